This is an optimization exercise on Yosys and OpenROAD, whose aim is small area, a short achievable clock period and few clock cycles, not a production implementation. Only simulation tests tie the RTL to the original design; equivalence was not proved. The runs stand in the order in which they began. Some may have run side by side, so a run need not build on the results above it, and the first need not be the original design. Some runs may be left out. An edit can pass the tests and still lose a function that they never use. Power is estimated from default activity; no workload was simulated.

==> flow/design.v <==
`timescale 1ns/1ps
module radixconv (
    input  wire        clk,
    input  wire        rst,
    input  wire        host_valid,
    input  wire        host_we,
    input  wire        host_buf,
    input  wire [6:0]  host_addr,
    input  wire [15:0] host_wdata,
    output reg  [15:0] host_rdata
);
    localparam BUF_SIZE = 128;
    localparam [3:0] ERR_ILLEGAL = 4'd1;
    localparam [3:0] ERR_WIDTH   = 4'd2;
    localparam [3:0] ERR_BOUNDS  = 4'd3;
    localparam [3:0] ERR_OVERLAP = 4'd4;
    localparam [3:0] ERR_SYMBOL  = 4'd5;
    localparam [3:0] ERR_BUSY    = 4'd6;
    localparam [2:0] E_IDLE   = 3'd0;
    localparam [2:0] E_START  = 3'd1;
    localparam [2:0] E_DIV    = 3'd2;
    localparam [2:0] E_CHECK  = 3'd3;
    localparam [2:0] E_MOVE   = 3'd4;
    localparam [2:0] E_STREAM = 3'd5;
    localparam [2:0] E_ALPHA  = 3'd6;
    reg [7:0]  buf_mem [0:BUF_SIZE-1];
    reg [15:0] cmdl, srcaddr, srclen, dstaddr, dstlen;
    reg        busy, done, err;
    reg [3:0]  errcode;
    wire [15:0] status = {8'h00, errcode, 1'b0, err, done, busy};
    reg [2:0]  state;
    reg [19:0] div_num;      
    reg [19:0] div_q;        
    reg [4:0]  div_rem;
    reg [4:0]  div_cnt;
    reg [19:0] m_len;        
    reg [15:0] work;
    reg [3:0]  workbits;
    reg [7:0]  cnt_i;        
    reg [7:0]  cnt_k;        
    reg [6:0]  rp, wp;       
    wire [3:0] op  = cmdl[15:12];
    wire [3:0] a_w = cmdl[11:8];
    wire [3:0] b_w = cmdl[7:4];
    wire       p_f = cmdl[3];
    wire op_conv   = (op == 4'h1);
    wire op_convip = (op == 4'h2);
    wire op_conv_any = op_conv | op_convip;
    wire emit_part = op_conv | p_f;    
    wire host_rd_reg = host_valid & ~host_we & ~host_buf;
    wire host_wr_reg = host_valid &  host_we & ~host_buf;
    wire host_acc_buf = host_valid & host_buf;
    wire [15:0] w = host_wdata;
    wire wr_cmd     = host_wr_reg & (host_addr[2:0] == 3'd0);
    wire wr_srcaddr = host_wr_reg & (host_addr[2:0] == 3'd2);
    wire wr_srclen  = host_wr_reg & (host_addr[2:0] == 3'd3);
    wire wr_dstaddr = host_wr_reg & (host_addr[2:0] == 3'd4);
    wire wr_param   = wr_srcaddr | wr_srclen | wr_dstaddr;
    wire is_srst = wr_cmd & (w == 16'hF000);
    reg legal;
    always @* begin
        case (w[15:12])
            4'h0, 4'h4, 4'h5, 4'h6, 4'h7, 4'hF: legal = (w[11:0] == 12'h000);
            4'h1: legal = (w[3:0] == 4'h0);
            4'h2: legal = (w[2:0] == 3'h0);
            default: legal = 1'b0;
        endcase
    end
    wire busy_violation = busy & (host_acc_buf | wr_param | (wr_cmd & ~is_srst));
    wire cmd_illegal = wr_cmd & ~is_srst & ~err & ~busy & ~legal;
    wire cmd_accept  = wr_cmd & ~is_srst & ~err & ~busy & legal & (w != 16'h0000);
    wire [15:0] n_len = srclen;
    wire width_bad = (a_w == 4'd0) | (a_w > 4'd8) | (b_w == 4'd0) | (b_w > 4'd8);
    wire [15:0] dbase = op_conv ? dstaddr : srcaddr;
    wire [20:0] src_end = {5'd0, srcaddr} + {5'd0, n_len};
    wire [20:0] dst_end = {5'd0, dbase} + {1'b0, m_len};
    wire src_ok = (n_len == 16'd0) | (src_end <= BUF_SIZE);
    wire dst_ok = (m_len == 20'd0) | (dst_end <= BUF_SIZE);
    wire overlap = op_conv & (n_len != 16'd0) & (m_len != 20'd0) &
                   ({5'd0, srcaddr} < dst_end) & ({5'd0, dstaddr} < src_end);
    wire [4:0] div_sh  = {div_rem[3:0], div_num[19]};
    wire       div_ge  = (div_sh >= {1'b0, b_w});
    wire [7:0] rd_byte = buf_mem[rp];
    wire [7:0] sym_mask = (8'hFF << a_w);
    wire       sym_bad  = |(rd_byte & sym_mask);
    wire [15:0] b_mask = ~(16'hFFFF << b_w);
    wire [15:0] work_in = work | ({8'd0, rd_byte} << workbits);
    reg [7:0] tbl_out;
    reg       tbl_bad;
    always @* begin
        tbl_out = 8'h00;
        tbl_bad = 1'b0;
        case (op)
            4'h4: begin  
                if (rd_byte >= 8'd32)      tbl_bad = 1'b1;
                else if (rd_byte < 8'd26)  tbl_out = 8'h61 + rd_byte;
                else                       tbl_out = 8'h32 + (rd_byte - 8'd26);
            end
            4'h5: begin  
                if (rd_byte >= 8'h61 && rd_byte <= 8'h7A)      tbl_out = rd_byte - 8'h61;
                else if (rd_byte >= 8'h32 && rd_byte <= 8'h37) tbl_out = rd_byte - 8'h32 + 8'd26;
                else                                           tbl_out = 8'h00;
            end
            4'h6: begin  
                if (rd_byte >= 8'd64)      tbl_bad = 1'b1;
                else if (rd_byte == 8'd0)  tbl_out = 8'h2C;
                else if (rd_byte == 8'd1)  tbl_out = 8'h2D;
                else if (rd_byte < 8'd12)  tbl_out = 8'h30 + (rd_byte - 8'd2);
                else if (rd_byte < 8'd38)  tbl_out = 8'h41 + (rd_byte - 8'd12);
                else                       tbl_out = 8'h61 + (rd_byte - 8'd38);
            end
            4'h7: begin  
                if (rd_byte == 8'h2C)                          tbl_out = 8'd0;
                else if (rd_byte == 8'h2D)                     tbl_out = 8'd1;
                else if (rd_byte >= 8'h30 && rd_byte <= 8'h39) tbl_out = rd_byte - 8'h30 + 8'd2;
                else if (rd_byte >= 8'h41 && rd_byte <= 8'h5A) tbl_out = rd_byte - 8'h41 + 8'd12;
                else if (rd_byte >= 8'h61 && rd_byte <= 8'h7A) tbl_out = rd_byte - 8'h61 + 8'd38;
                else                                           tbl_out = 8'h00;
            end
            default: ;
        endcase
    end
    reg       eng_we;
    reg [6:0] eng_waddr;
    reg [7:0] eng_wdata;
    reg       eng_fault;
    reg [3:0] eng_code;
    reg       eng_finish;
    always @* begin
        eng_we     = 1'b0;
        eng_waddr  = wp;
        eng_wdata  = 8'h00;
        eng_fault  = 1'b0;
        eng_code   = 4'd0;
        eng_finish = 1'b0;
        case (state)
            E_START: begin
                if (op_conv_any && width_bad) begin
                    eng_fault = 1'b1;
                    eng_code  = ERR_WIDTH;
                end
            end
            E_CHECK: begin
                if (!src_ok || !dst_ok) begin
                    eng_fault = 1'b1;
                    eng_code  = ERR_BOUNDS;
                end else if (overlap) begin
                    eng_fault = 1'b1;
                    eng_code  = ERR_OVERLAP;
                end else if (n_len == 16'd0) begin
                    eng_finish = 1'b1;
                end
            end
            E_MOVE: begin
                eng_we    = 1'b1;
                eng_wdata = rd_byte;
            end
            E_STREAM: begin
                if (workbits >= b_w && {12'd0, cnt_k} < m_len) begin
                    eng_we    = 1'b1;
                    eng_wdata = work[7:0] & b_mask[7:0];
                end else if ({8'd0, cnt_i} < n_len) begin
                    if (sym_bad) begin
                        eng_fault = 1'b1;
                        eng_code  = ERR_SYMBOL;
                    end
                end else if ({12'd0, cnt_k} < m_len) begin
                    eng_we     = 1'b1;
                    eng_wdata  = work[7:0] & b_mask[7:0];
                    eng_finish = 1'b1;
                end else begin
                    eng_finish = 1'b1;
                end
            end
            E_ALPHA: begin
                if (tbl_bad) begin
                    eng_fault = 1'b1;
                    eng_code  = ERR_SYMBOL;
                end else begin
                    eng_we    = 1'b1;
                    eng_waddr = rp;
                    eng_wdata = tbl_out;
                    if ({8'd0, cnt_i} == n_len - 16'd1)
                        eng_finish = 1'b1;
                end
            end
            default: ;
        endcase
    end
    wire host_buf_wr = host_valid & host_we & host_buf & ~busy;
    always @(posedge clk) begin
        if (host_buf_wr)
            buf_mem[host_addr] <= host_wdata[7:0];
        else if (busy && !busy_violation && !is_srst && eng_we && !eng_fault)
            buf_mem[eng_waddr] <= eng_wdata;
    end
    reg [15:0] reg_rd;
    always @* begin
        case (host_addr[2:0])
            3'd0: reg_rd = cmdl;
            3'd1: reg_rd = status;
            3'd2: reg_rd = srcaddr;
            3'd3: reg_rd = srclen;
            3'd4: reg_rd = dstaddr;
            3'd5: reg_rd = dstlen;
            default: reg_rd = 16'h0000;
        endcase
    end
    always @(posedge clk) begin
        if (host_valid && !host_we)
            host_rdata <= host_buf ? {8'h00, buf_mem[host_addr]} : reg_rd;
    end
    always @(posedge clk) begin
        if (rst || is_srst) begin
            cmdl     <= 16'h0000;
            srcaddr  <= 16'h0000;
            srclen   <= 16'h0000;
            dstaddr  <= 16'h0000;
            dstlen   <= 16'h0000;
            busy     <= 1'b0;
            done     <= 1'b0;
            err      <= 1'b0;
            errcode  <= 4'd0;
            state    <= E_IDLE;
        end else if (busy_violation) begin
            busy    <= 1'b0;
            done    <= 1'b0;
            err     <= 1'b1;
            errcode <= ERR_BUSY;
            state   <= E_IDLE;
        end else begin
            if (wr_srcaddr) srcaddr <= w;
            if (wr_srclen)  srclen  <= w;
            if (wr_dstaddr) dstaddr <= w;
            if (cmd_illegal) begin
                err     <= 1'b1;
                errcode <= ERR_ILLEGAL;
                done    <= 1'b0;
            end else if (cmd_accept) begin
                cmdl  <= w;
                busy  <= 1'b1;
                done  <= 1'b0;
                state <= E_START;
            end
            if (busy) begin
                if (eng_fault) begin
                    busy    <= 1'b0;
                    err     <= 1'b1;
                    errcode <= eng_code;
                    state   <= E_IDLE;
                end else if (eng_finish) begin
                    busy    <= 1'b0;
                    done    <= 1'b1;
                    dstlen  <= m_len[15:0];
                    state   <= E_IDLE;
                end else begin
                    case (state)
                        E_START: begin
                            work     <= 16'd0;
                            workbits <= 4'd0;
                            cnt_i    <= 8'd0;
                            cnt_k    <= 8'd0;
                            if (op_conv_any) begin
                                div_num <= n_len * a_w;
                                div_q   <= 20'd0;
                                div_rem <= 5'd0;
                                div_cnt <= 5'd0;
                                state   <= E_DIV;
                            end else begin
                                m_len <= {4'd0, n_len};
                                state <= E_CHECK;
                            end
                        end
                        E_DIV: begin
                            div_num <= {div_num[18:0], 1'b0};
                            div_rem <= div_ge ? (div_sh - {1'b0, b_w}) : div_sh;
                            div_q   <= {div_q[18:0], div_ge};
                            div_cnt <= div_cnt + 5'd1;
                            if (div_cnt == 5'd19) begin
                                m_len <= {div_q[18:0], div_ge} +
                                         {19'd0, emit_part & ((div_ge ? (div_sh - {1'b0, b_w}) : div_sh) != 5'd0)};
                                state <= E_CHECK;
                            end
                        end
                        E_CHECK: begin
                            if (op_convip && (b_w < a_w) && (m_len[7:0] != n_len[7:0])) begin
                                rp    <= srcaddr[6:0] + n_len[6:0] - 7'd1;
                                wp    <= srcaddr[6:0] + m_len[6:0] - 7'd1;
                                state <= E_MOVE;
                            end else begin
                                rp    <= srcaddr[6:0];
                                wp    <= dbase[6:0];
                                state <= op_conv_any ? E_STREAM : E_ALPHA;
                            end
                        end
                        E_MOVE: begin
                            rp    <= rp - 7'd1;
                            wp    <= wp - 7'd1;
                            cnt_i <= cnt_i + 8'd1;
                            if ({8'd0, cnt_i} == n_len - 16'd1) begin
                                cnt_i <= 8'd0;
                                rp    <= srcaddr[6:0] + m_len[6:0] - n_len[6:0];
                                wp    <= srcaddr[6:0];
                                state <= E_STREAM;
                            end
                        end
                        E_STREAM: begin
                            if (workbits >= b_w && {12'd0, cnt_k} < m_len) begin
                                work     <= work >> b_w;
                                workbits <= workbits - b_w;
                                cnt_k    <= cnt_k + 8'd1;
                                wp       <= wp + 7'd1;
                            end else if ({8'd0, cnt_i} < n_len) begin
                                work     <= work_in;
                                workbits <= workbits + a_w;
                                cnt_i    <= cnt_i + 8'd1;
                                rp       <= rp + 7'd1;
                            end
                        end
                        E_ALPHA: begin
                            cnt_i <= cnt_i + 8'd1;
                            rp    <= rp + 7'd1;
                        end
                        default: ;
                    endcase
                end
            end
        end
    end
endmodule
==> flow/run.sh <==
#!/bin/bash
# synth_recipe.tcl (not shown) runs the flow's synth.tcl, then flattens the netlist and writes it again
# the make line also repeats each setting of config.mk as NAME=value (left out here)
make -C /OpenROAD-flow-scripts/flow DESIGN_CONFIG=/design/flow/config.mk WORK_HOME=/design/flow/orfs CLKGATE_MAP_FILE= SYNTH_SCRIPT=/design/flow/synth_recipe.tcl finish
==> flow/config.mk <==
export PLATFORM = sky130hd
export DESIGN_NAME = radixconv
export DESIGN_NICKNAME = radixconv
export VERILOG_FILES = /design/flow/design.v
export SDC_FILE = /design/flow/constraint.sdc
export NUM_CORES = 4
export LEC_CHECK = 0
export CAP_MARGIN = 20
export CORE_MARGIN = 2
export CORE_UTILIZATION = 40
export SLEW_MARGIN = 20
==> flow/constraint.sdc <==
create_clock -name core_clock -period 10.0 [get_ports {clk}]
set_input_delay 2.0000 -clock core_clock [delete_from_list [all_inputs] [get_ports {clk}]]
set_output_delay 2.0000 -clock core_clock [all_outputs]
set_load 0.01 [all_outputs]
==> results of run 1 <==
registers in the layout (all words and copies together) (netlist names), 7 cells and up, named ones only:
| signal | cells |
|---|---|
| buf_mem | 1024 |
| cmdl | 16 |
| wp | 7 |
| srclen | 16 |
| cnt_i | 8 |
| srcaddr | 16 |
| div_q | 19 |
| cnt_k | 8 |
| dstaddr | 16 |
| div_num | 20 |
| work | 16 |
| dstlen | 16 |
| rp | 7 |
| host_rdata | 16 |
| m_len | 20 |
metal layers:
metal  up-vias  GRT usage [%]  wire (um)
met1     24050          35.20      91860
met2      2582          40.62     106600
met4         4          11.85      11840
met3       475          5.819      22010
li1      19550              -          -
met5         -              0         23
logic make-up after synthesis:
family	after synthesis	synth area share, %
adder cells (fa/ha/maj)	198	3.987
XOR/XNOR	135	1.716
flip-flops	1255	53.28
AO/OA/AOI/OAI	810	7.893
AND/OR/NAND/NOR	1152	7.842
buffers and inverters	475	2.907
multiplexers	911	22.37
per-stage QoR:
| stage | utilization (%) | setup WS [ns] | hold WS, ns | cell area, um2 | instances |
|---|---|---|---|---|---|
| after floorplan | - | 0.8038 | 0.4398 | 68910 | 4936 |
| after global placement | 42.03 | 2.192 | 0.4569 | 72020 | 7084 |
| after detailed placement | 42.05 | 2.136 | 0.4636 | 72060 | 7085 |
| after CTS | 44.74 | 2.125 | 0.4769 | 76660 | 7345 |
| after global routing | 44.74 | 1.596 | 0.4910 | 76670 | 7346 |
| final | 44.74 | 2.140 | 0.4788 | 76670 | 7347 |
area by class of cell:
class | count | area, um2 | share of cell area [%]
flip-flops and latches | 1255 | 36720 | 47.90
multi-input cells | 3206 | 30400 | 39.66
clock buffers | 171 | 3651 | 4.762
well taps | 2310 | 2890 | 3.770
repair buffers | 163 | 1485 | 1.937
clock inverters | 89 | 944.7 | 1.232
inverters | 151 | 566.8 | 0.7393
diodes | 2 | 5.005 | 0.006528
cells in the mapped netlist, types with 36 or more instances:
| cell type | instances | area (um2) |
|---|---|---|
| mux2_2 | 44 | 495.5 |
| nor3_1 | 60 | 300.3 |
| a21o_1 | 50 | 375.4 |
| and2_1 | 39 | 244.0 |
| a211oi_1 | 46 | 345.3 |
| xnor2_1 | 79 | 691.9 |
| a21oi_1 | 192 | 960.9 |
| mux2i_1 | 368 | 3684 |
| and3_1 | 51 | 319.1 |
| inv_1 | 148 | 555.5 |
| o21ai_0 | 134 | 670.6 |
| nand2_1 | 272 | 1021 |
| mux4_2 | 499 | 11240 |
| clkbuf_1 | 188 | 705.7 |
| nand3_1 | 124 | 620.6 |
| a31oi_1 | 36 | 225.2 |
| ha_1 | 162 | 2027 |
| fa_1 | 36 | 720.7 |
| buf_1 | 51 | 191.4 |
| dfxtp_1 | 97 | 1942 |
| a22oi_1 | 90 | 675.7 |
| xor2_1 | 56 | 490.5 |
| edfxtp_1 | 1158 | 34770 |
| buf_2 | 50 | 250.2 |
| nor2_1 | 408 | 1531 |
worst max-delay path by stage:
stage	cells after the start	end	slack, ns
2_1_floorplan	19	buf_mem[0][4]	0.80
3_3_place_gp	17	buf_mem[62][2]	2.19
3_5_place_dp	23	cnt_i[3]	2.14
4_1_cts	23	cnt_i[4]	2.12
5_1_grt	23	cnt_k[3]	1.60
6_report	18	buf_mem[125][0]	2.14
power by group:
group / internal [mW] / switching, mW / leakage, nW / total, mW
combinational: 0.209 / 0.349 / 12.8 / 0.557
clock: 2.86 / 2.32 / 2.20 / 5.18
sequential: 5.73 / 0.00729 / 11.4 / 5.73
total: 8.80 / 2.68 / 26.4 / 11.5
cell usage in the layout (no fill, tap or decap), types with 23 or more instances in the layout:
| cell | netlist | final |
|---|---|---|
| a211oi_1 | 46 | 45 |
| a21o_1 | 50 | 49 |
| a21oi_1 | 192 | 191 |
| a22oi_1 | 90 | 90 |
| a31oi_1 | 36 | 32 |
| and2_1 | 39 | 38 |
| and3_1 | 51 | 51 |
| buf_4 | 28 | 110 |
| clkbuf_1 | 188 | 29 |
| clkbuf_16 | 0 | 141 |
| clkdlybuf4s50_1 | 0 | 39 |
| clkinv_1 | 2 | 23 |
| clkinv_2 | 0 | 28 |
| dfxtp_1 | 97 | 94 |
| edfxtp_1 | 1158 | 1158 |
| fa_1 | 36 | 36 |
| ha_1 | 162 | 162 |
| inv_1 | 148 | 148 |
| mux2_2 | 44 | 44 |
| mux2i_1 | 368 | 368 |
| mux4_2 | 499 | 499 |
| nand2_1 | 272 | 271 |
| nand2b_1 | 24 | 24 |
| nand3_1 | 124 | 124 |
| nand4_1 | 35 | 35 |
| nor2_1 | 408 | 401 |
| nor2b_1 | 31 | 27 |
| nor3_1 | 60 | 55 |
| o211ai_1 | 28 | 28 |
| o21ai_0 | 134 | 132 |
| o22ai_1 | 29 | 29 |
| xnor2_1 | 79 | 79 |
| xor2_1 | 56 | 56 |
worst register-to-register path, cell delays in order (launching register included):
cell and delay [ns]:
dfxtp_4 0.85, nor2b_4 1.12, buf_4 0.49, a22oi_1 0.13, nand3_1 0.15, a31oi_1 0.14, nor3_2 0.41, buf_4 0.32
ha_1 0.40, inv_1 0.17, nor4_1 0.84, nand4_1 0.17, o2111a_1 0.36, nand2_1 0.25, o211ai_1 0.13, a221oi_1 0.49
o21ai_4 0.13, buf_4 0.38, buf_4 0.54
==> flow_summary_export.csv, run 1 <==
group,metric,value,unit
yosys,syn_area_per_cell,13.96,um2
run_status,status,"finished clean",
worst_setup_path,reg2reg_depth,18,
timing,min_period,7.860,ns
power_and_ir_drop,p_per_area,149.7,nW/um2
timing,relSlewSlack,19.39,%
timing,fmax,127.2,MHz
yosys,ys_seq_area_share,53.28,%
timing,hold_viol,0,
die,core,171400,um2
run,cap_violations,0,
yosys,netlist_area,68910,um2
yosys,synth_nets,5162,
worst_setup_path,crit_required,10.45,ns
worst_setup_path,startpoint_type,"flop",
timing,finClkSkew,0.05491,ns
timing,rsz0062_at_grt,"no",
yosys,ys_ff_latch,1255,
timing,period_share,78.60,%
power_and_ir_drop,ir_drop,0.1896,mV
clock_network,cts_tree,"built",
clock_network,cts_sinks,1255,
worst_setup_path,end_kind,"flop",
finish,layout.nets,5144,
finish,num-fill-cells,15080,
worst_hold_path,hold_depth,1,
yosys,yosys_warnings,1,
timing,finalSetupTns,0,ns
die,ioPinCount,44,
global_routing,globalRoute.totalOverflow,0,
clock_network,h-tree-depth,4,
global_routing,groute.usage.overall,26.19,%
die,die_height,419.1,um
yosys,postSynthCellCount,4936,
global_routing,grt_pass1_vias,45460,
die,row_count,152,
worst_setup_path,critPathMostFrequentCell,"buf_4",
drt,ant_nets,0,
timing,worst_pin_slew,1.207,ns
clock_network,cts_resized,0,
yosys,synth_ff_type,"edfxtp_1",
yosys,synth_edf_count,1158,
worst_setup_path,cpPeakStageDelay,1.08,ns
clock_network,hold_buffers,0,
yosys,synthArstFlopShare,0,%
die,dieWidth,419.1,um
die,die-area,175600,um2
clock_network,insertion_delay,0.82,ns
power_and_ir_drop,power.leakage,26.38,nW
timing,setup_viol,0,
placed_design,io_buffers,43,
drt,first_iter_violations,6558,
drt,avgViaCountPerCell,6.350,
yosys,yosysUniqueCellTypes,88,
clock_network,cts_setup_buffers,0,
worst_setup_path,critPathKind,"reg2reg",
clock_network,cts_max_path_buffers,3,
worst_hold_path,min_to,"cmdl[2]",
timing,maxSlewViolCount,0,
worst_setup_path,r2r_slack,2.14,ns
worst_setup_path,crit_arrival,8.31,ns
drt,drcViolationCount,0,
worst_setup_path,critical_path.top_delay_family,"simple AND/OR/NAND/NOR gates",
drt,finalWirelength,232300,um
drt,vias,46660,
worst_setup_path,worstPathMaxFanout,65,
finish,syn_to_final_growth,11.26,%
global_routing,grt_pass1_wl,332600,um
clock_network,cts_buffers,141,
worst_setup_path,worst-path-buf-inv,5,
worst_setup_path,critPathSlowestCell,"nor2b_4",
power_and_ir_drop,p_total,11.48,mW
worst_setup_path,timing.rr.end,"buf_mem[125][0]",
worst_hold_path,holdCritPathClass,"reg2reg",
die,initial_utilization,40.21,%
clock_network,clkTransAtPathRegs,0.06,ns
clock_network,root_buffer,"clkbuf_16",
global_routing,grt_max_degree,129,
drt,first_pass_iters,6,
worst_hold_path,hp-start,"cmdl[2]",
worst_setup_path,cp_cell_sequence,"nor2b_4 > buf_4 > a22oi_1 > nand3_1 > a31oi_1 > nor3_2 > buf_4 > ha_1 > inv_1 > nor4_1 > nand4_1 > o2111a_1 > nand2_1 > o211ai_1 > a221oi_1 > o21ai_4 > buf_4 > buf_4",
finish,drive_gt1_share,18.93,%
placed_design,hpwl,160200,um
placed_design,gp_congestion,0.9494,
global_routing,antenna_found_initial,7,
drt,wire_per_inst,31.62,um
Testbench counts, summed over its fixed seeds: cycles 60,651.
==> run 2, diff against run 1 <==
==> flow/design.v (replaced) <==
`timescale 1ns/1ps
module radixconv (
    input  wire        clk,
    input  wire        rst,
    input  wire        host_valid,
    input  wire        host_we,
    input  wire        host_buf,
    input  wire [6:0]  host_addr,
    input  wire [15:0] host_wdata,
    output reg  [15:0] host_rdata
);
    localparam BUF_SIZE = 128;
    localparam [3:0] ERR_ILLEGAL = 4'd1;
    localparam [3:0] ERR_WIDTH   = 4'd2;
    localparam [3:0] ERR_BOUNDS  = 4'd3;
    localparam [3:0] ERR_OVERLAP = 4'd4;
    localparam [3:0] ERR_SYMBOL  = 4'd5;
    localparam [3:0] ERR_BUSY    = 4'd6;
    localparam [1:0] S_CHK   = 2'd0;    
    localparam [1:0] S_DIV   = 2'd1;    
    localparam [1:0] S_CONV  = 2'd2;    
    localparam [1:0] S_ALPHA = 2'd3;    
    reg [7:0]  buf_mem [0:BUF_SIZE-1];
    reg [15:0] cmdl, srcaddr, srclen, dstaddr, dstlen;
    reg        busy, done, err;
    reg [3:0]  errcode;
    reg [1:0]  state;
    reg [1:0]  div_cnt;
    reg [11:0] div_l;        
    reg [11:0] div_q;        
    reg [2:0]  div_r;        
    reg [10:0] m_len;        
    reg        first;        
    reg        fwd;          
    reg        skip;         
    reg [15:0] work;
    reg [4:0]  wbits;
    reg [7:0]  ins_left;
    reg [7:0]  outs_left;
    reg [6:0]  rp, wp;
    reg [4:0]  wi;           
    wire [3:0] op  = cmdl[15:12];
    wire [3:0] a_w = cmdl[11:8];
    wire [3:0] b_w = cmdl[7:4];
    wire       p_f = cmdl[3];
    wire op_conv     = (op == 4'h1);
    wire op_convip   = (op == 4'h2);
    wire op_conv_any = op_conv | op_convip;
    wire emit_part   = op_conv | p_f;    
    wire host_wr_reg  = host_valid &  host_we & ~host_buf;
    wire host_acc_buf = host_valid & host_buf;
    wire [15:0] w = host_wdata;
    wire wr_cmd     = host_wr_reg & (host_addr[2:0] == 3'd0);
    wire wr_srcaddr = host_wr_reg & (host_addr[2:0] == 3'd2);
    wire wr_srclen  = host_wr_reg & (host_addr[2:0] == 3'd3);
    wire wr_dstaddr = host_wr_reg & (host_addr[2:0] == 3'd4);
    wire wr_param   = wr_srcaddr | wr_srclen | wr_dstaddr;
    wire is_srst = wr_cmd & (w == 16'hF000);
    reg legal;
    always @* begin
        case (w[15:12])
            4'h0, 4'h4, 4'h5, 4'h6, 4'h7, 4'hF: legal = (w[11:0] == 12'h000);
            4'h1: legal = (w[3:0] == 4'h0);
            4'h2: legal = (w[2:0] == 3'h0);
            default: legal = 1'b0;
        endcase
    end
    wire busy_violation = busy & (host_acc_buf | wr_param | (wr_cmd & ~is_srst));
    wire cmd_illegal = wr_cmd & ~is_srst & ~err & ~busy & ~legal;
    wire cmd_accept  = wr_cmd & ~is_srst & ~err & ~busy & legal & (w != 16'h0000);
    reg  [4:0]  eng_ridx;
    wire [4:0]  ridx = busy ? eng_ridx : host_addr[6:2];
    wire [31:0] rword = {buf_mem[{ridx, 2'd3}], buf_mem[{ridx, 2'd2}],
                         buf_mem[{ridx, 2'd1}], buf_mem[{ridx, 2'd0}]};
    wire [7:0]  rlane [0:3];
    assign rlane[0] = rword[7:0];
    assign rlane[1] = rword[15:8];
    assign rlane[2] = rword[23:16];
    assign rlane[3] = rword[31:24];
    wire [15:0] n_len = srclen;
    wire        n_zero = (n_len == 16'd0);
    wire        width_bad = (a_w == 4'd0) | (a_w > 4'd8) | (b_w == 4'd0) | (b_w > 4'd8);
    wire [16:0] src_end = {1'b0, srcaddr} + {1'b0, n_len};
    wire        src_ok  = n_zero | (src_end <= BUF_SIZE);
    wire [15:0] dbase   = op_conv ? dstaddr : srcaddr;
    wire [16:0] dst_end = {1'b0, dbase} + {6'd0, m_len};
    wire        dst_ok  = (m_len == 11'd0) | (dst_end <= BUF_SIZE);
    wire        overlap = op_conv & (m_len != 11'd0) &
                          ({1'b0, srcaddr} < dst_end) & ({1'b0, dstaddr} < src_end);
    reg [2:0] dv_r;
    reg [3:0] dv_q;
    reg [3:0] dv_t;
    integer   di;
    always @* begin
        dv_r = div_r;
        for (di = 0; di < 4; di = di + 1) begin
            dv_t = {dv_r, div_l[11 - di]};
            if (dv_t >= b_w) begin
                dv_t = dv_t - b_w;
                dv_q[3 - di] = 1'b1;
            end else begin
                dv_q[3 - di] = 1'b0;
            end
            dv_r = dv_t[2:0];
        end
    end
    wire [11:0] q_fin = {div_q[7:0], dv_q};
    wire [11:0] m_fin = q_fin + {11'd0, emit_part & (dv_r != 3'd0)};
    wire        fwd_fin = ~(op_convip & (b_w < a_w));
    wire [3:0]  z_fin = (dv_r == 3'd0) ? 4'd0 : (b_w - {1'b0, dv_r});
    wire        skip_fin = ~fwd_fin & ~p_f & (dv_r != 3'd0);
    wire [7:0] sym = rlane[rp[1:0]];
    wire [7:0] a_mask = ~(8'hFF << a_w);
    wire [7:0] b_mask = ~(8'hFF << b_w);
    wire       sym_bad = |(sym & ~a_mask);
    wire [7:0] sym_rev8 = {sym[0], sym[1], sym[2], sym[3], sym[4], sym[5], sym[6], sym[7]};
    wire [7:0] sym_in = fwd ? sym : (sym_rev8 >> (4'd8 - a_w));
    wire       have_in = (ins_left != 8'd0);
    wire       have_out = (outs_left != 8'd0);
    wire       emit = have_out & ((wbits >= {1'b0, b_w}) | (fwd & ~have_in & (wbits != 5'd0)));
    wire [4:0] wrem = ~have_out ? 5'd0 :
                      emit ? ((wbits >= {1'b0, b_w}) ? wbits - {1'b0, b_w} : 5'd0) : wbits;
    wire       do_read = have_in & ((wrem + {1'b0, a_w}) <= 5'd16);
    wire [15:0] work_sh = emit ? (work >> b_w) : work;
    wire [15:0] work_nx = work_sh | (do_read ? ({8'd0, sym_in} << wrem) : 16'd0);
    wire [4:0]  wbits_nx = wrem + (do_read ? {1'b0, a_w} : 5'd0);
    wire [7:0] chunk = work[7:0] & b_mask;
    wire [7:0] chunk_rev8 = {chunk[0], chunk[1], chunk[2], chunk[3], chunk[4], chunk[5], chunk[6], chunk[7]};
    wire [7:0] cout = fwd ? chunk : (chunk_rev8 >> (4'd8 - b_w));
    wire       c_we = emit & ~skip;
    wire       c_fault_chk = ~dst_ok | overlap;
    wire       c_fault = (first & c_fault_chk) | (do_read & sym_bad);
    wire [7:0] ins_nx  = ins_left - {7'd0, do_read};
    wire [7:0] outs_nx = outs_left - {7'd0, emit};
    wire       c_finish = (ins_nx == 8'd0) & (outs_nx == 8'd0);
    function [8:0] alpha;    
        input [3:0] o;
        input [7:0] v;
        reg   [7:0] t;
        reg         bad;
        begin
            t = 8'h00;
            bad = 1'b0;
            case (o[1:0])
                2'd0: begin  
                    if (v >= 8'd32)      bad = 1'b1;
                    else if (v < 8'd26)  t = 8'h61 + v;
                    else                 t = 8'h32 + (v - 8'd26);
                end
                2'd1: begin  
                    if (v >= 8'h61 && v <= 8'h7A)      t = v - 8'h61;
                    else if (v >= 8'h32 && v <= 8'h37) t = v - 8'h32 + 8'd26;
                    else                               t = 8'h00;
                end
                2'd2: begin  
                    if (v >= 8'd64)      bad = 1'b1;
                    else if (v == 8'd0)  t = 8'h2C;
                    else if (v == 8'd1)  t = 8'h2D;
                    else if (v < 8'd12)  t = 8'h30 + (v - 8'd2);
                    else if (v < 8'd38)  t = 8'h41 + (v - 8'd12);
                    else                 t = 8'h61 + (v - 8'd38);
                end
                default: begin  
                    if (v == 8'h2C)                    t = 8'd0;
                    else if (v == 8'h2D)               t = 8'd1;
                    else if (v >= 8'h30 && v <= 8'h39) t = v - 8'h30 + 8'd2;
                    else if (v >= 8'h41 && v <= 8'h5A) t = v - 8'h41 + 8'd12;
                    else if (v >= 8'h61 && v <= 8'h7A) t = v - 8'h61 + 8'd38;
                    else                               t = 8'h00;
                end
            endcase
            alpha = {bad, t};
        end
    endfunction
    wire [6:0] a_end = srcaddr[6:0] + n_len[6:0] - 7'd1;      
    wire [4:0] a_idx = (state == S_CHK) ? srcaddr[6:2] : wi;
    wire       a_lo_w = (a_idx == srcaddr[6:2]);
    wire       a_hi_w = (a_idx == a_end[6:2]);
    reg  [3:0] a_en;
    reg  [7:0] a_val [0:3];
    reg        a_bad;
    reg  [8:0] a_t;
    integer    li;
    always @* begin
        a_bad = 1'b0;
        for (li = 0; li < 4; li = li + 1) begin
            a_en[li] = (~a_lo_w | (li[1:0] >= srcaddr[1:0])) & (~a_hi_w | (li[1:0] <= a_end[1:0]));
            a_t = alpha(op, rlane[li]);
            a_val[li] = a_t[7:0];
            if (a_en[li] & a_t[8]) a_bad = 1'b1;
        end
    end
    reg        eng_fault;
    reg [3:0]  eng_code;
    reg        eng_finish;
    reg [10:0] fin_len;
    reg [3:0]  eng_we;       
    reg [4:0]  eng_widx [0:3];
    reg [7:0]  eng_wd   [0:3];
    integer    ej;
    always @* begin
        eng_fault  = 1'b0;
        eng_code   = 4'd0;
        eng_finish = 1'b0;
        fin_len    = m_len;
        eng_ridx   = rp[6:2];
        for (ej = 0; ej < 4; ej = ej + 1) begin
            eng_we[ej]   = 1'b0;
            eng_widx[ej] = wp[6:2];
            eng_wd[ej]   = cout;
        end
        case (state)
            S_CHK: begin
                eng_ridx = srcaddr[6:2];
                if (op_conv_any) begin
                    if (width_bad) begin
                        eng_fault = 1'b1;
                        eng_code  = ERR_WIDTH;
                    end else if (!src_ok) begin
                        eng_fault = 1'b1;
                        eng_code  = ERR_BOUNDS;
                    end else if (n_zero) begin
                        eng_finish = 1'b1;
                        fin_len    = 11'd0;
                    end
                end else begin
                    if (!src_ok) begin
                        eng_fault = 1'b1;
                        eng_code  = ERR_BOUNDS;
                    end else if (n_zero) begin
                        eng_finish = 1'b1;
                        fin_len    = 11'd0;
                    end else begin
                        for (ej = 0; ej < 4; ej = ej + 1) begin
                            eng_we[ej]   = a_en[ej];
                            eng_widx[ej] = a_idx;
                            eng_wd[ej]   = a_val[ej];
                        end
                        if (a_bad) begin
                            eng_fault = 1'b1;
                            eng_code  = ERR_SYMBOL;
                        end else if (a_hi_w) begin
                            eng_finish = 1'b1;
                            fin_len    = n_len[10:0];
                        end
                    end
                end
            end
            S_ALPHA: begin
                eng_ridx = wi;
                for (ej = 0; ej < 4; ej = ej + 1) begin
                    eng_we[ej]   = a_en[ej];
                    eng_widx[ej] = a_idx;
                    eng_wd[ej]   = a_val[ej];
                end
                if (a_bad) begin
                    eng_fault = 1'b1;
                    eng_code  = ERR_SYMBOL;
                end else if (a_hi_w) begin
                    eng_finish = 1'b1;
                    fin_len    = n_len[10:0];
                end
            end
            S_CONV: begin
                for (ej = 0; ej < 4; ej = ej + 1)
                    eng_we[ej] = c_we & (wp[1:0] == ej[1:0]);
                if (first & ~dst_ok) begin
                    eng_fault = 1'b1;
                    eng_code  = ERR_BOUNDS;
                end else if (first & overlap) begin
                    eng_fault = 1'b1;
                    eng_code  = ERR_OVERLAP;
                end else if (do_read & sym_bad) begin
                    eng_fault = 1'b1;
                    eng_code  = ERR_SYMBOL;
                end else if (c_finish) begin
                    eng_finish = 1'b1;
                end
            end
            default: ;
        endcase
        if (!busy) begin
            eng_fault  = 1'b0;
            eng_finish = 1'b0;
            for (ej = 0; ej < 4; ej = ej + 1) eng_we[ej] = 1'b0;
        end
    end
    wire host_buf_wr = host_valid & host_we & host_buf & ~busy;
    reg  [3:0] l_we;
    reg  [4:0] l_idx [0:3];
    reg  [7:0] l_wd  [0:3];
    integer    lj;
    always @* begin
        for (lj = 0; lj < 4; lj = lj + 1) begin
            if (busy) begin
                l_we[lj]  = eng_we[lj];
                l_idx[lj] = eng_widx[lj];
                l_wd[lj]  = eng_wd[lj];
            end else begin
                l_we[lj]  = host_buf_wr & (host_addr[1:0] == lj[1:0]);
                l_idx[lj] = host_addr[6:2];
                l_wd[lj]  = host_wdata[7:0];
            end
        end
    end
    genvar gb;
    generate
        for (gb = 0; gb < BUF_SIZE; gb = gb + 1) begin : g_buf
            always @(posedge clk) begin
                if (l_we[gb % 4] && l_idx[gb % 4] == (gb / 4))
                    buf_mem[gb] <= l_wd[gb % 4];
            end
        end
    endgenerate
    reg        busy_n, done_n, err_n;
    reg [3:0]  errcode_n;
    reg [15:0] dstlen_n;
    always @* begin
        busy_n    = busy;
        done_n    = done;
        err_n     = err;
        errcode_n = errcode;
        dstlen_n  = dstlen;
        if (rst || is_srst) begin
            busy_n = 1'b0; done_n = 1'b0; err_n = 1'b0; errcode_n = 4'd0; dstlen_n = 16'd0;
        end else if (busy_violation) begin
            busy_n = 1'b0; done_n = 1'b0; err_n = 1'b1; errcode_n = ERR_BUSY;
        end else if (cmd_illegal) begin
            err_n = 1'b1; errcode_n = ERR_ILLEGAL; done_n = 1'b0;
        end else if (cmd_accept) begin
            busy_n = 1'b1; done_n = 1'b0;
        end else if (eng_fault) begin
            busy_n = 1'b0; err_n = 1'b1; errcode_n = eng_code;
        end else if (eng_finish) begin
            busy_n = 1'b0; done_n = 1'b1; dstlen_n = {5'd0, fin_len};
        end
    end
    wire [15:0] status_n = {8'h00, errcode_n, 1'b0, err_n, done_n, busy_n};
    reg [15:0] reg_rd;
    always @* begin
        case (host_addr[2:0])
            3'd0: reg_rd = cmdl;
            3'd1: reg_rd = status_n;
            3'd2: reg_rd = srcaddr;
            3'd3: reg_rd = srclen;
            3'd4: reg_rd = dstaddr;
            3'd5: reg_rd = dstlen_n;
            default: reg_rd = 16'h0000;
        endcase
    end
    always @(posedge clk) begin
        if (host_valid && !host_we)
            host_rdata <= host_buf ? {8'h00, rlane[host_addr[1:0]]} : reg_rd;
    end
    always @(posedge clk) begin
        busy    <= busy_n;
        done    <= done_n;
        err     <= err_n;
        errcode <= errcode_n;
        dstlen  <= dstlen_n;
        if (rst || is_srst) begin
            cmdl    <= 16'h0000;
            srcaddr <= 16'h0000;
            srclen  <= 16'h0000;
            dstaddr <= 16'h0000;
        end else if (!busy_violation) begin
            if (wr_srcaddr) srcaddr <= w;
            if (wr_srclen)  srclen  <= w;
            if (wr_dstaddr) dstaddr <= w;
            if (cmd_accept) begin
                cmdl  <= w;
                state <= S_CHK;
            end
        end
        if (busy) begin
            case (state)
                S_CHK: begin
                    wi      <= srcaddr[6:2] + 5'd1;
                    div_l   <= {4'd0, n_len[7:0]} * {8'd0, a_w};
                    div_q   <= 12'd0;
                    div_r   <= 3'd0;
                    div_cnt <= 2'd0;
                    state   <= op_conv_any ? S_DIV : S_ALPHA;
                end
                S_ALPHA: begin
                    wi <= wi + 5'd1;
                end
                S_DIV: begin
                    div_l   <= {div_l[7:0], 4'd0};
                    div_q   <= q_fin;
                    div_r   <= dv_r;
                    div_cnt <= div_cnt + 2'd1;
                    if (div_cnt == 2'd2) begin
                        m_len     <= m_fin[10:0];
                        fwd       <= fwd_fin;
                        skip      <= skip_fin;
                        first     <= 1'b1;
                        work      <= 16'd0;
                        wbits     <= fwd_fin ? 5'd0 : {1'b0, z_fin};
                        ins_left  <= n_len[7:0];
                        outs_left <= m_fin[7:0] + {7'd0, skip_fin};
                        rp        <= fwd_fin ? srcaddr[6:0] : a_end;
                        wp        <= fwd_fin ? dbase[6:0] : (srcaddr[6:0] + m_fin[6:0] - 7'd1);
                        state     <= S_CONV;
                    end
                end
                S_CONV: begin
                    first     <= 1'b0;
                    work      <= work_nx;
                    wbits     <= wbits_nx;
                    ins_left  <= ins_nx;
                    outs_left <= outs_nx;
                    if (do_read) rp <= fwd ? rp + 7'd1 : rp - 7'd1;
                    if (emit) begin
                        skip <= 1'b0;
                        if (!skip) wp <= fwd ? wp + 7'd1 : wp - 7'd1;
                    end
                end
                default: ;
            endcase
        end
    end
endmodule
==> flow_summary_export.csv, run 2 <==
group,metric,value,unit
run_status,status,"finished clean",
die,dieWidth,407.8,um
yosys,ys_ff_latch,1223,
yosys,syn_area_per_cell,11.26,um2
timing,relSlewSlack,12.44,%
die,ioPinCount,44,
die,initial_utilization,40.17,%
run,cap_violations,0,
worst_setup_path,cpPeakStageDelay,0.39,ns
die,die-area,166300,um2
finish,mostFrequentLayoutCells,"edfxtp_1, nand2_1, nor2_1, a21oi_1, buf_4",
timing,finClkSkew,0.08143,ns
yosys,yosysUniqueCellTypes,104,
drt,first_iter_violations,9489,
worst_setup_path,critPathKind,"reg2reg",
worst_setup_path,end_kind,"flop",
power_and_ir_drop,p_comb_share,13.5,%
global_routing,globalRoute.totalOverflow,0,
yosys,synth_ff_type,"edfxtp_1",
power_and_ir_drop,p_int,8.808,mW
global_routing,grt_pass1_wl,395000,um
global_routing,antenna_found_initial,15,
yosys,ys_top_cells_by_count,"edfxtp_1, nand2_1, nor2_1, a21oi_1, mux2i_1",
placed_design,gp_congestion,1.029,
drt,vias,54580,
finish,syn_to_final_growth,13.98,%
yosys,netlist_area,65230,um2
finish,regMostFlops,"buf_mem",
yosys,yosys_warnings,7,
placed_design,io_buffers,43,
finish,layout.nets,6242,
yosys,yosysTopAreaCell,"edfxtp_1",
placed_design,hpwl,201100,um
global_routing,groute.usage.overall,33.13,%
worst_hold_path,holdCritPathClass,"reg2reg",
placed_design,pre_cts_slack,0.7542,ns
timing,min_period,9.041,ns
yosys,ys_seq_area_share,54.93,%
finish,drive_gt1_share,12.50,%
power_and_ir_drop,p_sw,3.400,mW
clock_network,insertion_delay,0.84,ns
clock_network,root_buffer,"clkbuf_16",
drt,avgViaCountPerCell,6.615,
drt,first_pass_iters,8,
worst_setup_path,crit_required,10.54,ns
timing,worst_pin_slew,1.311,ns
power_and_ir_drop,ir_drop,0.2042,mV
yosys,yosysMostFrequentCell,"edfxtp_1",
worst_setup_path,startpoint_type,"flop",
worst_setup_path,critPathMostFrequentCell,"ha_1",
power_and_ir_drop,power.leakage,25.87,nW
yosys,synthTopCellsByArea,"edfxtp_1, ha_1, mux2i_1",
timing,maxSlewViolCount,0,
timing,rsz0062_at_grt,"no",
yosys,synthArstFlopShare,0,%
drt,drcViolationCount,0,
timing,finalSetupTns,0,ns
timing,setup_viol,0,
clock_network,clkTransAtPathRegs,0.06,ns
clock_network,cts_sinks,1223,
power_and_ir_drop,switching_share,27.85,%
yosys,postSynthCellCount,5791,
power_and_ir_drop,p_seq_share,45.8,%
drt,ant_nets,0,
die,core,162400,um2
clock_network,cts_tree,"built",
timing,period_share,90.41,%
timing,fmax,110.6,MHz
yosys,synth_top_area_share,52.20,%
global_routing,grt_pass1_vias,50830,
power_and_ir_drop,p_per_area,164.2,nW/um2
timing,layout_setup_ws,0.9586,ns
yosys,synth_nets,6065,
global_routing,grt_max_degree,57,
worst_setup_path,critPathSlowestCell,"edfxtp_1",
clock_network,cts_buffers,134,
worst_setup_path,worstPathMaxFanout,8,
clock_network,cts_setup_buffers,0,
worst_setup_path,crit_arrival,9.58,ns
drt,wire_per_inst,34.36,um
finish,layout_commonest_cell,"edfxtp_1",
clock_network,h-tree-depth,4,
die,row_count,148,
yosys,synth_edf_count,1134,
timing,hold_viol,0,
die,die_height,407.8,um
power_and_ir_drop,power.share.clock,40.7,%
drt,finalWirelength,283500,um
clock_network,cts_max_path_buffers,3,
finish,largest_reg_flops,1024,
==> run 2: kinds of logic (layout without fill, tap and decap cells) <==
| kind of cell | Yosys count | in the layout | synth area share, % |
|---|---|---|---|
| DFF | 1223 | 1223 | 54.93 |
| AOI/OAI and AO/OA | 1557 | 1557 | 16.27 |
| and+or+nand+nor | 1707 | 1707 | 12.09 |
| adders and majority gates | 246 | 246 | 5.018 |
| buffers and inverters | 547 | 829 | 3.591 |
| muxes | 333 | 333 | 5.708 |
| xor gates and xnor gates | 178 | 178 | 2.390 |
| other | 0 | 4 | 0 |
==> run 2: per-layer routing <==
layer	vias to the layer above	share of wire, %	track usage (%)	wire length (um)
li1	22440	-	-	-
met1	27120	39	45.25	110300
met2	4227	41	46.71	116100
met3	785	15	12.23	41830
met4	16	5.3	14.74	15100
met5	-	0.062	0.2299	176
==> run 2: power by group through the flow <==
stage	logic, mW	registers [mW]	clock network, mW
global route	1.70	5.59	5.17
detailed placement	1.57	5.71	0
floorplan	0.879	5.71	0
global placement	1.57	5.70	0
finish	1.65	5.60	4.96
CTS	1.57	5.60	4.97
==> run 2: worst max-delay path: cells and delay by family, from the launching register on <==
| kind | cells | cell delay (ns) |
|---|---|---|
| AOI/OAI and AO/OA | 19 | 3.48 |
| xor gates and xnor gates | 3 | 0.44 |
| adders and majority gates | 9 | 2.35 |
| buffers and inverters | 8 | 0.74 |
| DFF | 1 | 0.39 |
| muxes | 2 | 0.77 |
| and+or+nand+nor | 8 | 0.61 |
==> run 2: final cells by class <==
class                      instances  area [um2]
tap                             2175        2721
clock inverter                    67       832.0
sequential                      1223       35840
clock buffer                     174        3533
fill                           14910       88050
antenna                            4       10.01
inverter                         212       795.8
multi-input combinational       4021       27480
timing repair buffer             376        3147
==> run 2: worst paths after layout <==
check	cells after the start	end	start	slack (ns)
setup reg to reg	49	wp[6]	div_l[11]	0.96
hold / removal	1	cmdl[0]	cmdl[0]	0.46
setup / recovery	49	wp[6]	div_l[11]	0.96
hold reg to reg	1	cmdl[0]	cmdl[0]	0.46
==> run 2: metrics by stage <==
| stage | hold WS [ns] | util, % | power (mW) | area, um2 | instances |
|---|---|---|---|---|---|
| 2_1_floorplan | 0.4291 | - | 6.587 | 65230 | 5791 |
| 3_3_place_gp | 0.4418 | 42.96 | 7.276 | 69770 | 7998 |
| 3_5_place_dp | 0.4471 | 43.03 | 7.273 | 69880 | 8002 |
| 4_1_cts | 0.4608 | 45.72 | 12.14 | 74240 | 8243 |
| 5_1_grt | 0.4716 | 45.78 | 12.46 | 74350 | 8248 |
| 6_report | 0.4627 | 45.78 | 12.21 | 74360 | 8252 |
==> run 2: timing repair <==
item | in CTS | in global routing
hold buffers | 0 | 0
gates resized for setup | 0 | 1
setup endpoints to repair | 0 | 1
Testbench counts for the RTL of run 2, summed over its fixed seeds: cycles 35,870.
==> run 3, diff against run 2 <==
==> flow/design.v (replaced) <==
`timescale 1ns/1ps
module radixconv (
    input  wire        clk,
    input  wire        rst,
    input  wire        host_valid,
    input  wire        host_we,
    input  wire        host_buf,
    input  wire [6:0]  host_addr,
    input  wire [15:0] host_wdata,
    output reg  [15:0] host_rdata
);
    localparam BUF_SIZE = 128;
    localparam [3:0] ERR_ILLEGAL = 4'd1;
    localparam [3:0] ERR_WIDTH   = 4'd2;
    localparam [3:0] ERR_BOUNDS  = 4'd3;
    localparam [3:0] ERR_OVERLAP = 4'd4;
    localparam [3:0] ERR_SYMBOL  = 4'd5;
    localparam [3:0] ERR_BUSY    = 4'd6;
    localparam [2:0] S_CHK   = 3'd0;    
    localparam [2:0] S_DIV   = 3'd1;    
    localparam [2:0] S_SET   = 3'd2;    
    localparam [2:0] S_CONV  = 3'd3;    
    localparam [2:0] S_ALPHA = 3'd4;    
    reg [7:0]  buf_mem [0:BUF_SIZE-1];
    reg [15:0] cmdl, srcaddr, srclen, dstaddr, dstlen;
    reg        busy, done, err;
    reg [3:0]  errcode;
    reg [2:0]  state;
    reg [1:0]  div_cnt;
    reg [11:0] div_l;        
    reg [11:0] div_q;        
    reg [2:0]  div_r;        
    reg [10:0] m_len;        
    reg        fwd;          
    reg        fip;          
    reg        skip;         
    reg [31:0] work;
    reg [5:0]  wbits;
    reg [7:0]  ins_left;
    reg [6:0]  rp, wp;
    reg [4:0]  wi;           
    wire [3:0] op  = cmdl[15:12];
    wire [3:0] a_w = cmdl[11:8];
    wire [3:0] b_w = cmdl[7:4];
    wire       p_f = cmdl[3];
    wire op_conv     = (op == 4'h1);
    wire op_convip   = (op == 4'h2);
    wire op_conv_any = op_conv | op_convip;
    wire emit_part   = op_conv | p_f;    
    wire host_wr_reg  = host_valid &  host_we & ~host_buf;
    wire host_acc_buf = host_valid & host_buf;
    wire [15:0] w = host_wdata;
    wire wr_cmd     = host_wr_reg & (host_addr[2:0] == 3'd0);
    wire wr_srcaddr = host_wr_reg & (host_addr[2:0] == 3'd2);
    wire wr_srclen  = host_wr_reg & (host_addr[2:0] == 3'd3);
    wire wr_dstaddr = host_wr_reg & (host_addr[2:0] == 3'd4);
    wire wr_param   = wr_srcaddr | wr_srclen | wr_dstaddr;
    wire is_srst = wr_cmd & (w == 16'hF000);
    reg legal;
    always @* begin
        case (w[15:12])
            4'h0, 4'h4, 4'h5, 4'h6, 4'h7, 4'hF: legal = (w[11:0] == 12'h000);
            4'h1: legal = (w[3:0] == 4'h0);
            4'h2: legal = (w[2:0] == 3'h0);
            default: legal = 1'b0;
        endcase
    end
    wire busy_violation = busy & (host_acc_buf | wr_param | (wr_cmd & ~is_srst));
    wire cmd_illegal = wr_cmd & ~is_srst & ~err & ~busy & ~legal;
    wire cmd_accept  = wr_cmd & ~is_srst & ~err & ~busy & legal & (w != 16'h0000);
    wire w_fwd = ~((w[15:12] == 4'h2) & (w[7:4] < w[11:8]));
    wire w_fip = (w[15:12] == 4'h2) & w_fwd;
    reg  [4:0]  eng_ridx;
    wire [4:0]  ridx = busy ? eng_ridx : host_addr[6:2];
    wire [31:0] rword = {buf_mem[{ridx, 2'd3}], buf_mem[{ridx, 2'd2}],
                         buf_mem[{ridx, 2'd1}], buf_mem[{ridx, 2'd0}]};
    wire [7:0]  rlane [0:3];
    assign rlane[0] = rword[7:0];
    assign rlane[1] = rword[15:8];
    assign rlane[2] = rword[23:16];
    assign rlane[3] = rword[31:24];
    wire [15:0] n_len = srclen;
    wire        n_zero = (n_len == 16'd0);
    wire        width_bad = (a_w == 4'd0) | (a_w > 4'd8) | (b_w == 4'd0) | (b_w > 4'd8);
    wire [16:0] src_end = {1'b0, srcaddr} + {1'b0, n_len};
    wire        src_ok  = n_zero | (src_end <= BUF_SIZE);
    wire [15:0] dbase   = op_conv ? dstaddr : srcaddr;
    wire [16:0] dst_end = {1'b0, dbase} + {6'd0, m_len};
    wire        dst_ok  = (m_len == 11'd0) | (dst_end <= BUF_SIZE);
    wire        overlap = op_conv & (m_len != 11'd0) &
                          ({1'b0, srcaddr} < dst_end) & ({1'b0, dstaddr} < src_end);
    function [3:0] div_step;    
        input [3:0] b;
        input [2:0] r;
        input       x;
        reg   [3:0] d;
        begin
            case ({b, r, x})
                {4'd1, 3'd0, 1'b0}: d = {1'b0, 3'd0};
                {4'd1, 3'd0, 1'b1}: d = {1'b1, 3'd0};
                {4'd2, 3'd0, 1'b0}: d = {1'b0, 3'd0};
                {4'd2, 3'd0, 1'b1}: d = {1'b0, 3'd1};
                {4'd2, 3'd1, 1'b0}: d = {1'b1, 3'd0};
                {4'd2, 3'd1, 1'b1}: d = {1'b1, 3'd1};
                {4'd3, 3'd0, 1'b0}: d = {1'b0, 3'd0};
                {4'd3, 3'd0, 1'b1}: d = {1'b0, 3'd1};
                {4'd3, 3'd1, 1'b0}: d = {1'b0, 3'd2};
                {4'd3, 3'd1, 1'b1}: d = {1'b1, 3'd0};
                {4'd3, 3'd2, 1'b0}: d = {1'b1, 3'd1};
                {4'd3, 3'd2, 1'b1}: d = {1'b1, 3'd2};
                {4'd4, 3'd0, 1'b0}: d = {1'b0, 3'd0};
                {4'd4, 3'd0, 1'b1}: d = {1'b0, 3'd1};
                {4'd4, 3'd1, 1'b0}: d = {1'b0, 3'd2};
                {4'd4, 3'd1, 1'b1}: d = {1'b0, 3'd3};
                {4'd4, 3'd2, 1'b0}: d = {1'b1, 3'd0};
                {4'd4, 3'd2, 1'b1}: d = {1'b1, 3'd1};
                {4'd4, 3'd3, 1'b0}: d = {1'b1, 3'd2};
                {4'd4, 3'd3, 1'b1}: d = {1'b1, 3'd3};
                {4'd5, 3'd0, 1'b0}: d = {1'b0, 3'd0};
                {4'd5, 3'd0, 1'b1}: d = {1'b0, 3'd1};
                {4'd5, 3'd1, 1'b0}: d = {1'b0, 3'd2};
                {4'd5, 3'd1, 1'b1}: d = {1'b0, 3'd3};
                {4'd5, 3'd2, 1'b0}: d = {1'b0, 3'd4};
                {4'd5, 3'd2, 1'b1}: d = {1'b1, 3'd0};
                {4'd5, 3'd3, 1'b0}: d = {1'b1, 3'd1};
                {4'd5, 3'd3, 1'b1}: d = {1'b1, 3'd2};
                {4'd5, 3'd4, 1'b0}: d = {1'b1, 3'd3};
                {4'd5, 3'd4, 1'b1}: d = {1'b1, 3'd4};
                {4'd6, 3'd0, 1'b0}: d = {1'b0, 3'd0};
                {4'd6, 3'd0, 1'b1}: d = {1'b0, 3'd1};
                {4'd6, 3'd1, 1'b0}: d = {1'b0, 3'd2};
                {4'd6, 3'd1, 1'b1}: d = {1'b0, 3'd3};
                {4'd6, 3'd2, 1'b0}: d = {1'b0, 3'd4};
                {4'd6, 3'd2, 1'b1}: d = {1'b0, 3'd5};
                {4'd6, 3'd3, 1'b0}: d = {1'b1, 3'd0};
                {4'd6, 3'd3, 1'b1}: d = {1'b1, 3'd1};
                {4'd6, 3'd4, 1'b0}: d = {1'b1, 3'd2};
                {4'd6, 3'd4, 1'b1}: d = {1'b1, 3'd3};
                {4'd6, 3'd5, 1'b0}: d = {1'b1, 3'd4};
                {4'd6, 3'd5, 1'b1}: d = {1'b1, 3'd5};
                {4'd7, 3'd0, 1'b0}: d = {1'b0, 3'd0};
                {4'd7, 3'd0, 1'b1}: d = {1'b0, 3'd1};
                {4'd7, 3'd1, 1'b0}: d = {1'b0, 3'd2};
                {4'd7, 3'd1, 1'b1}: d = {1'b0, 3'd3};
                {4'd7, 3'd2, 1'b0}: d = {1'b0, 3'd4};
                {4'd7, 3'd2, 1'b1}: d = {1'b0, 3'd5};
                {4'd7, 3'd3, 1'b0}: d = {1'b0, 3'd6};
                {4'd7, 3'd3, 1'b1}: d = {1'b1, 3'd0};
                {4'd7, 3'd4, 1'b0}: d = {1'b1, 3'd1};
                {4'd7, 3'd4, 1'b1}: d = {1'b1, 3'd2};
                {4'd7, 3'd5, 1'b0}: d = {1'b1, 3'd3};
                {4'd7, 3'd5, 1'b1}: d = {1'b1, 3'd4};
                {4'd7, 3'd6, 1'b0}: d = {1'b1, 3'd5};
                {4'd7, 3'd6, 1'b1}: d = {1'b1, 3'd6};
                {4'd8, 3'd0, 1'b0}: d = {1'b0, 3'd0};
                {4'd8, 3'd0, 1'b1}: d = {1'b0, 3'd1};
                {4'd8, 3'd1, 1'b0}: d = {1'b0, 3'd2};
                {4'd8, 3'd1, 1'b1}: d = {1'b0, 3'd3};
                {4'd8, 3'd2, 1'b0}: d = {1'b0, 3'd4};
                {4'd8, 3'd2, 1'b1}: d = {1'b0, 3'd5};
                {4'd8, 3'd3, 1'b0}: d = {1'b0, 3'd6};
                {4'd8, 3'd3, 1'b1}: d = {1'b0, 3'd7};
                {4'd8, 3'd4, 1'b0}: d = {1'b1, 3'd0};
                {4'd8, 3'd4, 1'b1}: d = {1'b1, 3'd1};
                {4'd8, 3'd5, 1'b0}: d = {1'b1, 3'd2};
                {4'd8, 3'd5, 1'b1}: d = {1'b1, 3'd3};
                {4'd8, 3'd6, 1'b0}: d = {1'b1, 3'd4};
                {4'd8, 3'd6, 1'b1}: d = {1'b1, 3'd5};
                {4'd8, 3'd7, 1'b0}: d = {1'b1, 3'd6};
                {4'd8, 3'd7, 1'b1}: d = {1'b1, 3'd7};
                default: d = 4'd0;
            endcase
            div_step = d;
        end
    endfunction
    wire [3:0] dv1 = div_step(b_w, div_r,     div_l[11]);
    wire [3:0] dv2 = div_step(b_w, dv1[2:0],  div_l[10]);
    wire [3:0] dv3 = div_step(b_w, dv2[2:0],  div_l[9]);
    wire [11:0] q_nx = {div_q[8:0], dv1[3], dv2[3], dv3[3]};
    wire [2:0]  r_nx = dv3[2:0];
    wire [3:0] g_w = 4'd8 - b_w;                     
    wire [7:0] a_mask = ~(8'hFF << a_w);
    wire [7:0] b_mask = ~(8'hFF << b_w);
    wire [7:0] g_mask = ~(8'hFF << g_w);
    wire [6:0] rp1  = fwd ? rp + 7'd1 : rp - 7'd1;
    wire       pair = fwd ? (rp[1:0] != 2'd3) : (rp[1:0] != 2'd0);
    wire [7:0] s0 = rlane[rp[1:0]];
    wire [7:0] s1 = rlane[rp1[1:0]];
    wire       bad0 = |(s0 & ~a_mask);
    wire       bad1 = |(s1 & ~a_mask);
    wire [7:0] u0 = fwd ? s0 : {s0[0], s0[1], s0[2], s0[3], s0[4], s0[5], s0[6], s0[7]};
    wire [7:0] u1 = fwd ? s1 : {s1[0], s1[1], s1[2], s1[3], s1[4], s1[5], s1[6], s1[7]};
    wire [5:0] b6  = {2'd0, b_w};
    wire [5:0] b26 = {1'b0, b_w, 1'b0};
    wire       ge1 = (wbits >= b6);
    wire       ge2 = (wbits >= b26);
    wire       ins_done = (ins_left == 8'd0);
    wire       part_ok  = fwd & ins_done & emit_part;
    wire [1:0] k = ge2 ? 2'd2 :
                   ge1 ? ((part_ok & (wbits != b6)) ? 2'd2 : 2'd1) :
                   ((part_ok & (wbits != 6'd0)) ? 2'd1 : 2'd0);
    wire       k_part = part_ok & ~ge2;                   
    wire [5:0] wrem = k_part & (k != 2'd0) ? 6'd0 :
                      (k == 2'd2) ? wbits - b26 :
                      (k == 2'd1) ? wbits - b6 : wbits;
    wire [5:0] cap  = fwd ? 6'd32 : (6'd24 + b6);
    wire [5:0] a6   = {2'd0, a_w};
    wire       fit2 = ({1'b0, wbits} + {a6, 1'b0}) <= {1'b0, cap};
    wire       fit1 = ({1'b0, wbits} + {1'b0, a6}) <= {1'b0, cap};
    wire [1:0] nin  = (pair & (ins_left >= 8'd2) & fit2) ? 2'd2 :
                      (~ins_done & fit1) ? 2'd1 : 2'd0;
    wire       sym_bad = ((nin != 2'd0) & bad0) | ((nin == 2'd2) & bad1);
    wire [15:0] qin = {8'd0, u0} | ((nin == 2'd2) ? ({8'd0, u1} << a_w) : 16'd0);
    wire [5:0]  ins_off = fwd ? wrem : wrem + a6 - b6;
    wire [5:0]  cons = (k == 2'd2) ? b26 : (k == 2'd1) ? b6 : 6'd0;
    wire [31:0] work_c = (work >> cons) & (fwd ? 32'hFFFFFFFF : ~{24'd0, g_mask});
    wire [31:0] work_nx = work_c | (nin != 2'd0 ? ({16'd0, qin} << ins_off) : 32'd0);
    wire [5:0]  wbits_nx = wrem + ((nin == 2'd2) ? {a6[4:0], 1'b0} : (nin == 2'd1) ? a6 : 6'd0);
    wire [7:0]  ins_nx = ins_left - {6'd0, nin};
    wire [7:0] win0 = work[7:0];
    wire [7:0] win1 = work[b_w +: 8];
    wire [7:0] wm0  = win0 & ~g_mask;
    wire [7:0] wm1  = win1 & ~g_mask;
    wire [7:0] o0 = fwd ? (win0 & b_mask) : {wm0[0], wm0[1], wm0[2], wm0[3], wm0[4], wm0[5], wm0[6], wm0[7]};
    wire [7:0] o1 = fwd ? (win1 & b_mask) : {wm1[0], wm1[1], wm1[2], wm1[3], wm1[4], wm1[5], wm1[6], wm1[7]};
    wire       skip_now = skip & (k != 2'd0);
    wire [1:0] nw  = k - {1'b0, skip_now};
    wire [7:0] d0  = skip_now ? o1 : o0;
    wire [6:0] wp1 = fwd ? wp + 7'd1 : wp - 7'd1;
    wire [6:0] wp2 = fwd ? wp + 7'd2 : wp - 7'd2;
    wire [6:0] wp_nx = (nw == 2'd2) ? wp2 : (nw == 2'd1) ? wp1 : wp;
    wire       c_done = (ins_nx == 8'd0) &
                        (fwd ? ((wbits_nx < b6) & (~emit_part | (wbits_nx == 6'd0)))
                             : (wbits_nx == 6'd0));
    function [7:0] t_n2p32;
        input [4:0] v;
        reg   [7:0] t;
        begin
            case (v)
                5'd0: t = 8'h61;
                5'd1: t = 8'h62;
                5'd2: t = 8'h63;
                5'd3: t = 8'h64;
                5'd4: t = 8'h65;
                5'd5: t = 8'h66;
                5'd6: t = 8'h67;
                5'd7: t = 8'h68;
                5'd8: t = 8'h69;
                5'd9: t = 8'h6A;
                5'd10: t = 8'h6B;
                5'd11: t = 8'h6C;
                5'd12: t = 8'h6D;
                5'd13: t = 8'h6E;
                5'd14: t = 8'h6F;
                5'd15: t = 8'h70;
                5'd16: t = 8'h71;
                5'd17: t = 8'h72;
                5'd18: t = 8'h73;
                5'd19: t = 8'h74;
                5'd20: t = 8'h75;
                5'd21: t = 8'h76;
                5'd22: t = 8'h77;
                5'd23: t = 8'h78;
                5'd24: t = 8'h79;
                5'd25: t = 8'h7A;
                5'd26: t = 8'h32;
                5'd27: t = 8'h33;
                5'd28: t = 8'h34;
                5'd29: t = 8'h35;
                5'd30: t = 8'h36;
                5'd31: t = 8'h37;
                default: t = 8'h00;
            endcase
            t_n2p32 = t;
        end
    endfunction
    function [7:0] t_p2n32;
        input [7:0] v;
        reg   [7:0] t;
        begin
            case (v)
                8'h62: t = 8'd1;
                8'h63: t = 8'd2;
                8'h64: t = 8'd3;
                8'h65: t = 8'd4;
                8'h66: t = 8'd5;
                8'h67: t = 8'd6;
                8'h68: t = 8'd7;
                8'h69: t = 8'd8;
                8'h6A: t = 8'd9;
                8'h6B: t = 8'd10;
                8'h6C: t = 8'd11;
                8'h6D: t = 8'd12;
                8'h6E: t = 8'd13;
                8'h6F: t = 8'd14;
                8'h70: t = 8'd15;
                8'h71: t = 8'd16;
                8'h72: t = 8'd17;
                8'h73: t = 8'd18;
                8'h74: t = 8'd19;
                8'h75: t = 8'd20;
                8'h76: t = 8'd21;
                8'h77: t = 8'd22;
                8'h78: t = 8'd23;
                8'h79: t = 8'd24;
                8'h7A: t = 8'd25;
                8'h32: t = 8'd26;
                8'h33: t = 8'd27;
                8'h34: t = 8'd28;
                8'h35: t = 8'd29;
                8'h36: t = 8'd30;
                8'h37: t = 8'd31;
                default: t = 8'h00;
            endcase
            t_p2n32 = t;
        end
    endfunction
    function [7:0] t_n2p64;
        input [5:0] v;
        reg   [7:0] t;
        begin
            case (v)
                6'd0: t = 8'h2C;
                6'd1: t = 8'h2D;
                6'd2: t = 8'h30;
                6'd3: t = 8'h31;
                6'd4: t = 8'h32;
                6'd5: t = 8'h33;
                6'd6: t = 8'h34;
                6'd7: t = 8'h35;
                6'd8: t = 8'h36;
                6'd9: t = 8'h37;
                6'd10: t = 8'h38;
                6'd11: t = 8'h39;
                6'd12: t = 8'h41;
                6'd13: t = 8'h42;
                6'd14: t = 8'h43;
                6'd15: t = 8'h44;
                6'd16: t = 8'h45;
                6'd17: t = 8'h46;
                6'd18: t = 8'h47;
                6'd19: t = 8'h48;
                6'd20: t = 8'h49;
                6'd21: t = 8'h4A;
                6'd22: t = 8'h4B;
                6'd23: t = 8'h4C;
                6'd24: t = 8'h4D;
                6'd25: t = 8'h4E;
                6'd26: t = 8'h4F;
                6'd27: t = 8'h50;
                6'd28: t = 8'h51;
                6'd29: t = 8'h52;
                6'd30: t = 8'h53;
                6'd31: t = 8'h54;
                6'd32: t = 8'h55;
                6'd33: t = 8'h56;
                6'd34: t = 8'h57;
                6'd35: t = 8'h58;
                6'd36: t = 8'h59;
                6'd37: t = 8'h5A;
                6'd38: t = 8'h61;
                6'd39: t = 8'h62;
                6'd40: t = 8'h63;
                6'd41: t = 8'h64;
                6'd42: t = 8'h65;
                6'd43: t = 8'h66;
                6'd44: t = 8'h67;
                6'd45: t = 8'h68;
                6'd46: t = 8'h69;
                6'd47: t = 8'h6A;
                6'd48: t = 8'h6B;
                6'd49: t = 8'h6C;
                6'd50: t = 8'h6D;
                6'd51: t = 8'h6E;
                6'd52: t = 8'h6F;
                6'd53: t = 8'h70;
                6'd54: t = 8'h71;
                6'd55: t = 8'h72;
                6'd56: t = 8'h73;
                6'd57: t = 8'h74;
                6'd58: t = 8'h75;
                6'd59: t = 8'h76;
                6'd60: t = 8'h77;
                6'd61: t = 8'h78;
                6'd62: t = 8'h79;
                6'd63: t = 8'h7A;
                default: t = 8'h00;
            endcase
            t_n2p64 = t;
        end
    endfunction
    function [7:0] t_p2n64;
        input [7:0] v;
        reg   [7:0] t;
        begin
            case (v)
                8'h2D: t = 8'd1;
                8'h30: t = 8'd2;
                8'h31: t = 8'd3;
                8'h32: t = 8'd4;
                8'h33: t = 8'd5;
                8'h34: t = 8'd6;
                8'h35: t = 8'd7;
                8'h36: t = 8'd8;
                8'h37: t = 8'd9;
                8'h38: t = 8'd10;
                8'h39: t = 8'd11;
                8'h41: t = 8'd12;
                8'h42: t = 8'd13;
                8'h43: t = 8'd14;
                8'h44: t = 8'd15;
                8'h45: t = 8'd16;
                8'h46: t = 8'd17;
                8'h47: t = 8'd18;
                8'h48: t = 8'd19;
                8'h49: t = 8'd20;
                8'h4A: t = 8'd21;
                8'h4B: t = 8'd22;
                8'h4C: t = 8'd23;
                8'h4D: t = 8'd24;
                8'h4E: t = 8'd25;
                8'h4F: t = 8'd26;
                8'h50: t = 8'd27;
                8'h51: t = 8'd28;
                8'h52: t = 8'd29;
                8'h53: t = 8'd30;
                8'h54: t = 8'd31;
                8'h55: t = 8'd32;
                8'h56: t = 8'd33;
                8'h57: t = 8'd34;
                8'h58: t = 8'd35;
                8'h59: t = 8'd36;
                8'h5A: t = 8'd37;
                8'h61: t = 8'd38;
                8'h62: t = 8'd39;
                8'h63: t = 8'd40;
                8'h64: t = 8'd41;
                8'h65: t = 8'd42;
                8'h66: t = 8'd43;
                8'h67: t = 8'd44;
                8'h68: t = 8'd45;
                8'h69: t = 8'd46;
                8'h6A: t = 8'd47;
                8'h6B: t = 8'd48;
                8'h6C: t = 8'd49;
                8'h6D: t = 8'd50;
                8'h6E: t = 8'd51;
                8'h6F: t = 8'd52;
                8'h70: t = 8'd53;
                8'h71: t = 8'd54;
                8'h72: t = 8'd55;
                8'h73: t = 8'd56;
                8'h74: t = 8'd57;
                8'h75: t = 8'd58;
                8'h76: t = 8'd59;
                8'h77: t = 8'd60;
                8'h78: t = 8'd61;
                8'h79: t = 8'd62;
                8'h7A: t = 8'd63;
                default: t = 8'h00;
            endcase
            t_p2n64 = t;
        end
    endfunction
    function [8:0] alpha;    
        input [1:0] o;
        input [7:0] v;
        begin
            case (o)
                2'd0:    alpha = {|v[7:5], t_n2p32(v[4:0])};
                2'd1:    alpha = {1'b0,    t_p2n32(v)};
                2'd2:    alpha = {|v[7:6], t_n2p64(v[5:0])};
                default: alpha = {1'b0,    t_p2n64(v)};
            endcase
        end
    endfunction
    wire [6:0] a_end = srcaddr[6:0] + n_len[6:0] - 7'd1;      
    wire       a_lo_w = (wi == srcaddr[6:2]);
    wire       a_hi_w = (wi == a_end[6:2]);
    reg  [3:0] a_en;
    reg  [7:0] a_val [0:3];
    reg        a_bad;
    reg  [8:0] a_t;
    integer    li;
    always @* begin
        a_bad = 1'b0;
        for (li = 0; li < 4; li = li + 1) begin
            a_en[li] = (~a_lo_w | (li[1:0] >= srcaddr[1:0])) & (~a_hi_w | (li[1:0] <= a_end[1:0]));
            a_t = alpha(op[1:0], rlane[li]);
            a_val[li] = a_t[7:0];
            if (a_en[li] & a_t[8]) a_bad = 1'b1;
        end
    end
    wire stream_on = (state == S_CONV) | (fip & ((state == S_CHK) | (state == S_DIV)));
    wire stream_wr = (state == S_CONV) | (fip & (state == S_DIV));    
    reg        eng_fault;
    reg [3:0]  eng_code;
    reg        eng_finish;
    reg [10:0] fin_len;
    reg [3:0]  eng_we;       
    reg [4:0]  eng_widx [0:3];
    reg [7:0]  eng_wd   [0:3];
    integer    ej;
    always @* begin
        eng_fault  = 1'b0;
        eng_code   = 4'd0;
        eng_finish = 1'b0;
        fin_len    = m_len;
        eng_ridx   = op_conv_any ? rp[6:2] : wi;
        for (ej = 0; ej < 4; ej = ej + 1) begin
            eng_we[ej]   = 1'b0;
            eng_widx[ej] = wi;
            eng_wd[ej]   = a_val[ej];
        end
        if (op_conv_any) begin
            for (ej = 0; ej < 4; ej = ej + 1) begin
                if ((nw == 2'd2) && (wp1[1:0] == ej[1:0])) begin
                    eng_we[ej]   = stream_wr;
                    eng_widx[ej] = wp1[6:2];
                    eng_wd[ej]   = o1;
                end else begin
                    eng_we[ej]   = stream_wr & (nw != 2'd0) & (wp[1:0] == ej[1:0]);
                    eng_widx[ej] = wp[6:2];
                    eng_wd[ej]   = d0;
                end
            end
            case (state)
                S_CHK: begin
                    if (width_bad) begin
                        eng_fault = 1'b1;
                        eng_code  = ERR_WIDTH;
                    end else if (!src_ok) begin
                        eng_fault = 1'b1;
                        eng_code  = ERR_BOUNDS;
                    end else if (n_zero) begin
                        eng_finish = 1'b1;
                        fin_len    = 11'd0;
                    end else if (fip & sym_bad) begin
                        eng_fault = 1'b1;
                        eng_code  = ERR_SYMBOL;
                    end
                end
                S_DIV: begin
                    if (fip & sym_bad) begin
                        eng_fault = 1'b1;
                        eng_code  = ERR_SYMBOL;
                    end
                end
                S_SET: begin
                    if (!dst_ok) begin
                        eng_fault = 1'b1;
                        eng_code  = ERR_BOUNDS;
                    end else if (overlap) begin
                        eng_fault = 1'b1;
                        eng_code  = ERR_OVERLAP;
                    end
                end
                S_CONV: begin
                    if (sym_bad) begin
                        eng_fault = 1'b1;
                        eng_code  = ERR_SYMBOL;
                    end else if (c_done) begin
                        eng_finish = 1'b1;
                    end
                end
                default: ;
            endcase
        end else begin
            if (state == S_CHK && !src_ok) begin
                eng_fault = 1'b1;
                eng_code  = ERR_BOUNDS;
            end else if (state == S_CHK && n_zero) begin
                eng_finish = 1'b1;
                fin_len    = 11'd0;
            end else begin
                for (ej = 0; ej < 4; ej = ej + 1)
                    eng_we[ej] = a_en[ej];
                if (a_bad) begin
                    eng_fault = 1'b1;
                    eng_code  = ERR_SYMBOL;
                end else if (a_hi_w) begin
                    eng_finish = 1'b1;
                    fin_len    = n_len[10:0];
                end
            end
        end
        if (!busy) begin
            eng_fault  = 1'b0;
            eng_finish = 1'b0;
            for (ej = 0; ej < 4; ej = ej + 1) eng_we[ej] = 1'b0;
        end
    end
    wire host_buf_wr = host_valid & host_we & host_buf & ~busy;
    reg  [3:0] l_we;
    reg  [4:0] l_idx [0:3];
    reg  [7:0] l_wd  [0:3];
    integer    lj;
    always @* begin
        for (lj = 0; lj < 4; lj = lj + 1) begin
            if (busy) begin
                l_we[lj]  = eng_we[lj];
                l_idx[lj] = eng_widx[lj];
                l_wd[lj]  = eng_wd[lj];
            end else begin
                l_we[lj]  = host_buf_wr & (host_addr[1:0] == lj[1:0]);
                l_idx[lj] = host_addr[6:2];
                l_wd[lj]  = host_wdata[7:0];
            end
        end
    end
    genvar gb;
    generate
        for (gb = 0; gb < BUF_SIZE; gb = gb + 1) begin : g_buf
            always @(posedge clk) begin
                if (l_we[gb % 4] && l_idx[gb % 4] == (gb / 4))
                    buf_mem[gb] <= l_wd[gb % 4];
            end
        end
    endgenerate
    reg        busy_n, done_n, err_n;
    reg [3:0]  errcode_n;
    reg [15:0] dstlen_n;
    always @* begin
        busy_n    = busy;
        done_n    = done;
        err_n     = err;
        errcode_n = errcode;
        dstlen_n  = dstlen;
        if (rst || is_srst) begin
            busy_n = 1'b0; done_n = 1'b0; err_n = 1'b0; errcode_n = 4'd0; dstlen_n = 16'd0;
        end else if (busy_violation) begin
            busy_n = 1'b0; done_n = 1'b0; err_n = 1'b1; errcode_n = ERR_BUSY;
        end else if (cmd_illegal) begin
            err_n = 1'b1; errcode_n = ERR_ILLEGAL; done_n = 1'b0;
        end else if (cmd_accept) begin
            busy_n = 1'b1; done_n = 1'b0;
        end else if (eng_fault) begin
            busy_n = 1'b0; err_n = 1'b1; errcode_n = eng_code;
        end else if (eng_finish) begin
            busy_n = 1'b0; done_n = 1'b1; dstlen_n = {5'd0, fin_len};
        end
    end
    wire [15:0] status_n = {8'h00, errcode_n, 1'b0, err_n, done_n, busy_n};
    reg [15:0] reg_rd;
    always @* begin
        case (host_addr[2:0])
            3'd0: reg_rd = cmdl;
            3'd1: reg_rd = status_n;
            3'd2: reg_rd = srcaddr;
            3'd3: reg_rd = srclen;
            3'd4: reg_rd = dstaddr;
            3'd5: reg_rd = dstlen_n;
            default: reg_rd = 16'h0000;
        endcase
    end
    always @(posedge clk) begin
        if (host_valid && !host_we)
            host_rdata <= host_buf ? {8'h00, rlane[host_addr[1:0]]} : reg_rd;
    end
    always @(posedge clk) begin
        busy    <= busy_n;
        done    <= done_n;
        err     <= err_n;
        errcode <= errcode_n;
        dstlen  <= dstlen_n;
        if (rst || is_srst) begin
            cmdl    <= 16'h0000;
            srcaddr <= 16'h0000;
            srclen  <= 16'h0000;
            dstaddr <= 16'h0000;
        end else if (!busy_violation) begin
            if (wr_srcaddr) srcaddr <= w;
            if (wr_srclen)  srclen  <= w;
            if (wr_dstaddr) dstaddr <= w;
            if (cmd_accept) begin
                cmdl     <= w;
                state    <= S_CHK;
                fwd      <= w_fwd;
                fip      <= w_fip;
                skip     <= 1'b0;
                rp       <= srcaddr[6:0];
                wp       <= srcaddr[6:0];
                wi       <= srcaddr[6:2];
                work     <= 32'd0;
                wbits    <= 6'd0;
                ins_left <= srclen[7:0];
            end
        end
        if (busy) begin
            if (stream_on) begin
                work     <= work_nx;
                wbits    <= wbits_nx;
                ins_left <= ins_nx;
                if (nin == 2'd2)      rp <= fwd ? rp + 7'd2 : rp - 7'd2;
                else if (nin == 2'd1) rp <= rp1;
                wp <= wp_nx;
                if (k != 2'd0) skip <= 1'b0;
            end
            case (state)
                S_CHK: begin
                    wi      <= wi + 5'd1;
                    div_l   <= {4'd0, n_len[7:0]} * {8'd0, a_w};
                    div_q   <= 12'd0;
                    div_r   <= 3'd0;
                    div_cnt <= 2'd0;
                    state   <= op_conv_any ? S_DIV : S_ALPHA;
                end
                S_ALPHA: begin
                    wi <= wi + 5'd1;
                end
                S_DIV: begin
                    div_l   <= {div_l[8:0], 3'd0};
                    div_q   <= q_nx;
                    div_r   <= r_nx;
                    div_cnt <= div_cnt + 2'd1;
                    if (div_cnt == 2'd3) begin
                        m_len <= q_nx[10:0] + {10'd0, emit_part & (r_nx != 3'd0)};
                        state <= fip ? S_CONV : S_SET;
                    end
                end
                S_SET: begin
                    work     <= 32'd0;
                    wbits    <= (fwd | (div_r == 3'd0)) ? 6'd0 : (b6 - {3'd0, div_r});
                    skip     <= ~fwd & ~p_f & (div_r != 3'd0);
                    ins_left <= n_len[7:0];
                    rp       <= fwd ? srcaddr[6:0] : a_end;
                    wp       <= fwd ? dbase[6:0] : (srcaddr[6:0] + m_len[6:0] - 7'd1);
                    state    <= S_CONV;
                end
                default: ;
            endcase
        end
    end
endmodule
==> flow_summary_export.csv, run 3 <==
group,metric,value,unit
yosys,syn_area_per_cell,10.33,um2
global_routing,use_met1,44.40,%
clock_network,hold_buffers,0,
run,cap_violations,0,
drt,wire_per_inst,34.95,um
yosys,synth_compound_area_share,21.72,%
finish,syn_to_final_growth,13.28,%
drt,first_iter_violations,9882,
yosys,synth_nets,7192,
yosys,yosysMostFrequentCell,"edfxtp_1",
yosys,ys_ff_latch,1234,
yosys,netlist_area,71180,um2
die,dieWidth,425.8,um
clock_network,cts_sinks,1234,
clock_network,clkTransAtPathRegs,0.06,ns
worst_setup_path,r2r-start,"busy",
yosys,yosys_warnings,7,
die,die-area,181300,um2
timing,relSlewSlack,15.72,%
worst_setup_path,reg2reg_depth,21,
yosys,synth_comb_area_leader,"compound AO/OA/AOI/OAI gates",
worst_setup_path,crit_path_start,"host_addr[3]",
finish,layout.nets,7288,
finish,layout_commonest_cell,"edfxtp_1",
worst_hold_path,holdCritPathClass,"reg2reg",
timing,worst_pin_slew,1.255,ns
placed_design,placed_area,76090,um2
yosys,synth_top_area_share,45.82,%
global_routing,grt_pass1_vias,60000,
die,initial_utilization,40.33,%
worst_setup_path,crit_arrival,9.32,ns
placed_design,gp_congestion,1.008,
clock_network,cts_tree,"built",
worst_setup_path,cp_cell_sequence,"clkdlybuf4s50_1 > or3b_2 > a22oi_2 > nor2_2 > buf_4 > a311oi_1 > a2111oi_0 > o2111ai_1 > a21oi_1 > o221ai_2 > a22oi_1 > o211ai_1 > a221oi_1 > buf_4 > a21oi_2 > o41ai_2 > and2b_1 > buf_4 > mux2i_1 > o21ai_0 > a21o_1",
timing,rsz0062_at_grt,"no",
drt,ant_nets,0,
drt,finalWirelength,330000,um
timing,period_share,87.77,%
timing,setup_viol,0,
power_and_ir_drop,ir_drop,0.1812,mV
worst_setup_path,timing.rr.end,"host_rdata[7]",
timing,fmax,113.9,MHz
timing,finClkSkew,0.06055,ns
yosys,synth_ff_type,"edfxtp_1",
yosys,synth_fa_ha_area_share,5.105,%
yosys,muxShareOfSynthArea,4.651,%
die,core,176500,um2
die,die_height,425.8,um
placed_design,hpwl,234900,um
global_routing,groute.usage.overall,35.41,%
finish,largest_reg_flops,1024,
worst_setup_path,critPathKind,"in2reg",
clock_network,cts_setup_buffers,0,
global_routing,antenna_found_initial,15,
power_and_ir_drop,p_per_area,151.2,nW/um2
clock_network,insertion_delay,0.83,ns
die,ioPinCount,44,
yosys,postSynthCellCount,6893,
drt,first_pass_iters,8,
clock_network,cts_max_path_buffers,3,
timing,min_period,8.777,ns
timing,finalSetupTns,0,ns
clock_network,h-tree-depth,4,
drt,drcViolationCount,0,
run_status,status,"finished clean",
yosys,synth_edf_count,1086,
worst_setup_path,cpPeakStageDelay,0.74,ns
yosys,yosys.area_share.simple,13.18,%
worst_hold_path,min_to,"cmdl[0]",
finish,drive_gt1_share,12.76,%
timing,hold_viol,0,
yosys,ys_seq_area_share,49.98,%
placed_design,pre_cts_slack,0.6142,ns
finish,largestRegisters,"buf_mem: 1024 flops, work: 32 flops",
worst_setup_path,worstPathMaxFanout,11,
finish,mostFrequentLayoutCells,"edfxtp_1, nand2_1, nor2_1, a21oi_1, o21ai_0",
drt,avgViaCountPerCell,6.764,
drt,vias,63860,
worst_setup_path,critPathSlowestCell,"o2111ai_1",
die,row_count,154,
timing,maxSlewViolCount,0,
yosys,synthArstFlopShare,0,%
worst_setup_path,r2r_slack,1.36,ns
yosys,yosysTopAreaCell,"edfxtp_1",
worst_hold_path,hold_depth,1,
worst_setup_path,critPathMostFrequentCell,"buf_4",
clock_network,root_buffer,"clkbuf_16",
yosys,ys_top_cells_by_count,"edfxtp_1, nand2_1, nor2_1, a21oi_1, o21ai_0",
worst_setup_path,startpoint_type,"input pin",
yosys,synth_xor_area_share,1.427,%
worst_setup_path,crit_required,10.55,ns
worst_hold_path,hp-start,"cmdl[0]",
timing,layout_setup_ws,1.223,ns
clock_network,cts_resized,0,
timing,timing.hold.ws,0.4578,ns
global_routing,grt_max_degree,83,
global_routing,grt_busiest_layer,"met2",
global_routing,grt_pass1_wl,460100,um
finish,regMostFlops,"buf_mem",
power_and_ir_drop,power.leakage,28.03,nW
yosys,synthTopCellsByArea,"edfxtp_1, ha_1, dfxtp_1",
global_routing,groute.layer.met3.usage,9.283,%
finish,design_area,80630,um2
worst_setup_path,end_kind,"flop",
clock_network,cts_buffers,137,
placed_design,io_buffers,43,
global_routing,globalRoute.totalOverflow,0,
yosys,yosysUniqueCellTypes,119,
global_routing,met2_usage,54.08,%
==> run 3: worst max-delay path, delay by kind of cell <==
| family | cells | cell delay [ns] |
|---|---|---|
| multiplexers | 1 | 0.24 |
| AND/OR/NAND/NOR | 3 | 1.37 |
| AO/OA/AOI/OAI | 13 | 4.17 |
| buffers and inverters | 4 | 1.49 |
==> run 3: where the power goes <==
group          switching [mW]  internal, mW  total, mW
combinational            1.08         0.426       1.50
clock                    2.21          2.87       5.08
sequential            0.00705          5.60       5.61
total                    3.30          8.89       12.2
==> run 3: routing by layer <==
metal	up-vias	wire [um]
met5	-	95
met4	14	25390
met3	1122	39670
met2	4690	145400
met1	31270	119500
li1	26760	-
==> run 3: per-stage QoR <==
| step | utilization (%) | power [mW] | instances |
|---|---|---|---|
| floorplan | - | 6.497 | 6893 |
| global placement | 43.03 | 7.165 | 9181 |
| detailed placement | 43.11 | 7.153 | 9186 |
| CTS | 45.62 | 12.12 | 9429 |
| global route | 45.67 | 12.42 | 9434 |
| finish | 45.68 | 12.19 | 9441 |
==> run 3: worst max path at each step <==
stage / slack [ns] / cells past startpoint / endpoint
global placement: 0.59 / 21 / host_rdata[7]
finish: 1.22 / 21 / host_rdata[7]
detailed placement: 0.61 / 21 / host_rdata[7]
CTS: 1.50 / 21 / host_rdata[7]
global route: 1.17 / 21 / host_rdata[7]
floorplan: 2.35 / 31 / host_rdata[2]
==> run 3: cells by family (layout without fill, tap and decap cells) <==
kind of cell,Yosys count,in the layout
compound gates,2268,2268
simple gates,2039,2039
flops,1234,1234
buf+inv,672,872
mux,295,295
fa+ha+maj,272,272
xor+xnor,113,113
other cells,0,8
==> run 3: cell type report <==
type                            count  area [um2]
Inverter                          195       732.0
Clock inverter                     81       809.5
Tap cell                         2340        2928
Timing Repair Buffer              434        3500
Fill cell                       16570       95870
Antenna cell                        8       20.02
Multi-Input combinational cell   4987       33440
Sequential cell                  1234       35580
Clock buffer                      162        3616
Testbench counts for the RTL of run 3, summed over its fixed seeds: cycles 30,218.
==> run 4, diff against run 3 <==
==> flow/design.v (replaced) <==
`timescale 1ns/1ps
module radixconv (
    input  wire        clk,
    input  wire        rst,
    input  wire        host_valid,
    input  wire        host_we,
    input  wire        host_buf,
    input  wire [6:0]  host_addr,
    input  wire [15:0] host_wdata,
    output reg  [15:0] host_rdata
);
    localparam BUF_SIZE = 128;
    localparam [3:0] ERR_ILLEGAL = 4'd1;
    localparam [3:0] ERR_WIDTH   = 4'd2;
    localparam [3:0] ERR_BOUNDS  = 4'd3;
    localparam [3:0] ERR_OVERLAP = 4'd4;
    localparam [3:0] ERR_SYMBOL  = 4'd5;
    localparam [3:0] ERR_BUSY    = 4'd6;
    localparam [2:0] S_CHK   = 3'd0;    
    localparam [2:0] S_DIV   = 3'd1;    
    localparam [2:0] S_SET   = 3'd2;    
    localparam [2:0] S_CONV  = 3'd3;    
    localparam [2:0] S_ALPHA = 3'd4;    
    reg [8*BUF_SIZE-1:0] buf_mem;    
    reg [15:0] cmdl, srcaddr, srclen, dstaddr, dstlen;
    reg        busy, done, err;
    reg [3:0]  errcode;
    reg [2:0]  state;
    reg [1:0]  div_cnt;
    reg [11:0] div_l;        
    reg [2:0]  div_r;        
    reg [10:0] m_len;        
    reg        fwd;          
    reg        fip;          
    reg        skip;         
    reg [31:0] work;
    reg [5:0]  wbits;
    reg [7:0]  ins_left;
    reg [6:0]  rp, wp;
    reg [4:0]  wi;           
    reg [4:0]  wq;           
    reg        primed;       
    reg [31:0] rword_q;      
    wire [3:0] op  = cmdl[15:12];
    wire [3:0] a_w = cmdl[11:8];
    wire [3:0] b_w = cmdl[7:4];
    wire       p_f = cmdl[3];
    wire op_conv     = (op == 4'h1);
    wire op_convip   = (op == 4'h2);
    wire op_conv_any = op_conv | op_convip;
    wire emit_part   = op_conv | p_f;    
    wire host_wr_reg  = host_valid &  host_we & ~host_buf;
    wire host_acc_buf = host_valid & host_buf;
    wire [15:0] w = host_wdata;
    wire wr_cmd     = host_wr_reg & (host_addr[2:0] == 3'd0);
    wire wr_srcaddr = host_wr_reg & (host_addr[2:0] == 3'd2);
    wire wr_srclen  = host_wr_reg & (host_addr[2:0] == 3'd3);
    wire wr_dstaddr = host_wr_reg & (host_addr[2:0] == 3'd4);
    wire wr_param   = wr_srcaddr | wr_srclen | wr_dstaddr;
    wire is_srst = wr_cmd & (w == 16'hF000);
    reg legal;
    always @* begin
        case (w[15:12])
            4'h0, 4'h4, 4'h5, 4'h6, 4'h7, 4'hF: legal = (w[11:0] == 12'h000);
            4'h1: legal = (w[3:0] == 4'h0);
            4'h2: legal = (w[2:0] == 3'h0);
            default: legal = 1'b0;
        endcase
    end
    wire busy_violation = busy & (host_acc_buf | wr_param | (wr_cmd & ~is_srst));
    wire cmd_illegal = wr_cmd & ~is_srst & ~err & ~busy & ~legal;
    wire cmd_accept  = wr_cmd & ~is_srst & ~err & ~busy & legal & (w != 16'h0000);
    wire w_fwd = ~((w[15:12] == 4'h2) & (w[7:4] < w[11:8]));
    wire w_fip = (w[15:12] == 4'h2) & w_fwd;
    reg  [4:0]  eng_ridx;
    wire [4:0]  ridx = busy ? eng_ridx : host_addr[6:2];
    wire [31:0] bwords [0:31];
    genvar gw;
    generate
        for (gw = 0; gw < 32; gw = gw + 1) begin : g_words
            assign bwords[gw] = buf_mem[32*gw +: 32];
        end
    endgenerate
    wire [31:0] rword = bwords[ridx];
    wire [7:0]  rlane [0:3];
    assign rlane[0] = rword[7:0];
    assign rlane[1] = rword[15:8];
    assign rlane[2] = rword[23:16];
    assign rlane[3] = rword[31:24];
    wire [7:0]  qlane [0:3];
    assign qlane[0] = rword_q[7:0];
    assign qlane[1] = rword_q[15:8];
    assign qlane[2] = rword_q[23:16];
    assign qlane[3] = rword_q[31:24];
    always @(posedge clk) rword_q <= rword;
    wire [15:0] n_len = srclen;
    wire        n_zero = (n_len == 16'd0);
    wire        width_bad = (a_w == 4'd0) | (a_w > 4'd8) | (b_w == 4'd0) | (b_w > 4'd8);
    wire [16:0] src_end = {1'b0, srcaddr} + {1'b0, n_len};
    wire        src_ok  = n_zero | (src_end <= BUF_SIZE);
    wire [15:0] dbase   = op_conv ? dstaddr : srcaddr;
    wire [16:0] dst_end = {1'b0, dbase} + {6'd0, m_len};
    wire        dst_ok  = (m_len == 11'd0) | (dst_end <= BUF_SIZE);
    wire        overlap = op_conv & (m_len != 11'd0) &
                          ({1'b0, srcaddr} < dst_end) & ({1'b0, dstaddr} < src_end);
    function [3:0] div_step;    
        input [3:0] b;
        input [2:0] r;
        input       x;
        reg   [7:0] v;
        reg   [3:0] t;
        begin
            v = {b, r, x};
            t[0] = (v == 8'd33) |
                   (v == 8'd35) |
                   (v == 8'd49) |
                   (v == 8'd52) |
                   (v == 8'd65) |
                   (v == 8'd67) |
                   (v == 8'd69) |
                   (v == 8'd71) |
                   (v == 8'd81) |
                   (v == 8'd83) |
                   (v == 8'd86) |
                   (v == 8'd88) |
                   (v == 8'd97) |
                   (v == 8'd99) |
                   (v == 8'd101) |
                   (v == 8'd103) |
                   (v == 8'd105) |
                   (v == 8'd107) |
                   (v == 8'd113) |
                   (v == 8'd115) |
                   (v == 8'd117) |
                   (v == 8'd120) |
                   (v == 8'd122) |
                   (v == 8'd124) |
                   (v == 8'd129) |
                   (v == 8'd131) |
                   (v == 8'd133) |
                   (v == 8'd135) |
                   (v == 8'd137) |
                   (v == 8'd139) |
                   (v == 8'd141) |
                   (v == 8'd143);
            t[1] = (v == 8'd50) |
                   (v == 8'd53) |
                   (v == 8'd66) |
                   (v == 8'd67) |
                   (v == 8'd70) |
                   (v == 8'd71) |
                   (v == 8'd82) |
                   (v == 8'd83) |
                   (v == 8'd87) |
                   (v == 8'd88) |
                   (v == 8'd98) |
                   (v == 8'd99) |
                   (v == 8'd104) |
                   (v == 8'd105) |
                   (v == 8'd114) |
                   (v == 8'd115) |
                   (v == 8'd118) |
                   (v == 8'd121) |
                   (v == 8'd122) |
                   (v == 8'd125) |
                   (v == 8'd130) |
                   (v == 8'd131) |
                   (v == 8'd134) |
                   (v == 8'd135) |
                   (v == 8'd138) |
                   (v == 8'd139) |
                   (v == 8'd142) |
                   (v == 8'd143);
            t[2] = (v == 8'd84) |
                   (v == 8'd89) |
                   (v == 8'd100) |
                   (v == 8'd101) |
                   (v == 8'd106) |
                   (v == 8'd107) |
                   (v == 8'd116) |
                   (v == 8'd117) |
                   (v == 8'd118) |
                   (v == 8'd123) |
                   (v == 8'd124) |
                   (v == 8'd125) |
                   (v == 8'd132) |
                   (v == 8'd133) |
                   (v == 8'd134) |
                   (v == 8'd135) |
                   (v == 8'd140) |
                   (v == 8'd141) |
                   (v == 8'd142) |
                   (v == 8'd143);
            t[3] = (v == 8'd17) |
                   (v == 8'd34) |
                   (v == 8'd35) |
                   (v == 8'd51) |
                   (v == 8'd52) |
                   (v == 8'd53) |
                   (v == 8'd68) |
                   (v == 8'd69) |
                   (v == 8'd70) |
                   (v == 8'd71) |
                   (v == 8'd85) |
                   (v == 8'd86) |
                   (v == 8'd87) |
                   (v == 8'd88) |
                   (v == 8'd89) |
                   (v == 8'd102) |
                   (v == 8'd103) |
                   (v == 8'd104) |
                   (v == 8'd105) |
                   (v == 8'd106) |
                   (v == 8'd107) |
                   (v == 8'd119) |
                   (v == 8'd120) |
                   (v == 8'd121) |
                   (v == 8'd122) |
                   (v == 8'd123) |
                   (v == 8'd124) |
                   (v == 8'd125) |
                   (v == 8'd136) |
                   (v == 8'd137) |
                   (v == 8'd138) |
                   (v == 8'd139) |
                   (v == 8'd140) |
                   (v == 8'd141) |
                   (v == 8'd142) |
                   (v == 8'd143);
            div_step = t;
        end
    endfunction
    wire [3:0] dv1 = div_step(b_w, div_r,     div_l[11]);
    wire [3:0] dv2 = div_step(b_w, dv1[2:0],  div_l[10]);
    wire [3:0] dv3 = div_step(b_w, dv2[2:0],  div_l[9]);
    wire [11:0] q_nx = {div_l[8:0], dv1[3], dv2[3], dv3[3]};
    wire [2:0]  r_nx = dv3[2:0];
    wire [3:0] g_w = 4'd8 - b_w;                     
    wire [7:0] a_mask = ~(8'hFF << a_w);
    wire [7:0] b_mask = ~(8'hFF << b_w);
    wire [7:0] g_mask = ~(8'hFF << g_w);
    wire [6:0] rp1  = fwd ? rp + 7'd1 : rp - 7'd1;
    wire       pair = fwd ? (rp[1:0] != 2'd3) : (rp[1:0] != 2'd0);
    wire [7:0] s0 = qlane[rp[1:0]];
    wire [7:0] s1 = qlane[rp1[1:0]];
    wire       bad0 = |(s0 & ~a_mask);
    wire       bad1 = |(s1 & ~a_mask);
    wire [7:0] u0 = fwd ? s0 : {s0[0], s0[1], s0[2], s0[3], s0[4], s0[5], s0[6], s0[7]};
    wire [7:0] u1 = fwd ? s1 : {s1[0], s1[1], s1[2], s1[3], s1[4], s1[5], s1[6], s1[7]};
    wire [5:0] b6  = {2'd0, b_w};
    wire [5:0] b26 = {1'b0, b_w, 1'b0};
    wire       ge1 = (wbits >= b6);
    wire       ge2 = (wbits >= b26);
    wire       ins_done = (ins_left == 8'd0);
    wire       part_ok  = fwd & ins_done & emit_part;
    wire [1:0] k = ge2 ? 2'd2 :
                   ge1 ? ((part_ok & (wbits != b6)) ? 2'd2 : 2'd1) :
                   ((part_ok & (wbits != 6'd0)) ? 2'd1 : 2'd0);
    wire       k_part = part_ok & ~ge2;                   
    wire [5:0] wrem = k_part & (k != 2'd0) ? 6'd0 :
                      (k == 2'd2) ? wbits - b26 :
                      (k == 2'd1) ? wbits - b6 : wbits;
    wire [5:0] cap  = fwd ? 6'd32 : (6'd24 + b6);
    wire [5:0] a6   = {2'd0, a_w};
    wire       fit2 = ({1'b0, wbits} + {a6, 1'b0}) <= {1'b0, cap};
    wire       fit1 = ({1'b0, wbits} + {1'b0, a6}) <= {1'b0, cap};
    wire [1:0] nin  = ~primed ? 2'd0 :
                      (pair & (ins_left >= 8'd2) & fit2) ? 2'd2 :
                      (~ins_done & fit1) ? 2'd1 : 2'd0;
    wire [6:0] rp2  = fwd ? rp + 7'd2 : rp - 7'd2;
    wire [6:0] rp_nx = (nin == 2'd2) ? rp2 : (nin == 2'd1) ? rp1 : rp;
    wire       sym_bad = ((nin != 2'd0) & bad0) | ((nin == 2'd2) & bad1);
    wire [15:0] qin = {8'd0, u0} | ((nin == 2'd2) ? ({8'd0, u1} << a_w) : 16'd0);
    wire [5:0]  ins_off = fwd ? wrem : wrem + a6 - b6;
    wire [5:0]  cons = (k == 2'd2) ? b26 : (k == 2'd1) ? b6 : 6'd0;
    wire [31:0] work_c = (work >> cons) & (fwd ? 32'hFFFFFFFF : ~{24'd0, g_mask});
    wire [31:0] work_nx = work_c | (nin != 2'd0 ? ({16'd0, qin} << ins_off) : 32'd0);
    wire [5:0]  wbits_nx = wrem + ((nin == 2'd2) ? {a6[4:0], 1'b0} : (nin == 2'd1) ? a6 : 6'd0);
    wire [7:0]  ins_nx = ins_left - {6'd0, nin};
    wire [7:0] win0 = work[7:0];
    wire [7:0] win1 = work[b_w +: 8];
    wire [7:0] wm0  = win0 & ~g_mask;
    wire [7:0] wm1  = win1 & ~g_mask;
    wire [7:0] o0 = fwd ? (win0 & b_mask) : {wm0[0], wm0[1], wm0[2], wm0[3], wm0[4], wm0[5], wm0[6], wm0[7]};
    wire [7:0] o1 = fwd ? (win1 & b_mask) : {wm1[0], wm1[1], wm1[2], wm1[3], wm1[4], wm1[5], wm1[6], wm1[7]};
    wire       skip_now = skip & (k != 2'd0);
    wire [1:0] nw  = k - {1'b0, skip_now};
    wire [7:0] d0  = skip_now ? o1 : o0;
    wire [6:0] wp1 = fwd ? wp + 7'd1 : wp - 7'd1;
    wire [6:0] wp2 = fwd ? wp + 7'd2 : wp - 7'd2;
    wire [6:0] wp_nx = (nw == 2'd2) ? wp2 : (nw == 2'd1) ? wp1 : wp;
    wire       c_done = (ins_nx == 8'd0) &
                        (fwd ? ((wbits_nx < b6) & (~emit_part | (wbits_nx == 6'd0)))
                             : (wbits_nx == 6'd0));
    function [7:0] t_n2p32;
        input [4:0] v;
        reg   [7:0] t;
        begin
            t[0] = (v == 5'd0) |
                   (v == 5'd2) |
                   (v == 5'd4) |
                   (v == 5'd6) |
                   (v == 5'd8) |
                   (v == 5'd10) |
                   (v == 5'd12) |
                   (v == 5'd14) |
                   (v == 5'd16) |
                   (v == 5'd18) |
                   (v == 5'd20) |
                   (v == 5'd22) |
                   (v == 5'd24) |
                   (v == 5'd27) |
                   (v == 5'd29) |
                   (v == 5'd31);
            t[1] = (v == 5'd1) |
                   (v == 5'd2) |
                   (v == 5'd5) |
                   (v == 5'd6) |
                   (v == 5'd9) |
                   (v == 5'd10) |
                   (v == 5'd13) |
                   (v == 5'd14) |
                   (v == 5'd17) |
                   (v == 5'd18) |
                   (v == 5'd21) |
                   (v == 5'd22) |
                   (v == 5'd25) |
                   (v == 5'd26) |
                   (v == 5'd27) |
                   (v == 5'd30) |
                   (v == 5'd31);
            t[2] = (v == 5'd3) |
                   (v == 5'd4) |
                   (v == 5'd5) |
                   (v == 5'd6) |
                   (v == 5'd11) |
                   (v == 5'd12) |
                   (v == 5'd13) |
                   (v == 5'd14) |
                   (v == 5'd19) |
                   (v == 5'd20) |
                   (v == 5'd21) |
                   (v == 5'd22) |
                   (v == 5'd28) |
                   (v == 5'd29) |
                   (v == 5'd30) |
                   (v == 5'd31);
            t[3] = (v == 5'd7) |
                   (v == 5'd8) |
                   (v == 5'd9) |
                   (v == 5'd10) |
                   (v == 5'd11) |
                   (v == 5'd12) |
                   (v == 5'd13) |
                   (v == 5'd14) |
                   (v == 5'd23) |
                   (v == 5'd24) |
                   (v == 5'd25);
            t[4] = (v == 5'd15) |
                   (v == 5'd16) |
                   (v == 5'd17) |
                   (v == 5'd18) |
                   (v == 5'd19) |
                   (v == 5'd20) |
                   (v == 5'd21) |
                   (v == 5'd22) |
                   (v == 5'd23) |
                   (v == 5'd24) |
                   (v == 5'd25) |
                   (v == 5'd26) |
                   (v == 5'd27) |
                   (v == 5'd28) |
                   (v == 5'd29) |
                   (v == 5'd30) |
                   (v == 5'd31);
            t[5] = (v == 5'd0) |
                   (v == 5'd1) |
                   (v == 5'd2) |
                   (v == 5'd3) |
                   (v == 5'd4) |
                   (v == 5'd5) |
                   (v == 5'd6) |
                   (v == 5'd7) |
                   (v == 5'd8) |
                   (v == 5'd9) |
                   (v == 5'd10) |
                   (v == 5'd11) |
                   (v == 5'd12) |
                   (v == 5'd13) |
                   (v == 5'd14) |
                   (v == 5'd15) |
                   (v == 5'd16) |
                   (v == 5'd17) |
                   (v == 5'd18) |
                   (v == 5'd19) |
                   (v == 5'd20) |
                   (v == 5'd21) |
                   (v == 5'd22) |
                   (v == 5'd23) |
                   (v == 5'd24) |
                   (v == 5'd25) |
                   (v == 5'd26) |
                   (v == 5'd27) |
                   (v == 5'd28) |
                   (v == 5'd29) |
                   (v == 5'd30) |
                   (v == 5'd31);
            t[6] = (v == 5'd0) |
                   (v == 5'd1) |
                   (v == 5'd2) |
                   (v == 5'd3) |
                   (v == 5'd4) |
                   (v == 5'd5) |
                   (v == 5'd6) |
                   (v == 5'd7) |
                   (v == 5'd8) |
                   (v == 5'd9) |
                   (v == 5'd10) |
                   (v == 5'd11) |
                   (v == 5'd12) |
                   (v == 5'd13) |
                   (v == 5'd14) |
                   (v == 5'd15) |
                   (v == 5'd16) |
                   (v == 5'd17) |
                   (v == 5'd18) |
                   (v == 5'd19) |
                   (v == 5'd20) |
                   (v == 5'd21) |
                   (v == 5'd22) |
                   (v == 5'd23) |
                   (v == 5'd24) |
                   (v == 5'd25);
            t[7] = 1'b0;
            t_n2p32 = t;
        end
    endfunction
    function [7:0] t_p2n32;
        input [7:0] v;
        reg   [7:0] t;
        begin
            t[0] = (v == 8'd51) |
                   (v == 8'd53) |
                   (v == 8'd55) |
                   (v == 8'd98) |
                   (v == 8'd100) |
                   (v == 8'd102) |
                   (v == 8'd104) |
                   (v == 8'd106) |
                   (v == 8'd108) |
                   (v == 8'd110) |
                   (v == 8'd112) |
                   (v == 8'd114) |
                   (v == 8'd116) |
                   (v == 8'd118) |
                   (v == 8'd120) |
                   (v == 8'd122);
            t[1] = (v == 8'd50) |
                   (v == 8'd51) |
                   (v == 8'd54) |
                   (v == 8'd55) |
                   (v == 8'd99) |
                   (v == 8'd100) |
                   (v == 8'd103) |
                   (v == 8'd104) |
                   (v == 8'd107) |
                   (v == 8'd108) |
                   (v == 8'd111) |
                   (v == 8'd112) |
                   (v == 8'd115) |
                   (v == 8'd116) |
                   (v == 8'd119) |
                   (v == 8'd120);
            t[2] = (v == 8'd52) |
                   (v == 8'd53) |
                   (v == 8'd54) |
                   (v == 8'd55) |
                   (v == 8'd101) |
                   (v == 8'd102) |
                   (v == 8'd103) |
                   (v == 8'd104) |
                   (v == 8'd109) |
                   (v == 8'd110) |
                   (v == 8'd111) |
                   (v == 8'd112) |
                   (v == 8'd117) |
                   (v == 8'd118) |
                   (v == 8'd119) |
                   (v == 8'd120);
            t[3] = (v == 8'd50) |
                   (v == 8'd51) |
                   (v == 8'd52) |
                   (v == 8'd53) |
                   (v == 8'd54) |
                   (v == 8'd55) |
                   (v == 8'd105) |
                   (v == 8'd106) |
                   (v == 8'd107) |
                   (v == 8'd108) |
                   (v == 8'd109) |
                   (v == 8'd110) |
                   (v == 8'd111) |
                   (v == 8'd112) |
                   (v == 8'd121) |
                   (v == 8'd122);
            t[4] = (v == 8'd50) |
                   (v == 8'd51) |
                   (v == 8'd52) |
                   (v == 8'd53) |
                   (v == 8'd54) |
                   (v == 8'd55) |
                   (v == 8'd113) |
                   (v == 8'd114) |
                   (v == 8'd115) |
                   (v == 8'd116) |
                   (v == 8'd117) |
                   (v == 8'd118) |
                   (v == 8'd119) |
                   (v == 8'd120) |
                   (v == 8'd121) |
                   (v == 8'd122);
            t[5] = 1'b0;
            t[6] = 1'b0;
            t[7] = 1'b0;
            t_p2n32 = t;
        end
    endfunction
    function [7:0] t_n2p64;
        input [5:0] v;
        reg   [7:0] t;
        begin
            t[0] = (v == 6'd1) |
                   (v == 6'd3) |
                   (v == 6'd5) |
                   (v == 6'd7) |
                   (v == 6'd9) |
                   (v == 6'd11) |
                   (v == 6'd12) |
                   (v == 6'd14) |
                   (v == 6'd16) |
                   (v == 6'd18) |
                   (v == 6'd20) |
                   (v == 6'd22) |
                   (v == 6'd24) |
                   (v == 6'd26) |
                   (v == 6'd28) |
                   (v == 6'd30) |
                   (v == 6'd32) |
                   (v == 6'd34) |
                   (v == 6'd36) |
                   (v == 6'd38) |
                   (v == 6'd40) |
                   (v == 6'd42) |
                   (v == 6'd44) |
                   (v == 6'd46) |
                   (v == 6'd48) |
                   (v == 6'd50) |
                   (v == 6'd52) |
                   (v == 6'd54) |
                   (v == 6'd56) |
                   (v == 6'd58) |
                   (v == 6'd60) |
                   (v == 6'd62);
            t[1] = (v == 6'd4) |
                   (v == 6'd5) |
                   (v == 6'd8) |
                   (v == 6'd9) |
                   (v == 6'd13) |
                   (v == 6'd14) |
                   (v == 6'd17) |
                   (v == 6'd18) |
                   (v == 6'd21) |
                   (v == 6'd22) |
                   (v == 6'd25) |
                   (v == 6'd26) |
                   (v == 6'd29) |
                   (v == 6'd30) |
                   (v == 6'd33) |
                   (v == 6'd34) |
                   (v == 6'd37) |
                   (v == 6'd39) |
                   (v == 6'd40) |
                   (v == 6'd43) |
                   (v == 6'd44) |
                   (v == 6'd47) |
                   (v == 6'd48) |
                   (v == 6'd51) |
                   (v == 6'd52) |
                   (v == 6'd55) |
                   (v == 6'd56) |
                   (v == 6'd59) |
                   (v == 6'd60) |
                   (v == 6'd63);
            t[2] = (v == 6'd0) |
                   (v == 6'd1) |
                   (v == 6'd6) |
                   (v == 6'd7) |
                   (v == 6'd8) |
                   (v == 6'd9) |
                   (v == 6'd15) |
                   (v == 6'd16) |
                   (v == 6'd17) |
                   (v == 6'd18) |
                   (v == 6'd23) |
                   (v == 6'd24) |
                   (v == 6'd25) |
                   (v == 6'd26) |
                   (v == 6'd31) |
                   (v == 6'd32) |
                   (v == 6'd33) |
                   (v == 6'd34) |
                   (v == 6'd41) |
                   (v == 6'd42) |
                   (v == 6'd43) |
                   (v == 6'd44) |
                   (v == 6'd49) |
                   (v == 6'd50) |
                   (v == 6'd51) |
                   (v == 6'd52) |
                   (v == 6'd57) |
                   (v == 6'd58) |
                   (v == 6'd59) |
                   (v == 6'd60);
            t[3] = (v == 6'd0) |
                   (v == 6'd1) |
                   (v == 6'd10) |
                   (v == 6'd11) |
                   (v == 6'd19) |
                   (v == 6'd20) |
                   (v == 6'd21) |
                   (v == 6'd22) |
                   (v == 6'd23) |
                   (v == 6'd24) |
                   (v == 6'd25) |
                   (v == 6'd26) |
                   (v == 6'd35) |
                   (v == 6'd36) |
                   (v == 6'd37) |
                   (v == 6'd45) |
                   (v == 6'd46) |
                   (v == 6'd47) |
                   (v == 6'd48) |
                   (v == 6'd49) |
                   (v == 6'd50) |
                   (v == 6'd51) |
                   (v == 6'd52) |
                   (v == 6'd61) |
                   (v == 6'd62) |
                   (v == 6'd63);
            t[4] = (v == 6'd2) |
                   (v == 6'd3) |
                   (v == 6'd4) |
                   (v == 6'd5) |
                   (v == 6'd6) |
                   (v == 6'd7) |
                   (v == 6'd8) |
                   (v == 6'd9) |
                   (v == 6'd10) |
                   (v == 6'd11) |
                   (v == 6'd27) |
                   (v == 6'd28) |
                   (v == 6'd29) |
                   (v == 6'd30) |
                   (v == 6'd31) |
                   (v == 6'd32) |
                   (v == 6'd33) |
                   (v == 6'd34) |
                   (v == 6'd35) |
                   (v == 6'd36) |
                   (v == 6'd37) |
                   (v == 6'd53) |
                   (v == 6'd54) |
                   (v == 6'd55) |
                   (v == 6'd56) |
                   (v == 6'd57) |
                   (v == 6'd58) |
                   (v == 6'd59) |
                   (v == 6'd60) |
                   (v == 6'd61) |
                   (v == 6'd62) |
                   (v == 6'd63);
            t[5] = (v == 6'd0) |
                   (v == 6'd1) |
                   (v == 6'd2) |
                   (v == 6'd3) |
                   (v == 6'd4) |
                   (v == 6'd5) |
                   (v == 6'd6) |
                   (v == 6'd7) |
                   (v == 6'd8) |
                   (v == 6'd9) |
                   (v == 6'd10) |
                   (v == 6'd11) |
                   (v == 6'd38) |
                   (v == 6'd39) |
                   (v == 6'd40) |
                   (v == 6'd41) |
                   (v == 6'd42) |
                   (v == 6'd43) |
                   (v == 6'd44) |
                   (v == 6'd45) |
                   (v == 6'd46) |
                   (v == 6'd47) |
                   (v == 6'd48) |
                   (v == 6'd49) |
                   (v == 6'd50) |
                   (v == 6'd51) |
                   (v == 6'd52) |
                   (v == 6'd53) |
                   (v == 6'd54) |
                   (v == 6'd55) |
                   (v == 6'd56) |
                   (v == 6'd57) |
                   (v == 6'd58) |
                   (v == 6'd59) |
                   (v == 6'd60) |
                   (v == 6'd61) |
                   (v == 6'd62) |
                   (v == 6'd63);
            t[6] = (v == 6'd12) |
                   (v == 6'd13) |
                   (v == 6'd14) |
                   (v == 6'd15) |
                   (v == 6'd16) |
                   (v == 6'd17) |
                   (v == 6'd18) |
                   (v == 6'd19) |
                   (v == 6'd20) |
                   (v == 6'd21) |
                   (v == 6'd22) |
                   (v == 6'd23) |
                   (v == 6'd24) |
                   (v == 6'd25) |
                   (v == 6'd26) |
                   (v == 6'd27) |
                   (v == 6'd28) |
                   (v == 6'd29) |
                   (v == 6'd30) |
                   (v == 6'd31) |
                   (v == 6'd32) |
                   (v == 6'd33) |
                   (v == 6'd34) |
                   (v == 6'd35) |
                   (v == 6'd36) |
                   (v == 6'd37) |
                   (v == 6'd38) |
                   (v == 6'd39) |
                   (v == 6'd40) |
                   (v == 6'd41) |
                   (v == 6'd42) |
                   (v == 6'd43) |
                   (v == 6'd44) |
                   (v == 6'd45) |
                   (v == 6'd46) |
                   (v == 6'd47) |
                   (v == 6'd48) |
                   (v == 6'd49) |
                   (v == 6'd50) |
                   (v == 6'd51) |
                   (v == 6'd52) |
                   (v == 6'd53) |
                   (v == 6'd54) |
                   (v == 6'd55) |
                   (v == 6'd56) |
                   (v == 6'd57) |
                   (v == 6'd58) |
                   (v == 6'd59) |
                   (v == 6'd60) |
                   (v == 6'd61) |
                   (v == 6'd62) |
                   (v == 6'd63);
            t[7] = 1'b0;
            t_n2p64 = t;
        end
    endfunction
    function [7:0] t_p2n64;
        input [7:0] v;
        reg   [7:0] t;
        begin
            t[0] = (v == 8'd45) |
                   (v == 8'd49) |
                   (v == 8'd51) |
                   (v == 8'd53) |
                   (v == 8'd55) |
                   (v == 8'd57) |
                   (v == 8'd66) |
                   (v == 8'd68) |
                   (v == 8'd70) |
                   (v == 8'd72) |
                   (v == 8'd74) |
                   (v == 8'd76) |
                   (v == 8'd78) |
                   (v == 8'd80) |
                   (v == 8'd82) |
                   (v == 8'd84) |
                   (v == 8'd86) |
                   (v == 8'd88) |
                   (v == 8'd90) |
                   (v == 8'd98) |
                   (v == 8'd100) |
                   (v == 8'd102) |
                   (v == 8'd104) |
                   (v == 8'd106) |
                   (v == 8'd108) |
                   (v == 8'd110) |
                   (v == 8'd112) |
                   (v == 8'd114) |
                   (v == 8'd116) |
                   (v == 8'd118) |
                   (v == 8'd120) |
                   (v == 8'd122);
            t[1] = (v == 8'd48) |
                   (v == 8'd49) |
                   (v == 8'd52) |
                   (v == 8'd53) |
                   (v == 8'd56) |
                   (v == 8'd57) |
                   (v == 8'd67) |
                   (v == 8'd68) |
                   (v == 8'd71) |
                   (v == 8'd72) |
                   (v == 8'd75) |
                   (v == 8'd76) |
                   (v == 8'd79) |
                   (v == 8'd80) |
                   (v == 8'd83) |
                   (v == 8'd84) |
                   (v == 8'd87) |
                   (v == 8'd88) |
                   (v == 8'd97) |
                   (v == 8'd98) |
                   (v == 8'd101) |
                   (v == 8'd102) |
                   (v == 8'd105) |
                   (v == 8'd106) |
                   (v == 8'd109) |
                   (v == 8'd110) |
                   (v == 8'd113) |
                   (v == 8'd114) |
                   (v == 8'd117) |
                   (v == 8'd118) |
                   (v == 8'd121) |
                   (v == 8'd122);
            t[2] = (v == 8'd50) |
                   (v == 8'd51) |
                   (v == 8'd52) |
                   (v == 8'd53) |
                   (v == 8'd65) |
                   (v == 8'd66) |
                   (v == 8'd67) |
                   (v == 8'd68) |
                   (v == 8'd73) |
                   (v == 8'd74) |
                   (v == 8'd75) |
                   (v == 8'd76) |
                   (v == 8'd81) |
                   (v == 8'd82) |
                   (v == 8'd83) |
                   (v == 8'd84) |
                   (v == 8'd89) |
                   (v == 8'd90) |
                   (v == 8'd97) |
                   (v == 8'd98) |
                   (v == 8'd103) |
                   (v == 8'd104) |
                   (v == 8'd105) |
                   (v == 8'd106) |
                   (v == 8'd111) |
                   (v == 8'd112) |
                   (v == 8'd113) |
                   (v == 8'd114) |
                   (v == 8'd119) |
                   (v == 8'd120) |
                   (v == 8'd121) |
                   (v == 8'd122);
            t[3] = (v == 8'd54) |
                   (v == 8'd55) |
                   (v == 8'd56) |
                   (v == 8'd57) |
                   (v == 8'd65) |
                   (v == 8'd66) |
                   (v == 8'd67) |
                   (v == 8'd68) |
                   (v == 8'd77) |
                   (v == 8'd78) |
                   (v == 8'd79) |
                   (v == 8'd80) |
                   (v == 8'd81) |
                   (v == 8'd82) |
                   (v == 8'd83) |
                   (v == 8'd84) |
                   (v == 8'd99) |
                   (v == 8'd100) |
                   (v == 8'd101) |
                   (v == 8'd102) |
                   (v == 8'd103) |
                   (v == 8'd104) |
                   (v == 8'd105) |
                   (v == 8'd106) |
                   (v == 8'd115) |
                   (v == 8'd116) |
                   (v == 8'd117) |
                   (v == 8'd118) |
                   (v == 8'd119) |
                   (v == 8'd120) |
                   (v == 8'd121) |
                   (v == 8'd122);
            t[4] = (v == 8'd69) |
                   (v == 8'd70) |
                   (v == 8'd71) |
                   (v == 8'd72) |
                   (v == 8'd73) |
                   (v == 8'd74) |
                   (v == 8'd75) |
                   (v == 8'd76) |
                   (v == 8'd77) |
                   (v == 8'd78) |
                   (v == 8'd79) |
                   (v == 8'd80) |
                   (v == 8'd81) |
                   (v == 8'd82) |
                   (v == 8'd83) |
                   (v == 8'd84) |
                   (v == 8'd107) |
                   (v == 8'd108) |
                   (v == 8'd109) |
                   (v == 8'd110) |
                   (v == 8'd111) |
                   (v == 8'd112) |
                   (v == 8'd113) |
                   (v == 8'd114) |
                   (v == 8'd115) |
                   (v == 8'd116) |
                   (v == 8'd117) |
                   (v == 8'd118) |
                   (v == 8'd119) |
                   (v == 8'd120) |
                   (v == 8'd121) |
                   (v == 8'd122);
            t[5] = (v == 8'd85) |
                   (v == 8'd86) |
                   (v == 8'd87) |
                   (v == 8'd88) |
                   (v == 8'd89) |
                   (v == 8'd90) |
                   (v == 8'd97) |
                   (v == 8'd98) |
                   (v == 8'd99) |
                   (v == 8'd100) |
                   (v == 8'd101) |
                   (v == 8'd102) |
                   (v == 8'd103) |
                   (v == 8'd104) |
                   (v == 8'd105) |
                   (v == 8'd106) |
                   (v == 8'd107) |
                   (v == 8'd108) |
                   (v == 8'd109) |
                   (v == 8'd110) |
                   (v == 8'd111) |
                   (v == 8'd112) |
                   (v == 8'd113) |
                   (v == 8'd114) |
                   (v == 8'd115) |
                   (v == 8'd116) |
                   (v == 8'd117) |
                   (v == 8'd118) |
                   (v == 8'd119) |
                   (v == 8'd120) |
                   (v == 8'd121) |
                   (v == 8'd122);
            t[6] = 1'b0;
            t[7] = 1'b0;
            t_p2n64 = t;
        end
    endfunction
    function [8:0] alpha;    
        input [1:0] o;
        input [7:0] v;
        begin
            case (o)
                2'd0:    alpha = {|v[7:5], t_n2p32(v[4:0])};
                2'd1:    alpha = {1'b0,    t_p2n32(v)};
                2'd2:    alpha = {|v[7:6], t_n2p64(v[5:0])};
                default: alpha = {1'b0,    t_p2n64(v)};
            endcase
        end
    endfunction
    wire [6:0] a_end = srcaddr[6:0] + n_len[6:0] - 7'd1;      
    wire       a_lo_w = (wq == srcaddr[6:2]);
    wire       a_hi_w = (wq == a_end[6:2]);
    reg  [3:0] a_en;
    reg  [7:0] a_val [0:3];
    reg        a_bad;
    reg  [8:0] a_t;
    integer    li;
    always @* begin
        a_bad = 1'b0;
        for (li = 0; li < 4; li = li + 1) begin
            a_en[li] = (~a_lo_w | (li[1:0] >= srcaddr[1:0])) & (~a_hi_w | (li[1:0] <= a_end[1:0]));
            a_t = alpha(op[1:0], qlane[li]);
            a_val[li] = a_t[7:0];
            if (a_en[li] & a_t[8]) a_bad = 1'b1;
        end
    end
    wire stream_on = (state == S_CONV) | (fip & ((state == S_CHK) | (state == S_DIV)));
    wire stream_wr = (state == S_CONV) | (fip & (state == S_DIV));    
    reg        eng_fault;
    reg [3:0]  eng_code;
    reg        eng_finish;
    reg [10:0] fin_len;
    reg [3:0]  eng_we;       
    reg [4:0]  eng_widx [0:3];
    reg [7:0]  eng_wd   [0:3];
    integer    ej;
    always @* begin
        eng_fault  = 1'b0;
        eng_code   = 4'd0;
        eng_finish = 1'b0;
        fin_len    = m_len;
        eng_ridx   = op_conv_any ? (stream_on ? rp_nx[6:2] : rp[6:2]) : wi;
        for (ej = 0; ej < 4; ej = ej + 1) begin
            eng_we[ej]   = 1'b0;
            eng_widx[ej] = wq;
            eng_wd[ej]   = a_val[ej];
        end
        if (op_conv_any) begin
            for (ej = 0; ej < 4; ej = ej + 1) begin
                if ((nw == 2'd2) && (wp1[1:0] == ej[1:0])) begin
                    eng_we[ej]   = stream_wr;
                    eng_widx[ej] = wp1[6:2];
                    eng_wd[ej]   = o1;
                end else begin
                    eng_we[ej]   = stream_wr & (nw != 2'd0) & (wp[1:0] == ej[1:0]);
                    eng_widx[ej] = wp[6:2];
                    eng_wd[ej]   = d0;
                end
            end
            case (state)
                S_CHK: begin
                    if (width_bad) begin
                        eng_fault = 1'b1;
                        eng_code  = ERR_WIDTH;
                    end else if (!src_ok) begin
                        eng_fault = 1'b1;
                        eng_code  = ERR_BOUNDS;
                    end else if (n_zero) begin
                        eng_finish = 1'b1;
                        fin_len    = 11'd0;
                    end else if (fip & sym_bad) begin
                        eng_fault = 1'b1;
                        eng_code  = ERR_SYMBOL;
                    end
                end
                S_DIV: begin
                    if (fip & sym_bad) begin
                        eng_fault = 1'b1;
                        eng_code  = ERR_SYMBOL;
                    end
                end
                S_SET: begin
                    if (!dst_ok) begin
                        eng_fault = 1'b1;
                        eng_code  = ERR_BOUNDS;
                    end else if (overlap) begin
                        eng_fault = 1'b1;
                        eng_code  = ERR_OVERLAP;
                    end
                end
                S_CONV: begin
                    if (sym_bad) begin
                        eng_fault = 1'b1;
                        eng_code  = ERR_SYMBOL;
                    end else if (c_done) begin
                        eng_finish = 1'b1;
                    end
                end
                default: ;
            endcase
        end else begin
            if (state == S_CHK) begin
                if (!src_ok) begin
                    eng_fault = 1'b1;
                    eng_code  = ERR_BOUNDS;
                end else if (n_zero) begin
                    eng_finish = 1'b1;
                    fin_len    = 11'd0;
                end
            end else begin
                for (ej = 0; ej < 4; ej = ej + 1)
                    eng_we[ej] = a_en[ej];
                if (a_bad) begin
                    eng_fault = 1'b1;
                    eng_code  = ERR_SYMBOL;
                end else if (a_hi_w) begin
                    eng_finish = 1'b1;
                    fin_len    = n_len[10:0];
                end
            end
        end
        if (!busy) begin
            eng_fault  = 1'b0;
            eng_finish = 1'b0;
            for (ej = 0; ej < 4; ej = ej + 1) eng_we[ej] = 1'b0;
        end
    end
    wire host_buf_wr = host_valid & host_we & host_buf & ~busy;
    reg  [3:0] l_we;
    reg  [4:0] l_idx [0:3];
    reg  [7:0] l_wd  [0:3];
    integer    lj;
    always @* begin
        for (lj = 0; lj < 4; lj = lj + 1) begin
            if (busy) begin
                l_we[lj]  = eng_we[lj];
                l_idx[lj] = eng_widx[lj];
                l_wd[lj]  = eng_wd[lj];
            end else begin
                l_we[lj]  = host_buf_wr & (host_addr[1:0] == lj[1:0]);
                l_idx[lj] = host_addr[6:2];
                l_wd[lj]  = host_wdata[7:0];
            end
        end
    end
    genvar gb;
    generate
        for (gb = 0; gb < BUF_SIZE; gb = gb + 1) begin : g_buf
            always @(posedge clk) begin
                if (l_we[gb % 4] && l_idx[gb % 4] == (gb / 4))
                    buf_mem[8*gb +: 8] <= l_wd[gb % 4];
            end
        end
    endgenerate
    reg        busy_n, done_n, err_n;
    reg [3:0]  errcode_n;
    reg [15:0] dstlen_n;
    always @* begin
        busy_n    = busy;
        done_n    = done;
        err_n     = err;
        errcode_n = errcode;
        dstlen_n  = dstlen;
        if (rst || is_srst) begin
            busy_n = 1'b0; done_n = 1'b0; err_n = 1'b0; errcode_n = 4'd0; dstlen_n = 16'd0;
        end else if (busy_violation) begin
            busy_n = 1'b0; done_n = 1'b0; err_n = 1'b1; errcode_n = ERR_BUSY;
        end else if (cmd_illegal) begin
            err_n = 1'b1; errcode_n = ERR_ILLEGAL; done_n = 1'b0;
        end else if (cmd_accept) begin
            busy_n = 1'b1; done_n = 1'b0;
        end else if (eng_fault) begin
            busy_n = 1'b0; err_n = 1'b1; errcode_n = eng_code;
        end else if (eng_finish) begin
            busy_n = 1'b0; done_n = 1'b1; dstlen_n = {5'd0, fin_len};
        end
    end
    wire [15:0] status_n = {8'h00, errcode_n, 1'b0, err_n, done_n, busy_n};
    reg [15:0] reg_rd;
    always @* begin
        case (host_addr[2:0])
            3'd0: reg_rd = cmdl;
            3'd1: reg_rd = status_n;
            3'd2: reg_rd = srcaddr;
            3'd3: reg_rd = srclen;
            3'd4: reg_rd = dstaddr;
            3'd5: reg_rd = dstlen_n;
            default: reg_rd = 16'h0000;
        endcase
    end
    always @(posedge clk) begin
        if (host_valid && !host_we)
            host_rdata <= host_buf ? {8'h00, rlane[host_addr[1:0]]} : reg_rd;
    end
    always @(posedge clk) begin
        busy    <= busy_n;
        done    <= done_n;
        err     <= err_n;
        errcode <= errcode_n;
        dstlen  <= dstlen_n;
        if (rst || is_srst) begin
            cmdl    <= 16'h0000;
            srcaddr <= 16'h0000;
            srclen  <= 16'h0000;
            dstaddr <= 16'h0000;
        end else if (!busy_violation) begin
            if (wr_srcaddr) srcaddr <= w;
            if (wr_srclen)  srclen  <= w;
            if (wr_dstaddr) dstaddr <= w;
            if (cmd_accept) begin
                cmdl     <= w;
                state    <= S_CHK;
                fwd      <= w_fwd;
                fip      <= w_fip;
                skip     <= 1'b0;
                rp       <= srcaddr[6:0];
                wp       <= srcaddr[6:0];
                wi       <= srcaddr[6:2];
                primed   <= 1'b0;
                work     <= 32'd0;
                wbits    <= 6'd0;
                ins_left <= srclen[7:0];
            end
        end
        if (busy) begin
            if (stream_on) begin
                primed   <= 1'b1;
                work     <= work_nx;
                wbits    <= wbits_nx;
                ins_left <= ins_nx;
                rp       <= rp_nx;
                wp <= wp_nx;
                if (k != 2'd0) skip <= 1'b0;
            end
            case (state)
                S_CHK: begin
                    wi      <= wi + 5'd1;
                    wq      <= wi;
                    div_l   <= {4'd0, n_len[7:0]} * {8'd0, a_w};
                    div_r   <= 3'd0;
                    div_cnt <= 2'd0;
                    state   <= op_conv_any ? S_DIV : S_ALPHA;
                end
                S_ALPHA: begin
                    wi <= wi + 5'd1;
                    wq <= wi;
                end
                S_DIV: begin
                    div_l   <= q_nx;
                    div_r   <= r_nx;
                    div_cnt <= div_cnt + 2'd1;
                    if (div_cnt == 2'd3) begin
                        m_len <= q_nx[10:0] + {10'd0, emit_part & (r_nx != 3'd0)};
                        state <= fip ? S_CONV : S_SET;
                    end
                end
                S_SET: begin
                    work     <= 32'd0;
                    wbits    <= (fwd | (div_r == 3'd0)) ? 6'd0 : (b6 - {3'd0, div_r});
                    skip     <= ~fwd & ~p_f & (div_r != 3'd0);
                    ins_left <= n_len[7:0];
                    rp       <= fwd ? srcaddr[6:0] : a_end;
                    primed   <= 1'b0;
                    wp       <= fwd ? dbase[6:0] : (srcaddr[6:0] + m_len[6:0] - 7'd1);
                    state    <= S_CONV;
                end
                default: ;
            endcase
        end
    end
endmodule
==> flow_summary_export.csv, run 4 <==
group,metric,value,unit
run_status,status,"finished clean",
drt,ant_nets,0,
clock_network,cts_setup_buffers,0,
yosys,netlist_area,69670,um2
yosys,synth_fa_ha_area_share,4.087,%
yosys,ys_ff_latch,1264,
die,core,173400,um2
worst_setup_path,timing.rr.end,"host_rdata[4]",
finish,layout_commonest_cell,"edfxtp_1",
worst_setup_path,r2r-start,"cmdl[8]",
yosys,yosysTopAreaCell,"edfxtp_1",
timing,finClkSkew,0.06724,ns
yosys,yosys.area_share.simple,14.25,%
worst_setup_path,critPathMostFrequentCell,"a21oi_1",
timing,fmax,121.3,MHz
die,ioPinCount,44,
power_and_ir_drop,p_comb_share,10.9,%
drt,dr_wl_met2,124900,um
yosys,ys_seq_area_share,51.89,%
worst_setup_path,crit_arrival,8.73,ns
yosys,postSynthCellCount,6698,
timing,maxSlewViolCount,0,
clock_network,cts_tree,"built",
finish,mostFrequentLayoutCells,"edfxtp_1, nand2_1, nor2_1, a21oi_1, o21ai_0",
finish,ff_latch_area,36160,um2
timing,rsz0062_at_grt,"no",
worst_setup_path,end_kind,"flop",
worst_hold_path,hold_depth,1,
finish,syn_to_final_growth,11.10,%
global_routing,antenna_found_initial,10,
finish,regMostFlops,"buf_mem",
power_and_ir_drop,power.leakage,26.51,nW
worst_hold_path,holdCritPathClass,"reg2reg",
drt,vias,59140,
yosys,yosysUniqueCellTypes,97,
clock_network,cts_max_path_buffers,3,
power_and_ir_drop,power.share.clock,41.5,%
worst_setup_path,crit_required,10.49,ns
yosys,syn_area_per_cell,10.40,um2
worst_setup_path,cpPeakStageDelay,0.82,ns
worst_setup_path,cp_cell_sequence,"buf_4 > ha_1 > fa_1 > a21o_1 > a21oi_1 > xnor2_1 > ha_1 > a21o_1 > a21oi_1 > a21oi_1 > a211o_1 > o31ai_4 > o21a_1 > nor3_2 > and2_1 > buf_4 > a22oi_1 > nand4_1 > nor4_1 > a21oi_1 > a22oi_1 > nand4b_1",
placed_design,gp_congestion,0.9813,
power_and_ir_drop,p_int,8.881,mW
power_and_ir_drop,p_seq_share,47.7,%
drt,wl_met1,105800,um
clock_network,root_buffer,"clkbuf_16",
yosys,synthArstFlopShare,0,%
drt,first_iter_violations,8421,
timing,min_period,8.246,ns
global_routing,grt_pass1_wl,395700,um
yosys,synth_edf_count,1084,
power_and_ir_drop,switching_share,27.07,%
yosys,muxShareOfSynthArea,4.675,%
power_and_ir_drop,p_sw,3.296,mW
global_routing,grt_max_degree,82,
worst_hold_path,min_to,"dstlen[11]",
worst_setup_path,startpoint_type,"flop",
clock_network,cts_sinks,1264,
global_routing,grt_pass1_vias,55100,
clock_network,insertion_delay,0.84,ns
timing,relSlewSlack,17.51,%
clock_network,clkTransAtPathRegs,0.06,ns
yosys,synthTopCellsByArea,"edfxtp_1, dfxtp_1, nor2_1",
finish,num-fill-cells,16260,
worst_setup_path,reg2reg_depth,22,
drt,wire_per_inst,30.48,um
finish,multi_input_area,31240,um2
yosys,yosys_warnings,6,
timing,hold_viol,0,
timing,worst_pin_slew,1.232,ns
clock_network,hold_buffers,0,
yosys,synth_compound_area_share,19.84,%
worst_setup_path,critPathSlowestCell,"a22oi_1",
drt,avgViaCountPerCell,6.538,
yosys,yosysMostFrequentCell,"edfxtp_1",
timing,setup_viol,0,
timing,finalSetupTns,0,ns
drt,finalWirelength,275700,um
placed_design,hpwl,194000,um
yosys,synth_comb_area_leader,"compound AO/OA/AOI/OAI gates",
die,die_height,421.3,um
power_and_ir_drop,ir_drop,0.1742,mV
global_routing,groute.usage.overall,30.01,%
yosys,synth_ff_type,"edfxtp_1",
finish,largest_reg_flops,1024,
global_routing,globalRoute.totalOverflow,0,
finish,layout.nets,6845,
placed_design,io_buffers,43,
power_and_ir_drop,p_per_area,157.3,nW/um2
die,initial_utilization,40.17,%
timing,period_share,82.46,%
die,die-area,177500,um2
worst_setup_path,worst-path-buf-inv,2,
clock_network,h-tree-depth,4,
worst_setup_path,r2r_slack,1.75,ns
clock_network,cts_resized,0,
yosys,synth_top_area_share,46.72,%
clock_network,cts_buffers,134,
drt,drcViolationCount,0,
drt,route.met3.wl,29720,um
drt,first_pass_iters,7,
worst_hold_path,hp-start,"dstlen[11]",
worst_setup_path,critPathKind,"reg2reg",
power_and_ir_drop,p_total,12.18,mW
die,dieWidth,421.3,um
finish,largestRegisters,"buf_mem: 1024 flops, rword_q: 32 flops, work: 32 flops",
die,row_count,153,
yosys,synth_nets,6935,
yosys,ys_top_cells_by_count,"edfxtp_1, nor2_1, nand2_1, a21oi_1, o21ai_0",
worst_setup_path,worstPathMaxFanout,20,
worst_setup_path,critical_path.top_delay_family,"compound AO/OA/AOI/OAI gates",
run,cap_violations,0,
yosys,synth_xor_area_share,1.543,%
finish,drive_gt1_share,8.872,%
drt,highest_layer,"met5",
## run 4: final cells by class
cell class / instances / share of cell area (%)
clock inverters: 84 / 1.154
diodes: 3 / 0.009699
inverters: 183 / 0.8874
multi-input cells: 4779 / 40.36
well taps: 2325 / 3.758
repair buffers: 246 / 2.523
clock buffers: 162 / 4.587
flip-flops and latches: 1264 / 46.72
## run 4: logic make-up (layout without fill, tap and decap cells)
kind of cell / Yosys count / in the layout
and+or+nand+nor: 2134 / 2134
AOI/OAI and AO/OA: 2024 / 2024
DFF: 1264 / 1264
buffers and inverters: 655 / 675
muxes: 294 / 294
adders and majority gates: 209 / 209
xor gates and xnor gates: 118 / 118
other: 0 / 3
## run 4: worst max-delay path by stage
stage	depth (start not counted)	startpoint	end	slack (ns)
floorplan	32	fwd	host_rdata[11]	2.58
global placement	22	cmdl[8]	host_rdata[4]	1.69
detailed placement	22	cmdl[8]	host_rdata[2]	1.79
CTS	22	cmdl[8]	host_rdata[2]	1.75
global route	19	cmdl[6]	buf_mem[894]	1.52
finish	22	cmdl[8]	host_rdata[4]	1.75
## run 4: power by group through the flow
stage          clock, mW  sequential, mW  combinational, mW
2_1_floorplan          0            5.88              0.801
3_5_place_dp           0            5.91               1.27
3_3_place_gp           0            5.91               1.27
4_1_cts             5.07            5.80               1.27
6_report            5.05            5.80               1.33
5_1_grt             5.29            5.80               1.39
## run 4: worst reg2reg max path, cell delays in order (launching register included)
cell	delay [ns]
dfxtp_1	0.31
buf_4	0.25
ha_1	0.26
fa_1	0.41
a21o_1	0.17
a21oi_1	0.34
xnor2_1	0.13
ha_1	0.33
a21o_1	0.18
a21oi_1	0.13
a21oi_1	0.21
a211o_1	0.51
o31ai_4	0.44
o21a_1	0.81
nor3_2	0.33
and2_1	0.56
buf_4	0.39
a22oi_1	0.20
nand4_1	0.16
nor4_1	0.62
a21oi_1	0.23
a22oi_1	0.82
nand4b_1	0.17
## run 4: per-stage QoR
stage | util [%] | cell area [um2] | instances | setup WS (ns) | hold slack (ns)
2_1_floorplan | - | 69670 | 6698 | 2.580 | 0.4283
6_report | 44.63 | 77400 | 9046 | 1.754 | 0.4579
4_1_cts | 44.59 | 77340 | 9040 | 1.753 | 0.4578
5_1_grt | 44.63 | 77400 | 9044 | 1.517 | 0.4903
3_5_place_dp | 42.03 | 72900 | 8794 | 1.791 | 0.4443
3_3_place_gp | 41.99 | 72830 | 8791 | 1.692 | 0.4420
## run 4: layer usage
metal  global-route usage, %  vias to the layer above
met1                   39.33                    29090
li1                        -                    25550
met4                   14.40                        4
met3                   6.389                      693
met2                   47.31                     3797
met5                       0                        -
Testbench counts for the RTL of run 4, summed over its fixed seeds: cycles 30,602.
==> run 5, diff against run 4 <==
--- a/flow/design.v
+++ b/flow/design.v
@@ -30,24 +30,41 @@
     reg [11:0] div_l;        
     reg [2:0]  div_r;        
-    reg [10:0] m_len;        
+    reg        m_inc;        
     reg        fwd;          
     reg        fip;          
     reg        skip;         
-    reg [31:0] work;
-    reg [5:0]  wbits;
-    reg [7:0]  ins_left;
-    reg [6:0]  rp, wp;
+    reg [31:0] work;         
+    reg [5:0]  wbits;        
+    reg [7:0]  ins_left;     
+    reg [6:0]  rp, wp;       
+    reg [6:0]  wpn;          
+    reg [31:0] cur, nxt;     
+    reg [1:0]  prime;        
+    reg        son;          
+    reg [4:0]  pf;           
+    reg        done_r;       
+    reg        bad_r;        
     reg [4:0]  wi;           
     reg [4:0]  wq;           
-    reg        primed;       
-    reg [31:0] rword_q;      
+    reg [6:0]  a_end;        
+    reg        src_ok;       
+    reg        dst_bad;      
+    reg        ovl_bad;      
+    reg [5:0]  c_b;          
+    reg [5:0]  c_b2;         
+    reg [5:0]  c_t1, c_t2;   
+    reg [5:0]  c_off;        
+    reg        f_ge1, f_ge2;    
+    reg        f_eqb, f_nz;     
+    reg        f_fit1, f_fit2;  
+    reg        f_idone;         
+    reg        f_ige2;          
     wire [3:0] op  = cmdl[15:12];
     wire [3:0] a_w = cmdl[11:8];
     wire [3:0] b_w = cmdl[7:4];
     wire       p_f = cmdl[3];
-    wire op_conv     = (op == 4'h1);
-    wire op_convip   = (op == 4'h2);
-    wire op_conv_any = op_conv | op_convip;
-    wire emit_part   = op_conv | p_f;    
+    reg  op_conv;        
+    reg  op_conv_any;    
+    reg  emit_part;      
     wire host_wr_reg  = host_valid &  host_we & ~host_buf;
     wire host_acc_buf = host_valid & host_buf;
@@ -71,7 +88,9 @@
     wire cmd_illegal = wr_cmd & ~is_srst & ~err & ~busy & ~legal;
     wire cmd_accept  = wr_cmd & ~is_srst & ~err & ~busy & legal & (w != 16'h0000);
-    wire w_fwd = ~((w[15:12] == 4'h2) & (w[7:4] < w[11:8]));
-    wire w_fip = (w[15:12] == 4'h2) & w_fwd;
-    reg  [4:0]  eng_ridx;
+    wire       w_fwd = ~((w[15:12] == 4'h2) & (w[7:4] < w[11:8]));
+    wire       w_fip = (w[15:12] == 4'h2) & w_fwd;
+    wire [6:0] w_end = srcaddr[6:0] + srclen[6:0] - 7'd1;
+    wire [6:0] w_rp  = w_fwd ? srcaddr[6:0] : w_end;
+    wire [4:0]  eng_ridx = op_conv_any ? pf : wi;
     wire [4:0]  ridx = busy ? eng_ridx : host_addr[6:2];
     wire [31:0] bwords [0:31];
@@ -88,15 +107,14 @@
     assign rlane[2] = rword[23:16];
     assign rlane[3] = rword[31:24];
-    wire [7:0]  qlane [0:3];
-    assign qlane[0] = rword_q[7:0];
-    assign qlane[1] = rword_q[15:8];
-    assign qlane[2] = rword_q[23:16];
-    assign qlane[3] = rword_q[31:24];
-    always @(posedge clk) rword_q <= rword;
+    wire [7:0]  clane [0:3];
+    assign clane[0] = cur[7:0];
+    assign clane[1] = cur[15:8];
+    assign clane[2] = cur[23:16];
+    assign clane[3] = cur[31:24];
     wire [15:0] n_len = srclen;
     wire        n_zero = (n_len == 16'd0);
     wire        width_bad = (a_w == 4'd0) | (a_w > 4'd8) | (b_w == 4'd0) | (b_w > 4'd8);
     wire [16:0] src_end = {1'b0, srcaddr} + {1'b0, n_len};
-    wire        src_ok  = n_zero | (src_end <= BUF_SIZE);
+    wire [10:0] m_len   = div_l[10:0] + {10'd0, m_inc};    
     wire [15:0] dbase   = op_conv ? dstaddr : srcaddr;
     wire [16:0] dst_end = {1'b0, dbase} + {6'd0, m_len};
@@ -231,66 +249,4 @@
         end
     endfunction
-    wire [3:0] dv1 = div_step(b_w, div_r,     div_l[11]);
-    wire [3:0] dv2 = div_step(b_w, dv1[2:0],  div_l[10]);
-    wire [3:0] dv3 = div_step(b_w, dv2[2:0],  div_l[9]);
-    wire [11:0] q_nx = {div_l[8:0], dv1[3], dv2[3], dv3[3]};
-    wire [2:0]  r_nx = dv3[2:0];
-    wire [3:0] g_w = 4'd8 - b_w;                     
-    wire [7:0] a_mask = ~(8'hFF << a_w);
-    wire [7:0] b_mask = ~(8'hFF << b_w);
-    wire [7:0] g_mask = ~(8'hFF << g_w);
-    wire [6:0] rp1  = fwd ? rp + 7'd1 : rp - 7'd1;
-    wire       pair = fwd ? (rp[1:0] != 2'd3) : (rp[1:0] != 2'd0);
-    wire [7:0] s0 = qlane[rp[1:0]];
-    wire [7:0] s1 = qlane[rp1[1:0]];
-    wire       bad0 = |(s0 & ~a_mask);
-    wire       bad1 = |(s1 & ~a_mask);
-    wire [7:0] u0 = fwd ? s0 : {s0[0], s0[1], s0[2], s0[3], s0[4], s0[5], s0[6], s0[7]};
-    wire [7:0] u1 = fwd ? s1 : {s1[0], s1[1], s1[2], s1[3], s1[4], s1[5], s1[6], s1[7]};
-    wire [5:0] b6  = {2'd0, b_w};
-    wire [5:0] b26 = {1'b0, b_w, 1'b0};
-    wire       ge1 = (wbits >= b6);
-    wire       ge2 = (wbits >= b26);
-    wire       ins_done = (ins_left == 8'd0);
-    wire       part_ok  = fwd & ins_done & emit_part;
-    wire [1:0] k = ge2 ? 2'd2 :
-                   ge1 ? ((part_ok & (wbits != b6)) ? 2'd2 : 2'd1) :
-                   ((part_ok & (wbits != 6'd0)) ? 2'd1 : 2'd0);
-    wire       k_part = part_ok & ~ge2;                   
-    wire [5:0] wrem = k_part & (k != 2'd0) ? 6'd0 :
-                      (k == 2'd2) ? wbits - b26 :
-                      (k == 2'd1) ? wbits - b6 : wbits;
-    wire [5:0] cap  = fwd ? 6'd32 : (6'd24 + b6);
-    wire [5:0] a6   = {2'd0, a_w};
-    wire       fit2 = ({1'b0, wbits} + {a6, 1'b0}) <= {1'b0, cap};
-    wire       fit1 = ({1'b0, wbits} + {1'b0, a6}) <= {1'b0, cap};
-    wire [1:0] nin  = ~primed ? 2'd0 :
-                      (pair & (ins_left >= 8'd2) & fit2) ? 2'd2 :
-                      (~ins_done & fit1) ? 2'd1 : 2'd0;
-    wire [6:0] rp2  = fwd ? rp + 7'd2 : rp - 7'd2;
-    wire [6:0] rp_nx = (nin == 2'd2) ? rp2 : (nin == 2'd1) ? rp1 : rp;
-    wire       sym_bad = ((nin != 2'd0) & bad0) | ((nin == 2'd2) & bad1);
-    wire [15:0] qin = {8'd0, u0} | ((nin == 2'd2) ? ({8'd0, u1} << a_w) : 16'd0);
-    wire [5:0]  ins_off = fwd ? wrem : wrem + a6 - b6;
-    wire [5:0]  cons = (k == 2'd2) ? b26 : (k == 2'd1) ? b6 : 6'd0;
-    wire [31:0] work_c = (work >> cons) & (fwd ? 32'hFFFFFFFF : ~{24'd0, g_mask});
-    wire [31:0] work_nx = work_c | (nin != 2'd0 ? ({16'd0, qin} << ins_off) : 32'd0);
-    wire [5:0]  wbits_nx = wrem + ((nin == 2'd2) ? {a6[4:0], 1'b0} : (nin == 2'd1) ? a6 : 6'd0);
-    wire [7:0]  ins_nx = ins_left - {6'd0, nin};
-    wire [7:0] win0 = work[7:0];
-    wire [7:0] win1 = work[b_w +: 8];
-    wire [7:0] wm0  = win0 & ~g_mask;
-    wire [7:0] wm1  = win1 & ~g_mask;
-    wire [7:0] o0 = fwd ? (win0 & b_mask) : {wm0[0], wm0[1], wm0[2], wm0[3], wm0[4], wm0[5], wm0[6], wm0[7]};
-    wire [7:0] o1 = fwd ? (win1 & b_mask) : {wm1[0], wm1[1], wm1[2], wm1[3], wm1[4], wm1[5], wm1[6], wm1[7]};
-    wire       skip_now = skip & (k != 2'd0);
-    wire [1:0] nw  = k - {1'b0, skip_now};
-    wire [7:0] d0  = skip_now ? o1 : o0;
-    wire [6:0] wp1 = fwd ? wp + 7'd1 : wp - 7'd1;
-    wire [6:0] wp2 = fwd ? wp + 7'd2 : wp - 7'd2;
-    wire [6:0] wp_nx = (nw == 2'd2) ? wp2 : (nw == 2'd1) ? wp1 : wp;
-    wire       c_done = (ins_nx == 8'd0) &
-                        (fwd ? ((wbits_nx < b6) & (~emit_part | (wbits_nx == 6'd0)))
-                             : (wbits_nx == 6'd0));
     function [7:0] t_n2p32;
         input [4:0] v;
@@ -987,5 +943,75 @@
         end
     endfunction
-    wire [6:0] a_end = srcaddr[6:0] + n_len[6:0] - 7'd1;      
+    wire [3:0] dv1 = div_step(b_w, div_r,     div_l[11]);
+    wire [3:0] dv2 = div_step(b_w, dv1[2:0],  div_l[10]);
+    wire [3:0] dv3 = div_step(b_w, dv2[2:0],  div_l[9]);
+    wire [11:0] q_nx = {div_l[8:0], dv1[3], dv2[3], dv3[3]};
+    wire [2:0]  r_nx = dv3[2:0];
+    wire [3:0] g_w = 4'd8 - b_w;                     
+    wire [7:0] a_mask = ~(8'hFF << a_w);
+    wire [7:0] b_mask = ~(8'hFF << b_w);
+    wire [7:0] g_mask = ~(8'hFF << g_w);
+    wire       primed    = (prime == 2'd2);
+    wire       stream_on = son;
+    wire [7:0] s0 = clane[rp[1:0]];
+    wire [7:0] s1 = fwd ? ((rp[1:0] == 2'd3) ? nxt[7:0]   : clane[rp[1:0] + 2'd1])
+                        : ((rp[1:0] == 2'd0) ? nxt[31:24] : clane[rp[1:0] - 2'd1]);
+    wire       bad0 = |(s0 & ~a_mask);
+    wire       bad1 = |(s1 & ~a_mask);
+    wire [7:0] u0 = fwd ? s0 : {s0[0], s0[1], s0[2], s0[3], s0[4], s0[5], s0[6], s0[7]};
+    wire [7:0] u1 = fwd ? s1 : {s1[0], s1[1], s1[2], s1[3], s1[4], s1[5], s1[6], s1[7]};
+    wire       part_ok  = fwd & f_idone & emit_part;
+    wire [1:0] k = ~stream_on ? 2'd0 :
+                   f_ge2 ? 2'd2 :
+                   f_ge1 ? ((part_ok & ~f_eqb) ? 2'd2 : 2'd1) :
+                   ((part_ok & f_nz) ? 2'd1 : 2'd0);
+    wire       k_part = part_ok & ~f_ge2;                 
+    wire [5:0] wr0 = wbits;
+    wire [5:0] wr1 = wbits - c_b;
+    wire [5:0] wr2 = wbits - c_b2;
+    wire [5:0] wrem = (k_part & (k != 2'd0)) ? 6'd0 :
+                      (k == 2'd2) ? wr2 : (k == 2'd1) ? wr1 : wr0;
+    wire [5:0] io0 = wbits + c_off;
+    wire [5:0] io1 = io0 - c_b;
+    wire [5:0] io2 = io0 - c_b2;
+    wire [5:0] ins_off = (k_part & (k != 2'd0)) ? 6'd0 :
+                         (k == 2'd2) ? io2 : (k == 2'd1) ? io1 : io0;
+    wire [1:0] nin = ~stream_on ? 2'd0 :
+                     (f_ige2 & f_fit2) ? 2'd2 :
+                     (~f_idone & f_fit1) ? 2'd1 : 2'd0;
+    wire       sym_bad = ((nin != 2'd0) & bad0) | ((nin == 2'd2) & bad1);
+    wire [15:0] qin = {8'd0, u0} | ((nin == 2'd2) ? ({8'd0, u1} << a_w) : 16'd0);
+    wire [5:0]  cons = (k == 2'd2) ? c_b2 : (k == 2'd1) ? c_b : 6'd0;
+    wire [31:0] work_c = (work >> cons) & (fwd ? 32'hFFFFFFFF : ~{24'd0, g_mask});
+    wire [31:0] work_nx = work_c | ((nin != 2'd0) ? ({16'd0, qin} << ins_off) : 32'd0);
+    wire [5:0]  wbits_nx = wrem + ((nin == 2'd2) ? {1'b0, a_w, 1'b0} : (nin == 2'd1) ? {2'd0, a_w} : 6'd0);
+    wire [7:0]  ins_nx = ins_left - {6'd0, nin};
+    wire [6:0]  rp1 = fwd ? rp + 7'd1 : rp - 7'd1;
+    wire [6:0]  rp2 = fwd ? rp + 7'd2 : rp - 7'd2;
+    wire [6:0]  rp_nx = (nin == 2'd2) ? rp2 : (nin == 2'd1) ? rp1 : rp;
+    wire        wcross = fwd ? (((nin == 2'd1) & (rp[1:0] == 2'd3)) | ((nin == 2'd2) & rp[1]))
+                             : (((nin == 2'd1) & (rp[1:0] == 2'd0)) | ((nin == 2'd2) & ~rp[1]));
+    wire [7:0] win0 = work[7:0];
+    wire [7:0] win1 = work[b_w +: 8];
+    wire [7:0] wm0  = win0 & ~g_mask;
+    wire [7:0] wm1  = win1 & ~g_mask;
+    wire [7:0] o0 = fwd ? (win0 & b_mask) : {wm0[0], wm0[1], wm0[2], wm0[3], wm0[4], wm0[5], wm0[6], wm0[7]};
+    wire [7:0] o1 = fwd ? (win1 & b_mask) : {wm1[0], wm1[1], wm1[2], wm1[3], wm1[4], wm1[5], wm1[6], wm1[7]};
+    wire       skip_now = skip & (k != 2'd0);
+    wire       k1  = (k == 2'd1);
+    wire       k2  = (k == 2'd2);
+    wire       we0 = k2 | (k1 & ~skip);             
+    wire       we1 = k2 & ~skip;                    
+    wire [1:0] nw  = {we1, we0 & ~we1};
+    wire [7:0] d0  = skip_now ? o1 : o0;
+    wire [6:0] wp1 = wpn;
+    wire [6:0] wp2 = fwd ? wp + 7'd2 : wp - 7'd2;
+    wire [6:0] wp3 = fwd ? wp + 7'd3 : wp - 7'd3;
+    wire [6:0] wp_nx  = (nw == 2'd2) ? wp2 : (nw == 2'd1) ? wp1 : wp;
+    wire [6:0] wpn_nx = (nw == 2'd2) ? wp3 : (nw == 2'd1) ? wp2 : wpn;
+    wire       n_idone = (ins_nx == 8'd0);
+    wire       n_ge1   = (wbits_nx >= c_b);
+    wire       n_nz    = (wbits_nx != 6'd0);
+    wire       c_done  = n_idone & (fwd ? (~n_ge1 & (~emit_part | ~n_nz)) : ~n_nz);
     wire       a_lo_w = (wq == srcaddr[6:2]);
     wire       a_hi_w = (wq == a_end[6:2]);
@@ -999,11 +1025,9 @@
         for (li = 0; li < 4; li = li + 1) begin
             a_en[li] = (~a_lo_w | (li[1:0] >= srcaddr[1:0])) & (~a_hi_w | (li[1:0] <= a_end[1:0]));
-            a_t = alpha(op[1:0], qlane[li]);
+            a_t = alpha(op[1:0], clane[li]);
             a_val[li] = a_t[7:0];
             if (a_en[li] & a_t[8]) a_bad = 1'b1;
         end
     end
-    wire stream_on = (state == S_CONV) | (fip & ((state == S_CHK) | (state == S_DIV)));
-    wire stream_wr = (state == S_CONV) | (fip & (state == S_DIV));    
     reg        eng_fault;
     reg [3:0]  eng_code;
@@ -1019,5 +1043,4 @@
         eng_finish = 1'b0;
         fin_len    = m_len;
-        eng_ridx   = op_conv_any ? (stream_on ? rp_nx[6:2] : rp[6:2]) : wi;
         for (ej = 0; ej < 4; ej = ej + 1) begin
             eng_we[ej]   = 1'b0;
@@ -1027,55 +1050,45 @@
         if (op_conv_any) begin
             for (ej = 0; ej < 4; ej = ej + 1) begin
-                if ((nw == 2'd2) && (wp1[1:0] == ej[1:0])) begin
-                    eng_we[ej]   = stream_wr;
+                if (wp1[1:0] == ej[1:0]) begin
+                    eng_we[ej]   = we1;
                     eng_widx[ej] = wp1[6:2];
                     eng_wd[ej]   = o1;
                 end else begin
-                    eng_we[ej]   = stream_wr & (nw != 2'd0) & (wp[1:0] == ej[1:0]);
+                    eng_we[ej]   = we0 & (wp[1:0] == ej[1:0]);
                     eng_widx[ej] = wp[6:2];
                     eng_wd[ej]   = d0;
                 end
             end
-            case (state)
-                S_CHK: begin
-                    if (width_bad) begin
-                        eng_fault = 1'b1;
-                        eng_code  = ERR_WIDTH;
-                    end else if (!src_ok) begin
-                        eng_fault = 1'b1;
-                        eng_code  = ERR_BOUNDS;
-                    end else if (n_zero) begin
-                        eng_finish = 1'b1;
-                        fin_len    = 11'd0;
-                    end else if (fip & sym_bad) begin
-                        eng_fault = 1'b1;
-                        eng_code  = ERR_SYMBOL;
-                    end
-                end
-                S_DIV: begin
-                    if (fip & sym_bad) begin
-                        eng_fault = 1'b1;
-                        eng_code  = ERR_SYMBOL;
+            if (bad_r) begin
+                eng_fault = 1'b1;
+                eng_code  = ERR_SYMBOL;
+            end else begin
+                case (state)
+                    S_CHK: begin
+                        if (width_bad) begin
+                            eng_fault = 1'b1;
+                            eng_code  = ERR_WIDTH;
+                        end else if (!src_ok) begin
+                            eng_fault = 1'b1;
+                            eng_code  = ERR_BOUNDS;
+                        end else if (n_zero) begin
+                            eng_finish = 1'b1;
+                            fin_len    = 11'd0;
+                        end
                     end
-                end
-                S_SET: begin
-                    if (!dst_ok) begin
-                        eng_fault = 1'b1;
-                        eng_code  = ERR_BOUNDS;
-                    end else if (overlap) begin
-                        eng_fault = 1'b1;
-                        eng_code  = ERR_OVERLAP;
+                    S_CONV: begin
+                        if (dst_bad) begin
+                            eng_fault = 1'b1;
+                            eng_code  = ERR_BOUNDS;
+                        end else if (ovl_bad) begin
+                            eng_fault = 1'b1;
+                            eng_code  = ERR_OVERLAP;
+                        end else if (done_r) begin
+                            eng_finish = 1'b1;
+                        end
                     end
-                end
-                S_CONV: begin
-                    if (sym_bad) begin
-                        eng_fault = 1'b1;
-                        eng_code  = ERR_SYMBOL;
-                    end else if (c_done) begin
-                        eng_finish = 1'b1;
-                    end
-                end
-                default: ;
-            endcase
+                    default: ;
+                endcase
+            end
         end else begin
             if (state == S_CHK) begin
@@ -1155,14 +1168,19 @@
         end
     end
-    wire [15:0] status_n = {8'h00, errcode_n, 1'b0, err_n, done_n, busy_n};
+    wire        busy_e    = busy & ~eng_fault & ~eng_finish;
+    wire        done_e    = eng_finish | done;
+    wire        err_e     = eng_fault | err;
+    wire [3:0]  errcode_e = eng_fault ? eng_code : errcode;
+    wire [15:0] dstlen_e  = eng_finish ? {5'd0, fin_len} : dstlen;
+    wire [15:0] status_e  = {8'h00, errcode_e, 1'b0, err_e, done_e, busy_e};
     reg [15:0] reg_rd;
     always @* begin
         case (host_addr[2:0])
             3'd0: reg_rd = cmdl;
-            3'd1: reg_rd = status_n;
+            3'd1: reg_rd = status_e;
             3'd2: reg_rd = srcaddr;
             3'd3: reg_rd = srclen;
             3'd4: reg_rd = dstaddr;
-            3'd5: reg_rd = dstlen_n;
+            3'd5: reg_rd = dstlen_e;
             default: reg_rd = 16'h0000;
         endcase
@@ -1178,4 +1196,5 @@
         errcode <= errcode_n;
         dstlen  <= dstlen_n;
+        src_ok  <= n_zero | (src_end <= BUF_SIZE);
         if (rst || is_srst) begin
             cmdl    <= 16'h0000;
@@ -1188,27 +1207,70 @@
             if (wr_dstaddr) dstaddr <= w;
             if (cmd_accept) begin
-                cmdl     <= w;
+                cmdl        <= w;
+                op_conv     <= (w[15:12] == 4'h1);
+                op_conv_any <= (w[15:12] == 4'h1) | (w[15:12] == 4'h2);
+                emit_part   <= (w[15:12] == 4'h1) | w[3];
                 state    <= S_CHK;
                 fwd      <= w_fwd;
                 fip      <= w_fip;
                 skip     <= 1'b0;
-                rp       <= srcaddr[6:0];
+                rp       <= w_rp;
+                pf       <= w_rp[6:2];
+                prime    <= 2'd0;
                 wp       <= srcaddr[6:0];
+                wpn      <= srcaddr[6:0] + 7'd1;
                 wi       <= srcaddr[6:2];
-                primed   <= 1'b0;
+                a_end    <= w_end;
                 work     <= 32'd0;
                 wbits    <= 6'd0;
                 ins_left <= srclen[7:0];
+                f_ge1    <= 1'b0;
+                f_ge2    <= 1'b0;
+                f_eqb    <= 1'b0;
+                f_nz     <= 1'b0;
+                f_fit1   <= 1'b1;
+                f_fit2   <= 1'b1;
+                f_idone  <= (srclen[7:0] == 8'd0);
+                f_ige2   <= (srclen[7:0] >= 8'd2);
+                done_r   <= 1'b0;
+                son      <= 1'b0;
+                bad_r    <= 1'b0;
+                dst_bad  <= 1'b0;
+                ovl_bad  <= 1'b0;
             end
         end
         if (busy) begin
+            if (op_conv_any) begin
+                if (!primed) begin
+                    if (prime == 2'd0) cur <= rword;
+                    else               nxt <= rword;
+                    prime <= prime + 2'd1;
+                    pf    <= fwd ? pf + 5'd1 : pf - 5'd1;
+                end else if (wcross) begin
+                    cur <= nxt;
+                    nxt <= rword;
+                    pf  <= fwd ? pf + 5'd1 : pf - 5'd1;
+                end
+            end else begin
+                cur <= rword;
+            end
             if (stream_on) begin
-                primed   <= 1'b1;
                 work     <= work_nx;
                 wbits    <= wbits_nx;
                 ins_left <= ins_nx;
                 rp       <= rp_nx;
-                wp <= wp_nx;
+                wp       <= wp_nx;
+                wpn      <= wpn_nx;
+                f_ge1    <= n_ge1;
+                f_ge2    <= (wbits_nx >= c_b2);
+                f_eqb    <= (wbits_nx == c_b);
+                f_nz     <= n_nz;
+                f_fit1   <= (wbits_nx <= c_t1);
+                f_fit2   <= (wbits_nx <= c_t2);
+                f_idone  <= n_idone;
+                f_ige2   <= (ins_nx >= 8'd2);
                 if (k != 2'd0) skip <= 1'b0;
+                done_r   <= c_done;
+                bad_r    <= sym_bad;
             end
             case (state)
@@ -1219,4 +1281,9 @@
                     div_r   <= 3'd0;
                     div_cnt <= 2'd0;
+                    c_b     <= {2'd0, b_w};
+                    c_b2    <= {1'b0, b_w, 1'b0};
+                    c_off   <= fwd ? 6'd0 : ({2'd0, a_w} - {2'd0, b_w});
+                    c_t1    <= (fwd ? 6'd32 : 6'd24 + {2'd0, b_w}) - {2'd0, a_w};
+                    c_t2    <= (fwd ? 6'd32 : 6'd24 + {2'd0, b_w}) - {1'b0, a_w, 1'b0};
                     state   <= op_conv_any ? S_DIV : S_ALPHA;
                 end
@@ -1229,18 +1296,20 @@
                     div_r   <= r_nx;
                     div_cnt <= div_cnt + 2'd1;
+                    if (div_cnt == 2'd0) son <= fip;     
                     if (div_cnt == 2'd3) begin
-                        m_len <= q_nx[10:0] + {10'd0, emit_part & (r_nx != 3'd0)};
+                        m_inc <= emit_part & (r_nx != 3'd0);
                         state <= fip ? S_CONV : S_SET;
                     end
                 end
                 S_SET: begin
-                    work     <= 32'd0;
-                    wbits    <= (fwd | (div_r == 3'd0)) ? 6'd0 : (b6 - {3'd0, div_r});
-                    skip     <= ~fwd & ~p_f & (div_r != 3'd0);
-                    ins_left <= n_len[7:0];
-                    rp       <= fwd ? srcaddr[6:0] : a_end;
-                    primed   <= 1'b0;
-                    wp       <= fwd ? dbase[6:0] : (srcaddr[6:0] + m_len[6:0] - 7'd1);
-                    state    <= S_CONV;
+                    wbits <= (fwd | (div_r == 3'd0)) ? 6'd0 : (c_b - {3'd0, div_r});
+                    f_nz  <= ~fwd & (div_r != 3'd0);
+                    skip  <= ~fwd & ~p_f & (div_r != 3'd0);
+                    dst_bad <= ~dst_ok;
+                    ovl_bad <= overlap;
+                    wp    <= fwd ? dbase[6:0] : (srcaddr[6:0] + m_len[6:0] - 7'd1);
+                    wpn   <= fwd ? dbase[6:0] + 7'd1 : (srcaddr[6:0] + m_len[6:0] - 7'd2);
+                    son   <= 1'b1;
+                    state <= S_CONV;
                 end
                 default: ;
--- a/flow/config.mk
+++ b/flow/config.mk
@@ -9,3 +9,4 @@
 export CORE_MARGIN = 2
 export CORE_UTILIZATION = 40
+export SETUP_SLACK_MARGIN = 5
 export SLEW_MARGIN = 20
==> flow_summary_export.csv, run 5 <==
group,metric,value,unit
drt,drcViolationCount,0,
timing,hold_viol,0,
timing,relSlewSlack,-23.47,%
worst_setup_path,startpoint_type,"input pin",
worst_setup_path,timing.rr.end,"buf_mem[147]",
yosys,synth_xor_area_share,1.858,%
timing,layout_setup_ws,4.995,ns
clock_network,cts_max_path_buffers,3,
yosys,synth_comb_area_leader,"compound AO/OA/AOI/OAI gates",
clock_network,root_buffer,"clkbuf_16",
drt,vias,60310,
die,initial_utilization,40.33,%
yosys,ys_ff_latch,1339,
clock_network,cts_sinks,1339,
drt,first_iter_violations,9926,
worst_setup_path,critPathKind,"in2reg",
global_routing,antenna_found_initial,4,
worst_hold_path,hp-start,"f_eqb",
timing,fmax,199.8,MHz
drt,first_pass_iters,7,
yosys,netlist_area,72120,um2
timing,finalSetupTns,0,ns
drt,wire_per_inst,30.20,um
timing,rsz0062_at_grt,"yes",
clock_network,cts_tree,"built",
yosys,ys_seq_area_share,53.49,%
power_and_ir_drop,power.leakage,27.91,nW
finish,largest_reg_flops,1024,
clock_network,insertion_delay,0.80,ns
yosys,synth_ff_type,"edfxtp_1",
finish,drive_gt1_share,12.21,%
finish,num-fill-cells,16390,
power_and_ir_drop,p_int,9.251,mW
yosys,yosys.area_share.simple,13.35,%
timing,maxSlewViolCount,5,
finish,regMostFlops,"buf_mem",
worst_setup_path,r2r_slack,5.03,ns
yosys,muxShareOfSynthArea,4.962,%
power_and_ir_drop,p_comb_share,7.6,%
global_routing,grt_max_degree,74,
run,cap_violations,1,
die,die_height,428.6,um
yosys,syn_area_per_cell,10.62,um2
yosys,synthArstFlopShare,0,%
clock_network,clkTransAtPathRegs,0.06,ns
worst_setup_path,crit_required,10.54,ns
run_status,status,"complete, but fails checks",
yosys,yosysUniqueCellTypes,107,
yosys,yosys_warnings,6,
yosys,synth_fa_ha_area_share,4.108,%
worst_setup_path,reg2reg_depth,11,
finish,layout_commonest_cell,"edfxtp_1",
drt,avgViaCountPerCell,6.541,
placed_design,pre_cts_slack,2.897,ns
yosys,synthTopCellsByArea,"edfxtp_1, a22oi_1, dfxtp_1",
finish,layout.nets,7003,
global_routing,grt_pass1_wl,396900,um
worst_setup_path,end_kind,"flop",
yosys,synth_top_area_share,48.97,%
timing,setup_viol,0,
drt,ant_nets,0,
power_and_ir_drop,power.share.clock,42.1,%
placed_design,gp_congestion,0.9630,
run_status,check.faults,"capacitance limit, slew limit",
drt,finalWirelength,278400,um
finish,syn_to_final_growth,12.84,%
timing,worst_pin_slew,1.845,ns
worst_hold_path,holdCritPathClass,"reg2reg",
power_and_ir_drop,p_sw,2.965,mW
global_routing,groute.usage.overall,29.01,%
clock_network,h-tree-depth,4,
global_routing,globalRoute.totalOverflow,0,
worst_setup_path,r2r-start,"cur[22]",
die,core,178800,um2
clock_network,cts_buffers,137,
yosys,synth_edf_count,1176,
worst_setup_path,worstPathMaxFanout,23,
yosys,yosysTopAreaCell,"edfxtp_1",
worst_hold_path,min_to,"f_eqb",
yosys,synth_compound_area_share,18.49,%
yosys,ys_top_cells_by_count,"edfxtp_1, nor2_1, nand2_1, a22oi_1, a21oi_1",
power_and_ir_drop,p_seq_share,50.3,%
timing,min_period,5.005,ns
yosys,yosysMostFrequentCell,"edfxtp_1",
die,ioPinCount,44,
clock_network,hold_buffers,0,
placed_design,hpwl,186300,um
yosys,synth_nets,7038,
power_and_ir_drop,ir_drop,0.1923,mV
global_routing,grt_pass1_vias,55960,
worst_setup_path,crit_arrival,5.54,ns
die,dieWidth,428.6,um
placed_design,io_buffers,43,
die,die-area,183700,um2
power_and_ir_drop,p_per_area,150.1,nW/um2
finish,mostFrequentLayoutCells,"edfxtp_1, nand2_1, nor2_1, a22oi_1, a21oi_1",
yosys,postSynthCellCount,6792,
power_and_ir_drop,switching_share,24.27,%
timing,period_share,50.05,%
worst_hold_path,hold_depth,2,
timing,finClkSkew,0.04398,ns
die,row_count,155,
[run 5: cell types whose count changed in the layout (fill, tap and decap cells not counted), moves of 42 or more]
cell | previous run | this run
edfxtp_1 | 1084 | 1176
and2_1 | 72 | 28
a22o_1 | 80 | 28
a22oi_1 | 299 | 447
mux2i_1 | 222 | 180
a221oi_1 | 96 | 32
[run 5: power by group through the flow]
stage	Combinational (mW)	Sequential, mW	Clock (mW)
finish	0.929	6.14	5.15
global route	0.977	6.14	5.39
CTS	0.888	6.14	5.17
detailed placement	0.846	6.26	0
global placement	0.837	6.26	0
floorplan	0.520	6.24	0
[run 5: final cells by class]
cell class / count / area (um2) / share of cell area [%]
multi-input cells: 4773 / 31960 / 39.27
clock inverters: 66 / 765.7 / 0.9410
clock buffers: 178 / 3675 / 4.516
repair buffers: 306 / 2675 / 3.287
well taps: 2355 / 2947 / 3.621
diodes: 3 / 7.507 / 0.009225
inverters: 200 / 762.0 / 0.9364
flip-flops and latches: 1339 / 38590 / 47.42
[run 5: worst max path at each step]
| stage | slack (ns) | end | cells past startpoint | start |
|---|---|---|---|---|
| 5_1_grt | 4.86 | f_fit2 | 18 | fwd |
| 2_1_floorplan | 5.18 | buf_mem[1021] | 16 | cmdl[5] |
| 4_1_cts | 4.99 | host_rdata[4] | 13 | host_addr[2] |
| 6_report | 5.00 | host_rdata[5] | 14 | host_addr[2] |
| 3_5_place_dp | 2.90 | work[22] | 14 | host_buf |
| 3_3_place_gp | 3.01 | work[20] | 14 | host_buf |
[run 5: logic make-up after synthesis]
family / after synthesis
buffers and inverters: 684
AOI/OAI and AO/OA: 1990
adders and majority gates: 219
and+or+nand+nor: 2113
xor gates and xnor gates: 153
DFF: 1339
muxes: 294
[run 5: repair_timing]
item / 4_1_cts / 5_1_grt
pin swaps: 30 / 12
endpoints found under the setup margin: 649 / 327
hold endpoints to repair: 0 / 0
gates resized for setup: 172 / 44
gates cloned: 2 / 5
setup buffers: 31 / 25
[run 5: stage by stage]
step	hold slack [ns]	cells	area [um2]	total power, mW	util, %
after floorplan	0.4247	6792	72120	6.763	-
after global placement	0.4500	8908	75360	7.094	42.15
after detailed placement	0.4468	8908	75420	7.103	42.18
after CTS	0.4622	9185	80850	12.20	45.22
after global routing	0.5000	9218	81370	12.50	45.51
final	0.4630	9220	81380	12.22	45.51
[run 5: routing by layer]
metal  routed length (um)  track usage [%]  up-vias
met5                   30                0        -
li1                     -                -    25870
met1               107900            39.40    29590
met3                31870            5.795      674
met4                14240            12.25        4
met2               124400            45.19     4172
[run 5: worst max-delay path, stage by stage]
cell and delay (ns):
dlymetal6s2s_1 0.21, buf_12 0.20, nor2_4 0.16, a21o_1 0.20, buf_4 0.15, nor3_2 0.07
and2_4 0.26, buf_6 0.25, a22oi_1 0.23, nand3_1 0.17, nor3_1 0.62, a21oi_4 0.22
mux4_2 0.53, a22o_1 0.24
Testbench counts for the RTL of run 5, summed over its fixed seeds: cycles 30,579.
==> run 6, diff against run 5 <==
--- a/flow/design.v
+++ b/flow/design.v
@@ -90,7 +90,6 @@
     wire       w_fwd = ~((w[15:12] == 4'h2) & (w[7:4] < w[11:8]));
     wire       w_fip = (w[15:12] == 4'h2) & w_fwd;
-    wire [6:0] w_end = srcaddr[6:0] + srclen[6:0] - 7'd1;
-    wire [6:0] w_rp  = w_fwd ? srcaddr[6:0] : w_end;
-    wire [4:0]  eng_ridx = op_conv_any ? pf : wi;
+    wire [6:0] s_rp  = fwd ? srcaddr[6:0] : a_end;     
+    wire [4:0]  eng_ridx = (state == S_CHK) ? s_rp[6:2] : op_conv_any ? pf : wi;
     wire [4:0]  ridx = busy ? eng_ridx : host_addr[6:2];
     wire [31:0] bwords [0:31];
@@ -1197,4 +1196,5 @@
         dstlen  <= dstlen_n;
         src_ok  <= n_zero | (src_end <= BUF_SIZE);
+        a_end   <= srcaddr[6:0] + srclen[6:0] - 7'd1;
         if (rst || is_srst) begin
             cmdl    <= 16'h0000;
@@ -1214,23 +1214,4 @@
                 fwd      <= w_fwd;
                 fip      <= w_fip;
-                skip     <= 1'b0;
-                rp       <= w_rp;
-                pf       <= w_rp[6:2];
-                prime    <= 2'd0;
-                wp       <= srcaddr[6:0];
-                wpn      <= srcaddr[6:0] + 7'd1;
-                wi       <= srcaddr[6:2];
-                a_end    <= w_end;
-                work     <= 32'd0;
-                wbits    <= 6'd0;
-                ins_left <= srclen[7:0];
-                f_ge1    <= 1'b0;
-                f_ge2    <= 1'b0;
-                f_eqb    <= 1'b0;
-                f_nz     <= 1'b0;
-                f_fit1   <= 1'b1;
-                f_fit2   <= 1'b1;
-                f_idone  <= (srclen[7:0] == 8'd0);
-                f_ige2   <= (srclen[7:0] >= 8'd2);
                 done_r   <= 1'b0;
                 son      <= 1'b0;
@@ -1241,5 +1222,9 @@
         end
         if (busy) begin
-            if (op_conv_any) begin
+            if (state == S_CHK) begin
+                cur   <= rword;
+                prime <= 2'd1;
+                pf    <= fwd ? s_rp[6:2] + 5'd1 : s_rp[6:2] - 5'd1;
+            end else if (op_conv_any) begin
                 if (!primed) begin
                     if (prime == 2'd0) cur <= rword;
@@ -1276,6 +1261,21 @@
             case (state)
                 S_CHK: begin
-                    wi      <= wi + 5'd1;
-                    wq      <= wi;
+                    skip     <= 1'b0;
+                    rp       <= s_rp;
+                    wp       <= srcaddr[6:0];
+                    wpn      <= srcaddr[6:0] + 7'd1;
+                    work     <= 32'd0;
+                    wbits    <= 6'd0;
+                    ins_left <= srclen[7:0];
+                    f_ge1    <= 1'b0;
+                    f_ge2    <= 1'b0;
+                    f_eqb    <= 1'b0;
+                    f_nz     <= 1'b0;
+                    f_fit1   <= 1'b1;
+                    f_fit2   <= 1'b1;
+                    f_idone  <= (srclen[7:0] == 8'd0);
+                    f_ige2   <= (srclen[7:0] >= 8'd2);
+                    wi      <= srcaddr[6:2] + 5'd1;
+                    wq      <= srcaddr[6:2];
                     div_l   <= {4'd0, n_len[7:0]} * {8'd0, a_w};
                     div_r   <= 3'd0;
==> flow/flow/run.sh (new file) <==
#!/bin/bash
# The standard layout (standard.sh: ORFS synthesis to finish), with timing repair aimed at a
# setup margin of 6 ns and without gate cloning. The make output goes to flow.log; ORFS keeps each
# step's own log under orfs/logs/.
set -euo pipefail
bash standard.sh SETUP_SLACK_MARGIN=6 SKIP_GATE_CLONING=1 finish > flow.log 2>&1
==> flow/standard.sh (new file) <==
#!/bin/bash
# synth_recipe.tcl (not shown) runs the flow's synth.tcl, then flattens the netlist and writes it again
# the make line also repeats each setting of config.mk as NAME=value (left out here)
make -C /OpenROAD-flow-scripts/flow DESIGN_CONFIG=/design/flow/config.mk WORK_HOME=/design/flow/orfs CLKGATE_MAP_FILE= SYNTH_SCRIPT=/design/flow/synth_recipe.tcl "${@:-finish}"
--- a/flow/config.mk
+++ b/flow/config.mk
@@ -9,4 +9,3 @@
 export CORE_MARGIN = 2
 export CORE_UTILIZATION = 40
-export SETUP_SLACK_MARGIN = 5
 export SLEW_MARGIN = 20
removed: flow/run.sh
==> flow_summary_export.csv, run 6 <==
group,metric,value,unit
clock_network,h-tree-depth,4,
clock_network,clkTransAtPathRegs,0.06,ns
worst_setup_path,r2r-start,"op_conv_any",
global_routing,antenna_found_initial,8,
global_routing,grt_pass1_wl,436700,um
drt,ant_nets,0,
worst_setup_path,critical_path.top_delay_family,"compound AO/OA/AOI/OAI gates",
die,die-area,187000,um2
timing,setup_viol,0,
yosys,synth_ff_type,"edfxtp_1",
finish,design_area,91590,um2
timing,worst_pin_slew,1.070,ns
clock_network,cts_buffers,140,
yosys,yosysMostFrequentCell,"edfxtp_1",
worst_setup_path,end_kind,"flop",
yosys,synthTopCellsByArea,"edfxtp_1, a22oi_1, nor2_1",
global_routing,groute.layer.met3.usage,7.894,%
drt,first_pass_iters,10,
die,core,182700,um2
worst_setup_path,critPathKind,"in2reg",
yosys,yosysTopAreaCell,"edfxtp_1",
die,dieWidth,432.4,um
global_routing,use_met1,41.55,%
worst_setup_path,cp_cell_sequence,"buf_6 > nor2b_4 > buf_6 > a41oi_4 > buf_6 > nor3_4 > buf_6 > buf_12 > and2_4 > buf_12 > a22oi_2 > nand2_1 > or4_4 > o32a_1 > mux2i_1 > o221ai_1",
finish,drive_gt1_share,23.20,%
yosys,ys_ff_latch,1339,
power_and_ir_drop,ir_drop,0.1346,mV
power_and_ir_drop,power.leakage,32.09,nW
global_routing,grt_pass1_vias,59940,
worst_setup_path,crit_path_start,"host_addr[5]",
worst_hold_path,holdCritPathClass,"reg2reg",
power_and_ir_drop,p_per_area,132.1,nW/um2
finish,layout.nets,7495,
finish,regMostFlops,"buf_mem",
placed_design,hpwl,198300,um
timing,rsz0062_at_grt,"yes",
clock_network,cts_max_path_buffers,3,
worst_setup_path,cpPeakStageDelay,0.54,ns
timing,hold_viol,0,
timing,period_share,46.37,%
placed_design,dp_cells,9000,
clock_network,hold_buffers,0,
timing,timing.hold.ws,0.4750,ns
placed_design,io_buffers,43,
worst_setup_path,critPathSlowestCell,"or4_4",
worst_setup_path,crit_arrival,5.14,ns
yosys,synth_edf_count,1236,
worst_setup_path,worstPathMaxFanout,8,
finish,largest_reg_flops,1024,
global_routing,globalRoute.totalOverflow,0,
global_routing,groute.usage.overall,32.10,%
finish,mostFrequentLayoutCells,"edfxtp_1, nand2_1, nor2_1, buf_4, a21oi_1",
timing,relSlewSlack,28.38,%
clock_network,root_buffer,"clkbuf_16",
timing,finalSetupTns,0,ns
yosys,synth_nets,7126,
global_routing,grt_max_degree,87,
global_routing,met2_usage,49.45,%
worst_setup_path,crit_required,10.50,ns
finish,syn_to_final_growth,24.77,%
die,die_height,432.4,um
worst_setup_path,worst-path-buf-inv,6,
finish,layout_commonest_cell,"edfxtp_1",
clock_network,cts_sinks,1339,
placed_design,gp_congestion,0.9911,
yosys,synthArstFlopShare,0,%
finish,instances_no_fill,9742,
yosys,syn_area_per_cell,10.67,um2
drt,drcViolationCount,0,
yosys,ys_top_cells_by_count,"edfxtp_1, nor2_1, nand2_1, a21oi_1, clkbuf_1",
yosys,yosys_warnings,6,
yosys,yosysUniqueCellTypes,98,
finish,post-route-util,50.13,%
drt,finalWirelength,317200,um
clock_network,cts_tree,"built",
drt,wire_per_inst,32.56,um
yosys,netlist_area,73410,um2
worst_setup_path,startpoint_type,"input pin",
die,row_count,157,
timing,layout_setup_ws,5.363,ns
clock_network,insertion_delay,0.83,ns
yosys,synth_top_area_share,50.56,%
run,cap_violations,0,
worst_hold_path,hp-start,"cmdl[15]",
drt,vias,65300,
timing,fmax,215.7,MHz
die,initial_utilization,40.18,%
placed_design,placed_area,77020,um2
worst_setup_path,critPathMostFrequentCell,"buf_6",
placed_design,pre_cts_slack,2.700,ns
power_and_ir_drop,p_total,12.10,mW
run_status,status,"finished clean",
die,ioPinCount,44,
drt,first_iter_violations,10540,
yosys,postSynthCellCount,6879,
timing,min_period,4.637,ns
drt,avgViaCountPerCell,6.703,
yosys,ys_seq_area_share,53.37,%
global_routing,grt_busiest_layer,"met2",
timing,finClkSkew,0.05570,ns
timing,maxSlewViolCount,0,
==> run 6: cell count changes in the layout (fill, tap and decap cells not counted), sizes merged, moves of 60 or more <==
cell	change
a22oi	-94
dfxtp	-60
nand3	+182
edfxtp	+60
nand2	-80
buf	+424
==> run 6: where the power goes <==
part           switching, mW  internal, mW
logic                  0.489         0.272
clock network           2.39          2.81
registers             0.0122          6.12
==> run 6: final cells by class <==
cell class | count | area [um2]
diodes | 2 | 5.005
clock buffers | 167 | 3605
clock inverters | 82 | 869.6
fillers | 15850 | 91100
inverters | 170 | 723.2
multi-input cells | 4865 | 35960
flip-flops and latches | 1339 | 39210
well taps | 2385 | 2984
repair buffers | 732 | 8233
==> run 6: cells by family (layout without fill, tap and decap cells) <==
family | Yosys count | after routing | synth area share [%]
xor+xnor | 157 | 157 | 1.894
fa+ha+maj | 220 | 220 | 4.053
simple gates | 2289 | 2289 | 14.65
flops | 1339 | 1339 | 53.37
other cells | 0 | 2 | 0
mux | 327 | 327 | 5.264
compound gates | 1872 | 1872 | 17.20
buf+inv | 675 | 1151 | 3.566
==> run 6: worst paths after layout <==
| check | to | cells past startpoint | slack, ns |
|---|---|---|---|
| setup / recovery | host_rdata[2] | 16 | 5.36 |
| hold reg to reg | cmdl[15] | 1 | 0.48 |
| setup reg to reg | host_rdata[2] | 16 | 5.42 |
| hold / removal | cmdl[15] | 1 | 0.48 |
==> run 6: metal layers <==
layer  wire [um]  up-vias  share of wire [%]
met4       23140        8                7.3
met3       40060     1122                 13
met5          92        -              0.029
met2      138700     5143                 44
li1            -    27110                  -
met1      115200    31920                 36
==> run 6: what timing repair did <==
item                                    in CTS  in global routing
setup buffers                              324                166
cloned                                       0                  0
gates resized for setup                    887                340
pin swaps                                  166                162
endpoints found under the setup margin    1878               1583
Testbench counts for the RTL of run 6, summed over its fixed seeds: cycles 30,579.
==> run 7, diff against run 6 <==
==> flow/flow/run.sh (replaced) <==
#!/bin/bash
# The standard layout (standard.sh: ORFS synthesis to finish), with timing repair aimed at a
# setup margin of 5.5 ns and without gate cloning. The make output goes to flow.log; ORFS keeps each
# step's own log under orfs/logs/.
set -euo pipefail
bash standard.sh SETUP_SLACK_MARGIN=5.5 SKIP_GATE_CLONING=1 finish > flow.log 2>&1
==> flow_summary_export.csv, run 7 <==
group,metric,value,unit
timing,setup_viol,0,
timing,hold_viol,0,
drt,wire_per_inst,31.92,um
worst_setup_path,reg2reg_depth,17,
finish,num-fill-cells,16270,
yosys,synthArstFlopShare,0,%
yosys,ys_seq_area_share,53.37,%
worst_setup_path,startpoint_type,"input pin",
yosys,synth_edf_count,1236,
worst_setup_path,r2r-start,"state[0]",
global_routing,groute.usage.overall,31.18,%
worst_hold_path,holdCritPathClass,"reg2reg",
worst_setup_path,crit_path_start,"host_addr[5]",
die,initial_utilization,40.18,%
die,dieWidth,432.4,um
power_and_ir_drop,switching_share,23.23,%
finish,layout.nets,7288,
yosys,syn_area_per_cell,10.67,um2
timing,finalSetupTns,0,ns
run_status,status,"finished clean",
global_routing,grt_max_degree,88,
worst_setup_path,critPathMostFrequentCell,"buf_12",
yosys,yosysUniqueCellTypes,98,
global_routing,grt_pass1_wl,425300,um
yosys,synth_top_area_share,50.56,%
worst_setup_path,worstPathMaxFanout,7,
yosys,netlist_area,73410,um2
yosys,ys_ff_latch,1339,
power_and_ir_drop,p_sw,2.799,mW
die,core,182700,um2
clock_network,cts_max_path_buffers,3,
power_and_ir_drop,power.leakage,30.38,nW
timing,relSlewSlack,15.00,%
yosys,synth_ff_type,"edfxtp_1",
global_routing,antenna_found_initial,10,
power_and_ir_drop,ir_drop,0.1799,mV
finish,mostFrequentLayoutCells,"edfxtp_1, nand2_1, nor2_1, a21oi_1, buf_4",
yosys,postSynthCellCount,6879,
worst_setup_path,critPathSlowestCell,"or4_1",
worst_setup_path,cpPeakStageDelay,0.61,ns
clock_network,cts_tree,"built",
yosys,yosys_warnings,6,
die,row_count,157,
placed_design,hpwl,197200,um
die,ioPinCount,44,
drt,vias,64220,
yosys,synth_nets,7126,
placed_design,gp_congestion,1.014,
yosys,yosysMostFrequentCell,"edfxtp_1",
finish,drive_gt1_share,17.38,%
worst_setup_path,r2r_slack,5.42,ns
timing,min_period,4.685,ns
clock_network,cts_buffers,136,
timing,fmax,213.4,MHz
worst_setup_path,worst-path-buf-inv,7,
worst_setup_path,end_kind,"flop",
power_and_ir_drop,p_comb_share,5.8,%
worst_setup_path,crit_required,10.52,ns
timing,rsz0062_at_grt,"yes",
drt,ant_nets,0,
power_and_ir_drop,p_seq_share,50.9,%
power_and_ir_drop,p_per_area,138.8,nW/um2
worst_setup_path,timing.rr.end,"host_rdata[6]",
worst_setup_path,cp_cell_sequence,"buf_6 > nor2b_4 > buf_6 > a41oi_4 > buf_12 > nor3_4 > buf_12 > buf_12 > buf_16 > buf_12 > nand3_1 > nand4_1 > or4_1 > o32a_4 > a22o_1 > o21ai_2 > nand2_1",
drt,avgViaCountPerCell,6.729,
global_routing,grt_pass1_vias,58950,
timing,maxSlewViolCount,0,
clock_network,cts_sinks,1339,
finish,regMostFlops,"buf_mem",
clock_network,clkTransAtPathRegs,0.07,ns
global_routing,globalRoute.totalOverflow,0,
clock_network,h-tree-depth,4,
finish,syn_to_final_growth,18.24,%
drt,first_iter_violations,11350,
run,cap_violations,0,
clock_network,root_buffer,"clkbuf_16",
timing,period_share,46.85,%
clock_network,insertion_delay,0.83,ns
worst_setup_path,critPathKind,"in2reg",
yosys,synthTopCellsByArea,"edfxtp_1, a22oi_1, nor2_1",
timing,worst_pin_slew,1.270,ns
worst_setup_path,crit_arrival,5.20,ns
worst_setup_path,critical_path.top_delay_family,"compound AO/OA/AOI/OAI gates",
die,die-area,187000,um2
drt,finalWirelength,304700,um
worst_setup_path,cp.depth,17,
timing,finClkSkew,0.06419,ns
drt,drcViolationCount,0,
power_and_ir_drop,power.share.clock,43.3,%
finish,layout_commonest_cell,"edfxtp_1",
yosys,ys_top_cells_by_count,"edfxtp_1, nor2_1, nand2_1, a21oi_1, clkbuf_1",
power_and_ir_drop,p_total,12.05,mW
placed_design,io_buffers,43,
worst_setup_path,crit_end,"host_rdata[6]",
yosys,yosysTopAreaCell,"edfxtp_1",
finish,largest_reg_flops,1024,
drt,first_pass_iters,10,
power_and_ir_drop,p_int,9.247,mW
die,die_height,432.4,um
==> run 7: cell counts after synthesis <==
No cell type changed its count.
==> run 7: layer usage <==
layer	up-vias	part of all wire [%]	routed length, um	track usage [%]
met4	10	7.2	21870	17.75
li1	26650	-	-	-
met1	31260	37	111600	40.42
met5	-	0.057	175	0.2082
met2	5178	43	131200	47.05
met3	1123	13	39720	8.353
==> run 7: cell families (layout without fill, tap and decap cells) <==
family | Yosys count | after routing | share of synthesized area, %
AO/OA/AOI/OAI | 1872 | 1872 | 17.20
XOR/XNOR | 157 | 157 | 1.894
adder cells (fa/ha/maj) | 220 | 220 | 4.053
buffers and inverters | 675 | 948 | 3.566
flip-flops | 1339 | 1339 | 53.37
multiplexers | 327 | 327 | 5.264
other | 0 | 7 | 0
AND/OR/NAND/NOR | 2289 | 2289 | 14.65
==> run 7: worst min-delay path by stage <==
stage	cells after the start	startpoint	end
2_1_floorplan	0	cmdl[7]	c_b[3]
3_5_place_dp	2	done	done
6_report	2	done	done
3_3_place_gp	2	done	done
5_1_grt	1	errcode[3]	errcode[3]
4_1_cts	2	done	done
==> run 7: power groups by stage <==
stage	clock network [mW]	registers (mW)	logic (mW)
floorplan	0	6.25	0.264
global placement	0	6.25	0.490
detailed placement	0	6.25	0.497
CTS	5.21	6.13	0.611
global route	5.43	6.13	0.698
finish	5.22	6.13	0.700
==> run 7: final cells by class <==
class | instances | area, um2 | area share, %
Sequential cell | 1339 | 39200 | 45.17
Antenna cell | 7 | 17.52 | 0.02018
Inverter | 170 | 666.9 | 0.7683
Tap cell | 2385 | 2984 | 3.438
Multi-Input combinational cell | 4865 | 33970 | 39.13
Clock buffer | 172 | 3643 | 4.198
Timing Repair Buffer | 529 | 5453 | 6.282
Clock inverter | 77 | 864.6 | 0.9961
==> run 7: worst min-delay path: cells and delay by family, from the launching register on <==
kind	cells	cell delay, ns
compound gates	1	0.07
buf+inv	1	0.07
flops	1	0.30
==> run 7: metrics by stage <==
step	setup WS, ns	util [%]	hold WS [ns]	instances	area [um2]
3_5_place_dp	2.719	42.16	0.4591	9019	77010
3_3_place_gp	2.810	42.10	0.4554	9017	76920
4_1_cts	5.334	46.55	0.4716	9463	85030
2_1_floorplan	5.225	-	0.4029	6879	73740
5_1_grt	5.361	47.50	0.4866	9540	86790
6_report	5.315	47.51	0.4771	9544	86800
==> run 7: what timing repair did <==
item / in CTS / in global routing
cloned: 0 / 0
hold buffers: 0 / 0
endpoints found under the hold margin: 0 / 0
setup buffers: 195 / 74
pin swaps: 69 / 63
resized for setup: 431 / 221
setup endpoints to repair: 768 / 908
==> run 8, diff against run 7 <==
--- a/flow/design.v
+++ b/flow/design.v
@@ -23,5 +23,6 @@
     localparam [2:0] S_ALPHA = 3'd4;    
     reg [8*BUF_SIZE-1:0] buf_mem;    
-    reg [15:0] cmdl, srcaddr, srclen, dstaddr, dstlen;
+    reg [15:0] cmdl, srcaddr, srclen, dstaddr;
+    reg [7:0]  dstlen;       
     reg        busy, done, err;
     reg [3:0]  errcode;
@@ -51,6 +52,4 @@
     reg        dst_bad;      
     reg        ovl_bad;      
-    reg [5:0]  c_b;          
-    reg [5:0]  c_b2;         
     reg [5:0]  c_t1, c_t2;   
     reg [5:0]  c_off;        
@@ -63,4 +62,6 @@
     wire [3:0] a_w = cmdl[11:8];
     wire [3:0] b_w = cmdl[7:4];
+    wire [5:0] c_b  = {2'd0, b_w};           
+    wire [5:0] c_b2 = {1'b0, b_w, 1'b0};     
     wire       p_f = cmdl[3];
     reg  op_conv;        
@@ -91,6 +92,7 @@
     wire       w_fip = (w[15:12] == 4'h2) & w_fwd;
     wire [6:0] s_rp  = fwd ? srcaddr[6:0] : a_end;     
-    wire [4:0]  eng_ridx = (state == S_CHK) ? s_rp[6:2] : op_conv_any ? pf : wi;
-    wire [4:0]  ridx = busy ? eng_ridx : host_addr[6:2];
+    wire [4:0]  eng_ridx = (state == S_CHK) ? (fwd ? s_rp[6:2] + 5'd1 : s_rp[6:2]) :
+                           op_conv_any ? pf : wi;
+    wire [4:0]  ridx = busy ? eng_ridx : host_buf ? host_addr[6:2] : srcaddr[6:2];
     wire [31:0] bwords [0:31];
     genvar gw;
@@ -1013,6 +1015,7 @@
     wire       n_nz    = (wbits_nx != 6'd0);
     wire       c_done  = n_idone & (fwd ? (~n_ge1 & (~emit_part | ~n_nz)) : ~n_nz);
-    wire       a_lo_w = (wq == srcaddr[6:2]);
-    wire       a_hi_w = (wq == a_end[6:2]);
+    wire [4:0] wq_e   = (state == S_CHK) ? srcaddr[6:2] : wq;    
+    wire       a_lo_w = (wq_e == srcaddr[6:2]);
+    wire       a_hi_w = (wq_e == a_end[6:2]);
     reg  [3:0] a_en;
     reg  [7:0] a_val [0:3];
@@ -1044,5 +1047,5 @@
         for (ej = 0; ej < 4; ej = ej + 1) begin
             eng_we[ej]   = 1'b0;
-            eng_widx[ej] = wq;
+            eng_widx[ej] = wq_e;
             eng_wd[ej]   = a_val[ej];
         end
@@ -1091,12 +1094,10 @@
             end
         end else begin
-            if (state == S_CHK) begin
-                if (!src_ok) begin
-                    eng_fault = 1'b1;
-                    eng_code  = ERR_BOUNDS;
-                end else if (n_zero) begin
-                    eng_finish = 1'b1;
-                    fin_len    = 11'd0;
-                end
+            if (state == S_CHK && !src_ok) begin
+                eng_fault = 1'b1;
+                eng_code  = ERR_BOUNDS;
+            end else if (state == S_CHK && n_zero) begin
+                eng_finish = 1'b1;
+                fin_len    = 11'd0;
             end else begin
                 for (ej = 0; ej < 4; ej = ej + 1)
@@ -1146,5 +1147,5 @@
     reg        busy_n, done_n, err_n;
     reg [3:0]  errcode_n;
-    reg [15:0] dstlen_n;
+    reg [7:0]  dstlen_n;
     always @* begin
         busy_n    = busy;
@@ -1154,5 +1155,5 @@
         dstlen_n  = dstlen;
         if (rst || is_srst) begin
-            busy_n = 1'b0; done_n = 1'b0; err_n = 1'b0; errcode_n = 4'd0; dstlen_n = 16'd0;
+            busy_n = 1'b0; done_n = 1'b0; err_n = 1'b0; errcode_n = 4'd0; dstlen_n = 8'd0;
         end else if (busy_violation) begin
             busy_n = 1'b0; done_n = 1'b0; err_n = 1'b1; errcode_n = ERR_BUSY;
@@ -1164,5 +1165,5 @@
             busy_n = 1'b0; err_n = 1'b1; errcode_n = eng_code;
         end else if (eng_finish) begin
-            busy_n = 1'b0; done_n = 1'b1; dstlen_n = {5'd0, fin_len};
+            busy_n = 1'b0; done_n = 1'b1; dstlen_n = fin_len[7:0];
         end
     end
@@ -1171,5 +1172,5 @@
     wire        err_e     = eng_fault | err;
     wire [3:0]  errcode_e = eng_fault ? eng_code : errcode;
-    wire [15:0] dstlen_e  = eng_finish ? {5'd0, fin_len} : dstlen;
+    wire [15:0] dstlen_e  = {8'd0, eng_finish ? fin_len[7:0] : dstlen};
     wire [15:0] status_e  = {8'h00, errcode_e, 1'b0, err_e, done_e, busy_e};
     reg [15:0] reg_rd;
@@ -1223,7 +1224,15 @@
         if (busy) begin
             if (state == S_CHK) begin
-                cur   <= rword;
-                prime <= 2'd1;
-                pf    <= fwd ? s_rp[6:2] + 5'd1 : s_rp[6:2] - 5'd1;
+                if (!op_conv_any) begin
+                    cur   <= rword;
+                end else if (fwd) begin
+                    nxt   <= rword;
+                    prime <= 2'd2;
+                    pf    <= s_rp[6:2] + 5'd2;
+                end else begin
+                    cur   <= rword;
+                    prime <= 2'd1;
+                    pf    <= s_rp[6:2] - 5'd1;
+                end
             end else if (op_conv_any) begin
                 if (!primed) begin
@@ -1276,11 +1285,10 @@
                     f_idone  <= (srclen[7:0] == 8'd0);
                     f_ige2   <= (srclen[7:0] >= 8'd2);
-                    wi      <= srcaddr[6:2] + 5'd1;
-                    wq      <= srcaddr[6:2];
+                    wi      <= srcaddr[6:2] + 5'd2;
+                    wq      <= srcaddr[6:2] + 5'd1;
+                    son     <= fip;
                     div_l   <= {4'd0, n_len[7:0]} * {8'd0, a_w};
                     div_r   <= 3'd0;
                     div_cnt <= 2'd0;
-                    c_b     <= {2'd0, b_w};
-                    c_b2    <= {1'b0, b_w, 1'b0};
                     c_off   <= fwd ? 6'd0 : ({2'd0, a_w} - {2'd0, b_w});
                     c_t1    <= (fwd ? 6'd32 : 6'd24 + {2'd0, b_w}) - {2'd0, a_w};
@@ -1296,5 +1304,4 @@
                     div_r   <= r_nx;
                     div_cnt <= div_cnt + 2'd1;
-                    if (div_cnt == 2'd0) son <= fip;     
                     if (div_cnt == 2'd3) begin
                         m_inc <= emit_part & (r_nx != 3'd0);
@@ -1315,4 +1322,6 @@
                 default: ;
             endcase
+        end else begin
+            cur <= rword;
         end
     end
==> flow_summary_export.csv, run 8 <==
group,metric,value,unit
die,initial_utilization,40.16,%
timing,relSlewSlack,13.15,%
die,row_count,156,
finish,largest_reg_flops,1024,
timing,maxSlewViolCount,0,
worst_setup_path,critPathSlowestCell,"a222oi_1",
run,cap_violations,0,
worst_setup_path,r2r_slack,5.12,ns
die,ioPinCount,44,
yosys,synth_edf_count,1232,
placed_design,io_buffers,43,
drt,first_pass_iters,9,
yosys,syn_area_per_cell,10.71,um2
yosys,yosys_warnings,6,
drt,vias,62030,
worst_setup_path,crit_arrival,5.58,ns
clock_network,hold_buffers,0,
die,core,180200,um2
clock_network,clkTransAtPathRegs,0.06,ns
placed_design,dp_cells,8940,
placed_design,gp_congestion,0.9674,
global_routing,grt_max_degree,63,
timing,worst_pin_slew,1.300,ns
run_status,status,"finished clean",
drt,finalWirelength,294200,um
finish,num-fill-cells,15950,
yosys,yosysTopAreaCell,"edfxtp_1",
clock_network,insertion_delay,0.85,ns
power_and_ir_drop,power.leakage,30.40,nW
yosys,netlist_area,72340,um2
global_routing,globalRoute.totalOverflow,0,
clock_network,cts_sinks,1327,
worst_hold_path,min_to,"errcode[3]",
drt,wire_per_inst,31.17,um
die,die_height,429.3,um
worst_setup_path,reg2reg_depth,14,
yosys,muxShareOfSynthArea,5.650,%
placed_design,hpwl,189400,um
worst_hold_path,hp-start,"errcode[3]",
clock_network,h-tree-depth,4,
finish,regMostFlops,"buf_mem",
yosys,ys_ff_latch,1327,
finish,layout_commonest_cell,"edfxtp_1",
yosys,yosysUniqueCellTypes,96,
power_and_ir_drop,ir_drop,0.2245,mV
timing,setup_viol,0,
yosys,synth_xor_area_share,2.046,%
yosys,synth_ff_type,"edfxtp_1",
finish,design_area,86500,um2
timing,layout_setup_ws,5.019,ns
yosys,synth_comb_area_leader,"compound AO/OA/AOI/OAI gates",
worst_setup_path,end_kind,"flop",
finish,mostFrequentLayoutCells,"edfxtp_1, nand2_1, nor2_1, a22oi_1, a21oi_1",
drt,first_iter_violations,9724,
finish,layout.nets,7209,
worst_setup_path,critPathMostFrequentCell,"buf_6",
finish,drive_gt1_share,18.88,%
drt,avgViaCountPerCell,6.572,
timing,timing.hold.ws,0.4523,ns
global_routing,antenna_found_initial,8,
worst_setup_path,crit_required,10.60,ns
timing,finClkSkew,0.07859,ns
yosys,synth_compound_area_share,18.08,%
worst_setup_path,cpPeakStageDelay,0.79,ns
timing,hold_viol,0,
worst_setup_path,startpoint_type,"input pin",
global_routing,grt_pass1_vias,57340,
global_routing,grt_pass1_wl,409900,um
clock_network,cts_max_path_buffers,3,
yosys,synthTopCellsByArea,"edfxtp_1, a22oi_1, nand2_1",
worst_hold_path,hold_depth,2,
worst_setup_path,r2r-start,"state[1]",
die,dieWidth,429.3,um
drt,ant_nets,0,
yosys,synth_fa_ha_area_share,4.248,%
global_routing,groute.usage.overall,30.23,%
timing,rsz0062_at_grt,"yes",
finish,syn_to_final_growth,19.57,%
timing,period_share,49.81,%
power_and_ir_drop,p_per_area,152.6,nW/um2
worst_setup_path,critPathKind,"in2reg",
placed_design,pre_cts_slack,2.385,ns
timing,min_period,4.981,ns
finish,instances_no_fill,9438,
worst_setup_path,cp_cell_sequence,"buf_16 > mux2i_4 > nor2_4 > a211oi_4 > buf_12 > buf_6 > nor3_2 > buf_6 > a222oi_1 > and3_1 > nand4_1 > nor3_4 > a21oi_4 > mux4_2 > a22o_1",
worst_hold_path,holdCritPathClass,"reg2reg",
yosys,synth_nets,7010,
worst_setup_path,worstPathMaxFanout,6,
yosys,ys_top_cells_by_count,"edfxtp_1, nand2_1, nor2_1, a22oi_1, a21oi_1",
timing,finalSetupTns,0,ns
clock_network,cts_buffers,135,
drt,drcViolationCount,0,
yosys,postSynthCellCount,6756,
clock_network,root_buffer,"clkbuf_16",
yosys,yosys.area_share.simple,12.80,%
yosys,yosysMostFrequentCell,"edfxtp_1",
yosys,synthArstFlopShare,0,%
placed_design,placed_area,76580,um2
worst_setup_path,timing.rr.end,"host_rdata[0]",
yosys,synth_top_area_share,51.14,%
worst_setup_path,crit_path_start,"host_buf",
clock_network,cts_tree,"built",
timing,fmax,200.8,MHz
yosys,ys_seq_area_share,53.77,%
die,die-area,184300,um2
run 8: cell types whose count changed after synthesis, sizes merged, moves of 26 or more:
cell,change
nand4,-58
nor2b,-33
nor3,+60
and3,-56
a221oi,-27
a22oi,+141
buf,-26
nand3,-229
a21oi,+31
nand2,+153
run 8: how the worst max path moves through the flow:
stage | to | slack (ns) | cells past startpoint
floorplan | host_rdata[5] | 5.13 | 13
global placement | host_rdata[0] | 2.49 | 14
detailed placement | host_rdata[0] | 2.38 | 14
global route | host_rdata[0] | 5.15 | 14
finish | host_rdata[0] | 5.02 | 15
CTS | host_rdata[0] | 5.41 | 14
run 8: critical path: cells and delay by family:
kind | cells | cell delay [ns]
simple gates | 5 | 0.92
mux | 2 | 0.73
buf+inv | 4 | 0.52
compound gates | 4 | 1.40
run 8: power breakdown:
part	switching, mW	total (mW)	leakage, nW	internal, mW
combinational	1.17	1.70	16.3	0.533
clock	2.34	5.35	2.24	3.01
sequential	0.0507	6.15	11.9	6.10
total	3.56	13.2	30.4	9.64
run 8: logic make-up (layout without fill, tap and decap cells):
kind of cell | after synthesis | count (layout)
adder cells (fa/ha/maj) | 228 | 228
AND/OR/NAND/NOR | 2092 | 2092
multiplexers | 345 | 345
flip-flops | 1327 | 1327
buffers and inverters | 640 | 946
XOR/XNOR | 169 | 169
AO/OA/AOI/OAI | 1955 | 1955
other | 0 | 6
run 8: metrics by stage:
stage          power, mW  utilization (%)
3_5_place_dp       7.735            42.51
6_report           13.20            48.02
3_3_place_gp       7.732            42.47
4_1_cts            13.06            46.87
2_1_floorplan      7.180                -
5_1_grt            13.49            48.01
run 8: final cells by class:
class | instances | area, um2 | area share, %
Tap cell | 2370 | 2965 | 3.428
Clock buffer | 155 | 3485 | 4.028
Clock inverter | 89 | 1119 | 1.293
Inverter | 184 | 711.9 | 0.8230
Antenna cell | 6 | 15.01 | 0.01736
Timing Repair Buffer | 518 | 5157 | 5.962
Multi-Input combinational cell | 4789 | 34140 | 39.47
Sequential cell | 1327 | 38910 | 44.98
run 8: timing repair:
item | 4_1_cts | 5_1_grt
resized for setup | 428 | 248
setup endpoints to repair | 2242 | 1026
pin swaps | 97 | 109
setup buffers | 146 | 100
run 8: per-layer routing:
layer	up-vias	routed length [um]	track usage [%]
met5	-	13	0
met4	2	17650	13.05
met3	935	35840	6.837
met2	4585	130400	47.12
met1	30400	110300	40.42
li1	26110	-	-
Testbench counts for the RTL of run 8, summed over its fixed seeds: cycles 30,301.
==> run 9, diff against run 8 <==
--- a/flow/config.mk
+++ b/flow/config.mk
@@ -8,4 +8,5 @@
 export CAP_MARGIN = 20
 export CORE_MARGIN = 2
-export CORE_UTILIZATION = 40
+export CORE_UTILIZATION = 60
+export CTS_BUF_LIST = sky130_fd_sc_hd__clkbuf_8
 export SLEW_MARGIN = 20
==> flow_summary_export.csv, run 9 <==
group,metric,value,unit
run_status,status,"finished clean",
worst_setup_path,crit_required,10.69,ns
global_routing,antenna_found_initial,13,
timing,fmax,201.9,MHz
yosys,yosysUniqueCellTypes,96,
yosys,ys_ff_latch,1327,
die,core,119800,um2
yosys,yosys_warnings,6,
timing,min_period,4.953,ns
placed_design,hpwl,180700,um
die,ioPinCount,44,
finish,post-route-util,70.48,%
drt,finalWirelength,284400,um
die,die-area,123400,um2
worst_setup_path,startpoint_type,"input pin",
worst_setup_path,worstPathMaxFanout,19,
run,cap_violations,0,
finish,layout.nets,7230,
timing,finalSetupTns,0,ns
clock_network,cts_buffers,207,
yosys,syn_area_per_cell,10.71,um2
clock_network,insertion_delay,0.97,ns
finish,syn_to_final_growth,16.73,%
global_routing,grt_pass1_vias,57530,
power_and_ir_drop,p_per_area,145.3,nW/um2
global_routing,grt_max_degree,77,
yosys,synth_ff_type,"edfxtp_1",
yosys,ys_seq_area_share,53.77,%
worst_setup_path,crit_arrival,5.64,ns
timing,worst_pin_slew,1.233,ns
timing,relSlewSlack,16.96,%
worst_setup_path,r2r_slack,5.09,ns
global_routing,groute.usage.overall,43.51,%
die,dieWidth,351.2,um
worst_setup_path,end_kind,"flop",
timing,rsz0062_at_grt,"yes",
clock_network,hold_buffers,0,
die,initial_utilization,60.38,%
yosys,yosysTopAreaCell,"edfxtp_1",
clock_network,cts_max_path_buffers,3,
yosys,ys_top_cells_by_count,"edfxtp_1, nand2_1, nor2_1, a22oi_1, a21oi_1",
finish,layout_commonest_cell,"edfxtp_1",
finish,num-fill-cells,8623,
drt,first_iter_violations,11710,
drt,first_pass_iters,9,
yosys,synthArstFlopShare,0,%
yosys,synth_nets,7010,
clock_network,clkTransAtPathRegs,0.06,ns
yosys,synth_top_area_share,51.14,%
placed_design,io_buffers,43,
yosys,yosysMostFrequentCell,"edfxtp_1",
clock_network,root_buffer,"clkbuf_8",
global_routing,globalRoute.totalOverflow,0,
clock_network,cts_sinks,1327,
clock_network,h-tree-depth,4,
timing,hold_viol,0,
finish,largest_reg_flops,1024,
timing,finClkSkew,0.05453,ns
clock_network,cts_tree,"built",
timing,maxSlewViolCount,0,
timing,timing.hold.ws,0.4761,ns
worst_setup_path,critPathKind,"in2reg",
worst_hold_path,holdCritPathClass,"reg2reg",
drt,ant_nets,0,
timing,setup_viol,0,
yosys,netlist_area,72340,um2
drt,drcViolationCount,0,
placed_design,gp_congestion,1.056,
yosys,postSynthCellCount,6756,
drt,avgViaCountPerCell,7.186,
power_and_ir_drop,p_total,12.27,mW
global_routing,grt_pass1_wl,390600,um
die,die_height,351.2,um
power_and_ir_drop,ir_drop,0.2476,mV
yosys,synthTopCellsByArea,"edfxtp_1, a22oi_1, nand2_1",
timing,period_share,49.53,%
finish,mostFrequentLayoutCells,"edfxtp_1, nand2_1, nor2_1, a22oi_1, a21oi_1",
finish,instances_no_fill,8770,
drt,wire_per_inst,32.43,um
placed_design,dp_cells,8154,
die,row_count,127,
finish,regMostFlops,"buf_mem",
finish,drive_gt1_share,18.74,%
power_and_ir_drop,power.leakage,30.10,nW
yosys,synth_edf_count,1232,
drt,vias,63030,
run 9: cell counts after synthesis:
No cell type changed its count.
run 9: path summary, 6_finish.rpt:
check,to,depth (start not counted),from
setup reg to reg,host_rdata[2],22,fwd
hold reg to reg,cmdl[1],1,cmdl[1]
setup / recovery,host_rdata[2],16,host_buf
hold / removal,cmdl[1],1,cmdl[1]
run 9: routing by layer:
layer	vias to the layer above	share of wire, %	global-route usage (%)	wire [um]
met5	-	0.037	0	105
met4	10	8.1	25.41	23130
met3	1341	15	11.13	42180
met2	5549	42	64.98	120700
met1	29930	35	57.77	98290
li1	26190	-	-	-
run 9: cell type report:
class                   count  area, um2  share of cell area, %
well taps                1612       2017                  2.388
clock buffers             216       2973                  3.520
flip-flops and latches   1327      38910                  46.08
multi-input cells        4789      34190                  40.49
inverters                 184      709.4                 0.8401
repair buffers            467       4682                  5.544
diodes                      6      15.01                0.01778
clock inverters           169      944.7                  1.119
run 9: kinds of logic (layout without fill, tap and decap cells):
logic type | Yosys count | count (layout) | share of synthesized area [%]
buffers and inverters | 640 | 1036 | 3.412
muxes | 345 | 345 | 5.650
DFF | 1327 | 1327 | 53.77
AOI/OAI and AO/OA | 1955 | 1955 | 18.08
xor gates and xnor gates | 169 | 169 | 2.046
other | 0 | 6 | 0
and+or+nand+nor | 2092 | 2092 | 12.80
adders and majority gates | 228 | 228 | 4.248
run 9: through the flow:
stage	area (um2)	worst slack (ns)
floorplan	73120	5.131
global placement	75320	2.502
detailed placement	75450	2.360
CTS	81720	5.288
global route	84430	5.107
finish	84450	5.047
run 9: critical path: stages:
cell	delay (ns)
buf_12	0.17
mux2i_2	0.26
nor2_2	0.09
a211oi_4	0.30
buf_4	0.18
buf_8	0.14
buf_6	0.12
nor3_4	0.04
buf_12	0.17
buf_12	0.17
a22oi_2	0.16
nand4_1	0.28
nor3_2	0.48
a21oi_4	0.19
mux4_2	0.51
a221o_1	0.37
run 9: report_power, final:
group	total (mW)	switching (mW)	internal [mW]
Clock	4.45	2.32	2.14
Combinational	1.67	1.16	0.514
Sequential	6.14	0.0456	6.10
run 9: what timing repair did:
action                     in CTS  in global routing
setup endpoints to repair    1488               1097
pin swaps                      62                119
resized for setup             379                299
setup buffers                  91                134
==> run 10, diff against run 9 <==
--- a/flow/design.v
+++ b/flow/design.v
@@ -92,7 +92,6 @@
     wire       w_fip = (w[15:12] == 4'h2) & w_fwd;
     wire [6:0] s_rp  = fwd ? srcaddr[6:0] : a_end;     
-    wire [4:0]  eng_ridx = (state == S_CHK) ? (fwd ? s_rp[6:2] + 5'd1 : s_rp[6:2]) :
-                           op_conv_any ? pf : wi;
-    wire [4:0]  ridx = busy ? eng_ridx : host_buf ? host_addr[6:2] : srcaddr[6:2];
+    wire [4:0]  eng_ridx = (state == S_CHK) ? s_rp[6:2] : op_conv_any ? pf : wi;
+    wire [4:0]  ridx = busy ? eng_ridx : host_addr[6:2];
     wire [31:0] bwords [0:31];
     genvar gw;
@@ -1015,7 +1014,6 @@
     wire       n_nz    = (wbits_nx != 6'd0);
     wire       c_done  = n_idone & (fwd ? (~n_ge1 & (~emit_part | ~n_nz)) : ~n_nz);
-    wire [4:0] wq_e   = (state == S_CHK) ? srcaddr[6:2] : wq;    
-    wire       a_lo_w = (wq_e == srcaddr[6:2]);
-    wire       a_hi_w = (wq_e == a_end[6:2]);
+    wire       a_lo_w = (wq == srcaddr[6:2]);
+    wire       a_hi_w = (wq == a_end[6:2]);
     reg  [3:0] a_en;
     reg  [7:0] a_val [0:3];
@@ -1047,5 +1045,5 @@
         for (ej = 0; ej < 4; ej = ej + 1) begin
             eng_we[ej]   = 1'b0;
-            eng_widx[ej] = wq_e;
+            eng_widx[ej] = wq;
             eng_wd[ej]   = a_val[ej];
         end
@@ -1094,10 +1092,12 @@
             end
         end else begin
-            if (state == S_CHK && !src_ok) begin
-                eng_fault = 1'b1;
-                eng_code  = ERR_BOUNDS;
-            end else if (state == S_CHK && n_zero) begin
-                eng_finish = 1'b1;
-                fin_len    = 11'd0;
+            if (state == S_CHK) begin
+                if (!src_ok) begin
+                    eng_fault = 1'b1;
+                    eng_code  = ERR_BOUNDS;
+                end else if (n_zero) begin
+                    eng_finish = 1'b1;
+                    fin_len    = 11'd0;
+                end
             end else begin
                 for (ej = 0; ej < 4; ej = ej + 1)
@@ -1224,15 +1224,7 @@
         if (busy) begin
             if (state == S_CHK) begin
-                if (!op_conv_any) begin
-                    cur   <= rword;
-                end else if (fwd) begin
-                    nxt   <= rword;
-                    prime <= 2'd2;
-                    pf    <= s_rp[6:2] + 5'd2;
-                end else begin
-                    cur   <= rword;
-                    prime <= 2'd1;
-                    pf    <= s_rp[6:2] - 5'd1;
-                end
+                cur   <= rword;
+                prime <= 2'd1;
+                pf    <= fwd ? s_rp[6:2] + 5'd1 : s_rp[6:2] - 5'd1;
             end else if (op_conv_any) begin
                 if (!primed) begin
@@ -1285,7 +1277,6 @@
                     f_idone  <= (srclen[7:0] == 8'd0);
                     f_ige2   <= (srclen[7:0] >= 8'd2);
-                    wi      <= srcaddr[6:2] + 5'd2;
-                    wq      <= srcaddr[6:2] + 5'd1;
-                    son     <= fip;
+                    wi      <= srcaddr[6:2] + 5'd1;
+                    wq      <= srcaddr[6:2];
                     div_l   <= {4'd0, n_len[7:0]} * {8'd0, a_w};
                     div_r   <= 3'd0;
@@ -1304,4 +1295,5 @@
                     div_r   <= r_nx;
                     div_cnt <= div_cnt + 2'd1;
+                    if (div_cnt == 2'd0) son <= fip;     
                     if (div_cnt == 2'd3) begin
                         m_inc <= emit_part & (r_nx != 3'd0);
@@ -1322,6 +1314,4 @@
                 default: ;
             endcase
-        end else begin
-            cur <= rword;
         end
     end
--- a/flow/config.mk
+++ b/flow/config.mk
@@ -8,5 +8,5 @@
 export CAP_MARGIN = 20
 export CORE_MARGIN = 2
-export CORE_UTILIZATION = 60
+export CORE_UTILIZATION = 55
 export CTS_BUF_LIST = sky130_fd_sc_hd__clkbuf_8
 export SLEW_MARGIN = 20
==> flow_summary_export.csv, run 10 <==
group,metric,value,unit
clock_network,h-tree-depth,4,
yosys,synthArstFlopShare,0,%
global_routing,grt_busiest_layer,"met2",
finish,regMostFlops,"buf_mem",
timing,relSlewSlack,-0.1794,%
yosys,ys_seq_area_share,55.25,%
clock_network,root_buffer,"clkbuf_8",
yosys,synthTopCellsByArea,"edfxtp_1, ha_1, mux2i_1",
global_routing,grt_pass1_vias,54850,
run,cap_violations,1,
timing,rsz0062_at_grt,"yes",
finish,multi_input_area,31490,um2
worst_setup_path,cp_cell_sequence,"clkdlybuf4s50_1 > nand2_1 > nor3b_1 > nand2_1 > o211ai_1 > nor2b_1 > o21ai_1 > nor2_2",
finish,layout_commonest_cell,"edfxtp_1",
drt,first_pass_iters,7,
worst_setup_path,reg2reg_depth,18,
yosys,netlist_area,70400,um2
timing,period_share,46.86,%
placed_design,placed_area,73630,um2
global_routing,use_met1,54.42,%
power_and_ir_drop,p_total,11.35,mW
worst_setup_path,r2r_slack,5.43,ns
worst_setup_path,r2r-start,"state[1]",
timing,timing.hold.ws,0.4731,ns
timing,finClkSkew,0.06703,ns
timing,min_period,4.686,ns
die,initial_utilization,55.28,%
yosys,ys_ff_latch,1327,
run_status,check.faults,"capacitance limit, slew limit",
timing,hold_viol,0,
timing,finalSetupTns,0,ns
clock_network,cts_tree,"built",
drt,vias,59590,
worst_setup_path,worst-path-buf-inv,1,
clock_network,cts_max_path_buffers,3,
finish,largest_reg_flops,1024,
die,ioPinCount,44,
clock_network,clkTransAtPathRegs,0.07,ns
yosys,yosys_warnings,6,
placed_design,gp_congestion,0.9774,
worst_setup_path,crit_required,10.60,ns
global_routing,grt_pass1_wl,395400,um
worst_hold_path,holdCritPathClass,"reg2reg",
clock_network,cts_buffers,211,
yosys,synth_ff_type,"edfxtp_1",
finish,num-fill-cells,9756,
die,die-area,130900,um2
placed_design,hpwl,179000,um
clock_network,cts_sinks,1327,
die,row_count,131,
global_routing,groute.usage.overall,42.08,%
die,dieWidth,361.8,um
worst_setup_path,crit_arrival,5.29,ns
drt,avgViaCountPerCell,7.116,
global_routing,met2_usage,64.44,%
timing,layout_setup_ws,5.314,ns
yosys,yosysTopAreaCell,"edfxtp_1",
run_status,status,"complete, but fails checks",
global_routing,antenna_found_initial,5,
finish,drive_gt1_share,19.67,%
timing,worst_pin_slew,1.493,ns
global_routing,globalRoute.totalOverflow,0,
power_and_ir_drop,ir_drop,0.1479,mV
finish,instances_no_fill,8373,
drt,first_iter_violations,9458,
timing,maxSlewViolCount,1,
yosys,ys_top_cells_by_count,"edfxtp_1, nor2_1, nand2_1, a21oi_1, o21ai_0",
worst_setup_path,worstPathMaxFanout,8,
clock_network,insertion_delay,1.00,ns
finish,post-route-util,64.99,%
finish,layout.nets,6763,
placed_design,dp_cells,7711,
yosys,synth_edf_count,1232,
die,core,127400,um2
worst_setup_path,crit_path_start,"host_we",
global_routing,grt_max_degree,78,
worst_setup_path,cp.depth,8,
worst_setup_path,critical_path.top_delay_family,"simple AND/OR/NAND/NOR gates",
yosys,yosysMostFrequentCell,"edfxtp_1",
worst_setup_path,critPathSlowestCell,"nor2_2",
yosys,synth_top_area_share,52.55,%
drt,wire_per_inst,34.21,um
timing,fmax,213.4,MHz
finish,mostFrequentLayoutCells,"edfxtp_1, nand2_1, nor2_1, a21oi_1, buf_4",
drt,drcViolationCount,0,
worst_setup_path,end_kind,"flop",
worst_setup_path,cpPeakStageDelay,0.77,ns
yosys,yosysUniqueCellTypes,98,
drt,finalWirelength,286400,um
finish,syn_to_final_growth,17.57,%
clock_network,hold_buffers,0,
timing,setup_viol,0,
worst_setup_path,critPathKind,"in2reg",
worst_setup_path,critPathMostFrequentCell,"nand2_1",
die,die_height,361.8,um
power_and_ir_drop,power.leakage,29.20,nW
yosys,syn_area_per_cell,11.33,um2
placed_design,io_buffers,43,
worst_setup_path,timing.rr.end,"host_rdata[3]",
power_and_ir_drop,p_per_area,137.1,nW/um2
finish,design_area,82770,um2
yosys,synth_nets,6460,
worst_setup_path,startpoint_type,"input pin",
placed_design,pre_cts_slack,2.784,ns
yosys,postSynthCellCount,6213,
worst_setup_path,crit_end,"buf_mem[740]",
drt,ant_nets,0,
global_routing,groute.layer.met3.usage,11.53,%
finish,ff_latch_area,38930,um2
## run 10: cell types whose count changed in the layout (fill, tap and decap cells not counted), sizes merged, moves of 49 or more
cell / delta
a21oi: -61
buf: +49
nand2: -239
a22o: +155
a221oi: +165
a22oi: -313
nor3: -58
nor2: -98
## run 10: report_power, final
| part | switching [mW] | total [mW] | leakage (nW) | internal (mW) |
|---|---|---|---|---|
| clock | 2.33 | 4.65 | 2.33 | 2.32 |
| sequential | 0.0130 | 6.08 | 11.8 | 6.07 |
| combinational | 0.404 | 0.616 | 15.1 | 0.212 |
| total | 2.75 | 11.3 | 29.2 | 8.60 |
## run 10: cells by family (layout without fill, tap and decap cells)
family          after synthesis  after routing  share of synthesized area (%)
simple gates               1699           1699                          10.97
compound gates             1863           1863                          18.40
flops                      1327           1327                          55.25
mux                         340            340                          5.698
other cells                   0             10                              0
buf+inv                     604           1092                          3.462
fa+ha+maj                   220            220                          4.226
xor+xnor                    160            160                          1.991
## run 10: worst min-delay path by stage
stage                          from        end  slack [ns]  depth (start not counted)
after global placement    dstlen[3]  dstlen[3]        0.46                          2
after global routing      dstlen[3]  dstlen[3]        0.48                          2
after floorplan           dstlen[3]  dstlen[3]        0.45                          2
after CTS                 dstlen[3]  dstlen[3]        0.48                          2
after detailed placement  dstlen[3]  dstlen[3]        0.47                          2
final                     dstlen[3]  dstlen[3]        0.47                          2
## run 10: timing repair
item	4_1_cts	5_1_grt
endpoints found under the setup margin	1473	596
pin swaps	62	95
gates resized for setup	354	213
setup buffers	160	93
## run 10: final cells by class
type                       instances  area share (%)
tap                             1662           2.512
sequential                      1327           47.03
antenna                           10         0.03023
clock buffer                     214           3.559
clock inverter                   184           1.444
timing repair buffer             516           6.546
inverter                         178          0.8239
multi-input combinational       4282           38.05
## run 10: worst reg2reg max path, delay by kind of cell, from the launching register on
| kind | cells | cell delay (ns) |
|---|---|---|
| AND/OR/NAND/NOR | 5 | 1.01 |
| multiplexers | 1 | 0.52 |
| AO/OA/AOI/OAI | 4 | 1.04 |
| buffers and inverters | 8 | 1.39 |
| flip-flops | 1 | 0.34 |
## run 10: layer usage
metal | share of wire [%] | vias up
met5 | 0.031 | -
li1 | - | 24760
met1 | 36 | 29030
met4 | 7.3 | 6
met2 | 44 | 4711
met3 | 13 | 1084
Testbench counts for the RTL of run 10, summed over its fixed seeds: cycles 30,579.
==> run 11, diff against run 10 <==
--- a/flow/config.mk
+++ b/flow/config.mk
@@ -6,7 +6,7 @@
 export NUM_CORES = 4
 export LEC_CHECK = 0
-export CAP_MARGIN = 20
+export CAP_MARGIN = 30
 export CORE_MARGIN = 2
 export CORE_UTILIZATION = 55
 export CTS_BUF_LIST = sky130_fd_sc_hd__clkbuf_8
-export SLEW_MARGIN = 20
+export SLEW_MARGIN = 30
==> flow_summary_export.csv, run 11 <==
group,metric,value,unit
placed_design,pre_cts_slack,2.820,ns
yosys,syn_area_per_cell,11.33,um2
finish,layout.nets,6783,
yosys,ys_top_cells_by_count,"edfxtp_1, nor2_1, nand2_1, a21oi_1, o21ai_0",
worst_setup_path,critical_path.top_delay_family,"compound AO/OA/AOI/OAI gates",
global_routing,globalRoute.totalOverflow,0,
yosys,synthArstFlopShare,0,%
finish,drive_gt1_share,19.99,%
die,core,127400,um2
power_and_ir_drop,p_total,11.46,mW
power_and_ir_drop,ir_drop,0.1598,mV
worst_setup_path,cp_cell_sequence,"buf_16 > clkinvlp_4 > nor2_4 > a21oi_4 > nand2b_4 > buf_4 > nor3_2 > clkbuf_16 > buf_8 > buf_4 > a22o_1 > a221oi_1 > nand4_1 > o32a_1 > mux4_2 > a21oi_2 > o31ai_1",
timing,rsz0062_at_grt,"yes",
timing,relSlewSlack,12.79,%
die,die_height,361.8,um
placed_design,io_buffers,43,
global_routing,grt_max_degree,78,
timing,fmax,214.7,MHz
run_status,status,"finished clean",
die,ioPinCount,44,
die,die-area,130900,um2
finish,regMostFlops,"buf_mem",
power_and_ir_drop,power.leakage,29.38,nW
drt,finalWirelength,290800,um
power_and_ir_drop,p_per_area,137.8,nW/um2
clock_network,h-tree-depth,4,
global_routing,antenna_found_initial,13,
run,cap_violations,0,
clock_network,cts_max_path_buffers,3,
die,row_count,131,
yosys,synth_top_area_share,52.55,%
timing,layout_setup_ws,5.343,ns
timing,hold_viol,0,
finish,mostFrequentLayoutCells,"edfxtp_1, nand2_1, nor2_1, a21oi_1, buf_4",
worst_setup_path,cpPeakStageDelay,0.53,ns
placed_design,dp_cells,7710,
worst_setup_path,critPathSlowestCell,"mux4_2",
timing,finalSetupTns,0,ns
timing,min_period,4.657,ns
timing,period_share,46.57,%
drt,drcViolationCount,0,
worst_setup_path,crit_arrival,5.33,ns
yosys,yosysMostFrequentCell,"edfxtp_1",
global_routing,groute.usage.overall,41.77,%
worst_setup_path,worstPathMaxFanout,9,
timing,worst_pin_slew,1.299,ns
timing,maxSlewViolCount,0,
worst_setup_path,startpoint_type,"input pin",
yosys,ys_seq_area_share,55.25,%
yosys,ys_ff_latch,1327,
worst_setup_path,critPathKind,"in2reg",
timing,setup_viol,0,
finish,largest_reg_flops,1024,
yosys,synth_nets,6460,
die,dieWidth,361.8,um
global_routing,grt_pass1_wl,393800,um
clock_network,cts_buffers,212,
yosys,synthTopCellsByArea,"edfxtp_1, ha_1, mux2i_1",
worst_setup_path,end_kind,"flop",
finish,syn_to_final_growth,18.08,%
placed_design,gp_congestion,0.9774,
yosys,yosysUniqueCellTypes,98,
drt,ant_nets,0,
yosys,yosys_warnings,6,
worst_setup_path,critPathMostFrequentCell,"buf_4",
worst_hold_path,holdCritPathClass,"reg2reg",
drt,avgViaCountPerCell,7.125,
yosys,synth_ff_type,"edfxtp_1",
finish,layout_commonest_cell,"edfxtp_1",
drt,wire_per_inst,34.68,um
global_routing,grt_pass1_vias,55020,
worst_setup_path,worst-path-buf-inv,6,
drt,vias,59750,
finish,instances_no_fill,8385,
drt,first_pass_iters,8,
finish,design_area,83130,um2
yosys,netlist_area,70400,um2
drt,first_iter_violations,9248,
yosys,postSynthCellCount,6213,
yosys,synth_edf_count,1232,
placed_design,placed_area,73760,um2
yosys,yosysTopAreaCell,"edfxtp_1",
die,initial_utilization,55.28,%
finish,num-fill-cells,9718,
clock_network,root_buffer,"clkbuf_8",
clock_network,cts_tree,"built",
placed_design,hpwl,179000,um
worst_setup_path,crit_required,10.68,ns
timing,finClkSkew,0.05750,ns
clock_network,insertion_delay,1.01,ns
clock_network,cts_sinks,1327,
clock_network,clkTransAtPathRegs,0.05,ns
[run 11: cell counts after synthesis]
Identical to the previous run, type by type.
[run 11: where the power goes]
part	switching (mW)	leakage, nW	internal [mW]
Combinational	0.413	15.2	0.219
Sequential	0.0126	11.8	6.07
Clock	2.36	2.37	2.39
Total	2.78	29.4	8.67
[run 11: cell type report]
class / instances / area, um2 / share of cell area [%]
well taps: 1662 / 2079 / 2.502
inverters: 178 / 688.2 / 0.8279
clock inverters: 175 / 1246 / 1.499
clock buffers: 216 / 2973 / 3.576
diodes: 10 / 25.02 / 0.03010
flip-flops and latches: 1327 / 38920 / 46.82
multi-input cells: 4282 / 31520 / 37.92
repair buffers: 535 / 5667 / 6.817
[run 11: worst paths after layout]
check | depth (start not counted) | slack, ns | from | endpoint
setup / recovery | 17 | 5.34 | host_addr[2] | host_rdata[2]
hold / removal | 2 | 0.48 | dstlen[3] | dstlen[3]
setup reg to reg | 18 | 5.34 | fwd | host_rdata[2]
hold reg to reg | 2 | 0.48 | dstlen[3] | dstlen[3]
[run 11: per-stage QoR]
step	util (%)	hold slack, ns
final	65.27	0.4780
after global routing	65.26	0.4878
after CTS	63.36	0.4744
after detailed placement	57.91	0.4660
after global placement	57.74	0.4571
after floorplan	-	0.4472
[run 11: tightest hold or removal path: cells and delay by family (launching register included)]
kind / cells / cell delay [ns]
AO/OA/AOI/OAI: 1 / 0.07
buffers and inverters: 1 / 0.05
flip-flops: 1 / 0.31
[run 11: cells by family (layout without fill, tap and decap cells)]
group	after synthesis	after routing	share of synthesized area [%]
mux	340	340	5.698
xor+xnor	160	160	1.991
buf+inv	604	1104	3.462
other cells	0	10	0
flops	1327	1327	55.25
fa+ha+maj	220	220	4.226
simple gates	1699	1699	10.97
compound gates	1863	1863	18.40
[run 11: timing repair]
item / in CTS / in global routing
setup endpoints to repair: 1443 / 629
endpoints found under the hold margin: 0 / 0
pin swaps: 61 / 91
hold buffers: 0 / 0
setup buffers: 136 / 135
gates resized for setup: 305 / 214
[run 11: per-layer routing]
metal  vias up  global-route usage (%)  share of wire [%]
li1      24760                       -                  -
met1     28900                   53.52                 35
met2      4866                   63.72                 43
met3      1218                   11.57                 13
met4        10                   24.55                8.3
met5         -                       0              0.058
==> run 12, diff against run 11 <==
--- a/flow/design.v
+++ b/flow/design.v
@@ -44,6 +44,4 @@
     reg        son;          
     reg [4:0]  pf;           
-    reg        done_r;       
-    reg        bad_r;        
     reg [4:0]  wi;           
     reg [4:0]  wq;           
@@ -1060,8 +1058,5 @@
                 end
             end
-            if (bad_r) begin
-                eng_fault = 1'b1;
-                eng_code  = ERR_SYMBOL;
-            end else begin
+            begin
                 case (state)
                     S_CHK: begin
@@ -1084,8 +1079,17 @@
                             eng_fault = 1'b1;
                             eng_code  = ERR_OVERLAP;
-                        end else if (done_r) begin
+                        end else if (sym_bad) begin
+                            eng_fault = 1'b1;
+                            eng_code  = ERR_SYMBOL;
+                        end else if (c_done) begin
                             eng_finish = 1'b1;
                         end
                     end
+                    S_DIV: begin
+                        if (sym_bad) begin
+                            eng_fault = 1'b1;
+                            eng_code  = ERR_SYMBOL;
+                        end
+                    end
                     default: ;
                 endcase
@@ -1215,7 +1219,5 @@
                 fwd      <= w_fwd;
                 fip      <= w_fip;
-                done_r   <= 1'b0;
                 son      <= 1'b0;
-                bad_r    <= 1'b0;
                 dst_bad  <= 1'b0;
                 ovl_bad  <= 1'b0;
@@ -1257,6 +1259,4 @@
                 f_ige2   <= (ins_nx >= 8'd2);
                 if (k != 2'd0) skip <= 1'b0;
-                done_r   <= c_done;
-                bad_r    <= sym_bad;
             end
             case (state)
==> flow_summary_export.csv, run 12 <==
group,metric,value,unit
yosys,synthTopCellsByArea,"edfxtp_1, a22oi_1, nand2_1",
clock_network,root_buffer,"clkbuf_8",
yosys,synthArstFlopShare,0,%
timing,period_share,52.58,%
clock_network,h-tree-depth,4,
drt,first_pass_iters,11,
finish,instances_no_fill,8807,
power_and_ir_drop,power.share.clock,41.3,%
worst_setup_path,worstPathMaxFanout,6,
yosys,synth_edf_count,1232,
yosys,yosys_warnings,6,
timing,finalSetupTns,0,ns
placed_design,gp_congestion,0.9728,
worst_setup_path,end_kind,"flop",
die,die-area,133400,um2
finish,ff_latch_area,38900,um2
global_routing,grt_max_degree,76,
power_and_ir_drop,power.leakage,29.28,nW
die,row_count,132,
finish,mostFrequentLayoutCells,"edfxtp_1, nand2_1, nor2_1, a22oi_1, a21oi_1",
power_and_ir_drop,p_seq_share,53.9,%
timing,finClkSkew,0.07202,ns
finish,drive_gt1_share,17.36,%
die,core,129500,um2
power_and_ir_drop,ir_drop,0.1467,mV
clock_network,cts_tree,"built",
yosys,ys_ff_latch,1325,
finish,post-route-util,63.84,%
timing,maxSlewViolCount,0,
power_and_ir_drop,p_int,8.528,mW
yosys,yosysMostFrequentCell,"edfxtp_1",
drt,wire_per_inst,31.63,um
global_routing,groute.usage.overall,40.73,%
placed_design,dp_cells,8214,
timing,hold_viol,0,
timing,fmax,190.2,MHz
run_status,status,"finished clean",
yosys,yosysUniqueCellTypes,102,
worst_setup_path,critPathKind,"reg2reg",
clock_network,cts_max_path_buffers,3,
yosys,postSynthCellCount,6684,
clock_network,hold_buffers,0,
die,initial_utilization,55.42,%
global_routing,grt_pass1_wl,393500,um
drt,finalWirelength,278600,um
power_and_ir_drop,p_per_area,136.3,nW/um2
clock_network,clkTransAtPathRegs,0.07,ns
worst_setup_path,crit_required,10.71,ns
timing,rsz0062_at_grt,"yes",
die,die_height,365.2,um
global_routing,globalRoute.totalOverflow,0,
finish,syn_to_final_growth,15.21,%
clock_network,insertion_delay,1.01,ns
clock_network,cts_buffers,208,
worst_setup_path,crit_arrival,5.97,ns
timing,min_period,5.258,ns
die,ioPinCount,44,
drt,vias,60530,
finish,layout_commonest_cell,"edfxtp_1",
finish,layout.nets,7127,
clock_network,cts_sinks,1325,
placed_design,io_buffers,43,
timing,worst_pin_slew,1.077,ns
global_routing,antenna_found_initial,4,
run,cap_violations,0,
yosys,synth_top_area_share,51.56,%
drt,drcViolationCount,0,
yosys,ys_seq_area_share,54.15,%
yosys,syn_area_per_cell,10.74,um2
worst_hold_path,holdCritPathClass,"reg2reg",
finish,largest_reg_flops,1024,
worst_setup_path,startpoint_type,"flop",
die,dieWidth,365.2,um
yosys,synth_ff_type,"edfxtp_1",
drt,ant_nets,0,
placed_design,hpwl,184800,um
yosys,netlist_area,71760,um2
finish,multi_input_area,32430,um2
yosys,ys_top_cells_by_count,"edfxtp_1, nand2_1, nor2_1, a22oi_1, a21oi_1",
power_and_ir_drop,switching_share,24.31,%
finish,num-fill-cells,10390,
worst_setup_path,reg2reg_depth,20,
finish,regMostFlops,"buf_mem",
power_and_ir_drop,p_sw,2.739,mW
global_routing,grt_pass1_vias,56470,
timing,setup_viol,0,
worst_hold_path,hold_depth,2,
yosys,yosysTopAreaCell,"edfxtp_1",
drt,avgViaCountPerCell,6.873,
drt,first_iter_violations,9095,
timing,relSlewSlack,27.46,%
yosys,synth_nets,6931,
power_and_ir_drop,p_comb_share,4.8,%
-- run 12: changes by cell type in the layout (fill, tap and decap cells not counted), sizes merged, moves of 16 or more --
cell,before,now
a21oi,379,417
nor4,23,53
a221oi,188,44
buf,493,405
and2,38,77
nand2,503,725
o22ai,56,72
nand3,149,120
a22o,180,24
a22oi,188,485
nor2,584,669
-- run 12: power groups by stage --
stage	clock [mW]	combinational [mW]	sequential [mW]
2_1_floorplan	0	0.231	6.19
3_3_place_gp	0	0.451	6.19
3_5_place_dp	0	0.459	6.19
4_1_cts	4.66	0.500	6.07
5_1_grt	4.90	0.554	6.07
6_report	4.65	0.544	6.07
-- run 12: kinds of logic (layout without fill, tap and decap cells) --
family,after synthesis,in the layout,synth area share [%]
and+or+nand+nor,2085,2085,13.17
AOI/OAI and AO/OA,1935,1935,18.10
DFF,1325,1325,54.15
buffers and inverters,652,1029,3.582
muxes,305,305,4.870
adders and majority gates,220,220,4.146
xor gates and xnor gates,162,162,1.977
other,0,4,0
-- run 12: cell type report --
| class | count | area share, % |
|---|---|---|
| antenna | 4 | 0.01211 |
| clock inverter | 183 | 1.559 |
| multi-input combinational | 4707 | 39.23 |
| inverter | 185 | 0.8778 |
| tap | 1742 | 2.637 |
| timing repair buffer | 453 | 5.172 |
| clock buffer | 208 | 3.463 |
| sequential | 1325 | 47.05 |
-- run 12: what timing repair did --
action	4_1_cts	5_1_grt
gates resized for setup	319	175
setup endpoints to repair	1448	998
pin swaps	47	76
endpoints found under the hold margin	0	0
setup buffers	100	95
-- run 12: metrics by stage --
stage | hold slack [ns] | worst slack, ns | cell area [um2] | power [mW]
final | 0.4598 | 4.742 | 82670 | 11.27
after global routing | 0.4814 | 4.536 | 82660 | 11.53
after CTS | 0.4508 | 4.897 | 80980 | 11.23
after detailed placement | 0.4379 | 2.870 | 74650 | 6.649
after global placement | 0.4324 | 2.851 | 74460 | 6.641
after floorplan | 0.4208 | 4.815 | 72060 | 6.419
-- run 12: worst paths after layout --
path,startpoint,end,slack (ns)
setup / recovery,fwd,host_rdata[7],4.74
hold reg to reg,errcode[0],errcode[0],0.46
setup reg to reg,fwd,host_rdata[7],4.74
hold / removal,errcode[0],errcode[0],0.46
-- run 12: routing by layer --
metal	part of all wire (%)	track usage, %	vias to the layer above
met2	45	62.99	4174
met1	37	53.32	29560
li1	-	-	25870
met3	11	9.279	922
met4	6.8	22.42	2
met5	0.0039	0	-
-- run 12: worst max-delay path, cell delays in order, from the launching register on --
cell,delay [ns]
edfxtp_1,0.52
and4b_1,0.28
mux2_4,0.29
or2_4,0.26
o22ai_2,0.11
a211oi_2,0.07
buf_4,0.15
fa_2,0.41
xor2_2,0.17
buf_4,0.14
buf_4,0.15
or4_1,0.49
nor3b_2,0.26
mux2i_2,0.15
a2111oi_4,0.30
buf_4,0.21
o221a_4,0.27
mux2i_1,0.20
a2bb2oi_1,0.18
nor2_1,0.06
a221o_1,0.29
Testbench counts for the RTL of run 12, summed over its fixed seeds: cycles 30,387.
==> run 13, diff against run 12 <==
--- a/flow/design.v
+++ b/flow/design.v
@@ -44,4 +44,6 @@
     reg        son;          
     reg [4:0]  pf;           
+    reg        done_r;       
+    reg        bad_r;        
     reg [4:0]  wi;           
     reg [4:0]  wq;           
@@ -1058,5 +1060,8 @@
                 end
             end
-            begin
+            if (bad_r) begin
+                eng_fault = 1'b1;
+                eng_code  = ERR_SYMBOL;
+            end else begin
                 case (state)
                     S_CHK: begin
@@ -1079,17 +1084,8 @@
                             eng_fault = 1'b1;
                             eng_code  = ERR_OVERLAP;
-                        end else if (sym_bad) begin
-                            eng_fault = 1'b1;
-                            eng_code  = ERR_SYMBOL;
-                        end else if (c_done) begin
+                        end else if (done_r) begin
                             eng_finish = 1'b1;
                         end
                     end
-                    S_DIV: begin
-                        if (sym_bad) begin
-                            eng_fault = 1'b1;
-                            eng_code  = ERR_SYMBOL;
-                        end
-                    end
                     default: ;
                 endcase
@@ -1219,5 +1215,7 @@
                 fwd      <= w_fwd;
                 fip      <= w_fip;
+                done_r   <= 1'b0;
                 son      <= 1'b0;
+                bad_r    <= 1'b0;
                 dst_bad  <= 1'b0;
                 ovl_bad  <= 1'b0;
@@ -1259,4 +1257,6 @@
                 f_ige2   <= (ins_nx >= 8'd2);
                 if (k != 2'd0) skip <= 1'b0;
+                done_r   <= c_done;
+                bad_r    <= sym_bad;
             end
             case (state)
--- a/flow/config.mk
+++ b/flow/config.mk
@@ -8,5 +8,5 @@
 export CAP_MARGIN = 30
 export CORE_MARGIN = 2
-export CORE_UTILIZATION = 55
+export CORE_UTILIZATION = 65
 export CTS_BUF_LIST = sky130_fd_sc_hd__clkbuf_8
 export SLEW_MARGIN = 30
==> flow_summary_export.csv, run 13 <==
group,metric,value,unit
worst_setup_path,critPathKind,"in2reg",
drt,finalWirelength,280300,um
drt,drcViolationCount,0,
yosys,synth_ff_type,"edfxtp_1",
power_and_ir_drop,ir_drop,0.1883,mV
yosys,netlist_area,70400,um2
yosys,yosysTopAreaCell,"edfxtp_1",
worst_hold_path,hold_depth,1,
yosys,yosysMostFrequentCell,"edfxtp_1",
yosys,synthArstFlopShare,0,%
drt,avgViaCountPerCell,7.605,
clock_network,clkTransAtPathRegs,0.07,ns
timing,period_share,49.40,%
worst_setup_path,crit_required,10.65,ns
yosys,postSynthCellCount,6213,
drt,ant_nets,0,
global_routing,grt_max_degree,78,
timing,finalSetupTns,0,ns
finish,layout.nets,6724,
power_and_ir_drop,power.leakage,28.84,nW
die,die_height,333.1,um
finish,drive_gt1_share,19.11,%
drt,wire_per_inst,34.72,um
yosys,synth_nets,6460,
yosys,yosysUniqueCellTypes,98,
yosys,synth_edf_count,1232,
clock_network,insertion_delay,0.97,ns
timing,maxSlewViolCount,0,
yosys,ys_ff_latch,1327,
placed_design,io_buffers,43,
yosys,ys_top_cells_by_count,"edfxtp_1, nor2_1, nand2_1, a21oi_1, o21ai_0",
finish,regMostFlops,"buf_mem",
timing,setup_viol,0,
finish,instances_no_fill,8072,
worst_setup_path,reg2reg_depth,16,
finish,mostFrequentLayoutCells,"edfxtp_1, nand2_1, nor2_1, a21oi_1, buf_4",
timing,min_period,4.940,ns
die,initial_utilization,65.67,%
global_routing,grt_pass1_wl,388000,um
run_status,status,"finished clean",
timing,timing.hold.ws,0.4741,ns
clock_network,cts_tree,"built",
power_and_ir_drop,p_int,8.522,mW
global_routing,groute.usage.overall,48.23,%
timing,finClkSkew,0.08733,ns
die,ioPinCount,44,
finish,largest_reg_flops,1024,
power_and_ir_drop,power.share.clock,40.8,%
placed_design,pre_cts_slack,2.831,ns
finish,syn_to_final_growth,16.27,%
worst_setup_path,crit_arrival,5.59,ns
placed_design,dp_cells,7413,
power_and_ir_drop,p_seq_share,53.5,%
clock_network,cts_max_path_buffers,3,
drt,first_iter_violations,11340,
run,cap_violations,0,
die,die-area,111000,um2
die,core,107200,um2
worst_hold_path,holdCritPathClass,"reg2reg",
worst_setup_path,startpoint_type,"input pin",
clock_network,h-tree-depth,4,
yosys,synthTopCellsByArea,"edfxtp_1, ha_1, mux2i_1",
worst_setup_path,end_kind,"flop",
timing,fmax,202.4,MHz
clock_network,hold_buffers,0,
clock_network,cts_buffers,204,
clock_network,root_buffer,"clkbuf_8",
clock_network,cts_sinks,1327,
power_and_ir_drop,p_per_area,138.8,nW/um2
yosys,syn_area_per_cell,11.33,um2
yosys,synth_top_area_share,52.55,%
power_and_ir_drop,p_sw,2.837,mW
timing,hold_viol,0,
timing,relSlewSlack,26.13,%
power_and_ir_drop,switching_share,24.97,%
placed_design,gp_congestion,1.014,
global_routing,grt_pass1_vias,56420,
global_routing,antenna_found_initial,25,
power_and_ir_drop,p_comb_share,5.7,%
timing,layout_setup_ws,5.060,ns
yosys,ys_seq_area_share,55.25,%
die,dieWidth,333.1,um
drt,vias,61390,
finish,layout_commonest_cell,"edfxtp_1",
yosys,yosys_warnings,6,
timing,rsz0062_at_grt,"yes",
worst_setup_path,worstPathMaxFanout,10,
timing,worst_pin_slew,1.108,ns
placed_design,hpwl,167500,um
worst_setup_path,r2r_slack,5.21,ns
drt,first_pass_iters,13,
global_routing,globalRoute.totalOverflow,0,
die,row_count,120,
[run 13: cell types whose count changed in the layout (fill, tap and decap cells not counted), sizes merged, moves of 30 or more]
cell,previous run,this run
a22o,24,180
a221oi,44,188
nor2,669,584
nand2,725,503
nor4,53,23
and2,77,38
a22oi,485,188
buf,405,442
a21oi,417,379
[run 13: worst paths after layout]
kind | from | to
worst max-delay path | host_addr[2] | host_rdata[7]
worst min-delay path | cmdl[2] | cmdl[2]
worst max register to register | state[0] | host_rdata[7]
worst min register to register | cmdl[2] | cmdl[2]
[run 13: worst max-delay path: stages]
cell and delay [ns]:
buf_12 0.09, clkinvlp_4 0.24, nor2_4 0.28, a21oi_4 0.10, buf_6 0.14, nand2b_4 0.09
buf_4 0.13, nor3_4 0.04, buf_12 0.17, buf_12 0.16, a22o_1 0.27, a221oi_4 0.21
nand4_1 0.45, o32a_4 0.53, mux4_2 0.52, nand2_2 0.09, o21ai_1 0.07
[run 13: through the flow]
step,cell area [um2],power (mW),util (%)
finish,81850,11.36,76.35
global route,81820,11.51,76.32
CTS,80150,11.13,74.76
detailed placement,73170,6.659,68.25
global placement,72910,6.646,68.01
floorplan,71130,6.449,-
[run 13: cells by family after synthesis]
family	share of synthesized area [%]
DFF	55.25
adders and majority gates	4.226
AOI/OAI and AO/OA	18.40
xor gates and xnor gates	1.991
and+or+nand+nor	10.97
muxes	5.698
buffers and inverters	3.462
[run 13: layout make-up]
class	count	area [um2]
multi-input cells	4282	31420
fillers	6687	25350
clock buffers	209	2877
clock inverters	172	1184
well taps	1403	1755
repair buffers	484	4951
inverters	178	694.4
flip-flops and latches	1327	38930
diodes	17	42.54
[run 13: repair_timing]
item                       in CTS  in global routing
setup endpoints to repair    1104                701
hold endpoints to repair        0                  0
gates resized for setup       311                173
pin swaps                      70                 83
setup buffers                 165                 94
[run 13: power groups by stage]
stage | combinational, mW | clock, mW | sequential, mW
CTS | 0.542 | 4.51 | 6.08
detailed placement | 0.463 | 0 | 6.20
floorplan | 0.254 | 0 | 6.20
global route | 0.642 | 4.79 | 6.07
finish | 0.651 | 4.63 | 6.08
global placement | 0.449 | 0 | 6.20
[run 13: layer usage]
metal	track usage, %	vias up	share of wire (%)
met2	70.07	6113	42
met3	18.64	1800	16
met1	58.96	28790	32
met4	34.55	20	9.8
li1	-	24660	-
met5	0.8250	-	0.23
Testbench counts for the RTL of run 13, summed over its fixed seeds: cycles 30,579.
==> run 14, diff against run 13 <==
--- a/flow/config.mk
+++ b/flow/config.mk
@@ -8,5 +8,5 @@
 export CAP_MARGIN = 30
 export CORE_MARGIN = 2
-export CORE_UTILIZATION = 65
-export CTS_BUF_LIST = sky130_fd_sc_hd__clkbuf_8
+export CORE_UTILIZATION = 55
+export CTS_BUF_LIST = sky130_fd_sc_hd__clkbuf_4
 export SLEW_MARGIN = 30
==> flow_summary_export.csv, run 14 <==
group,metric,value,unit
worst_setup_path,r2r-start,"op_conv",
yosys,ys_top_cells_by_count,"edfxtp_1, nor2_1, nand2_1, a21oi_1, o21ai_0",
finish,mostFrequentLayoutCells,"edfxtp_1, nor2_1, nand2_1, clkbuf_4, a21oi_1",
worst_setup_path,crit_required,11.00,ns
worst_setup_path,critPathSlowestCell,"o32a_4",
power_and_ir_drop,ir_drop,0.1280,mV
finish,post-route-util,62.96,%
finish,syn_to_final_growth,13.89,%
run,cap_violations,0,
drt,vias,58770,
global_routing,grt_pass1_vias,55300,
die,ioPinCount,44,
die,dieWidth,361.8,um
worst_setup_path,critPathKind,"in2reg",
clock_network,insertion_delay,1.35,ns
yosys,synth_nets,6460,
clock_network,cts_tree,"built",
yosys,synth_ff_type,"edfxtp_1",
yosys,synthArstFlopShare,0,%
clock_network,clkTransAtPathRegs,0.07,ns
yosys,synth_top_area_share,52.55,%
yosys,synthTopCellsByArea,"edfxtp_1, ha_1, mux2i_1",
worst_setup_path,crit_path_start,"host_addr[3]",
drt,ant_nets,0,
yosys,syn_area_per_cell,11.33,um2
yosys,yosysTopAreaCell,"edfxtp_1",
worst_setup_path,end_kind,"flop",
drt,wire_per_inst,32.36,um
die,die-area,130900,um2
finish,multi_input_area,30750,um2
drt,finalWirelength,272100,um
yosys,yosysMostFrequentCell,"edfxtp_1",
timing,maxSlewViolCount,0,
clock_network,cts_max_path_buffers,4,
worst_setup_path,r2r_slack,5.45,ns
worst_hold_path,holdCritPathClass,"reg2reg",
worst_setup_path,cp_cell_sequence,"dlygate4sd2_1 > nor2b_2 > buf_6 > a31oi_2 > buf_6 > or2_4 > nor3_2 > buf_12 > a22o_1 > a221oi_1 > nand4_1 > o32a_4 > mux4_2 > nand2_1 > o21ai_1",
clock_network,root_buffer,"clkbuf_4",
yosys,postSynthCellCount,6213,
worst_setup_path,crit_arrival,5.55,ns
clock_network,cts_sinks,1327,
yosys,ys_seq_area_share,55.25,%
timing,setup_viol,0,
die,row_count,131,
clock_network,hold_buffers,0,
finish,num-fill-cells,10190,
yosys,yosys_warnings,6,
timing,worst_pin_slew,1.162,ns
global_routing,grt_max_degree,78,
die,initial_utilization,55.28,%
clock_network,cts_buffers,353,
timing,min_period,4.555,ns
timing,rsz0062_at_grt,"yes",
drt,first_pass_iters,9,
run_status,status,"finished clean",
worst_setup_path,critPathMostFrequentCell,"buf_6",
timing,hold_viol,0,
worst_setup_path,timing.rr.end,"ovl_bad",
power_and_ir_drop,p_per_area,139.6,nW/um2
global_routing,antenna_found_initial,12,
die,die_height,361.8,um
power_and_ir_drop,power.leakage,28.22,nW
placed_design,hpwl,179000,um
drt,drcViolationCount,0,
finish,largest_reg_flops,1024,
yosys,netlist_area,70400,um2
finish,ff_latch_area,38930,um2
timing,finClkSkew,0.1069,ns
timing,period_share,45.55,%
drt,avgViaCountPerCell,6.991,
finish,regMostFlops,"buf_mem",
drt,first_iter_violations,8095,
worst_setup_path,reg2reg_depth,24,
global_routing,globalRoute.totalOverflow,0,
die,core,127400,um2
worst_setup_path,startpoint_type,"input pin",
timing,relSlewSlack,21.33,%
finish,layout_commonest_cell,"edfxtp_1",
finish,drive_gt1_share,19.44,%
global_routing,grt_pass1_wl,384200,um
worst_setup_path,cpPeakStageDelay,0.52,ns
worst_setup_path,crit_end,"host_rdata[3]",
clock_network,h-tree-depth,5,
finish,layout.nets,6768,
global_routing,groute.usage.overall,40.44,%
worst_setup_path,worstPathMaxFanout,32,
placed_design,io_buffers,43,
placed_design,gp_congestion,0.9774,
yosys,synth_edf_count,1232,
yosys,ys_ff_latch,1327,
yosys,yosysUniqueCellTypes,98,
timing,finalSetupTns,0,ns
timing,fmax,219.5,MHz
==> run 14: cell counts after synthesis <==
No cell type changed its count.
==> run 14: worst min-delay path by stage <==
stage,from,endpoint,cells past startpoint,slack (ns)
final,cmdl[15],cmdl[15],1,0.48
after CTS,dstlen[3],dstlen[3],2,0.48
after detailed placement,dstlen[3],dstlen[3],2,0.47
after floorplan,dstlen[3],dstlen[3],2,0.45
after global routing,cmdl[15],cmdl[15],1,0.49
after global placement,dstlen[3],dstlen[3],2,0.46
==> run 14: routing by layer <==
| layer | wire length, um | vias up | track usage (%) |
|---|---|---|---|
| li1 | - | 24860 | - |
| met1 | 100100 | 28580 | 52.53 |
| met2 | 122600 | 4411 | 62.63 |
| met3 | 32740 | 906 | 10.31 |
| met4 | 16550 | 12 | 21.51 |
| met5 | 81 | - | 0 |
==> run 14: worst max-delay path, delay by kind of cell <==
kind / cells / cell delay [ns]
AO/OA/AOI/OAI: 5 / 1.26
buffers and inverters: 4 / 0.82
multiplexers: 1 / 0.46
AND/OR/NAND/NOR: 5 / 0.92
==> run 14: area by class of cell <==
type	instances	area share (%)
inverters	178	0.8645
well taps	1662	2.594
diodes	7	0.02185
clock buffers	488	4.569
flip-flops and latches	1327	48.55
clock inverters	83	0.5306
multi-input cells	4282	38.36
repair buffers	379	4.512
==> run 14: timing repair <==
| item | CTS | global route |
|---|---|---|
| setup buffers | 70 | 46 |
| pin swaps | 30 | 25 |
| endpoints found under the setup margin | 1085 | 309 |
| gates resized for setup | 181 | 98 |
==> run 14: through the flow <==
stage / total power [mW] / hold WS, ns / std cells / setup WS [ns] / area [um2]
floorplan: 6.449 / 0.4472 / 6213 / 5.336 / 71130
finish: 11.19 / 0.4800 / 8406 / 5.445 / 80180
CTS: 11.18 / 0.4765 / 8351 / 5.434 / 79200
global placement: 6.664 / 0.4571 / 7706 / 2.876 / 73530
detailed placement: 6.670 / 0.4660 / 7710 / 2.820 / 73760
global route: 11.50 / 0.4882 / 8405 / 5.278 / 80170
==> run 14: kinds of logic (layout without fill, tap and decap cells) <==
| family | count (synthesis) | count (layout) | synth area share (%) |
|---|---|---|---|
| AOI/OAI and AO/OA | 1863 | 1863 | 18.40 |
| and+or+nand+nor | 1699 | 1699 | 10.97 |
| DFF | 1327 | 1327 | 55.25 |
| buffers and inverters | 604 | 1128 | 3.462 |
| muxes | 340 | 340 | 5.698 |
| adders and majority gates | 220 | 220 | 4.226 |
| xor gates and xnor gates | 160 | 160 | 1.991 |
| other | 0 | 7 | 0 |
==> run 14: where the power goes <==
group	switching, mW	total [mW]	internal [mW]
Sequential	0.0124	6.08	6.07
Combinational	0.363	0.534	0.170
Clock	2.25	4.58	2.33
Total	2.63	11.2	8.57
==> run 15, diff against run 14 <==
--- a/flow/config.mk
+++ b/flow/config.mk
@@ -8,5 +8,5 @@
 export CAP_MARGIN = 30
 export CORE_MARGIN = 2
-export CORE_UTILIZATION = 55
+export CORE_UTILIZATION = 65
 export CTS_BUF_LIST = sky130_fd_sc_hd__clkbuf_4
 export SLEW_MARGIN = 30
==> flow_summary_export.csv, run 15 <==
group,metric,value,unit
drt,ant_nets,0,
finish,instances_no_fill,8175,
finish,drive_gt1_share,20.42,%
timing,finClkSkew,0.1335,ns
timing,finalSetupTns,0,ns
die,dieWidth,333.1,um
worst_setup_path,end_kind,"flop",
finish,syn_to_final_growth,14.69,%
clock_network,clkTransAtPathRegs,0.07,ns
timing,setup_viol,0,
yosys,synthArstFlopShare,0,%
global_routing,grt_pass1_vias,56000,
drt,first_pass_iters,8,
yosys,postSynthCellCount,6213,
yosys,yosys_warnings,6,
global_routing,grt_max_degree,78,
yosys,yosysUniqueCellTypes,98,
drt,drcViolationCount,0,
yosys,synth_top_area_share,52.55,%
timing,fmax,207.5,MHz
yosys,synth_nets,6460,
yosys,ys_ff_latch,1327,
power_and_ir_drop,p_total,11.39,mW
global_routing,antenna_found_initial,15,
timing,period_share,48.20,%
yosys,syn_area_per_cell,11.33,um2
worst_hold_path,holdCritPathClass,"reg2reg",
global_routing,grt_busiest_layer,"met2",
yosys,yosysMostFrequentCell,"edfxtp_1",
worst_setup_path,startpoint_type,"input pin",
clock_network,root_buffer,"clkbuf_4",
drt,wire_per_inst,32.65,um
yosys,synth_comb_area_leader,"compound AO/OA/AOI/OAI gates",
die,die_height,333.1,um
die,die-area,111000,um2
drt,finalWirelength,266900,um
run,cap_violations,0,
yosys,yosys.area_share.simple,10.97,%
timing,layout_setup_ws,5.180,ns
drt,first_iter_violations,10980,
finish,mostFrequentLayoutCells,"edfxtp_1, nand2_1, clkbuf_4, nor2_1, a21oi_1",
power_and_ir_drop,p_per_area,141.0,nW/um2
finish,largest_reg_flops,1024,
global_routing,grt_pass1_wl,370900,um
worst_setup_path,crit_required,10.88,ns
global_routing,globalRoute.totalOverflow,0,
finish,ff_latch_area,38930,um2
placed_design,gp_congestion,1.014,
yosys,ys_top_cells_by_count,"edfxtp_1, nor2_1, nand2_1, a21oi_1, o21ai_0",
die,core,107200,um2
finish,layout_commonest_cell,"edfxtp_1",
worst_setup_path,crit_arrival,5.70,ns
global_routing,groute.layer.met3.usage,14.25,%
worst_setup_path,worstPathMaxFanout,30,
die,ioPinCount,44,
yosys,synth_fa_ha_area_share,4.226,%
placed_design,pre_cts_slack,2.831,ns
yosys,yosysTopAreaCell,"edfxtp_1",
power_and_ir_drop,ir_drop,0.1492,mV
worst_setup_path,critPathKind,"in2reg",
placed_design,dp_cells,7413,
timing,maxSlewViolCount,0,
timing,hold_viol,0,
yosys,muxShareOfSynthArea,5.698,%
timing,rsz0062_at_grt,"yes",
run_status,status,"finished clean",
yosys,synth_edf_count,1232,
global_routing,met2_usage,68.60,%
clock_network,cts_max_path_buffers,4,
yosys,synthTopCellsByArea,"edfxtp_1, ha_1, mux2i_1",
clock_network,h-tree-depth,5,
placed_design,hpwl,167500,um
clock_network,hold_buffers,0,
placed_design,io_buffers,43,
clock_network,cts_buffers,341,
clock_network,insertion_delay,1.25,ns
clock_network,cts_tree,"built",
placed_design,placed_area,73170,um2
power_and_ir_drop,power.leakage,28.51,nW
yosys,synth_ff_type,"edfxtp_1",
global_routing,groute.usage.overall,45.57,%
timing,relSlewSlack,25.68,%
drt,vias,60600,
yosys,synth_compound_area_share,18.40,%
finish,design_area,80740,um2
finish,layout.nets,6780,
clock_network,cts_sinks,1327,
die,row_count,120,
timing,min_period,4.820,ns
finish,regMostFlops,"buf_mem",
timing,worst_pin_slew,1.110,ns
finish,num-fill-cells,6988,
drt,avgViaCountPerCell,7.412,
die,initial_utilization,65.67,%
finish,multi_input_area,31040,um2
global_routing,use_met1,57.27,%
yosys,ys_seq_area_share,55.25,%
yosys,netlist_area,70400,um2
yosys,synth_xor_area_share,1.991,%
## run 15: logic make-up after synthesis
group / Yosys count
compound gates: 1863
simple gates: 1699
flops: 1327
buf+inv: 604
mux: 340
fa+ha+maj: 220
xor+xnor: 160
## run 15: repair_timing
item                                    in CTS  in global routing
setup buffers                               77                101
gates cloned                                 0                  0
pin swaps                                   34                 57
resized for setup                          173                188
endpoints found under the setup margin     805                526
## run 15: cell type report
cell class	count	share of cell area (%)
Multi-Input combinational cell	4282	38.45
Tap cell	1403	2.174
Clock buffer	487	4.528
Antenna cell	14	0.04339
Sequential cell	1327	48.22
Clock inverter	81	0.6958
Inverter	178	0.8647
Timing Repair Buffer	403	5.028
## run 15: stage by stage
| stage | hold WS (ns) | utilization (%) |
|---|---|---|
| floorplan | 0.4472 | - |
| global placement | 0.4574 | 68.01 |
| detailed placement | 0.4655 | 68.25 |
| CTS | 0.4751 | 73.53 |
| global route | 0.4976 | 75.30 |
| finish | 0.4805 | 75.32 |
## run 15: worst paths after layout
kind	startpoint	endpoint	slack, ns	depth (start not counted)
worst max-delay path	host_addr[5]	host_rdata[7]	5.18	13
worst min-delay path	cmdl[2]	cmdl[2]	0.48	1
worst max register to register	op_conv_any	host_rdata[7]	5.30	16
worst min register to register	cmdl[2]	cmdl[2]	0.48	1
## run 15: worst max-delay path, cell delays in order
cell             delay (ns)
clkdlybuf4s15_1        0.33
nor2b_4                0.24
a31oi_4                0.35
buf_12                 0.16
nor3_4                 0.06
buf_6                  0.26
a22o_1                 0.33
a221oi_2               0.23
nand4_1                0.41
o32a_4                 0.56
mux4_2                 0.49
nand2_1                0.10
o21ai_1                0.07
## run 15: where the power goes
group / internal, mW / leakage, nW / switching, mW
sequential: 6.06 / 11.8 / 0.00959
combinational: 0.189 / 14.2 / 0.399
clock: 2.45 / 2.51 / 2.27
total: 8.71 / 28.5 / 2.68
## run 15: routing by layer
metal	part of all wire, %	up-vias
met5	0.036	-
met4	8.3	12
met3	15	1464
met2	43	5811
met1	33	28390
li1	-	24920
==> run 16, diff against run 15 <==
--- a/flow/config.mk
+++ b/flow/config.mk
@@ -8,5 +8,7 @@
 export CAP_MARGIN = 30
 export CORE_MARGIN = 2
-export CORE_UTILIZATION = 65
+export CORE_UTILIZATION = 55
 export CTS_BUF_LIST = sky130_fd_sc_hd__clkbuf_4
+export CTS_CLUSTER_DIAMETER = 50
+export CTS_CLUSTER_SIZE = 8
 export SLEW_MARGIN = 30
==> flow_summary_export.csv, run 16 <==
group,metric,value,unit
die,row_count,131,
power_and_ir_drop,p_int,7.435,mW
finish,layout_commonest_cell,"edfxtp_1",
clock_network,h-tree-depth,4,
worst_setup_path,critPathKind,"in2reg",
finish,design_area,78700,um2
drt,vias,57850,
worst_setup_path,critPathSlowestCell,"mux4_2",
yosys,ys_top_cells_by_count,"edfxtp_1, nor2_1, nand2_1, a21oi_1, o21ai_0",
yosys,synth_ff_type,"edfxtp_1",
finish,multi_input_area,30920,um2
drt,ant_nets,0,
placed_design,gp_congestion,0.9774,
drt,first_pass_iters,8,
power_and_ir_drop,p_per_area,124.2,nW/um2
yosys,postSynthCellCount,6213,
global_routing,grt_max_degree,78,
die,core,127400,um2
power_and_ir_drop,switching_share,23.94,%
worst_setup_path,worst-path-buf-inv,5,
drt,drcViolationCount,0,
clock_network,insertion_delay,1.29,ns
finish,ff_latch_area,38930,um2
clock_network,cts_tree,"built",
die,die-area,130900,um2
yosys,yosysTopAreaCell,"edfxtp_1",
worst_setup_path,crit_required,10.96,ns
yosys,ys_ff_latch,1327,
finish,largest_reg_flops,1024,
clock_network,cts_max_path_buffers,3,
finish,syn_to_final_growth,11.79,%
timing,maxSlewViolCount,0,
timing,worst_pin_slew,1.016,ns
worst_setup_path,cp_cell_sequence,"dlygate4sd2_1 > nor2b_1 > buf_6 > a31oi_4 > nand2b_4 > buf_12 > buf_4 > nor2_4 > buf_12 > a22o_1 > a221oi_2 > nand4_1 > o32a_4 > mux4_2 > nand2_1 > o21ai_1",
timing,relSlewSlack,31.83,%
timing,finClkSkew,0.08478,ns
yosys,netlist_area,70400,um2
clock_network,root_buffer,"clkbuf_4",
timing,fmax,218.0,MHz
run,cap_violations,0,
power_and_ir_drop,ir_drop,0.1535,mV
worst_setup_path,crit_path_start,"host_addr[6]",
yosys,yosysUniqueCellTypes,98,
timing,period_share,45.87,%
yosys,synth_edf_count,1232,
drt,route.met3.wl,32690,um
global_routing,antenna_found_initial,6,
power_and_ir_drop,power.leakage,27.19,nW
die,ioPinCount,44,
worst_hold_path,holdCritPathClass,"reg2reg",
finish,post-route-util,61.80,%
drt,wire_per_inst,33.44,um
die,initial_utilization,55.28,%
placed_design,io_buffers,43,
finish,num-fill-cells,10150,
drt,wl_met1,99870,um
worst_setup_path,crit_arrival,5.55,ns
placed_design,placed_area,73760,um2
clock_network,cts_buffers,198,
finish,drive_gt1_share,17.23,%
global_routing,globalRoute.totalOverflow,0,
drt,avgViaCountPerCell,7.119,
power_and_ir_drop,power.share.clock,32.3,%
timing,min_period,4.587,ns
yosys,synth_nets,6460,
drt,finalWirelength,271800,um
timing,rsz0062_at_grt,"yes",
yosys,synthArstFlopShare,0,%
drt,highest_layer,"met5",
power_and_ir_drop,p_total,9.775,mW
clock_network,clkTransAtPathRegs,0.10,ns
die,die_height,361.8,um
worst_setup_path,worstPathMaxFanout,16,
placed_design,hpwl,179000,um
yosys,synthTopCellsByArea,"edfxtp_1, ha_1, mux2i_1",
yosys,ys_seq_area_share,55.25,%
worst_setup_path,startpoint_type,"input pin",
global_routing,grt_pass1_wl,383200,um
worst_setup_path,r2r-start,"srcaddr[0]",
global_routing,groute.usage.overall,40.44,%
yosys,yosys_warnings,6,
timing,timing.hold.ws,0.4847,ns
worst_setup_path,critical_path.top_delay_family,"compound AO/OA/AOI/OAI gates",
power_and_ir_drop,p_seq_share,62.1,%
drt,dr_wl_met2,122200,um
timing,setup_viol,0,
worst_setup_path,critPathMostFrequentCell,"buf_12",
worst_hold_path,hp-start,"dstlen[3]",
power_and_ir_drop,p_comb_share,5.6,%
finish,regMostFlops,"buf_mem",
global_routing,grt_pass1_vias,54160,
finish,mostFrequentLayoutCells,"edfxtp_1, nor2_1, nand2_1, a21oi_1, buf_4",
die,dieWidth,361.8,um
drt,first_iter_violations,8154,
power_and_ir_drop,p_sw,2.340,mW
worst_setup_path,cpPeakStageDelay,0.51,ns
yosys,synth_top_area_share,52.55,%
yosys,yosysMostFrequentCell,"edfxtp_1",
finish,layout.nets,6640,
yosys,syn_area_per_cell,11.33,um2
run_status,status,"finished clean",
worst_setup_path,end_kind,"flop",
timing,hold_viol,0,
timing,finalSetupTns,0,ns
clock_network,cts_sinks,1327,
==> run 16: path summary, 6_finish.rpt <==
| check | end | slack (ns) | cells past startpoint |
|---|---|---|---|
| max | host_rdata[3] | 5.41 | 16 |
| min | dstlen[3] | 0.48 | 2 |
| max reg2reg | ovl_bad | 5.44 | 23 |
| min reg2reg | dstlen[3] | 0.48 | 2 |
==> run 16: cell type report <==
cell class / count / share of cell area [%]
well taps: 1662 / 2.642
multi-input cells: 4282 / 39.29
flip-flops and latches: 1327 / 49.46
diodes: 10 / 0.03180
inverters: 178 / 0.8760
clock inverters: 44 / 0.5866
repair buffers: 406 / 5.048
clock buffers: 217 / 2.070
==> run 16: routing by layer <==
layer / global-route usage, % / vias up
met2: 62.73 / 4311
met1: 53.13 / 28280
met5: 0 / -
met4: 21.35 / 2
li1: - / 24410
met3: 9.391 / 841
==> run 16: power groups by stage <==
stage | combinational (mW) | sequential (mW) | clock, mW
after global placement | 0.465 | 6.20 | 0
after floorplan | 0.254 | 6.20 | 0
final | 0.547 | 6.07 | 3.16
after detailed placement | 0.471 | 6.20 | 0
after global routing | 0.557 | 6.07 | 3.40
after CTS | 0.510 | 6.07 | 3.18
==> run 16: worst min-delay path, stage by stage, from the launching register on <==
cell and delay, ns:
dfxtp_1 0.33, inv_1 0.05, a221oi_1 0.06
==> run 16: stage by stage <==
| step | setup slack [ns] | std cells |
|---|---|---|
| 2_1_floorplan | 5.336 | 6213 |
| 3_3_place_gp | 2.876 | 7706 |
| 3_5_place_dp | 2.820 | 7710 |
| 4_1_cts | 5.446 | 8051 |
| 5_1_grt | 5.275 | 8124 |
| 6_report | 5.413 | 8126 |
==> run 16: cell families (layout without fill, tap and decap cells) <==
group | Yosys count | count (layout) | share of synthesized area (%)
AOI/OAI and AO/OA | 1863 | 1863 | 18.40
xor gates and xnor gates | 160 | 160 | 1.991
other | 0 | 10 | 0
muxes | 340 | 340 | 5.698
and+or+nand+nor | 1699 | 1699 | 10.97
DFF | 1327 | 1327 | 55.25
buffers and inverters | 604 | 845 | 3.462
adders and majority gates | 220 | 220 | 4.226
==> run 16: what timing repair did <==
action,CTS,global route
gates cloned,0,0
pin swaps,37,42
hold buffers,0,0
setup buffers,80,64
endpoints found under the hold margin,0,0
resized for setup,227,101
endpoints found under the setup margin,1127,452
==> run 17, diff against run 16 <==
==> flow/flow/run.sh (replaced) <==
#!/bin/bash
# The standard layout (standard.sh: ORFS synthesis to finish), with timing repair aimed at a
# setup margin of 5.25 ns and without gate cloning. The make output goes to flow.log; ORFS keeps each
# step's own log under orfs/logs/.
set -euo pipefail
bash standard.sh SETUP_SLACK_MARGIN=5.25 SKIP_GATE_CLONING=1 finish > flow.log 2>&1
==> flow_summary_export.csv, run 17 <==
group,metric,value,unit
power_and_ir_drop,p_per_area,125.8,nW/um2
worst_setup_path,crit_end,"host_rdata[2]",
power_and_ir_drop,power.share.clock,31.7,%
worst_setup_path,r2r-start,"cmdl[7]",
die,initial_utilization,55.28,%
finish,mostFrequentLayoutCells,"edfxtp_1, nor2_1, nand2_1, a21oi_1, o21ai_0",
worst_setup_path,timing.rr.end,"buf_mem[1018]",
yosys,yosysMostFrequentCell,"edfxtp_1",
drt,first_pass_iters,9,
yosys,ys_seq_area_share,55.25,%
worst_setup_path,startpoint_type,"input pin",
power_and_ir_drop,switching_share,23.83,%
global_routing,antenna_found_initial,9,
worst_setup_path,crit_required,11.00,ns
die,row_count,131,
placed_design,placed_area,73360,um2
finish,ff_latch_area,38920,um2
timing,finalSetupTns,0,ns
drt,avgViaCountPerCell,7.082,
timing,period_share,47.86,%
clock_network,cts_tree,"built",
timing,maxSlewViolCount,0,
finish,num-fill-cells,10460,
yosys,yosysUniqueCellTypes,98,
timing,worst_pin_slew,1.111,ns
global_routing,groute.usage.overall,39.26,%
placed_design,dp_cells,7714,
power_and_ir_drop,p_sw,2.297,mW
finish,multi_input_area,30140,um2
run_status,status,"finished clean",
finish,regMostFlops,"buf_mem",
yosys,ys_ff_latch,1327,
yosys,syn_area_per_cell,11.33,um2
global_routing,grt_max_degree,77,
power_and_ir_drop,p_int,7.342,mW
timing,setup_viol,0,
drt,vias,56810,
clock_network,clkTransAtPathRegs,0.11,ns
yosys,synth_edf_count,1232,
clock_network,hold_buffers,0,
drt,drcViolationCount,0,
clock_network,root_buffer,"clkbuf_4",
yosys,postSynthCellCount,6213,
global_routing,globalRoute.totalOverflow,0,
finish,largest_reg_flops,1024,
finish,layout.nets,6543,
run,cap_violations,0,
die,core,127400,um2
timing,rsz0062_at_grt,"yes",
timing,relSlewSlack,25.47,%
finish,post-route-util,60.14,%
finish,syn_to_final_growth,8.803,%
worst_setup_path,crit_arrival,5.79,ns
finish,design_area,76600,um2
finish,drive_gt1_share,14.37,%
yosys,yosysTopAreaCell,"edfxtp_1",
yosys,synth_top_area_share,52.55,%
yosys,synth_ff_type,"edfxtp_1",
drt,first_iter_violations,8196,
worst_setup_path,critPathKind,"in2reg",
die,dieWidth,361.8,um
placed_design,gp_congestion,0.9915,
timing,timing.hold.ws,0.4789,ns
yosys,synth_nets,6460,
timing,min_period,4.786,ns
die,die_height,361.8,um
drt,finalWirelength,263700,um
placed_design,io_buffers,43,
timing,hold_viol,0,
finish,instances_no_fill,8022,
worst_setup_path,end_kind,"flop",
timing,finClkSkew,0.08920,ns
yosys,synthArstFlopShare,0,%
worst_hold_path,holdCritPathClass,"reg2reg",
power_and_ir_drop,power.leakage,26.23,nW
drt,ant_nets,0,
yosys,synthTopCellsByArea,"edfxtp_1, ha_1, mux2i_1",
worst_setup_path,reg2reg_depth,10,
placed_design,hpwl,177000,um
clock_network,h-tree-depth,4,
clock_network,cts_sinks,1327,
clock_network,insertion_delay,1.32,ns
power_and_ir_drop,p_comb_share,5.3,%
worst_setup_path,worstPathMaxFanout,19,
worst_setup_path,crit_path_start,"host_addr[4]",
yosys,ys_top_cells_by_count,"edfxtp_1, nor2_1, nand2_1, a21oi_1, o21ai_0",
global_routing,grt_pass1_wl,372500,um
yosys,netlist_area,70400,um2
finish,layout_commonest_cell,"edfxtp_1",
worst_setup_path,r2r_slack,5.28,ns
power_and_ir_drop,ir_drop,0.1598,mV
clock_network,cts_buffers,193,
die,die-area,130900,um2
clock_network,cts_max_path_buffers,3,
drt,wire_per_inst,32.87,um
yosys,yosys_warnings,6,
die,ioPinCount,44,
power_and_ir_drop,p_seq_share,63.0,%
timing,fmax,208.9,MHz
global_routing,grt_pass1_vias,52710,
-- run 17: cell counts after synthesis --
No cell type changed its count.
-- run 17: final cells by class --
cell class | count | share of cell area, %
diodes | 8 | 0.02614
clock buffers | 216 | 2.117
clock inverters | 35 | 0.4508
inverters | 178 | 0.8821
multi-input cells | 4282 | 39.34
flip-flops and latches | 1327 | 50.82
well taps | 1662 | 2.715
repair buffers | 314 | 3.649
-- run 17: worst max-delay path, cell delays in order --
cell,delay (ns)
clkdlybuf4s50_1,0.39
nor2b_1,0.14
buf_6,0.19
a21oi_4,0.26
nand2b_4,0.26
buf_4,0.15
nor3_2,0.04
buf_4,0.26
a22o_1,0.28
a221oi_1,0.21
nand4_1,0.24
o32a_1,0.46
mux4_2,0.56
a21oi_1,0.18
o31ai_1,0.10
-- run 17: timing repair --
action | in CTS | in global routing
gates cloned | 0 | 0
resized for setup | 74 | 124
setup endpoints to repair | 310 | 542
pin swaps | 6 | 22
setup buffers | 19 | 30
-- run 17: power groups by stage --
| stage | Sequential, mW | Combinational [mW] | Clock, mW |
|---|---|---|---|
| floorplan | 6.20 | 0.237 | 0 |
| global placement | 6.20 | 0.458 | 0 |
| detailed placement | 6.20 | 0.464 | 0 |
| CTS | 6.07 | 0.475 | 3.08 |
| global route | 6.07 | 0.519 | 3.29 |
| finish | 6.07 | 0.509 | 3.06 |
-- run 17: stage by stage --
step,setup WS (ns),total power [mW]
after floorplan,5.164,6.432
after global placement,2.598,6.658
after detailed placement,2.498,6.663
after CTS,5.125,9.625
after global routing,5.226,9.880
final,5.214,9.639
-- run 17: per-layer routing --
layer | GRT usage, % | vias to the layer above | routed length, um
li1 | - | 24220 | -
met1 | 52.02 | 27770 | 98240
met2 | 61.66 | 3953 | 119600
met3 | 8.849 | 862 | 30510
met4 | 18.46 | 2 | 15360
met5 | 0 | - | 13
-- run 17: kinds of logic after synthesis --
family	after synthesis	synth area share (%)
AOI/OAI and AO/OA	1863	18.40
xor gates and xnor gates	160	1.991
adders and majority gates	220	4.226
buffers and inverters	604	3.462
DFF	1327	55.25
muxes	340	5.698
and+or+nand+nor	1699	10.97
-- run 17: worst min-delay path by stage --
stage | endpoint | from | depth (start not counted) | slack (ns)
4_1_cts | dstlen[6] | dstlen[6] | 2 | 0.48
3_5_place_dp | dstlen[6] | dstlen[6] | 2 | 0.46
2_1_floorplan | dstlen[3] | dstlen[3] | 2 | 0.45
5_1_grt | cmdl[15] | cmdl[15] | 1 | 0.49
3_3_place_gp | dstlen[3] | dstlen[3] | 2 | 0.46
6_report | dstlen[6] | dstlen[6] | 2 | 0.48
==> run 18, diff against run 17 <==
--- a/flow/design.v
+++ b/flow/design.v
@@ -249,696 +249,40 @@
         end
     endfunction
-    function [7:0] t_n2p32;
-        input [4:0] v;
-        reg   [7:0] t;
-        begin
-            t[0] = (v == 5'd0) |
-                   (v == 5'd2) |
-                   (v == 5'd4) |
-                   (v == 5'd6) |
-                   (v == 5'd8) |
-                   (v == 5'd10) |
-                   (v == 5'd12) |
-                   (v == 5'd14) |
-                   (v == 5'd16) |
-                   (v == 5'd18) |
-                   (v == 5'd20) |
-                   (v == 5'd22) |
-                   (v == 5'd24) |
-                   (v == 5'd27) |
-                   (v == 5'd29) |
-                   (v == 5'd31);
-            t[1] = (v == 5'd1) |
-                   (v == 5'd2) |
-                   (v == 5'd5) |
-                   (v == 5'd6) |
-                   (v == 5'd9) |
-                   (v == 5'd10) |
-                   (v == 5'd13) |
-                   (v == 5'd14) |
-                   (v == 5'd17) |
-                   (v == 5'd18) |
-                   (v == 5'd21) |
-                   (v == 5'd22) |
-                   (v == 5'd25) |
-                   (v == 5'd26) |
-                   (v == 5'd27) |
-                   (v == 5'd30) |
-                   (v == 5'd31);
-            t[2] = (v == 5'd3) |
-                   (v == 5'd4) |
-                   (v == 5'd5) |
-                   (v == 5'd6) |
-                   (v == 5'd11) |
-                   (v == 5'd12) |
-                   (v == 5'd13) |
-                   (v == 5'd14) |
-                   (v == 5'd19) |
-                   (v == 5'd20) |
-                   (v == 5'd21) |
-                   (v == 5'd22) |
-                   (v == 5'd28) |
-                   (v == 5'd29) |
-                   (v == 5'd30) |
-                   (v == 5'd31);
-            t[3] = (v == 5'd7) |
-                   (v == 5'd8) |
-                   (v == 5'd9) |
-                   (v == 5'd10) |
-                   (v == 5'd11) |
-                   (v == 5'd12) |
-                   (v == 5'd13) |
-                   (v == 5'd14) |
-                   (v == 5'd23) |
-                   (v == 5'd24) |
-                   (v == 5'd25);
-            t[4] = (v == 5'd15) |
-                   (v == 5'd16) |
-                   (v == 5'd17) |
-                   (v == 5'd18) |
-                   (v == 5'd19) |
-                   (v == 5'd20) |
-                   (v == 5'd21) |
-                   (v == 5'd22) |
-                   (v == 5'd23) |
-                   (v == 5'd24) |
-                   (v == 5'd25) |
-                   (v == 5'd26) |
-                   (v == 5'd27) |
-                   (v == 5'd28) |
-                   (v == 5'd29) |
-                   (v == 5'd30) |
-                   (v == 5'd31);
-            t[5] = (v == 5'd0) |
-                   (v == 5'd1) |
-                   (v == 5'd2) |
-                   (v == 5'd3) |
-                   (v == 5'd4) |
-                   (v == 5'd5) |
-                   (v == 5'd6) |
-                   (v == 5'd7) |
-                   (v == 5'd8) |
-                   (v == 5'd9) |
-                   (v == 5'd10) |
-                   (v == 5'd11) |
-                   (v == 5'd12) |
-                   (v == 5'd13) |
-                   (v == 5'd14) |
-                   (v == 5'd15) |
-                   (v == 5'd16) |
-                   (v == 5'd17) |
-                   (v == 5'd18) |
-                   (v == 5'd19) |
-                   (v == 5'd20) |
-                   (v == 5'd21) |
-                   (v == 5'd22) |
-                   (v == 5'd23) |
-                   (v == 5'd24) |
-                   (v == 5'd25) |
-                   (v == 5'd26) |
-                   (v == 5'd27) |
-                   (v == 5'd28) |
-                   (v == 5'd29) |
-                   (v == 5'd30) |
-                   (v == 5'd31);
-            t[6] = (v == 5'd0) |
-                   (v == 5'd1) |
-                   (v == 5'd2) |
-                   (v == 5'd3) |
-                   (v == 5'd4) |
-                   (v == 5'd5) |
-                   (v == 5'd6) |
-                   (v == 5'd7) |
-                   (v == 5'd8) |
-                   (v == 5'd9) |
-                   (v == 5'd10) |
-                   (v == 5'd11) |
-                   (v == 5'd12) |
-                   (v == 5'd13) |
-                   (v == 5'd14) |
-                   (v == 5'd15) |
-                   (v == 5'd16) |
-                   (v == 5'd17) |
-                   (v == 5'd18) |
-                   (v == 5'd19) |
-                   (v == 5'd20) |
-                   (v == 5'd21) |
-                   (v == 5'd22) |
-                   (v == 5'd23) |
-                   (v == 5'd24) |
-                   (v == 5'd25);
-            t[7] = 1'b0;
-            t_n2p32 = t;
-        end
-    endfunction
-    function [7:0] t_p2n32;
-        input [7:0] v;
-        reg   [7:0] t;
-        begin
-            t[0] = (v == 8'd51) |
-                   (v == 8'd53) |
-                   (v == 8'd55) |
-                   (v == 8'd98) |
-                   (v == 8'd100) |
-                   (v == 8'd102) |
-                   (v == 8'd104) |
-                   (v == 8'd106) |
-                   (v == 8'd108) |
-                   (v == 8'd110) |
-                   (v == 8'd112) |
-                   (v == 8'd114) |
-                   (v == 8'd116) |
-                   (v == 8'd118) |
-                   (v == 8'd120) |
-                   (v == 8'd122);
-            t[1] = (v == 8'd50) |
-                   (v == 8'd51) |
-                   (v == 8'd54) |
-                   (v == 8'd55) |
-                   (v == 8'd99) |
-                   (v == 8'd100) |
-                   (v == 8'd103) |
-                   (v == 8'd104) |
-                   (v == 8'd107) |
-                   (v == 8'd108) |
-                   (v == 8'd111) |
-                   (v == 8'd112) |
-                   (v == 8'd115) |
-                   (v == 8'd116) |
-                   (v == 8'd119) |
-                   (v == 8'd120);
-            t[2] = (v == 8'd52) |
-                   (v == 8'd53) |
-                   (v == 8'd54) |
-                   (v == 8'd55) |
-                   (v == 8'd101) |
-                   (v == 8'd102) |
-                   (v == 8'd103) |
-                   (v == 8'd104) |
-                   (v == 8'd109) |
-                   (v == 8'd110) |
-                   (v == 8'd111) |
-                   (v == 8'd112) |
-                   (v == 8'd117) |
-                   (v == 8'd118) |
-                   (v == 8'd119) |
-                   (v == 8'd120);
-            t[3] = (v == 8'd50) |
-                   (v == 8'd51) |
-                   (v == 8'd52) |
-                   (v == 8'd53) |
-                   (v == 8'd54) |
-                   (v == 8'd55) |
-                   (v == 8'd105) |
-                   (v == 8'd106) |
-                   (v == 8'd107) |
-                   (v == 8'd108) |
-                   (v == 8'd109) |
-                   (v == 8'd110) |
-                   (v == 8'd111) |
-                   (v == 8'd112) |
-                   (v == 8'd121) |
-                   (v == 8'd122);
-            t[4] = (v == 8'd50) |
-                   (v == 8'd51) |
-                   (v == 8'd52) |
-                   (v == 8'd53) |
-                   (v == 8'd54) |
-                   (v == 8'd55) |
-                   (v == 8'd113) |
-                   (v == 8'd114) |
-                   (v == 8'd115) |
-                   (v == 8'd116) |
-                   (v == 8'd117) |
-                   (v == 8'd118) |
-                   (v == 8'd119) |
-                   (v == 8'd120) |
-                   (v == 8'd121) |
-                   (v == 8'd122);
-            t[5] = 1'b0;
-            t[6] = 1'b0;
-            t[7] = 1'b0;
-            t_p2n32 = t;
-        end
-    endfunction
-    function [7:0] t_n2p64;
-        input [5:0] v;
-        reg   [7:0] t;
-        begin
-            t[0] = (v == 6'd1) |
-                   (v == 6'd3) |
-                   (v == 6'd5) |
-                   (v == 6'd7) |
-                   (v == 6'd9) |
-                   (v == 6'd11) |
-                   (v == 6'd12) |
-                   (v == 6'd14) |
-                   (v == 6'd16) |
-                   (v == 6'd18) |
-                   (v == 6'd20) |
-                   (v == 6'd22) |
-                   (v == 6'd24) |
-                   (v == 6'd26) |
-                   (v == 6'd28) |
-                   (v == 6'd30) |
-                   (v == 6'd32) |
-                   (v == 6'd34) |
-                   (v == 6'd36) |
-                   (v == 6'd38) |
-                   (v == 6'd40) |
-                   (v == 6'd42) |
-                   (v == 6'd44) |
-                   (v == 6'd46) |
-                   (v == 6'd48) |
-                   (v == 6'd50) |
-                   (v == 6'd52) |
-                   (v == 6'd54) |
-                   (v == 6'd56) |
-                   (v == 6'd58) |
-                   (v == 6'd60) |
-                   (v == 6'd62);
-            t[1] = (v == 6'd4) |
-                   (v == 6'd5) |
-                   (v == 6'd8) |
-                   (v == 6'd9) |
-                   (v == 6'd13) |
-                   (v == 6'd14) |
-                   (v == 6'd17) |
-                   (v == 6'd18) |
-                   (v == 6'd21) |
-                   (v == 6'd22) |
-                   (v == 6'd25) |
-                   (v == 6'd26) |
-                   (v == 6'd29) |
-                   (v == 6'd30) |
-                   (v == 6'd33) |
-                   (v == 6'd34) |
-                   (v == 6'd37) |
-                   (v == 6'd39) |
-                   (v == 6'd40) |
-                   (v == 6'd43) |
-                   (v == 6'd44) |
-                   (v == 6'd47) |
-                   (v == 6'd48) |
-                   (v == 6'd51) |
-                   (v == 6'd52) |
-                   (v == 6'd55) |
-                   (v == 6'd56) |
-                   (v == 6'd59) |
-                   (v == 6'd60) |
-                   (v == 6'd63);
-            t[2] = (v == 6'd0) |
-                   (v == 6'd1) |
-                   (v == 6'd6) |
-                   (v == 6'd7) |
-                   (v == 6'd8) |
-                   (v == 6'd9) |
-                   (v == 6'd15) |
-                   (v == 6'd16) |
-                   (v == 6'd17) |
-                   (v == 6'd18) |
-                   (v == 6'd23) |
-                   (v == 6'd24) |
-                   (v == 6'd25) |
-                   (v == 6'd26) |
-                   (v == 6'd31) |
-                   (v == 6'd32) |
-                   (v == 6'd33) |
-                   (v == 6'd34) |
-                   (v == 6'd41) |
-                   (v == 6'd42) |
-                   (v == 6'd43) |
-                   (v == 6'd44) |
-                   (v == 6'd49) |
-                   (v == 6'd50) |
-                   (v == 6'd51) |
-                   (v == 6'd52) |
-                   (v == 6'd57) |
-                   (v == 6'd58) |
-                   (v == 6'd59) |
-                   (v == 6'd60);
-            t[3] = (v == 6'd0) |
-                   (v == 6'd1) |
-                   (v == 6'd10) |
-                   (v == 6'd11) |
-                   (v == 6'd19) |
-                   (v == 6'd20) |
-                   (v == 6'd21) |
-                   (v == 6'd22) |
-                   (v == 6'd23) |
-                   (v == 6'd24) |
-                   (v == 6'd25) |
-                   (v == 6'd26) |
-                   (v == 6'd35) |
-                   (v == 6'd36) |
-                   (v == 6'd37) |
-                   (v == 6'd45) |
-                   (v == 6'd46) |
-                   (v == 6'd47) |
-                   (v == 6'd48) |
-                   (v == 6'd49) |
-                   (v == 6'd50) |
-                   (v == 6'd51) |
-                   (v == 6'd52) |
-                   (v == 6'd61) |
-                   (v == 6'd62) |
-                   (v == 6'd63);
-            t[4] = (v == 6'd2) |
-                   (v == 6'd3) |
-                   (v == 6'd4) |
-                   (v == 6'd5) |
-                   (v == 6'd6) |
-                   (v == 6'd7) |
-                   (v == 6'd8) |
-                   (v == 6'd9) |
-                   (v == 6'd10) |
-                   (v == 6'd11) |
-                   (v == 6'd27) |
-                   (v == 6'd28) |
-                   (v == 6'd29) |
-                   (v == 6'd30) |
-                   (v == 6'd31) |
-                   (v == 6'd32) |
-                   (v == 6'd33) |
-                   (v == 6'd34) |
-                   (v == 6'd35) |
-                   (v == 6'd36) |
-                   (v == 6'd37) |
-                   (v == 6'd53) |
-                   (v == 6'd54) |
-                   (v == 6'd55) |
-                   (v == 6'd56) |
-                   (v == 6'd57) |
-                   (v == 6'd58) |
-                   (v == 6'd59) |
-                   (v == 6'd60) |
-                   (v == 6'd61) |
-                   (v == 6'd62) |
-                   (v == 6'd63);
-            t[5] = (v == 6'd0) |
-                   (v == 6'd1) |
-                   (v == 6'd2) |
-                   (v == 6'd3) |
-                   (v == 6'd4) |
-                   (v == 6'd5) |
-                   (v == 6'd6) |
-                   (v == 6'd7) |
-                   (v == 6'd8) |
-                   (v == 6'd9) |
-                   (v == 6'd10) |
-                   (v == 6'd11) |
-                   (v == 6'd38) |
-                   (v == 6'd39) |
-                   (v == 6'd40) |
-                   (v == 6'd41) |
-                   (v == 6'd42) |
-                   (v == 6'd43) |
-                   (v == 6'd44) |
-                   (v == 6'd45) |
-                   (v == 6'd46) |
-                   (v == 6'd47) |
-                   (v == 6'd48) |
-                   (v == 6'd49) |
-                   (v == 6'd50) |
-                   (v == 6'd51) |
-                   (v == 6'd52) |
-                   (v == 6'd53) |
-                   (v == 6'd54) |
-                   (v == 6'd55) |
-                   (v == 6'd56) |
-                   (v == 6'd57) |
-                   (v == 6'd58) |
-                   (v == 6'd59) |
-                   (v == 6'd60) |
-                   (v == 6'd61) |
-                   (v == 6'd62) |
-                   (v == 6'd63);
-            t[6] = (v == 6'd12) |
-                   (v == 6'd13) |
-                   (v == 6'd14) |
-                   (v == 6'd15) |
-                   (v == 6'd16) |
-                   (v == 6'd17) |
-                   (v == 6'd18) |
-                   (v == 6'd19) |
-                   (v == 6'd20) |
-                   (v == 6'd21) |
-                   (v == 6'd22) |
-                   (v == 6'd23) |
-                   (v == 6'd24) |
-                   (v == 6'd25) |
-                   (v == 6'd26) |
-                   (v == 6'd27) |
-                   (v == 6'd28) |
-                   (v == 6'd29) |
-                   (v == 6'd30) |
-                   (v == 6'd31) |
-                   (v == 6'd32) |
-                   (v == 6'd33) |
-                   (v == 6'd34) |
-                   (v == 6'd35) |
-                   (v == 6'd36) |
-                   (v == 6'd37) |
-                   (v == 6'd38) |
-                   (v == 6'd39) |
-                   (v == 6'd40) |
-                   (v == 6'd41) |
-                   (v == 6'd42) |
-                   (v == 6'd43) |
-                   (v == 6'd44) |
-                   (v == 6'd45) |
-                   (v == 6'd46) |
-                   (v == 6'd47) |
-                   (v == 6'd48) |
-                   (v == 6'd49) |
-                   (v == 6'd50) |
-                   (v == 6'd51) |
-                   (v == 6'd52) |
-                   (v == 6'd53) |
-                   (v == 6'd54) |
-                   (v == 6'd55) |
-                   (v == 6'd56) |
-                   (v == 6'd57) |
-                   (v == 6'd58) |
-                   (v == 6'd59) |
-                   (v == 6'd60) |
-                   (v == 6'd61) |
-                   (v == 6'd62) |
-                   (v == 6'd63);
-            t[7] = 1'b0;
-            t_n2p64 = t;
-        end
-    endfunction
-    function [7:0] t_p2n64;
-        input [7:0] v;
-        reg   [7:0] t;
-        begin
-            t[0] = (v == 8'd45) |
-                   (v == 8'd49) |
-                   (v == 8'd51) |
-                   (v == 8'd53) |
-                   (v == 8'd55) |
-                   (v == 8'd57) |
-                   (v == 8'd66) |
-                   (v == 8'd68) |
-                   (v == 8'd70) |
-                   (v == 8'd72) |
-                   (v == 8'd74) |
-                   (v == 8'd76) |
-                   (v == 8'd78) |
-                   (v == 8'd80) |
-                   (v == 8'd82) |
-                   (v == 8'd84) |
-                   (v == 8'd86) |
-                   (v == 8'd88) |
-                   (v == 8'd90) |
-                   (v == 8'd98) |
-                   (v == 8'd100) |
-                   (v == 8'd102) |
-                   (v == 8'd104) |
-                   (v == 8'd106) |
-                   (v == 8'd108) |
-                   (v == 8'd110) |
-                   (v == 8'd112) |
-                   (v == 8'd114) |
-                   (v == 8'd116) |
-                   (v == 8'd118) |
-                   (v == 8'd120) |
-                   (v == 8'd122);
-            t[1] = (v == 8'd48) |
-                   (v == 8'd49) |
-                   (v == 8'd52) |
-                   (v == 8'd53) |
-                   (v == 8'd56) |
-                   (v == 8'd57) |
-                   (v == 8'd67) |
-                   (v == 8'd68) |
-                   (v == 8'd71) |
-                   (v == 8'd72) |
-                   (v == 8'd75) |
-                   (v == 8'd76) |
-                   (v == 8'd79) |
-                   (v == 8'd80) |
-                   (v == 8'd83) |
-                   (v == 8'd84) |
-                   (v == 8'd87) |
-                   (v == 8'd88) |
-                   (v == 8'd97) |
-                   (v == 8'd98) |
-                   (v == 8'd101) |
-                   (v == 8'd102) |
-                   (v == 8'd105) |
-                   (v == 8'd106) |
-                   (v == 8'd109) |
-                   (v == 8'd110) |
-                   (v == 8'd113) |
-                   (v == 8'd114) |
-                   (v == 8'd117) |
-                   (v == 8'd118) |
-                   (v == 8'd121) |
-                   (v == 8'd122);
-            t[2] = (v == 8'd50) |
-                   (v == 8'd51) |
-                   (v == 8'd52) |
-                   (v == 8'd53) |
-                   (v == 8'd65) |
-                   (v == 8'd66) |
-                   (v == 8'd67) |
-                   (v == 8'd68) |
-                   (v == 8'd73) |
-                   (v == 8'd74) |
-                   (v == 8'd75) |
-                   (v == 8'd76) |
-                   (v == 8'd81) |
-                   (v == 8'd82) |
-                   (v == 8'd83) |
-                   (v == 8'd84) |
-                   (v == 8'd89) |
-                   (v == 8'd90) |
-                   (v == 8'd97) |
-                   (v == 8'd98) |
-                   (v == 8'd103) |
-                   (v == 8'd104) |
-                   (v == 8'd105) |
-                   (v == 8'd106) |
-                   (v == 8'd111) |
-                   (v == 8'd112) |
-                   (v == 8'd113) |
-                   (v == 8'd114) |
-                   (v == 8'd119) |
-                   (v == 8'd120) |
-                   (v == 8'd121) |
-                   (v == 8'd122);
-            t[3] = (v == 8'd54) |
-                   (v == 8'd55) |
-                   (v == 8'd56) |
-                   (v == 8'd57) |
-                   (v == 8'd65) |
-                   (v == 8'd66) |
-                   (v == 8'd67) |
-                   (v == 8'd68) |
-                   (v == 8'd77) |
-                   (v == 8'd78) |
-                   (v == 8'd79) |
-                   (v == 8'd80) |
-                   (v == 8'd81) |
-                   (v == 8'd82) |
-                   (v == 8'd83) |
-                   (v == 8'd84) |
-                   (v == 8'd99) |
-                   (v == 8'd100) |
-                   (v == 8'd101) |
-                   (v == 8'd102) |
-                   (v == 8'd103) |
-                   (v == 8'd104) |
-                   (v == 8'd105) |
-                   (v == 8'd106) |
-                   (v == 8'd115) |
-                   (v == 8'd116) |
-                   (v == 8'd117) |
-                   (v == 8'd118) |
-                   (v == 8'd119) |
-                   (v == 8'd120) |
-                   (v == 8'd121) |
-                   (v == 8'd122);
-            t[4] = (v == 8'd69) |
-                   (v == 8'd70) |
-                   (v == 8'd71) |
-                   (v == 8'd72) |
-                   (v == 8'd73) |
-                   (v == 8'd74) |
-                   (v == 8'd75) |
-                   (v == 8'd76) |
-                   (v == 8'd77) |
-                   (v == 8'd78) |
-                   (v == 8'd79) |
-                   (v == 8'd80) |
-                   (v == 8'd81) |
-                   (v == 8'd82) |
-                   (v == 8'd83) |
-                   (v == 8'd84) |
-                   (v == 8'd107) |
-                   (v == 8'd108) |
-                   (v == 8'd109) |
-                   (v == 8'd110) |
-                   (v == 8'd111) |
-                   (v == 8'd112) |
-                   (v == 8'd113) |
-                   (v == 8'd114) |
-                   (v == 8'd115) |
-                   (v == 8'd116) |
-                   (v == 8'd117) |
-                   (v == 8'd118) |
-                   (v == 8'd119) |
-                   (v == 8'd120) |
-                   (v == 8'd121) |
-                   (v == 8'd122);
-            t[5] = (v == 8'd85) |
-                   (v == 8'd86) |
-                   (v == 8'd87) |
-                   (v == 8'd88) |
-                   (v == 8'd89) |
-                   (v == 8'd90) |
-                   (v == 8'd97) |
-                   (v == 8'd98) |
-                   (v == 8'd99) |
-                   (v == 8'd100) |
-                   (v == 8'd101) |
-                   (v == 8'd102) |
-                   (v == 8'd103) |
-                   (v == 8'd104) |
-                   (v == 8'd105) |
-                   (v == 8'd106) |
-                   (v == 8'd107) |
-                   (v == 8'd108) |
-                   (v == 8'd109) |
-                   (v == 8'd110) |
-                   (v == 8'd111) |
-                   (v == 8'd112) |
-                   (v == 8'd113) |
-                   (v == 8'd114) |
-                   (v == 8'd115) |
-                   (v == 8'd116) |
-                   (v == 8'd117) |
-                   (v == 8'd118) |
-                   (v == 8'd119) |
-                   (v == 8'd120) |
-                   (v == 8'd121) |
-                   (v == 8'd122);
-            t[6] = 1'b0;
-            t[7] = 1'b0;
-            t_p2n64 = t;
-        end
-    endfunction
     function [8:0] alpha;    
         input [1:0] o;
         input [7:0] v;
+        reg   [7:0] k;
+        reg         ok;
+        reg         bad;
         begin
+            ok  = 1'b1;
+            bad = 1'b0;
+            k   = 8'h00;
             case (o)
-                2'd0:    alpha = {|v[7:5], t_n2p32(v[4:0])};
-                2'd1:    alpha = {1'b0,    t_p2n32(v)};
-                2'd2:    alpha = {|v[7:6], t_n2p64(v[5:0])};
-                default: alpha = {1'b0,    t_p2n64(v)};
+                2'd0: begin  
+                    bad = |v[7:5];
+                    k   = (v[4:0] < 5'd26) ? 8'h61 : 8'h18;
+                end
+                2'd1: begin  
+                    if (v >= 8'h61 && v <= 8'h7A)      k = 8'h9F;    
+                    else if (v >= 8'h32 && v <= 8'h37) k = 8'hE8;    
+                    else                               ok = 1'b0;
+                end
+                2'd2: begin  
+                    bad = |v[7:6];
+                    if (v[5:0] < 6'd2)       k = 8'h2C;
+                    else if (v[5:0] < 6'd12) k = 8'h2E;
+                    else if (v[5:0] < 6'd38) k = 8'h35;
+                    else                     k = 8'h3B;
+                end
+                default: begin  
+                    if (v == 8'h2C || v == 8'h2D)      k = 8'hD4;    
+                    else if (v >= 8'h30 && v <= 8'h39) k = 8'hD2;    
+                    else if (v >= 8'h41 && v <= 8'h5A) k = 8'hCB;    
+                    else if (v >= 8'h61 && v <= 8'h7A) k = 8'hC5;    
+                    else                               ok = 1'b0;
+                end
             endcase
+            alpha = {bad, ok ? v + k : 8'h00};
         end
     endfunction
==> flow/flow/run.sh (replaced) <==
#!/bin/bash
# The standard layout (standard.sh: ORFS synthesis to finish), with timing repair aimed at a
# setup margin of 5.5 ns and without gate cloning. The make output goes to flow.log; ORFS keeps each
# step's own log under orfs/logs/.
set -euo pipefail
bash standard.sh SETUP_SLACK_MARGIN=5.5 SKIP_GATE_CLONING=1 finish > flow.log 2>&1
==> flow_summary_export.csv, run 18 <==
group,metric,value,unit
yosys,synth_ff_type,"edfxtp_1",
worst_hold_path,hp-start,"cmdl[1]",
run,cap_violations,0,
yosys,yosysMostFrequentCell,"edfxtp_1",
clock_network,cts_sinks,1327,
global_routing,antenna_found_initial,10,
timing,min_period,4.628,ns
drt,vias,55010,
yosys,ys_top_cells_by_count,"edfxtp_1, nand2_1, nor2_1, a22oi_1, a21oi_1",
clock_network,h-tree-depth,4,
placed_design,gp_congestion,1.008,
power_and_ir_drop,switching_share,23.98,%
timing,layout_setup_ws,5.372,ns
clock_network,cts_max_path_buffers,3,
global_routing,grt_max_degree,79,
die,initial_utilization,55.38,%
drt,wire_per_inst,32.63,um
finish,layout_commonest_cell,"edfxtp_1",
timing,period_share,46.28,%
drt,ant_nets,0,
power_and_ir_drop,p_sw,2.372,mW
die,row_count,129,
global_routing,grt_pass1_vias,50990,
global_routing,globalRoute.totalOverflow,0,
worst_setup_path,crit_required,10.87,ns
finish,num-fill-cells,10090,
clock_network,insertion_delay,1.28,ns
power_and_ir_drop,p_per_area,128.9,nW/um2
worst_hold_path,hold_depth,1,
power_and_ir_drop,power.leakage,27.41,nW
worst_setup_path,reg2reg_depth,25,
timing,relSlewSlack,28.48,%
finish,syn_to_final_growth,12.05,%
clock_network,cts_buffers,194,
finish,mostFrequentLayoutCells,"edfxtp_1, nand2_1, a22oi_1, nor2_1, a21oi_1",
finish,regMostFlops,"buf_mem",
die,die-area,127300,um2
finish,post-route-util,62.06,%
finish,layout.nets,6560,
worst_setup_path,critPathKind,"in2reg",
yosys,yosysUniqueCellTypes,106,
drt,first_iter_violations,8355,
timing,fmax,216.1,MHz
finish,multi_input_area,29270,um2
finish,largest_reg_flops,1024,
die,dieWidth,356.8,um
placed_design,placed_area,71810,um2
power_and_ir_drop,power.share.clock,32.3,%
worst_setup_path,crit_arrival,5.50,ns
finish,ff_latch_area,38910,um2
clock_network,cts_tree,"built",
run_status,status,"finished clean",
yosys,ys_ff_latch,1327,
yosys,synthArstFlopShare,0,%
power_and_ir_drop,p_seq_share,61.5,%
placed_design,hpwl,177200,um
finish,drive_gt1_share,17.08,%
timing,maxSlewViolCount,0,
clock_network,root_buffer,"clkbuf_4",
yosys,ys_seq_area_share,56.81,%
die,die_height,356.8,um
yosys,synth_nets,6331,
global_routing,grt_pass1_wl,365200,um
yosys,postSynthCellCount,6052,
drt,finalWirelength,260400,um
drt,avgViaCountPerCell,6.893,
worst_setup_path,worstPathMaxFanout,8,
yosys,synth_edf_count,1232,
timing,finClkSkew,0.08556,ns
yosys,yosysTopAreaCell,"edfxtp_1",
die,ioPinCount,44,
power_and_ir_drop,ir_drop,0.1566,mV
timing,worst_pin_slew,1.069,ns
timing,rsz0062_at_grt,"yes",
power_and_ir_drop,p_total,9.890,mW
timing,setup_viol,0,
worst_setup_path,r2r-start,"op_conv",
clock_network,clkTransAtPathRegs,0.10,ns
worst_setup_path,end_kind,"flop",
die,core,123600,um2
yosys,synth_top_area_share,54.03,%
worst_hold_path,holdCritPathClass,"reg2reg",
timing,hold_viol,0,
power_and_ir_drop,p_int,7.518,mW
drt,first_pass_iters,6,
yosys,netlist_area,68470,um2
worst_setup_path,crit_path_start,"host_we",
yosys,synthTopCellsByArea,"edfxtp_1, a22oi_1, ha_1",
finish,design_area,76720,um2
drt,drcViolationCount,0,
yosys,syn_area_per_cell,11.31,um2
clock_network,hold_buffers,0,
placed_design,pre_cts_slack,2.786,ns
power_and_ir_drop,p_comb_share,6.2,%
yosys,yosys_warnings,6,
timing,finalSetupTns,0,ns
global_routing,groute.usage.overall,40.12,%
placed_design,io_buffers,43,
worst_setup_path,startpoint_type,"input pin",
## run 18: changes by cell type after synthesis, moves of 32 or more
cell      change
a21oi_1      +35
a221oi_1    -161
a22o_1      -159
a22oi_1     +292
a31oi_1      -32
inv_1        +36
mux2i_1      -55
nand2_1     +208
nand3_1      -33
o21ai_0      -79
## run 18: worst paths after layout
kind,endpoint,slack (ns)
setup reg to reg,ovl_bad,5.45
hold reg to reg,cmdl[1],0.49
hold / removal,cmdl[1],0.49
setup / recovery,buf_mem[181],5.37
## run 18: through the flow
stage	std cells	hold WS, ns
CTS	7908	0.4923
floorplan	6052	0.4440
global route	7981	0.5045
finish	7981	0.4927
global placement	7559	0.4650
detailed placement	7575	0.4704
## run 18: kinds of logic after synthesis
group | Yosys count | share of synthesized area [%]
AO/OA/AOI/OAI | 1638 | 16.01
flip-flops | 1327 | 56.81
AND/OR/NAND/NOR | 1839 | 11.96
multiplexers | 279 | 4.890
buffers and inverters | 552 | 3.244
XOR/XNOR | 165 | 2.111
adder cells (fa/ha/maj) | 252 | 4.974
## run 18: area by class of cell
type                            count  area share [%]
Inverter                          201           1.019
Clock inverter                     36          0.6442
Timing Repair Buffer              384           4.682
Tap cell                         1637           2.670
Multi-Input combinational cell   4173           38.15
Clock buffer                      213           2.084
Antenna cell                       10         0.03262
Sequential cell                  1327           50.72
## run 18: layer usage
layer / routed length, um / up-vias / GRT usage, %
met3: 32550 / 650 / 9.633
met2: 114900 / 3863 / 60.10
met1: 100800 / 27110 / 56.24
met4: 12060 / 14 / 16.86
met5: 96 / - / 0
li1: - / 23370 / -
## run 18: power groups by stage
| stage | Clock [mW] | Sequential [mW] | Combinational (mW) |
|---|---|---|---|
| after floorplan | 0 | 6.20 | 0.268 |
| after global placement | 0 | 6.21 | 0.522 |
| after detailed placement | 0 | 6.20 | 0.539 |
| after CTS | 3.22 | 6.08 | 0.570 |
| after global routing | 3.44 | 6.08 | 0.630 |
| final | 3.20 | 6.08 | 0.613 |
## run 18: critical path: stages
cell and delay (ns):
clkdlybuf4s50_1 0.53, nand2_1 0.17, nor2_1 0.57, nand2_1 0.19
o221ai_1 0.42, nor2b_1 0.44, nand2_1 0.50, nor2_2 0.66
## run 18: what timing repair did
item | 4_1_cts | 5_1_grt
resized for setup | 176 | 161
gates cloned | 0 | 0
setup buffers | 84 | 60
endpoints found under the setup margin | 1386 | 822
hold endpoints to repair | 0 | 0
pin swaps | 42 | 29
Testbench counts for the RTL of run 18, summed over its fixed seeds: cycles 30,579.
==> run 19, diff against run 18 <==
--- a/flow/design.v
+++ b/flow/design.v
@@ -126,125 +126,8 @@
         input [2:0] r;
         input       x;
-        reg   [7:0] v;
-        reg   [3:0] t;
+        reg   [4:0] t;
         begin
-            v = {b, r, x};
-            t[0] = (v == 8'd33) |
-                   (v == 8'd35) |
-                   (v == 8'd49) |
-                   (v == 8'd52) |
-                   (v == 8'd65) |
-                   (v == 8'd67) |
-                   (v == 8'd69) |
-                   (v == 8'd71) |
-                   (v == 8'd81) |
-                   (v == 8'd83) |
-                   (v == 8'd86) |
-                   (v == 8'd88) |
-                   (v == 8'd97) |
-                   (v == 8'd99) |
-                   (v == 8'd101) |
-                   (v == 8'd103) |
-                   (v == 8'd105) |
-                   (v == 8'd107) |
-                   (v == 8'd113) |
-                   (v == 8'd115) |
-                   (v == 8'd117) |
-                   (v == 8'd120) |
-                   (v == 8'd122) |
-                   (v == 8'd124) |
-                   (v == 8'd129) |
-                   (v == 8'd131) |
-                   (v == 8'd133) |
-                   (v == 8'd135) |
-                   (v == 8'd137) |
-                   (v == 8'd139) |
-                   (v == 8'd141) |
-                   (v == 8'd143);
-            t[1] = (v == 8'd50) |
-                   (v == 8'd53) |
-                   (v == 8'd66) |
-                   (v == 8'd67) |
-                   (v == 8'd70) |
-                   (v == 8'd71) |
-                   (v == 8'd82) |
-                   (v == 8'd83) |
-                   (v == 8'd87) |
-                   (v == 8'd88) |
-                   (v == 8'd98) |
-                   (v == 8'd99) |
-                   (v == 8'd104) |
-                   (v == 8'd105) |
-                   (v == 8'd114) |
-                   (v == 8'd115) |
-                   (v == 8'd118) |
-                   (v == 8'd121) |
-                   (v == 8'd122) |
-                   (v == 8'd125) |
-                   (v == 8'd130) |
-                   (v == 8'd131) |
-                   (v == 8'd134) |
-                   (v == 8'd135) |
-                   (v == 8'd138) |
-                   (v == 8'd139) |
-                   (v == 8'd142) |
-                   (v == 8'd143);
-            t[2] = (v == 8'd84) |
-                   (v == 8'd89) |
-                   (v == 8'd100) |
-                   (v == 8'd101) |
-                   (v == 8'd106) |
-                   (v == 8'd107) |
-                   (v == 8'd116) |
-                   (v == 8'd117) |
-                   (v == 8'd118) |
-                   (v == 8'd123) |
-                   (v == 8'd124) |
-                   (v == 8'd125) |
-                   (v == 8'd132) |
-                   (v == 8'd133) |
-                   (v == 8'd134) |
-                   (v == 8'd135) |
-                   (v == 8'd140) |
-                   (v == 8'd141) |
-                   (v == 8'd142) |
-                   (v == 8'd143);
-            t[3] = (v == 8'd17) |
-                   (v == 8'd34) |
-                   (v == 8'd35) |
-                   (v == 8'd51) |
-                   (v == 8'd52) |
-                   (v == 8'd53) |
-                   (v == 8'd68) |
-                   (v == 8'd69) |
-                   (v == 8'd70) |
-                   (v == 8'd71) |
-                   (v == 8'd85) |
-                   (v == 8'd86) |
-                   (v == 8'd87) |
-                   (v == 8'd88) |
-                   (v == 8'd89) |
-                   (v == 8'd102) |
-                   (v == 8'd103) |
-                   (v == 8'd104) |
-                   (v == 8'd105) |
-                   (v == 8'd106) |
-                   (v == 8'd107) |
-                   (v == 8'd119) |
-                   (v == 8'd120) |
-                   (v == 8'd121) |
-                   (v == 8'd122) |
-                   (v == 8'd123) |
-                   (v == 8'd124) |
-                   (v == 8'd125) |
-                   (v == 8'd136) |
-                   (v == 8'd137) |
-                   (v == 8'd138) |
-                   (v == 8'd139) |
-                   (v == 8'd140) |
-                   (v == 8'd141) |
-                   (v == 8'd142) |
-                   (v == 8'd143);
-            div_step = t;
+            t = {1'b0, r, x} - {1'b0, b};
+            div_step = t[4] ? {r, x} : {1'b1, t[2:0]};
         end
     endfunction
==> flow_summary_export.csv, run 19 <==
group,metric,value,unit
drt,finalWirelength,254200,um
die,die_height,355.2,um
placed_design,placed_area,71390,um2
yosys,synth_top_area_share,54.54,%
finish,syn_to_final_growth,12.46,%
die,dieWidth,355.2,um
worst_setup_path,critical_path.top_delay_family,"simple AND/OR/NAND/NOR gates",
timing,min_period,4.635,ns
yosys,ys_ff_latch,1327,
drt,ant_nets,0,
yosys,yosysMostFrequentCell,"edfxtp_1",
clock_network,root_buffer,"clkbuf_4",
placed_design,hpwl,169800,um
global_routing,antenna_found_initial,8,
power_and_ir_drop,p_total,9.873,mW
yosys,ys_seq_area_share,57.34,%
die,ioPinCount,44,
worst_setup_path,cpPeakStageDelay,0.86,ns
timing,worst_pin_slew,1.092,ns
worst_setup_path,worst-path-buf-inv,4,
die,core,122000,um2
yosys,synth_edf_count,1232,
die,row_count,128,
placed_design,pre_cts_slack,2.607,ns
worst_setup_path,critPathKind,"in2reg",
drt,avgViaCountPerCell,6.893,
worst_setup_path,cp_cell_sequence,"clkdlybuf4s50_1 > buf_4 > and2_1 > nand2_1 > o221ai_1 > o21ai_0 > inv_1 > nand2_1 > nor2_2 > buf_4",
clock_network,cts_max_path_buffers,3,
clock_network,h-tree-depth,4,
power_and_ir_drop,power.leakage,27.41,nW
drt,wire_per_inst,32.93,um
yosys,synthArstFlopShare,0,%
yosys,yosysUniqueCellTypes,96,
die,initial_utilization,55.59,%
worst_setup_path,end_kind,"flop",
finish,regMostFlops,"buf_mem",
placed_design,gp_congestion,0.9617,
worst_setup_path,crit_arrival,5.55,ns
timing,fmax,215.8,MHz
finish,drive_gt1_share,17.93,%
finish,mostFrequentLayoutCells,"edfxtp_1, nor2_1, nand2_1, buf_4, a21oi_1",
global_routing,grt_max_degree,69,
yosys,yosys_warnings,6,
drt,first_iter_violations,8057,
clock_network,insertion_delay,1.31,ns
drt,first_pass_iters,6,
global_routing,groute.usage.overall,39.63,%
clock_network,hold_buffers,0,
worst_hold_path,holdCritPathClass,"reg2reg",
worst_setup_path,worstPathMaxFanout,32,
run,cap_violations,0,
finish,largest_reg_flops,1024,
yosys,syn_area_per_cell,11.82,um2
placed_design,io_buffers,43,
timing,setup_viol,0,
clock_network,cts_buffers,196,
yosys,yosysTopAreaCell,"edfxtp_1",
yosys,synth_nets,6026,
yosys,netlist_area,67840,um2
timing,maxSlewViolCount,0,
timing,rsz0062_at_grt,"yes",
power_and_ir_drop,ir_drop,0.1217,mV
yosys,ys_top_cells_by_count,"edfxtp_1, nor2_1, nand2_1, a21oi_1, o21ai_0",
timing,layout_setup_ws,5.365,ns
global_routing,grt_pass1_wl,357900,um
drt,drcViolationCount,0,
timing,hold_viol,0,
clock_network,cts_tree,"built",
global_routing,grt_pass1_vias,49790,
clock_network,clkTransAtPathRegs,0.10,ns
finish,layout.nets,6314,
die,die-area,126200,um2
global_routing,globalRoute.totalOverflow,0,
timing,finalSetupTns,0,ns
yosys,synthTopCellsByArea,"edfxtp_1, ha_1, nor2_1",
worst_setup_path,crit_required,10.92,ns
worst_setup_path,startpoint_type,"input pin",
drt,vias,53210,
timing,period_share,46.35,%
finish,design_area,76280,um2
power_and_ir_drop,p_per_area,129.4,nW/um2
worst_setup_path,critPathSlowestCell,"and2_1",
yosys,synth_ff_type,"edfxtp_1",
timing,relSlewSlack,26.41,%
clock_network,cts_sinks,1327,
yosys,postSynthCellCount,5737,
timing,finClkSkew,0.1052,ns
run_status,status,"finished clean",
finish,layout_commonest_cell,"edfxtp_1",
run 19: changes by cell type in the layout (fill, tap and decap cells not counted), sizes merged, moves of 18 or more:
cell	delta
buf	+40
nand4	+31
a21oi	-133
a22oi	-267
nand3	-20
nor4	-21
mux2i	+45
xor2	+22
nand2	-232
a22o	+120
and3	+39
xnor2	-18
a221oi	+105
run 19: area by class of cell:
cell class / instances / area, um2
Fill cell: 9712 / 45750
Sequential cell: 1327 / 38930
Multi-Input combinational cell: 3890 / 28670
Timing Repair Buffer: 423 / 3799
Tap cell: 1625 / 2033
Clock buffer: 218 / 1637
Inverter: 187 / 729.5
Clock inverter: 41 / 466.7
Antenna cell: 8 / 20.02
run 19: kinds of logic (layout without fill, tap and decap cells):
logic type                 after synthesis  in the layout  share of synthesized area, %
DFF                                   1327           1327                         57.34
muxes                                  320            320                         5.633
buffers and inverters                  520            869                         3.099
AOI/OAI and AO/OA                     1487           1487                         15.33
and+or+nand+nor                       1652           1652                         11.18
adders and majority gates              262            262                         5.238
xor gates and xnor gates               169            169                         2.182
other                                    0              8                             0
run 19: metrics by stage:
stage / hold slack, ns / cells / util, %
after floorplan: 0.4233 / 5737 / -
after global placement: 0.4339 / 7279 / 58.36
after detailed placement: 0.4421 / 7281 / 58.50
after CTS: 0.4562 / 7623 / 61.31
after global routing: 0.4851 / 7717 / 62.51
final: 0.4604 / 7719 / 62.51
run 19: worst paths after layout:
check / start / endpoint / slack [ns] / cells after the start
setup / recovery: host_addr[0] / buf_mem[349] / 5.37 / 10
hold / removal: errcode[3] / errcode[3] / 0.46 / 2
setup reg to reg: state[0] / cur[7] / 5.52 / 15
hold reg to reg: errcode[3] / errcode[3] / 0.46 / 2
run 19: tightest hold or removal path, cell delays in order, from the launching register on:
cell,delay (ns)
dfxtp_1,0.31
inv_1,0.06
nor4_1,0.05
run 19: repair_timing:
item / in CTS / in global routing
endpoints found under the setup margin: 1679 / 894
pin swaps: 38 / 28
setup buffers: 83 / 87
resized for setup: 138 / 152
cloned: 0 / 0
run 19: report_power, final:
part	switching [mW]	internal, mW	leakage [nW]
Clock	1.97	1.22	1.21
Combinational	0.425	0.190	14.3
Sequential	0.0104	6.06	11.9
Total	2.40	7.47	27.4
run 19: routing by layer:
metal / part of all wire, % / global-route usage (%) / routed length [um] / vias to the layer above
li1: - / - / - / 22590
met5: 0.022 / 0 / 56 / -
met3: 12 / 9.436 / 31110 / 757
met1: 38 / 53.86 / 96370 / 26160
met2: 44 / 59.92 / 111800 / 3692
met4: 5.8 / 19.70 / 14850 / 8
Testbench counts for the RTL of run 19, summed over its fixed seeds: cycles 30,579.
==> run 20, diff against run 19 <==
==> flow/design.v: back to that of run 18 <==
--- a/flow/config.mk
+++ b/flow/config.mk
@@ -10,5 +10,5 @@
 export CORE_UTILIZATION = 55
 export CTS_BUF_LIST = sky130_fd_sc_hd__clkbuf_4
-export CTS_CLUSTER_DIAMETER = 50
+export CTS_CLUSTER_DIAMETER = 40
 export CTS_CLUSTER_SIZE = 8
 export SLEW_MARGIN = 30
==> flow_summary_export.csv, run 20 <==
group,metric,value,unit
yosys,syn_area_per_cell,11.31,um2
clock_network,cts_buffers,205,
worst_hold_path,holdCritPathClass,"reg2reg",
finish,mostFrequentLayoutCells,"edfxtp_1, nand2_1, a22oi_1, nor2_1, a21oi_1",
clock_network,h-tree-depth,4,
die,die_height,356.8,um
worst_setup_path,critPathKind,"in2reg",
drt,avgViaCountPerCell,6.885,
drt,first_pass_iters,9,
clock_network,cts_max_path_buffers,3,
placed_design,placed_area,71810,um2
timing,hold_viol,0,
yosys,ys_ff_latch,1327,
timing,maxSlewViolCount,0,
timing,fmax,217.9,MHz
timing,setup_viol,0,
power_and_ir_drop,p_per_area,129.9,nW/um2
worst_setup_path,startpoint_type,"input pin",
finish,num-fill-cells,10080,
yosys,yosysMostFrequentCell,"edfxtp_1",
die,die-area,127300,um2
placed_design,gp_congestion,1.008,
clock_network,insertion_delay,1.30,ns
timing,min_period,4.588,ns
finish,post-route-util,62.18,%
yosys,ys_seq_area_share,56.81,%
die,core,123600,um2
worst_setup_path,cpPeakStageDelay,0.51,ns
drt,wire_per_inst,32.51,um
global_routing,grt_pass1_wl,364800,um
finish,design_area,76880,um2
worst_setup_path,cp_cell_sequence,"clkdlybuf4s50_1 > nor2b_1 > buf_6 > a31oi_4 > nand2b_4 > buf_12 > buf_12 > nor2_4 > buf_12 > buf_12 > a22oi_1 > nand2_1 > nor3_1 > a21oi_1 > mux2i_1 > a21oi_1 > o2bb2ai_1",
yosys,yosysUniqueCellTypes,106,
timing,worst_pin_slew,1.030,ns
global_routing,grt_pass1_vias,51010,
power_and_ir_drop,ir_drop,0.1258,mV
finish,drive_gt1_share,17.47,%
clock_network,hold_buffers,0,
die,initial_utilization,55.38,%
yosys,netlist_area,68470,um2
placed_design,io_buffers,43,
worst_setup_path,crit_arrival,5.59,ns
clock_network,clkTransAtPathRegs,0.09,ns
placed_design,dp_cells,7575,
global_routing,grt_max_degree,79,
timing,period_share,45.88,%
finish,instances_no_fill,8014,
yosys,synth_nets,6331,
finish,layout.nets,6562,
global_routing,groute.usage.overall,40.09,%
finish,multi_input_area,29310,um2
timing,finClkSkew,0.08716,ns
drt,drcViolationCount,0,
timing,layout_setup_ws,5.412,ns
yosys,postSynthCellCount,6052,
run_status,status,"finished clean",
finish,largest_reg_flops,1024,
yosys,synth_top_area_share,54.03,%
yosys,yosysTopAreaCell,"edfxtp_1",
drt,finalWirelength,260500,um
timing,relSlewSlack,30.61,%
clock_network,root_buffer,"clkbuf_4",
worst_setup_path,worstPathMaxFanout,17,
finish,layout_commonest_cell,"edfxtp_1",
yosys,synth_edf_count,1232,
worst_setup_path,end_kind,"flop",
die,dieWidth,356.8,um
drt,vias,55170,
finish,syn_to_final_growth,12.27,%
finish,ff_latch_area,38910,um2
worst_setup_path,critPathSlowestCell,"nor3_1",
die,ioPinCount,44,
global_routing,antenna_found_initial,11,
die,row_count,129,
placed_design,pre_cts_slack,2.786,ns
yosys,synthTopCellsByArea,"edfxtp_1, a22oi_1, ha_1",
finish,regMostFlops,"buf_mem",
power_and_ir_drop,power.leakage,27.46,nW
run,cap_violations,0,
global_routing,globalRoute.totalOverflow,0,
clock_network,cts_tree,"built",
placed_design,hpwl,177200,um
timing,finalSetupTns,0,ns
worst_setup_path,r2r_slack,5.47,ns
yosys,synthArstFlopShare,0,%
clock_network,cts_sinks,1327,
yosys,yosys_warnings,6,
drt,first_iter_violations,8317,
worst_setup_path,crit_required,11.00,ns
yosys,ys_top_cells_by_count,"edfxtp_1, nand2_1, nor2_1, a22oi_1, a21oi_1",
worst_setup_path,critPathMostFrequentCell,"buf_12",
yosys,synth_ff_type,"edfxtp_1",
drt,ant_nets,0,
timing,rsz0062_at_grt,"yes",
## run 20: worst paths after layout
path         cells after the start             to         start
min reg2reg                      1     errcode[3]    errcode[3]
max reg2reg                     11   buf_mem[501]           fwd
min                              1     errcode[3]    errcode[3]
max                             17  host_rdata[3]  host_addr[5]
## run 20: worst max-delay path: cells and delay by family
family / cells / cell delay, ns
compound gates: 5 / 1.11
simple gates: 5 / 1.06
buf+inv: 6 / 1.18
mux: 1 / 0.20
## run 20: area by class of cell
type                            instances  area share [%]
Inverter                              201           1.012
Clock inverter                         57          0.7308
Multi-Input combinational cell       4173           38.12
Tap cell                             1637           2.664
Sequential cell                      1327           50.62
Clock buffer                          231           2.256
Antenna cell                           13         0.04232
Timing Repair Buffer                  375           4.552
## run 20: cells by family (layout without fill, tap and decap cells)
logic type               count (synthesis)  count (layout)  share of synthesized area [%]
AND/OR/NAND/NOR                       1839            1839                          11.96
AO/OA/AOI/OAI                         1638            1638                          16.01
flip-flops                            1327            1327                          56.81
buffers and inverters                  552             864                          3.244
multiplexers                           279             279                          4.890
adder cells (fa/ha/maj)                252             252                          4.974
XOR/XNOR                               165             165                          2.111
other                                    0              13                              0
## run 20: stage by stage
step,total power [mW],hold WS (ns)
floorplan,6.469,0.4440
global placement,6.728,0.4650
detailed placement,6.744,0.4704
CTS,9.961,0.4914
global route,10.26,0.5037
finish,9.990,0.4922
## run 20: metal layers
layer	part of all wire, %	GRT usage (%)	wire length (um)
met1	38	56.32	100300
met4	5.1	17.38	13300
met5	0.061	0.7407	160
met3	13	9.730	33050
met2	44	59.52	113700
## run 20: what timing repair did
action	CTS	global route
setup buffers	75	60
setup endpoints to repair	1388	722
pin swaps	36	35
gates resized for setup	170	176
## run 20: where the power goes
group	internal [mW]	switching (mW)	total [mW]
clock network	1.31	1.98	3.30
logic	0.187	0.429	0.615
registers	6.06	0.0127	6.08
Testbench counts for the RTL of run 20, summed over its fixed seeds: cycles 30,579.
==> run 21, diff against run 20 <==
--- a/flow/config.mk
+++ b/flow/config.mk
@@ -10,5 +10,5 @@
 export CORE_UTILIZATION = 55
 export CTS_BUF_LIST = sky130_fd_sc_hd__clkbuf_4
-export CTS_CLUSTER_DIAMETER = 40
-export CTS_CLUSTER_SIZE = 8
+export CTS_CLUSTER_DIAMETER = 50
+export CTS_CLUSTER_SIZE = 7
 export SLEW_MARGIN = 30
==> flow_summary_export.csv, run 21 <==
group,metric,value,unit
run_status,status,"finished clean",
finish,syn_to_final_growth,11.76,%
yosys,synthArstFlopShare,0,%
yosys,netlist_area,68470,um2
worst_setup_path,cpPeakStageDelay,0.46,ns
global_routing,grt_max_degree,79,
die,die_height,356.8,um
finish,multi_input_area,29210,um2
worst_setup_path,critPathSlowestCell,"clkdlybuf4s50_1",
drt,drcViolationCount,0,
drt,ant_nets,0,
die,dieWidth,356.8,um
worst_setup_path,critPathKind,"in2reg",
die,die-area,127300,um2
global_routing,grt_busiest_layer,"met2",
timing,fmax,220.0,MHz
drt,finalWirelength,259700,um
yosys,yosys_warnings,6,
die,initial_utilization,55.38,%
clock_network,h-tree-depth,4,
worst_setup_path,critical_path.top_delay_family,"buffers and inverters",
timing,finalSetupTns,0,ns
global_routing,met2_usage,60.09,%
drt,vias,54910,
drt,first_iter_violations,8258,
yosys,syn_area_per_cell,11.31,um2
timing,hold_viol,0,
power_and_ir_drop,p_total,9.825,mW
finish,instances_no_fill,8004,
global_routing,groute.usage.overall,40.09,%
yosys,postSynthCellCount,6052,
timing,setup_viol,0,
power_and_ir_drop,power.leakage,27.34,nW
yosys,synth_ff_type,"edfxtp_1",
worst_setup_path,worst-path-buf-inv,4,
power_and_ir_drop,p_per_area,128.4,nW/um2
placed_design,io_buffers,43,
timing,worst_pin_slew,1.116,ns
global_routing,globalRoute.totalOverflow,0,
finish,largest_reg_flops,1024,
global_routing,grt_pass1_wl,365100,um
placed_design,dp_cells,7575,
yosys,synthTopCellsByArea,"edfxtp_1, a22oi_1, ha_1",
drt,avgViaCountPerCell,6.861,
worst_setup_path,startpoint_type,"input pin",
worst_setup_path,crit_arrival,5.60,ns
clock_network,cts_buffers,215,
run,cap_violations,0,
timing,relSlewSlack,25.34,%
timing,period_share,45.45,%
yosys,yosysTopAreaCell,"edfxtp_1",
yosys,ys_seq_area_share,56.81,%
yosys,ys_ff_latch,1327,
die,core,123600,um2
clock_network,root_buffer,"clkbuf_4",
timing,finClkSkew,0.09637,ns
yosys,synth_nets,6331,
finish,mostFrequentLayoutCells,"edfxtp_1, nand2_1, a22oi_1, nor2_1, a21oi_1",
worst_setup_path,worstPathMaxFanout,13,
finish,ff_latch_area,38910,um2
finish,regMostFlops,"buf_mem",
placed_design,hpwl,177200,um
global_routing,antenna_found_initial,11,
yosys,yosysMostFrequentCell,"edfxtp_1",
clock_network,insertion_delay,1.31,ns
drt,first_pass_iters,24,
worst_hold_path,holdCritPathClass,"reg2reg",
timing,rsz0062_at_grt,"yes",
global_routing,grt_pass1_vias,51200,
worst_setup_path,crit_required,11.06,ns
clock_network,cts_max_path_buffers,3,
timing,timing.hold.ws,0.4895,ns
worst_setup_path,critPathMostFrequentCell,"buf_12",
power_and_ir_drop,ir_drop,0.1205,mV
global_routing,use_met1,56.07,%
timing,maxSlewViolCount,0,
global_routing,groute.layer.met3.usage,9.862,%
yosys,synth_top_area_share,54.03,%
finish,num-fill-cells,10120,
yosys,ys_top_cells_by_count,"edfxtp_1, nand2_1, nor2_1, a22oi_1, a21oi_1",
finish,layout_commonest_cell,"edfxtp_1",
worst_setup_path,cp_cell_sequence,"clkdlybuf4s50_1 > buf_12 > nor2b_4 > a41oi_4 > nand3_4 > nor2_4 > buf_12 > buf_12 > a22oi_1 > nand2_1 > nor3_1 > a21oi_2 > mux2_2 > a22oi_1 > o211ai_1",
clock_network,clkTransAtPathRegs,0.08,ns
placed_design,pre_cts_slack,2.786,ns
timing,layout_setup_ws,5.455,ns
worst_setup_path,end_kind,"flop",
drt,wire_per_inst,32.45,um
placed_design,gp_congestion,1.008,
die,ioPinCount,44,
clock_network,cts_tree,"built",
finish,layout.nets,6575,
timing,min_period,4.545,ns
yosys,synth_edf_count,1232,
yosys,yosysUniqueCellTypes,106,
finish,drive_gt1_share,17.31,%
die,row_count,129,
clock_network,cts_sinks,1327,
[run 21: cell counts after synthesis]
Identical to the previous run, type by type.
[run 21: worst reg2reg max path: stages, from the launching register on]
cell and delay, ns:
dfxtp_1 0.32, buf_4 0.24, inv_1 0.21, o21ai_4 0.33, ha_4 0.26, a21o_1 0.18, a21oi_2 0.17, o21bai_2 0.11
a21oi_2 0.20, o21bai_1 0.12, a21oi_2 0.23, o21bai_1 0.08, a21oi_1 0.15, xor2_1 0.20, ha_1 0.27, a21o_1 0.16
a21o_1 0.18, a21oi_2 0.14, nor2b_1 0.06, o21ai_1 0.12, nand2b_1 0.08, a21oi_2 0.14, o31ai_1 0.08, a211oi_1 0.25
a32o_1 0.15
[run 21: cells by family after synthesis]
kind of cell	after synthesis	share of synthesized area, %
AOI/OAI and AO/OA	1638	16.01
xor gates and xnor gates	165	2.111
adders and majority gates	252	4.974
buffers and inverters	552	3.244
DFF	1327	56.81
muxes	279	4.890
and+or+nand+nor	1839	11.96
[run 21: repair_timing]
item,CTS,global route
setup buffers,82,57
gates resized for setup,169,153
pin swaps,43,27
setup endpoints to repair,1430,792
cloned,0,0
hold buffers,0,0
[run 21: metal layers]
layer / routed length [um] / part of all wire (%)
met2: 113600 / 44
met1: 100600 / 39
met4: 12900 / 5.0
met5: 168 / 0.065
met3: 32410 / 12
[run 21: final timing paths]
check / slack (ns) / cells past startpoint / start / end
hold reg to reg: 0.49 / 1 / errcode[3] / errcode[3]
setup / recovery: 5.46 / 15 / host_addr[2] / host_rdata[2]
setup reg to reg: 5.49 / 24 / srcaddr[2] / ovl_bad
hold / removal: 0.49 / 1 / errcode[3] / errcode[3]
[run 21: where the power goes]
group	switching [mW]	internal [mW]	total, mW	leakage [nW]
registers	0.0128	6.07	6.08	11.9
clock network	1.99	1.14	3.14	1.23
logic	0.426	0.184	0.610	14.2
total	2.43	7.39	9.82	27.3
[run 21: cell type report]
class,count,area share (%)
Sequential cell,1327,50.85
Multi-Input combinational cell,4173,38.17
Timing Repair Buffer,378,4.511
Tap cell,1637,2.677
Clock buffer,241,2.364
Inverter,201,1.022
Clock inverter,33,0.3565
Antenna cell,14,0.04578
[run 21: stage by stage]
step	util, %	cell area, um2
floorplan	-	68550
global placement	57.77	71430
detailed placement	58.08	71810
CTS	60.89	75280
global route	61.89	76520
finish	61.89	76520

[re-timing with driven ports]
Ports are ideal in the flow. The routed layouts listed here were re-timed in OpenROAD. Step 1 assumes that a clkbuf_16 drives the clock port and a buf_2 every other input. Step 2 adds t to the input delays and takes it off the output delays; t is the mean of the earliest and latest rising clock arrival at the registers after step 1. Input paths then give back, and output paths get back, about the clock's delay inside the block. Slacks: ideal ports / drivers / drivers and shift; pairs: ideal ports / drivers.
run	t (ns)	setup WS [ns]	worst hold slack (ns)	clock arrival spread, ns	worst slew at a driven data input, ns
run 1	0.869	2.140 / 2.140 / 2.140	0.479 / 0.479 / 0.479	0.055 / 0.055	0.17
run 2	0.876	0.959 / 0.959 / 0.427	0.463 / 0.463 / 0.463	0.081 / 0.082	0.10
run 3	0.899	1.223 / 1.247 / 0.348	0.458 / 0.458 / 0.458	0.061 / 0.062	0.14
run 4	0.889	1.754 / 1.754 / 1.754	0.458 / 0.458 / 0.458	0.068 / 0.068	0.04
run 5	0.855	4.995 / 5.032 / 4.197	0.463 / 0.463 / 0.463	0.044 / 0.044	0.23
run 6	0.886	5.363 / 5.417 / 4.531	0.475 / 0.475 / 0.475	0.056 / 0.056	0.04
run 7	0.887	5.315 / 5.372 / 4.485	0.477 / 0.477 / 0.477	0.064 / 0.065	0.04
run 8	0.887	5.019 / 5.015 / 4.128	0.452 / 0.452 / 0.452	0.079 / 0.079	0.08
run 9	1.016	5.047 / 5.057 / 4.040	0.476 / 0.476 / 0.476	0.055 / 0.055	0.16
run 10	1.036	5.314 / 5.355 / 4.319	0.473 / 0.473 / 0.473	0.077 / 0.076	0.08
run 11	1.054	5.343 / 5.341 / 4.287	0.478 / 0.478 / 0.478	0.065 / 0.065	0.10
run 12	1.046	4.742 / 4.742 / 4.015	0.460 / 0.460 / 0.460	0.073 / 0.072	0.04
run 13	1.006	5.060 / 5.020 / 4.014	0.474 / 0.474 / 0.474	0.088 / 0.088	0.12
run 14	1.369	5.445 / 5.455 / 4.129	0.480 / 0.480 / 0.480	0.111 / 0.111	0.05
run 15	1.257	5.180 / 5.230 / 3.973	0.481 / 0.481 / 0.481	0.134 / 0.134	0.06
run 16	1.314	5.413 / 5.437 / 4.150	0.485 / 0.485 / 0.485	0.085 / 0.084	0.06
run 17	1.355	5.214 / 5.271 / 3.916	0.479 / 0.479 / 0.479	0.089 / 0.090	0.08
run 18	1.306	5.372 / 5.250 / 3.944	0.493 / 0.493 / 0.493	0.092 / 0.092	0.19
run 19	1.324	5.365 / 5.413 / 4.089	0.460 / 0.460 / 0.460	0.106 / 0.106	0.05
run 20	1.338	5.412 / 5.416 / 4.077	0.492 / 0.492 / 0.492	0.091 / 0.091	0.18
run 21	1.340	5.455 / 5.348 / 4.008	0.489 / 0.489 / 0.489	0.101 / 0.102	0.19
For run 21, which loses most, drivers alone change the setup slack by -0.107 ns; drivers and shift together by -1.447 ns.
